What follows belongs to an exercise in optimizing a design on an open flow for small area, a short achievable clock period and few clock cycles per item; a production flow would make more cautious choices. RTL that was checked went through simulation tests only; none was proved equivalent to the original. Runs are listed by start time; runs that overlapped did not see each other's results, and the first one shown may already differ from the original design. Some runs may be left out. An edit can pass the tests and still lose a function that they never use. For runs 2 and 3, only the layout was checked, not whether the RTL still works. Power and IR drop assume default switching activity.

`config.mk`:
```
export PLATFORM = sky130hd
export DESIGN_NAME = hw2core
export DESIGN_NICKNAME = hw2core
export VERILOG_FILES = /design/flow/design.v
export SDC_FILE = /design/flow/constraint.sdc
export NUM_CORES = 4
export LEC_CHECK = 0
export CAP_MARGIN = 20
export CORE_MARGIN = 2
export CORE_UTILIZATION = 40
export SLEW_MARGIN = 20
```
`constraint.sdc`:
```
create_clock -name core_clock -period 10.0 [get_ports {clk}]
set_input_delay 2.0000 -clock core_clock [delete_from_list [all_inputs] [get_ports {clk}]]
set_output_delay 2.0000 -clock core_clock [all_outputs]
set_load 0.01 [all_outputs]
```
`design.v`:
```
module hw2core_clz (
    input  wire [31:0] x,
    output wire [5:0]  n
);
    wire [31:0] v0 = x;
    wire        z16 = (v0[31:16] == 16'd0);
    wire [31:0] v1 = z16 ? {v0[15:0], 16'd0} : v0;
    wire        z8  = (v1[31:24] == 8'd0);
    wire [31:0] v2 = z8 ? {v1[23:0], 8'd0} : v1;
    wire        z4  = (v2[31:28] == 4'd0);
    wire [31:0] v3 = z4 ? {v2[27:0], 4'd0} : v2;
    wire        z2  = (v3[31:30] == 2'd0);
    wire [31:0] v4 = z2 ? {v3[29:0], 2'd0} : v3;
    wire        z1  = ~v4[31];
    assign n = (x == 32'd0) ? 6'd32 : {1'b0, z16, z8, z4, z2, z1};
endmodule
module hw2core_seed (
    input  wire [4:0]  idx,
    output reg  [31:0] val
);
    always @(*) begin
        case (idx)
            5'd0:  val = 32'd65536;
            5'd1:  val = 32'd46341;
            5'd2:  val = 32'd32768;
            5'd3:  val = 32'd23170;
            5'd4:  val = 32'd16384;
            5'd5:  val = 32'd11585;
            5'd6:  val = 32'd8192;
            5'd7:  val = 32'd5792;
            5'd8:  val = 32'd4096;
            5'd9:  val = 32'd2896;
            5'd10: val = 32'd2048;
            5'd11: val = 32'd1448;
            5'd12: val = 32'd1024;
            5'd13: val = 32'd724;
            5'd14: val = 32'd512;
            5'd15: val = 32'd362;
            5'd16: val = 32'd256;
            5'd17: val = 32'd181;
            5'd18: val = 32'd128;
            5'd19: val = 32'd90;
            5'd20: val = 32'd64;
            5'd21: val = 32'd45;
            5'd22: val = 32'd32;
            5'd23: val = 32'd22;
            5'd24: val = 32'd16;
            5'd25: val = 32'd11;
            5'd26: val = 32'd8;
            5'd27: val = 32'd5;
            5'd28: val = 32'd4;
            5'd29: val = 32'd2;
            5'd30: val = 32'd2;
            default: val = 32'd1;
        endcase
    end
endmodule
module hw2core (
    input  wire        clk,
    input  wire        rst,      
    input  wire        start,
    input  wire [2:0]  op,
    input  wire [31:0] a,
    input  wire [31:0] b,
    output wire        busy,
    output wire        done,
    output wire [31:0] r0,
    output wire [31:0] r1
);
    localparam [2:0] OP_CLZ    = 3'd0;
    localparam [2:0] OP_MULW   = 3'd1;
    localparam [2:0] OP_MUL    = 3'd2;
    localparam [2:0] OP_DIVREM = 3'd3;
    localparam [2:0] OP_RSQRT  = 3'd4;
    reg        busy_q, done_q;
    reg [2:0]  opr_q;
    reg [2:0]  ph_q;
    reg        iter_q;
    reg [5:0]  cnt_q;
    reg [31:0] xa_q, xb_q;
    reg [31:0] r0_q, r1_q;
    reg [63:0] acc_q, mcand_q;
    reg [31:0] mplier_q;
    reg [31:0] rem_q, quo_q, dvd_q;
    reg [31:0] y_q, t_q;
    assign busy = busy_q;
    assign done = done_q;
    assign r0   = r0_q;
    assign r1   = r1_q;
    wire [63:0] acc_n    = mplier_q[0] ? (acc_q + mcand_q) : acc_q;
    wire        cnt_last = (cnt_q == 6'd1);
    wire [31:0] div_t    = {rem_q[30:0], dvd_q[31]};
    wire        div_take = (xb_q != 32'd0) && (div_t >= xb_q);
    wire [31:0] rem_n    = div_take ? (div_t - xb_q) : div_t;
    wire [31:0] quo_n    = {quo_q[30:0], div_take};
    wire [5:0]  lz;
    hw2core_clz u_clz (.x(xa_q), .n(lz));
    wire [4:0]  e = 5'd31 - lz[4:0];           
    wire [31:0] y0;
    wire [31:0] y0_next_rom;
    hw2core_seed u_seed0 (.idx(e),        .val(y0));
    hw2core_seed u_seed1 (.idx(e + 5'd1), .val(y0_next_rom));
    wire [31:0] y0_next  = (e == 5'd31) ? 32'd0 : y0_next_rom;
    wire [63:0] pow2_e   = 64'd1 << e;
    wire        is_pow2  = ({32'd0, xa_q} == pow2_e);
    wire [63:0] frac64   = ((({32'd0, xa_q} - pow2_e) << 16) >> e);
    wire [31:0] frac     = frac64[31:0];
    wire [31:0] delta    = y0 - y0_next;
    wire [31:0] y1   = y_q - {16'd0, acc_n[31:16]};         
    wire [31:0] y2   = acc_n[31:0];                         
    wire [31:0] xy2  = acc_n[47:16];                        
    wire [31:0] tt   = 32'h0003_0000 - xy2;                 
    wire [31:0] ynew = acc_n[48:17];                        
    always @(posedge clk) begin
        if (rst) begin
            busy_q   <= 1'b0;
            done_q   <= 1'b0;
            opr_q    <= 3'd0;
            ph_q     <= 3'd0;
            iter_q   <= 1'b0;
            cnt_q    <= 6'd0;
            xa_q     <= 32'd0;
            xb_q     <= 32'd0;
            r0_q     <= 32'd0;
            r1_q     <= 32'd0;
            acc_q    <= 64'd0;
            mcand_q  <= 64'd0;
            mplier_q <= 32'd0;
            rem_q    <= 32'd0;
            quo_q    <= 32'd0;
            dvd_q    <= 32'd0;
            y_q      <= 32'd0;
            t_q      <= 32'd0;
        end else if (!busy_q) begin
            if (start && op <= OP_RSQRT) begin
                opr_q  <= op;
                xa_q   <= a;
                xb_q   <= b;
                busy_q <= 1'b1;
                done_q <= 1'b0;
                case (op)
                    OP_MULW, OP_MUL: begin
                        acc_q    <= 64'd0;
                        mcand_q  <= {32'd0, a};
                        mplier_q <= b;
                        cnt_q    <= 6'd32;
                    end
                    OP_DIVREM: begin
                        rem_q <= 32'd0;
                        quo_q <= 32'd0;
                        dvd_q <= a;
                        cnt_q <= 6'd32;
                    end
                    OP_RSQRT: begin
                        ph_q   <= 3'd0;
                        iter_q <= 1'b0;
                    end
                    default: ;
                endcase
            end
        end else begin
            case (opr_q)
                OP_CLZ: begin
                    r0_q   <= {26'd0, lz};
                    r1_q   <= 32'd0;
                    busy_q <= 1'b0;
                    done_q <= 1'b1;
                end
                OP_MULW, OP_MUL: begin
                    acc_q    <= acc_n;
                    mcand_q  <= {mcand_q[62:0], 1'b0};
                    mplier_q <= {1'b0, mplier_q[31:1]};
                    cnt_q    <= cnt_q - 6'd1;
                    if (cnt_last) begin
                        r0_q   <= acc_n[31:0];
                        r1_q   <= (opr_q == OP_MULW) ? acc_n[63:32] : 32'd0;
                        busy_q <= 1'b0;
                        done_q <= 1'b1;
                    end
                end
                OP_DIVREM: begin
                    rem_q <= rem_n;
                    quo_q <= quo_n;
                    dvd_q <= {dvd_q[30:0], 1'b0};
                    cnt_q <= cnt_q - 6'd1;
                    if (cnt_last) begin
                        r0_q   <= quo_n;
                        r1_q   <= (xb_q == 32'd0) ? 32'd0 : rem_n;
                        busy_q <= 1'b0;
                        done_q <= 1'b1;
                    end
                end
                OP_RSQRT: begin
                    if (ph_q == 3'd0) begin
                        if (xa_q == 32'd0) begin
                            r0_q   <= 32'hFFFF_FFFF;
                            r1_q   <= 32'd0;
                            busy_q <= 1'b0;
                            done_q <= 1'b1;
                        end else if (xa_q == 32'd1) begin
                            r0_q   <= 32'h0001_0000;
                            r1_q   <= 32'd0;
                            busy_q <= 1'b0;
                            done_q <= 1'b1;
                        end else begin
                            y_q     <= y0;
                            acc_q   <= 64'd0;
                            cnt_q   <= 6'd32;
                            if (!is_pow2) begin
                                mcand_q  <= {32'd0, delta};
                                mplier_q <= frac;
                                ph_q     <= 3'd1;
                            end else begin
                                mcand_q  <= {32'd0, y0};
                                mplier_q <= y0;
                                ph_q     <= 3'd2;
                            end
                        end
                    end else begin
                        acc_q    <= acc_n;
                        mcand_q  <= {mcand_q[62:0], 1'b0};
                        mplier_q <= {1'b0, mplier_q[31:1]};
                        cnt_q    <= cnt_q - 6'd1;
                        if (cnt_last) begin
                            case (ph_q)
                                3'd1: begin
                                    y_q      <= y1;
                                    acc_q    <= 64'd0;
                                    mcand_q  <= {32'd0, y1};
                                    mplier_q <= y1;
                                    cnt_q    <= 6'd32;
                                    ph_q     <= 3'd2;
                                end
                                3'd2: begin
                                    t_q      <= y2;
                                    acc_q    <= 64'd0;
                                    mcand_q  <= {32'd0, xa_q};
                                    mplier_q <= y2;
                                    cnt_q    <= 6'd32;
                                    ph_q     <= 3'd3;
                                end
                                3'd3: begin
                                    t_q      <= tt;
                                    acc_q    <= 64'd0;
                                    mcand_q  <= {32'd0, y_q};
                                    mplier_q <= tt;
                                    cnt_q    <= 6'd32;
                                    ph_q     <= 3'd4;
                                end
                                default: begin  
                                    y_q <= ynew;
                                    if (!iter_q) begin
                                        iter_q   <= 1'b1;
                                        acc_q    <= 64'd0;
                                        mcand_q  <= {32'd0, ynew};
                                        mplier_q <= ynew;
                                        cnt_q    <= 6'd32;
                                        ph_q     <= 3'd2;
                                    end else begin
                                        r0_q   <= ynew;
                                        r1_q   <= 32'd0;
                                        busy_q <= 1'b0;
                                        done_q <= 1'b1;
                                    end
                                end
                            endcase
                        end
                    end
                end
                default: ;
            endcase
        end
    end
endmodule
```
`run.sh`:
```
#!/bin/bash
# synth_recipe.tcl (not shown) runs the flow's synth.tcl, then flattens the netlist and writes it again
# the make line also repeats each setting of config.mk as NAME=value (left out here)
make -C /OpenROAD-flow-scripts/flow DESIGN_CONFIG=/design/flow/config.mk WORK_HOME=/design/flow/orfs CLKGATE_MAP_FILE= SYNTH_SCRIPT=/design/flow/synth_recipe.tcl finish
```
==> results of run 1 <==
cell type report:
type	count	area, um2	share of cell area, %
Antenna cell	20	50.0	0.124
Clock buffer	66	1490	3.68
Clock inverter	36	427	1.05
Inverter	101	382	0.943
Multi-Input combinational cell	4175	25700	63.6
Sequential cell	429	8590	21.2
Tap cell	1165	1460	3.60
Timing Repair Buffer	265	2340	5.79
cell usage in the layout, fill, tap and decap left out, types with 39 or more instances in the layout:
master / instances
sky130_fd_sc_hd__nor2_1: 660
sky130_fd_sc_hd__nand2_1: 594
sky130_fd_sc_hd__a21oi_1: 540
sky130_fd_sc_hd__dfxtp_1: 426
sky130_fd_sc_hd__o21ai_0: 293
sky130_fd_sc_hd__a22oi_1: 179
sky130_fd_sc_hd__ha_1: 171
sky130_fd_sc_hd__clkdlybuf4s50_1: 134
sky130_fd_sc_hd__mux2i_1: 128
sky130_fd_sc_hd__buf_4: 128
sky130_fd_sc_hd__nor3_1: 119
sky130_fd_sc_hd__a211oi_1: 115
sky130_fd_sc_hd__inv_1: 95
sky130_fd_sc_hd__o211ai_1: 94
sky130_fd_sc_hd__nand3_1: 91
sky130_fd_sc_hd__xnor2_1: 90
sky130_fd_sc_hd__a21o_1: 89
sky130_fd_sc_hd__a31oi_1: 59
sky130_fd_sc_hd__and3_1: 56
sky130_fd_sc_hd__clkbuf_16: 55
sky130_fd_sc_hd__nand4_1: 54
sky130_fd_sc_hd__o21a_1: 48
sky130_fd_sc_hd__xor2_1: 46
sky130_fd_sc_hd__a221oi_1: 42
sky130_fd_sc_hd__nor4_1: 41
sky130_fd_sc_hd__nor2b_1: 41
sky130_fd_sc_hd__o31ai_1: 39
kinds of logic (layout without fill, tap and decap cells):
group                      after synthesis  after routing
other                                    0             20
and+or+nand+nor                       1852           1852
AOI/OAI and AO/OA                     1848           1848
buffers and inverters                  470            468
xor gates and xnor gates               136            136
muxes                                  163            163
adders and majority gates              176            176
DFF                                    429            429
routing by layer:
layer	up-vias	track usage, %	wire length, um
met5	-	0	126
met4	18	21.5	11600
met3	597	12.5	25600
met2	2972	57.5	79000
met1	20600	56.4	82800
li1	18700	-	-
registers in the layout, indices dropped and copies added (netlist names):
register	count
rem_q	31
r1_q	32
r0_q	32
mcand_q	64
acc_q	64
xb_q	32
ph_q	3
cnt_q	6
opr_q	3
done_q	1
mplier_q	32
busy_q	1
quo_q	31
dvd_q	32
xa_q	32
iter_q	1
y_q	32
power groups by stage:
| stage | logic (W) | registers [W] | clock network (W) |
|---|---|---|---|
| 2_1_floorplan | 0.00231 | 0.00185 | 0 |
| 3_3_place_gp | 0.00355 | 0.00191 | 0 |
| 3_5_place_dp | 0.00351 | 0.00191 | 0 |
| 4_1_cts | 0.00353 | 0.00188 | 0.00220 |
| 5_1_grt | 0.00387 | 0.00188 | 0.00226 |
| 6_report | 0.00371 | 0.00189 | 0.00219 |
worst max-delay path, delay by kind of cell, from the launching register on:
kind,cells,cell delay [ps]
flops,1,390
compound gates,14,4230
buf+inv,1,300
fa+ha+maj,3,1410
simple gates,4,2220
stage by stage:
step | hold slack (ps) | instance area [um2]
floorplan | 437 | 36000
global placement | 444 | 38500
detailed placement | 447 | 38500
CTS | 456 | 40400
global route | 471 | 40400
finish | 457 | 40500
path summary, 6_finish.rpt:
| check | start | end | slack [ps] | cells after the start |
|---|---|---|---|---|
| setup / recovery | xa_q[24] | mplier_q[29] | 1340 | 22 |
| hold / removal | dvd_q[21] | dvd_q[21] | 460 | 2 |
| setup reg to reg | xa_q[24] | mplier_q[29] | 1340 | 22 |
| hold reg to reg | dvd_q[21] | dvd_q[21] | 460 | 2 |
==> report_table.html, run 1 <==
<table>
<tr><th>Metric</th><th>Value</th></tr>
<tr><th colspan="2">Route</th></tr>
<tr><td>Average vias per placed instance</td><td>6.86</td></tr>
<tr><td>DRC viols</td><td>0</td></tr>
<tr><td>Antenna Nets Post-Route</td><td>0</td></tr>
<tr><td>Post-detailed-routing wire length</td><td>199000 um</td></tr>
<tr><td>DRT iter0 DRCs</td><td>6427</td></tr>
<tr><td>Count of TritonRoute iterations in the first routing pass</td><td>6</td></tr>
<tr><td>Routed wire per std cell</td><td>31.8 um</td></tr>
<tr><td>Vias after detailed routing</td><td>42900</td></tr>
<tr><th colspan="2">Logic synthesis</th></tr>
<tr><td>Cell taking the most area after synthesis</td><td>sky130_fd_sc_hd__dfxtp_1</td></tr>
<tr><td>Sequential element share of the synthesized area</td><td>23.9%</td></tr>
<tr><td>Number of nets produced by synthesis</td><td>5320</td></tr>
<tr><td>Count of cell types in the netlist</td><td>97</td></tr>
<tr><td>Number of enable flip-flop cells after synthesis</td><td>0</td></tr>
<tr><td>FF+latch count, synth</td><td>429</td></tr>
<tr><td>Ys flop type</td><td>sky130_fd_sc_hd__dfxtp_1</td></tr>
<tr><td>Warnings, synthesis</td><td>2</td></tr>
<tr><td>Post-synth design cell area</td><td>0.0360 mm2</td></tr>
<tr><td>Post-synthesis mux area share</td><td>4.73%</td></tr>
<tr><td>Synth top cells by count</td><td>667 x sky130_fd_sc_hd__nor2_1, 597 x sky130_fd_sc_hd__nand2_1, 541 x sky130_fd_sc_hd__a21oi_1</td></tr>
<tr><td>Share of the synthesized area in compound gates (AO/OA/AOI/OAI)</td><td>33.7%</td></tr>
<tr><td>Dominant combinational cell family by area after synthesis</td><td>compound AO/OA/AOI/OAI gates</td></tr>
<tr><td>Parity-gate share of the synthesized area counting xor and xnor cells</td><td>3.31%</td></tr>
<tr><td>Leading cell types by total area after synthesis</td><td>sky130_fd_sc_hd__dfxtp_1 24%, sky130_fd_sc_hd__a21oi_1 7.5%, sky130_fd_sc_hd__nor2_1 7.0%</td></tr>
<tr><td>Count leader, synth</td><td>sky130_fd_sc_hd__nor2_1</td></tr>
<tr><td>Yosys top cell area share</td><td>23.9%</td></tr>
<tr><td>Mean area per synthesized cell</td><td>7.09 um2</td></tr>
<tr><td>Area share of and/or/nand/nor cells after synthesis</td><td>23.1%</td></tr>
<tr><td>Cell count after synthesis</td><td>5074</td></tr>
<tr><td>Adder-cell share of the synthesized area</td><td>6.23%</td></tr>
<tr><td>Post-synthesis async set-or-reset flop share</td><td>0%</td></tr>
<tr><th colspan="2">Place</th></tr>
<tr><td>Post-place setup slack</td><td>1670 ps</td></tr>
<tr><td>Placed cell count</td><td>6135</td></tr>
<tr><td>HPWL reported at the end of detailed placement</td><td>150000 um</td></tr>
<tr><td>RD Place Congestion</td><td>1.10</td></tr>
<tr><td>IO buf count</td><td>135</td></tr>
<tr><th colspan="2">Clocking</th></tr>
<tr><td>CTS root buffer</td><td>sky130_fd_sc_hd__clkbuf_16</td></tr>
<tr><td>Clk Latency, worst-skew pair</td><td>660 ps</td></tr>
<tr><td>Inserted Clock Buffers</td><td>54</td></tr>
<tr><td>Total of hold buffers inserted after clock tree synthesis</td><td>0</td></tr>
<tr><td># clock sinks</td><td>429</td></tr>
<tr><td>CTS Buffer Depth</td><td>3</td></tr>
<tr><td>CTS tree</td><td>done</td></tr>
<tr><td>Resized Gates After CTS</td><td>0</td></tr>
<tr><td>Reg clk slew, reported paths</td><td>70 ps</td></tr>
<tr><td>Number of setup buffers added after CTS</td><td>0</td></tr>
<tr><td>Number of H-tree levels</td><td>2</td></tr>
<tr><th colspan="2">Floorplan</th></tr>
<tr><td>Width of the chip</td><td>304 um</td></tr>
<tr><td>Floorplan die height</td><td>304 um</td></tr>
<tr><td>Core area</td><td>0.0888 mm2</td></tr>
<tr><td>FP Rows</td><td>109</td></tr>
<tr><td>Initial core utilization</td><td>40.5%</td></tr>
<tr><td>Number of top-level pins</td><td>136</td></tr>
<tr><td>Overall die area</td><td>0.0923 mm2</td></tr>
<tr><th colspan="2">Worst setup path</th></tr>
<tr><td>Critical setup path kind</td><td>flop to flop</td></tr>
<tr><td>Kind of end point of the critical path</td><td>flop</td></tr>
<tr><td>Biggest cell delay along the critical path</td><td>780 ps</td></tr>
<tr><td>Worst Path Max Fanout</td><td>26</td></tr>
<tr><td>Required time of the critical path</td><td>10550 ps</td></tr>
<tr><td>Critical-path top delay cell</td><td>sky130_fd_sc_hd__or4_1</td></tr>
<tr><td>Most common cell type on the critical path</td><td>sky130_fd_sc_hd__ha_1</td></tr>
<tr><td>Arr. time, crit path</td><td>9210 ps</td></tr>
<tr><td>Cell-by-cell trace of the critical path</td><td>or4_1, a41oi_1, nor2b_2, a221oi_1, o21ai_2, a21oi_4, inv_4, ha_1, ha_1, nand2_1, ha_1, or4_1, o211ai_1, a21oi_1, o21ai_0, a211oi_1, o31a_1, o31ai_1, o21ai_0, a211oi_1, a21oi_1, a311oi_1</td></tr>
<tr><td>Kind of launch point of the worst setup path</td><td>flop</td></tr>
<tr><th colspan="2">Timing</th></tr>
<tr><td>Worst slew margin</td><td>16.4%</td></tr>
<tr><td>Minimum setup slack in the final design</td><td>1340 ps</td></tr>
<tr><td>Final Hold Vio Count</td><td>0</td></tr>
<tr><td>Clock period minus final worst setup slack</td><td>8660 ps</td></tr>
<tr><td>Slew Viols, Final</td><td>0</td></tr>
<tr><td>Total of endpoints with negative setup slack in the final report</td><td>0</td></tr>
<tr><td>Final worst-path cycle share</td><td>86.6%</td></tr>
<tr><td>Tightest Pin Transition</td><td>1250 ps</td></tr>
<tr><td>Clock skew after layout</td><td>40.2 ps</td></tr>
<tr><td>Fmax</td><td>115 MHz</td></tr>
<tr><td>Unrepaired setup endpoints after global routing</td><td>false</td></tr>
<tr><td>Setup TNS</td><td>0 ps</td></tr>
<tr><th colspan="2">Global routing</th></tr>
<tr><td>Number of antenna violations at the first check in global routing</td><td>22</td></tr>
<tr><td>Global-route wire length before repair</td><td>282000 um</td></tr>
<tr><td>Largest net degree at the start of global routing</td><td>147</td></tr>
<tr><td>Vias in the first global route</td><td>38600</td></tr>
<tr><td>Total global routing track utilization</td><td>41.1%</td></tr>
<tr><td>Total overflow reported by the global router</td><td>0</td></tr>
<tr><th colspan="2">Worst hold path</th></tr>
<tr><td>Type of the tightest min-delay check</td><td>flop to flop</td></tr>
<tr><th colspan="2">Power and ir drop</th></tr>
<tr><td>Relative contribution of the clock network to total power</td><td>28.1%</td></tr>
<tr><td>Power density over cell area</td><td>192 mW/mm2</td></tr>
<tr><td>Leakage power</td><td>15.0 nW</td></tr>
<tr><td>Total power consumption of the routed design</td><td>0.00779 W</td></tr>
<tr><td>Pint</td><td>0.00420 W</td></tr>
<tr><td>Flop pwr share</td><td>24.2%</td></tr>
<tr><td>Logic pwr share</td><td>47.7%</td></tr>
<tr><td>Worst IR drop on VDD</td><td>0.000136 V</td></tr>
<tr><td>Switching portion of total power</td><td>46.1%</td></tr>
<tr><td>Switching power</td><td>0.00359 W</td></tr>
<tr><th colspan="2">Cells and area</th></tr>
<tr><td>Fin nets</td><td>5272</td></tr>
<tr><td>Non-Filler Instances</td><td>6257</td></tr>
<tr><td>Layout area overhead</td><td>12.5%</td></tr>
<tr><td>Fraction of layout instances using a drive strength above 1</td><td>6.98%</td></tr>
<tr><td>Layout filler cell count</td><td>9185</td></tr>
<tr><td>Final Core Density</td><td>45.6%</td></tr>
<tr><th colspan="2">Run</th></tr>
<tr><td>Max cap viols</td><td>0</td></tr>
<tr><th colspan="2">Outcome</th></tr>
<tr><td>Run status</td><td>complete, no violations</td></tr>
</table>
Testbench counts, summed over its fixed seeds: cycles 71,587, items 960.
==> run 2, diff against run 1 <==
==> design.v (replaced) <==
module hw2core_clz (
    input  wire [31:0] x,
    output wire [5:0]  n
);
    wire [31:0] v0 = x;
    wire        z16 = (v0[31:16] == 16'd0);
    wire [31:0] v1 = z16 ? {v0[15:0], 16'd0} : v0;
    wire        z8  = (v1[31:24] == 8'd0);
    wire [31:0] v2 = z8 ? {v1[23:0], 8'd0} : v1;
    wire        z4  = (v2[31:28] == 4'd0);
    wire [31:0] v3 = z4 ? {v2[27:0], 4'd0} : v2;
    wire        z2  = (v3[31:30] == 2'd0);
    wire [31:0] v4 = z2 ? {v3[29:0], 2'd0} : v3;
    wire        z1  = ~v4[31];
    assign n = (x == 32'd0) ? 6'd32 : {1'b0, z16, z8, z4, z2, z1};
endmodule
module hw2core_seed (
    input  wire [4:0]  idx,
    output reg  [15:0] val,
    output reg  [13:0] dlt
);
    always @(*) begin
        case (idx)
            5'd1: begin val = 16'd46341; dlt = 14'd13573; end
            5'd2: begin val = 16'd32768; dlt = 14'd9598; end
            5'd3: begin val = 16'd23170; dlt = 14'd6786; end
            5'd4: begin val = 16'd16384; dlt = 14'd4799; end
            5'd5: begin val = 16'd11585; dlt = 14'd3393; end
            5'd6: begin val = 16'd8192; dlt = 14'd2400; end
            5'd7: begin val = 16'd5792; dlt = 14'd1696; end
            5'd8: begin val = 16'd4096; dlt = 14'd1200; end
            5'd9: begin val = 16'd2896; dlt = 14'd848; end
            5'd10: begin val = 16'd2048; dlt = 14'd600; end
            5'd11: begin val = 16'd1448; dlt = 14'd424; end
            5'd12: begin val = 16'd1024; dlt = 14'd300; end
            5'd13: begin val = 16'd724; dlt = 14'd212; end
            5'd14: begin val = 16'd512; dlt = 14'd150; end
            5'd15: begin val = 16'd362; dlt = 14'd106; end
            5'd16: begin val = 16'd256; dlt = 14'd75; end
            5'd17: begin val = 16'd181; dlt = 14'd53; end
            5'd18: begin val = 16'd128; dlt = 14'd38; end
            5'd19: begin val = 16'd90; dlt = 14'd26; end
            5'd20: begin val = 16'd64; dlt = 14'd19; end
            5'd21: begin val = 16'd45; dlt = 14'd13; end
            5'd22: begin val = 16'd32; dlt = 14'd10; end
            5'd23: begin val = 16'd22; dlt = 14'd6; end
            5'd24: begin val = 16'd16; dlt = 14'd5; end
            5'd25: begin val = 16'd11; dlt = 14'd3; end
            5'd26: begin val = 16'd8; dlt = 14'd3; end
            5'd27: begin val = 16'd5; dlt = 14'd1; end
            5'd28: begin val = 16'd4; dlt = 14'd2; end
            5'd29: begin val = 16'd2; dlt = 14'd0; end
            5'd30: begin val = 16'd2; dlt = 14'd1; end
            5'd31: begin val = 16'd1; dlt = 14'd1; end
            default: begin val = 16'd0; dlt = 14'd0; end
        endcase
    end
endmodule
module hw2core (
    input  wire        clk,
    input  wire        rst,      
    input  wire        start,
    input  wire [2:0]  op,
    input  wire [31:0] a,
    input  wire [31:0] b,
    output wire        busy,
    output wire        done,
    output wire [31:0] r0,
    output wire [31:0] r1
);
    localparam integer DIV_K = 2;     
    localparam [2:0] OP_CLZ    = 3'd0;
    localparam [2:0] OP_MULW   = 3'd1;
    localparam [2:0] OP_MUL    = 3'd2;
    localparam [2:0] OP_DIVREM = 3'd3;
    localparam [2:0] OP_RSQRT  = 3'd4;
    localparam integer S_CLZ = 0, S_MUL1 = 1, S_MUL2 = 2, S_DSET = 3, S_DIV = 4,
                       S_RSET = 5, S_RINT = 6, S_NA = 7, S_NB = 8, S_NC = 9;
    reg        busy_q, done_q;
    reg [9:0]  st_q;
    reg        wide_q;             
    reg        iter_q;             
    reg [4:0]  cnt_q;              
    reg [31:0] x_q, b_q;           
    reg [31:0] r0_q, r1_q;
    assign busy = busy_q;
    assign done = done_q;
    assign r0   = r0_q;
    assign r1   = r1_q;
    wire [5:0] lza, lzb;
    hw2core_clz u_clza (.x(x_q), .n(lza));
    hw2core_clz u_clzb (.x(b_q), .n(lzb));
    wire [5:0]  dn      = lzb - lza;
    wire        sh_div  = st_q[S_DSET];
    wire [31:0] sh_in   = sh_div ? b_q : x_q;
    wire [4:0]  sh_amt  = sh_div ? dn[4:0] : lza[4:0];
    wire [31:0] sh_out  = sh_in << sh_amt;
    wire [15:0] seed;
    wire [13:0] dlt;
    hw2core_seed u_seed (.idx(~lza[4:0]), .val(seed), .dlt(dlt));
    wire        ma_x   = st_q[S_MUL1] | st_q[S_MUL2] | st_q[S_NA];
    wire        ma_nc  = st_q[S_NC];
    wire [31:0] ma     = ma_x  ? x_q :
                         ma_nc ? {15'd0, ~r1_q[16:0]} : r1_q;
    wire        mb_hi  = st_q[S_MUL2] | st_q[S_RINT];
    wire [15:0] mb     = mb_hi ? b_q[31:16] : b_q[15:0];
    wire [32:0] mc     = st_q[S_MUL2] ? {1'b0, r1_q} :
                         st_q[S_NB]   ? {r0_q[0] & b_q[0], 32'd0} :
                         st_q[S_NC]   ? {1'b0, b_q[15:0], b_q[15:0]} : 33'd0;
    wire [47:0] prod   = ma * mb + mc;
    wire [15:0] y1     = b_q[15:0] - prod[31:16];    
    wire [15:0] ynew   = prod[32:17];                
    reg [31:0] dv_rem, dv_d, dv_q;
    reg [32:0] dv_diff;
    integer k;
    always @(*) begin
        dv_rem = r1_q;
        dv_d   = b_q;
        dv_q   = r0_q;
        for (k = 0; k < DIV_K; k = k + 1) begin
            if (k == 0 || cnt_q >= k) begin
                dv_diff = {1'b0, dv_rem} - {1'b0, dv_d};
                if (!dv_diff[32]) dv_rem = dv_diff[31:0];
                dv_q = {dv_q[30:0], ~dv_diff[32]};
                dv_d = {1'b0, dv_d[31:1]};
            end
        end
    end
    wire dv_last = (cnt_q < DIV_K);
    always @(posedge clk) begin
        if (rst) begin
            busy_q <= 1'b0;
            done_q <= 1'b0;
            st_q   <= 10'd0;
        end else if (!busy_q) begin
            if (start && op <= OP_RSQRT) begin
                busy_q <= 1'b1;
                done_q <= 1'b0;
                st_q   <= 10'd0;
                case (op)
                    OP_CLZ:          st_q[S_CLZ]  <= 1'b1;
                    OP_MULW, OP_MUL: st_q[S_MUL1] <= 1'b1;
                    OP_DIVREM:       st_q[S_DSET] <= 1'b1;
                    default:         st_q[S_RSET] <= 1'b1;
                endcase
            end
        end else begin
            st_q <= 10'd0;
            case (1'b1)
                st_q[S_CLZ]: begin
                    busy_q <= 1'b0;
                    done_q <= 1'b1;
                end
                st_q[S_MUL1]: begin
                    if (b_q[31:16] == 16'd0) begin
                        busy_q <= 1'b0;
                        done_q <= 1'b1;
                    end else
                        st_q[S_MUL2] <= 1'b1;
                end
                st_q[S_MUL2]: begin
                    busy_q <= 1'b0;
                    done_q <= 1'b1;
                end
                st_q[S_DSET]: begin
                    if (b_q == 32'd0 || lzb < lza) begin
                        busy_q <= 1'b0;
                        done_q <= 1'b1;
                    end else
                        st_q[S_DIV] <= 1'b1;
                end
                st_q[S_DIV]: begin
                    if (dv_last) begin
                        busy_q <= 1'b0;
                        done_q <= 1'b1;
                    end else
                        st_q[S_DIV] <= 1'b1;
                end
                st_q[S_RSET]: begin
                    if (lza[5] || lza == 6'd31) begin
                        busy_q <= 1'b0;
                        done_q <= 1'b1;
                    end else
                        st_q[S_RINT] <= 1'b1;
                end
                st_q[S_RINT]: st_q[S_NA] <= 1'b1;
                st_q[S_NA]:   st_q[S_NB] <= 1'b1;
                st_q[S_NB]:   st_q[S_NC] <= 1'b1;
                st_q[S_NC]: begin
                    if (iter_q) begin
                        busy_q <= 1'b0;
                        done_q <= 1'b1;
                    end else
                        st_q[S_NA] <= 1'b1;
                end
                default: begin
                    busy_q <= 1'b0;
                    done_q <= 1'b1;
                end
            endcase
        end
    end
    always @(posedge clk) begin
        if (!busy_q) begin
            if (start) begin
                x_q    <= a;
                b_q    <= b;
                wide_q <= (op == OP_MULW);
            end
        end else begin
            case (1'b1)
                st_q[S_CLZ]: begin
                    r0_q <= {26'd0, lza};
                    r1_q <= 32'd0;
                end
                st_q[S_MUL1]: begin
                    r0_q <= prod[31:0];
                    if (b_q[31:16] == 16'd0)
                        r1_q <= wide_q ? {16'd0, prod[47:32]} : 32'd0;
                    else
                        r1_q <= prod[47:16];
                end
                st_q[S_MUL2]: begin
                    r0_q[31:16] <= prod[15:0];
                    r1_q        <= wide_q ? prod[47:16] : 32'd0;
                end
                st_q[S_DSET]: begin
                    r0_q  <= 32'd0;
                    r1_q  <= (b_q == 32'd0) ? 32'd0 : x_q;
                    b_q   <= sh_out;
                    cnt_q <= dn[4:0];
                end
                st_q[S_DIV]: begin
                    r0_q  <= dv_q;
                    r1_q  <= dv_rem;
                    b_q   <= dv_d;
                    cnt_q <= cnt_q - DIV_K;
                end
                st_q[S_RSET]: begin
                    r0_q   <= lza[5] ? 32'hFFFF_FFFF : 32'h0001_0000;
                    r1_q   <= lza[5] ? 32'd0 : {18'd0, dlt};
                    b_q    <= {sh_out[30:15], seed};
                    iter_q <= 1'b0;
                end
                st_q[S_RINT]: begin
                    b_q[15:0] <= y1;
                end
                st_q[S_NA]: begin
                    r1_q    <= prod[31:0];
                    r0_q[0] <= prod[32];
                end
                st_q[S_NB]: begin
                    r1_q <= {15'd0, prod[32:16]};
                end
                st_q[S_NC]: begin
                    b_q[15:0] <= ynew;
                    iter_q    <= 1'b1;
                    r0_q      <= {16'd0, ynew};
                    r1_q      <= 32'd0;
                end
                default: ;
            endcase
        end
    end
endmodule
==> run 2 against run 1 <==
Effect of this change:
- largest cell class unchanged
- still clean
- critical path depth up 9
- clock-buffer cell count down 49
- clock skew down 22 ps
- synthesized area down 2.8%
- highest routed layer unchanged
- synthesized cell count down 13%
- sequential cell count down 282
- hold slack better by 140 ps
- die area down 2.8%
- core utilization up 0.42 points
- via count down 17%
==> report_table.html, run 2 <==
<table>
<tr><th>Metric</th><th>Value</th></tr>
<tr><th colspan="2">Logic synthesis</th></tr>
<tr><td>Yosys top cell area share</td><td>26.1% (+2.2 points)</td></tr>
<tr><td>Cell taking the most area after synthesis</td><td>sky130_fd_sc_hd__fa_1</td></tr>
<tr><td>Post-synthesis async set-or-reset flop share</td><td>0% (unchanged)</td></tr>
<tr><td>Count of cell types in the netlist</td><td>97 (unchanged)</td></tr>
<tr><td>FF+latch count, synth</td><td>147 (-66%)</td></tr>
<tr><td>Mean area per synthesized cell</td><td>7.94 um2 (+12%)</td></tr>
<tr><td>Cell count after synthesis</td><td>4404 (-13%)</td></tr>
<tr><td>Leading cell types by total area after synthesis</td><td>sky130_fd_sc_hd__fa_1 26%, sky130_fd_sc_hd__edfxtp_1 12%, sky130_fd_sc_hd__nand2_1 7.5%</td></tr>
<tr><td>Number of enable flip-flop cells after synthesis</td><td>135 (+135)</td></tr>
<tr><td>Warnings, synthesis</td><td>2 (unchanged)</td></tr>
<tr><td>Number of nets produced by synthesis</td><td>5133 (-3.5%)</td></tr>
<tr><td>Ys flop type</td><td>sky130_fd_sc_hd__edfxtp_1</td></tr>
<tr><td>Sequential element share of the synthesized area</td><td>12.3% (-12 points)</td></tr>
<tr><td>Synth top cells by count</td><td>697 x sky130_fd_sc_hd__nand2_1, 551 x sky130_fd_sc_hd__inv_1, 455 x sky130_fd_sc_hd__fa_1</td></tr>
<tr><td>Post-synth design cell area</td><td>0.0350 mm2 (-2.8%)</td></tr>
<tr><td>Count leader, synth</td><td>sky130_fd_sc_hd__nand2_1</td></tr>
<tr><th colspan="2">Worst setup path</th></tr>
<tr><td>Buf+Inv Stages, Crit Path</td><td>7 (+6)</td></tr>
<tr><td>Kind of end point of the critical path</td><td>flop</td></tr>
<tr><td>Biggest cell delay along the critical path</td><td>790 ps (about the same)</td></tr>
<tr><td>Kind of launch point of the worst setup path</td><td>flop</td></tr>
<tr><td>Required time of the critical path</td><td>10230 ps (-320 ps)</td></tr>
<tr><td>Worst path top cell family by delay</td><td>adder cells</td></tr>
<tr><td>Arr. time, crit path</td><td>9830 ps (+620 ps)</td></tr>
<tr><td>Most common cell type on the critical path</td><td>sky130_fd_sc_hd__fa_1</td></tr>
<tr><td>Critical-path top delay cell</td><td>sky130_fd_sc_hd__o21ai_0</td></tr>
<tr><td>Worst Path Max Fanout</td><td>24 (-7.7%)</td></tr>
<tr><td>Critical setup path kind</td><td>flop to flop</td></tr>
<tr><th colspan="2">Floorplan</th></tr>
<tr><td>Number of top-level pins</td><td>136 (unchanged)</td></tr>
<tr><td>FP Rows</td><td>108 (-0.92%)</td></tr>
<tr><td>Initial core utilization</td><td>40.3% (-0.21 points)</td></tr>
<tr><td>Core area</td><td>0.0868 mm2 (-2.3%)</td></tr>
<tr><td>Floorplan die height</td><td>300 um (-1.4%)</td></tr>
<tr><td>Overall die area</td><td>0.0898 mm2 (-2.8%)</td></tr>
<tr><td>Width of the chip</td><td>300 um (-1.4%)</td></tr>
<tr><th colspan="2">Outcome</th></tr>
<tr><td>Run status</td><td>complete, no violations</td></tr>
<tr><th colspan="2">Clocking</th></tr>
<tr><td>Inserted Clock Buffers</td><td>17 (-69%)</td></tr>
<tr><td>CTS tree</td><td>done</td></tr>
<tr><td>CTS Buffer Depth</td><td>2 (-1)</td></tr>
<tr><td># clock sinks</td><td>147 (-66%)</td></tr>
<tr><td>Clk Latency, worst-skew pair</td><td>520 ps (-140 ps)</td></tr>
<tr><td>Reg clk slew, reported paths</td><td>80 ps (about the same)</td></tr>
<tr><td>CTS root buffer</td><td>sky130_fd_sc_hd__clkbuf_16</td></tr>
<tr><td>Number of H-tree levels</td><td>4 (+2)</td></tr>
<tr><th colspan="2">Run</th></tr>
<tr><td>Max cap viols</td><td>0 (unchanged)</td></tr>
<tr><th colspan="2">Cells and area</th></tr>
<tr><td>Layout area overhead</td><td>14.2%</td></tr>
<tr><td>Fin nets</td><td>5303 (+0.59%)</td></tr>
<tr><td>Top library cells by usage in the layout, fill and taps aside</td><td>697 x sky130_fd_sc_hd__nand2_1, 549 x sky130_fd_sc_hd__inv_1, 454 x sky130_fd_sc_hd__fa_1, 394 x sky130_fd_sc_hd__nor2_1, 259 x sky130_fd_sc_hd__buf_4</td></tr>
<tr><td>Layout filler cell count</td><td>8758 (-4.6%)</td></tr>
<tr><td>Non-Filler Instances</td><td>5745 (-8.2%)</td></tr>
<tr><td>Combined flip-flop and latch cell area</td><td>0.00430 mm2 (-50%)</td></tr>
<tr><td>Area taken by multi-input logic gates</td><td>0.0279 mm2 (+8.4%)</td></tr>
<tr><td>Commonest non-fill, non-tap cell in the layout</td><td>sky130_fd_sc_hd__nand2_1</td></tr>
<tr><td>Fraction of layout instances using a drive strength above 1</td><td>9.55% (+2.6 points)</td></tr>
<tr><th colspan="2">Global routing</th></tr>
<tr><td>Number of antenna violations at the first check in global routing</td><td>9 (-59%)</td></tr>
<tr><td>Total overflow reported by the global router</td><td>0 (unchanged)</td></tr>
<tr><td>Total global routing track utilization</td><td>37.4% (-3.8 points)</td></tr>
<tr><td>Vias in the first global route</td><td>34400 (-11%)</td></tr>
<tr><td>Largest net degree at the start of global routing</td><td>68 (-54%)</td></tr>
<tr><td>Global-route wire length before repair</td><td>242000 um (-14%)</td></tr>
<tr><th colspan="2">Route</th></tr>
<tr><td>Count of TritonRoute iterations in the first routing pass</td><td>9 (+3)</td></tr>
<tr><td>Routed wire per std cell</td><td>29.5 um (-7.2%)</td></tr>
<tr><td>Average vias per placed instance</td><td>6.24 (-9.1%)</td></tr>
<tr><td>Post-detailed-routing wire length</td><td>170000 um (-15%)</td></tr>
<tr><td>Antenna Nets Post-Route</td><td>0 (unchanged)</td></tr>
<tr><td>DRC viols</td><td>0 (unchanged)</td></tr>
<tr><td>DRT iter0 DRCs</td><td>4787 (-26%)</td></tr>
<tr><td>Vias after detailed routing</td><td>35800 (-17%)</td></tr>
<tr><th colspan="2">Timing</th></tr>
<tr><td>Final worst-path cycle share</td><td>95.9% (+9.4 points)</td></tr>
<tr><td>Slew Viols, Final</td><td>0 (unchanged)</td></tr>
<tr><td>Tightest Pin Transition</td><td>1150 ps (-106 ps)</td></tr>
<tr><td>Total of endpoints with negative setup slack in the final report</td><td>0 (unchanged)</td></tr>
<tr><td>Fmax</td><td>104 MHz (-9.7%)</td></tr>
<tr><td>Clock skew after layout</td><td>18.2 ps (-22.0 ps)</td></tr>
<tr><td>Clock period minus final worst setup slack</td><td>9590 ps (+935 ps)</td></tr>
<tr><td>Final Hold Vio Count</td><td>0 (unchanged)</td></tr>
<tr><td>Worst slew margin</td><td>23.5% (+7.0 points)</td></tr>
<tr><th colspan="2">Place</th></tr>
<tr><td>RD Place Congestion</td><td>1.07 (-2.5%)</td></tr>
<tr><td>IO buf count</td><td>135 (unchanged)</td></tr>
<tr><td>HPWL reported at the end of detailed placement</td><td>134000 um (-10%)</td></tr>
<tr><td>Placed cell count</td><td>5682 (-7.4%)</td></tr>
<tr><th colspan="2">Worst hold path</th></tr>
<tr><td>Type of the tightest min-delay check</td><td>flop to flop</td></tr>
</table>
[run 2: cell count changes after synthesis, moves of 108 or more]
cell,previous run,this run
sky130_fd_sc_hd__a21oi_1,541,259
sky130_fd_sc_hd__clkbuf_1,330,222
sky130_fd_sc_hd__a22oi_1,179,70
sky130_fd_sc_hd__fa_1,5,455
sky130_fd_sc_hd__edfxtp_1,0,135
sky130_fd_sc_hd__nor2_1,667,400
sky130_fd_sc_hd__inv_1,96,551
sky130_fd_sc_hd__dfxtp_1,429,12
[run 2: logic make-up after synthesis]
group / count (synthesis) / synth area share [%]
and+or+nand+nor: 1434 / 17.7
DFF: 147 / 12.3
muxes: 111 / 3.40
AOI/OAI and AO/OA: 1119 / 21.4
adders and majority gates: 661 / 33.4
buffers and inverters: 813 / 8.85
xor gates and xnor gates: 119 / 2.98
[run 2: area by class of cell]
class | instances | area share (%)
clock inverter | 15 | 0.593
inverter | 557 | 5.24
timing repair buffer | 407 | 8.80
tap | 1155 | 3.62
sequential | 147 | 10.8
antenna | 3 | 0.0188
multi-input combinational | 3444 | 69.9
clock buffer | 17 | 1.07
[run 2: stage by stage]
stage | worst slack (ps) | hold WS (ps) | util [%] | instance area (um2) | TNS, ps
after CTS | 82.6 | 607 | 45.5 | 39400 | 0
after floorplan | 510 | 564 | - | 35000 | 0
after global placement | 205 | 577 | 44.7 | 38800 | 0
after detailed placement | 110 | 595 | 44.7 | 38800 | 0
after global routing | -57.3 | 642 | 46.0 | 39900 | -67.3
final | 407 | 600 | 46.0 | 39900 | 0
[run 2: worst paths after layout]
path / endpoint / slack, ps / from / cells after the start
max: b_q[12] / 410 / st_q[1] / 31
min reg2reg: done_q / 600 / done_q / 2
min: done_q / 600 / done_q / 2
max reg2reg: b_q[12] / 410 / st_q[1] / 31
[run 2: metal layers]
layer / GRT usage (%) / wire [um] / vias up
li1: - / - / 15300
met1: 48.1 / 64700 / 17600
met2: 55.9 / 72600 / 2323
met3: 11.2 / 20800 / 567
met4: 20.8 / 11500 / 14
met5: 0.476 / 136 / -
[run 2: worst register-to-register path: cells and delay by family (launching register included)]
family,cells,cell delay [ps]
fa+ha+maj,7,3620
compound gates,9,2740
simple gates,7,1250
buf+inv,7,1190
flops,1,350
xor+xnor,1,160
[run 2: repair_timing]
action,4_1_cts,5_1_grt
hold buffers,0,0
setup buffers,0,26
gates resized for setup,0,54
setup endpoints to repair,0,14
Power of run 2 is not shown: default switching activity piles up to over one toggle a cycle in this logic, so the estimate is an artifact.
==> run 3, diff against run 2 <==
==> design.v (replaced) <==
module hw2core_clz (
    input  wire [31:0] x,
    output wire [5:0]  n
);
    wire [31:0] v0 = x;
    wire        z16 = (v0[31:16] == 16'd0);
    wire [31:0] v1 = z16 ? {v0[15:0], 16'd0} : v0;
    wire        z8  = (v1[31:24] == 8'd0);
    wire [31:0] v2 = z8 ? {v1[23:0], 8'd0} : v1;
    wire        z4  = (v2[31:28] == 4'd0);
    wire [31:0] v3 = z4 ? {v2[27:0], 4'd0} : v2;
    wire        z2  = (v3[31:30] == 2'd0);
    wire [31:0] v4 = z2 ? {v3[29:0], 2'd0} : v3;
    wire        z1  = ~v4[31];
    assign n = (x == 32'd0) ? 6'd32 : {1'b0, z16, z8, z4, z2, z1};
endmodule
module hw2core_seed (
    input  wire [4:0]  idx,
    output reg  [15:0] sp1,
    output reg  [15:0] ndl
);
    always @(*) begin
        case (idx)
            5'd1: begin sp1 = 16'd46342; ndl = 16'd51962; end
            5'd2: begin sp1 = 16'd32769; ndl = 16'd55937; end
            5'd3: begin sp1 = 16'd23171; ndl = 16'd58749; end
            5'd4: begin sp1 = 16'd16385; ndl = 16'd60736; end
            5'd5: begin sp1 = 16'd11586; ndl = 16'd62142; end
            5'd6: begin sp1 = 16'd8193; ndl = 16'd63135; end
            5'd7: begin sp1 = 16'd5793; ndl = 16'd63839; end
            5'd8: begin sp1 = 16'd4097; ndl = 16'd64335; end
            5'd9: begin sp1 = 16'd2897; ndl = 16'd64687; end
            5'd10: begin sp1 = 16'd2049; ndl = 16'd64935; end
            5'd11: begin sp1 = 16'd1449; ndl = 16'd65111; end
            5'd12: begin sp1 = 16'd1025; ndl = 16'd65235; end
            5'd13: begin sp1 = 16'd725; ndl = 16'd65323; end
            5'd14: begin sp1 = 16'd513; ndl = 16'd65385; end
            5'd15: begin sp1 = 16'd363; ndl = 16'd65429; end
            5'd16: begin sp1 = 16'd257; ndl = 16'd65460; end
            5'd17: begin sp1 = 16'd182; ndl = 16'd65482; end
            5'd18: begin sp1 = 16'd129; ndl = 16'd65497; end
            5'd19: begin sp1 = 16'd91; ndl = 16'd65509; end
            5'd20: begin sp1 = 16'd65; ndl = 16'd65516; end
            5'd21: begin sp1 = 16'd46; ndl = 16'd65522; end
            5'd22: begin sp1 = 16'd33; ndl = 16'd65525; end
            5'd23: begin sp1 = 16'd23; ndl = 16'd65529; end
            5'd24: begin sp1 = 16'd17; ndl = 16'd65530; end
            5'd25: begin sp1 = 16'd12; ndl = 16'd65532; end
            5'd26: begin sp1 = 16'd9; ndl = 16'd65532; end
            5'd27: begin sp1 = 16'd6; ndl = 16'd65534; end
            5'd28: begin sp1 = 16'd5; ndl = 16'd65533; end
            5'd29: begin sp1 = 16'd3; ndl = 16'd65535; end
            5'd30: begin sp1 = 16'd3; ndl = 16'd65534; end
            5'd31: begin sp1 = 16'd2; ndl = 16'd65534; end
            default: begin sp1 = 16'd0; ndl = 16'd0; end
        endcase
    end
endmodule
module hw2core (
    input  wire        clk,
    input  wire        rst,      
    input  wire        start,
    input  wire [2:0]  op,
    input  wire [31:0] a,
    input  wire [31:0] b,
    output wire        busy,
    output wire        done,
    output wire [31:0] r0,
    output wire [31:0] r1
);
    localparam integer DIV_K = 2;     
    localparam [2:0] OP_CLZ    = 3'd0;
    localparam [2:0] OP_MULW   = 3'd1;
    localparam [2:0] OP_MUL    = 3'd2;
    localparam [2:0] OP_DIVREM = 3'd3;
    localparam [2:0] OP_RSQRT  = 3'd4;
    localparam integer S_CLZ = 0, S_MUL1 = 1, S_MUL2 = 2, S_DSET = 3, S_DIV = 4,
                       S_RSET = 5, S_RINT = 6, S_NA = 7, S_NB = 8, S_NC = 9;
    reg        busy_q, done_q;
    reg [9:0]  st_q;
    reg        wide_q;             
    reg        iter_q;             
    reg [4:0]  cnt_q;              
    reg [31:0] x_q, b_q;           
    reg [31:0] r0_q, r1_q;
    reg        sx_q, shi_q, smc2_q, snb_q, syy_q, sint_q;
    assign busy = busy_q;
    assign done = done_q;
    assign r0   = r0_q;
    assign r1   = r1_q;
    wire [5:0] lza, lzb;
    hw2core_clz u_clza (.x(x_q), .n(lza));
    hw2core_clz u_clzb (.x(b_q), .n(lzb));
    wire [5:0]  dn      = lzb - lza;
    wire        sh_div  = st_q[S_DSET];
    wire [31:0] sh_in   = sh_div ? b_q : x_q;
    wire [4:0]  sh_amt  = sh_div ? dn[4:0] : lza[4:0];
    wire [31:0] sh_out  = sh_in << sh_amt;
    wire [15:0] sp1, ndl;
    hw2core_seed u_seed (.idx(~lza[4:0]), .sp1(sp1), .ndl(ndl));
    wire [31:0] ma = sx_q ? x_q : r1_q;
    wire [15:0] mb = shi_q ? b_q[31:16] : b_q[15:0];
    wire [32:0] mc = {snb_q & r0_q[0] & b_q[0],
                      ({16{smc2_q}} & r1_q[31:16]) | ({16{syy_q | sint_q}} & b_q[15:0]),
                      ({16{smc2_q}} & r1_q[15:0])  | ({16{syy_q}} & b_q[15:0]) | {16{sint_q}}};
    wire [31:0] md = {32{sint_q}} & {~b_q[31:16], b_q[31:16]};
    wire [47:0] prod;
    hw2core_mul u_mul (.ma(ma), .mb(mb), .mc(mc), .md(md), .p(prod));
    reg [31:0] dv_rem, dv_d, dv_q;
    reg [32:0] dv_diff;
    integer k;
    always @(*) begin
        dv_rem = r1_q;
        dv_d   = b_q;
        dv_q   = r0_q;
        for (k = 0; k < DIV_K; k = k + 1) begin
            if (k == 0 || cnt_q >= k) begin
                dv_diff = {1'b0, dv_rem} - {1'b0, dv_d};
                if (!dv_diff[32]) dv_rem = dv_diff[31:0];
                dv_q = {dv_q[30:0], ~dv_diff[32]};
                dv_d = {1'b0, dv_d[31:1]};
            end
        end
    end
    wire dv_last = (cnt_q < DIV_K);
    reg [9:0] st_n;
    reg       fin;
    always @(*) begin
        st_n = 10'd0;
        fin  = 1'b0;
        case (1'b1)
            st_q[S_CLZ]:  fin = 1'b1;
            st_q[S_MUL1]: if (b_q[31:16] == 16'd0) fin = 1'b1; else st_n[S_MUL2] = 1'b1;
            st_q[S_MUL2]: fin = 1'b1;
            st_q[S_DSET]: if (b_q == 32'd0 || lzb < lza) fin = 1'b1; else st_n[S_DIV] = 1'b1;
            st_q[S_DIV]:  if (dv_last) fin = 1'b1; else st_n[S_DIV] = 1'b1;
            st_q[S_RSET]: if (lza[5] || lza == 6'd31) fin = 1'b1; else st_n[S_RINT] = 1'b1;
            st_q[S_RINT]: st_n[S_NA] = 1'b1;
            st_q[S_NA]:   st_n[S_NB] = 1'b1;
            st_q[S_NB]:   st_n[S_NC] = 1'b1;
            st_q[S_NC]:   if (iter_q) fin = 1'b1; else st_n[S_NA] = 1'b1;
            default:      fin = 1'b1;
        endcase
        if (!busy_q) begin
            st_n = 10'd0;
            case (op)
                OP_CLZ:          st_n[S_CLZ]  = 1'b1;
                OP_MULW, OP_MUL: st_n[S_MUL1] = 1'b1;
                OP_DIVREM:       st_n[S_DSET] = 1'b1;
                default:         st_n[S_RSET] = 1'b1;
            endcase
        end
    end
    always @(posedge clk) begin
        if (rst) begin
            busy_q <= 1'b0;
            done_q <= 1'b0;
            st_q   <= 10'd0;
        end else if (!busy_q) begin
            if (start && op <= OP_RSQRT) begin
                busy_q <= 1'b1;
                done_q <= 1'b0;
                st_q   <= st_n;
            end
        end else begin
            st_q <= st_n;
            if (fin) begin
                busy_q <= 1'b0;
                done_q <= 1'b1;
            end
        end
    end
    always @(posedge clk) begin
        sx_q   <= st_n[S_MUL1] | st_n[S_MUL2] | st_n[S_NA];
        shi_q  <= st_n[S_MUL2] | st_n[S_RINT];
        smc2_q <= st_n[S_MUL2];
        snb_q  <= st_n[S_NB];
        syy_q  <= st_n[S_NC];
        sint_q <= st_n[S_RINT];
    end
    always @(posedge clk) begin
        if (!busy_q) begin
            if (start) begin
                x_q    <= a;
                b_q    <= b;
                wide_q <= (op == OP_MULW);
            end
        end else begin
            case (1'b1)
                st_q[S_CLZ]: begin
                    r0_q <= {26'd0, lza};
                    r1_q <= 32'd0;
                end
                st_q[S_MUL1]: begin
                    r0_q <= prod[31:0];
                    if (b_q[31:16] == 16'd0)
                        r1_q <= wide_q ? {16'd0, prod[47:32]} : 32'd0;
                    else
                        r1_q <= prod[47:16];
                end
                st_q[S_MUL2]: begin
                    r0_q[31:16] <= prod[15:0];
                    r1_q        <= wide_q ? prod[47:16] : 32'd0;
                end
                st_q[S_DSET]: begin
                    r0_q  <= 32'd0;
                    r1_q  <= (b_q == 32'd0) ? 32'd0 : x_q;
                    b_q   <= sh_out;
                    cnt_q <= dn[4:0];
                end
                st_q[S_DIV]: begin
                    r0_q  <= dv_q;
                    r1_q  <= dv_rem;
                    b_q   <= dv_d;
                    cnt_q <= cnt_q - DIV_K;
                end
                st_q[S_RSET]: begin
                    r0_q   <= lza[5] ? 32'hFFFF_FFFF : 32'h0001_0000;
                    r1_q   <= lza[5] ? 32'd0 : {16'd0, ndl};
                    b_q    <= {sh_out[30:15], sp1};
                    iter_q <= 1'b0;
                end
                st_q[S_RINT]: begin
                    b_q[15:0] <= prod[31:16];
                end
                st_q[S_NA]: begin
                    r1_q    <= prod[31:0];
                    r0_q[0] <= prod[32];
                end
                st_q[S_NB]: begin
                    r1_q <= {15'd0, ~prod[32:16]};
                end
                st_q[S_NC]: begin
                    b_q[15:0] <= prod[32:17];
                    iter_q    <= 1'b1;
                    r0_q      <= {16'd0, prod[32:17]};
                    r1_q      <= 32'd0;
                end
                default: ;
            endcase
        end
    end
endmodule
module hw2core_mul (
    input  wire [31:0] ma,
    input  wire [15:0] mb,
    input  wire [32:0] mc,
    input  wire [31:0] md,
    output wire [47:0] p
);
    wire bo0 = mb[0] ^ 1'b0;
    wire bt0 = (mb[1] & ~mb[0] & ~1'b0) | (~mb[1] & mb[0] & 1'b0);
    wire bn0 = mb[1];
    wire n1 = ((bo0 & ma[0]) | (bt0 & 1'b0)) ^ bn0;
    wire n2 = ((bo0 & ma[1]) | (bt0 & ma[0])) ^ bn0;
    wire n3 = ((bo0 & ma[2]) | (bt0 & ma[1])) ^ bn0;
    wire n4 = ((bo0 & ma[3]) | (bt0 & ma[2])) ^ bn0;
    wire n5 = ((bo0 & ma[4]) | (bt0 & ma[3])) ^ bn0;
    wire n6 = ((bo0 & ma[5]) | (bt0 & ma[4])) ^ bn0;
    wire n7 = ((bo0 & ma[6]) | (bt0 & ma[5])) ^ bn0;
    wire n8 = ((bo0 & ma[7]) | (bt0 & ma[6])) ^ bn0;
    wire n9 = ((bo0 & ma[8]) | (bt0 & ma[7])) ^ bn0;
    wire n10 = ((bo0 & ma[9]) | (bt0 & ma[8])) ^ bn0;
    wire n11 = ((bo0 & ma[10]) | (bt0 & ma[9])) ^ bn0;
    wire n12 = ((bo0 & ma[11]) | (bt0 & ma[10])) ^ bn0;
    wire n13 = ((bo0 & ma[12]) | (bt0 & ma[11])) ^ bn0;
    wire n14 = ((bo0 & ma[13]) | (bt0 & ma[12])) ^ bn0;
    wire n15 = ((bo0 & ma[14]) | (bt0 & ma[13])) ^ bn0;
    wire n16 = ((bo0 & ma[15]) | (bt0 & ma[14])) ^ bn0;
    wire n17 = ((bo0 & ma[16]) | (bt0 & ma[15])) ^ bn0;
    wire n18 = ((bo0 & ma[17]) | (bt0 & ma[16])) ^ bn0;
    wire n19 = ((bo0 & ma[18]) | (bt0 & ma[17])) ^ bn0;
    wire n20 = ((bo0 & ma[19]) | (bt0 & ma[18])) ^ bn0;
    wire n21 = ((bo0 & ma[20]) | (bt0 & ma[19])) ^ bn0;
    wire n22 = ((bo0 & ma[21]) | (bt0 & ma[20])) ^ bn0;
    wire n23 = ((bo0 & ma[22]) | (bt0 & ma[21])) ^ bn0;
    wire n24 = ((bo0 & ma[23]) | (bt0 & ma[22])) ^ bn0;
    wire n25 = ((bo0 & ma[24]) | (bt0 & ma[23])) ^ bn0;
    wire n26 = ((bo0 & ma[25]) | (bt0 & ma[24])) ^ bn0;
    wire n27 = ((bo0 & ma[26]) | (bt0 & ma[25])) ^ bn0;
    wire n28 = ((bo0 & ma[27]) | (bt0 & ma[26])) ^ bn0;
    wire n29 = ((bo0 & ma[28]) | (bt0 & ma[27])) ^ bn0;
    wire n30 = ((bo0 & ma[29]) | (bt0 & ma[28])) ^ bn0;
    wire n31 = ((bo0 & ma[30]) | (bt0 & ma[29])) ^ bn0;
    wire n32 = ((bo0 & ma[31]) | (bt0 & ma[30])) ^ bn0;
    wire n33 = ((bo0 & 1'b0) | (bt0 & ma[31])) ^ bn0;
    wire n34 = ~bn0;
    wire bo1 = mb[2] ^ mb[1];
    wire bt1 = (mb[3] & ~mb[2] & ~mb[1]) | (~mb[3] & mb[2] & mb[1]);
    wire bn1 = mb[3];
    wire n35 = ((bo1 & ma[0]) | (bt1 & 1'b0)) ^ bn1;
    wire n36 = ((bo1 & ma[1]) | (bt1 & ma[0])) ^ bn1;
    wire n37 = ((bo1 & ma[2]) | (bt1 & ma[1])) ^ bn1;
    wire n38 = ((bo1 & ma[3]) | (bt1 & ma[2])) ^ bn1;
    wire n39 = ((bo1 & ma[4]) | (bt1 & ma[3])) ^ bn1;
    wire n40 = ((bo1 & ma[5]) | (bt1 & ma[4])) ^ bn1;
    wire n41 = ((bo1 & ma[6]) | (bt1 & ma[5])) ^ bn1;
    wire n42 = ((bo1 & ma[7]) | (bt1 & ma[6])) ^ bn1;
    wire n43 = ((bo1 & ma[8]) | (bt1 & ma[7])) ^ bn1;
    wire n44 = ((bo1 & ma[9]) | (bt1 & ma[8])) ^ bn1;
    wire n45 = ((bo1 & ma[10]) | (bt1 & ma[9])) ^ bn1;
    wire n46 = ((bo1 & ma[11]) | (bt1 & ma[10])) ^ bn1;
    wire n47 = ((bo1 & ma[12]) | (bt1 & ma[11])) ^ bn1;
    wire n48 = ((bo1 & ma[13]) | (bt1 & ma[12])) ^ bn1;
    wire n49 = ((bo1 & ma[14]) | (bt1 & ma[13])) ^ bn1;
    wire n50 = ((bo1 & ma[15]) | (bt1 & ma[14])) ^ bn1;
    wire n51 = ((bo1 & ma[16]) | (bt1 & ma[15])) ^ bn1;
    wire n52 = ((bo1 & ma[17]) | (bt1 & ma[16])) ^ bn1;
    wire n53 = ((bo1 & ma[18]) | (bt1 & ma[17])) ^ bn1;
    wire n54 = ((bo1 & ma[19]) | (bt1 & ma[18])) ^ bn1;
    wire n55 = ((bo1 & ma[20]) | (bt1 & ma[19])) ^ bn1;
    wire n56 = ((bo1 & ma[21]) | (bt1 & ma[20])) ^ bn1;
    wire n57 = ((bo1 & ma[22]) | (bt1 & ma[21])) ^ bn1;
    wire n58 = ((bo1 & ma[23]) | (bt1 & ma[22])) ^ bn1;
    wire n59 = ((bo1 & ma[24]) | (bt1 & ma[23])) ^ bn1;
    wire n60 = ((bo1 & ma[25]) | (bt1 & ma[24])) ^ bn1;
    wire n61 = ((bo1 & ma[26]) | (bt1 & ma[25])) ^ bn1;
    wire n62 = ((bo1 & ma[27]) | (bt1 & ma[26])) ^ bn1;
    wire n63 = ((bo1 & ma[28]) | (bt1 & ma[27])) ^ bn1;
    wire n64 = ((bo1 & ma[29]) | (bt1 & ma[28])) ^ bn1;
    wire n65 = ((bo1 & ma[30]) | (bt1 & ma[29])) ^ bn1;
    wire n66 = ((bo1 & ma[31]) | (bt1 & ma[30])) ^ bn1;
    wire n67 = ((bo1 & 1'b0) | (bt1 & ma[31])) ^ bn1;
    wire n68 = ~bn1;
    wire bo2 = mb[4] ^ mb[3];
    wire bt2 = (mb[5] & ~mb[4] & ~mb[3]) | (~mb[5] & mb[4] & mb[3]);
    wire bn2 = mb[5];
    wire n69 = ((bo2 & ma[0]) | (bt2 & 1'b0)) ^ bn2;
    wire n70 = ((bo2 & ma[1]) | (bt2 & ma[0])) ^ bn2;
    wire n71 = ((bo2 & ma[2]) | (bt2 & ma[1])) ^ bn2;
    wire n72 = ((bo2 & ma[3]) | (bt2 & ma[2])) ^ bn2;
    wire n73 = ((bo2 & ma[4]) | (bt2 & ma[3])) ^ bn2;
    wire n74 = ((bo2 & ma[5]) | (bt2 & ma[4])) ^ bn2;
    wire n75 = ((bo2 & ma[6]) | (bt2 & ma[5])) ^ bn2;
    wire n76 = ((bo2 & ma[7]) | (bt2 & ma[6])) ^ bn2;
    wire n77 = ((bo2 & ma[8]) | (bt2 & ma[7])) ^ bn2;
    wire n78 = ((bo2 & ma[9]) | (bt2 & ma[8])) ^ bn2;
    wire n79 = ((bo2 & ma[10]) | (bt2 & ma[9])) ^ bn2;
    wire n80 = ((bo2 & ma[11]) | (bt2 & ma[10])) ^ bn2;
    wire n81 = ((bo2 & ma[12]) | (bt2 & ma[11])) ^ bn2;
    wire n82 = ((bo2 & ma[13]) | (bt2 & ma[12])) ^ bn2;
    wire n83 = ((bo2 & ma[14]) | (bt2 & ma[13])) ^ bn2;
    wire n84 = ((bo2 & ma[15]) | (bt2 & ma[14])) ^ bn2;
    wire n85 = ((bo2 & ma[16]) | (bt2 & ma[15])) ^ bn2;
    wire n86 = ((bo2 & ma[17]) | (bt2 & ma[16])) ^ bn2;
    wire n87 = ((bo2 & ma[18]) | (bt2 & ma[17])) ^ bn2;
    wire n88 = ((bo2 & ma[19]) | (bt2 & ma[18])) ^ bn2;
    wire n89 = ((bo2 & ma[20]) | (bt2 & ma[19])) ^ bn2;
    wire n90 = ((bo2 & ma[21]) | (bt2 & ma[20])) ^ bn2;
    wire n91 = ((bo2 & ma[22]) | (bt2 & ma[21])) ^ bn2;
    wire n92 = ((bo2 & ma[23]) | (bt2 & ma[22])) ^ bn2;
    wire n93 = ((bo2 & ma[24]) | (bt2 & ma[23])) ^ bn2;
    wire n94 = ((bo2 & ma[25]) | (bt2 & ma[24])) ^ bn2;
    wire n95 = ((bo2 & ma[26]) | (bt2 & ma[25])) ^ bn2;
    wire n96 = ((bo2 & ma[27]) | (bt2 & ma[26])) ^ bn2;
    wire n97 = ((bo2 & ma[28]) | (bt2 & ma[27])) ^ bn2;
    wire n98 = ((bo2 & ma[29]) | (bt2 & ma[28])) ^ bn2;
    wire n99 = ((bo2 & ma[30]) | (bt2 & ma[29])) ^ bn2;
    wire n100 = ((bo2 & ma[31]) | (bt2 & ma[30])) ^ bn2;
    wire n101 = ((bo2 & 1'b0) | (bt2 & ma[31])) ^ bn2;
    wire n102 = ~bn2;
    wire bo3 = mb[6] ^ mb[5];
    wire bt3 = (mb[7] & ~mb[6] & ~mb[5]) | (~mb[7] & mb[6] & mb[5]);
    wire bn3 = mb[7];
    wire n103 = ((bo3 & ma[0]) | (bt3 & 1'b0)) ^ bn3;
    wire n104 = ((bo3 & ma[1]) | (bt3 & ma[0])) ^ bn3;
    wire n105 = ((bo3 & ma[2]) | (bt3 & ma[1])) ^ bn3;
    wire n106 = ((bo3 & ma[3]) | (bt3 & ma[2])) ^ bn3;
    wire n107 = ((bo3 & ma[4]) | (bt3 & ma[3])) ^ bn3;
    wire n108 = ((bo3 & ma[5]) | (bt3 & ma[4])) ^ bn3;
    wire n109 = ((bo3 & ma[6]) | (bt3 & ma[5])) ^ bn3;
    wire n110 = ((bo3 & ma[7]) | (bt3 & ma[6])) ^ bn3;
    wire n111 = ((bo3 & ma[8]) | (bt3 & ma[7])) ^ bn3;
    wire n112 = ((bo3 & ma[9]) | (bt3 & ma[8])) ^ bn3;
    wire n113 = ((bo3 & ma[10]) | (bt3 & ma[9])) ^ bn3;
    wire n114 = ((bo3 & ma[11]) | (bt3 & ma[10])) ^ bn3;
    wire n115 = ((bo3 & ma[12]) | (bt3 & ma[11])) ^ bn3;
    wire n116 = ((bo3 & ma[13]) | (bt3 & ma[12])) ^ bn3;
    wire n117 = ((bo3 & ma[14]) | (bt3 & ma[13])) ^ bn3;
    wire n118 = ((bo3 & ma[15]) | (bt3 & ma[14])) ^ bn3;
    wire n119 = ((bo3 & ma[16]) | (bt3 & ma[15])) ^ bn3;
    wire n120 = ((bo3 & ma[17]) | (bt3 & ma[16])) ^ bn3;
    wire n121 = ((bo3 & ma[18]) | (bt3 & ma[17])) ^ bn3;
    wire n122 = ((bo3 & ma[19]) | (bt3 & ma[18])) ^ bn3;
    wire n123 = ((bo3 & ma[20]) | (bt3 & ma[19])) ^ bn3;
    wire n124 = ((bo3 & ma[21]) | (bt3 & ma[20])) ^ bn3;
    wire n125 = ((bo3 & ma[22]) | (bt3 & ma[21])) ^ bn3;
    wire n126 = ((bo3 & ma[23]) | (bt3 & ma[22])) ^ bn3;
    wire n127 = ((bo3 & ma[24]) | (bt3 & ma[23])) ^ bn3;
    wire n128 = ((bo3 & ma[25]) | (bt3 & ma[24])) ^ bn3;
    wire n129 = ((bo3 & ma[26]) | (bt3 & ma[25])) ^ bn3;
    wire n130 = ((bo3 & ma[27]) | (bt3 & ma[26])) ^ bn3;
    wire n131 = ((bo3 & ma[28]) | (bt3 & ma[27])) ^ bn3;
    wire n132 = ((bo3 & ma[29]) | (bt3 & ma[28])) ^ bn3;
    wire n133 = ((bo3 & ma[30]) | (bt3 & ma[29])) ^ bn3;
    wire n134 = ((bo3 & ma[31]) | (bt3 & ma[30])) ^ bn3;
    wire n135 = ((bo3 & 1'b0) | (bt3 & ma[31])) ^ bn3;
    wire n136 = ~bn3;
    wire bo4 = mb[8] ^ mb[7];
    wire bt4 = (mb[9] & ~mb[8] & ~mb[7]) | (~mb[9] & mb[8] & mb[7]);
    wire bn4 = mb[9];
    wire n137 = ((bo4 & ma[0]) | (bt4 & 1'b0)) ^ bn4;
    wire n138 = ((bo4 & ma[1]) | (bt4 & ma[0])) ^ bn4;
    wire n139 = ((bo4 & ma[2]) | (bt4 & ma[1])) ^ bn4;
    wire n140 = ((bo4 & ma[3]) | (bt4 & ma[2])) ^ bn4;
    wire n141 = ((bo4 & ma[4]) | (bt4 & ma[3])) ^ bn4;
    wire n142 = ((bo4 & ma[5]) | (bt4 & ma[4])) ^ bn4;
    wire n143 = ((bo4 & ma[6]) | (bt4 & ma[5])) ^ bn4;
    wire n144 = ((bo4 & ma[7]) | (bt4 & ma[6])) ^ bn4;
    wire n145 = ((bo4 & ma[8]) | (bt4 & ma[7])) ^ bn4;
    wire n146 = ((bo4 & ma[9]) | (bt4 & ma[8])) ^ bn4;
    wire n147 = ((bo4 & ma[10]) | (bt4 & ma[9])) ^ bn4;
    wire n148 = ((bo4 & ma[11]) | (bt4 & ma[10])) ^ bn4;
    wire n149 = ((bo4 & ma[12]) | (bt4 & ma[11])) ^ bn4;
    wire n150 = ((bo4 & ma[13]) | (bt4 & ma[12])) ^ bn4;
    wire n151 = ((bo4 & ma[14]) | (bt4 & ma[13])) ^ bn4;
    wire n152 = ((bo4 & ma[15]) | (bt4 & ma[14])) ^ bn4;
    wire n153 = ((bo4 & ma[16]) | (bt4 & ma[15])) ^ bn4;
    wire n154 = ((bo4 & ma[17]) | (bt4 & ma[16])) ^ bn4;
    wire n155 = ((bo4 & ma[18]) | (bt4 & ma[17])) ^ bn4;
    wire n156 = ((bo4 & ma[19]) | (bt4 & ma[18])) ^ bn4;
    wire n157 = ((bo4 & ma[20]) | (bt4 & ma[19])) ^ bn4;
    wire n158 = ((bo4 & ma[21]) | (bt4 & ma[20])) ^ bn4;
    wire n159 = ((bo4 & ma[22]) | (bt4 & ma[21])) ^ bn4;
    wire n160 = ((bo4 & ma[23]) | (bt4 & ma[22])) ^ bn4;
    wire n161 = ((bo4 & ma[24]) | (bt4 & ma[23])) ^ bn4;
    wire n162 = ((bo4 & ma[25]) | (bt4 & ma[24])) ^ bn4;
    wire n163 = ((bo4 & ma[26]) | (bt4 & ma[25])) ^ bn4;
    wire n164 = ((bo4 & ma[27]) | (bt4 & ma[26])) ^ bn4;
    wire n165 = ((bo4 & ma[28]) | (bt4 & ma[27])) ^ bn4;
    wire n166 = ((bo4 & ma[29]) | (bt4 & ma[28])) ^ bn4;
    wire n167 = ((bo4 & ma[30]) | (bt4 & ma[29])) ^ bn4;
    wire n168 = ((bo4 & ma[31]) | (bt4 & ma[30])) ^ bn4;
    wire n169 = ((bo4 & 1'b0) | (bt4 & ma[31])) ^ bn4;
    wire n170 = ~bn4;
    wire bo5 = mb[10] ^ mb[9];
    wire bt5 = (mb[11] & ~mb[10] & ~mb[9]) | (~mb[11] & mb[10] & mb[9]);
    wire bn5 = mb[11];
    wire n171 = ((bo5 & ma[0]) | (bt5 & 1'b0)) ^ bn5;
    wire n172 = ((bo5 & ma[1]) | (bt5 & ma[0])) ^ bn5;
    wire n173 = ((bo5 & ma[2]) | (bt5 & ma[1])) ^ bn5;
    wire n174 = ((bo5 & ma[3]) | (bt5 & ma[2])) ^ bn5;
    wire n175 = ((bo5 & ma[4]) | (bt5 & ma[3])) ^ bn5;
    wire n176 = ((bo5 & ma[5]) | (bt5 & ma[4])) ^ bn5;
    wire n177 = ((bo5 & ma[6]) | (bt5 & ma[5])) ^ bn5;
    wire n178 = ((bo5 & ma[7]) | (bt5 & ma[6])) ^ bn5;
    wire n179 = ((bo5 & ma[8]) | (bt5 & ma[7])) ^ bn5;
    wire n180 = ((bo5 & ma[9]) | (bt5 & ma[8])) ^ bn5;
    wire n181 = ((bo5 & ma[10]) | (bt5 & ma[9])) ^ bn5;
    wire n182 = ((bo5 & ma[11]) | (bt5 & ma[10])) ^ bn5;
    wire n183 = ((bo5 & ma[12]) | (bt5 & ma[11])) ^ bn5;
    wire n184 = ((bo5 & ma[13]) | (bt5 & ma[12])) ^ bn5;
    wire n185 = ((bo5 & ma[14]) | (bt5 & ma[13])) ^ bn5;
    wire n186 = ((bo5 & ma[15]) | (bt5 & ma[14])) ^ bn5;
    wire n187 = ((bo5 & ma[16]) | (bt5 & ma[15])) ^ bn5;
    wire n188 = ((bo5 & ma[17]) | (bt5 & ma[16])) ^ bn5;
    wire n189 = ((bo5 & ma[18]) | (bt5 & ma[17])) ^ bn5;
    wire n190 = ((bo5 & ma[19]) | (bt5 & ma[18])) ^ bn5;
    wire n191 = ((bo5 & ma[20]) | (bt5 & ma[19])) ^ bn5;
    wire n192 = ((bo5 & ma[21]) | (bt5 & ma[20])) ^ bn5;
    wire n193 = ((bo5 & ma[22]) | (bt5 & ma[21])) ^ bn5;
    wire n194 = ((bo5 & ma[23]) | (bt5 & ma[22])) ^ bn5;
    wire n195 = ((bo5 & ma[24]) | (bt5 & ma[23])) ^ bn5;
    wire n196 = ((bo5 & ma[25]) | (bt5 & ma[24])) ^ bn5;
    wire n197 = ((bo5 & ma[26]) | (bt5 & ma[25])) ^ bn5;
    wire n198 = ((bo5 & ma[27]) | (bt5 & ma[26])) ^ bn5;
    wire n199 = ((bo5 & ma[28]) | (bt5 & ma[27])) ^ bn5;
    wire n200 = ((bo5 & ma[29]) | (bt5 & ma[28])) ^ bn5;
    wire n201 = ((bo5 & ma[30]) | (bt5 & ma[29])) ^ bn5;
    wire n202 = ((bo5 & ma[31]) | (bt5 & ma[30])) ^ bn5;
    wire n203 = ((bo5 & 1'b0) | (bt5 & ma[31])) ^ bn5;
    wire n204 = ~bn5;
    wire bo6 = mb[12] ^ mb[11];
    wire bt6 = (mb[13] & ~mb[12] & ~mb[11]) | (~mb[13] & mb[12] & mb[11]);
    wire bn6 = mb[13];
    wire n205 = ((bo6 & ma[0]) | (bt6 & 1'b0)) ^ bn6;
    wire n206 = ((bo6 & ma[1]) | (bt6 & ma[0])) ^ bn6;
    wire n207 = ((bo6 & ma[2]) | (bt6 & ma[1])) ^ bn6;
    wire n208 = ((bo6 & ma[3]) | (bt6 & ma[2])) ^ bn6;
    wire n209 = ((bo6 & ma[4]) | (bt6 & ma[3])) ^ bn6;
    wire n210 = ((bo6 & ma[5]) | (bt6 & ma[4])) ^ bn6;
    wire n211 = ((bo6 & ma[6]) | (bt6 & ma[5])) ^ bn6;
    wire n212 = ((bo6 & ma[7]) | (bt6 & ma[6])) ^ bn6;
    wire n213 = ((bo6 & ma[8]) | (bt6 & ma[7])) ^ bn6;
    wire n214 = ((bo6 & ma[9]) | (bt6 & ma[8])) ^ bn6;
    wire n215 = ((bo6 & ma[10]) | (bt6 & ma[9])) ^ bn6;
    wire n216 = ((bo6 & ma[11]) | (bt6 & ma[10])) ^ bn6;
    wire n217 = ((bo6 & ma[12]) | (bt6 & ma[11])) ^ bn6;
    wire n218 = ((bo6 & ma[13]) | (bt6 & ma[12])) ^ bn6;
    wire n219 = ((bo6 & ma[14]) | (bt6 & ma[13])) ^ bn6;
    wire n220 = ((bo6 & ma[15]) | (bt6 & ma[14])) ^ bn6;
    wire n221 = ((bo6 & ma[16]) | (bt6 & ma[15])) ^ bn6;
    wire n222 = ((bo6 & ma[17]) | (bt6 & ma[16])) ^ bn6;
    wire n223 = ((bo6 & ma[18]) | (bt6 & ma[17])) ^ bn6;
    wire n224 = ((bo6 & ma[19]) | (bt6 & ma[18])) ^ bn6;
    wire n225 = ((bo6 & ma[20]) | (bt6 & ma[19])) ^ bn6;
    wire n226 = ((bo6 & ma[21]) | (bt6 & ma[20])) ^ bn6;
    wire n227 = ((bo6 & ma[22]) | (bt6 & ma[21])) ^ bn6;
    wire n228 = ((bo6 & ma[23]) | (bt6 & ma[22])) ^ bn6;
    wire n229 = ((bo6 & ma[24]) | (bt6 & ma[23])) ^ bn6;
    wire n230 = ((bo6 & ma[25]) | (bt6 & ma[24])) ^ bn6;
    wire n231 = ((bo6 & ma[26]) | (bt6 & ma[25])) ^ bn6;
    wire n232 = ((bo6 & ma[27]) | (bt6 & ma[26])) ^ bn6;
    wire n233 = ((bo6 & ma[28]) | (bt6 & ma[27])) ^ bn6;
    wire n234 = ((bo6 & ma[29]) | (bt6 & ma[28])) ^ bn6;
    wire n235 = ((bo6 & ma[30]) | (bt6 & ma[29])) ^ bn6;
    wire n236 = ((bo6 & ma[31]) | (bt6 & ma[30])) ^ bn6;
    wire n237 = ((bo6 & 1'b0) | (bt6 & ma[31])) ^ bn6;
    wire n238 = ~bn6;
    wire bo7 = mb[14] ^ mb[13];
    wire bt7 = (mb[15] & ~mb[14] & ~mb[13]) | (~mb[15] & mb[14] & mb[13]);
    wire bn7 = mb[15];
    wire n239 = ((bo7 & ma[0]) | (bt7 & 1'b0)) ^ bn7;
    wire n240 = ((bo7 & ma[1]) | (bt7 & ma[0])) ^ bn7;
    wire n241 = ((bo7 & ma[2]) | (bt7 & ma[1])) ^ bn7;
    wire n242 = ((bo7 & ma[3]) | (bt7 & ma[2])) ^ bn7;
    wire n243 = ((bo7 & ma[4]) | (bt7 & ma[3])) ^ bn7;
    wire n244 = ((bo7 & ma[5]) | (bt7 & ma[4])) ^ bn7;
    wire n245 = ((bo7 & ma[6]) | (bt7 & ma[5])) ^ bn7;
    wire n246 = ((bo7 & ma[7]) | (bt7 & ma[6])) ^ bn7;
    wire n247 = ((bo7 & ma[8]) | (bt7 & ma[7])) ^ bn7;
    wire n248 = ((bo7 & ma[9]) | (bt7 & ma[8])) ^ bn7;
    wire n249 = ((bo7 & ma[10]) | (bt7 & ma[9])) ^ bn7;
    wire n250 = ((bo7 & ma[11]) | (bt7 & ma[10])) ^ bn7;
    wire n251 = ((bo7 & ma[12]) | (bt7 & ma[11])) ^ bn7;
    wire n252 = ((bo7 & ma[13]) | (bt7 & ma[12])) ^ bn7;
    wire n253 = ((bo7 & ma[14]) | (bt7 & ma[13])) ^ bn7;
    wire n254 = ((bo7 & ma[15]) | (bt7 & ma[14])) ^ bn7;
    wire n255 = ((bo7 & ma[16]) | (bt7 & ma[15])) ^ bn7;
    wire n256 = ((bo7 & ma[17]) | (bt7 & ma[16])) ^ bn7;
    wire n257 = ((bo7 & ma[18]) | (bt7 & ma[17])) ^ bn7;
    wire n258 = ((bo7 & ma[19]) | (bt7 & ma[18])) ^ bn7;
    wire n259 = ((bo7 & ma[20]) | (bt7 & ma[19])) ^ bn7;
    wire n260 = ((bo7 & ma[21]) | (bt7 & ma[20])) ^ bn7;
    wire n261 = ((bo7 & ma[22]) | (bt7 & ma[21])) ^ bn7;
    wire n262 = ((bo7 & ma[23]) | (bt7 & ma[22])) ^ bn7;
    wire n263 = ((bo7 & ma[24]) | (bt7 & ma[23])) ^ bn7;
    wire n264 = ((bo7 & ma[25]) | (bt7 & ma[24])) ^ bn7;
    wire n265 = ((bo7 & ma[26]) | (bt7 & ma[25])) ^ bn7;
    wire n266 = ((bo7 & ma[27]) | (bt7 & ma[26])) ^ bn7;
    wire n267 = ((bo7 & ma[28]) | (bt7 & ma[27])) ^ bn7;
    wire n268 = ((bo7 & ma[29]) | (bt7 & ma[28])) ^ bn7;
    wire n269 = ((bo7 & ma[30]) | (bt7 & ma[29])) ^ bn7;
    wire n270 = ((bo7 & ma[31]) | (bt7 & ma[30])) ^ bn7;
    wire n271 = ((bo7 & 1'b0) | (bt7 & ma[31])) ^ bn7;
    wire n272 = ~bn7;
    wire bo8 = 1'b0 ^ mb[15];
    wire bt8 = (1'b0 & ~1'b0 & ~mb[15]) | (~1'b0 & 1'b0 & mb[15]);
    wire bn8 = 1'b0;
    wire n273 = ((bo8 & ma[0]) | (bt8 & 1'b0)) ^ bn8;
    wire n274 = ((bo8 & ma[1]) | (bt8 & ma[0])) ^ bn8;
    wire n275 = ((bo8 & ma[2]) | (bt8 & ma[1])) ^ bn8;
    wire n276 = ((bo8 & ma[3]) | (bt8 & ma[2])) ^ bn8;
    wire n277 = ((bo8 & ma[4]) | (bt8 & ma[3])) ^ bn8;
    wire n278 = ((bo8 & ma[5]) | (bt8 & ma[4])) ^ bn8;
    wire n279 = ((bo8 & ma[6]) | (bt8 & ma[5])) ^ bn8;
    wire n280 = ((bo8 & ma[7]) | (bt8 & ma[6])) ^ bn8;
    wire n281 = ((bo8 & ma[8]) | (bt8 & ma[7])) ^ bn8;
    wire n282 = ((bo8 & ma[9]) | (bt8 & ma[8])) ^ bn8;
    wire n283 = ((bo8 & ma[10]) | (bt8 & ma[9])) ^ bn8;
    wire n284 = ((bo8 & ma[11]) | (bt8 & ma[10])) ^ bn8;
    wire n285 = ((bo8 & ma[12]) | (bt8 & ma[11])) ^ bn8;
    wire n286 = ((bo8 & ma[13]) | (bt8 & ma[12])) ^ bn8;
    wire n287 = ((bo8 & ma[14]) | (bt8 & ma[13])) ^ bn8;
    wire n288 = ((bo8 & ma[15]) | (bt8 & ma[14])) ^ bn8;
    wire n289 = ((bo8 & ma[16]) | (bt8 & ma[15])) ^ bn8;
    wire n290 = ((bo8 & ma[17]) | (bt8 & ma[16])) ^ bn8;
    wire n291 = ((bo8 & ma[18]) | (bt8 & ma[17])) ^ bn8;
    wire n292 = ((bo8 & ma[19]) | (bt8 & ma[18])) ^ bn8;
    wire n293 = ((bo8 & ma[20]) | (bt8 & ma[19])) ^ bn8;
    wire n294 = ((bo8 & ma[21]) | (bt8 & ma[20])) ^ bn8;
    wire n295 = ((bo8 & ma[22]) | (bt8 & ma[21])) ^ bn8;
    wire n296 = ((bo8 & ma[23]) | (bt8 & ma[22])) ^ bn8;
    wire n297 = ((bo8 & ma[24]) | (bt8 & ma[23])) ^ bn8;
    wire n298 = ((bo8 & ma[25]) | (bt8 & ma[24])) ^ bn8;
    wire n299 = ((bo8 & ma[26]) | (bt8 & ma[25])) ^ bn8;
    wire n300 = ((bo8 & ma[27]) | (bt8 & ma[26])) ^ bn8;
    wire n301 = ((bo8 & ma[28]) | (bt8 & ma[27])) ^ bn8;
    wire n302 = ((bo8 & ma[29]) | (bt8 & ma[28])) ^ bn8;
    wire n303 = ((bo8 & ma[30]) | (bt8 & ma[29])) ^ bn8;
    wire n304 = ((bo8 & ma[31]) | (bt8 & ma[30])) ^ bn8;
    wire n305 = n13 ^ n45;
    wire n306 = n13 & n45;
    wire n307 = n14 ^ n46;
    wire n308 = n14 & n46;
    wire n309 = n15 ^ n47 ^ n79;
    wire n310 = (n15 & n47) | (n15 & n79) | (n47 & n79);
    wire n311 = n111 ^ n143;
    wire n312 = n111 & n143;
    wire n313 = n16 ^ n48 ^ n80;
    wire n314 = (n16 & n48) | (n16 & n80) | (n48 & n80);
    wire n315 = n112 ^ n144;
    wire n316 = n112 & n144;
    wire n317 = n17 ^ n49 ^ n81;
    wire n318 = (n17 & n49) | (n17 & n81) | (n49 & n81);
    wire n319 = n113 ^ n145 ^ n177;
    wire n320 = (n113 & n145) | (n113 & n177) | (n145 & n177);
    wire n321 = n209 ^ n241;
    wire n322 = n209 & n241;
    wire n323 = n18 ^ n50 ^ n82;
    wire n324 = (n18 & n50) | (n18 & n82) | (n50 & n82);
    wire n325 = n114 ^ n146 ^ n178;
    wire n326 = (n114 & n146) | (n114 & n178) | (n146 & n178);
    wire n327 = n210 ^ n242;
    wire n328 = n210 & n242;
    wire n329 = n19 ^ n51 ^ n83;
    wire n330 = (n19 & n51) | (n19 & n83) | (n51 & n83);
    wire n331 = n115 ^ n147 ^ n179;
    wire n332 = (n115 & n147) | (n115 & n179) | (n147 & n179);
    wire n333 = n211 ^ n243;
    wire n334 = n211 & n243;
    wire n335 = n20 ^ n52 ^ n84;
    wire n336 = (n20 & n52) | (n20 & n84) | (n52 & n84);
    wire n337 = n116 ^ n148 ^ n180;
    wire n338 = (n116 & n148) | (n116 & n180) | (n148 & n180);
    wire n339 = n212 ^ n244;
    wire n340 = n212 & n244;
    wire n341 = n21 ^ n53 ^ n85;
    wire n342 = (n21 & n53) | (n21 & n85) | (n53 & n85);
    wire n343 = n117 ^ n149 ^ n181;
    wire n344 = (n117 & n149) | (n117 & n181) | (n149 & n181);
    wire n345 = n213 ^ n245;
    wire n346 = n213 & n245;
    wire n347 = n22 ^ n54 ^ n86;
    wire n348 = (n22 & n54) | (n22 & n86) | (n54 & n86);
    wire n349 = n118 ^ n150 ^ n182;
    wire n350 = (n118 & n150) | (n118 & n182) | (n150 & n182);
    wire n351 = n214 ^ n246;
    wire n352 = n214 & n246;
    wire n353 = n23 ^ n55 ^ n87;
    wire n354 = (n23 & n55) | (n23 & n87) | (n55 & n87);
    wire n355 = n119 ^ n151 ^ n183;
    wire n356 = (n119 & n151) | (n119 & n183) | (n151 & n183);
    wire n357 = n215 ^ n247;
    wire n358 = n215 & n247;
    wire n359 = n24 ^ n56 ^ n88;
    wire n360 = (n24 & n56) | (n24 & n88) | (n56 & n88);
    wire n361 = n120 ^ n152 ^ n184;
    wire n362 = (n120 & n152) | (n120 & n184) | (n152 & n184);
    wire n363 = n216 ^ n248;
    wire n364 = n216 & n248;
    wire n365 = n25 ^ n57 ^ n89;
    wire n366 = (n25 & n57) | (n25 & n89) | (n57 & n89);
    wire n367 = n121 ^ n153 ^ n185;
    wire n368 = (n121 & n153) | (n121 & n185) | (n153 & n185);
    wire n369 = n217 ^ n249;
    wire n370 = n217 & n249;
    wire n371 = n26 ^ n58 ^ n90;
    wire n372 = (n26 & n58) | (n26 & n90) | (n58 & n90);
    wire n373 = n122 ^ n154 ^ n186;
    wire n374 = (n122 & n154) | (n122 & n186) | (n154 & n186);
    wire n375 = n218 ^ n250;
    wire n376 = n218 & n250;
    wire n377 = n27 ^ n59 ^ n91;
    wire n378 = (n27 & n59) | (n27 & n91) | (n59 & n91);
    wire n379 = n123 ^ n155 ^ n187;
    wire n380 = (n123 & n155) | (n123 & n187) | (n155 & n187);
    wire n381 = n219 ^ n251;
    wire n382 = n219 & n251;
    wire n383 = n28 ^ n60 ^ n92;
    wire n384 = (n28 & n60) | (n28 & n92) | (n60 & n92);
    wire n385 = n124 ^ n156 ^ n188;
    wire n386 = (n124 & n156) | (n124 & n188) | (n156 & n188);
    wire n387 = n220 ^ n252;
    wire n388 = n220 & n252;
    wire n389 = n29 ^ n61 ^ n93;
    wire n390 = (n29 & n61) | (n29 & n93) | (n61 & n93);
    wire n391 = n125 ^ n157 ^ n189;
    wire n392 = (n125 & n157) | (n125 & n189) | (n157 & n189);
    wire n393 = n221 ^ n253;
    wire n394 = n221 & n253;
    wire n395 = n30 ^ n62 ^ n94;
    wire n396 = (n30 & n62) | (n30 & n94) | (n62 & n94);
    wire n397 = n126 ^ n158 ^ n190;
    wire n398 = (n126 & n158) | (n126 & n190) | (n158 & n190);
    wire n399 = n222 ^ n254;
    wire n400 = n222 & n254;
    wire n401 = n31 ^ n63 ^ n95;
    wire n402 = (n31 & n63) | (n31 & n95) | (n63 & n95);
    wire n403 = n127 ^ n159 ^ n191;
    wire n404 = (n127 & n159) | (n127 & n191) | (n159 & n191);
    wire n405 = n223 ^ n255;
    wire n406 = n223 & n255;
    wire n407 = n32 ^ n64 ^ n96;
    wire n408 = (n32 & n64) | (n32 & n96) | (n64 & n96);
    wire n409 = n128 ^ n160 ^ n192;
    wire n410 = (n128 & n160) | (n128 & n192) | (n160 & n192);
    wire n411 = n224 ^ n256;
    wire n412 = n224 & n256;
    wire n413 = n33 ^ n65 ^ n97;
    wire n414 = (n33 & n65) | (n33 & n97) | (n65 & n97);
    wire n415 = n129 ^ n161 ^ n193;
    wire n416 = (n129 & n161) | (n129 & n193) | (n161 & n193);
    wire n417 = n34 ^ n66 ^ n98;
    wire n418 = (n34 & n66) | (n34 & n98) | (n66 & n98);
    wire n419 = n130 ^ n162;
    wire n420 = n130 & n162;
    wire n421 = n67 ^ n99 ^ n131;
    wire n422 = (n67 & n99) | (n67 & n131) | (n99 & n131);
    wire n423 = n7 ^ n39;
    wire n424 = n7 & n39;
    wire n425 = n8 ^ n40;
    wire n426 = n8 & n40;
    wire n427 = n9 ^ n41 ^ n73;
    wire n428 = (n9 & n41) | (n9 & n73) | (n41 & n73);
    wire n429 = n105 ^ n137;
    wire n430 = n105 & n137;
    wire n431 = n10 ^ n42 ^ n74;
    wire n432 = (n10 & n42) | (n10 & n74) | (n42 & n74);
    wire n433 = n106 ^ n138;
    wire n434 = n106 & n138;
    wire n435 = n11 ^ n43 ^ n75;
    wire n436 = (n11 & n43) | (n11 & n75) | (n43 & n75);
    wire n437 = n107 ^ n139 ^ n171;
    wire n438 = (n107 & n139) | (n107 & n171) | (n139 & n171);
    wire n439 = bn5 ^ mc[10];
    wire n440 = bn5 & mc[10];
    wire n441 = n12 ^ n44 ^ n76;
    wire n442 = (n12 & n44) | (n12 & n76) | (n44 & n76);
    wire n443 = n108 ^ n140 ^ n172;
    wire n444 = (n108 & n140) | (n108 & n172) | (n140 & n172);
    wire n445 = mc[11] ^ md[11];
    wire n446 = mc[11] & md[11];
    wire n447 = n305 ^ n77 ^ n109;
    wire n448 = (n305 & n77) | (n305 & n109) | (n77 & n109);
    wire n449 = n141 ^ n173 ^ n205;
    wire n450 = (n141 & n173) | (n141 & n205) | (n173 & n205);
    wire n451 = bn6 ^ mc[12] ^ md[12];
    wire n452 = (bn6 & mc[12]) | (bn6 & md[12]) | (mc[12] & md[12]);
    wire n453 = n306 ^ n307 ^ n78;
    wire n454 = (n306 & n307) | (n306 & n78) | (n307 & n78);
    wire n455 = n110 ^ n142 ^ n174;
    wire n456 = (n110 & n142) | (n110 & n174) | (n142 & n174);
    wire n457 = n206 ^ mc[13] ^ md[13];
    wire n458 = (n206 & mc[13]) | (n206 & md[13]) | (mc[13] & md[13]);
    wire n459 = n308 ^ n309 ^ n311;
    wire n460 = (n308 & n309) | (n308 & n311) | (n309 & n311);
    wire n461 = n175 ^ n207 ^ n239;
    wire n462 = (n175 & n207) | (n175 & n239) | (n207 & n239);
    wire n463 = bn7 ^ mc[14] ^ md[14];
    wire n464 = (bn7 & mc[14]) | (bn7 & md[14]) | (mc[14] & md[14]);
    wire n465 = n310 ^ n312 ^ n313;
    wire n466 = (n310 & n312) | (n310 & n313) | (n312 & n313);
    wire n467 = n315 ^ n176 ^ n208;
    wire n468 = (n315 & n176) | (n315 & n208) | (n176 & n208);
    wire n469 = n240 ^ mc[15] ^ md[15];
    wire n470 = (n240 & mc[15]) | (n240 & md[15]) | (mc[15] & md[15]);
    wire n471 = n314 ^ n316 ^ n317;
    wire n472 = (n314 & n316) | (n314 & n317) | (n316 & n317);
    wire n473 = n319 ^ n321 ^ n273;
    wire n474 = (n319 & n321) | (n319 & n273) | (n321 & n273);
    wire n475 = bn8 ^ mc[16] ^ md[16];
    wire n476 = (bn8 & mc[16]) | (bn8 & md[16]) | (mc[16] & md[16]);
    wire n477 = n318 ^ n320 ^ n322;
    wire n478 = (n318 & n320) | (n318 & n322) | (n320 & n322);
    wire n479 = n323 ^ n325 ^ n327;
    wire n480 = (n323 & n325) | (n323 & n327) | (n325 & n327);
    wire n481 = n274 ^ mc[17] ^ md[17];
    wire n482 = (n274 & mc[17]) | (n274 & md[17]) | (mc[17] & md[17]);
    wire n483 = n324 ^ n326 ^ n328;
    wire n484 = (n324 & n326) | (n324 & n328) | (n326 & n328);
    wire n485 = n329 ^ n331 ^ n333;
    wire n486 = (n329 & n331) | (n329 & n333) | (n331 & n333);
    wire n487 = n275 ^ mc[18] ^ md[18];
    wire n488 = (n275 & mc[18]) | (n275 & md[18]) | (mc[18] & md[18]);
    wire n489 = n330 ^ n332 ^ n334;
    wire n490 = (n330 & n332) | (n330 & n334) | (n332 & n334);
    wire n491 = n335 ^ n337 ^ n339;
    wire n492 = (n335 & n337) | (n335 & n339) | (n337 & n339);
    wire n493 = n276 ^ mc[19] ^ md[19];
    wire n494 = (n276 & mc[19]) | (n276 & md[19]) | (mc[19] & md[19]);
    wire n495 = n336 ^ n338 ^ n340;
    wire n496 = (n336 & n338) | (n336 & n340) | (n338 & n340);
    wire n497 = n341 ^ n343 ^ n345;
    wire n498 = (n341 & n343) | (n341 & n345) | (n343 & n345);
    wire n499 = n277 ^ mc[20] ^ md[20];
    wire n500 = (n277 & mc[20]) | (n277 & md[20]) | (mc[20] & md[20]);
    wire n501 = n342 ^ n344 ^ n346;
    wire n502 = (n342 & n344) | (n342 & n346) | (n344 & n346);
    wire n503 = n347 ^ n349 ^ n351;
    wire n504 = (n347 & n349) | (n347 & n351) | (n349 & n351);
    wire n505 = n278 ^ mc[21] ^ md[21];
    wire n506 = (n278 & mc[21]) | (n278 & md[21]) | (mc[21] & md[21]);
    wire n507 = n348 ^ n350 ^ n352;
    wire n508 = (n348 & n350) | (n348 & n352) | (n350 & n352);
    wire n509 = n353 ^ n355 ^ n357;
    wire n510 = (n353 & n355) | (n353 & n357) | (n355 & n357);
    wire n511 = n279 ^ mc[22] ^ md[22];
    wire n512 = (n279 & mc[22]) | (n279 & md[22]) | (mc[22] & md[22]);
    wire n513 = n354 ^ n356 ^ n358;
    wire n514 = (n354 & n356) | (n354 & n358) | (n356 & n358);
    wire n515 = n359 ^ n361 ^ n363;
    wire n516 = (n359 & n361) | (n359 & n363) | (n361 & n363);
    wire n517 = n280 ^ mc[23] ^ md[23];
    wire n518 = (n280 & mc[23]) | (n280 & md[23]) | (mc[23] & md[23]);
    wire n519 = n360 ^ n362 ^ n364;
    wire n520 = (n360 & n362) | (n360 & n364) | (n362 & n364);
    wire n521 = n365 ^ n367 ^ n369;
    wire n522 = (n365 & n367) | (n365 & n369) | (n367 & n369);
    wire n523 = n281 ^ mc[24] ^ md[24];
    wire n524 = (n281 & mc[24]) | (n281 & md[24]) | (mc[24] & md[24]);
    wire n525 = n366 ^ n368 ^ n370;
    wire n526 = (n366 & n368) | (n366 & n370) | (n368 & n370);
    wire n527 = n371 ^ n373 ^ n375;
    wire n528 = (n371 & n373) | (n371 & n375) | (n373 & n375);
    wire n529 = n282 ^ mc[25] ^ md[25];
    wire n530 = (n282 & mc[25]) | (n282 & md[25]) | (mc[25] & md[25]);
    wire n531 = n372 ^ n374 ^ n376;
    wire n532 = (n372 & n374) | (n372 & n376) | (n374 & n376);
    wire n533 = n377 ^ n379 ^ n381;
    wire n534 = (n377 & n379) | (n377 & n381) | (n379 & n381);
    wire n535 = n283 ^ mc[26] ^ md[26];
    wire n536 = (n283 & mc[26]) | (n283 & md[26]) | (mc[26] & md[26]);
    wire n537 = n378 ^ n380 ^ n382;
    wire n538 = (n378 & n380) | (n378 & n382) | (n380 & n382);
    wire n539 = n383 ^ n385 ^ n387;
    wire n540 = (n383 & n385) | (n383 & n387) | (n385 & n387);
    wire n541 = n284 ^ mc[27] ^ md[27];
    wire n542 = (n284 & mc[27]) | (n284 & md[27]) | (mc[27] & md[27]);
    wire n543 = n384 ^ n386 ^ n388;
    wire n544 = (n384 & n386) | (n384 & n388) | (n386 & n388);
    wire n545 = n389 ^ n391 ^ n393;
    wire n546 = (n389 & n391) | (n389 & n393) | (n391 & n393);
    wire n547 = n285 ^ mc[28] ^ md[28];
    wire n548 = (n285 & mc[28]) | (n285 & md[28]) | (mc[28] & md[28]);
    wire n549 = n390 ^ n392 ^ n394;
    wire n550 = (n390 & n392) | (n390 & n394) | (n392 & n394);
    wire n551 = n395 ^ n397 ^ n399;
    wire n552 = (n395 & n397) | (n395 & n399) | (n397 & n399);
    wire n553 = n286 ^ mc[29] ^ md[29];
    wire n554 = (n286 & mc[29]) | (n286 & md[29]) | (mc[29] & md[29]);
    wire n555 = n396 ^ n398 ^ n400;
    wire n556 = (n396 & n398) | (n396 & n400) | (n398 & n400);
    wire n557 = n401 ^ n403 ^ n405;
    wire n558 = (n401 & n403) | (n401 & n405) | (n403 & n405);
    wire n559 = n287 ^ mc[30] ^ md[30];
    wire n560 = (n287 & mc[30]) | (n287 & md[30]) | (mc[30] & md[30]);
    wire n561 = n402 ^ n404 ^ n406;
    wire n562 = (n402 & n404) | (n402 & n406) | (n404 & n406);
    wire n563 = n407 ^ n409 ^ n411;
    wire n564 = (n407 & n409) | (n407 & n411) | (n409 & n411);
    wire n565 = n288 ^ mc[31] ^ md[31];
    wire n566 = (n288 & mc[31]) | (n288 & md[31]) | (mc[31] & md[31]);
    wire n567 = n408 ^ n410 ^ n412;
    wire n568 = (n408 & n410) | (n408 & n412) | (n410 & n412);
    wire n569 = n413 ^ n415 ^ n225;
    wire n570 = (n413 & n415) | (n413 & n225) | (n415 & n225);
    wire n571 = n257 ^ n289 ^ mc[32];
    wire n572 = (n257 & n289) | (n257 & mc[32]) | (n289 & mc[32]);
    wire n573 = n414 ^ n416 ^ n417;
    wire n574 = (n414 & n416) | (n414 & n417) | (n416 & n417);
    wire n575 = n419 ^ n194 ^ n226;
    wire n576 = (n419 & n194) | (n419 & n226) | (n194 & n226);
    wire n577 = n258 ^ n290 ^ 1'b1;
    wire n578 = (n258 & n290) | (n258 & 1'b1) | (n290 & 1'b1);
    wire n579 = n418 ^ n420 ^ n421;
    wire n580 = (n418 & n420) | (n418 & n421) | (n420 & n421);
    wire n581 = n163 ^ n195 ^ n227;
    wire n582 = (n163 & n195) | (n163 & n227) | (n195 & n227);
    wire n583 = n259 ^ n291 ^ 1'b1;
    wire n584 = (n259 & n291) | (n259 & 1'b1) | (n291 & 1'b1);
    wire n585 = n422 ^ n68 ^ n100;
    wire n586 = (n422 & n68) | (n422 & n100) | (n68 & n100);
    wire n587 = n132 ^ n164 ^ n196;
    wire n588 = (n132 & n164) | (n132 & n196) | (n164 & n196);
    wire n589 = n228 ^ n260 ^ n292;
    wire n590 = (n228 & n260) | (n228 & n292) | (n260 & n292);
    wire n591 = n101 ^ n133 ^ n165;
    wire n592 = (n101 & n133) | (n101 & n165) | (n133 & n165);
    wire n593 = n197 ^ n229 ^ n261;
    wire n594 = (n197 & n229) | (n197 & n261) | (n229 & n261);
    wire n595 = n293 ^ 1'b1;
    wire n596 = n293 & 1'b1;
    wire n597 = n102 ^ n134 ^ n166;
    wire n598 = (n102 & n134) | (n102 & n166) | (n134 & n166);
    wire n599 = n198 ^ n230 ^ n262;
    wire n600 = (n198 & n230) | (n198 & n262) | (n230 & n262);
    wire n601 = n135 ^ n167 ^ n199;
    wire n602 = (n135 & n167) | (n135 & n199) | (n167 & n199);
    wire n603 = n231 ^ n263;
    wire n604 = n231 & n263;
    wire n605 = n136 ^ n168 ^ n200;
    wire n606 = (n136 & n168) | (n136 & n200) | (n168 & n200);
    wire n607 = n169 ^ n201;
    wire n608 = n169 & n201;
    wire n609 = n3 ^ n35;
    wire n610 = n3 & n35;
    wire n611 = n4 ^ n36;
    wire n612 = n4 & n36;
    wire n613 = n5 ^ n37 ^ n69;
    wire n614 = (n5 & n37) | (n5 & n69) | (n37 & n69);
    wire n615 = bn2 ^ mc[4];
    wire n616 = bn2 & mc[4];
    wire n617 = n6 ^ n38 ^ n70;
    wire n618 = (n6 & n38) | (n6 & n70) | (n38 & n70);
    wire n619 = mc[5] ^ md[5];
    wire n620 = mc[5] & md[5];
    wire n621 = n423 ^ n71 ^ n103;
    wire n622 = (n423 & n71) | (n423 & n103) | (n71 & n103);
    wire n623 = bn3 ^ mc[6] ^ md[6];
    wire n624 = (bn3 & mc[6]) | (bn3 & md[6]) | (mc[6] & md[6]);
    wire n625 = n424 ^ n425 ^ n72;
    wire n626 = (n424 & n425) | (n424 & n72) | (n425 & n72);
    wire n627 = n104 ^ mc[7] ^ md[7];
    wire n628 = (n104 & mc[7]) | (n104 & md[7]) | (mc[7] & md[7]);
    wire n629 = n426 ^ n427 ^ n429;
    wire n630 = (n426 & n427) | (n426 & n429) | (n427 & n429);
    wire n631 = bn4 ^ mc[8] ^ md[8];
    wire n632 = (bn4 & mc[8]) | (bn4 & md[8]) | (mc[8] & md[8]);
    wire n633 = n428 ^ n430 ^ n431;
    wire n634 = (n428 & n430) | (n428 & n431) | (n430 & n431);
    wire n635 = n433 ^ mc[9] ^ md[9];
    wire n636 = (n433 & mc[9]) | (n433 & md[9]) | (mc[9] & md[9]);
    wire n637 = n432 ^ n434 ^ n435;
    wire n638 = (n432 & n434) | (n432 & n435) | (n434 & n435);
    wire n639 = n437 ^ n439 ^ md[10];
    wire n640 = (n437 & n439) | (n437 & md[10]) | (n439 & md[10]);
    wire n641 = n436 ^ n438 ^ n440;
    wire n642 = (n436 & n438) | (n436 & n440) | (n438 & n440);
    wire n643 = n441 ^ n443 ^ n445;
    wire n644 = (n441 & n443) | (n441 & n445) | (n443 & n445);
    wire n645 = n442 ^ n444 ^ n446;
    wire n646 = (n442 & n444) | (n442 & n446) | (n444 & n446);
    wire n647 = n447 ^ n449 ^ n451;
    wire n648 = (n447 & n449) | (n447 & n451) | (n449 & n451);
    wire n649 = n448 ^ n450 ^ n452;
    wire n650 = (n448 & n450) | (n448 & n452) | (n450 & n452);
    wire n651 = n453 ^ n455 ^ n457;
    wire n652 = (n453 & n455) | (n453 & n457) | (n455 & n457);
    wire n653 = n454 ^ n456 ^ n458;
    wire n654 = (n454 & n456) | (n454 & n458) | (n456 & n458);
    wire n655 = n459 ^ n461 ^ n463;
    wire n656 = (n459 & n461) | (n459 & n463) | (n461 & n463);
    wire n657 = n460 ^ n462 ^ n464;
    wire n658 = (n460 & n462) | (n460 & n464) | (n462 & n464);
    wire n659 = n465 ^ n467 ^ n469;
    wire n660 = (n465 & n467) | (n465 & n469) | (n467 & n469);
    wire n661 = n466 ^ n468 ^ n470;
    wire n662 = (n466 & n468) | (n466 & n470) | (n468 & n470);
    wire n663 = n471 ^ n473 ^ n475;
    wire n664 = (n471 & n473) | (n471 & n475) | (n473 & n475);
    wire n665 = n472 ^ n474 ^ n476;
    wire n666 = (n472 & n474) | (n472 & n476) | (n474 & n476);
    wire n667 = n477 ^ n479 ^ n481;
    wire n668 = (n477 & n479) | (n477 & n481) | (n479 & n481);
    wire n669 = n478 ^ n480 ^ n482;
    wire n670 = (n478 & n480) | (n478 & n482) | (n480 & n482);
    wire n671 = n483 ^ n485 ^ n487;
    wire n672 = (n483 & n485) | (n483 & n487) | (n485 & n487);
    wire n673 = n484 ^ n486 ^ n488;
    wire n674 = (n484 & n486) | (n484 & n488) | (n486 & n488);
    wire n675 = n489 ^ n491 ^ n493;
    wire n676 = (n489 & n491) | (n489 & n493) | (n491 & n493);
    wire n677 = n490 ^ n492 ^ n494;
    wire n678 = (n490 & n492) | (n490 & n494) | (n492 & n494);
    wire n679 = n495 ^ n497 ^ n499;
    wire n680 = (n495 & n497) | (n495 & n499) | (n497 & n499);
    wire n681 = n496 ^ n498 ^ n500;
    wire n682 = (n496 & n498) | (n496 & n500) | (n498 & n500);
    wire n683 = n501 ^ n503 ^ n505;
    wire n684 = (n501 & n503) | (n501 & n505) | (n503 & n505);
    wire n685 = n502 ^ n504 ^ n506;
    wire n686 = (n502 & n504) | (n502 & n506) | (n504 & n506);
    wire n687 = n507 ^ n509 ^ n511;
    wire n688 = (n507 & n509) | (n507 & n511) | (n509 & n511);
    wire n689 = n508 ^ n510 ^ n512;
    wire n690 = (n508 & n510) | (n508 & n512) | (n510 & n512);
    wire n691 = n513 ^ n515 ^ n517;
    wire n692 = (n513 & n515) | (n513 & n517) | (n515 & n517);
    wire n693 = n514 ^ n516 ^ n518;
    wire n694 = (n514 & n516) | (n514 & n518) | (n516 & n518);
    wire n695 = n519 ^ n521 ^ n523;
    wire n696 = (n519 & n521) | (n519 & n523) | (n521 & n523);
    wire n697 = n520 ^ n522 ^ n524;
    wire n698 = (n520 & n522) | (n520 & n524) | (n522 & n524);
    wire n699 = n525 ^ n527 ^ n529;
    wire n700 = (n525 & n527) | (n525 & n529) | (n527 & n529);
    wire n701 = n526 ^ n528 ^ n530;
    wire n702 = (n526 & n528) | (n526 & n530) | (n528 & n530);
    wire n703 = n531 ^ n533 ^ n535;
    wire n704 = (n531 & n533) | (n531 & n535) | (n533 & n535);
    wire n705 = n532 ^ n534 ^ n536;
    wire n706 = (n532 & n534) | (n532 & n536) | (n534 & n536);
    wire n707 = n537 ^ n539 ^ n541;
    wire n708 = (n537 & n539) | (n537 & n541) | (n539 & n541);
    wire n709 = n538 ^ n540 ^ n542;
    wire n710 = (n538 & n540) | (n538 & n542) | (n540 & n542);
    wire n711 = n543 ^ n545 ^ n547;
    wire n712 = (n543 & n545) | (n543 & n547) | (n545 & n547);
    wire n713 = n544 ^ n546 ^ n548;
    wire n714 = (n544 & n546) | (n544 & n548) | (n546 & n548);
    wire n715 = n549 ^ n551 ^ n553;
    wire n716 = (n549 & n551) | (n549 & n553) | (n551 & n553);
    wire n717 = n550 ^ n552 ^ n554;
    wire n718 = (n550 & n552) | (n550 & n554) | (n552 & n554);
    wire n719 = n555 ^ n557 ^ n559;
    wire n720 = (n555 & n557) | (n555 & n559) | (n557 & n559);
    wire n721 = n556 ^ n558 ^ n560;
    wire n722 = (n556 & n558) | (n556 & n560) | (n558 & n560);
    wire n723 = n561 ^ n563 ^ n565;
    wire n724 = (n561 & n563) | (n561 & n565) | (n563 & n565);
    wire n725 = n562 ^ n564 ^ n566;
    wire n726 = (n562 & n564) | (n562 & n566) | (n564 & n566);
    wire n727 = n567 ^ n569 ^ n571;
    wire n728 = (n567 & n569) | (n567 & n571) | (n569 & n571);
    wire n729 = n568 ^ n570 ^ n572;
    wire n730 = (n568 & n570) | (n568 & n572) | (n570 & n572);
    wire n731 = n573 ^ n575 ^ n577;
    wire n732 = (n573 & n575) | (n573 & n577) | (n575 & n577);
    wire n733 = n574 ^ n576 ^ n578;
    wire n734 = (n574 & n576) | (n574 & n578) | (n576 & n578);
    wire n735 = n579 ^ n581 ^ n583;
    wire n736 = (n579 & n581) | (n579 & n583) | (n581 & n583);
    wire n737 = n580 ^ n582 ^ n584;
    wire n738 = (n580 & n582) | (n580 & n584) | (n582 & n584);
    wire n739 = n585 ^ n587 ^ n589;
    wire n740 = (n585 & n587) | (n585 & n589) | (n587 & n589);
    wire n741 = n586 ^ n588 ^ n590;
    wire n742 = (n586 & n588) | (n586 & n590) | (n588 & n590);
    wire n743 = n591 ^ n593 ^ n595;
    wire n744 = (n591 & n593) | (n591 & n595) | (n593 & n595);
    wire n745 = n592 ^ n594 ^ n596;
    wire n746 = (n592 & n594) | (n592 & n596) | (n594 & n596);
    wire n747 = n597 ^ n599 ^ n294;
    wire n748 = (n597 & n599) | (n597 & n294) | (n599 & n294);
    wire n749 = n598 ^ n600 ^ n601;
    wire n750 = (n598 & n600) | (n598 & n601) | (n600 & n601);
    wire n751 = n603 ^ n295 ^ 1'b1;
    wire n752 = (n603 & n295) | (n603 & 1'b1) | (n295 & 1'b1);
    wire n753 = n602 ^ n604 ^ n605;
    wire n754 = (n602 & n604) | (n602 & n605) | (n604 & n605);
    wire n755 = n232 ^ n264 ^ n296;
    wire n756 = (n232 & n264) | (n232 & n296) | (n264 & n296);
    wire n757 = n606 ^ n607 ^ n233;
    wire n758 = (n606 & n607) | (n606 & n233) | (n607 & n233);
    wire n759 = n265 ^ n297 ^ 1'b1;
    wire n760 = (n265 & n297) | (n265 & 1'b1) | (n297 & 1'b1);
    wire n761 = n608 ^ n170 ^ n202;
    wire n762 = (n608 & n170) | (n608 & n202) | (n170 & n202);
    wire n763 = n234 ^ n266 ^ n298;
    wire n764 = (n234 & n266) | (n234 & n298) | (n266 & n298);
    wire n765 = n203 ^ n235 ^ n267;
    wire n766 = (n203 & n235) | (n203 & n267) | (n235 & n267);
    wire n767 = n299 ^ 1'b1;
    wire n768 = n299 & 1'b1;
    wire n769 = n204 ^ n236 ^ n268;
    wire n770 = (n204 & n236) | (n204 & n268) | (n236 & n268);
    wire n771 = n237 ^ n269;
    wire n772 = n237 & n269;
    wire n773 = n1 ^ bn0;
    wire n774 = n1 & bn0;
    wire n775 = n2 ^ mc[1];
    wire n776 = n2 & mc[1];
    wire n777 = n609 ^ bn1 ^ mc[2];
    wire n778 = (n609 & bn1) | (n609 & mc[2]) | (bn1 & mc[2]);
    wire n779 = n610 ^ n611 ^ mc[3];
    wire n780 = (n610 & n611) | (n610 & mc[3]) | (n611 & mc[3]);
    wire n781 = n612 ^ n613 ^ n615;
    wire n782 = (n612 & n613) | (n612 & n615) | (n613 & n615);
    wire n783 = n614 ^ n616 ^ n617;
    wire n784 = (n614 & n616) | (n614 & n617) | (n616 & n617);
    wire n785 = n618 ^ n620 ^ n621;
    wire n786 = (n618 & n620) | (n618 & n621) | (n620 & n621);
    wire n787 = n622 ^ n624 ^ n625;
    wire n788 = (n622 & n624) | (n622 & n625) | (n624 & n625);
    wire n789 = n626 ^ n628 ^ n629;
    wire n790 = (n626 & n628) | (n626 & n629) | (n628 & n629);
    wire n791 = n630 ^ n632 ^ n633;
    wire n792 = (n630 & n632) | (n630 & n633) | (n632 & n633);
    wire n793 = n634 ^ n636 ^ n637;
    wire n794 = (n634 & n636) | (n634 & n637) | (n636 & n637);
    wire n795 = n638 ^ n640 ^ n641;
    wire n796 = (n638 & n640) | (n638 & n641) | (n640 & n641);
    wire n797 = n642 ^ n644 ^ n645;
    wire n798 = (n642 & n644) | (n642 & n645) | (n644 & n645);
    wire n799 = n646 ^ n648 ^ n649;
    wire n800 = (n646 & n648) | (n646 & n649) | (n648 & n649);
    wire n801 = n650 ^ n652 ^ n653;
    wire n802 = (n650 & n652) | (n650 & n653) | (n652 & n653);
    wire n803 = n654 ^ n656 ^ n657;
    wire n804 = (n654 & n656) | (n654 & n657) | (n656 & n657);
    wire n805 = n658 ^ n660 ^ n661;
    wire n806 = (n658 & n660) | (n658 & n661) | (n660 & n661);
    wire n807 = n662 ^ n664 ^ n665;
    wire n808 = (n662 & n664) | (n662 & n665) | (n664 & n665);
    wire n809 = n666 ^ n668 ^ n669;
    wire n810 = (n666 & n668) | (n666 & n669) | (n668 & n669);
    wire n811 = n670 ^ n672 ^ n673;
    wire n812 = (n670 & n672) | (n670 & n673) | (n672 & n673);
    wire n813 = n674 ^ n676 ^ n677;
    wire n814 = (n674 & n676) | (n674 & n677) | (n676 & n677);
    wire n815 = n678 ^ n680 ^ n681;
    wire n816 = (n678 & n680) | (n678 & n681) | (n680 & n681);
    wire n817 = n682 ^ n684 ^ n685;
    wire n818 = (n682 & n684) | (n682 & n685) | (n684 & n685);
    wire n819 = n686 ^ n688 ^ n689;
    wire n820 = (n686 & n688) | (n686 & n689) | (n688 & n689);
    wire n821 = n690 ^ n692 ^ n693;
    wire n822 = (n690 & n692) | (n690 & n693) | (n692 & n693);
    wire n823 = n694 ^ n696 ^ n697;
    wire n824 = (n694 & n696) | (n694 & n697) | (n696 & n697);
    wire n825 = n698 ^ n700 ^ n701;
    wire n826 = (n698 & n700) | (n698 & n701) | (n700 & n701);
    wire n827 = n702 ^ n704 ^ n705;
    wire n828 = (n702 & n704) | (n702 & n705) | (n704 & n705);
    wire n829 = n706 ^ n708 ^ n709;
    wire n830 = (n706 & n708) | (n706 & n709) | (n708 & n709);
    wire n831 = n710 ^ n712 ^ n713;
    wire n832 = (n710 & n712) | (n710 & n713) | (n712 & n713);
    wire n833 = n714 ^ n716 ^ n717;
    wire n834 = (n714 & n716) | (n714 & n717) | (n716 & n717);
    wire n835 = n718 ^ n720 ^ n721;
    wire n836 = (n718 & n720) | (n718 & n721) | (n720 & n721);
    wire n837 = n722 ^ n724 ^ n725;
    wire n838 = (n722 & n724) | (n722 & n725) | (n724 & n725);
    wire n839 = n726 ^ n728 ^ n729;
    wire n840 = (n726 & n728) | (n726 & n729) | (n728 & n729);
    wire n841 = n730 ^ n732 ^ n733;
    wire n842 = (n730 & n732) | (n730 & n733) | (n732 & n733);
    wire n843 = n734 ^ n736 ^ n737;
    wire n844 = (n734 & n736) | (n734 & n737) | (n736 & n737);
    wire n845 = n738 ^ n740 ^ n741;
    wire n846 = (n738 & n740) | (n738 & n741) | (n740 & n741);
    wire n847 = n742 ^ n744 ^ n745;
    wire n848 = (n742 & n744) | (n742 & n745) | (n744 & n745);
    wire n849 = n746 ^ n748 ^ n749;
    wire n850 = (n746 & n748) | (n746 & n749) | (n748 & n749);
    wire n851 = n750 ^ n752 ^ n753;
    wire n852 = (n750 & n752) | (n750 & n753) | (n752 & n753);
    wire n853 = n754 ^ n756 ^ n757;
    wire n854 = (n754 & n756) | (n754 & n757) | (n756 & n757);
    wire n855 = n758 ^ n760 ^ n761;
    wire n856 = (n758 & n760) | (n758 & n761) | (n760 & n761);
    wire n857 = n762 ^ n764 ^ n765;
    wire n858 = (n762 & n764) | (n762 & n765) | (n764 & n765);
    wire n859 = n766 ^ n768 ^ n769;
    wire n860 = (n766 & n768) | (n766 & n769) | (n768 & n769);
    wire n861 = n770 ^ n771 ^ n301;
    wire n862 = (n770 & n771) | (n770 & n301) | (n771 & n301);
    wire n863 = n772 ^ n238 ^ n270;
    wire n864 = (n772 & n238) | (n772 & n270) | (n238 & n270);
    wire n865 = n271 ^ n303;
    wire n866 = n271 & n303;
    wire n867 = n773 ^ mc[0];
    wire n868 = n773 & mc[0];
    wire n869 = n774 ^ n775 ^ md[1];
    wire n870 = (n774 & n775) | (n774 & md[1]) | (n775 & md[1]);
    wire n871 = n776 ^ n777 ^ md[2];
    wire n872 = (n776 & n777) | (n776 & md[2]) | (n777 & md[2]);
    wire n873 = n778 ^ n779 ^ md[3];
    wire n874 = (n778 & n779) | (n778 & md[3]) | (n779 & md[3]);
    wire n875 = n780 ^ n781 ^ md[4];
    wire n876 = (n780 & n781) | (n780 & md[4]) | (n781 & md[4]);
    wire n877 = n782 ^ n783 ^ n619;
    wire n878 = (n782 & n783) | (n782 & n619) | (n783 & n619);
    wire n879 = n784 ^ n785 ^ n623;
    wire n880 = (n784 & n785) | (n784 & n623) | (n785 & n623);
    wire n881 = n786 ^ n787 ^ n627;
    wire n882 = (n786 & n787) | (n786 & n627) | (n787 & n627);
    wire n883 = n788 ^ n789 ^ n631;
    wire n884 = (n788 & n789) | (n788 & n631) | (n789 & n631);
    wire n885 = n790 ^ n791 ^ n635;
    wire n886 = (n790 & n791) | (n790 & n635) | (n791 & n635);
    wire n887 = n792 ^ n793 ^ n639;
    wire n888 = (n792 & n793) | (n792 & n639) | (n793 & n639);
    wire n889 = n794 ^ n795 ^ n643;
    wire n890 = (n794 & n795) | (n794 & n643) | (n795 & n643);
    wire n891 = n796 ^ n797 ^ n647;
    wire n892 = (n796 & n797) | (n796 & n647) | (n797 & n647);
    wire n893 = n798 ^ n799 ^ n651;
    wire n894 = (n798 & n799) | (n798 & n651) | (n799 & n651);
    wire n895 = n800 ^ n801 ^ n655;
    wire n896 = (n800 & n801) | (n800 & n655) | (n801 & n655);
    wire n897 = n802 ^ n803 ^ n659;
    wire n898 = (n802 & n803) | (n802 & n659) | (n803 & n659);
    wire n899 = n804 ^ n805 ^ n663;
    wire n900 = (n804 & n805) | (n804 & n663) | (n805 & n663);
    wire n901 = n806 ^ n807 ^ n667;
    wire n902 = (n806 & n807) | (n806 & n667) | (n807 & n667);
    wire n903 = n808 ^ n809 ^ n671;
    wire n904 = (n808 & n809) | (n808 & n671) | (n809 & n671);
    wire n905 = n810 ^ n811 ^ n675;
    wire n906 = (n810 & n811) | (n810 & n675) | (n811 & n675);
    wire n907 = n812 ^ n813 ^ n679;
    wire n908 = (n812 & n813) | (n812 & n679) | (n813 & n679);
    wire n909 = n814 ^ n815 ^ n683;
    wire n910 = (n814 & n815) | (n814 & n683) | (n815 & n683);
    wire n911 = n816 ^ n817 ^ n687;
    wire n912 = (n816 & n817) | (n816 & n687) | (n817 & n687);
    wire n913 = n818 ^ n819 ^ n691;
    wire n914 = (n818 & n819) | (n818 & n691) | (n819 & n691);
    wire n915 = n820 ^ n821 ^ n695;
    wire n916 = (n820 & n821) | (n820 & n695) | (n821 & n695);
    wire n917 = n822 ^ n823 ^ n699;
    wire n918 = (n822 & n823) | (n822 & n699) | (n823 & n699);
    wire n919 = n824 ^ n825 ^ n703;
    wire n920 = (n824 & n825) | (n824 & n703) | (n825 & n703);
    wire n921 = n826 ^ n827 ^ n707;
    wire n922 = (n826 & n827) | (n826 & n707) | (n827 & n707);
    wire n923 = n828 ^ n829 ^ n711;
    wire n924 = (n828 & n829) | (n828 & n711) | (n829 & n711);
    wire n925 = n830 ^ n831 ^ n715;
    wire n926 = (n830 & n831) | (n830 & n715) | (n831 & n715);
    wire n927 = n832 ^ n833 ^ n719;
    wire n928 = (n832 & n833) | (n832 & n719) | (n833 & n719);
    wire n929 = n834 ^ n835 ^ n723;
    wire n930 = (n834 & n835) | (n834 & n723) | (n835 & n723);
    wire n931 = n836 ^ n837 ^ n727;
    wire n932 = (n836 & n837) | (n836 & n727) | (n837 & n727);
    wire n933 = n838 ^ n839 ^ n731;
    wire n934 = (n838 & n839) | (n838 & n731) | (n839 & n731);
    wire n935 = n840 ^ n841 ^ n735;
    wire n936 = (n840 & n841) | (n840 & n735) | (n841 & n735);
    wire n937 = n842 ^ n843 ^ n739;
    wire n938 = (n842 & n843) | (n842 & n739) | (n843 & n739);
    wire n939 = n844 ^ n845 ^ n743;
    wire n940 = (n844 & n845) | (n844 & n743) | (n845 & n743);
    wire n941 = n846 ^ n847 ^ n747;
    wire n942 = (n846 & n847) | (n846 & n747) | (n847 & n747);
    wire n943 = n848 ^ n849 ^ n751;
    wire n944 = (n848 & n849) | (n848 & n751) | (n849 & n751);
    wire n945 = n850 ^ n851 ^ n755;
    wire n946 = (n850 & n851) | (n850 & n755) | (n851 & n755);
    wire n947 = n852 ^ n853 ^ n759;
    wire n948 = (n852 & n853) | (n852 & n759) | (n853 & n759);
    wire n949 = n854 ^ n855 ^ n763;
    wire n950 = (n854 & n855) | (n854 & n763) | (n855 & n763);
    wire n951 = n856 ^ n857 ^ n767;
    wire n952 = (n856 & n857) | (n856 & n767) | (n857 & n767);
    wire n953 = n858 ^ n859 ^ n300;
    wire n954 = (n858 & n859) | (n858 & n300) | (n859 & n300);
    wire n955 = n860 ^ n861 ^ 1'b1;
    wire n956 = (n860 & n861) | (n860 & 1'b1) | (n861 & 1'b1);
    wire n957 = n862 ^ n863 ^ n302;
    wire n958 = (n862 & n863) | (n862 & n302) | (n863 & n302);
    wire n959 = n864 ^ n865 ^ 1'b1;
    wire n960 = (n864 & n865) | (n864 & 1'b1) | (n865 & 1'b1);
    wire n961 = n866 ^ n272 ^ n304;
    wire n962 = (n866 & n272) | (n866 & n304) | (n272 & n304);
    wire [47:0] ra = {n960, n958, n956, n954, n952, n950, n948, n946, n944, n942, n940, n938, n936, n934, n932, n930, n928, n926, n924, n922, n920, n918, n916, n914, n912, n910, n908, n906, n904, n902, n900, n898, n896, n894, n892, n890, n888, n886, n884, n882, n880, n878, n876, n874, n872, n870, n868, n867};
    wire [47:0] rb = {n961, n959, n957, n955, n953, n951, n949, n947, n945, n943, n941, n939, n937, n935, n933, n931, n929, n927, n925, n923, n921, n919, n917, n915, n913, n911, n909, n907, n905, n903, n901, n899, n897, n895, n893, n891, n889, n887, n885, n883, n881, n879, n877, n875, n873, n871, n869, md[0]};
    assign p = ra + rb;
endmodule
--- a/config.mk
+++ b/config.mk
@@ -9,3 +9,4 @@
 export CORE_MARGIN = 2
-export CORE_UTILIZATION = 40
+export CORE_UTILIZATION = 50
+export SETUP_SLACK_MARGIN = 5
 export SLEW_MARGIN = 20
==> run 3 against run 2 <==
Effect of this change:
- the run now fails in 5_1_grt
- synthesized cell count is 10% higher
- synthesized area grew 3.7%
==> report_table.html, run 3 <==
<table>
<tr><th>Metric</th><th>Value</th></tr>
<tr><th colspan="2">Floorplan</th></tr>
<tr><td>Number of top-level pins</td><td>136 (unchanged)</td></tr>
<tr><td>FP Rows</td><td>98 (-9.3%)</td></tr>
<tr><td>Floorplan die height</td><td>273 um (-8.8%)</td></tr>
<tr><td>Initial core utilization</td><td>50.6% (+10 points)</td></tr>
<tr><td>Width of the chip</td><td>273 um (-8.8%)</td></tr>
<tr><th colspan="2">Clocking</th></tr>
<tr><td># clock sinks</td><td>153 (+4.1%)</td></tr>
<tr><td>CTS root buffer</td><td>sky130_fd_sc_hd__clkbuf_16</td></tr>
<tr><td>CTS Buffer Depth</td><td>2 (unchanged)</td></tr>
<tr><td>Number of H-tree levels</td><td>4 (unchanged)</td></tr>
<tr><td>Inserted Clock Buffers</td><td>17 (unchanged)</td></tr>
<tr><th colspan="2">Logic synthesis</th></tr>
<tr><td>Ys flop type</td><td>sky130_fd_sc_hd__edfxtp_1</td></tr>
<tr><td>Cell taking the most area after synthesis</td><td>sky130_fd_sc_hd__fa_1</td></tr>
<tr><td>Yosys top cell area share</td><td>15.1% (-11 points)</td></tr>
<tr><td>Count of cell types in the netlist</td><td>104 (+7.2%)</td></tr>
<tr><td>Number of nets produced by synthesis</td><td>5374 (+4.7%)</td></tr>
<tr><td>Post-synthesis async set-or-reset flop share</td><td>0% (unchanged)</td></tr>
<tr><td>Count leader, synth</td><td>sky130_fd_sc_hd__o21ai_0</td></tr>
<tr><td>Warnings, synthesis</td><td>2 (unchanged)</td></tr>
<tr><td>Number of enable flip-flop cells after synthesis</td><td>135 (unchanged)</td></tr>
<tr><td>Cell count after synthesis</td><td>4856 (+10%)</td></tr>
<tr><td>Mean area per synthesized cell</td><td>7.47 um2 (-5.9%)</td></tr>
<tr><td>Post-synth design cell area</td><td>0.0363 mm2 (+3.7%)</td></tr>
<tr><td>Synth top cells by count</td><td>514 x sky130_fd_sc_hd__o21ai_0, 461 x sky130_fd_sc_hd__a21oi_1, 444 x sky130_fd_sc_hd__nand2_1</td></tr>
<tr><td>Leading cell types by total area after synthesis</td><td>sky130_fd_sc_hd__fa_1 15%, sky130_fd_sc_hd__edfxtp_1 11%, sky130_fd_sc_hd__o21ai_0 7.1%</td></tr>
<tr><td>Sequential element share of the synthesized area</td><td>12.2% (-0.11 points)</td></tr>
<tr><td>FF+latch count, synth</td><td>153 (+4.1%)</td></tr>
<tr><th colspan="2">Global routing</th></tr>
<tr><td>Total overflow reported by the global router</td><td>6</td></tr>
<tr><td>Largest net degree at the start of global routing</td><td>70</td></tr>
<tr><td>Total global routing track utilization</td><td>63.5%</td></tr>
<tr><th colspan="2">Timing</th></tr>
<tr><td>Worst Endpoint after GRT Repair</td><td>r1_q[10]$_SDFFCE_PP0P_/D</td></tr>
<tr><td>Worst EP Category</td><td>sequential cell input</td></tr>
<tr><th colspan="2">Outcome</th></tr>
<tr><td>Tool error</td><td>[ERROR GRT-0232] Routing congestion too high. Check the congestion heatmap in the GUI.</td></tr>
<tr><td>Last stage reached</td><td>5_1_grt</td></tr>
<tr><td>Run status</td><td>aborted with a tool error</td></tr>
<tr><th colspan="2">Place</th></tr>
<tr><td>Placement-stage cell area</td><td>0.0395 mm2 (+1.9%)</td></tr>
<tr><td>HPWL reported at the end of detailed placement</td><td>146000 um (+8.8%)</td></tr>
<tr><td>IO buf count</td><td>135 (unchanged)</td></tr>
<tr><td>RD Place Congestion</td><td>1.15 (+7.6%)</td></tr>
</table>
[run 3: changes by cell type after synthesis, moves of 44 or more]
cell / delta
sky130_fd_sc_hd__a21oi_1: +202
sky130_fd_sc_hd__a221oi_1: +45
sky130_fd_sc_hd__clkbuf_1: +174
sky130_fd_sc_hd__fa_1: -181
sky130_fd_sc_hd__inv_1: -186
sky130_fd_sc_hd__nand2_1: -253
sky130_fd_sc_hd__nand3_1: +44
sky130_fd_sc_hd__nor2_1: -144
sky130_fd_sc_hd__o21ai_0: +300
sky130_fd_sc_hd__o221ai_1: +163
sky130_fd_sc_hd__o22ai_1: +200
[run 3: kinds of logic after synthesis]
logic type / synth area share [%]
buffers and inverters: 8.90
AOI/OAI and AO/OA: 36.8
xor gates and xnor gates: 3.04
adders and majority gates: 21.1
DFF: 12.2
muxes: 4.82
and+or+nand+nor: 13.1
[run 3: worst min-delay path by stage]
stage / to / cells after the start
after CTS: done_q / 2
after detailed placement: done_q / 2
after floorplan: st_q[9] / 2
after global placement: done_q / 2
[run 3: timing repair]
action,CTS
resized for setup,738
pin swaps,207
setup buffers,381
gates cloned,43
endpoints found under the setup margin,106
hold buffers,0
[run 3: stage by stage]
step / worst slack, ps / util [%] / hold WS (ps) / instances
CTS: 2640 / 66.5 / 496 / 6138
floorplan: 3310 / - / 480 / 4856
global placement: 867 / 55.2 / 482 / 5681
detailed placement: 791 / 55.2 / 477 / 5682
[run 3: routing by layer]
layer | track usage [%] | overflow
met1 | 70.0 | 0
met2 | 80.5 | 2
met3 | 43.1 | 0
met4 | 53.1 | 4
met5 | 20.9 | 0
==> run 4, diff against run 3 <==
--- a/design.v
+++ b/design.v
@@ -76,6 +76,6 @@
     localparam [2:0] OP_RSQRT  = 3'd4;
-    localparam integer S_CLZ = 0, S_MUL1 = 1, S_MUL2 = 2, S_DSET = 3, S_DIV = 4,
-                       S_RSET = 5, S_RINT = 6, S_NA = 7, S_NB = 8, S_NC = 9;
+    localparam integer S_FIN = 0, S_MUL1 = 1, S_MUL2 = 2, S_DIV = 3,
+                       S_RINT = 4, S_NA = 5, S_NB = 6, S_NC = 7;
     reg        busy_q, done_q;
-    reg [9:0]  st_q;
+    reg [7:0]  st_q;
     reg        wide_q;             
@@ -85,3 +85,18 @@
     reg [31:0] r0_q, r1_q;
-    reg        sx_q, shi_q, smc2_q, snb_q, syy_q, sint_q;
+    reg        smc2_q, snb_q, syy_q, sint_q;
+    reg [31:0] ma_q;               
+    reg [26:0] mbe_q;              
+    function [26:0] benc(input [15:0] v);
+        reg [18:0] w;
+        integer j;
+        begin
+            w = {2'b00, v, 1'b0};
+            for (j = 0; j < 9; j = j + 1) begin
+                benc[j]      = w[2*j+1] ^ w[2*j];
+                benc[9 + j]  = (w[2*j+2] & ~w[2*j+1] & ~w[2*j]) |
+                               (~w[2*j+2] & w[2*j+1] & w[2*j]);
+                benc[18 + j] = w[2*j+2];
+            end
+        end
+    endfunction
     assign busy = busy_q;
@@ -90,14 +105,14 @@
     assign r1   = r1_q;
-    wire [5:0] lza, lzb;
-    hw2core_clz u_clza (.x(x_q), .n(lza));
-    hw2core_clz u_clzb (.x(b_q), .n(lzb));
-    wire [5:0]  dn      = lzb - lza;
-    wire        sh_div  = st_q[S_DSET];
-    wire [31:0] sh_in   = sh_div ? b_q : x_q;
-    wire [4:0]  sh_amt  = sh_div ? dn[4:0] : lza[4:0];
-    wire [31:0] sh_out  = sh_in << sh_amt;
+    wire [5:0]  lza, lzb;
+    hw2core_clz u_clza (.x(a), .n(lza));
+    hw2core_clz u_clzb (.x(b), .n(lzb));
+    wire [5:0]  dn     = lzb - lza;
+    wire        b_zero = (lzb[5]);
+    wire        q_zero = b_zero | (lzb < lza);
+    wire [31:0] dsh    = b << dn[4:0];
+    wire [31:0] ash    = a << lza[4:0];
+    wire [15:0] frac   = ash[30:15];
+    wire        rs_sp  = lza[5] | (lza == 6'd31);        
     wire [15:0] sp1, ndl;
     hw2core_seed u_seed (.idx(~lza[4:0]), .sp1(sp1), .ndl(ndl));
-    wire [31:0] ma = sx_q ? x_q : r1_q;
-    wire [15:0] mb = shi_q ? b_q[31:16] : b_q[15:0];
     wire [32:0] mc = {snb_q & r0_q[0] & b_q[0],
@@ -107,3 +122,4 @@
     wire [47:0] prod;
-    hw2core_mul u_mul (.ma(ma), .mb(mb), .mc(mc), .md(md), .p(prod));
+    hw2core_mul u_mul (.ma(ma_q), .bo(mbe_q[8:0]), .bt({1'b0, mbe_q[16:9]}),
+                       .bn({1'b0, mbe_q[25:18]}), .mc(mc), .md(md), .p(prod));
     reg [31:0] dv_rem, dv_d, dv_q;
@@ -125,27 +141,24 @@
     wire dv_last = (cnt_q < DIV_K);
-    reg [9:0] st_n;
-    reg       fin;
+    wire       acc = !busy_q && start && (op <= OP_RSQRT);
+    reg [7:0]  st_n;
+    reg        fin;
     always @(*) begin
-        st_n = 10'd0;
+        st_n = 8'd0;
         fin  = 1'b0;
-        case (1'b1)
-            st_q[S_CLZ]:  fin = 1'b1;
-            st_q[S_MUL1]: if (b_q[31:16] == 16'd0) fin = 1'b1; else st_n[S_MUL2] = 1'b1;
-            st_q[S_MUL2]: fin = 1'b1;
-            st_q[S_DSET]: if (b_q == 32'd0 || lzb < lza) fin = 1'b1; else st_n[S_DIV] = 1'b1;
-            st_q[S_DIV]:  if (dv_last) fin = 1'b1; else st_n[S_DIV] = 1'b1;
-            st_q[S_RSET]: if (lza[5] || lza == 6'd31) fin = 1'b1; else st_n[S_RINT] = 1'b1;
-            st_q[S_RINT]: st_n[S_NA] = 1'b1;
-            st_q[S_NA]:   st_n[S_NB] = 1'b1;
-            st_q[S_NB]:   st_n[S_NC] = 1'b1;
-            st_q[S_NC]:   if (iter_q) fin = 1'b1; else st_n[S_NA] = 1'b1;
-            default:      fin = 1'b1;
-        endcase
         if (!busy_q) begin
-            st_n = 10'd0;
             case (op)
-                OP_CLZ:          st_n[S_CLZ]  = 1'b1;
                 OP_MULW, OP_MUL: st_n[S_MUL1] = 1'b1;
-                OP_DIVREM:       st_n[S_DSET] = 1'b1;
-                default:         st_n[S_RSET] = 1'b1;
+                OP_DIVREM:       if (q_zero) st_n[S_FIN] = 1'b1; else st_n[S_DIV] = 1'b1;
+                OP_RSQRT:        if (rs_sp)  st_n[S_FIN] = 1'b1; else st_n[S_RINT] = 1'b1;
+                default:         st_n[S_FIN] = 1'b1;
+            endcase
+        end else begin
+            case (1'b1)
+                st_q[S_MUL1]: if (b_q[31:16] == 16'd0) fin = 1'b1; else st_n[S_MUL2] = 1'b1;
+                st_q[S_DIV]:  if (dv_last) fin = 1'b1; else st_n[S_DIV] = 1'b1;
+                st_q[S_RINT]: st_n[S_NA] = 1'b1;
+                st_q[S_NA]:   st_n[S_NB] = 1'b1;
+                st_q[S_NB]:   st_n[S_NC] = 1'b1;
+                st_q[S_NC]:   if (iter_q) fin = 1'b1; else st_n[S_NA] = 1'b1;
+                default:      fin = 1'b1;    
             endcase
@@ -157,5 +170,5 @@
             done_q <= 1'b0;
-            st_q   <= 10'd0;
+            st_q   <= 8'd0;
         end else if (!busy_q) begin
-            if (start && op <= OP_RSQRT) begin
+            if (acc) begin
                 busy_q <= 1'b1;
@@ -173,4 +186,2 @@
     always @(posedge clk) begin
-        sx_q   <= st_n[S_MUL1] | st_n[S_MUL2] | st_n[S_NA];
-        shi_q  <= st_n[S_MUL2] | st_n[S_RINT];
         smc2_q <= st_n[S_MUL2];
@@ -184,4 +195,34 @@
                 x_q    <= a;
-                b_q    <= b;
                 wide_q <= (op == OP_MULW);
+                iter_q <= 1'b0;
+                cnt_q  <= dn[4:0];
+                case (op)
+                    OP_DIVREM: b_q <= dsh;
+                    OP_RSQRT:  b_q <= {frac, sp1};
+                    default:   b_q <= b;
+                endcase
+                if (op == OP_RSQRT) begin
+                    ma_q  <= {16'd0, ndl};
+                    mbe_q <= benc(frac);
+                end else begin
+                    ma_q  <= a;
+                    mbe_q <= benc(b[15:0]);
+                end
+            end
+            if (acc) begin
+                case (op)
+                    OP_CLZ: begin
+                        r0_q <= {26'd0, lza};
+                        r1_q <= 32'd0;
+                    end
+                    OP_DIVREM: begin
+                        r0_q <= 32'd0;
+                        r1_q <= b_zero ? 32'd0 : a;
+                    end
+                    OP_RSQRT: begin
+                        r0_q <= lza[5] ? 32'hFFFF_FFFF : 32'h0001_0000;
+                        r1_q <= 32'd0;
+                    end
+                    default: ;
+                endcase
             end
@@ -189,6 +230,2 @@
             case (1'b1)
-                st_q[S_CLZ]: begin
-                    r0_q <= {26'd0, lza};
-                    r1_q <= 32'd0;
-                end
                 st_q[S_MUL1]: begin
@@ -199,2 +236,3 @@
                         r1_q <= prod[47:16];
+                    mbe_q <= benc(b_q[31:16]);
                 end
@@ -204,8 +242,2 @@
                 end
-                st_q[S_DSET]: begin
-                    r0_q  <= 32'd0;
-                    r1_q  <= (b_q == 32'd0) ? 32'd0 : x_q;
-                    b_q   <= sh_out;
-                    cnt_q <= dn[4:0];
-                end
                 st_q[S_DIV]: begin
@@ -216,17 +248,13 @@
                 end
-                st_q[S_RSET]: begin
-                    r0_q   <= lza[5] ? 32'hFFFF_FFFF : 32'h0001_0000;
-                    r1_q   <= lza[5] ? 32'd0 : {16'd0, ndl};
-                    b_q    <= {sh_out[30:15], sp1};
-                    iter_q <= 1'b0;
-                end
                 st_q[S_RINT]: begin
                     b_q[15:0] <= prod[31:16];
+                    ma_q      <= x_q;
+                    mbe_q     <= benc(prod[31:16]);
                 end
                 st_q[S_NA]: begin
-                    r1_q    <= prod[31:0];
                     r0_q[0] <= prod[32];
+                    ma_q    <= prod[31:0];
                 end
                 st_q[S_NB]: begin
-                    r1_q <= {15'd0, ~prod[32:16]};
+                    ma_q <= {15'd0, ~prod[32:16]};
                 end
@@ -234,5 +262,6 @@
                     b_q[15:0] <= prod[32:17];
+                    ma_q      <= x_q;
+                    mbe_q     <= benc(prod[32:17]);
                     iter_q    <= 1'b1;
                     r0_q      <= {16'd0, prod[32:17]};
-                    r1_q      <= 32'd0;
                 end
@@ -245,3 +274,5 @@
     input  wire [31:0] ma,
-    input  wire [15:0] mb,
+    input  wire [8:0]  bo,    
+    input  wire [8:0]  bt,    
+    input  wire [8:0]  bn,    
     input  wire [32:0] mc,
@@ -250,333 +281,306 @@
 );
-    wire bo0 = mb[0] ^ 1'b0;
-    wire bt0 = (mb[1] & ~mb[0] & ~1'b0) | (~mb[1] & mb[0] & 1'b0);
-    wire bn0 = mb[1];
-    wire n1 = ((bo0 & ma[0]) | (bt0 & 1'b0)) ^ bn0;
-    wire n2 = ((bo0 & ma[1]) | (bt0 & ma[0])) ^ bn0;
-    wire n3 = ((bo0 & ma[2]) | (bt0 & ma[1])) ^ bn0;
-    wire n4 = ((bo0 & ma[3]) | (bt0 & ma[2])) ^ bn0;
-    wire n5 = ((bo0 & ma[4]) | (bt0 & ma[3])) ^ bn0;
-    wire n6 = ((bo0 & ma[5]) | (bt0 & ma[4])) ^ bn0;
-    wire n7 = ((bo0 & ma[6]) | (bt0 & ma[5])) ^ bn0;
-    wire n8 = ((bo0 & ma[7]) | (bt0 & ma[6])) ^ bn0;
-    wire n9 = ((bo0 & ma[8]) | (bt0 & ma[7])) ^ bn0;
-    wire n10 = ((bo0 & ma[9]) | (bt0 & ma[8])) ^ bn0;
-    wire n11 = ((bo0 & ma[10]) | (bt0 & ma[9])) ^ bn0;
-    wire n12 = ((bo0 & ma[11]) | (bt0 & ma[10])) ^ bn0;
-    wire n13 = ((bo0 & ma[12]) | (bt0 & ma[11])) ^ bn0;
-    wire n14 = ((bo0 & ma[13]) | (bt0 & ma[12])) ^ bn0;
-    wire n15 = ((bo0 & ma[14]) | (bt0 & ma[13])) ^ bn0;
-    wire n16 = ((bo0 & ma[15]) | (bt0 & ma[14])) ^ bn0;
-    wire n17 = ((bo0 & ma[16]) | (bt0 & ma[15])) ^ bn0;
-    wire n18 = ((bo0 & ma[17]) | (bt0 & ma[16])) ^ bn0;
-    wire n19 = ((bo0 & ma[18]) | (bt0 & ma[17])) ^ bn0;
-    wire n20 = ((bo0 & ma[19]) | (bt0 & ma[18])) ^ bn0;
-    wire n21 = ((bo0 & ma[20]) | (bt0 & ma[19])) ^ bn0;
-    wire n22 = ((bo0 & ma[21]) | (bt0 & ma[20])) ^ bn0;
-    wire n23 = ((bo0 & ma[22]) | (bt0 & ma[21])) ^ bn0;
-    wire n24 = ((bo0 & ma[23]) | (bt0 & ma[22])) ^ bn0;
-    wire n25 = ((bo0 & ma[24]) | (bt0 & ma[23])) ^ bn0;
-    wire n26 = ((bo0 & ma[25]) | (bt0 & ma[24])) ^ bn0;
-    wire n27 = ((bo0 & ma[26]) | (bt0 & ma[25])) ^ bn0;
-    wire n28 = ((bo0 & ma[27]) | (bt0 & ma[26])) ^ bn0;
-    wire n29 = ((bo0 & ma[28]) | (bt0 & ma[27])) ^ bn0;
-    wire n30 = ((bo0 & ma[29]) | (bt0 & ma[28])) ^ bn0;
-    wire n31 = ((bo0 & ma[30]) | (bt0 & ma[29])) ^ bn0;
-    wire n32 = ((bo0 & ma[31]) | (bt0 & ma[30])) ^ bn0;
-    wire n33 = ((bo0 & 1'b0) | (bt0 & ma[31])) ^ bn0;
-    wire n34 = ~bn0;
-    wire bo1 = mb[2] ^ mb[1];
-    wire bt1 = (mb[3] & ~mb[2] & ~mb[1]) | (~mb[3] & mb[2] & mb[1]);
-    wire bn1 = mb[3];
-    wire n35 = ((bo1 & ma[0]) | (bt1 & 1'b0)) ^ bn1;
-    wire n36 = ((bo1 & ma[1]) | (bt1 & ma[0])) ^ bn1;
-    wire n37 = ((bo1 & ma[2]) | (bt1 & ma[1])) ^ bn1;
-    wire n38 = ((bo1 & ma[3]) | (bt1 & ma[2])) ^ bn1;
-    wire n39 = ((bo1 & ma[4]) | (bt1 & ma[3])) ^ bn1;
-    wire n40 = ((bo1 & ma[5]) | (bt1 & ma[4])) ^ bn1;
-    wire n41 = ((bo1 & ma[6]) | (bt1 & ma[5])) ^ bn1;
-    wire n42 = ((bo1 & ma[7]) | (bt1 & ma[6])) ^ bn1;
-    wire n43 = ((bo1 & ma[8]) | (bt1 & ma[7])) ^ bn1;
-    wire n44 = ((bo1 & ma[9]) | (bt1 & ma[8])) ^ bn1;
-    wire n45 = ((bo1 & ma[10]) | (bt1 & ma[9])) ^ bn1;
-    wire n46 = ((bo1 & ma[11]) | (bt1 & ma[10])) ^ bn1;
-    wire n47 = ((bo1 & ma[12]) | (bt1 & ma[11])) ^ bn1;
-    wire n48 = ((bo1 & ma[13]) | (bt1 & ma[12])) ^ bn1;
-    wire n49 = ((bo1 & ma[14]) | (bt1 & ma[13])) ^ bn1;
-    wire n50 = ((bo1 & ma[15]) | (bt1 & ma[14])) ^ bn1;
-    wire n51 = ((bo1 & ma[16]) | (bt1 & ma[15])) ^ bn1;
-    wire n52 = ((bo1 & ma[17]) | (bt1 & ma[16])) ^ bn1;
-    wire n53 = ((bo1 & ma[18]) | (bt1 & ma[17])) ^ bn1;
-    wire n54 = ((bo1 & ma[19]) | (bt1 & ma[18])) ^ bn1;
-    wire n55 = ((bo1 & ma[20]) | (bt1 & ma[19])) ^ bn1;
-    wire n56 = ((bo1 & ma[21]) | (bt1 & ma[20])) ^ bn1;
-    wire n57 = ((bo1 & ma[22]) | (bt1 & ma[21])) ^ bn1;
-    wire n58 = ((bo1 & ma[23]) | (bt1 & ma[22])) ^ bn1;
-    wire n59 = ((bo1 & ma[24]) | (bt1 & ma[23])) ^ bn1;
-    wire n60 = ((bo1 & ma[25]) | (bt1 & ma[24])) ^ bn1;
-    wire n61 = ((bo1 & ma[26]) | (bt1 & ma[25])) ^ bn1;
-    wire n62 = ((bo1 & ma[27]) | (bt1 & ma[26])) ^ bn1;
-    wire n63 = ((bo1 & ma[28]) | (bt1 & ma[27])) ^ bn1;
-    wire n64 = ((bo1 & ma[29]) | (bt1 & ma[28])) ^ bn1;
-    wire n65 = ((bo1 & ma[30]) | (bt1 & ma[29])) ^ bn1;
-    wire n66 = ((bo1 & ma[31]) | (bt1 & ma[30])) ^ bn1;
-    wire n67 = ((bo1 & 1'b0) | (bt1 & ma[31])) ^ bn1;
-    wire n68 = ~bn1;
-    wire bo2 = mb[4] ^ mb[3];
-    wire bt2 = (mb[5] & ~mb[4] & ~mb[3]) | (~mb[5] & mb[4] & mb[3]);
-    wire bn2 = mb[5];
-    wire n69 = ((bo2 & ma[0]) | (bt2 & 1'b0)) ^ bn2;
-    wire n70 = ((bo2 & ma[1]) | (bt2 & ma[0])) ^ bn2;
-    wire n71 = ((bo2 & ma[2]) | (bt2 & ma[1])) ^ bn2;
-    wire n72 = ((bo2 & ma[3]) | (bt2 & ma[2])) ^ bn2;
-    wire n73 = ((bo2 & ma[4]) | (bt2 & ma[3])) ^ bn2;
-    wire n74 = ((bo2 & ma[5]) | (bt2 & ma[4])) ^ bn2;
-    wire n75 = ((bo2 & ma[6]) | (bt2 & ma[5])) ^ bn2;
-    wire n76 = ((bo2 & ma[7]) | (bt2 & ma[6])) ^ bn2;
-    wire n77 = ((bo2 & ma[8]) | (bt2 & ma[7])) ^ bn2;
-    wire n78 = ((bo2 & ma[9]) | (bt2 & ma[8])) ^ bn2;
-    wire n79 = ((bo2 & ma[10]) | (bt2 & ma[9])) ^ bn2;
-    wire n80 = ((bo2 & ma[11]) | (bt2 & ma[10])) ^ bn2;
-    wire n81 = ((bo2 & ma[12]) | (bt2 & ma[11])) ^ bn2;
-    wire n82 = ((bo2 & ma[13]) | (bt2 & ma[12])) ^ bn2;
-    wire n83 = ((bo2 & ma[14]) | (bt2 & ma[13])) ^ bn2;
-    wire n84 = ((bo2 & ma[15]) | (bt2 & ma[14])) ^ bn2;
-    wire n85 = ((bo2 & ma[16]) | (bt2 & ma[15])) ^ bn2;
-    wire n86 = ((bo2 & ma[17]) | (bt2 & ma[16])) ^ bn2;
-    wire n87 = ((bo2 & ma[18]) | (bt2 & ma[17])) ^ bn2;
-    wire n88 = ((bo2 & ma[19]) | (bt2 & ma[18])) ^ bn2;
-    wire n89 = ((bo2 & ma[20]) | (bt2 & ma[19])) ^ bn2;
-    wire n90 = ((bo2 & ma[21]) | (bt2 & ma[20])) ^ bn2;
-    wire n91 = ((bo2 & ma[22]) | (bt2 & ma[21])) ^ bn2;
-    wire n92 = ((bo2 & ma[23]) | (bt2 & ma[22])) ^ bn2;
-    wire n93 = ((bo2 & ma[24]) | (bt2 & ma[23])) ^ bn2;
-    wire n94 = ((bo2 & ma[25]) | (bt2 & ma[24])) ^ bn2;
-    wire n95 = ((bo2 & ma[26]) | (bt2 & ma[25])) ^ bn2;
-    wire n96 = ((bo2 & ma[27]) | (bt2 & ma[26])) ^ bn2;
-    wire n97 = ((bo2 & ma[28]) | (bt2 & ma[27])) ^ bn2;
-    wire n98 = ((bo2 & ma[29]) | (bt2 & ma[28])) ^ bn2;
-    wire n99 = ((bo2 & ma[30]) | (bt2 & ma[29])) ^ bn2;
-    wire n100 = ((bo2 & ma[31]) | (bt2 & ma[30])) ^ bn2;
-    wire n101 = ((bo2 & 1'b0) | (bt2 & ma[31])) ^ bn2;
-    wire n102 = ~bn2;
-    wire bo3 = mb[6] ^ mb[5];
-    wire bt3 = (mb[7] & ~mb[6] & ~mb[5]) | (~mb[7] & mb[6] & mb[5]);
-    wire bn3 = mb[7];
-    wire n103 = ((bo3 & ma[0]) | (bt3 & 1'b0)) ^ bn3;
-    wire n104 = ((bo3 & ma[1]) | (bt3 & ma[0])) ^ bn3;
-    wire n105 = ((bo3 & ma[2]) | (bt3 & ma[1])) ^ bn3;
-    wire n106 = ((bo3 & ma[3]) | (bt3 & ma[2])) ^ bn3;
-    wire n107 = ((bo3 & ma[4]) | (bt3 & ma[3])) ^ bn3;
-    wire n108 = ((bo3 & ma[5]) | (bt3 & ma[4])) ^ bn3;
-    wire n109 = ((bo3 & ma[6]) | (bt3 & ma[5])) ^ bn3;
-    wire n110 = ((bo3 & ma[7]) | (bt3 & ma[6])) ^ bn3;
-    wire n111 = ((bo3 & ma[8]) | (bt3 & ma[7])) ^ bn3;
-    wire n112 = ((bo3 & ma[9]) | (bt3 & ma[8])) ^ bn3;
-    wire n113 = ((bo3 & ma[10]) | (bt3 & ma[9])) ^ bn3;
-    wire n114 = ((bo3 & ma[11]) | (bt3 & ma[10])) ^ bn3;
-    wire n115 = ((bo3 & ma[12]) | (bt3 & ma[11])) ^ bn3;
-    wire n116 = ((bo3 & ma[13]) | (bt3 & ma[12])) ^ bn3;
-    wire n117 = ((bo3 & ma[14]) | (bt3 & ma[13])) ^ bn3;
-    wire n118 = ((bo3 & ma[15]) | (bt3 & ma[14])) ^ bn3;
-    wire n119 = ((bo3 & ma[16]) | (bt3 & ma[15])) ^ bn3;
-    wire n120 = ((bo3 & ma[17]) | (bt3 & ma[16])) ^ bn3;
-    wire n121 = ((bo3 & ma[18]) | (bt3 & ma[17])) ^ bn3;
-    wire n122 = ((bo3 & ma[19]) | (bt3 & ma[18])) ^ bn3;
-    wire n123 = ((bo3 & ma[20]) | (bt3 & ma[19])) ^ bn3;
-    wire n124 = ((bo3 & ma[21]) | (bt3 & ma[20])) ^ bn3;
-    wire n125 = ((bo3 & ma[22]) | (bt3 & ma[21])) ^ bn3;
-    wire n126 = ((bo3 & ma[23]) | (bt3 & ma[22])) ^ bn3;
-    wire n127 = ((bo3 & ma[24]) | (bt3 & ma[23])) ^ bn3;
-    wire n128 = ((bo3 & ma[25]) | (bt3 & ma[24])) ^ bn3;
-    wire n129 = ((bo3 & ma[26]) | (bt3 & ma[25])) ^ bn3;
-    wire n130 = ((bo3 & ma[27]) | (bt3 & ma[26])) ^ bn3;
-    wire n131 = ((bo3 & ma[28]) | (bt3 & ma[27])) ^ bn3;
-    wire n132 = ((bo3 & ma[29]) | (bt3 & ma[28])) ^ bn3;
-    wire n133 = ((bo3 & ma[30]) | (bt3 & ma[29])) ^ bn3;
-    wire n134 = ((bo3 & ma[31]) | (bt3 & ma[30])) ^ bn3;
-    wire n135 = ((bo3 & 1'b0) | (bt3 & ma[31])) ^ bn3;
-    wire n136 = ~bn3;
-    wire bo4 = mb[8] ^ mb[7];
-    wire bt4 = (mb[9] & ~mb[8] & ~mb[7]) | (~mb[9] & mb[8] & mb[7]);
-    wire bn4 = mb[9];
-    wire n137 = ((bo4 & ma[0]) | (bt4 & 1'b0)) ^ bn4;
-    wire n138 = ((bo4 & ma[1]) | (bt4 & ma[0])) ^ bn4;
-    wire n139 = ((bo4 & ma[2]) | (bt4 & ma[1])) ^ bn4;
-    wire n140 = ((bo4 & ma[3]) | (bt4 & ma[2])) ^ bn4;
-    wire n141 = ((bo4 & ma[4]) | (bt4 & ma[3])) ^ bn4;
-    wire n142 = ((bo4 & ma[5]) | (bt4 & ma[4])) ^ bn4;
-    wire n143 = ((bo4 & ma[6]) | (bt4 & ma[5])) ^ bn4;
-    wire n144 = ((bo4 & ma[7]) | (bt4 & ma[6])) ^ bn4;
-    wire n145 = ((bo4 & ma[8]) | (bt4 & ma[7])) ^ bn4;
-    wire n146 = ((bo4 & ma[9]) | (bt4 & ma[8])) ^ bn4;
-    wire n147 = ((bo4 & ma[10]) | (bt4 & ma[9])) ^ bn4;
-    wire n148 = ((bo4 & ma[11]) | (bt4 & ma[10])) ^ bn4;
-    wire n149 = ((bo4 & ma[12]) | (bt4 & ma[11])) ^ bn4;
-    wire n150 = ((bo4 & ma[13]) | (bt4 & ma[12])) ^ bn4;
-    wire n151 = ((bo4 & ma[14]) | (bt4 & ma[13])) ^ bn4;
-    wire n152 = ((bo4 & ma[15]) | (bt4 & ma[14])) ^ bn4;
-    wire n153 = ((bo4 & ma[16]) | (bt4 & ma[15])) ^ bn4;
-    wire n154 = ((bo4 & ma[17]) | (bt4 & ma[16])) ^ bn4;
-    wire n155 = ((bo4 & ma[18]) | (bt4 & ma[17])) ^ bn4;
-    wire n156 = ((bo4 & ma[19]) | (bt4 & ma[18])) ^ bn4;
-    wire n157 = ((bo4 & ma[20]) | (bt4 & ma[19])) ^ bn4;
-    wire n158 = ((bo4 & ma[21]) | (bt4 & ma[20])) ^ bn4;
-    wire n159 = ((bo4 & ma[22]) | (bt4 & ma[21])) ^ bn4;
-    wire n160 = ((bo4 & ma[23]) | (bt4 & ma[22])) ^ bn4;
-    wire n161 = ((bo4 & ma[24]) | (bt4 & ma[23])) ^ bn4;
-    wire n162 = ((bo4 & ma[25]) | (bt4 & ma[24])) ^ bn4;
-    wire n163 = ((bo4 & ma[26]) | (bt4 & ma[25])) ^ bn4;
-    wire n164 = ((bo4 & ma[27]) | (bt4 & ma[26])) ^ bn4;
-    wire n165 = ((bo4 & ma[28]) | (bt4 & ma[27])) ^ bn4;
-    wire n166 = ((bo4 & ma[29]) | (bt4 & ma[28])) ^ bn4;
-    wire n167 = ((bo4 & ma[30]) | (bt4 & ma[29])) ^ bn4;
-    wire n168 = ((bo4 & ma[31]) | (bt4 & ma[30])) ^ bn4;
-    wire n169 = ((bo4 & 1'b0) | (bt4 & ma[31])) ^ bn4;
-    wire n170 = ~bn4;
-    wire bo5 = mb[10] ^ mb[9];
-    wire bt5 = (mb[11] & ~mb[10] & ~mb[9]) | (~mb[11] & mb[10] & mb[9]);
-    wire bn5 = mb[11];
-    wire n171 = ((bo5 & ma[0]) | (bt5 & 1'b0)) ^ bn5;
-    wire n172 = ((bo5 & ma[1]) | (bt5 & ma[0])) ^ bn5;
-    wire n173 = ((bo5 & ma[2]) | (bt5 & ma[1])) ^ bn5;
-    wire n174 = ((bo5 & ma[3]) | (bt5 & ma[2])) ^ bn5;
-    wire n175 = ((bo5 & ma[4]) | (bt5 & ma[3])) ^ bn5;
-    wire n176 = ((bo5 & ma[5]) | (bt5 & ma[4])) ^ bn5;
-    wire n177 = ((bo5 & ma[6]) | (bt5 & ma[5])) ^ bn5;
-    wire n178 = ((bo5 & ma[7]) | (bt5 & ma[6])) ^ bn5;
-    wire n179 = ((bo5 & ma[8]) | (bt5 & ma[7])) ^ bn5;
-    wire n180 = ((bo5 & ma[9]) | (bt5 & ma[8])) ^ bn5;
-    wire n181 = ((bo5 & ma[10]) | (bt5 & ma[9])) ^ bn5;
-    wire n182 = ((bo5 & ma[11]) | (bt5 & ma[10])) ^ bn5;
-    wire n183 = ((bo5 & ma[12]) | (bt5 & ma[11])) ^ bn5;
-    wire n184 = ((bo5 & ma[13]) | (bt5 & ma[12])) ^ bn5;
-    wire n185 = ((bo5 & ma[14]) | (bt5 & ma[13])) ^ bn5;
-    wire n186 = ((bo5 & ma[15]) | (bt5 & ma[14])) ^ bn5;
-    wire n187 = ((bo5 & ma[16]) | (bt5 & ma[15])) ^ bn5;
-    wire n188 = ((bo5 & ma[17]) | (bt5 & ma[16])) ^ bn5;
-    wire n189 = ((bo5 & ma[18]) | (bt5 & ma[17])) ^ bn5;
-    wire n190 = ((bo5 & ma[19]) | (bt5 & ma[18])) ^ bn5;
-    wire n191 = ((bo5 & ma[20]) | (bt5 & ma[19])) ^ bn5;
-    wire n192 = ((bo5 & ma[21]) | (bt5 & ma[20])) ^ bn5;
-    wire n193 = ((bo5 & ma[22]) | (bt5 & ma[21])) ^ bn5;
-    wire n194 = ((bo5 & ma[23]) | (bt5 & ma[22])) ^ bn5;
-    wire n195 = ((bo5 & ma[24]) | (bt5 & ma[23])) ^ bn5;
-    wire n196 = ((bo5 & ma[25]) | (bt5 & ma[24])) ^ bn5;
-    wire n197 = ((bo5 & ma[26]) | (bt5 & ma[25])) ^ bn5;
-    wire n198 = ((bo5 & ma[27]) | (bt5 & ma[26])) ^ bn5;
-    wire n199 = ((bo5 & ma[28]) | (bt5 & ma[27])) ^ bn5;
-    wire n200 = ((bo5 & ma[29]) | (bt5 & ma[28])) ^ bn5;
-    wire n201 = ((bo5 & ma[30]) | (bt5 & ma[29])) ^ bn5;
-    wire n202 = ((bo5 & ma[31]) | (bt5 & ma[30])) ^ bn5;
-    wire n203 = ((bo5 & 1'b0) | (bt5 & ma[31])) ^ bn5;
-    wire n204 = ~bn5;
-    wire bo6 = mb[12] ^ mb[11];
-    wire bt6 = (mb[13] & ~mb[12] & ~mb[11]) | (~mb[13] & mb[12] & mb[11]);
-    wire bn6 = mb[13];
-    wire n205 = ((bo6 & ma[0]) | (bt6 & 1'b0)) ^ bn6;
-    wire n206 = ((bo6 & ma[1]) | (bt6 & ma[0])) ^ bn6;
-    wire n207 = ((bo6 & ma[2]) | (bt6 & ma[1])) ^ bn6;
-    wire n208 = ((bo6 & ma[3]) | (bt6 & ma[2])) ^ bn6;
-    wire n209 = ((bo6 & ma[4]) | (bt6 & ma[3])) ^ bn6;
-    wire n210 = ((bo6 & ma[5]) | (bt6 & ma[4])) ^ bn6;
-    wire n211 = ((bo6 & ma[6]) | (bt6 & ma[5])) ^ bn6;
-    wire n212 = ((bo6 & ma[7]) | (bt6 & ma[6])) ^ bn6;
-    wire n213 = ((bo6 & ma[8]) | (bt6 & ma[7])) ^ bn6;
-    wire n214 = ((bo6 & ma[9]) | (bt6 & ma[8])) ^ bn6;
-    wire n215 = ((bo6 & ma[10]) | (bt6 & ma[9])) ^ bn6;
-    wire n216 = ((bo6 & ma[11]) | (bt6 & ma[10])) ^ bn6;
-    wire n217 = ((bo6 & ma[12]) | (bt6 & ma[11])) ^ bn6;
-    wire n218 = ((bo6 & ma[13]) | (bt6 & ma[12])) ^ bn6;
-    wire n219 = ((bo6 & ma[14]) | (bt6 & ma[13])) ^ bn6;
-    wire n220 = ((bo6 & ma[15]) | (bt6 & ma[14])) ^ bn6;
-    wire n221 = ((bo6 & ma[16]) | (bt6 & ma[15])) ^ bn6;
-    wire n222 = ((bo6 & ma[17]) | (bt6 & ma[16])) ^ bn6;
-    wire n223 = ((bo6 & ma[18]) | (bt6 & ma[17])) ^ bn6;
-    wire n224 = ((bo6 & ma[19]) | (bt6 & ma[18])) ^ bn6;
-    wire n225 = ((bo6 & ma[20]) | (bt6 & ma[19])) ^ bn6;
-    wire n226 = ((bo6 & ma[21]) | (bt6 & ma[20])) ^ bn6;
-    wire n227 = ((bo6 & ma[22]) | (bt6 & ma[21])) ^ bn6;
-    wire n228 = ((bo6 & ma[23]) | (bt6 & ma[22])) ^ bn6;
-    wire n229 = ((bo6 & ma[24]) | (bt6 & ma[23])) ^ bn6;
-    wire n230 = ((bo6 & ma[25]) | (bt6 & ma[24])) ^ bn6;
-    wire n231 = ((bo6 & ma[26]) | (bt6 & ma[25])) ^ bn6;
-    wire n232 = ((bo6 & ma[27]) | (bt6 & ma[26])) ^ bn6;
-    wire n233 = ((bo6 & ma[28]) | (bt6 & ma[27])) ^ bn6;
-    wire n234 = ((bo6 & ma[29]) | (bt6 & ma[28])) ^ bn6;
-    wire n235 = ((bo6 & ma[30]) | (bt6 & ma[29])) ^ bn6;
-    wire n236 = ((bo6 & ma[31]) | (bt6 & ma[30])) ^ bn6;
-    wire n237 = ((bo6 & 1'b0) | (bt6 & ma[31])) ^ bn6;
-    wire n238 = ~bn6;
-    wire bo7 = mb[14] ^ mb[13];
-    wire bt7 = (mb[15] & ~mb[14] & ~mb[13]) | (~mb[15] & mb[14] & mb[13]);
-    wire bn7 = mb[15];
-    wire n239 = ((bo7 & ma[0]) | (bt7 & 1'b0)) ^ bn7;
-    wire n240 = ((bo7 & ma[1]) | (bt7 & ma[0])) ^ bn7;
-    wire n241 = ((bo7 & ma[2]) | (bt7 & ma[1])) ^ bn7;
-    wire n242 = ((bo7 & ma[3]) | (bt7 & ma[2])) ^ bn7;
-    wire n243 = ((bo7 & ma[4]) | (bt7 & ma[3])) ^ bn7;
-    wire n244 = ((bo7 & ma[5]) | (bt7 & ma[4])) ^ bn7;
-    wire n245 = ((bo7 & ma[6]) | (bt7 & ma[5])) ^ bn7;
-    wire n246 = ((bo7 & ma[7]) | (bt7 & ma[6])) ^ bn7;
-    wire n247 = ((bo7 & ma[8]) | (bt7 & ma[7])) ^ bn7;
-    wire n248 = ((bo7 & ma[9]) | (bt7 & ma[8])) ^ bn7;
-    wire n249 = ((bo7 & ma[10]) | (bt7 & ma[9])) ^ bn7;
-    wire n250 = ((bo7 & ma[11]) | (bt7 & ma[10])) ^ bn7;
-    wire n251 = ((bo7 & ma[12]) | (bt7 & ma[11])) ^ bn7;
-    wire n252 = ((bo7 & ma[13]) | (bt7 & ma[12])) ^ bn7;
-    wire n253 = ((bo7 & ma[14]) | (bt7 & ma[13])) ^ bn7;
-    wire n254 = ((bo7 & ma[15]) | (bt7 & ma[14])) ^ bn7;
-    wire n255 = ((bo7 & ma[16]) | (bt7 & ma[15])) ^ bn7;
-    wire n256 = ((bo7 & ma[17]) | (bt7 & ma[16])) ^ bn7;
-    wire n257 = ((bo7 & ma[18]) | (bt7 & ma[17])) ^ bn7;
-    wire n258 = ((bo7 & ma[19]) | (bt7 & ma[18])) ^ bn7;
-    wire n259 = ((bo7 & ma[20]) | (bt7 & ma[19])) ^ bn7;
-    wire n260 = ((bo7 & ma[21]) | (bt7 & ma[20])) ^ bn7;
-    wire n261 = ((bo7 & ma[22]) | (bt7 & ma[21])) ^ bn7;
-    wire n262 = ((bo7 & ma[23]) | (bt7 & ma[22])) ^ bn7;
-    wire n263 = ((bo7 & ma[24]) | (bt7 & ma[23])) ^ bn7;
-    wire n264 = ((bo7 & ma[25]) | (bt7 & ma[24])) ^ bn7;
-    wire n265 = ((bo7 & ma[26]) | (bt7 & ma[25])) ^ bn7;
-    wire n266 = ((bo7 & ma[27]) | (bt7 & ma[26])) ^ bn7;
-    wire n267 = ((bo7 & ma[28]) | (bt7 & ma[27])) ^ bn7;
-    wire n268 = ((bo7 & ma[29]) | (bt7 & ma[28])) ^ bn7;
-    wire n269 = ((bo7 & ma[30]) | (bt7 & ma[29])) ^ bn7;
-    wire n270 = ((bo7 & ma[31]) | (bt7 & ma[30])) ^ bn7;
-    wire n271 = ((bo7 & 1'b0) | (bt7 & ma[31])) ^ bn7;
-    wire n272 = ~bn7;
-    wire bo8 = 1'b0 ^ mb[15];
-    wire bt8 = (1'b0 & ~1'b0 & ~mb[15]) | (~1'b0 & 1'b0 & mb[15]);
-    wire bn8 = 1'b0;
-    wire n273 = ((bo8 & ma[0]) | (bt8 & 1'b0)) ^ bn8;
-    wire n274 = ((bo8 & ma[1]) | (bt8 & ma[0])) ^ bn8;
-    wire n275 = ((bo8 & ma[2]) | (bt8 & ma[1])) ^ bn8;
-    wire n276 = ((bo8 & ma[3]) | (bt8 & ma[2])) ^ bn8;
-    wire n277 = ((bo8 & ma[4]) | (bt8 & ma[3])) ^ bn8;
-    wire n278 = ((bo8 & ma[5]) | (bt8 & ma[4])) ^ bn8;
-    wire n279 = ((bo8 & ma[6]) | (bt8 & ma[5])) ^ bn8;
-    wire n280 = ((bo8 & ma[7]) | (bt8 & ma[6])) ^ bn8;
-    wire n281 = ((bo8 & ma[8]) | (bt8 & ma[7])) ^ bn8;
-    wire n282 = ((bo8 & ma[9]) | (bt8 & ma[8])) ^ bn8;
-    wire n283 = ((bo8 & ma[10]) | (bt8 & ma[9])) ^ bn8;
-    wire n284 = ((bo8 & ma[11]) | (bt8 & ma[10])) ^ bn8;
-    wire n285 = ((bo8 & ma[12]) | (bt8 & ma[11])) ^ bn8;
-    wire n286 = ((bo8 & ma[13]) | (bt8 & ma[12])) ^ bn8;
-    wire n287 = ((bo8 & ma[14]) | (bt8 & ma[13])) ^ bn8;
-    wire n288 = ((bo8 & ma[15]) | (bt8 & ma[14])) ^ bn8;
-    wire n289 = ((bo8 & ma[16]) | (bt8 & ma[15])) ^ bn8;
-    wire n290 = ((bo8 & ma[17]) | (bt8 & ma[16])) ^ bn8;
-    wire n291 = ((bo8 & ma[18]) | (bt8 & ma[17])) ^ bn8;
-    wire n292 = ((bo8 & ma[19]) | (bt8 & ma[18])) ^ bn8;
-    wire n293 = ((bo8 & ma[20]) | (bt8 & ma[19])) ^ bn8;
-    wire n294 = ((bo8 & ma[21]) | (bt8 & ma[20])) ^ bn8;
-    wire n295 = ((bo8 & ma[22]) | (bt8 & ma[21])) ^ bn8;
-    wire n296 = ((bo8 & ma[23]) | (bt8 & ma[22])) ^ bn8;
-    wire n297 = ((bo8 & ma[24]) | (bt8 & ma[23])) ^ bn8;
-    wire n298 = ((bo8 & ma[25]) | (bt8 & ma[24])) ^ bn8;
-    wire n299 = ((bo8 & ma[26]) | (bt8 & ma[25])) ^ bn8;
-    wire n300 = ((bo8 & ma[27]) | (bt8 & ma[26])) ^ bn8;
-    wire n301 = ((bo8 & ma[28]) | (bt8 & ma[27])) ^ bn8;
-    wire n302 = ((bo8 & ma[29]) | (bt8 & ma[28])) ^ bn8;
-    wire n303 = ((bo8 & ma[30]) | (bt8 & ma[29])) ^ bn8;
-    wire n304 = ((bo8 & ma[31]) | (bt8 & ma[30])) ^ bn8;
+    wire n1 = ((bo[0] & ma[0]) | (bt[0] & 1'b0)) ^ bn[0];
+    wire n2 = ((bo[0] & ma[1]) | (bt[0] & ma[0])) ^ bn[0];
+    wire n3 = ((bo[0] & ma[2]) | (bt[0] & ma[1])) ^ bn[0];
+    wire n4 = ((bo[0] & ma[3]) | (bt[0] & ma[2])) ^ bn[0];
+    wire n5 = ((bo[0] & ma[4]) | (bt[0] & ma[3])) ^ bn[0];
+    wire n6 = ((bo[0] & ma[5]) | (bt[0] & ma[4])) ^ bn[0];
+    wire n7 = ((bo[0] & ma[6]) | (bt[0] & ma[5])) ^ bn[0];
+    wire n8 = ((bo[0] & ma[7]) | (bt[0] & ma[6])) ^ bn[0];
+    wire n9 = ((bo[0] & ma[8]) | (bt[0] & ma[7])) ^ bn[0];
+    wire n10 = ((bo[0] & ma[9]) | (bt[0] & ma[8])) ^ bn[0];
+    wire n11 = ((bo[0] & ma[10]) | (bt[0] & ma[9])) ^ bn[0];
+    wire n12 = ((bo[0] & ma[11]) | (bt[0] & ma[10])) ^ bn[0];
+    wire n13 = ((bo[0] & ma[12]) | (bt[0] & ma[11])) ^ bn[0];
+    wire n14 = ((bo[0] & ma[13]) | (bt[0] & ma[12])) ^ bn[0];
+    wire n15 = ((bo[0] & ma[14]) | (bt[0] & ma[13])) ^ bn[0];
+    wire n16 = ((bo[0] & ma[15]) | (bt[0] & ma[14])) ^ bn[0];
+    wire n17 = ((bo[0] & ma[16]) | (bt[0] & ma[15])) ^ bn[0];
+    wire n18 = ((bo[0] & ma[17]) | (bt[0] & ma[16])) ^ bn[0];
+    wire n19 = ((bo[0] & ma[18]) | (bt[0] & ma[17])) ^ bn[0];
+    wire n20 = ((bo[0] & ma[19]) | (bt[0] & ma[18])) ^ bn[0];
+    wire n21 = ((bo[0] & ma[20]) | (bt[0] & ma[19])) ^ bn[0];
+    wire n22 = ((bo[0] & ma[21]) | (bt[0] & ma[20])) ^ bn[0];
+    wire n23 = ((bo[0] & ma[22]) | (bt[0] & ma[21])) ^ bn[0];
+    wire n24 = ((bo[0] & ma[23]) | (bt[0] & ma[22])) ^ bn[0];
+    wire n25 = ((bo[0] & ma[24]) | (bt[0] & ma[23])) ^ bn[0];
+    wire n26 = ((bo[0] & ma[25]) | (bt[0] & ma[24])) ^ bn[0];
+    wire n27 = ((bo[0] & ma[26]) | (bt[0] & ma[25])) ^ bn[0];
+    wire n28 = ((bo[0] & ma[27]) | (bt[0] & ma[26])) ^ bn[0];
+    wire n29 = ((bo[0] & ma[28]) | (bt[0] & ma[27])) ^ bn[0];
+    wire n30 = ((bo[0] & ma[29]) | (bt[0] & ma[28])) ^ bn[0];
+    wire n31 = ((bo[0] & ma[30]) | (bt[0] & ma[29])) ^ bn[0];
+    wire n32 = ((bo[0] & ma[31]) | (bt[0] & ma[30])) ^ bn[0];
+    wire n33 = ((bo[0] & 1'b0) | (bt[0] & ma[31])) ^ bn[0];
+    wire n34 = ~bn[0];
+    wire n35 = ((bo[1] & ma[0]) | (bt[1] & 1'b0)) ^ bn[1];
+    wire n36 = ((bo[1] & ma[1]) | (bt[1] & ma[0])) ^ bn[1];
+    wire n37 = ((bo[1] & ma[2]) | (bt[1] & ma[1])) ^ bn[1];
+    wire n38 = ((bo[1] & ma[3]) | (bt[1] & ma[2])) ^ bn[1];
+    wire n39 = ((bo[1] & ma[4]) | (bt[1] & ma[3])) ^ bn[1];
+    wire n40 = ((bo[1] & ma[5]) | (bt[1] & ma[4])) ^ bn[1];
+    wire n41 = ((bo[1] & ma[6]) | (bt[1] & ma[5])) ^ bn[1];
+    wire n42 = ((bo[1] & ma[7]) | (bt[1] & ma[6])) ^ bn[1];
+    wire n43 = ((bo[1] & ma[8]) | (bt[1] & ma[7])) ^ bn[1];
+    wire n44 = ((bo[1] & ma[9]) | (bt[1] & ma[8])) ^ bn[1];
+    wire n45 = ((bo[1] & ma[10]) | (bt[1] & ma[9])) ^ bn[1];
+    wire n46 = ((bo[1] & ma[11]) | (bt[1] & ma[10])) ^ bn[1];
+    wire n47 = ((bo[1] & ma[12]) | (bt[1] & ma[11])) ^ bn[1];
+    wire n48 = ((bo[1] & ma[13]) | (bt[1] & ma[12])) ^ bn[1];
+    wire n49 = ((bo[1] & ma[14]) | (bt[1] & ma[13])) ^ bn[1];
+    wire n50 = ((bo[1] & ma[15]) | (bt[1] & ma[14])) ^ bn[1];
+    wire n51 = ((bo[1] & ma[16]) | (bt[1] & ma[15])) ^ bn[1];
+    wire n52 = ((bo[1] & ma[17]) | (bt[1] & ma[16])) ^ bn[1];
+    wire n53 = ((bo[1] & ma[18]) | (bt[1] & ma[17])) ^ bn[1];
+    wire n54 = ((bo[1] & ma[19]) | (bt[1] & ma[18])) ^ bn[1];
+    wire n55 = ((bo[1] & ma[20]) | (bt[1] & ma[19])) ^ bn[1];
+    wire n56 = ((bo[1] & ma[21]) | (bt[1] & ma[20])) ^ bn[1];
+    wire n57 = ((bo[1] & ma[22]) | (bt[1] & ma[21])) ^ bn[1];
+    wire n58 = ((bo[1] & ma[23]) | (bt[1] & ma[22])) ^ bn[1];
+    wire n59 = ((bo[1] & ma[24]) | (bt[1] & ma[23])) ^ bn[1];
+    wire n60 = ((bo[1] & ma[25]) | (bt[1] & ma[24])) ^ bn[1];
+    wire n61 = ((bo[1] & ma[26]) | (bt[1] & ma[25])) ^ bn[1];
+    wire n62 = ((bo[1] & ma[27]) | (bt[1] & ma[26])) ^ bn[1];
+    wire n63 = ((bo[1] & ma[28]) | (bt[1] & ma[27])) ^ bn[1];
+    wire n64 = ((bo[1] & ma[29]) | (bt[1] & ma[28])) ^ bn[1];
+    wire n65 = ((bo[1] & ma[30]) | (bt[1] & ma[29])) ^ bn[1];
+    wire n66 = ((bo[1] & ma[31]) | (bt[1] & ma[30])) ^ bn[1];
+    wire n67 = ((bo[1] & 1'b0) | (bt[1] & ma[31])) ^ bn[1];
+    wire n68 = ~bn[1];
+    wire n69 = ((bo[2] & ma[0]) | (bt[2] & 1'b0)) ^ bn[2];
+    wire n70 = ((bo[2] & ma[1]) | (bt[2] & ma[0])) ^ bn[2];
+    wire n71 = ((bo[2] & ma[2]) | (bt[2] & ma[1])) ^ bn[2];
+    wire n72 = ((bo[2] & ma[3]) | (bt[2] & ma[2])) ^ bn[2];
+    wire n73 = ((bo[2] & ma[4]) | (bt[2] & ma[3])) ^ bn[2];
+    wire n74 = ((bo[2] & ma[5]) | (bt[2] & ma[4])) ^ bn[2];
+    wire n75 = ((bo[2] & ma[6]) | (bt[2] & ma[5])) ^ bn[2];
+    wire n76 = ((bo[2] & ma[7]) | (bt[2] & ma[6])) ^ bn[2];
+    wire n77 = ((bo[2] & ma[8]) | (bt[2] & ma[7])) ^ bn[2];
+    wire n78 = ((bo[2] & ma[9]) | (bt[2] & ma[8])) ^ bn[2];
+    wire n79 = ((bo[2] & ma[10]) | (bt[2] & ma[9])) ^ bn[2];
+    wire n80 = ((bo[2] & ma[11]) | (bt[2] & ma[10])) ^ bn[2];
+    wire n81 = ((bo[2] & ma[12]) | (bt[2] & ma[11])) ^ bn[2];
+    wire n82 = ((bo[2] & ma[13]) | (bt[2] & ma[12])) ^ bn[2];
+    wire n83 = ((bo[2] & ma[14]) | (bt[2] & ma[13])) ^ bn[2];
+    wire n84 = ((bo[2] & ma[15]) | (bt[2] & ma[14])) ^ bn[2];
+    wire n85 = ((bo[2] & ma[16]) | (bt[2] & ma[15])) ^ bn[2];
+    wire n86 = ((bo[2] & ma[17]) | (bt[2] & ma[16])) ^ bn[2];
+    wire n87 = ((bo[2] & ma[18]) | (bt[2] & ma[17])) ^ bn[2];
+    wire n88 = ((bo[2] & ma[19]) | (bt[2] & ma[18])) ^ bn[2];
+    wire n89 = ((bo[2] & ma[20]) | (bt[2] & ma[19])) ^ bn[2];
+    wire n90 = ((bo[2] & ma[21]) | (bt[2] & ma[20])) ^ bn[2];
+    wire n91 = ((bo[2] & ma[22]) | (bt[2] & ma[21])) ^ bn[2];
+    wire n92 = ((bo[2] & ma[23]) | (bt[2] & ma[22])) ^ bn[2];
+    wire n93 = ((bo[2] & ma[24]) | (bt[2] & ma[23])) ^ bn[2];
+    wire n94 = ((bo[2] & ma[25]) | (bt[2] & ma[24])) ^ bn[2];
+    wire n95 = ((bo[2] & ma[26]) | (bt[2] & ma[25])) ^ bn[2];
+    wire n96 = ((bo[2] & ma[27]) | (bt[2] & ma[26])) ^ bn[2];
+    wire n97 = ((bo[2] & ma[28]) | (bt[2] & ma[27])) ^ bn[2];
+    wire n98 = ((bo[2] & ma[29]) | (bt[2] & ma[28])) ^ bn[2];
+    wire n99 = ((bo[2] & ma[30]) | (bt[2] & ma[29])) ^ bn[2];
+    wire n100 = ((bo[2] & ma[31]) | (bt[2] & ma[30])) ^ bn[2];
+    wire n101 = ((bo[2] & 1'b0) | (bt[2] & ma[31])) ^ bn[2];
+    wire n102 = ~bn[2];
+    wire n103 = ((bo[3] & ma[0]) | (bt[3] & 1'b0)) ^ bn[3];
+    wire n104 = ((bo[3] & ma[1]) | (bt[3] & ma[0])) ^ bn[3];
+    wire n105 = ((bo[3] & ma[2]) | (bt[3] & ma[1])) ^ bn[3];
+    wire n106 = ((bo[3] & ma[3]) | (bt[3] & ma[2])) ^ bn[3];
+    wire n107 = ((bo[3] & ma[4]) | (bt[3] & ma[3])) ^ bn[3];
+    wire n108 = ((bo[3] & ma[5]) | (bt[3] & ma[4])) ^ bn[3];
+    wire n109 = ((bo[3] & ma[6]) | (bt[3] & ma[5])) ^ bn[3];
+    wire n110 = ((bo[3] & ma[7]) | (bt[3] & ma[6])) ^ bn[3];
+    wire n111 = ((bo[3] & ma[8]) | (bt[3] & ma[7])) ^ bn[3];
+    wire n112 = ((bo[3] & ma[9]) | (bt[3] & ma[8])) ^ bn[3];
+    wire n113 = ((bo[3] & ma[10]) | (bt[3] & ma[9])) ^ bn[3];
+    wire n114 = ((bo[3] & ma[11]) | (bt[3] & ma[10])) ^ bn[3];
+    wire n115 = ((bo[3] & ma[12]) | (bt[3] & ma[11])) ^ bn[3];
+    wire n116 = ((bo[3] & ma[13]) | (bt[3] & ma[12])) ^ bn[3];
+    wire n117 = ((bo[3] & ma[14]) | (bt[3] & ma[13])) ^ bn[3];
+    wire n118 = ((bo[3] & ma[15]) | (bt[3] & ma[14])) ^ bn[3];
+    wire n119 = ((bo[3] & ma[16]) | (bt[3] & ma[15])) ^ bn[3];
+    wire n120 = ((bo[3] & ma[17]) | (bt[3] & ma[16])) ^ bn[3];
+    wire n121 = ((bo[3] & ma[18]) | (bt[3] & ma[17])) ^ bn[3];
+    wire n122 = ((bo[3] & ma[19]) | (bt[3] & ma[18])) ^ bn[3];
+    wire n123 = ((bo[3] & ma[20]) | (bt[3] & ma[19])) ^ bn[3];
+    wire n124 = ((bo[3] & ma[21]) | (bt[3] & ma[20])) ^ bn[3];
+    wire n125 = ((bo[3] & ma[22]) | (bt[3] & ma[21])) ^ bn[3];
+    wire n126 = ((bo[3] & ma[23]) | (bt[3] & ma[22])) ^ bn[3];
+    wire n127 = ((bo[3] & ma[24]) | (bt[3] & ma[23])) ^ bn[3];
+    wire n128 = ((bo[3] & ma[25]) | (bt[3] & ma[24])) ^ bn[3];
+    wire n129 = ((bo[3] & ma[26]) | (bt[3] & ma[25])) ^ bn[3];
+    wire n130 = ((bo[3] & ma[27]) | (bt[3] & ma[26])) ^ bn[3];
+    wire n131 = ((bo[3] & ma[28]) | (bt[3] & ma[27])) ^ bn[3];
+    wire n132 = ((bo[3] & ma[29]) | (bt[3] & ma[28])) ^ bn[3];
+    wire n133 = ((bo[3] & ma[30]) | (bt[3] & ma[29])) ^ bn[3];
+    wire n134 = ((bo[3] & ma[31]) | (bt[3] & ma[30])) ^ bn[3];
+    wire n135 = ((bo[3] & 1'b0) | (bt[3] & ma[31])) ^ bn[3];
+    wire n136 = ~bn[3];
+    wire n137 = ((bo[4] & ma[0]) | (bt[4] & 1'b0)) ^ bn[4];
+    wire n138 = ((bo[4] & ma[1]) | (bt[4] & ma[0])) ^ bn[4];
+    wire n139 = ((bo[4] & ma[2]) | (bt[4] & ma[1])) ^ bn[4];
+    wire n140 = ((bo[4] & ma[3]) | (bt[4] & ma[2])) ^ bn[4];
+    wire n141 = ((bo[4] & ma[4]) | (bt[4] & ma[3])) ^ bn[4];
+    wire n142 = ((bo[4] & ma[5]) | (bt[4] & ma[4])) ^ bn[4];
+    wire n143 = ((bo[4] & ma[6]) | (bt[4] & ma[5])) ^ bn[4];
+    wire n144 = ((bo[4] & ma[7]) | (bt[4] & ma[6])) ^ bn[4];
+    wire n145 = ((bo[4] & ma[8]) | (bt[4] & ma[7])) ^ bn[4];
+    wire n146 = ((bo[4] & ma[9]) | (bt[4] & ma[8])) ^ bn[4];
+    wire n147 = ((bo[4] & ma[10]) | (bt[4] & ma[9])) ^ bn[4];
+    wire n148 = ((bo[4] & ma[11]) | (bt[4] & ma[10])) ^ bn[4];
+    wire n149 = ((bo[4] & ma[12]) | (bt[4] & ma[11])) ^ bn[4];
+    wire n150 = ((bo[4] & ma[13]) | (bt[4] & ma[12])) ^ bn[4];
+    wire n151 = ((bo[4] & ma[14]) | (bt[4] & ma[13])) ^ bn[4];
+    wire n152 = ((bo[4] & ma[15]) | (bt[4] & ma[14])) ^ bn[4];
+    wire n153 = ((bo[4] & ma[16]) | (bt[4] & ma[15])) ^ bn[4];
+    wire n154 = ((bo[4] & ma[17]) | (bt[4] & ma[16])) ^ bn[4];
+    wire n155 = ((bo[4] & ma[18]) | (bt[4] & ma[17])) ^ bn[4];
+    wire n156 = ((bo[4] & ma[19]) | (bt[4] & ma[18])) ^ bn[4];
+    wire n157 = ((bo[4] & ma[20]) | (bt[4] & ma[19])) ^ bn[4];
+    wire n158 = ((bo[4] & ma[21]) | (bt[4] & ma[20])) ^ bn[4];
+    wire n159 = ((bo[4] & ma[22]) | (bt[4] & ma[21])) ^ bn[4];
+    wire n160 = ((bo[4] & ma[23]) | (bt[4] & ma[22])) ^ bn[4];
+    wire n161 = ((bo[4] & ma[24]) | (bt[4] & ma[23])) ^ bn[4];
+    wire n162 = ((bo[4] & ma[25]) | (bt[4] & ma[24])) ^ bn[4];
+    wire n163 = ((bo[4] & ma[26]) | (bt[4] & ma[25])) ^ bn[4];
+    wire n164 = ((bo[4] & ma[27]) | (bt[4] & ma[26])) ^ bn[4];
+    wire n165 = ((bo[4] & ma[28]) | (bt[4] & ma[27])) ^ bn[4];
+    wire n166 = ((bo[4] & ma[29]) | (bt[4] & ma[28])) ^ bn[4];
+    wire n167 = ((bo[4] & ma[30]) | (bt[4] & ma[29])) ^ bn[4];
+    wire n168 = ((bo[4] & ma[31]) | (bt[4] & ma[30])) ^ bn[4];
+    wire n169 = ((bo[4] & 1'b0) | (bt[4] & ma[31])) ^ bn[4];
+    wire n170 = ~bn[4];
+    wire n171 = ((bo[5] & ma[0]) | (bt[5] & 1'b0)) ^ bn[5];
+    wire n172 = ((bo[5] & ma[1]) | (bt[5] & ma[0])) ^ bn[5];
+    wire n173 = ((bo[5] & ma[2]) | (bt[5] & ma[1])) ^ bn[5];
+    wire n174 = ((bo[5] & ma[3]) | (bt[5] & ma[2])) ^ bn[5];
+    wire n175 = ((bo[5] & ma[4]) | (bt[5] & ma[3])) ^ bn[5];
+    wire n176 = ((bo[5] & ma[5]) | (bt[5] & ma[4])) ^ bn[5];
+    wire n177 = ((bo[5] & ma[6]) | (bt[5] & ma[5])) ^ bn[5];
+    wire n178 = ((bo[5] & ma[7]) | (bt[5] & ma[6])) ^ bn[5];
+    wire n179 = ((bo[5] & ma[8]) | (bt[5] & ma[7])) ^ bn[5];
+    wire n180 = ((bo[5] & ma[9]) | (bt[5] & ma[8])) ^ bn[5];
+    wire n181 = ((bo[5] & ma[10]) | (bt[5] & ma[9])) ^ bn[5];
+    wire n182 = ((bo[5] & ma[11]) | (bt[5] & ma[10])) ^ bn[5];
+    wire n183 = ((bo[5] & ma[12]) | (bt[5] & ma[11])) ^ bn[5];
+    wire n184 = ((bo[5] & ma[13]) | (bt[5] & ma[12])) ^ bn[5];
+    wire n185 = ((bo[5] & ma[14]) | (bt[5] & ma[13])) ^ bn[5];
+    wire n186 = ((bo[5] & ma[15]) | (bt[5] & ma[14])) ^ bn[5];
+    wire n187 = ((bo[5] & ma[16]) | (bt[5] & ma[15])) ^ bn[5];
+    wire n188 = ((bo[5] & ma[17]) | (bt[5] & ma[16])) ^ bn[5];
+    wire n189 = ((bo[5] & ma[18]) | (bt[5] & ma[17])) ^ bn[5];
+    wire n190 = ((bo[5] & ma[19]) | (bt[5] & ma[18])) ^ bn[5];
+    wire n191 = ((bo[5] & ma[20]) | (bt[5] & ma[19])) ^ bn[5];
+    wire n192 = ((bo[5] & ma[21]) | (bt[5] & ma[20])) ^ bn[5];
+    wire n193 = ((bo[5] & ma[22]) | (bt[5] & ma[21])) ^ bn[5];
+    wire n194 = ((bo[5] & ma[23]) | (bt[5] & ma[22])) ^ bn[5];
+    wire n195 = ((bo[5] & ma[24]) | (bt[5] & ma[23])) ^ bn[5];
+    wire n196 = ((bo[5] & ma[25]) | (bt[5] & ma[24])) ^ bn[5];
+    wire n197 = ((bo[5] & ma[26]) | (bt[5] & ma[25])) ^ bn[5];
+    wire n198 = ((bo[5] & ma[27]) | (bt[5] & ma[26])) ^ bn[5];
+    wire n199 = ((bo[5] & ma[28]) | (bt[5] & ma[27])) ^ bn[5];
+    wire n200 = ((bo[5] & ma[29]) | (bt[5] & ma[28])) ^ bn[5];
+    wire n201 = ((bo[5] & ma[30]) | (bt[5] & ma[29])) ^ bn[5];
+    wire n202 = ((bo[5] & ma[31]) | (bt[5] & ma[30])) ^ bn[5];
+    wire n203 = ((bo[5] & 1'b0) | (bt[5] & ma[31])) ^ bn[5];
+    wire n204 = ~bn[5];
+    wire n205 = ((bo[6] & ma[0]) | (bt[6] & 1'b0)) ^ bn[6];
+    wire n206 = ((bo[6] & ma[1]) | (bt[6] & ma[0])) ^ bn[6];
+    wire n207 = ((bo[6] & ma[2]) | (bt[6] & ma[1])) ^ bn[6];
+    wire n208 = ((bo[6] & ma[3]) | (bt[6] & ma[2])) ^ bn[6];
+    wire n209 = ((bo[6] & ma[4]) | (bt[6] & ma[3])) ^ bn[6];
+    wire n210 = ((bo[6] & ma[5]) | (bt[6] & ma[4])) ^ bn[6];
+    wire n211 = ((bo[6] & ma[6]) | (bt[6] & ma[5])) ^ bn[6];
+    wire n212 = ((bo[6] & ma[7]) | (bt[6] & ma[6])) ^ bn[6];
+    wire n213 = ((bo[6] & ma[8]) | (bt[6] & ma[7])) ^ bn[6];
+    wire n214 = ((bo[6] & ma[9]) | (bt[6] & ma[8])) ^ bn[6];
+    wire n215 = ((bo[6] & ma[10]) | (bt[6] & ma[9])) ^ bn[6];
+    wire n216 = ((bo[6] & ma[11]) | (bt[6] & ma[10])) ^ bn[6];
+    wire n217 = ((bo[6] & ma[12]) | (bt[6] & ma[11])) ^ bn[6];
+    wire n218 = ((bo[6] & ma[13]) | (bt[6] & ma[12])) ^ bn[6];
+    wire n219 = ((bo[6] & ma[14]) | (bt[6] & ma[13])) ^ bn[6];
+    wire n220 = ((bo[6] & ma[15]) | (bt[6] & ma[14])) ^ bn[6];
+    wire n221 = ((bo[6] & ma[16]) | (bt[6] & ma[15])) ^ bn[6];
+    wire n222 = ((bo[6] & ma[17]) | (bt[6] & ma[16])) ^ bn[6];
+    wire n223 = ((bo[6] & ma[18]) | (bt[6] & ma[17])) ^ bn[6];
+    wire n224 = ((bo[6] & ma[19]) | (bt[6] & ma[18])) ^ bn[6];
+    wire n225 = ((bo[6] & ma[20]) | (bt[6] & ma[19])) ^ bn[6];
+    wire n226 = ((bo[6] & ma[21]) | (bt[6] & ma[20])) ^ bn[6];
+    wire n227 = ((bo[6] & ma[22]) | (bt[6] & ma[21])) ^ bn[6];
+    wire n228 = ((bo[6] & ma[23]) | (bt[6] & ma[22])) ^ bn[6];
+    wire n229 = ((bo[6] & ma[24]) | (bt[6] & ma[23])) ^ bn[6];
+    wire n230 = ((bo[6] & ma[25]) | (bt[6] & ma[24])) ^ bn[6];
+    wire n231 = ((bo[6] & ma[26]) | (bt[6] & ma[25])) ^ bn[6];
+    wire n232 = ((bo[6] & ma[27]) | (bt[6] & ma[26])) ^ bn[6];
+    wire n233 = ((bo[6] & ma[28]) | (bt[6] & ma[27])) ^ bn[6];
+    wire n234 = ((bo[6] & ma[29]) | (bt[6] & ma[28])) ^ bn[6];
+    wire n235 = ((bo[6] & ma[30]) | (bt[6] & ma[29])) ^ bn[6];
+    wire n236 = ((bo[6] & ma[31]) | (bt[6] & ma[30])) ^ bn[6];
+    wire n237 = ((bo[6] & 1'b0) | (bt[6] & ma[31])) ^ bn[6];
+    wire n238 = ~bn[6];
+    wire n239 = ((bo[7] & ma[0]) | (bt[7] & 1'b0)) ^ bn[7];
+    wire n240 = ((bo[7] & ma[1]) | (bt[7] & ma[0])) ^ bn[7];
+    wire n241 = ((bo[7] & ma[2]) | (bt[7] & ma[1])) ^ bn[7];
+    wire n242 = ((bo[7] & ma[3]) | (bt[7] & ma[2])) ^ bn[7];
+    wire n243 = ((bo[7] & ma[4]) | (bt[7] & ma[3])) ^ bn[7];
+    wire n244 = ((bo[7] & ma[5]) | (bt[7] & ma[4])) ^ bn[7];
+    wire n245 = ((bo[7] & ma[6]) | (bt[7] & ma[5])) ^ bn[7];
+    wire n246 = ((bo[7] & ma[7]) | (bt[7] & ma[6])) ^ bn[7];
+    wire n247 = ((bo[7] & ma[8]) | (bt[7] & ma[7])) ^ bn[7];
+    wire n248 = ((bo[7] & ma[9]) | (bt[7] & ma[8])) ^ bn[7];
+    wire n249 = ((bo[7] & ma[10]) | (bt[7] & ma[9])) ^ bn[7];
+    wire n250 = ((bo[7] & ma[11]) | (bt[7] & ma[10])) ^ bn[7];
+    wire n251 = ((bo[7] & ma[12]) | (bt[7] & ma[11])) ^ bn[7];
+    wire n252 = ((bo[7] & ma[13]) | (bt[7] & ma[12])) ^ bn[7];
+    wire n253 = ((bo[7] & ma[14]) | (bt[7] & ma[13])) ^ bn[7];
+    wire n254 = ((bo[7] & ma[15]) | (bt[7] & ma[14])) ^ bn[7];
+    wire n255 = ((bo[7] & ma[16]) | (bt[7] & ma[15])) ^ bn[7];
+    wire n256 = ((bo[7] & ma[17]) | (bt[7] & ma[16])) ^ bn[7];
+    wire n257 = ((bo[7] & ma[18]) | (bt[7] & ma[17])) ^ bn[7];
+    wire n258 = ((bo[7] & ma[19]) | (bt[7] & ma[18])) ^ bn[7];
+    wire n259 = ((bo[7] & ma[20]) | (bt[7] & ma[19])) ^ bn[7];
+    wire n260 = ((bo[7] & ma[21]) | (bt[7] & ma[20])) ^ bn[7];
+    wire n261 = ((bo[7] & ma[22]) | (bt[7] & ma[21])) ^ bn[7];
+    wire n262 = ((bo[7] & ma[23]) | (bt[7] & ma[22])) ^ bn[7];
+    wire n263 = ((bo[7] & ma[24]) | (bt[7] & ma[23])) ^ bn[7];
+    wire n264 = ((bo[7] & ma[25]) | (bt[7] & ma[24])) ^ bn[7];
+    wire n265 = ((bo[7] & ma[26]) | (bt[7] & ma[25])) ^ bn[7];
+    wire n266 = ((bo[7] & ma[27]) | (bt[7] & ma[26])) ^ bn[7];
+    wire n267 = ((bo[7] & ma[28]) | (bt[7] & ma[27])) ^ bn[7];
+    wire n268 = ((bo[7] & ma[29]) | (bt[7] & ma[28])) ^ bn[7];
+    wire n269 = ((bo[7] & ma[30]) | (bt[7] & ma[29])) ^ bn[7];
+    wire n270 = ((bo[7] & ma[31]) | (bt[7] & ma[30])) ^ bn[7];
+    wire n271 = ((bo[7] & 1'b0) | (bt[7] & ma[31])) ^ bn[7];
+    wire n272 = ~bn[7];
+    wire n273 = ((bo[8] & ma[0]) | (bt[8] & 1'b0)) ^ bn[8];
+    wire n274 = ((bo[8] & ma[1]) | (bt[8] & ma[0])) ^ bn[8];
+    wire n275 = ((bo[8] & ma[2]) | (bt[8] & ma[1])) ^ bn[8];
+    wire n276 = ((bo[8] & ma[3]) | (bt[8] & ma[2])) ^ bn[8];
+    wire n277 = ((bo[8] & ma[4]) | (bt[8] & ma[3])) ^ bn[8];
+    wire n278 = ((bo[8] & ma[5]) | (bt[8] & ma[4])) ^ bn[8];
+    wire n279 = ((bo[8] & ma[6]) | (bt[8] & ma[5])) ^ bn[8];
+    wire n280 = ((bo[8] & ma[7]) | (bt[8] & ma[6])) ^ bn[8];
+    wire n281 = ((bo[8] & ma[8]) | (bt[8] & ma[7])) ^ bn[8];
+    wire n282 = ((bo[8] & ma[9]) | (bt[8] & ma[8])) ^ bn[8];
+    wire n283 = ((bo[8] & ma[10]) | (bt[8] & ma[9])) ^ bn[8];
+    wire n284 = ((bo[8] & ma[11]) | (bt[8] & ma[10])) ^ bn[8];
+    wire n285 = ((bo[8] & ma[12]) | (bt[8] & ma[11])) ^ bn[8];
+    wire n286 = ((bo[8] & ma[13]) | (bt[8] & ma[12])) ^ bn[8];
+    wire n287 = ((bo[8] & ma[14]) | (bt[8] & ma[13])) ^ bn[8];
+    wire n288 = ((bo[8] & ma[15]) | (bt[8] & ma[14])) ^ bn[8];
+    wire n289 = ((bo[8] & ma[16]) | (bt[8] & ma[15])) ^ bn[8];
+    wire n290 = ((bo[8] & ma[17]) | (bt[8] & ma[16])) ^ bn[8];
+    wire n291 = ((bo[8] & ma[18]) | (bt[8] & ma[17])) ^ bn[8];
+    wire n292 = ((bo[8] & ma[19]) | (bt[8] & ma[18])) ^ bn[8];
+    wire n293 = ((bo[8] & ma[20]) | (bt[8] & ma[19])) ^ bn[8];
+    wire n294 = ((bo[8] & ma[21]) | (bt[8] & ma[20])) ^ bn[8];
+    wire n295 = ((bo[8] & ma[22]) | (bt[8] & ma[21])) ^ bn[8];
+    wire n296 = ((bo[8] & ma[23]) | (bt[8] & ma[22])) ^ bn[8];
+    wire n297 = ((bo[8] & ma[24]) | (bt[8] & ma[23])) ^ bn[8];
+    wire n298 = ((bo[8] & ma[25]) | (bt[8] & ma[24])) ^ bn[8];
+    wire n299 = ((bo[8] & ma[26]) | (bt[8] & ma[25])) ^ bn[8];
+    wire n300 = ((bo[8] & ma[27]) | (bt[8] & ma[26])) ^ bn[8];
+    wire n301 = ((bo[8] & ma[28]) | (bt[8] & ma[27])) ^ bn[8];
+    wire n302 = ((bo[8] & ma[29]) | (bt[8] & ma[28])) ^ bn[8];
+    wire n303 = ((bo[8] & ma[30]) | (bt[8] & ma[29])) ^ bn[8];
+    wire n304 = ((bo[8] & ma[31]) | (bt[8] & ma[30])) ^ bn[8];
     wire n305 = n13 ^ n45;
@@ -715,4 +719,4 @@
     wire n438 = (n107 & n139) | (n107 & n171) | (n139 & n171);
-    wire n439 = bn5 ^ mc[10];
-    wire n440 = bn5 & mc[10];
+    wire n439 = bn[5] ^ mc[10];
+    wire n440 = bn[5] & mc[10];
     wire n441 = n12 ^ n44 ^ n76;
@@ -727,4 +731,4 @@
     wire n450 = (n141 & n173) | (n141 & n205) | (n173 & n205);
-    wire n451 = bn6 ^ mc[12] ^ md[12];
-    wire n452 = (bn6 & mc[12]) | (bn6 & md[12]) | (mc[12] & md[12]);
+    wire n451 = bn[6] ^ mc[12] ^ md[12];
+    wire n452 = (bn[6] & mc[12]) | (bn[6] & md[12]) | (mc[12] & md[12]);
     wire n453 = n306 ^ n307 ^ n78;
@@ -739,4 +743,4 @@
     wire n462 = (n175 & n207) | (n175 & n239) | (n207 & n239);
-    wire n463 = bn7 ^ mc[14] ^ md[14];
-    wire n464 = (bn7 & mc[14]) | (bn7 & md[14]) | (mc[14] & md[14]);
+    wire n463 = bn[7] ^ mc[14] ^ md[14];
+    wire n464 = (bn[7] & mc[14]) | (bn[7] & md[14]) | (mc[14] & md[14]);
     wire n465 = n310 ^ n312 ^ n313;
@@ -751,4 +755,4 @@
     wire n474 = (n319 & n321) | (n319 & n273) | (n321 & n273);
-    wire n475 = bn8 ^ mc[16] ^ md[16];
-    wire n476 = (bn8 & mc[16]) | (bn8 & md[16]) | (mc[16] & md[16]);
+    wire n475 = bn[8] ^ mc[16] ^ md[16];
+    wire n476 = (bn[8] & mc[16]) | (bn[8] & md[16]) | (mc[16] & md[16]);
     wire n477 = n318 ^ n320 ^ n322;
@@ -891,4 +895,4 @@
     wire n614 = (n5 & n37) | (n5 & n69) | (n37 & n69);
-    wire n615 = bn2 ^ mc[4];
-    wire n616 = bn2 & mc[4];
+    wire n615 = bn[2] ^ mc[4];
+    wire n616 = bn[2] & mc[4];
     wire n617 = n6 ^ n38 ^ n70;
@@ -899,4 +903,4 @@
     wire n622 = (n423 & n71) | (n423 & n103) | (n71 & n103);
-    wire n623 = bn3 ^ mc[6] ^ md[6];
-    wire n624 = (bn3 & mc[6]) | (bn3 & md[6]) | (mc[6] & md[6]);
+    wire n623 = bn[3] ^ mc[6] ^ md[6];
+    wire n624 = (bn[3] & mc[6]) | (bn[3] & md[6]) | (mc[6] & md[6]);
     wire n625 = n424 ^ n425 ^ n72;
@@ -907,4 +911,4 @@
     wire n630 = (n426 & n427) | (n426 & n429) | (n427 & n429);
-    wire n631 = bn4 ^ mc[8] ^ md[8];
-    wire n632 = (bn4 & mc[8]) | (bn4 & md[8]) | (mc[8] & md[8]);
+    wire n631 = bn[4] ^ mc[8] ^ md[8];
+    wire n632 = (bn[4] & mc[8]) | (bn[4] & md[8]) | (mc[8] & md[8]);
     wire n633 = n428 ^ n430 ^ n431;
@@ -1049,8 +1053,8 @@
     wire n772 = n237 & n269;
-    wire n773 = n1 ^ bn0;
-    wire n774 = n1 & bn0;
+    wire n773 = n1 ^ bn[0];
+    wire n774 = n1 & bn[0];
     wire n775 = n2 ^ mc[1];
     wire n776 = n2 & mc[1];
-    wire n777 = n609 ^ bn1 ^ mc[2];
-    wire n778 = (n609 & bn1) | (n609 & mc[2]) | (bn1 & mc[2]);
+    wire n777 = n609 ^ bn[1] ^ mc[2];
+    wire n778 = (n609 & bn[1]) | (n609 & mc[2]) | (bn[1] & mc[2]);
     wire n779 = n610 ^ n611 ^ mc[3];
--- a/config.mk
+++ b/config.mk
@@ -9,4 +9,4 @@
 export CORE_MARGIN = 2
-export CORE_UTILIZATION = 50
-export SETUP_SLACK_MARGIN = 5
+export CORE_UTILIZATION = 40
+export SETUP_SLACK_MARGIN = 3
 export SLEW_MARGIN = 20
==> run 4 against run 3 <==
Effect of this change:
- synthesized cell count fell by 13%
- synthesized area down 1.8%
- now clean on timing, DRC and antenna
==> report_table.html, run 4 <==
<table>
<tr><th>Metric</th><th>Value</th></tr>
<tr><th colspan="2">Timing</th></tr>
<tr><td>Fmax</td><td>139 MHz</td></tr>
<tr><td>Clock skew after layout</td><td>24.8 ps</td></tr>
<tr><td>Total of endpoints with negative setup slack in the final report</td><td>0</td></tr>
<tr><td>Worst slew margin</td><td>20.0%</td></tr>
<tr><td>Slew Viols, Final</td><td>0</td></tr>
<tr><td>Unrepaired setup endpoints after global routing</td><td>true</td></tr>
<tr><td>Final Hold Vio Count</td><td>0</td></tr>
<tr><td>Setup TNS</td><td>0 ps</td></tr>
<tr><td>Tightest Pin Transition</td><td>1200 ps</td></tr>
<tr><td>Final worst-path cycle share</td><td>71.8%</td></tr>
<tr><td>Clock period minus final worst setup slack</td><td>7180 ps</td></tr>
<tr><th colspan="2">Logic synthesis</th></tr>
<tr><td>FF+latch count, synth</td><td>204 (+33%)</td></tr>
<tr><td>Post-synthesis async set-or-reset flop share</td><td>0% (unchanged)</td></tr>
<tr><td>Cell count after synthesis</td><td>4243 (-13%)</td></tr>
<tr><td>Leading cell types by total area after synthesis</td><td>sky130_fd_sc_hd__edfxtp_1 16%, sky130_fd_sc_hd__fa_1 15%, sky130_fd_sc_hd__xnor2_1 8.6%</td></tr>
<tr><td>Number of enable flip-flop cells after synthesis</td><td>191 (+41%)</td></tr>
<tr><td>Number of nets produced by synthesis</td><td>4761 (-11%)</td></tr>
<tr><td>Count leader, synth</td><td>sky130_fd_sc_hd__inv_1</td></tr>
<tr><td>Warnings, synthesis</td><td>2 (unchanged)</td></tr>
<tr><td>Ys flop type</td><td>sky130_fd_sc_hd__edfxtp_1</td></tr>
<tr><td>Post-synth design cell area</td><td>0.0356 mm2 (-1.8%)</td></tr>
<tr><td>Synth top cells by count</td><td>371 x sky130_fd_sc_hd__inv_1, 349 x sky130_fd_sc_hd__xnor2_1, 319 x sky130_fd_sc_hd__clkbuf_1</td></tr>
<tr><td>Sequential element share of the synthesized area</td><td>16.8% (+4.7 points)</td></tr>
<tr><td>Mean area per synthesized cell</td><td>8.39 um2 (+12%)</td></tr>
<tr><td>Yosys top cell area share</td><td>16.1% (+0.98 points)</td></tr>
<tr><td>Count of cell types in the netlist</td><td>95 (-8.7%)</td></tr>
<tr><td>Cell taking the most area after synthesis</td><td>sky130_fd_sc_hd__edfxtp_1</td></tr>
<tr><th colspan="2">Clocking</th></tr>
<tr><td># clock sinks</td><td>204 (+33%)</td></tr>
<tr><td>Inserted Clock Buffers</td><td>24 (+7)</td></tr>
<tr><td>CTS tree</td><td>done</td></tr>
<tr><td>CTS Buffer Depth</td><td>3 (+1)</td></tr>
<tr><td>Reg clk slew, reported paths</td><td>70 ps</td></tr>
<tr><td>CTS root buffer</td><td>sky130_fd_sc_hd__clkbuf_16</td></tr>
<tr><td>Number of H-tree levels</td><td>1 (-3)</td></tr>
<tr><td>Clk Latency, worst-skew pair</td><td>570 ps</td></tr>
<tr><th colspan="2">Place</th></tr>
<tr><td>RD Place Congestion</td><td>1.07 (-7.2%)</td></tr>
<tr><td>IO buf count</td><td>135 (unchanged)</td></tr>
<tr><td>HPWL reported at the end of detailed placement</td><td>122000 um (-16%)</td></tr>
<tr><th colspan="2">Worst setup path</th></tr>
<tr><td>Kind of end point of the critical path</td><td>flop</td></tr>
<tr><td>Worst path top cell family by delay</td><td>compound AO/OA/AOI/OAI gates</td></tr>
<tr><td>Biggest cell delay along the critical path</td><td>860 ps</td></tr>
<tr><td>Buf+Inv Stages, Crit Path</td><td>6</td></tr>
<tr><td>Most common cell type on the critical path</td><td>sky130_fd_sc_hd__fa_2</td></tr>
<tr><td>Arr. time, crit path</td><td>7450 ps</td></tr>
<tr><td>Kind of launch point of the worst setup path</td><td>flop</td></tr>
<tr><td>Critical-path top delay cell</td><td>sky130_fd_sc_hd__a222oi_1</td></tr>
<tr><td>Worst Path Max Fanout</td><td>6</td></tr>
<tr><td>Required time of the critical path</td><td>10270 ps</td></tr>
<tr><td>Critical setup path kind</td><td>flop to flop</td></tr>
<tr><th colspan="2">Global routing</th></tr>
<tr><td>GR Util met1</td><td>46.1%</td></tr>
<tr><td>Layer carrying the most global-route usage</td><td>met2</td></tr>
<tr><td>Total overflow reported by the global router</td><td>0</td></tr>
<tr><td>Vias in the first global route</td><td>34400</td></tr>
<tr><td>Met3 Use GR</td><td>8.38%</td></tr>
<tr><td>GR Layer Usage met2</td><td>50.7%</td></tr>
<tr><td>Number of antenna violations at the first check in global routing</td><td>10</td></tr>
<tr><td>Largest net degree at the start of global routing</td><td>82</td></tr>
<tr><td>Global-route wire length before repair</td><td>237000 um</td></tr>
<tr><td>Total global routing track utilization</td><td>35.0%</td></tr>
<tr><th colspan="2">Route</th></tr>
<tr><td>Antenna Nets Post-Route</td><td>0</td></tr>
<tr><td>Average vias per placed instance</td><td>6.59</td></tr>
<tr><td>Count of TritonRoute iterations in the first routing pass</td><td>7</td></tr>
<tr><td>DRT iter0 DRCs</td><td>5982</td></tr>
<tr><td>Routed wire per std cell</td><td>29.9 um</td></tr>
<tr><td>DRC viols</td><td>0</td></tr>
<tr><td>Post-detailed-routing wire length</td><td>166000 um</td></tr>
<tr><td>Vias after detailed routing</td><td>36600</td></tr>
<tr><th colspan="2">Cells and area</th></tr>
<tr><td>Fin nets</td><td>4888</td></tr>
<tr><td>Layout area overhead</td><td>19.0%</td></tr>
<tr><td>Commonest non-fill, non-tap cell in the layout</td><td>sky130_fd_sc_hd__inv_1</td></tr>
<tr><td>Fraction of layout instances using a drive strength above 1</td><td>15.8%</td></tr>
<tr><td>Layout filler cell count</td><td>8468</td></tr>
<tr><td>Top library cells by usage in the layout, fill and taps aside</td><td>364 x sky130_fd_sc_hd__inv_1, 324 x sky130_fd_sc_hd__xnor2_1, 293 x sky130_fd_sc_hd__nand2_1, 276 x sky130_fd_sc_hd__a22oi_1, 270 x sky130_fd_sc_hd__buf_4</td></tr>
<tr><th colspan="2">Floorplan</th></tr>
<tr><td>Width of the chip</td><td>302 um (+11%)</td></tr>
<tr><td>Number of top-level pins</td><td>136 (unchanged)</td></tr>
<tr><td>Core area</td><td>0.0884 mm2</td></tr>
<tr><td>Initial core utilization</td><td>40.3% (-10 points)</td></tr>
<tr><td>Overall die area</td><td>0.0914 mm2</td></tr>
<tr><td>Floorplan die height</td><td>302 um (+11%)</td></tr>
<tr><td>FP Rows</td><td>109 (+11%)</td></tr>
<tr><th colspan="2">Worst hold path</th></tr>
<tr><td>Type of the tightest min-delay check</td><td>flop to flop</td></tr>
<tr><th colspan="2">Outcome</th></tr>
<tr><td>Run status</td><td>complete, no violations</td></tr>
<tr><th colspan="2">Run</th></tr>
<tr><td>Max cap viols</td><td>0</td></tr>
</table>
==> run 4: per-stage QoR <==
step	hold WS [ps]	setup WS [ps]	utilization, %	instance area, um2	std cells
after global routing	547	2840	47.9	42400	5554
after global placement	504	942	43.2	38200	5320
after floorplan	529	3010	-	35600	4243
final	520	2820	47.9	42400	5558
after CTS	522	2850	46.4	41000	5487
after detailed placement	501	817	43.3	38200	5321
==> run 4: worst min-delay path: cells and delay by family, from the launching register on <==
family | cells | cell delay, ps
AOI/OAI and AO/OA | 1 | 70
DFF | 1 | 340
and+or+nand+nor | 1 | 80
==> run 4: what timing repair did <==
action,CTS,global route
pin swaps,92,98
resized for setup,189,175
setup buffers,122,56
cloned,1,6
setup endpoints to repair,111,85
hold buffers,0,0
==> run 4: path summary, 6_finish.rpt <==
path	startpoint	to	slack, ps	cells past startpoint
hold / removal	done_q	done_q	520	2
setup / recovery	mbe_q[11]	r1_q[13]	2820	25
hold reg to reg	done_q	done_q	520	2
setup reg to reg	mbe_q[11]	r1_q[13]	2820	25
==> run 4: per-layer routing <==
metal / vias to the layer above / share of wire [%]
met5: - / 0.086
met4: 8 / 8.2
met3: 576 / 13
met2: 2830 / 42
met1: 17800 / 37
li1: 15400 / -
==> run 4: cells by family (layout without fill, tap and decap cells) <==
group	count (synthesis)	after routing	synth area share (%)
AO/OA/AOI/OAI	1350	1350	25.8
AND/OR/NAND/NOR	872	872	11.3
buffers and inverters	754	898	8.15
adder cells (fa/ha/maj)	448	448	21.5
XOR/XNOR	415	415	10.2
flip-flops	204	204	16.8
multiplexers	200	200	6.17
other	0	6	0
==> run 4: layout make-up <==
cell class	count	area, um2	area share (%)
Timing Repair Buffer	472	4580	10.8
Multi-Input combinational cell	3285	28100	66.2
Clock buffer	33	644	1.52
Timing Repair inverter	1	8.76	0.0207
Clock inverter	10	145	0.343
Inverter	382	1450	3.43
Tap cell	1165	1460	3.44
Antenna cell	6	15.0	0.0354
Sequential cell	204	6000	14.2
Testbench counts for the RTL of run 4, summed over its fixed seeds: cycles 4,229, items 960.
Power of run 4 is left out for the same reason.
==> run 5, diff against run 4 <==
==> design.v (replaced) <==
module hw2core_clz (
    input  wire [31:0] x,
    output wire [5:0]  n
);
    wire [31:0] v0 = x;
    wire        z16 = (v0[31:16] == 16'd0);
    wire [31:0] v1 = z16 ? {v0[15:0], 16'd0} : v0;
    wire        z8  = (v1[31:24] == 8'd0);
    wire [31:0] v2 = z8 ? {v1[23:0], 8'd0} : v1;
    wire        z4  = (v2[31:28] == 4'd0);
    wire [31:0] v3 = z4 ? {v2[27:0], 4'd0} : v2;
    wire        z2  = (v3[31:30] == 2'd0);
    wire [31:0] v4 = z2 ? {v3[29:0], 2'd0} : v3;
    wire        z1  = ~v4[31];
    assign n = (x == 32'd0) ? 6'd32 : {1'b0, z16, z8, z4, z2, z1};
endmodule
module hw2core_seed (
    input  wire [4:0]  idx,
    output reg  [13:0] dlt,
    output reg  [31:0] kad
);
    always @(*) begin
        case (idx)
            5'd1: begin dlt = 14'd13573; kad = 32'd3037082884; end
            5'd2: begin dlt = 14'd9598; kad = 32'd2147558781; end
            5'd3: begin dlt = 14'd6786; kad = 32'd1518541441; end
            5'd4: begin dlt = 14'd4799; kad = 32'd1073812158; end
            5'd5: begin dlt = 14'd3393; kad = 32'd759303488; end
            5'd6: begin dlt = 14'd2400; kad = 32'd536938847; end
            5'd7: begin dlt = 14'd1696; kad = 32'd379651743; end
            5'd8: begin dlt = 14'd1200; kad = 32'd268502191; end
            5'd9: begin dlt = 14'd848; kad = 32'd189858639; end
            5'd10: begin dlt = 14'd600; kad = 32'd134283863; end
            5'd11: begin dlt = 14'd424; kad = 32'd94962087; end
            5'd12: begin dlt = 14'd300; kad = 32'd67174699; end
            5'd13: begin dlt = 14'd212; kad = 32'd47513811; end
            5'd14: begin dlt = 14'd150; kad = 32'd33620117; end
            5'd15: begin dlt = 14'd106; kad = 32'd23789673; end
            5'd16: begin dlt = 14'd75; kad = 32'd16842826; end
            5'd17: begin dlt = 14'd53; kad = 32'd11927604; end
            5'd18: begin dlt = 14'd38; kad = 32'd8454181; end
            5'd19: begin dlt = 14'd26; kad = 32'd5963801; end
            5'd20: begin dlt = 14'd19; kad = 32'd4259858; end
            5'd21: begin dlt = 14'd13; kad = 32'd3014668; end
            5'd22: begin dlt = 14'd10; kad = 32'd2162697; end
            5'd23: begin dlt = 14'd6; kad = 32'd1507333; end
            5'd24: begin dlt = 14'd5; kad = 32'd1114116; end
            5'd25: begin dlt = 14'd3; kad = 32'd786434; end
            5'd26: begin dlt = 14'd3; kad = 32'd589826; end
            5'd27: begin dlt = 14'd1; kad = 32'd393216; end
            5'd28: begin dlt = 14'd2; kad = 32'd327681; end
            5'd29: begin dlt = 14'd0; kad = 32'd196607; end
            5'd30: begin dlt = 14'd1; kad = 32'd196608; end
            5'd31: begin dlt = 14'd1; kad = 32'd131072; end
            default: begin dlt = 14'd0; kad = 32'd0; end
        endcase
    end
endmodule
module hw2core (
    input  wire        clk,
    input  wire        rst,      
    input  wire        start,
    input  wire [2:0]  op,
    input  wire [31:0] a,
    input  wire [31:0] b,
    output wire        busy,
    output wire        done,
    output wire [31:0] r0,
    output wire [31:0] r1
);
    localparam integer DIV_K = 2;     
    localparam [2:0] OP_CLZ    = 3'd0;
    localparam [2:0] OP_MULW   = 3'd1;
    localparam [2:0] OP_MUL    = 3'd2;
    localparam [2:0] OP_DIVREM = 3'd3;
    localparam [2:0] OP_RSQRT  = 3'd4;
    localparam integer S_FIN = 0, S_MUL1 = 1, S_MUL2 = 2, S_DIV = 3,
                       S_RINT = 4, S_NA = 5, S_NB = 6, S_NC = 7;
    reg        busy_q, done_q;
    reg [7:0]  st_q;
    reg        wide_q;             
    reg        iter_q;             
    reg [4:0]  cnt_q;              
    reg [31:0] b_q;                
    reg [31:0] r0_q, r1_q;
    reg        smc2_q, snb_q, syy_q, sint_q;
    reg [31:0] ma_q;               
    reg [26:0] mbe_q;              
    function [26:0] benc(input [17:0] v);
        reg [18:0] w;
        integer j;
        begin
            w = {v, 1'b0};
            for (j = 0; j < 9; j = j + 1) begin
                benc[j]      = w[2*j+1] ^ w[2*j];
                benc[9 + j]  = (w[2*j+2] & ~w[2*j+1] & ~w[2*j]) |
                               (~w[2*j+2] & w[2*j+1] & w[2*j]);
                benc[18 + j] = w[2*j+2];
            end
        end
    endfunction
    assign busy = busy_q;
    assign done = done_q;
    assign r0   = r0_q;
    assign r1   = r1_q;
    wire [5:0]  lza, lzb;
    hw2core_clz u_clza (.x(a), .n(lza));
    hw2core_clz u_clzb (.x(b), .n(lzb));
    wire [5:0]  dn     = lzb - lza;
    wire        b_zero = (lzb[5]);
    wire        q_zero = b_zero | (lzb < lza);
    wire [31:0] dsh    = b << dn[4:0];
    wire [31:0] ash    = a << lza[4:0];
    wire [15:0] frac   = ash[30:15];
    wire        rs_sp  = lza[5] | (lza == 6'd31);        
    wire [13:0] dlt;
    wire [31:0] kad;
    hw2core_seed u_seed (.idx(~lza[4:0]), .dlt(dlt), .kad(kad));
    wire [32:0] mc = {snb_q & r0_q[0] & b_q[0],
                      ({16{smc2_q}} & r1_q[31:16]) | ({16{syy_q}} & b_q[15:0]) |
                      ({16{sint_q}} & b_q[31:16]),
                      ({16{smc2_q}} & r1_q[15:0])  | ({16{syy_q | sint_q}} & b_q[15:0])};
    wire [47:0] prod;
    hw2core_mul u_mul (.ma(ma_q), .bo(mbe_q[8:0]), .bt(mbe_q[17:9]),
                       .bn(mbe_q[26:18]), .mc(mc), .p(prod));
    reg [31:0] dv_rem, dv_d, dv_q;
    reg [32:0] dv_diff;
    integer k;
    always @(*) begin
        dv_rem = r1_q;
        dv_d   = b_q;
        dv_q   = r0_q;
        for (k = 0; k < DIV_K; k = k + 1) begin
            if (k == 0 || cnt_q >= k) begin
                dv_diff = {1'b0, dv_rem} - {1'b0, dv_d};
                if (!dv_diff[32]) dv_rem = dv_diff[31:0];
                dv_q = {dv_q[30:0], ~dv_diff[32]};
                dv_d = {1'b0, dv_d[31:1]};
            end
        end
    end
    wire dv_last = (cnt_q < DIV_K);
    wire       acc = !busy_q && start && (op <= OP_RSQRT);
    reg [7:0]  st_n;
    reg        fin;
    always @(*) begin
        st_n = 8'd0;
        fin  = 1'b0;
        if (!busy_q) begin
            case (op)
                OP_MULW, OP_MUL: st_n[S_MUL1] = 1'b1;
                OP_DIVREM:       if (q_zero) st_n[S_FIN] = 1'b1; else st_n[S_DIV] = 1'b1;
                OP_RSQRT:        if (rs_sp)  st_n[S_FIN] = 1'b1; else st_n[S_RINT] = 1'b1;
                default:         st_n[S_FIN] = 1'b1;
            endcase
        end else begin
            case (1'b1)
                st_q[S_MUL1]: if (b_q[31:16] == 16'd0) fin = 1'b1; else st_n[S_MUL2] = 1'b1;
                st_q[S_DIV]:  if (dv_last) fin = 1'b1; else st_n[S_DIV] = 1'b1;
                st_q[S_RINT]: st_n[S_NA] = 1'b1;
                st_q[S_NA]:   st_n[S_NB] = 1'b1;
                st_q[S_NB]:   st_n[S_NC] = 1'b1;
                st_q[S_NC]:   if (iter_q) fin = 1'b1; else st_n[S_NA] = 1'b1;
                default:      fin = 1'b1;    
            endcase
        end
    end
    always @(posedge clk) begin
        if (rst) begin
            busy_q <= 1'b0;
            done_q <= 1'b0;
            st_q   <= 8'd0;
        end else if (!busy_q) begin
            if (acc) begin
                busy_q <= 1'b1;
                done_q <= 1'b0;
                st_q   <= st_n;
            end
        end else begin
            st_q <= st_n;
            if (fin) begin
                busy_q <= 1'b0;
                done_q <= 1'b1;
            end
        end
    end
    always @(posedge clk) begin
        smc2_q <= st_n[S_MUL2];
        snb_q  <= st_n[S_NB];
        syy_q  <= st_n[S_NC];
        sint_q <= st_n[S_RINT];
    end
    always @(posedge clk) begin
        if (!busy_q) begin
            if (start) begin
                wide_q <= (op == OP_MULW);
                iter_q <= 1'b0;
                cnt_q  <= dn[4:0];
                case (op)
                    OP_DIVREM: b_q <= dsh;
                    OP_RSQRT:  b_q <= kad;
                    default:   b_q <= b;
                endcase
                if (op == OP_RSQRT) begin
                    ma_q  <= {18'd0, dlt};
                    mbe_q <= benc({2'b11, ~frac});
                end else begin
                    ma_q  <= a;
                    mbe_q <= benc({2'b00, b[15:0]});
                end
            end
            if (acc) begin
                case (op)
                    OP_CLZ: begin
                        r0_q <= {26'd0, lza};
                        r1_q <= 32'd0;
                    end
                    OP_DIVREM: begin
                        r0_q <= 32'd0;
                        r1_q <= b_zero ? 32'd0 : a;
                    end
                    OP_RSQRT: begin
                        r0_q <= lza[5] ? 32'hFFFF_FFFF : 32'h0001_0000;
                        r1_q <= rs_sp ? 32'd0 : a;
                    end
                    default: ;
                endcase
            end
        end else begin
            case (1'b1)
                st_q[S_MUL1]: begin
                    r0_q <= prod[31:0];
                    if (b_q[31:16] == 16'd0)
                        r1_q <= wide_q ? {16'd0, prod[47:32]} : 32'd0;
                    else
                        r1_q <= prod[47:16];
                    mbe_q <= benc({2'b00, b_q[31:16]});
                end
                st_q[S_MUL2]: begin
                    r0_q[31:16] <= prod[15:0];
                    r1_q        <= wide_q ? prod[47:16] : 32'd0;
                end
                st_q[S_DIV]: begin
                    r0_q  <= dv_q;
                    r1_q  <= dv_rem;
                    b_q   <= dv_d;
                    cnt_q <= cnt_q - DIV_K;
                end
                st_q[S_RINT]: begin
                    b_q[15:0] <= prod[31:16];
                    ma_q      <= r1_q;
                    mbe_q     <= benc({2'b00, prod[31:16]});
                end
                st_q[S_NA]: begin
                    r0_q[0] <= prod[32];
                    ma_q    <= prod[31:0];
                end
                st_q[S_NB]: begin
                    ma_q <= {15'd0, ~prod[32:16]};
                end
                st_q[S_NC]: begin
                    b_q[15:0] <= prod[32:17];
                    ma_q      <= r1_q;
                    mbe_q     <= benc({2'b00, prod[32:17]});
                    iter_q    <= 1'b1;
                    if (iter_q) r1_q <= 32'd0;
                    r0_q      <= {16'd0, prod[32:17]};
                end
                default: ;
            endcase
        end
    end
endmodule
module hw2core_mul (
    input  wire [31:0] ma,
    input  wire [8:0]  bo,    
    input  wire [8:0]  bt,    
    input  wire [8:0]  bn,    
    input  wire [32:0] mc,
    output wire [47:0] p
);
    wire n1 = ((bo[0] & ma[0]) | (bt[0] & 1'b0)) ^ bn[0];
    wire n2 = ((bo[0] & ma[1]) | (bt[0] & ma[0])) ^ bn[0];
    wire n3 = ((bo[0] & ma[2]) | (bt[0] & ma[1])) ^ bn[0];
    wire n4 = ((bo[0] & ma[3]) | (bt[0] & ma[2])) ^ bn[0];
    wire n5 = ((bo[0] & ma[4]) | (bt[0] & ma[3])) ^ bn[0];
    wire n6 = ((bo[0] & ma[5]) | (bt[0] & ma[4])) ^ bn[0];
    wire n7 = ((bo[0] & ma[6]) | (bt[0] & ma[5])) ^ bn[0];
    wire n8 = ((bo[0] & ma[7]) | (bt[0] & ma[6])) ^ bn[0];
    wire n9 = ((bo[0] & ma[8]) | (bt[0] & ma[7])) ^ bn[0];
    wire n10 = ((bo[0] & ma[9]) | (bt[0] & ma[8])) ^ bn[0];
    wire n11 = ((bo[0] & ma[10]) | (bt[0] & ma[9])) ^ bn[0];
    wire n12 = ((bo[0] & ma[11]) | (bt[0] & ma[10])) ^ bn[0];
    wire n13 = ((bo[0] & ma[12]) | (bt[0] & ma[11])) ^ bn[0];
    wire n14 = ((bo[0] & ma[13]) | (bt[0] & ma[12])) ^ bn[0];
    wire n15 = ((bo[0] & ma[14]) | (bt[0] & ma[13])) ^ bn[0];
    wire n16 = ((bo[0] & ma[15]) | (bt[0] & ma[14])) ^ bn[0];
    wire n17 = ((bo[0] & ma[16]) | (bt[0] & ma[15])) ^ bn[0];
    wire n18 = ((bo[0] & ma[17]) | (bt[0] & ma[16])) ^ bn[0];
    wire n19 = ((bo[0] & ma[18]) | (bt[0] & ma[17])) ^ bn[0];
    wire n20 = ((bo[0] & ma[19]) | (bt[0] & ma[18])) ^ bn[0];
    wire n21 = ((bo[0] & ma[20]) | (bt[0] & ma[19])) ^ bn[0];
    wire n22 = ((bo[0] & ma[21]) | (bt[0] & ma[20])) ^ bn[0];
    wire n23 = ((bo[0] & ma[22]) | (bt[0] & ma[21])) ^ bn[0];
    wire n24 = ((bo[0] & ma[23]) | (bt[0] & ma[22])) ^ bn[0];
    wire n25 = ((bo[0] & ma[24]) | (bt[0] & ma[23])) ^ bn[0];
    wire n26 = ((bo[0] & ma[25]) | (bt[0] & ma[24])) ^ bn[0];
    wire n27 = ((bo[0] & ma[26]) | (bt[0] & ma[25])) ^ bn[0];
    wire n28 = ((bo[0] & ma[27]) | (bt[0] & ma[26])) ^ bn[0];
    wire n29 = ((bo[0] & ma[28]) | (bt[0] & ma[27])) ^ bn[0];
    wire n30 = ((bo[0] & ma[29]) | (bt[0] & ma[28])) ^ bn[0];
    wire n31 = ((bo[0] & ma[30]) | (bt[0] & ma[29])) ^ bn[0];
    wire n32 = ((bo[0] & ma[31]) | (bt[0] & ma[30])) ^ bn[0];
    wire n33 = ((bo[0] & 1'b0) | (bt[0] & ma[31])) ^ bn[0];
    wire n34 = ~bn[0];
    wire n35 = ((bo[1] & ma[0]) | (bt[1] & 1'b0)) ^ bn[1];
    wire n36 = ((bo[1] & ma[1]) | (bt[1] & ma[0])) ^ bn[1];
    wire n37 = ((bo[1] & ma[2]) | (bt[1] & ma[1])) ^ bn[1];
    wire n38 = ((bo[1] & ma[3]) | (bt[1] & ma[2])) ^ bn[1];
    wire n39 = ((bo[1] & ma[4]) | (bt[1] & ma[3])) ^ bn[1];
    wire n40 = ((bo[1] & ma[5]) | (bt[1] & ma[4])) ^ bn[1];
    wire n41 = ((bo[1] & ma[6]) | (bt[1] & ma[5])) ^ bn[1];
    wire n42 = ((bo[1] & ma[7]) | (bt[1] & ma[6])) ^ bn[1];
    wire n43 = ((bo[1] & ma[8]) | (bt[1] & ma[7])) ^ bn[1];
    wire n44 = ((bo[1] & ma[9]) | (bt[1] & ma[8])) ^ bn[1];
    wire n45 = ((bo[1] & ma[10]) | (bt[1] & ma[9])) ^ bn[1];
    wire n46 = ((bo[1] & ma[11]) | (bt[1] & ma[10])) ^ bn[1];
    wire n47 = ((bo[1] & ma[12]) | (bt[1] & ma[11])) ^ bn[1];
    wire n48 = ((bo[1] & ma[13]) | (bt[1] & ma[12])) ^ bn[1];
    wire n49 = ((bo[1] & ma[14]) | (bt[1] & ma[13])) ^ bn[1];
    wire n50 = ((bo[1] & ma[15]) | (bt[1] & ma[14])) ^ bn[1];
    wire n51 = ((bo[1] & ma[16]) | (bt[1] & ma[15])) ^ bn[1];
    wire n52 = ((bo[1] & ma[17]) | (bt[1] & ma[16])) ^ bn[1];
    wire n53 = ((bo[1] & ma[18]) | (bt[1] & ma[17])) ^ bn[1];
    wire n54 = ((bo[1] & ma[19]) | (bt[1] & ma[18])) ^ bn[1];
    wire n55 = ((bo[1] & ma[20]) | (bt[1] & ma[19])) ^ bn[1];
    wire n56 = ((bo[1] & ma[21]) | (bt[1] & ma[20])) ^ bn[1];
    wire n57 = ((bo[1] & ma[22]) | (bt[1] & ma[21])) ^ bn[1];
    wire n58 = ((bo[1] & ma[23]) | (bt[1] & ma[22])) ^ bn[1];
    wire n59 = ((bo[1] & ma[24]) | (bt[1] & ma[23])) ^ bn[1];
    wire n60 = ((bo[1] & ma[25]) | (bt[1] & ma[24])) ^ bn[1];
    wire n61 = ((bo[1] & ma[26]) | (bt[1] & ma[25])) ^ bn[1];
    wire n62 = ((bo[1] & ma[27]) | (bt[1] & ma[26])) ^ bn[1];
    wire n63 = ((bo[1] & ma[28]) | (bt[1] & ma[27])) ^ bn[1];
    wire n64 = ((bo[1] & ma[29]) | (bt[1] & ma[28])) ^ bn[1];
    wire n65 = ((bo[1] & ma[30]) | (bt[1] & ma[29])) ^ bn[1];
    wire n66 = ((bo[1] & ma[31]) | (bt[1] & ma[30])) ^ bn[1];
    wire n67 = ((bo[1] & 1'b0) | (bt[1] & ma[31])) ^ bn[1];
    wire n68 = ~bn[1];
    wire n69 = ((bo[2] & ma[0]) | (bt[2] & 1'b0)) ^ bn[2];
    wire n70 = ((bo[2] & ma[1]) | (bt[2] & ma[0])) ^ bn[2];
    wire n71 = ((bo[2] & ma[2]) | (bt[2] & ma[1])) ^ bn[2];
    wire n72 = ((bo[2] & ma[3]) | (bt[2] & ma[2])) ^ bn[2];
    wire n73 = ((bo[2] & ma[4]) | (bt[2] & ma[3])) ^ bn[2];
    wire n74 = ((bo[2] & ma[5]) | (bt[2] & ma[4])) ^ bn[2];
    wire n75 = ((bo[2] & ma[6]) | (bt[2] & ma[5])) ^ bn[2];
    wire n76 = ((bo[2] & ma[7]) | (bt[2] & ma[6])) ^ bn[2];
    wire n77 = ((bo[2] & ma[8]) | (bt[2] & ma[7])) ^ bn[2];
    wire n78 = ((bo[2] & ma[9]) | (bt[2] & ma[8])) ^ bn[2];
    wire n79 = ((bo[2] & ma[10]) | (bt[2] & ma[9])) ^ bn[2];
    wire n80 = ((bo[2] & ma[11]) | (bt[2] & ma[10])) ^ bn[2];
    wire n81 = ((bo[2] & ma[12]) | (bt[2] & ma[11])) ^ bn[2];
    wire n82 = ((bo[2] & ma[13]) | (bt[2] & ma[12])) ^ bn[2];
    wire n83 = ((bo[2] & ma[14]) | (bt[2] & ma[13])) ^ bn[2];
    wire n84 = ((bo[2] & ma[15]) | (bt[2] & ma[14])) ^ bn[2];
    wire n85 = ((bo[2] & ma[16]) | (bt[2] & ma[15])) ^ bn[2];
    wire n86 = ((bo[2] & ma[17]) | (bt[2] & ma[16])) ^ bn[2];
    wire n87 = ((bo[2] & ma[18]) | (bt[2] & ma[17])) ^ bn[2];
    wire n88 = ((bo[2] & ma[19]) | (bt[2] & ma[18])) ^ bn[2];
    wire n89 = ((bo[2] & ma[20]) | (bt[2] & ma[19])) ^ bn[2];
    wire n90 = ((bo[2] & ma[21]) | (bt[2] & ma[20])) ^ bn[2];
    wire n91 = ((bo[2] & ma[22]) | (bt[2] & ma[21])) ^ bn[2];
    wire n92 = ((bo[2] & ma[23]) | (bt[2] & ma[22])) ^ bn[2];
    wire n93 = ((bo[2] & ma[24]) | (bt[2] & ma[23])) ^ bn[2];
    wire n94 = ((bo[2] & ma[25]) | (bt[2] & ma[24])) ^ bn[2];
    wire n95 = ((bo[2] & ma[26]) | (bt[2] & ma[25])) ^ bn[2];
    wire n96 = ((bo[2] & ma[27]) | (bt[2] & ma[26])) ^ bn[2];
    wire n97 = ((bo[2] & ma[28]) | (bt[2] & ma[27])) ^ bn[2];
    wire n98 = ((bo[2] & ma[29]) | (bt[2] & ma[28])) ^ bn[2];
    wire n99 = ((bo[2] & ma[30]) | (bt[2] & ma[29])) ^ bn[2];
    wire n100 = ((bo[2] & ma[31]) | (bt[2] & ma[30])) ^ bn[2];
    wire n101 = ((bo[2] & 1'b0) | (bt[2] & ma[31])) ^ bn[2];
    wire n102 = ~bn[2];
    wire n103 = ((bo[3] & ma[0]) | (bt[3] & 1'b0)) ^ bn[3];
    wire n104 = ((bo[3] & ma[1]) | (bt[3] & ma[0])) ^ bn[3];
    wire n105 = ((bo[3] & ma[2]) | (bt[3] & ma[1])) ^ bn[3];
    wire n106 = ((bo[3] & ma[3]) | (bt[3] & ma[2])) ^ bn[3];
    wire n107 = ((bo[3] & ma[4]) | (bt[3] & ma[3])) ^ bn[3];
    wire n108 = ((bo[3] & ma[5]) | (bt[3] & ma[4])) ^ bn[3];
    wire n109 = ((bo[3] & ma[6]) | (bt[3] & ma[5])) ^ bn[3];
    wire n110 = ((bo[3] & ma[7]) | (bt[3] & ma[6])) ^ bn[3];
    wire n111 = ((bo[3] & ma[8]) | (bt[3] & ma[7])) ^ bn[3];
    wire n112 = ((bo[3] & ma[9]) | (bt[3] & ma[8])) ^ bn[3];
    wire n113 = ((bo[3] & ma[10]) | (bt[3] & ma[9])) ^ bn[3];
    wire n114 = ((bo[3] & ma[11]) | (bt[3] & ma[10])) ^ bn[3];
    wire n115 = ((bo[3] & ma[12]) | (bt[3] & ma[11])) ^ bn[3];
    wire n116 = ((bo[3] & ma[13]) | (bt[3] & ma[12])) ^ bn[3];
    wire n117 = ((bo[3] & ma[14]) | (bt[3] & ma[13])) ^ bn[3];
    wire n118 = ((bo[3] & ma[15]) | (bt[3] & ma[14])) ^ bn[3];
    wire n119 = ((bo[3] & ma[16]) | (bt[3] & ma[15])) ^ bn[3];
    wire n120 = ((bo[3] & ma[17]) | (bt[3] & ma[16])) ^ bn[3];
    wire n121 = ((bo[3] & ma[18]) | (bt[3] & ma[17])) ^ bn[3];
    wire n122 = ((bo[3] & ma[19]) | (bt[3] & ma[18])) ^ bn[3];
    wire n123 = ((bo[3] & ma[20]) | (bt[3] & ma[19])) ^ bn[3];
    wire n124 = ((bo[3] & ma[21]) | (bt[3] & ma[20])) ^ bn[3];
    wire n125 = ((bo[3] & ma[22]) | (bt[3] & ma[21])) ^ bn[3];
    wire n126 = ((bo[3] & ma[23]) | (bt[3] & ma[22])) ^ bn[3];
    wire n127 = ((bo[3] & ma[24]) | (bt[3] & ma[23])) ^ bn[3];
    wire n128 = ((bo[3] & ma[25]) | (bt[3] & ma[24])) ^ bn[3];
    wire n129 = ((bo[3] & ma[26]) | (bt[3] & ma[25])) ^ bn[3];
    wire n130 = ((bo[3] & ma[27]) | (bt[3] & ma[26])) ^ bn[3];
    wire n131 = ((bo[3] & ma[28]) | (bt[3] & ma[27])) ^ bn[3];
    wire n132 = ((bo[3] & ma[29]) | (bt[3] & ma[28])) ^ bn[3];
    wire n133 = ((bo[3] & ma[30]) | (bt[3] & ma[29])) ^ bn[3];
    wire n134 = ((bo[3] & ma[31]) | (bt[3] & ma[30])) ^ bn[3];
    wire n135 = ((bo[3] & 1'b0) | (bt[3] & ma[31])) ^ bn[3];
    wire n136 = ~bn[3];
    wire n137 = ((bo[4] & ma[0]) | (bt[4] & 1'b0)) ^ bn[4];
    wire n138 = ((bo[4] & ma[1]) | (bt[4] & ma[0])) ^ bn[4];
    wire n139 = ((bo[4] & ma[2]) | (bt[4] & ma[1])) ^ bn[4];
    wire n140 = ((bo[4] & ma[3]) | (bt[4] & ma[2])) ^ bn[4];
    wire n141 = ((bo[4] & ma[4]) | (bt[4] & ma[3])) ^ bn[4];
    wire n142 = ((bo[4] & ma[5]) | (bt[4] & ma[4])) ^ bn[4];
    wire n143 = ((bo[4] & ma[6]) | (bt[4] & ma[5])) ^ bn[4];
    wire n144 = ((bo[4] & ma[7]) | (bt[4] & ma[6])) ^ bn[4];
    wire n145 = ((bo[4] & ma[8]) | (bt[4] & ma[7])) ^ bn[4];
    wire n146 = ((bo[4] & ma[9]) | (bt[4] & ma[8])) ^ bn[4];
    wire n147 = ((bo[4] & ma[10]) | (bt[4] & ma[9])) ^ bn[4];
    wire n148 = ((bo[4] & ma[11]) | (bt[4] & ma[10])) ^ bn[4];
    wire n149 = ((bo[4] & ma[12]) | (bt[4] & ma[11])) ^ bn[4];
    wire n150 = ((bo[4] & ma[13]) | (bt[4] & ma[12])) ^ bn[4];
    wire n151 = ((bo[4] & ma[14]) | (bt[4] & ma[13])) ^ bn[4];
    wire n152 = ((bo[4] & ma[15]) | (bt[4] & ma[14])) ^ bn[4];
    wire n153 = ((bo[4] & ma[16]) | (bt[4] & ma[15])) ^ bn[4];
    wire n154 = ((bo[4] & ma[17]) | (bt[4] & ma[16])) ^ bn[4];
    wire n155 = ((bo[4] & ma[18]) | (bt[4] & ma[17])) ^ bn[4];
    wire n156 = ((bo[4] & ma[19]) | (bt[4] & ma[18])) ^ bn[4];
    wire n157 = ((bo[4] & ma[20]) | (bt[4] & ma[19])) ^ bn[4];
    wire n158 = ((bo[4] & ma[21]) | (bt[4] & ma[20])) ^ bn[4];
    wire n159 = ((bo[4] & ma[22]) | (bt[4] & ma[21])) ^ bn[4];
    wire n160 = ((bo[4] & ma[23]) | (bt[4] & ma[22])) ^ bn[4];
    wire n161 = ((bo[4] & ma[24]) | (bt[4] & ma[23])) ^ bn[4];
    wire n162 = ((bo[4] & ma[25]) | (bt[4] & ma[24])) ^ bn[4];
    wire n163 = ((bo[4] & ma[26]) | (bt[4] & ma[25])) ^ bn[4];
    wire n164 = ((bo[4] & ma[27]) | (bt[4] & ma[26])) ^ bn[4];
    wire n165 = ((bo[4] & ma[28]) | (bt[4] & ma[27])) ^ bn[4];
    wire n166 = ((bo[4] & ma[29]) | (bt[4] & ma[28])) ^ bn[4];
    wire n167 = ((bo[4] & ma[30]) | (bt[4] & ma[29])) ^ bn[4];
    wire n168 = ((bo[4] & ma[31]) | (bt[4] & ma[30])) ^ bn[4];
    wire n169 = ((bo[4] & 1'b0) | (bt[4] & ma[31])) ^ bn[4];
    wire n170 = ~bn[4];
    wire n171 = ((bo[5] & ma[0]) | (bt[5] & 1'b0)) ^ bn[5];
    wire n172 = ((bo[5] & ma[1]) | (bt[5] & ma[0])) ^ bn[5];
    wire n173 = ((bo[5] & ma[2]) | (bt[5] & ma[1])) ^ bn[5];
    wire n174 = ((bo[5] & ma[3]) | (bt[5] & ma[2])) ^ bn[5];
    wire n175 = ((bo[5] & ma[4]) | (bt[5] & ma[3])) ^ bn[5];
    wire n176 = ((bo[5] & ma[5]) | (bt[5] & ma[4])) ^ bn[5];
    wire n177 = ((bo[5] & ma[6]) | (bt[5] & ma[5])) ^ bn[5];
    wire n178 = ((bo[5] & ma[7]) | (bt[5] & ma[6])) ^ bn[5];
    wire n179 = ((bo[5] & ma[8]) | (bt[5] & ma[7])) ^ bn[5];
    wire n180 = ((bo[5] & ma[9]) | (bt[5] & ma[8])) ^ bn[5];
    wire n181 = ((bo[5] & ma[10]) | (bt[5] & ma[9])) ^ bn[5];
    wire n182 = ((bo[5] & ma[11]) | (bt[5] & ma[10])) ^ bn[5];
    wire n183 = ((bo[5] & ma[12]) | (bt[5] & ma[11])) ^ bn[5];
    wire n184 = ((bo[5] & ma[13]) | (bt[5] & ma[12])) ^ bn[5];
    wire n185 = ((bo[5] & ma[14]) | (bt[5] & ma[13])) ^ bn[5];
    wire n186 = ((bo[5] & ma[15]) | (bt[5] & ma[14])) ^ bn[5];
    wire n187 = ((bo[5] & ma[16]) | (bt[5] & ma[15])) ^ bn[5];
    wire n188 = ((bo[5] & ma[17]) | (bt[5] & ma[16])) ^ bn[5];
    wire n189 = ((bo[5] & ma[18]) | (bt[5] & ma[17])) ^ bn[5];
    wire n190 = ((bo[5] & ma[19]) | (bt[5] & ma[18])) ^ bn[5];
    wire n191 = ((bo[5] & ma[20]) | (bt[5] & ma[19])) ^ bn[5];
    wire n192 = ((bo[5] & ma[21]) | (bt[5] & ma[20])) ^ bn[5];
    wire n193 = ((bo[5] & ma[22]) | (bt[5] & ma[21])) ^ bn[5];
    wire n194 = ((bo[5] & ma[23]) | (bt[5] & ma[22])) ^ bn[5];
    wire n195 = ((bo[5] & ma[24]) | (bt[5] & ma[23])) ^ bn[5];
    wire n196 = ((bo[5] & ma[25]) | (bt[5] & ma[24])) ^ bn[5];
    wire n197 = ((bo[5] & ma[26]) | (bt[5] & ma[25])) ^ bn[5];
    wire n198 = ((bo[5] & ma[27]) | (bt[5] & ma[26])) ^ bn[5];
    wire n199 = ((bo[5] & ma[28]) | (bt[5] & ma[27])) ^ bn[5];
    wire n200 = ((bo[5] & ma[29]) | (bt[5] & ma[28])) ^ bn[5];
    wire n201 = ((bo[5] & ma[30]) | (bt[5] & ma[29])) ^ bn[5];
    wire n202 = ((bo[5] & ma[31]) | (bt[5] & ma[30])) ^ bn[5];
    wire n203 = ((bo[5] & 1'b0) | (bt[5] & ma[31])) ^ bn[5];
    wire n204 = ~bn[5];
    wire n205 = ((bo[6] & ma[0]) | (bt[6] & 1'b0)) ^ bn[6];
    wire n206 = ((bo[6] & ma[1]) | (bt[6] & ma[0])) ^ bn[6];
    wire n207 = ((bo[6] & ma[2]) | (bt[6] & ma[1])) ^ bn[6];
    wire n208 = ((bo[6] & ma[3]) | (bt[6] & ma[2])) ^ bn[6];
    wire n209 = ((bo[6] & ma[4]) | (bt[6] & ma[3])) ^ bn[6];
    wire n210 = ((bo[6] & ma[5]) | (bt[6] & ma[4])) ^ bn[6];
    wire n211 = ((bo[6] & ma[6]) | (bt[6] & ma[5])) ^ bn[6];
    wire n212 = ((bo[6] & ma[7]) | (bt[6] & ma[6])) ^ bn[6];
    wire n213 = ((bo[6] & ma[8]) | (bt[6] & ma[7])) ^ bn[6];
    wire n214 = ((bo[6] & ma[9]) | (bt[6] & ma[8])) ^ bn[6];
    wire n215 = ((bo[6] & ma[10]) | (bt[6] & ma[9])) ^ bn[6];
    wire n216 = ((bo[6] & ma[11]) | (bt[6] & ma[10])) ^ bn[6];
    wire n217 = ((bo[6] & ma[12]) | (bt[6] & ma[11])) ^ bn[6];
    wire n218 = ((bo[6] & ma[13]) | (bt[6] & ma[12])) ^ bn[6];
    wire n219 = ((bo[6] & ma[14]) | (bt[6] & ma[13])) ^ bn[6];
    wire n220 = ((bo[6] & ma[15]) | (bt[6] & ma[14])) ^ bn[6];
    wire n221 = ((bo[6] & ma[16]) | (bt[6] & ma[15])) ^ bn[6];
    wire n222 = ((bo[6] & ma[17]) | (bt[6] & ma[16])) ^ bn[6];
    wire n223 = ((bo[6] & ma[18]) | (bt[6] & ma[17])) ^ bn[6];
    wire n224 = ((bo[6] & ma[19]) | (bt[6] & ma[18])) ^ bn[6];
    wire n225 = ((bo[6] & ma[20]) | (bt[6] & ma[19])) ^ bn[6];
    wire n226 = ((bo[6] & ma[21]) | (bt[6] & ma[20])) ^ bn[6];
    wire n227 = ((bo[6] & ma[22]) | (bt[6] & ma[21])) ^ bn[6];
    wire n228 = ((bo[6] & ma[23]) | (bt[6] & ma[22])) ^ bn[6];
    wire n229 = ((bo[6] & ma[24]) | (bt[6] & ma[23])) ^ bn[6];
    wire n230 = ((bo[6] & ma[25]) | (bt[6] & ma[24])) ^ bn[6];
    wire n231 = ((bo[6] & ma[26]) | (bt[6] & ma[25])) ^ bn[6];
    wire n232 = ((bo[6] & ma[27]) | (bt[6] & ma[26])) ^ bn[6];
    wire n233 = ((bo[6] & ma[28]) | (bt[6] & ma[27])) ^ bn[6];
    wire n234 = ((bo[6] & ma[29]) | (bt[6] & ma[28])) ^ bn[6];
    wire n235 = ((bo[6] & ma[30]) | (bt[6] & ma[29])) ^ bn[6];
    wire n236 = ((bo[6] & ma[31]) | (bt[6] & ma[30])) ^ bn[6];
    wire n237 = ((bo[6] & 1'b0) | (bt[6] & ma[31])) ^ bn[6];
    wire n238 = ~bn[6];
    wire n239 = ((bo[7] & ma[0]) | (bt[7] & 1'b0)) ^ bn[7];
    wire n240 = ((bo[7] & ma[1]) | (bt[7] & ma[0])) ^ bn[7];
    wire n241 = ((bo[7] & ma[2]) | (bt[7] & ma[1])) ^ bn[7];
    wire n242 = ((bo[7] & ma[3]) | (bt[7] & ma[2])) ^ bn[7];
    wire n243 = ((bo[7] & ma[4]) | (bt[7] & ma[3])) ^ bn[7];
    wire n244 = ((bo[7] & ma[5]) | (bt[7] & ma[4])) ^ bn[7];
    wire n245 = ((bo[7] & ma[6]) | (bt[7] & ma[5])) ^ bn[7];
    wire n246 = ((bo[7] & ma[7]) | (bt[7] & ma[6])) ^ bn[7];
    wire n247 = ((bo[7] & ma[8]) | (bt[7] & ma[7])) ^ bn[7];
    wire n248 = ((bo[7] & ma[9]) | (bt[7] & ma[8])) ^ bn[7];
    wire n249 = ((bo[7] & ma[10]) | (bt[7] & ma[9])) ^ bn[7];
    wire n250 = ((bo[7] & ma[11]) | (bt[7] & ma[10])) ^ bn[7];
    wire n251 = ((bo[7] & ma[12]) | (bt[7] & ma[11])) ^ bn[7];
    wire n252 = ((bo[7] & ma[13]) | (bt[7] & ma[12])) ^ bn[7];
    wire n253 = ((bo[7] & ma[14]) | (bt[7] & ma[13])) ^ bn[7];
    wire n254 = ((bo[7] & ma[15]) | (bt[7] & ma[14])) ^ bn[7];
    wire n255 = ((bo[7] & ma[16]) | (bt[7] & ma[15])) ^ bn[7];
    wire n256 = ((bo[7] & ma[17]) | (bt[7] & ma[16])) ^ bn[7];
    wire n257 = ((bo[7] & ma[18]) | (bt[7] & ma[17])) ^ bn[7];
    wire n258 = ((bo[7] & ma[19]) | (bt[7] & ma[18])) ^ bn[7];
    wire n259 = ((bo[7] & ma[20]) | (bt[7] & ma[19])) ^ bn[7];
    wire n260 = ((bo[7] & ma[21]) | (bt[7] & ma[20])) ^ bn[7];
    wire n261 = ((bo[7] & ma[22]) | (bt[7] & ma[21])) ^ bn[7];
    wire n262 = ((bo[7] & ma[23]) | (bt[7] & ma[22])) ^ bn[7];
    wire n263 = ((bo[7] & ma[24]) | (bt[7] & ma[23])) ^ bn[7];
    wire n264 = ((bo[7] & ma[25]) | (bt[7] & ma[24])) ^ bn[7];
    wire n265 = ((bo[7] & ma[26]) | (bt[7] & ma[25])) ^ bn[7];
    wire n266 = ((bo[7] & ma[27]) | (bt[7] & ma[26])) ^ bn[7];
    wire n267 = ((bo[7] & ma[28]) | (bt[7] & ma[27])) ^ bn[7];
    wire n268 = ((bo[7] & ma[29]) | (bt[7] & ma[28])) ^ bn[7];
    wire n269 = ((bo[7] & ma[30]) | (bt[7] & ma[29])) ^ bn[7];
    wire n270 = ((bo[7] & ma[31]) | (bt[7] & ma[30])) ^ bn[7];
    wire n271 = ((bo[7] & 1'b0) | (bt[7] & ma[31])) ^ bn[7];
    wire n272 = ~bn[7];
    wire n273 = ((bo[8] & ma[0]) | (bt[8] & 1'b0)) ^ bn[8];
    wire n274 = ((bo[8] & ma[1]) | (bt[8] & ma[0])) ^ bn[8];
    wire n275 = ((bo[8] & ma[2]) | (bt[8] & ma[1])) ^ bn[8];
    wire n276 = ((bo[8] & ma[3]) | (bt[8] & ma[2])) ^ bn[8];
    wire n277 = ((bo[8] & ma[4]) | (bt[8] & ma[3])) ^ bn[8];
    wire n278 = ((bo[8] & ma[5]) | (bt[8] & ma[4])) ^ bn[8];
    wire n279 = ((bo[8] & ma[6]) | (bt[8] & ma[5])) ^ bn[8];
    wire n280 = ((bo[8] & ma[7]) | (bt[8] & ma[6])) ^ bn[8];
    wire n281 = ((bo[8] & ma[8]) | (bt[8] & ma[7])) ^ bn[8];
    wire n282 = ((bo[8] & ma[9]) | (bt[8] & ma[8])) ^ bn[8];
    wire n283 = ((bo[8] & ma[10]) | (bt[8] & ma[9])) ^ bn[8];
    wire n284 = ((bo[8] & ma[11]) | (bt[8] & ma[10])) ^ bn[8];
    wire n285 = ((bo[8] & ma[12]) | (bt[8] & ma[11])) ^ bn[8];
    wire n286 = ((bo[8] & ma[13]) | (bt[8] & ma[12])) ^ bn[8];
    wire n287 = ((bo[8] & ma[14]) | (bt[8] & ma[13])) ^ bn[8];
    wire n288 = ((bo[8] & ma[15]) | (bt[8] & ma[14])) ^ bn[8];
    wire n289 = ((bo[8] & ma[16]) | (bt[8] & ma[15])) ^ bn[8];
    wire n290 = ((bo[8] & ma[17]) | (bt[8] & ma[16])) ^ bn[8];
    wire n291 = ((bo[8] & ma[18]) | (bt[8] & ma[17])) ^ bn[8];
    wire n292 = ((bo[8] & ma[19]) | (bt[8] & ma[18])) ^ bn[8];
    wire n293 = ((bo[8] & ma[20]) | (bt[8] & ma[19])) ^ bn[8];
    wire n294 = ((bo[8] & ma[21]) | (bt[8] & ma[20])) ^ bn[8];
    wire n295 = ((bo[8] & ma[22]) | (bt[8] & ma[21])) ^ bn[8];
    wire n296 = ((bo[8] & ma[23]) | (bt[8] & ma[22])) ^ bn[8];
    wire n297 = ((bo[8] & ma[24]) | (bt[8] & ma[23])) ^ bn[8];
    wire n298 = ((bo[8] & ma[25]) | (bt[8] & ma[24])) ^ bn[8];
    wire n299 = ((bo[8] & ma[26]) | (bt[8] & ma[25])) ^ bn[8];
    wire n300 = ((bo[8] & ma[27]) | (bt[8] & ma[26])) ^ bn[8];
    wire n301 = ((bo[8] & ma[28]) | (bt[8] & ma[27])) ^ bn[8];
    wire n302 = ((bo[8] & ma[29]) | (bt[8] & ma[28])) ^ bn[8];
    wire n303 = ((bo[8] & ma[30]) | (bt[8] & ma[29])) ^ bn[8];
    wire n304 = ((bo[8] & ma[31]) | (bt[8] & ma[30])) ^ bn[8];
    wire n305 = n15 ^ n47;
    wire n306 = n15 & n47;
    wire n307 = n16 ^ n48;
    wire n308 = n16 & n48;
    wire n309 = n17 ^ n49 ^ n81;
    wire n310 = (n17 & n49) | (n17 & n81) | (n49 & n81);
    wire n311 = n113 ^ n145;
    wire n312 = n113 & n145;
    wire n313 = n18 ^ n50 ^ n82;
    wire n314 = (n18 & n50) | (n18 & n82) | (n50 & n82);
    wire n315 = n114 ^ n146;
    wire n316 = n114 & n146;
    wire n317 = n19 ^ n51 ^ n83;
    wire n318 = (n19 & n51) | (n19 & n83) | (n51 & n83);
    wire n319 = n115 ^ n147;
    wire n320 = n115 & n147;
    wire n321 = n20 ^ n52 ^ n84;
    wire n322 = (n20 & n52) | (n20 & n84) | (n52 & n84);
    wire n323 = n116 ^ n148;
    wire n324 = n116 & n148;
    wire n325 = n21 ^ n53 ^ n85;
    wire n326 = (n21 & n53) | (n21 & n85) | (n53 & n85);
    wire n327 = n117 ^ n149;
    wire n328 = n117 & n149;
    wire n329 = n22 ^ n54 ^ n86;
    wire n330 = (n22 & n54) | (n22 & n86) | (n54 & n86);
    wire n331 = n118 ^ n150;
    wire n332 = n118 & n150;
    wire n333 = n23 ^ n55 ^ n87;
    wire n334 = (n23 & n55) | (n23 & n87) | (n55 & n87);
    wire n335 = n119 ^ n151;
    wire n336 = n119 & n151;
    wire n337 = n24 ^ n56 ^ n88;
    wire n338 = (n24 & n56) | (n24 & n88) | (n56 & n88);
    wire n339 = n120 ^ n152;
    wire n340 = n120 & n152;
    wire n341 = n25 ^ n57 ^ n89;
    wire n342 = (n25 & n57) | (n25 & n89) | (n57 & n89);
    wire n343 = n121 ^ n153;
    wire n344 = n121 & n153;
    wire n345 = n26 ^ n58 ^ n90;
    wire n346 = (n26 & n58) | (n26 & n90) | (n58 & n90);
    wire n347 = n122 ^ n154;
    wire n348 = n122 & n154;
    wire n349 = n27 ^ n59 ^ n91;
    wire n350 = (n27 & n59) | (n27 & n91) | (n59 & n91);
    wire n351 = n123 ^ n155;
    wire n352 = n123 & n155;
    wire n353 = n28 ^ n60 ^ n92;
    wire n354 = (n28 & n60) | (n28 & n92) | (n60 & n92);
    wire n355 = n124 ^ n156;
    wire n356 = n124 & n156;
    wire n357 = n29 ^ n61 ^ n93;
    wire n358 = (n29 & n61) | (n29 & n93) | (n61 & n93);
    wire n359 = n125 ^ n157;
    wire n360 = n125 & n157;
    wire n361 = n30 ^ n62 ^ n94;
    wire n362 = (n30 & n62) | (n30 & n94) | (n62 & n94);
    wire n363 = n126 ^ n158;
    wire n364 = n126 & n158;
    wire n365 = n31 ^ n63 ^ n95;
    wire n366 = (n31 & n63) | (n31 & n95) | (n63 & n95);
    wire n367 = n127 ^ n159;
    wire n368 = n127 & n159;
    wire n369 = n32 ^ n64 ^ n96;
    wire n370 = (n32 & n64) | (n32 & n96) | (n64 & n96);
    wire n371 = n128 ^ n160;
    wire n372 = n128 & n160;
    wire n373 = n33 ^ n65 ^ n97;
    wire n374 = (n33 & n65) | (n33 & n97) | (n65 & n97);
    wire n375 = n129 ^ n161;
    wire n376 = n129 & n161;
    wire n377 = n34 ^ n66 ^ n98;
    wire n378 = (n34 & n66) | (n34 & n98) | (n66 & n98);
    wire n379 = n130 ^ n162;
    wire n380 = n130 & n162;
    wire n381 = n67 ^ n99 ^ n131;
    wire n382 = (n67 & n99) | (n67 & n131) | (n99 & n131);
    wire n383 = n9 ^ n41;
    wire n384 = n9 & n41;
    wire n385 = n10 ^ n42;
    wire n386 = n10 & n42;
    wire n387 = n11 ^ n43 ^ n75;
    wire n388 = (n11 & n43) | (n11 & n75) | (n43 & n75);
    wire n389 = n107 ^ n139;
    wire n390 = n107 & n139;
    wire n391 = n12 ^ n44 ^ n76;
    wire n392 = (n12 & n44) | (n12 & n76) | (n44 & n76);
    wire n393 = n108 ^ n140;
    wire n394 = n108 & n140;
    wire n395 = n13 ^ n45 ^ n77;
    wire n396 = (n13 & n45) | (n13 & n77) | (n45 & n77);
    wire n397 = n109 ^ n141 ^ n173;
    wire n398 = (n109 & n141) | (n109 & n173) | (n141 & n173);
    wire n399 = n205 ^ bn[6];
    wire n400 = n205 & bn[6];
    wire n401 = n14 ^ n46 ^ n78;
    wire n402 = (n14 & n46) | (n14 & n78) | (n46 & n78);
    wire n403 = n110 ^ n142 ^ n174;
    wire n404 = (n110 & n142) | (n110 & n174) | (n142 & n174);
    wire n405 = n206 ^ mc[13];
    wire n406 = n206 & mc[13];
    wire n407 = n305 ^ n79 ^ n111;
    wire n408 = (n305 & n79) | (n305 & n111) | (n79 & n111);
    wire n409 = n143 ^ n175 ^ n207;
    wire n410 = (n143 & n175) | (n143 & n207) | (n175 & n207);
    wire n411 = n239 ^ bn[7] ^ mc[14];
    wire n412 = (n239 & bn[7]) | (n239 & mc[14]) | (bn[7] & mc[14]);
    wire n413 = n306 ^ n307 ^ n80;
    wire n414 = (n306 & n307) | (n306 & n80) | (n307 & n80);
    wire n415 = n112 ^ n144 ^ n176;
    wire n416 = (n112 & n144) | (n112 & n176) | (n144 & n176);
    wire n417 = n208 ^ n240 ^ mc[15];
    wire n418 = (n208 & n240) | (n208 & mc[15]) | (n240 & mc[15]);
    wire n419 = n308 ^ n309 ^ n311;
    wire n420 = (n308 & n309) | (n308 & n311) | (n309 & n311);
    wire n421 = n177 ^ n209 ^ n241;
    wire n422 = (n177 & n209) | (n177 & n241) | (n209 & n241);
    wire n423 = n273 ^ bn[8] ^ mc[16];
    wire n424 = (n273 & bn[8]) | (n273 & mc[16]) | (bn[8] & mc[16]);
    wire n425 = n310 ^ n312 ^ n313;
    wire n426 = (n310 & n312) | (n310 & n313) | (n312 & n313);
    wire n427 = n315 ^ n178 ^ n210;
    wire n428 = (n315 & n178) | (n315 & n210) | (n178 & n210);
    wire n429 = n242 ^ n274 ^ mc[17];
    wire n430 = (n242 & n274) | (n242 & mc[17]) | (n274 & mc[17]);
    wire n431 = n314 ^ n316 ^ n317;
    wire n432 = (n314 & n316) | (n314 & n317) | (n316 & n317);
    wire n433 = n319 ^ n179 ^ n211;
    wire n434 = (n319 & n179) | (n319 & n211) | (n179 & n211);
    wire n435 = n243 ^ n275 ^ mc[18];
    wire n436 = (n243 & n275) | (n243 & mc[18]) | (n275 & mc[18]);
    wire n437 = n318 ^ n320 ^ n321;
    wire n438 = (n318 & n320) | (n318 & n321) | (n320 & n321);
    wire n439 = n323 ^ n180 ^ n212;
    wire n440 = (n323 & n180) | (n323 & n212) | (n180 & n212);
    wire n441 = n244 ^ n276 ^ mc[19];
    wire n442 = (n244 & n276) | (n244 & mc[19]) | (n276 & mc[19]);
    wire n443 = n322 ^ n324 ^ n325;
    wire n444 = (n322 & n324) | (n322 & n325) | (n324 & n325);
    wire n445 = n327 ^ n181 ^ n213;
    wire n446 = (n327 & n181) | (n327 & n213) | (n181 & n213);
    wire n447 = n245 ^ n277 ^ mc[20];
    wire n448 = (n245 & n277) | (n245 & mc[20]) | (n277 & mc[20]);
    wire n449 = n326 ^ n328 ^ n329;
    wire n450 = (n326 & n328) | (n326 & n329) | (n328 & n329);
    wire n451 = n331 ^ n182 ^ n214;
    wire n452 = (n331 & n182) | (n331 & n214) | (n182 & n214);
    wire n453 = n246 ^ n278 ^ mc[21];
    wire n454 = (n246 & n278) | (n246 & mc[21]) | (n278 & mc[21]);
    wire n455 = n330 ^ n332 ^ n333;
    wire n456 = (n330 & n332) | (n330 & n333) | (n332 & n333);
    wire n457 = n335 ^ n183 ^ n215;
    wire n458 = (n335 & n183) | (n335 & n215) | (n183 & n215);
    wire n459 = n247 ^ n279 ^ mc[22];
    wire n460 = (n247 & n279) | (n247 & mc[22]) | (n279 & mc[22]);
    wire n461 = n334 ^ n336 ^ n337;
    wire n462 = (n334 & n336) | (n334 & n337) | (n336 & n337);
    wire n463 = n339 ^ n184 ^ n216;
    wire n464 = (n339 & n184) | (n339 & n216) | (n184 & n216);
    wire n465 = n248 ^ n280 ^ mc[23];
    wire n466 = (n248 & n280) | (n248 & mc[23]) | (n280 & mc[23]);
    wire n467 = n338 ^ n340 ^ n341;
    wire n468 = (n338 & n340) | (n338 & n341) | (n340 & n341);
    wire n469 = n343 ^ n185 ^ n217;
    wire n470 = (n343 & n185) | (n343 & n217) | (n185 & n217);
    wire n471 = n249 ^ n281 ^ mc[24];
    wire n472 = (n249 & n281) | (n249 & mc[24]) | (n281 & mc[24]);
    wire n473 = n342 ^ n344 ^ n345;
    wire n474 = (n342 & n344) | (n342 & n345) | (n344 & n345);
    wire n475 = n347 ^ n186 ^ n218;
    wire n476 = (n347 & n186) | (n347 & n218) | (n186 & n218);
    wire n477 = n250 ^ n282 ^ mc[25];
    wire n478 = (n250 & n282) | (n250 & mc[25]) | (n282 & mc[25]);
    wire n479 = n346 ^ n348 ^ n349;
    wire n480 = (n346 & n348) | (n346 & n349) | (n348 & n349);
    wire n481 = n351 ^ n187 ^ n219;
    wire n482 = (n351 & n187) | (n351 & n219) | (n187 & n219);
    wire n483 = n251 ^ n283 ^ mc[26];
    wire n484 = (n251 & n283) | (n251 & mc[26]) | (n283 & mc[26]);
    wire n485 = n350 ^ n352 ^ n353;
    wire n486 = (n350 & n352) | (n350 & n353) | (n352 & n353);
    wire n487 = n355 ^ n188 ^ n220;
    wire n488 = (n355 & n188) | (n355 & n220) | (n188 & n220);
    wire n489 = n252 ^ n284 ^ mc[27];
    wire n490 = (n252 & n284) | (n252 & mc[27]) | (n284 & mc[27]);
    wire n491 = n354 ^ n356 ^ n357;
    wire n492 = (n354 & n356) | (n354 & n357) | (n356 & n357);
    wire n493 = n359 ^ n189 ^ n221;
    wire n494 = (n359 & n189) | (n359 & n221) | (n189 & n221);
    wire n495 = n253 ^ n285 ^ mc[28];
    wire n496 = (n253 & n285) | (n253 & mc[28]) | (n285 & mc[28]);
    wire n497 = n358 ^ n360 ^ n361;
    wire n498 = (n358 & n360) | (n358 & n361) | (n360 & n361);
    wire n499 = n363 ^ n190 ^ n222;
    wire n500 = (n363 & n190) | (n363 & n222) | (n190 & n222);
    wire n501 = n254 ^ n286 ^ mc[29];
    wire n502 = (n254 & n286) | (n254 & mc[29]) | (n286 & mc[29]);
    wire n503 = n362 ^ n364 ^ n365;
    wire n504 = (n362 & n364) | (n362 & n365) | (n364 & n365);
    wire n505 = n367 ^ n191 ^ n223;
    wire n506 = (n367 & n191) | (n367 & n223) | (n191 & n223);
    wire n507 = n255 ^ n287 ^ mc[30];
    wire n508 = (n255 & n287) | (n255 & mc[30]) | (n287 & mc[30]);
    wire n509 = n366 ^ n368 ^ n369;
    wire n510 = (n366 & n368) | (n366 & n369) | (n368 & n369);
    wire n511 = n371 ^ n192 ^ n224;
    wire n512 = (n371 & n192) | (n371 & n224) | (n192 & n224);
    wire n513 = n256 ^ n288 ^ mc[31];
    wire n514 = (n256 & n288) | (n256 & mc[31]) | (n288 & mc[31]);
    wire n515 = n370 ^ n372 ^ n373;
    wire n516 = (n370 & n372) | (n370 & n373) | (n372 & n373);
    wire n517 = n375 ^ n193 ^ n225;
    wire n518 = (n375 & n193) | (n375 & n225) | (n193 & n225);
    wire n519 = n257 ^ n289 ^ mc[32];
    wire n520 = (n257 & n289) | (n257 & mc[32]) | (n289 & mc[32]);
    wire n521 = n374 ^ n376 ^ n377;
    wire n522 = (n374 & n376) | (n374 & n377) | (n376 & n377);
    wire n523 = n379 ^ n194 ^ n226;
    wire n524 = (n379 & n194) | (n379 & n226) | (n194 & n226);
    wire n525 = n258 ^ n290 ^ 1'b1;
    wire n526 = (n258 & n290) | (n258 & 1'b1) | (n290 & 1'b1);
    wire n527 = n378 ^ n380 ^ n381;
    wire n528 = (n378 & n380) | (n378 & n381) | (n380 & n381);
    wire n529 = n163 ^ n195 ^ n227;
    wire n530 = (n163 & n195) | (n163 & n227) | (n195 & n227);
    wire n531 = n259 ^ n291 ^ 1'b1;
    wire n532 = (n259 & n291) | (n259 & 1'b1) | (n291 & 1'b1);
    wire n533 = n382 ^ n68 ^ n100;
    wire n534 = (n382 & n68) | (n382 & n100) | (n68 & n100);
    wire n535 = n132 ^ n164 ^ n196;
    wire n536 = (n132 & n164) | (n132 & n196) | (n164 & n196);
    wire n537 = n228 ^ n260 ^ n292;
    wire n538 = (n228 & n260) | (n228 & n292) | (n260 & n292);
    wire n539 = n101 ^ n133 ^ n165;
    wire n540 = (n101 & n133) | (n101 & n165) | (n133 & n165);
    wire n541 = n197 ^ n229 ^ n261;
    wire n542 = (n197 & n229) | (n197 & n261) | (n229 & n261);
    wire n543 = n293 ^ 1'b1;
    wire n544 = n293 & 1'b1;
    wire n545 = n102 ^ n134 ^ n166;
    wire n546 = (n102 & n134) | (n102 & n166) | (n134 & n166);
    wire n547 = n198 ^ n230 ^ n262;
    wire n548 = (n198 & n230) | (n198 & n262) | (n230 & n262);
    wire n549 = n135 ^ n167 ^ n199;
    wire n550 = (n135 & n167) | (n135 & n199) | (n167 & n199);
    wire n551 = n231 ^ n263;
    wire n552 = n231 & n263;
    wire n553 = n136 ^ n168 ^ n200;
    wire n554 = (n136 & n168) | (n136 & n200) | (n168 & n200);
    wire n555 = n169 ^ n201;
    wire n556 = n169 & n201;
    wire n557 = n5 ^ n37;
    wire n558 = n5 & n37;
    wire n559 = n6 ^ n38;
    wire n560 = n6 & n38;
    wire n561 = n7 ^ n39 ^ n71;
    wire n562 = (n7 & n39) | (n7 & n71) | (n39 & n71);
    wire n563 = n103 ^ bn[3];
    wire n564 = n103 & bn[3];
    wire n565 = n8 ^ n40 ^ n72;
    wire n566 = (n8 & n40) | (n8 & n72) | (n40 & n72);
    wire n567 = n104 ^ mc[7];
    wire n568 = n104 & mc[7];
    wire n569 = n383 ^ n73 ^ n105;
    wire n570 = (n383 & n73) | (n383 & n105) | (n73 & n105);
    wire n571 = n137 ^ bn[4] ^ mc[8];
    wire n572 = (n137 & bn[4]) | (n137 & mc[8]) | (bn[4] & mc[8]);
    wire n573 = n384 ^ n385 ^ n74;
    wire n574 = (n384 & n385) | (n384 & n74) | (n385 & n74);
    wire n575 = n106 ^ n138 ^ mc[9];
    wire n576 = (n106 & n138) | (n106 & mc[9]) | (n138 & mc[9]);
    wire n577 = n386 ^ n387 ^ n389;
    wire n578 = (n386 & n387) | (n386 & n389) | (n387 & n389);
    wire n579 = n171 ^ bn[5] ^ mc[10];
    wire n580 = (n171 & bn[5]) | (n171 & mc[10]) | (bn[5] & mc[10]);
    wire n581 = n388 ^ n390 ^ n391;
    wire n582 = (n388 & n390) | (n388 & n391) | (n390 & n391);
    wire n583 = n393 ^ n172 ^ mc[11];
    wire n584 = (n393 & n172) | (n393 & mc[11]) | (n172 & mc[11]);
    wire n585 = n392 ^ n394 ^ n395;
    wire n586 = (n392 & n394) | (n392 & n395) | (n394 & n395);
    wire n587 = n397 ^ n399 ^ mc[12];
    wire n588 = (n397 & n399) | (n397 & mc[12]) | (n399 & mc[12]);
    wire n589 = n396 ^ n398 ^ n400;
    wire n590 = (n396 & n398) | (n396 & n400) | (n398 & n400);
    wire n591 = n401 ^ n403 ^ n405;
    wire n592 = (n401 & n403) | (n401 & n405) | (n403 & n405);
    wire n593 = n402 ^ n404 ^ n406;
    wire n594 = (n402 & n404) | (n402 & n406) | (n404 & n406);
    wire n595 = n407 ^ n409 ^ n411;
    wire n596 = (n407 & n409) | (n407 & n411) | (n409 & n411);
    wire n597 = n408 ^ n410 ^ n412;
    wire n598 = (n408 & n410) | (n408 & n412) | (n410 & n412);
    wire n599 = n413 ^ n415 ^ n417;
    wire n600 = (n413 & n415) | (n413 & n417) | (n415 & n417);
    wire n601 = n414 ^ n416 ^ n418;
    wire n602 = (n414 & n416) | (n414 & n418) | (n416 & n418);
    wire n603 = n419 ^ n421 ^ n423;
    wire n604 = (n419 & n421) | (n419 & n423) | (n421 & n423);
    wire n605 = n420 ^ n422 ^ n424;
    wire n606 = (n420 & n422) | (n420 & n424) | (n422 & n424);
    wire n607 = n425 ^ n427 ^ n429;
    wire n608 = (n425 & n427) | (n425 & n429) | (n427 & n429);
    wire n609 = n426 ^ n428 ^ n430;
    wire n610 = (n426 & n428) | (n426 & n430) | (n428 & n430);
    wire n611 = n431 ^ n433 ^ n435;
    wire n612 = (n431 & n433) | (n431 & n435) | (n433 & n435);
    wire n613 = n432 ^ n434 ^ n436;
    wire n614 = (n432 & n434) | (n432 & n436) | (n434 & n436);
    wire n615 = n437 ^ n439 ^ n441;
    wire n616 = (n437 & n439) | (n437 & n441) | (n439 & n441);
    wire n617 = n438 ^ n440 ^ n442;
    wire n618 = (n438 & n440) | (n438 & n442) | (n440 & n442);
    wire n619 = n443 ^ n445 ^ n447;
    wire n620 = (n443 & n445) | (n443 & n447) | (n445 & n447);
    wire n621 = n444 ^ n446 ^ n448;
    wire n622 = (n444 & n446) | (n444 & n448) | (n446 & n448);
    wire n623 = n449 ^ n451 ^ n453;
    wire n624 = (n449 & n451) | (n449 & n453) | (n451 & n453);
    wire n625 = n450 ^ n452 ^ n454;
    wire n626 = (n450 & n452) | (n450 & n454) | (n452 & n454);
    wire n627 = n455 ^ n457 ^ n459;
    wire n628 = (n455 & n457) | (n455 & n459) | (n457 & n459);
    wire n629 = n456 ^ n458 ^ n460;
    wire n630 = (n456 & n458) | (n456 & n460) | (n458 & n460);
    wire n631 = n461 ^ n463 ^ n465;
    wire n632 = (n461 & n463) | (n461 & n465) | (n463 & n465);
    wire n633 = n462 ^ n464 ^ n466;
    wire n634 = (n462 & n464) | (n462 & n466) | (n464 & n466);
    wire n635 = n467 ^ n469 ^ n471;
    wire n636 = (n467 & n469) | (n467 & n471) | (n469 & n471);
    wire n637 = n468 ^ n470 ^ n472;
    wire n638 = (n468 & n470) | (n468 & n472) | (n470 & n472);
    wire n639 = n473 ^ n475 ^ n477;
    wire n640 = (n473 & n475) | (n473 & n477) | (n475 & n477);
    wire n641 = n474 ^ n476 ^ n478;
    wire n642 = (n474 & n476) | (n474 & n478) | (n476 & n478);
    wire n643 = n479 ^ n481 ^ n483;
    wire n644 = (n479 & n481) | (n479 & n483) | (n481 & n483);
    wire n645 = n480 ^ n482 ^ n484;
    wire n646 = (n480 & n482) | (n480 & n484) | (n482 & n484);
    wire n647 = n485 ^ n487 ^ n489;
    wire n648 = (n485 & n487) | (n485 & n489) | (n487 & n489);
    wire n649 = n486 ^ n488 ^ n490;
    wire n650 = (n486 & n488) | (n486 & n490) | (n488 & n490);
    wire n651 = n491 ^ n493 ^ n495;
    wire n652 = (n491 & n493) | (n491 & n495) | (n493 & n495);
    wire n653 = n492 ^ n494 ^ n496;
    wire n654 = (n492 & n494) | (n492 & n496) | (n494 & n496);
    wire n655 = n497 ^ n499 ^ n501;
    wire n656 = (n497 & n499) | (n497 & n501) | (n499 & n501);
    wire n657 = n498 ^ n500 ^ n502;
    wire n658 = (n498 & n500) | (n498 & n502) | (n500 & n502);
    wire n659 = n503 ^ n505 ^ n507;
    wire n660 = (n503 & n505) | (n503 & n507) | (n505 & n507);
    wire n661 = n504 ^ n506 ^ n508;
    wire n662 = (n504 & n506) | (n504 & n508) | (n506 & n508);
    wire n663 = n509 ^ n511 ^ n513;
    wire n664 = (n509 & n511) | (n509 & n513) | (n511 & n513);
    wire n665 = n510 ^ n512 ^ n514;
    wire n666 = (n510 & n512) | (n510 & n514) | (n512 & n514);
    wire n667 = n515 ^ n517 ^ n519;
    wire n668 = (n515 & n517) | (n515 & n519) | (n517 & n519);
    wire n669 = n516 ^ n518 ^ n520;
    wire n670 = (n516 & n518) | (n516 & n520) | (n518 & n520);
    wire n671 = n521 ^ n523 ^ n525;
    wire n672 = (n521 & n523) | (n521 & n525) | (n523 & n525);
    wire n673 = n522 ^ n524 ^ n526;
    wire n674 = (n522 & n524) | (n522 & n526) | (n524 & n526);
    wire n675 = n527 ^ n529 ^ n531;
    wire n676 = (n527 & n529) | (n527 & n531) | (n529 & n531);
    wire n677 = n528 ^ n530 ^ n532;
    wire n678 = (n528 & n530) | (n528 & n532) | (n530 & n532);
    wire n679 = n533 ^ n535 ^ n537;
    wire n680 = (n533 & n535) | (n533 & n537) | (n535 & n537);
    wire n681 = n534 ^ n536 ^ n538;
    wire n682 = (n534 & n536) | (n534 & n538) | (n536 & n538);
    wire n683 = n539 ^ n541 ^ n543;
    wire n684 = (n539 & n541) | (n539 & n543) | (n541 & n543);
    wire n685 = n540 ^ n542 ^ n544;
    wire n686 = (n540 & n542) | (n540 & n544) | (n542 & n544);
    wire n687 = n545 ^ n547 ^ n294;
    wire n688 = (n545 & n547) | (n545 & n294) | (n547 & n294);
    wire n689 = n546 ^ n548 ^ n549;
    wire n690 = (n546 & n548) | (n546 & n549) | (n548 & n549);
    wire n691 = n551 ^ n295 ^ 1'b1;
    wire n692 = (n551 & n295) | (n551 & 1'b1) | (n295 & 1'b1);
    wire n693 = n550 ^ n552 ^ n553;
    wire n694 = (n550 & n552) | (n550 & n553) | (n552 & n553);
    wire n695 = n232 ^ n264 ^ n296;
    wire n696 = (n232 & n264) | (n232 & n296) | (n264 & n296);
    wire n697 = n554 ^ n555 ^ n233;
    wire n698 = (n554 & n555) | (n554 & n233) | (n555 & n233);
    wire n699 = n265 ^ n297 ^ 1'b1;
    wire n700 = (n265 & n297) | (n265 & 1'b1) | (n297 & 1'b1);
    wire n701 = n556 ^ n170 ^ n202;
    wire n702 = (n556 & n170) | (n556 & n202) | (n170 & n202);
    wire n703 = n234 ^ n266 ^ n298;
    wire n704 = (n234 & n266) | (n234 & n298) | (n266 & n298);
    wire n705 = n203 ^ n235 ^ n267;
    wire n706 = (n203 & n235) | (n203 & n267) | (n235 & n267);
    wire n707 = n299 ^ 1'b1;
    wire n708 = n299 & 1'b1;
    wire n709 = n204 ^ n236 ^ n268;
    wire n710 = (n204 & n236) | (n204 & n268) | (n236 & n268);
    wire n711 = n237 ^ n269;
    wire n712 = n237 & n269;
    wire n713 = n3 ^ n35;
    wire n714 = n3 & n35;
    wire n715 = n4 ^ n36;
    wire n716 = n4 & n36;
    wire n717 = n557 ^ n69 ^ bn[2];
    wire n718 = (n557 & n69) | (n557 & bn[2]) | (n69 & bn[2]);
    wire n719 = n558 ^ n559 ^ n70;
    wire n720 = (n558 & n559) | (n558 & n70) | (n559 & n70);
    wire n721 = n560 ^ n561 ^ n563;
    wire n722 = (n560 & n561) | (n560 & n563) | (n561 & n563);
    wire n723 = n562 ^ n564 ^ n565;
    wire n724 = (n562 & n564) | (n562 & n565) | (n564 & n565);
    wire n725 = n566 ^ n568 ^ n569;
    wire n726 = (n566 & n568) | (n566 & n569) | (n568 & n569);
    wire n727 = n570 ^ n572 ^ n573;
    wire n728 = (n570 & n572) | (n570 & n573) | (n572 & n573);
    wire n729 = n574 ^ n576 ^ n577;
    wire n730 = (n574 & n576) | (n574 & n577) | (n576 & n577);
    wire n731 = n578 ^ n580 ^ n581;
    wire n732 = (n578 & n580) | (n578 & n581) | (n580 & n581);
    wire n733 = n582 ^ n584 ^ n585;
    wire n734 = (n582 & n584) | (n582 & n585) | (n584 & n585);
    wire n735 = n586 ^ n588 ^ n589;
    wire n736 = (n586 & n588) | (n586 & n589) | (n588 & n589);
    wire n737 = n590 ^ n592 ^ n593;
    wire n738 = (n590 & n592) | (n590 & n593) | (n592 & n593);
    wire n739 = n594 ^ n596 ^ n597;
    wire n740 = (n594 & n596) | (n594 & n597) | (n596 & n597);
    wire n741 = n598 ^ n600 ^ n601;
    wire n742 = (n598 & n600) | (n598 & n601) | (n600 & n601);
    wire n743 = n602 ^ n604 ^ n605;
    wire n744 = (n602 & n604) | (n602 & n605) | (n604 & n605);
    wire n745 = n606 ^ n608 ^ n609;
    wire n746 = (n606 & n608) | (n606 & n609) | (n608 & n609);
    wire n747 = n610 ^ n612 ^ n613;
    wire n748 = (n610 & n612) | (n610 & n613) | (n612 & n613);
    wire n749 = n614 ^ n616 ^ n617;
    wire n750 = (n614 & n616) | (n614 & n617) | (n616 & n617);
    wire n751 = n618 ^ n620 ^ n621;
    wire n752 = (n618 & n620) | (n618 & n621) | (n620 & n621);
    wire n753 = n622 ^ n624 ^ n625;
    wire n754 = (n622 & n624) | (n622 & n625) | (n624 & n625);
    wire n755 = n626 ^ n628 ^ n629;
    wire n756 = (n626 & n628) | (n626 & n629) | (n628 & n629);
    wire n757 = n630 ^ n632 ^ n633;
    wire n758 = (n630 & n632) | (n630 & n633) | (n632 & n633);
    wire n759 = n634 ^ n636 ^ n637;
    wire n760 = (n634 & n636) | (n634 & n637) | (n636 & n637);
    wire n761 = n638 ^ n640 ^ n641;
    wire n762 = (n638 & n640) | (n638 & n641) | (n640 & n641);
    wire n763 = n642 ^ n644 ^ n645;
    wire n764 = (n642 & n644) | (n642 & n645) | (n644 & n645);
    wire n765 = n646 ^ n648 ^ n649;
    wire n766 = (n646 & n648) | (n646 & n649) | (n648 & n649);
    wire n767 = n650 ^ n652 ^ n653;
    wire n768 = (n650 & n652) | (n650 & n653) | (n652 & n653);
    wire n769 = n654 ^ n656 ^ n657;
    wire n770 = (n654 & n656) | (n654 & n657) | (n656 & n657);
    wire n771 = n658 ^ n660 ^ n661;
    wire n772 = (n658 & n660) | (n658 & n661) | (n660 & n661);
    wire n773 = n662 ^ n664 ^ n665;
    wire n774 = (n662 & n664) | (n662 & n665) | (n664 & n665);
    wire n775 = n666 ^ n668 ^ n669;
    wire n776 = (n666 & n668) | (n666 & n669) | (n668 & n669);
    wire n777 = n670 ^ n672 ^ n673;
    wire n778 = (n670 & n672) | (n670 & n673) | (n672 & n673);
    wire n779 = n674 ^ n676 ^ n677;
    wire n780 = (n674 & n676) | (n674 & n677) | (n676 & n677);
    wire n781 = n678 ^ n680 ^ n681;
    wire n782 = (n678 & n680) | (n678 & n681) | (n680 & n681);
    wire n783 = n682 ^ n684 ^ n685;
    wire n784 = (n682 & n684) | (n682 & n685) | (n684 & n685);
    wire n785 = n686 ^ n688 ^ n689;
    wire n786 = (n686 & n688) | (n686 & n689) | (n688 & n689);
    wire n787 = n690 ^ n692 ^ n693;
    wire n788 = (n690 & n692) | (n690 & n693) | (n692 & n693);
    wire n789 = n694 ^ n696 ^ n697;
    wire n790 = (n694 & n696) | (n694 & n697) | (n696 & n697);
    wire n791 = n698 ^ n700 ^ n701;
    wire n792 = (n698 & n700) | (n698 & n701) | (n700 & n701);
    wire n793 = n702 ^ n704 ^ n705;
    wire n794 = (n702 & n704) | (n702 & n705) | (n704 & n705);
    wire n795 = n706 ^ n708 ^ n709;
    wire n796 = (n706 & n708) | (n706 & n709) | (n708 & n709);
    wire n797 = n710 ^ n711 ^ n301;
    wire n798 = (n710 & n711) | (n710 & n301) | (n711 & n301);
    wire n799 = n712 ^ n238 ^ n270;
    wire n800 = (n712 & n238) | (n712 & n270) | (n238 & n270);
    wire n801 = n271 ^ n303;
    wire n802 = n271 & n303;
    wire n803 = n1 ^ bn[0];
    wire n804 = n1 & bn[0];
    wire n805 = n2 ^ mc[1];
    wire n806 = n2 & mc[1];
    wire n807 = n713 ^ bn[1] ^ mc[2];
    wire n808 = (n713 & bn[1]) | (n713 & mc[2]) | (bn[1] & mc[2]);
    wire n809 = n714 ^ n715 ^ mc[3];
    wire n810 = (n714 & n715) | (n714 & mc[3]) | (n715 & mc[3]);
    wire n811 = n716 ^ n717 ^ mc[4];
    wire n812 = (n716 & n717) | (n716 & mc[4]) | (n717 & mc[4]);
    wire n813 = n718 ^ n719 ^ mc[5];
    wire n814 = (n718 & n719) | (n718 & mc[5]) | (n719 & mc[5]);
    wire n815 = n720 ^ n721 ^ mc[6];
    wire n816 = (n720 & n721) | (n720 & mc[6]) | (n721 & mc[6]);
    wire n817 = n722 ^ n723 ^ n567;
    wire n818 = (n722 & n723) | (n722 & n567) | (n723 & n567);
    wire n819 = n724 ^ n725 ^ n571;
    wire n820 = (n724 & n725) | (n724 & n571) | (n725 & n571);
    wire n821 = n726 ^ n727 ^ n575;
    wire n822 = (n726 & n727) | (n726 & n575) | (n727 & n575);
    wire n823 = n728 ^ n729 ^ n579;
    wire n824 = (n728 & n729) | (n728 & n579) | (n729 & n579);
    wire n825 = n730 ^ n731 ^ n583;
    wire n826 = (n730 & n731) | (n730 & n583) | (n731 & n583);
    wire n827 = n732 ^ n733 ^ n587;
    wire n828 = (n732 & n733) | (n732 & n587) | (n733 & n587);
    wire n829 = n734 ^ n735 ^ n591;
    wire n830 = (n734 & n735) | (n734 & n591) | (n735 & n591);
    wire n831 = n736 ^ n737 ^ n595;
    wire n832 = (n736 & n737) | (n736 & n595) | (n737 & n595);
    wire n833 = n738 ^ n739 ^ n599;
    wire n834 = (n738 & n739) | (n738 & n599) | (n739 & n599);
    wire n835 = n740 ^ n741 ^ n603;
    wire n836 = (n740 & n741) | (n740 & n603) | (n741 & n603);
    wire n837 = n742 ^ n743 ^ n607;
    wire n838 = (n742 & n743) | (n742 & n607) | (n743 & n607);
    wire n839 = n744 ^ n745 ^ n611;
    wire n840 = (n744 & n745) | (n744 & n611) | (n745 & n611);
    wire n841 = n746 ^ n747 ^ n615;
    wire n842 = (n746 & n747) | (n746 & n615) | (n747 & n615);
    wire n843 = n748 ^ n749 ^ n619;
    wire n844 = (n748 & n749) | (n748 & n619) | (n749 & n619);
    wire n845 = n750 ^ n751 ^ n623;
    wire n846 = (n750 & n751) | (n750 & n623) | (n751 & n623);
    wire n847 = n752 ^ n753 ^ n627;
    wire n848 = (n752 & n753) | (n752 & n627) | (n753 & n627);
    wire n849 = n754 ^ n755 ^ n631;
    wire n850 = (n754 & n755) | (n754 & n631) | (n755 & n631);
    wire n851 = n756 ^ n757 ^ n635;
    wire n852 = (n756 & n757) | (n756 & n635) | (n757 & n635);
    wire n853 = n758 ^ n759 ^ n639;
    wire n854 = (n758 & n759) | (n758 & n639) | (n759 & n639);
    wire n855 = n760 ^ n761 ^ n643;
    wire n856 = (n760 & n761) | (n760 & n643) | (n761 & n643);
    wire n857 = n762 ^ n763 ^ n647;
    wire n858 = (n762 & n763) | (n762 & n647) | (n763 & n647);
    wire n859 = n764 ^ n765 ^ n651;
    wire n860 = (n764 & n765) | (n764 & n651) | (n765 & n651);
    wire n861 = n766 ^ n767 ^ n655;
    wire n862 = (n766 & n767) | (n766 & n655) | (n767 & n655);
    wire n863 = n768 ^ n769 ^ n659;
    wire n864 = (n768 & n769) | (n768 & n659) | (n769 & n659);
    wire n865 = n770 ^ n771 ^ n663;
    wire n866 = (n770 & n771) | (n770 & n663) | (n771 & n663);
    wire n867 = n772 ^ n773 ^ n667;
    wire n868 = (n772 & n773) | (n772 & n667) | (n773 & n667);
    wire n869 = n774 ^ n775 ^ n671;
    wire n870 = (n774 & n775) | (n774 & n671) | (n775 & n671);
    wire n871 = n776 ^ n777 ^ n675;
    wire n872 = (n776 & n777) | (n776 & n675) | (n777 & n675);
    wire n873 = n778 ^ n779 ^ n679;
    wire n874 = (n778 & n779) | (n778 & n679) | (n779 & n679);
    wire n875 = n780 ^ n781 ^ n683;
    wire n876 = (n780 & n781) | (n780 & n683) | (n781 & n683);
    wire n877 = n782 ^ n783 ^ n687;
    wire n878 = (n782 & n783) | (n782 & n687) | (n783 & n687);
    wire n879 = n784 ^ n785 ^ n691;
    wire n880 = (n784 & n785) | (n784 & n691) | (n785 & n691);
    wire n881 = n786 ^ n787 ^ n695;
    wire n882 = (n786 & n787) | (n786 & n695) | (n787 & n695);
    wire n883 = n788 ^ n789 ^ n699;
    wire n884 = (n788 & n789) | (n788 & n699) | (n789 & n699);
    wire n885 = n790 ^ n791 ^ n703;
    wire n886 = (n790 & n791) | (n790 & n703) | (n791 & n703);
    wire n887 = n792 ^ n793 ^ n707;
    wire n888 = (n792 & n793) | (n792 & n707) | (n793 & n707);
    wire n889 = n794 ^ n795 ^ n300;
    wire n890 = (n794 & n795) | (n794 & n300) | (n795 & n300);
    wire n891 = n796 ^ n797 ^ 1'b1;
    wire n892 = (n796 & n797) | (n796 & 1'b1) | (n797 & 1'b1);
    wire n893 = n798 ^ n799 ^ n302;
    wire n894 = (n798 & n799) | (n798 & n302) | (n799 & n302);
    wire n895 = n800 ^ n801 ^ 1'b1;
    wire n896 = (n800 & n801) | (n800 & 1'b1) | (n801 & 1'b1);
    wire n897 = n802 ^ n272 ^ n304;
    wire n898 = (n802 & n272) | (n802 & n304) | (n272 & n304);
    wire [47:0] ra = {n896, n894, n892, n890, n888, n886, n884, n882, n880, n878, n876, n874, n872, n870, n868, n866, n864, n862, n860, n858, n856, n854, n852, n850, n848, n846, n844, n842, n840, n838, n836, n834, n832, n830, n828, n826, n824, n822, n820, n818, n816, n814, n812, n810, n808, n806, n804, n803};
    wire [47:0] rb = {n897, n895, n893, n891, n889, n887, n885, n883, n881, n879, n877, n875, n873, n871, n869, n867, n865, n863, n861, n859, n857, n855, n853, n851, n849, n847, n845, n843, n841, n839, n837, n835, n833, n831, n829, n827, n825, n823, n821, n819, n817, n815, n813, n811, n809, n807, n805, mc[0]};
    assign p = ra + rb;
endmodule
--- a/config.mk
+++ b/config.mk
@@ -7,2 +7,3 @@
 export LEC_CHECK = 0
+export ABC_AREA = 1
 export CAP_MARGIN = 20
@@ -10,3 +11,3 @@
 export CORE_UTILIZATION = 40
-export SETUP_SLACK_MARGIN = 3
+export SETUP_SLACK_MARGIN = 4.5
 export SLEW_MARGIN = 20
==> run 5 against run 4 <==
Effect of this change:
- non-clock buffer count grew 235
- design area rose by 14%
- first-iteration DRC count down 5.2%
- synthesized cell count up 17%
- synthesized area shrank 3.4%
- sequential share of layout area decreased by 3.6 points
- hold slack got worse by 32 ps
- critical path type unchanged
==> report_table.html, run 5 <==
<table>
<tr><th>Metric</th><th>Value</th></tr>
<tr><th colspan="2">Floorplan</th></tr>
<tr><td>Overall die area</td><td>0.0884 mm2 (-3.4%)</td></tr>
<tr><td>FP Rows</td><td>107 (-1.8%)</td></tr>
<tr><td>Width of the chip</td><td>297 um (-1.7%)</td></tr>
<tr><td>Number of top-level pins</td><td>136 (unchanged)</td></tr>
<tr><td>Initial core utilization</td><td>40.4% (+0.10 points)</td></tr>
<tr><td>Floorplan die height</td><td>297 um (-1.7%)</td></tr>
<tr><td>Core area</td><td>0.0851 mm2 (-3.7%)</td></tr>
<tr><th colspan="2">Timing</th></tr>
<tr><td>Slew Viols, Final</td><td>0 (unchanged)</td></tr>
<tr><td>Clock skew after layout</td><td>27.2 ps (+2.36 ps)</td></tr>
<tr><td>Worst slew margin</td><td>17.3% (-2.8 points)</td></tr>
<tr><td>Final Hold Vio Count</td><td>0 (unchanged)</td></tr>
<tr><td>Total of endpoints with negative setup slack in the final report</td><td>0 (unchanged)</td></tr>
<tr><td>Clock period minus final worst setup slack</td><td>6390 ps (-794 ps)</td></tr>
<tr><td>Setup TNS</td><td>0 ps (unchanged)</td></tr>
<tr><td>Final worst-path cycle share</td><td>63.9% (-7.9 points)</td></tr>
<tr><td>Unrepaired setup endpoints after global routing</td><td>true</td></tr>
<tr><td>Fmax</td><td>157 MHz (+12%)</td></tr>
<tr><td>Tightest Pin Transition</td><td>1240 ps (+41.4 ps)</td></tr>
<tr><th colspan="2">Logic synthesis</th></tr>
<tr><td>Count leader, synth</td><td>sky130_fd_sc_hd__nand2_1</td></tr>
<tr><td>Number of nets produced by synthesis</td><td>5456 (+15%)</td></tr>
<tr><td>Cell count after synthesis</td><td>4974 (+17%)</td></tr>
<tr><td>Number of enable flip-flop cells after synthesis</td><td>161 (-16%)</td></tr>
<tr><td>Count of cell types in the netlist</td><td>64 (-33%)</td></tr>
<tr><td>Warnings, synthesis</td><td>2 (unchanged)</td></tr>
<tr><td>Synth top cells by count</td><td>971 x sky130_fd_sc_hd__nand2_1, 747 x sky130_fd_sc_hd__inv_1, 341 x sky130_fd_sc_hd__xor2_1</td></tr>
<tr><td>FF+latch count, synth</td><td>174 (-15%)</td></tr>
<tr><td>Post-synthesis async set-or-reset flop share</td><td>0% (unchanged)</td></tr>
<tr><td>Ys flop type</td><td>sky130_fd_sc_hd__edfxtp_1</td></tr>
<tr><td>Mean area per synthesized cell</td><td>6.92 um2 (-18%)</td></tr>
<tr><td>Leading cell types by total area after synthesis</td><td>sky130_fd_sc_hd__fa_1 14%, sky130_fd_sc_hd__edfxtp_1 14%, sky130_fd_sc_hd__nand2_1 11%</td></tr>
<tr><td>Post-synth design cell area</td><td>0.0344 mm2 (-3.4%)</td></tr>
<tr><td>Sequential element share of the synthesized area</td><td>14.8% (-2.0 points)</td></tr>
<tr><td>Yosys top cell area share</td><td>14.4% (-1.7 points)</td></tr>
<tr><td>Cell taking the most area after synthesis</td><td>sky130_fd_sc_hd__fa_1</td></tr>
<tr><th colspan="2">Route</th></tr>
<tr><td>DRC viols</td><td>0 (unchanged)</td></tr>
<tr><td>Count of TritonRoute iterations in the first routing pass</td><td>8 (+1)</td></tr>
<tr><td>Uppermost routed layer</td><td>met5</td></tr>
<tr><td>Average vias per placed instance</td><td>6.34 (-3.8%)</td></tr>
<tr><td>Routed wire per std cell</td><td>29.7 um (-0.48%)</td></tr>
<tr><td>DRT iter0 DRCs</td><td>5668 (-5.2%)</td></tr>
<tr><td>Post-detailed-routing wire length</td><td>196000 um (+18%)</td></tr>
<tr><td>Met1 Routed Length</td><td>70300 um (+16%)</td></tr>
<tr><td>Antenna Nets Post-Route</td><td>0 (unchanged)</td></tr>
<tr><td>Vias after detailed routing</td><td>41800 (+14%)</td></tr>
<tr><td>Met3 wire length</td><td>23900 um (+7.2%)</td></tr>
<tr><td>Routed length on met2</td><td>84300 um (+22%)</td></tr>
<tr><th colspan="2">Worst hold path</th></tr>
<tr><td>Endpoint of the worst hold path</td><td>done_q</td></tr>
<tr><td>Type of the tightest min-delay check</td><td>flop to flop</td></tr>
<tr><td>Hold_sp</td><td>done_q</td></tr>
<tr><td>Cell count of the worst hold path</td><td>2 (unchanged)</td></tr>
<tr><th colspan="2">Worst setup path</th></tr>
<tr><td>Kind of launch point of the worst setup path</td><td>flop</td></tr>
<tr><td>Critical-path top delay cell</td><td>sky130_fd_sc_hd__fa_1</td></tr>
<tr><td>Most common cell type on the critical path</td><td>sky130_fd_sc_hd__fa_1</td></tr>
<tr><td>Biggest cell delay along the critical path</td><td>590 ps (-270 ps)</td></tr>
<tr><td>Arr. time, crit path</td><td>6620 ps (-830 ps)</td></tr>
<tr><td>Required time of the critical path</td><td>10230 ps (-40 ps)</td></tr>
<tr><td>Worst Path Max Fanout</td><td>7 (+1)</td></tr>
<tr><td>Crit Reg-Reg Startpoint</td><td>ma_q[18]</td></tr>
<tr><td>Cells on worst reg2reg path</td><td>23 (-8.0%)</td></tr>
<tr><td>Critical setup path kind</td><td>flop to flop</td></tr>
<tr><td>End of the worst register-to-register path</td><td>mbe_q[11]</td></tr>
<tr><td>Cell-by-cell trace of the critical path</td><td>clkinvlp_4, o22ai_4, xor2_2, fa_1, inv_1, fa_2, fa_1, fa_1, inv_2, fa_1, ha_4, a21oi_2, inv_2, a31oi_4, o21ai_4, buf_12, xor2_4, buf_4, nand2_1, o21ai_0, nand2_1, a41oi_4, nand2_1</td></tr>
<tr><td>Internal reg-to-reg setup slack</td><td>3610 ps (+790 ps)</td></tr>
<tr><td>Buf+Inv Stages, Crit Path</td><td>6 (unchanged)</td></tr>
<tr><td>Worst path top cell family by delay</td><td>adder cells</td></tr>
<tr><td>Kind of end point of the critical path</td><td>flop</td></tr>
<tr><th colspan="2">Cells and area</th></tr>
<tr><td>Fin nets</td><td>5919 (+21%)</td></tr>
<tr><td>Layout area overhead</td><td>40.3%</td></tr>
<tr><td>Commonest non-fill, non-tap cell in the layout</td><td>sky130_fd_sc_hd__nand2_1</td></tr>
<tr><td>Top library cells by usage in the layout, fill and taps aside</td><td>806 x sky130_fd_sc_hd__nand2_1, 608 x sky130_fd_sc_hd__inv_1, 378 x sky130_fd_sc_hd__buf_4, 316 x sky130_fd_sc_hd__xor2_1, 279 x sky130_fd_sc_hd__nand3_1</td></tr>
<tr><td>Fraction of layout instances using a drive strength above 1</td><td>29.7% (+14 points)</td></tr>
<tr><td>Non-Filler Instances</td><td>6596 (+19%)</td></tr>
<tr><th colspan="2">Place</th></tr>
<tr><td>HPWL reported at the end of detailed placement</td><td>139000 um (+14%)</td></tr>
<tr><td>IO buf count</td><td>135 (unchanged)</td></tr>
<tr><td>RD Place Congestion</td><td>1.08 (+1.1%)</td></tr>
<tr><td>Placed cell count</td><td>6067 (+14%)</td></tr>
<tr><th colspan="2">Clocking</th></tr>
<tr><td>Clk Latency, worst-skew pair</td><td>530 ps (-40 ps)</td></tr>
<tr><td>Reg clk slew, reported paths</td><td>80 ps (about the same)</td></tr>
<tr><td>Inserted Clock Buffers</td><td>17 (-29%)</td></tr>
<tr><td>CTS root buffer</td><td>sky130_fd_sc_hd__clkbuf_16</td></tr>
<tr><td>CTS Buffer Depth</td><td>2 (-1)</td></tr>
<tr><td># clock sinks</td><td>174 (-15%)</td></tr>
<tr><td>Number of H-tree levels</td><td>4 (+3)</td></tr>
<tr><td>CTS tree</td><td>done</td></tr>
<tr><th colspan="2">Global routing</th></tr>
<tr><td>Number of antenna violations at the first check in global routing</td><td>9 (-1)</td></tr>
<tr><td>Total overflow reported by the global router</td><td>0 (unchanged)</td></tr>
<tr><td>Global-route wire length before repair</td><td>274000 um (+16%)</td></tr>
<tr><td>Vias in the first global route</td><td>39100 (+14%)</td></tr>
<tr><td>Total global routing track utilization</td><td>42.1% (+7.0 points)</td></tr>
<tr><td>Largest net degree at the start of global routing</td><td>69 (-16%)</td></tr>
<tr><th colspan="2">Outcome</th></tr>
<tr><td>Run status</td><td>complete, no violations</td></tr>
<tr><th colspan="2">Run</th></tr>
<tr><td>Max cap viols</td><td>0 (unchanged)</td></tr>
</table>
==> run 5: cell count changes in the layout (fill, tap and decap cells not counted), moves of 67 or more <==
| cell | previous run | this run |
|---|---|---|
| sky130_fd_sc_hd__a21o_1 | 74 | 6 |
| sky130_fd_sc_hd__a22oi_1 | 276 | 3 |
| sky130_fd_sc_hd__buf_4 | 270 | 378 |
| sky130_fd_sc_hd__buf_6 | 23 | 116 |
| sky130_fd_sc_hd__inv_1 | 364 | 608 |
| sky130_fd_sc_hd__inv_2 | 11 | 78 |
| sky130_fd_sc_hd__mux2i_1 | 147 | 4 |
| sky130_fd_sc_hd__nand2_1 | 293 | 806 |
| sky130_fd_sc_hd__nand2_2 | 3 | 106 |
| sky130_fd_sc_hd__nand3_1 | 48 | 279 |
| sky130_fd_sc_hd__o22ai_1 | 14 | 231 |
| sky130_fd_sc_hd__xnor2_1 | 324 | 40 |
| sky130_fd_sc_hd__xor2_1 | 59 | 316 |
==> run 5: cell type report <==
class                   instances  area (um2)
inverters                     779        3310
repair buffers                707        7120
clock buffers                  17         425
repair inverters               12         100
multi-input cells            3746       30600
clock inverters                15         189
fillers                      7938       36900
well taps                    1144        1430
flip-flops and latches        174        5100
diodes                          2        5.00
==> run 5: metrics by stage <==
step           hold WS (ps)  cell area, um2  worst slack (ps)  util (%)
4_1_cts                 489           44900              3910      52.7
6_report                488           48200              3610      56.7
3_3_place_gp            471           37200              1740      43.7
2_1_floorplan           468           35100              4170         -
3_5_place_dp            474           37200              1830      43.7
5_1_grt                 504           48200              3510      56.7
==> run 5: layer usage <==
| metal | up-vias | GRT usage, % |
|---|---|---|
| met3 | 860 | 12.5 |
| met5 | - | 0 |
| met2 | 3124 | 64.1 |
| met4 | 16 | 28.2 |
| li1 | 17700 | - |
| met1 | 20100 | 51.4 |
==> run 5: worst max path at each step <==
| stage | start | endpoint | slack, ps | cells past startpoint |
|---|---|---|---|---|
| global placement | a[31] | b_q[13] | 1740 | 30 |
| detailed placement | a[18] | b_q[13] | 1830 | 30 |
| global route | mbe_q[10] | mbe_q[15] | 3510 | 28 |
| CTS | mbe_q[10] | mbe_q[5] | 3910 | 27 |
| finish | ma_q[18] | mbe_q[11] | 3610 | 23 |
| floorplan | b[20] | b_q[30] | 4170 | 28 |
==> run 5: cells by family after synthesis <==
group           count (synthesis)  share of synthesized area (%)
compound gates               1264                           22.2
xor+xnor                      391                           9.98
fa+ha+maj                     413                           20.4
buf+inv                      1060                           11.8
flops                         174                           14.8
mux                            21                          0.611
simple gates                 1651                           20.2
==> run 5: worst min-delay path, stage by stage, from the launching register on <==
cell and delay, ps:
sky130_fd_sc_hd__dfxtp_1 320, sky130_fd_sc_hd__nand2_1 60, sky130_fd_sc_hd__a21oi_1 60
==> run 5: what timing repair did <==
item                                    4_1_cts  5_1_grt
endpoints found under the setup margin      161      155
hold buffers                                  0        0
cloned                                       26        4
pin swaps                                   237      261
resized for setup                          1034      519
setup buffers                               335      130
Testbench counts for the RTL of run 5, summed over its fixed seeds: cycles 4,229, items 960.
Power of run 5 is left out for the same reason.
==> run 6, diff against run 5 <==
--- a/config.mk
+++ b/config.mk
@@ -11,3 +11,4 @@
 export CORE_UTILIZATION = 40
-export SETUP_SLACK_MARGIN = 4.5
+export SETUP_SLACK_MARGIN = 5
 export SLEW_MARGIN = 20
+export TNS_END_PERCENT = 5
==> run 6 against run 5 <==
Effect of this change:
- largest cell class unchanged
- critical endpoint is now ma_q[2]
- non-clock buffer count decreased by 193
- routed wire length decreased by 5.6%
- maximum frequency increased by 0.66%
- still clean on timing, DRC and antenna
- highest routed layer unchanged
- clock-buffer cell count increased by 1
- setup slack improved by 42 ps
- sequential share of layout area increased by 1.3 points
- core utilization decreased by 6.2 points
- first-iteration DRC count decreased by 2.7%
- synthesized area unchanged
- sequential cell count unchanged
==> report_table.html, run 6 <==
<table>
<tr><th>Metric</th><th>Value</th></tr>
<tr><th colspan="2">Outcome</th></tr>
<tr><td>Run status</td><td>complete, no violations</td></tr>
<tr><th colspan="2">Floorplan</th></tr>
<tr><td>Initial core utilization</td><td>40.4% (unchanged)</td></tr>
<tr><td>Core area</td><td>0.0851 mm2 (unchanged)</td></tr>
<tr><td>Number of top-level pins</td><td>136 (unchanged)</td></tr>
<tr><td>Width of the chip</td><td>297 um (unchanged)</td></tr>
<tr><td>FP Rows</td><td>107 (unchanged)</td></tr>
<tr><td>Overall die area</td><td>0.0884 mm2 (unchanged)</td></tr>
<tr><td>Floorplan die height</td><td>297 um (unchanged)</td></tr>
<tr><th colspan="2">Worst setup path</th></tr>
<tr><td>Cells on worst reg2reg path</td><td>19 (-17%)</td></tr>
<tr><td>Required time of the critical path</td><td>10150 ps (-80 ps)</td></tr>
<tr><td>Kind of end point of the critical path</td><td>flop</td></tr>
<tr><td>Critical setup path kind</td><td>flop to flop</td></tr>
<tr><td>Kind of launch point of the worst setup path</td><td>flop</td></tr>
<tr><td>Arr. time, crit path</td><td>6490 ps (-130 ps)</td></tr>
<tr><td>Worst Path Max Fanout</td><td>15 (+8)</td></tr>
<tr><th colspan="2">Clocking</th></tr>
<tr><td>Inserted Clock Buffers</td><td>17 (unchanged)</td></tr>
<tr><td>Clk Latency, worst-skew pair</td><td>480 ps (-50 ps)</td></tr>
<tr><td>CTS root buffer</td><td>sky130_fd_sc_hd__clkbuf_16</td></tr>
<tr><td>Total of hold buffers inserted after clock tree synthesis</td><td>0 (unchanged)</td></tr>
<tr><td>CTS Buffer Depth</td><td>2 (unchanged)</td></tr>
<tr><td>CTS tree</td><td>done</td></tr>
<tr><td>Number of H-tree levels</td><td>4 (unchanged)</td></tr>
<tr><td># clock sinks</td><td>174 (unchanged)</td></tr>
<tr><td>Reg clk slew, reported paths</td><td>80 ps (about the same)</td></tr>
<tr><th colspan="2">Place</th></tr>
<tr><td>IO buf count</td><td>135 (unchanged)</td></tr>
<tr><td>RD Place Congestion</td><td>1.08 (about the same)</td></tr>
<tr><td>Post-place setup slack</td><td>1590 ps (-239 ps)</td></tr>
<tr><td>HPWL reported at the end of detailed placement</td><td>137000 um (-1.9%)</td></tr>
<tr><th colspan="2">Timing</th></tr>
<tr><td>Tightest Pin Transition</td><td>1080 ps (-157 ps)</td></tr>
<tr><td>Clock skew after layout</td><td>24.5 ps (-2.72 ps)</td></tr>
<tr><td>Worst slew margin</td><td>27.8% (+10 points)</td></tr>
<tr><td>Minimum setup slack in the final design</td><td>3660 ps (+42.1 ps)</td></tr>
<tr><td>Total of endpoints with negative setup slack in the final report</td><td>0 (unchanged)</td></tr>
<tr><td>Fmax</td><td>158 MHz (+0.66%)</td></tr>
<tr><td>Final worst-path cycle share</td><td>63.4% (-0.42 points)</td></tr>
<tr><td>Slew Viols, Final</td><td>0 (unchanged)</td></tr>
<tr><td>Clock period minus final worst setup slack</td><td>6340 ps (-42.1 ps)</td></tr>
<tr><td>Setup TNS</td><td>0 ps (unchanged)</td></tr>
<tr><td>Unrepaired setup endpoints after global routing</td><td>true</td></tr>
<tr><td>Final Hold Vio Count</td><td>0 (unchanged)</td></tr>
<tr><th colspan="2">Cells and area</th></tr>
<tr><td>Fraction of layout instances using a drive strength above 1</td><td>18.5% (-11 points)</td></tr>
<tr><td>Commonest non-fill, non-tap cell in the layout</td><td>sky130_fd_sc_hd__nand2_1</td></tr>
<tr><td>Layout area overhead</td><td>24.9%</td></tr>
<tr><td>Combined flip-flop and latch cell area</td><td>0.00509 mm2 (about the same)</td></tr>
<tr><td>Layout filler cell count</td><td>8569 (+7.9%)</td></tr>
<tr><td>Fin nets</td><td>5724 (-3.3%)</td></tr>
<tr><td>Area taken by multi-input logic gates</td><td>0.0277 mm2 (-9.3%)</td></tr>
<tr><td>Top library cells by usage in the layout, fill and taps aside</td><td>908 x sky130_fd_sc_hd__nand2_1, 656 x sky130_fd_sc_hd__inv_1, 328 x sky130_fd_sc_hd__xor2_1, 305 x sky130_fd_sc_hd__buf_4, 299 x sky130_fd_sc_hd__nand3_1</td></tr>
<tr><th colspan="2">Logic synthesis</th></tr>
<tr><td>Share of the synthesized area in compound gates (AO/OA/AOI/OAI)</td><td>22.2% (unchanged)</td></tr>
<tr><td>Dominant combinational cell family by area after synthesis</td><td>compound AO/OA/AOI/OAI gates</td></tr>
<tr><td>Mean area per synthesized cell</td><td>6.92 um2 (unchanged)</td></tr>
<tr><td>Count of cell types in the netlist</td><td>64 (unchanged)</td></tr>
<tr><td>Cell taking the most area after synthesis</td><td>sky130_fd_sc_hd__fa_1</td></tr>
<tr><td>Adder-cell share of the synthesized area</td><td>20.4% (unchanged)</td></tr>
<tr><td>Sequential element share of the synthesized area</td><td>14.8% (unchanged)</td></tr>
<tr><td>Synth top cells by count</td><td>971 x sky130_fd_sc_hd__nand2_1, 747 x sky130_fd_sc_hd__inv_1, 341 x sky130_fd_sc_hd__xor2_1</td></tr>
<tr><td>Warnings, synthesis</td><td>2 (unchanged)</td></tr>
<tr><td>Parity-gate share of the synthesized area counting xor and xnor cells</td><td>9.98% (unchanged)</td></tr>
<tr><td>Post-synthesis async set-or-reset flop share</td><td>0% (unchanged)</td></tr>
<tr><td>Post-synth design cell area</td><td>0.0344 mm2 (unchanged)</td></tr>
<tr><td>Number of enable flip-flop cells after synthesis</td><td>161 (unchanged)</td></tr>
<tr><td>Post-synthesis mux area share</td><td>0.611% (unchanged)</td></tr>
<tr><td>Area share of and/or/nand/nor cells after synthesis</td><td>20.2% (unchanged)</td></tr>
<tr><td>Cell count after synthesis</td><td>4974 (unchanged)</td></tr>
<tr><td>Number of nets produced by synthesis</td><td>5456 (unchanged)</td></tr>
<tr><td>FF+latch count, synth</td><td>174 (unchanged)</td></tr>
<tr><td>Leading cell types by total area after synthesis</td><td>sky130_fd_sc_hd__fa_1 14%, sky130_fd_sc_hd__edfxtp_1 14%, sky130_fd_sc_hd__nand2_1 11%</td></tr>
<tr><td>Ys flop type</td><td>sky130_fd_sc_hd__edfxtp_1</td></tr>
<tr><td>Yosys top cell area share</td><td>14.4% (unchanged)</td></tr>
<tr><td>Count leader, synth</td><td>sky130_fd_sc_hd__nand2_1</td></tr>
<tr><th colspan="2">Route</th></tr>
<tr><td>Antenna Nets Post-Route</td><td>0 (unchanged)</td></tr>
<tr><td>Uppermost routed layer</td><td>met5</td></tr>
<tr><td>Routed length on met2</td><td>78700 um (-6.7%)</td></tr>
<tr><td>DRC viols</td><td>0 (unchanged)</td></tr>
<tr><td>Met1 Routed Length</td><td>68300 um (-2.9%)</td></tr>
<tr><td>Routed wire per std cell</td><td>28.9 um (-2.7%)</td></tr>
<tr><td>Count of TritonRoute iterations in the first routing pass</td><td>14 (+6)</td></tr>
<tr><td>DRT iter0 DRCs</td><td>5516 (-2.7%)</td></tr>
<tr><td>Average vias per placed instance</td><td>6.28 (-0.94%)</td></tr>
<tr><td>Post-detailed-routing wire length</td><td>185000 um (-5.6%)</td></tr>
<tr><td>Vias after detailed routing</td><td>40200 (-3.8%)</td></tr>
<tr><td>Met3 wire length</td><td>22700 um (-4.8%)</td></tr>
<tr><th colspan="2">Run</th></tr>
<tr><td>Max cap viols</td><td>0 (unchanged)</td></tr>
<tr><th colspan="2">Global routing</th></tr>
<tr><td>Vias in the first global route</td><td>38200 (-2.3%)</td></tr>
<tr><td>Total overflow reported by the global router</td><td>0 (unchanged)</td></tr>
<tr><td>Global-route wire length before repair</td><td>266000 um (-3.1%)</td></tr>
<tr><td>Total global routing track utilization</td><td>40.4% (-1.6 points)</td></tr>
<tr><td>Largest net degree at the start of global routing</td><td>52 (-25%)</td></tr>
<tr><td>Number of antenna violations at the first check in global routing</td><td>12 (+3)</td></tr>
<tr><th colspan="2">Worst hold path</th></tr>
<tr><td>Type of the tightest min-delay check</td><td>flop to flop</td></tr>
<tr><td>Cell count of the worst hold path</td><td>2 (unchanged)</td></tr>
</table>
==> run 6: changes by cell type in the layout (fill, tap and decap cells not counted), moves of 30 or more <==
cell	delta
sky130_fd_sc_hd__o22ai_1	+43
sky130_fd_sc_hd__o21ai_2	-40
sky130_fd_sc_hd__o221ai_1	+38
sky130_fd_sc_hd__buf_6	-80
sky130_fd_sc_hd__nand2_4	-44
sky130_fd_sc_hd__inv_1	+48
sky130_fd_sc_hd__a21oi_1	+30
sky130_fd_sc_hd__buf_4	-73
sky130_fd_sc_hd__nand2_2	-54
sky130_fd_sc_hd__nand2_1	+102
sky130_fd_sc_hd__o21ai_0	+47
==> run 6: final timing paths <==
| check | startpoint | slack [ps] | end |
|---|---|---|---|
| min | done_q | 480 | done_q |
| max | smc2_q | 3660 | ma_q[2] |
| min reg2reg | done_q | 480 | done_q |
| max reg2reg | smc2_q | 3660 | ma_q[2] |
==> run 6: final cells by class <==
type | count | share of cell area (%)
clock inverter | 14 | 0.437
timing repair buffer | 514 | 11.3
timing repair inverter | 9 | 0.143
clock buffer | 18 | 1.02
inverter | 779 | 7.36
tap | 1144 | 3.33
antenna | 5 | 0.0291
sequential | 174 | 11.9
multi-input combinational | 3747 | 64.5
==> run 6: metrics by stage <==
| stage | std cells | cell area [um2] | utilization, % | hold slack [ps] |
|---|---|---|---|---|
| final | 6404 | 43000 | 50.4 | 479 |
| after floorplan | 4974 | 34500 | - | 468 |
| after global placement | 6072 | 36900 | 43.3 | 480 |
| after CTS | 6342 | 41700 | 49.0 | 484 |
| after global routing | 6399 | 42900 | 50.4 | 516 |
| after detailed placement | 6073 | 36900 | 43.3 | 470 |
==> run 6: cell families (layout without fill, tap and decap cells) <==
kind of cell | count (synthesis) | after routing
AO/OA/AOI/OAI | 1264 | 1264
XOR/XNOR | 391 | 391
adder cells (fa/ha/maj) | 413 | 413
buffers and inverters | 1060 | 1334
flip-flops | 174 | 174
multiplexers | 21 | 21
other | 0 | 5
AND/OR/NAND/NOR | 1651 | 1658
==> run 6: layer usage <==
| layer | vias up | track usage [%] |
|---|---|---|
| met5 | - | 0 |
| met4 | 14 | 26.0 |
| met3 | 784 | 11.4 |
| met2 | 3045 | 61.2 |
| met1 | 19100 | 50.5 |
| li1 | 17300 | - |
==> run 6: what timing repair did <==
item,CTS,global route
setup endpoints to repair,161,193
setup buffers,216,51
pin swaps,178,75
gates cloned,21,6
gates resized for setup,666,173
==> run 6: critical path, cell delays in order, from the launching register on <==
cell	delay, ps
sky130_fd_sc_hd__dfxtp_1	590
sky130_fd_sc_hd__clkinvlp_4	500
sky130_fd_sc_hd__o22ai_1	630
sky130_fd_sc_hd__o21ai_0	310
sky130_fd_sc_hd__fa_1	500
sky130_fd_sc_hd__fa_1	490
sky130_fd_sc_hd__inv_1	50
sky130_fd_sc_hd__fa_1	550
sky130_fd_sc_hd__ha_4	240
sky130_fd_sc_hd__a21oi_1	140
sky130_fd_sc_hd__inv_1	120
sky130_fd_sc_hd__a31oi_1	170
sky130_fd_sc_hd__a21boi_4	250
sky130_fd_sc_hd__buf_4	140
sky130_fd_sc_hd__xnor2_1	180
sky130_fd_sc_hd__buf_6	240
sky130_fd_sc_hd__clkinv_1	110
sky130_fd_sc_hd__buf_4	230
sky130_fd_sc_hd__o221ai_1	290
sky130_fd_sc_hd__o2111ai_1	290
Power of run 6 is left out for the same reason.
==> run 7, diff against run 6 <==
--- a/config.mk
+++ b/config.mk
@@ -11,3 +11,4 @@
 export CORE_UTILIZATION = 40
-export SETUP_SLACK_MARGIN = 5
+export PLACE_DENSITY = 0.75
+export SETUP_SLACK_MARGIN = 4
 export SLEW_MARGIN = 20
==> run 7 against run 6 <==
Effect of this change:
- register-to-register slack worse by 80 ps
- synthesized area stayed put
- non-clock buffer count down 37
- still clean
- clock-buffer cell count down 1
==> report_table.html, run 7 <==
<table>
<tr><th>Metric</th><th>Value</th></tr>
<tr><th colspan="2">Clocking</th></tr>
<tr><td>Inserted Clock Buffers</td><td>17 (unchanged)</td></tr>
<tr><td>Reg clk slew, reported paths</td><td>80 ps (about the same)</td></tr>
<tr><td>CTS root buffer</td><td>sky130_fd_sc_hd__clkbuf_16</td></tr>
<tr><td>CTS tree</td><td>done</td></tr>
<tr><td>Number of H-tree levels</td><td>4 (unchanged)</td></tr>
<tr><td>CTS Buffer Depth</td><td>2 (unchanged)</td></tr>
<tr><td># clock sinks</td><td>174 (unchanged)</td></tr>
<tr><td>Clk Latency, worst-skew pair</td><td>480 ps (about the same)</td></tr>
<tr><th colspan="2">Cells and area</th></tr>
<tr><td>Fin nets</td><td>5689 (-0.61%)</td></tr>
<tr><td>Commonest non-fill, non-tap cell in the layout</td><td>sky130_fd_sc_hd__nand2_1</td></tr>
<tr><td>Layout area overhead</td><td>24.2%</td></tr>
<tr><td>Top library cells by usage in the layout, fill and taps aside</td><td>904 x sky130_fd_sc_hd__nand2_1, 664 x sky130_fd_sc_hd__inv_1, 327 x sky130_fd_sc_hd__xor2_1, 303 x sky130_fd_sc_hd__nand3_1, 283 x sky130_fd_sc_hd__o22ai_1</td></tr>
<tr><td>Fraction of layout instances using a drive strength above 1</td><td>18.1% (-0.36 points)</td></tr>
<tr><td>Layout filler cell count</td><td>8351 (-2.5%)</td></tr>
<tr><td>Post-route cell area</td><td>0.0427 mm2 (-0.55%)</td></tr>
<tr><th colspan="2">Floorplan</th></tr>
<tr><td>Initial core utilization</td><td>40.4% (unchanged)</td></tr>
<tr><td>FP Rows</td><td>107 (unchanged)</td></tr>
<tr><td>Core area</td><td>0.0851 mm2 (unchanged)</td></tr>
<tr><td>Floorplan die height</td><td>297 um (unchanged)</td></tr>
<tr><td>Width of the chip</td><td>297 um (unchanged)</td></tr>
<tr><td>Overall die area</td><td>0.0884 mm2 (unchanged)</td></tr>
<tr><td>Number of top-level pins</td><td>136 (unchanged)</td></tr>
<tr><th colspan="2">Global routing</th></tr>
<tr><td>Global-route wire length before repair</td><td>253000 um (-4.6%)</td></tr>
<tr><td>Vias in the first global route</td><td>38100 (-0.37%)</td></tr>
<tr><td>Largest net degree at the start of global routing</td><td>65 (+25%)</td></tr>
<tr><td>Total global routing track utilization</td><td>38.3% (-2.1 points)</td></tr>
<tr><td>Total overflow reported by the global router</td><td>0 (unchanged)</td></tr>
<tr><td>Number of antenna violations at the first check in global routing</td><td>13 (+1)</td></tr>
<tr><th colspan="2">Timing</th></tr>
<tr><td>Total of endpoints with negative setup slack in the final report</td><td>0 (unchanged)</td></tr>
<tr><td>Unrepaired setup endpoints after global routing</td><td>true</td></tr>
<tr><td>Slew Viols, Final</td><td>0 (unchanged)</td></tr>
<tr><td>Clock period minus final worst setup slack</td><td>6420 ps (+77.4 ps)</td></tr>
<tr><td>Tightest Pin Transition</td><td>1240 ps (+165 ps)</td></tr>
<tr><td>Fmax</td><td>156 MHz (-1.2%)</td></tr>
<tr><td>Minimum setup slack in the final design</td><td>3580 ps (-77.4 ps)</td></tr>
<tr><td>Clock skew after layout</td><td>16.0 ps (-8.45 ps)</td></tr>
<tr><td>Final worst-path cycle share</td><td>64.2% (+0.77 points)</td></tr>
<tr><td>Setup TNS</td><td>0 ps (unchanged)</td></tr>
<tr><td>Final Hold Vio Count</td><td>0 (unchanged)</td></tr>
<tr><td>Worst slew margin</td><td>16.9% (-11 points)</td></tr>
<tr><th colspan="2">Worst setup path</th></tr>
<tr><td>Critical-path top delay cell</td><td>sky130_fd_sc_hd__fa_1</td></tr>
<tr><td>Most common cell type on the critical path</td><td>sky130_fd_sc_hd__fa_1</td></tr>
<tr><td>Kind of end point of the critical path</td><td>flop</td></tr>
<tr><td>Required time of the critical path</td><td>10180 ps (+30 ps)</td></tr>
<tr><td>Worst Path Max Fanout</td><td>5 (-10)</td></tr>
<tr><td>Biggest cell delay along the critical path</td><td>600 ps (-30 ps)</td></tr>
<tr><td>Critical setup path kind</td><td>flop to flop</td></tr>
<tr><td>Cell-by-cell trace of the critical path</td><td>clkinvlp_4, buf_12, buf_6, buf_4, o22ai_1, xor2_1, ha_1, fa_1, inv_1, fa_1, fa_1, inv_1, fa_1, ha_4, a21oi_2, inv_1, nor2_2, nand3_1, nand2_2, clkinvlp_4, o21ai_0, o21ai_0, a21oi_1, o21ai_0</td></tr>
<tr><td>Arr. time, crit path</td><td>6600 ps (+110 ps)</td></tr>
<tr><td>Kind of launch point of the worst setup path</td><td>flop</td></tr>
<tr><th colspan="2">Place</th></tr>
<tr><td>HPWL reported at the end of detailed placement</td><td>132000 um (-3.1%)</td></tr>
<tr><td>Post-place setup slack</td><td>1700 ps (+109 ps)</td></tr>
<tr><td>RD Place Congestion</td><td>1.12 (+3.5%)</td></tr>
<tr><td>IO buf count</td><td>135 (unchanged)</td></tr>
<tr><td>Placement-stage cell area</td><td>0.0368 mm2 (-0.29%)</td></tr>
<tr><th colspan="2">Route</th></tr>
<tr><td>DRC viols</td><td>0 (unchanged)</td></tr>
<tr><td>Post-detailed-routing wire length</td><td>178000 um (-3.7%)</td></tr>
<tr><td>Vias after detailed routing</td><td>40500 (+0.83%)</td></tr>
<tr><td>Average vias per placed instance</td><td>6.37 (+1.4%)</td></tr>
<tr><td>DRT iter0 DRCs</td><td>5840 (+5.9%)</td></tr>
<tr><td>Routed wire per std cell</td><td>28.0 um (-3.2%)</td></tr>
<tr><td>Count of TritonRoute iterations in the first routing pass</td><td>12 (-2)</td></tr>
<tr><td>Antenna Nets Post-Route</td><td>0 (unchanged)</td></tr>
<tr><th colspan="2">Logic synthesis</th></tr>
<tr><td>Count leader, synth</td><td>sky130_fd_sc_hd__nand2_1</td></tr>
<tr><td>Sequential element share of the synthesized area</td><td>14.8% (unchanged)</td></tr>
<tr><td>Post-synth design cell area</td><td>0.0344 mm2 (unchanged)</td></tr>
<tr><td>Cell count after synthesis</td><td>4974 (unchanged)</td></tr>
<tr><td>Number of enable flip-flop cells after synthesis</td><td>161 (unchanged)</td></tr>
<tr><td>Mean area per synthesized cell</td><td>6.92 um2 (unchanged)</td></tr>
<tr><td>Count of cell types in the netlist</td><td>64 (unchanged)</td></tr>
<tr><td>Warnings, synthesis</td><td>2 (unchanged)</td></tr>
<tr><td>Post-synthesis async set-or-reset flop share</td><td>0% (unchanged)</td></tr>
<tr><td>FF+latch count, synth</td><td>174 (unchanged)</td></tr>
<tr><td>Synth top cells by count</td><td>971 x sky130_fd_sc_hd__nand2_1, 747 x sky130_fd_sc_hd__inv_1, 341 x sky130_fd_sc_hd__xor2_1</td></tr>
<tr><td>Yosys top cell area share</td><td>14.4% (unchanged)</td></tr>
<tr><td>Cell taking the most area after synthesis</td><td>sky130_fd_sc_hd__fa_1</td></tr>
<tr><td>Ys flop type</td><td>sky130_fd_sc_hd__edfxtp_1</td></tr>
<tr><td>Number of nets produced by synthesis</td><td>5456 (unchanged)</td></tr>
<tr><td>Leading cell types by total area after synthesis</td><td>sky130_fd_sc_hd__fa_1 14%, sky130_fd_sc_hd__edfxtp_1 14%, sky130_fd_sc_hd__nand2_1 11%</td></tr>
<tr><th colspan="2">Worst hold path</th></tr>
<tr><td>Type of the tightest min-delay check</td><td>flop to flop</td></tr>
<tr><th colspan="2">Run</th></tr>
<tr><td>Max cap viols</td><td>0 (unchanged)</td></tr>
<tr><th colspan="2">Outcome</th></tr>
<tr><td>Run status</td><td>complete, no violations</td></tr>
</table>
==> run 7: cell types whose count changed in the layout (fill, tap and decap cells not counted), moves of 8 or more <==
cell,before,now
sky130_fd_sc_hd__buf_4,305,272
sky130_fd_sc_hd__dlygate4sd2_1,16,30
sky130_fd_sc_hd__clkdlybuf4s50_1,102,89
sky130_fd_sc_hd__a21oi_2,33,45
sky130_fd_sc_hd__buf_6,36,24
sky130_fd_sc_hd__inv_2,53,42
sky130_fd_sc_hd__a21oi_1,245,235
sky130_fd_sc_hd__nand2_2,52,61
sky130_fd_sc_hd__o22ai_1,274,283
sky130_fd_sc_hd__o22ai_2,31,22
sky130_fd_sc_hd__inv_1,656,664
==> run 7: per-layer routing <==
layer	track usage (%)	part of all wire, %	vias up
met5	0.920	0.11	-
met4	27.2	9.4	14
met3	10.9	13	903
met2	58.2	42	3259
met1	46.5	35	19100
li1	-	-	17200
==> run 7: cell families after synthesis <==
kind of cell	synth area share [%]
AOI/OAI and AO/OA	22.2
xor gates and xnor gates	9.98
adders and majority gates	20.4
buffers and inverters	11.8
DFF	14.8
muxes	0.611
and+or+nand+nor	20.2
==> run 7: stage by stage <==
| step | instances | hold WS (ps) | util [%] |
|---|---|---|---|
| floorplan | 4974 | 468 | - |
| global placement | 6062 | 461 | 43.2 |
| detailed placement | 6062 | 460 | 43.2 |
| CTS | 6246 | 471 | 47.2 |
| global route | 6365 | 487 | 50.2 |
| finish | 6369 | 467 | 50.2 |
==> run 7: worst max-delay path: cells and delay by family, from the launching register on <==
family | cells | cell delay, ps
xor+xnor | 1 | 170
flops | 1 | 410
buf+inv | 8 | 1210
compound gates | 6 | 1260
fa+ha+maj | 6 | 2500
simple gates | 3 | 540
==> run 7: repair_timing <==
| item | in CTS | in global routing |
|---|---|---|
| resized for setup | 513 | 346 |
| pin swaps | 108 | 112 |
| cloned | 18 | 11 |
| setup buffers | 134 | 106 |
| setup endpoints to repair | 155 | 140 |
| hold buffers | 0 | 0 |
==> run 7: path summary, 6_finish.rpt <==
path / from / endpoint / slack [ps] / cells past startpoint
worst min-delay path: done_q / done_q / 470 / 2
worst min register to register: done_q / done_q / 470 / 2
worst max-delay path: mbe_q[10] / ma_q[1] / 3580 / 24
worst max register to register: mbe_q[10] / ma_q[1] / 3580 / 24
==> run 7: area by class of cell <==
class | count | area, um2 | area share, %
tap | 1144 | 1430 | 3.35
clock buffer | 17 | 425 | 0.996
antenna | 5 | 12.5 | 0.0293
multi-input combinational | 3749 | 27800 | 65.1
timing repair inverter | 9 | 61.3 | 0.144
inverter | 779 | 3180 | 7.45
sequential | 174 | 5090 | 11.9
timing repair buffer | 477 | 4540 | 10.6
clock inverter | 15 | 166 | 0.390
Power of run 7 is left out for the same reason.
==> run 8, diff against run 7 <==
--- a/design.v
+++ b/design.v
@@ -118,6 +118,6 @@
     hw2core_seed u_seed (.idx(~lza[4:0]), .dlt(dlt), .kad(kad));
-    wire [32:0] mc = {snb_q & r0_q[0] & b_q[0],
-                      ({16{smc2_q}} & r1_q[31:16]) | ({16{syy_q}} & b_q[15:0]) |
-                      ({16{sint_q}} & b_q[31:16]),
-                      ({16{smc2_q}} & r1_q[15:0])  | ({16{syy_q | sint_q}} & b_q[15:0])};
+    wire [32:0] mc = ({33{smc2_q}} & {1'b0, r1_q}) |
+                     ({33{syy_q}}  & {1'b0, b_q[15:0], b_q[15:0]}) |
+                     ({33{sint_q}} & {b_q, 1'b0}) |
+                     {snb_q & r0_q[0] & b_q[0], 32'd0};
     wire [47:0] prod;
@@ -204,3 +204,3 @@
                 if (op == OP_RSQRT) begin
-                    ma_q  <= {18'd0, dlt};
+                    ma_q  <= {17'd0, dlt, 1'b0};
                     mbe_q <= benc({2'b11, ~frac});
@@ -249,5 +249,5 @@
                 st_q[S_RINT]: begin
-                    b_q[15:0] <= prod[31:16];
+                    b_q[15:0] <= prod[32:17];
                     ma_q      <= r1_q;
-                    mbe_q     <= benc({2'b00, prod[31:16]});
+                    mbe_q     <= benc({2'b00, prod[32:17]});
                 end
--- a/config.mk
+++ b/config.mk
@@ -11,4 +11,3 @@
 export CORE_UTILIZATION = 40
-export PLACE_DENSITY = 0.75
-export SETUP_SLACK_MARGIN = 4
+export SETUP_SLACK_MARGIN = 5
 export SLEW_MARGIN = 20
==> run 8 against run 7 <==
Effect of this change:
- first-iteration DRC count down 1.9%
- die area is 0.61% lower
- setup slack gained 9.8 ps
- core utilization grew 0.57 points
- maximum frequency up 0.15%
- sequential share of layout area decreased by 0.094 points
- global-route usage increased by 5.1 points
- design area up 0.82%
- non-clock buffer count up 50
- critical path depth increased by 5
- hold slack better by 7.1 ps
==> report_table.html, run 8 <==
<table>
<tr><th>Metric</th><th>Value</th></tr>
<tr><th colspan="2">Route</th></tr>
<tr><td>Post-detailed-routing wire length</td><td>195000 um (+9.5%)</td></tr>
<tr><td>Vias after detailed routing</td><td>40300 (-0.66%)</td></tr>
<tr><td>Routed wire per std cell</td><td>30.8 um (+9.9%)</td></tr>
<tr><td>DRC viols</td><td>0 (unchanged)</td></tr>
<tr><td>Count of TritonRoute iterations in the first routing pass</td><td>10 (-2)</td></tr>
<tr><td>Antenna Nets Post-Route</td><td>0 (unchanged)</td></tr>
<tr><td>Average vias per placed instance</td><td>6.35 (-0.27%)</td></tr>
<tr><td>DRT iter0 DRCs</td><td>5730 (-1.9%)</td></tr>
<tr><th colspan="2">Worst setup path</th></tr>
<tr><td>Worst Path Max Fanout</td><td>9 (+4)</td></tr>
<tr><td>Arr. time, crit path</td><td>6640 ps (+40 ps)</td></tr>
<tr><td>Kind of end point of the critical path</td><td>flop</td></tr>
<tr><td>Critical setup path kind</td><td>flop to flop</td></tr>
<tr><td>Buf+Inv Stages, Crit Path</td><td>11 (+3)</td></tr>
<tr><td>Worst path top cell family by delay</td><td>adder cells</td></tr>
<tr><td>Biggest cell delay along the critical path</td><td>590 ps (about the same)</td></tr>
<tr><td>Most common cell type on the critical path</td><td>sky130_fd_sc_hd__nand2_1</td></tr>
<tr><td>Required time of the critical path</td><td>10230 ps (+50 ps)</td></tr>
<tr><td>Critical-path top delay cell</td><td>sky130_fd_sc_hd__edfxtp_1</td></tr>
<tr><td>Kind of launch point of the worst setup path</td><td>flop</td></tr>
<tr><th colspan="2">Place</th></tr>
<tr><td>RD Place Congestion</td><td>1.09 (-2.9%)</td></tr>
<tr><td>HPWL reported at the end of detailed placement</td><td>146000 um (+11%)</td></tr>
<tr><td>IO buf count</td><td>135 (unchanged)</td></tr>
<tr><th colspan="2">Timing</th></tr>
<tr><td>Clock period minus final worst setup slack</td><td>6410 ps (-9.79 ps)</td></tr>
<tr><td>Total of endpoints with negative setup slack in the final report</td><td>0 (unchanged)</td></tr>
<tr><td>Worst slew margin</td><td>13.7% (-3.3 points)</td></tr>
<tr><td>Worst Hold Margin</td><td>474 ps (+7.09 ps)</td></tr>
<tr><td>Slew Viols, Final</td><td>0 (unchanged)</td></tr>
<tr><td>Setup TNS</td><td>0 ps (unchanged)</td></tr>
<tr><td>Clock skew after layout</td><td>28.1 ps (+12.1 ps)</td></tr>
<tr><td>Final Hold Vio Count</td><td>0 (unchanged)</td></tr>
<tr><td>Tightest Pin Transition</td><td>1290 ps (+41.3 ps)</td></tr>
<tr><td>Final worst-path cycle share</td><td>64.1% (-0.098 points)</td></tr>
<tr><td>Unrepaired setup endpoints after global routing</td><td>true</td></tr>
<tr><td>Fmax</td><td>156 MHz (+0.15%)</td></tr>
<tr><th colspan="2">Cells and area</th></tr>
<tr><td>Top library cells by usage in the layout, fill and taps aside</td><td>873 x sky130_fd_sc_hd__nand2_1, 673 x sky130_fd_sc_hd__inv_1, 330 x sky130_fd_sc_hd__xor2_1, 307 x sky130_fd_sc_hd__buf_4, 258 x sky130_fd_sc_hd__o22ai_1</td></tr>
<tr><td>Final Core Density</td><td>50.7% (+0.57 points)</td></tr>
<tr><td>Fraction of layout instances using a drive strength above 1</td><td>19.1% (+1.0 points)</td></tr>
<tr><td>Commonest non-fill, non-tap cell in the layout</td><td>sky130_fd_sc_hd__nand2_1</td></tr>
<tr><td>Fin nets</td><td>5660 (-0.51%)</td></tr>
<tr><td>Layout area overhead</td><td>26.0%</td></tr>
<tr><th colspan="2">Outcome</th></tr>
<tr><td>Run status</td><td>complete, no violations</td></tr>
<tr><th colspan="2">Logic synthesis</th></tr>
<tr><td>Count leader, synth</td><td>sky130_fd_sc_hd__nand2_1</td></tr>
<tr><td>Post-synth design cell area</td><td>0.0342 mm2 (-0.62%)</td></tr>
<tr><td>Cell taking the most area after synthesis</td><td>sky130_fd_sc_hd__fa_1</td></tr>
<tr><td>Post-synthesis async set-or-reset flop share</td><td>0% (unchanged)</td></tr>
<tr><td>Dominant combinational cell family by area after synthesis</td><td>compound AO/OA/AOI/OAI gates</td></tr>
<tr><td>Cell count after synthesis</td><td>4888 (-1.7%)</td></tr>
<tr><td>Sequential element share of the synthesized area</td><td>14.9% (+0.093 points)</td></tr>
<tr><td>Adder-cell share of the synthesized area</td><td>20.5% (+0.098 points)</td></tr>
<tr><td>Ys flop type</td><td>sky130_fd_sc_hd__edfxtp_1</td></tr>
<tr><td>Share of the synthesized area in compound gates (AO/OA/AOI/OAI)</td><td>23.0% (+0.80 points)</td></tr>
<tr><td>Mean area per synthesized cell</td><td>6.99 um2 (+1.1%)</td></tr>
<tr><td>Leading cell types by total area after synthesis</td><td>sky130_fd_sc_hd__fa_1 14%, sky130_fd_sc_hd__edfxtp_1 14%, sky130_fd_sc_hd__nand2_1 10%</td></tr>
<tr><td>Number of nets produced by synthesis</td><td>5370 (-1.6%)</td></tr>
<tr><td>Number of enable flip-flop cells after synthesis</td><td>161 (unchanged)</td></tr>
<tr><td>FF+latch count, synth</td><td>174 (unchanged)</td></tr>
<tr><td>Yosys top cell area share</td><td>14.5% (+0.090 points)</td></tr>
<tr><td>Post-synthesis mux area share</td><td>0.527% (-0.084 points)</td></tr>
<tr><td>Synth top cells by count</td><td>915 x sky130_fd_sc_hd__nand2_1, 756 x sky130_fd_sc_hd__inv_1, 346 x sky130_fd_sc_hd__xor2_1</td></tr>
<tr><td>Parity-gate share of the synthesized area counting xor and xnor cells</td><td>10.4% (+0.37 points)</td></tr>
<tr><td>Area share of and/or/nand/nor cells after synthesis</td><td>18.9% (-1.3 points)</td></tr>
<tr><td>Warnings, synthesis</td><td>2 (unchanged)</td></tr>
<tr><td>Count of cell types in the netlist</td><td>67 (+4.7%)</td></tr>
<tr><th colspan="2">Clocking</th></tr>
<tr><td>Inserted Clock Buffers</td><td>17 (unchanged)</td></tr>
<tr><td># clock sinks</td><td>174 (unchanged)</td></tr>
<tr><td>CTS Buffer Depth</td><td>2 (unchanged)</td></tr>
<tr><td>Reg clk slew, reported paths</td><td>90 ps (about the same)</td></tr>
<tr><td>CTS root buffer</td><td>sky130_fd_sc_hd__clkbuf_16</td></tr>
<tr><td>Clk Latency, worst-skew pair</td><td>530 ps (+50 ps)</td></tr>
<tr><td>CTS tree</td><td>done</td></tr>
<tr><td>Number of H-tree levels</td><td>4 (unchanged)</td></tr>
<tr><th colspan="2">Floorplan</th></tr>
<tr><td>Number of top-level pins</td><td>136 (unchanged)</td></tr>
<tr><td>FP Rows</td><td>107 (unchanged)</td></tr>
<tr><td>Initial core utilization</td><td>40.3% (-0.12 points)</td></tr>
<tr><td>Floorplan die height</td><td>296 um (-0.31%)</td></tr>
<tr><td>Width of the chip</td><td>296 um (-0.31%)</td></tr>
<tr><td>Core area</td><td>0.0849 mm2 (-0.31%)</td></tr>
<tr><td>Overall die area</td><td>0.0878 mm2 (-0.61%)</td></tr>
<tr><th colspan="2">Run</th></tr>
<tr><td>Max cap viols</td><td>0 (unchanged)</td></tr>
<tr><th colspan="2">Global routing</th></tr>
<tr><td>Total overflow reported by the global router</td><td>0 (unchanged)</td></tr>
<tr><td>Vias in the first global route</td><td>37900 (-0.59%)</td></tr>
<tr><td>Total global routing track utilization</td><td>43.5% (+5.1 points)</td></tr>
<tr><td>Number of antenna violations at the first check in global routing</td><td>12 (-1)</td></tr>
<tr><td>Global-route wire length before repair</td><td>273000 um (+7.6%)</td></tr>
<tr><td>Largest net degree at the start of global routing</td><td>50 (-23%)</td></tr>
<tr><th colspan="2">Worst hold path</th></tr>
<tr><td>Type of the tightest min-delay check</td><td>flop to flop</td></tr>
</table>
run 8: changes by cell type after synthesis, sizes merged, moves of 10 or more:
cell / delta
a31oi: +11
clkbuf: -20
inv: +14
nand2: -47
nand3: -66
nor2: +13
o21ai: +13
o221ai: +28
o22ai: -22
o31ai: -10
run 8: repair_timing:
action | CTS | global route
setup endpoints to repair | 192 | 192
pin swaps | 154 | 81
setup buffers | 197 | 78
hold buffers | 0 | 0
gates resized for setup | 564 | 235
gates cloned | 8 | 5
run 8: kinds of logic after synthesis:
logic type	count (synthesis)
multiplexers	18
adder cells (fa/ha/maj)	412
AND/OR/NAND/NOR	1543
XOR/XNOR	404
AO/OA/AOI/OAI	1285
flip-flops	174
buffers and inverters	1052
run 8: per-layer routing:
| metal | up-vias | GRT usage [%] | routed length, um |
|---|---|---|---|
| met1 | 19400 | 53.5 | 73200 |
| met2 | 2999 | 65.0 | 82200 |
| met3 | 758 | 14.1 | 23800 |
| met4 | 12 | 28.4 | 15900 |
| li1 | 17100 | - | - |
| met5 | - | 1.16 | 114 |
run 8: per-stage QoR:
step / instances / setup WS, ps / instance area (um2)
4_1_cts: 6250 / 3890 / 41600
3_5_place_dp: 6013 / 2100 / 37000
2_1_floorplan: 4888 / 4130 / 34400
5_1_grt: 6336 / 3500 / 43000
6_report: 6344 / 3590 / 43100
3_3_place_gp: 6013 / 2050 / 37000
run 8: worst paths after layout:
check                                 to  cells past startpoint  slack [ps]    start
worst max-delay path            mbe_q[6]                     29        3590  ma_q[7]
worst min register to register    done_q                      2         470   done_q
worst min-delay path              done_q                      2         470   done_q
worst max register to register  mbe_q[6]                     29        3590  ma_q[7]
run 8: worst reg2reg max path: cells and delay by family (launching register included):
kind,cells,cell delay [ps]
XOR/XNOR,2,320
AO/OA/AOI/OAI,3,660
buffers and inverters,11,1390
flip-flops,1,590
AND/OR/NAND/NOR,7,730
adder cells (fa/ha/maj),6,2420
run 8: layout make-up:
class / count / area [um2]
timing repair buffer: 527 / 4990
multi-input combinational: 3666 / 27600
antenna: 9 / 22.5
clock inverter: 15 / 188
clock buffer: 17 / 425
inverter: 786 / 3230
sequential: 174 / 5100
fill: 8480 / 41800
timing repair inverter: 6 / 53.8
tap: 1144 / 1430
Testbench counts for the RTL of run 8, summed over its fixed seeds: cycles 4,229, items 960.
Power of run 8 is left out for the same reason.
==> run 9, diff against run 8 <==
--- a/design.v
+++ b/design.v
@@ -118,6 +118,6 @@
     hw2core_seed u_seed (.idx(~lza[4:0]), .dlt(dlt), .kad(kad));
-    wire [32:0] mc = ({33{smc2_q}} & {1'b0, r1_q}) |
-                     ({33{syy_q}}  & {1'b0, b_q[15:0], b_q[15:0]}) |
-                     ({33{sint_q}} & {b_q, 1'b0}) |
-                     {snb_q & r0_q[0] & b_q[0], 32'd0};
+    wire [32:0] mc = {snb_q & r0_q[0] & b_q[0],
+                      ({16{smc2_q}} & r1_q[31:16]) | ({16{syy_q}} & b_q[15:0]) |
+                      ({16{sint_q}} & b_q[31:16]),
+                      ({16{smc2_q}} & r1_q[15:0])  | ({16{syy_q | sint_q}} & b_q[15:0])};
     wire [47:0] prod;
@@ -204,3 +204,3 @@
                 if (op == OP_RSQRT) begin
-                    ma_q  <= {17'd0, dlt, 1'b0};
+                    ma_q  <= {18'd0, dlt};
                     mbe_q <= benc({2'b11, ~frac});
@@ -249,5 +249,5 @@
                 st_q[S_RINT]: begin
-                    b_q[15:0] <= prod[32:17];
+                    b_q[15:0] <= prod[31:16];
                     ma_q      <= r1_q;
-                    mbe_q     <= benc({2'b00, prod[32:17]});
+                    mbe_q     <= benc({2'b00, prod[31:16]});
                 end
--- a/config.mk
+++ b/config.mk
@@ -11,4 +11,4 @@
 export CORE_UTILIZATION = 40
-export SETUP_SLACK_MARGIN = 5
+export SETUP_SLACK_MARGIN = 4.2
 export SLEW_MARGIN = 20
-export TNS_END_PERCENT = 5
+export TNS_END_PERCENT = 0
==> run 9 against run 8 <==
Effect of this change:
- clock skew decreased by 11 ps
- hold slack improved by 4.6 ps
- critical path type unchanged
- synthesized area increased by 0.63%
- clock-buffer cell count increased by 1
- global-route usage decreased by 3.9 points
- synthesized cell count increased by 1.8%
- sequential cell count unchanged
- still clean on timing, DRC and antenna
==> report_table.html, run 9 <==
<table>
<tr><th>Metric</th><th>Value</th></tr>
<tr><th colspan="2">Outcome</th></tr>
<tr><td>Run status</td><td>complete, no violations</td></tr>
<tr><th colspan="2">Cells and area</th></tr>
<tr><td>Non-Filler Instances</td><td>6321 (-0.36%)</td></tr>
<tr><td>Fin nets</td><td>5643 (-0.30%)</td></tr>
<tr><td>Layout filler cell count</td><td>8711 (+2.7%)</td></tr>
<tr><td>Fraction of layout instances using a drive strength above 1</td><td>14.3% (-4.8 points)</td></tr>
<tr><td>Commonest non-fill, non-tap cell in the layout</td><td>sky130_fd_sc_hd__nand2_1</td></tr>
<tr><td>Top library cells by usage in the layout, fill and taps aside</td><td>922 x sky130_fd_sc_hd__nand2_1, 678 x sky130_fd_sc_hd__inv_1, 334 x sky130_fd_sc_hd__xor2_1, 307 x sky130_fd_sc_hd__nand3_1, 293 x sky130_fd_sc_hd__o22ai_1</td></tr>
<tr><td>Layout area overhead</td><td>20.2%</td></tr>
<tr><td>Post-route cell area</td><td>0.0414 mm2 (-4.0%)</td></tr>
<tr><th colspan="2">Route</th></tr>
<tr><td>Met3 wire length</td><td>21200 um (-11%)</td></tr>
<tr><td>DRT iter0 DRCs</td><td>5501 (-4.0%)</td></tr>
<tr><td>Routed length on met2</td><td>77700 um (-5.5%)</td></tr>
<tr><td>Average vias per placed instance</td><td>6.25 (-1.6%)</td></tr>
<tr><td>DRC viols</td><td>0 (unchanged)</td></tr>
<tr><td>Vias after detailed routing</td><td>39500 (-1.9%)</td></tr>
<tr><td>Count of TritonRoute iterations in the first routing pass</td><td>6 (-4)</td></tr>
<tr><td>Routed wire per std cell</td><td>28.6 um (-7.1%)</td></tr>
<tr><td>Uppermost routed layer</td><td>met5</td></tr>
<tr><td>Antenna Nets Post-Route</td><td>0 (unchanged)</td></tr>
<tr><td>Met1 Routed Length</td><td>68000 um (-7.0%)</td></tr>
<tr><td>Post-detailed-routing wire length</td><td>181000 um (-7.4%)</td></tr>
<tr><th colspan="2">Worst setup path</th></tr>
<tr><td>Internal reg-to-reg setup slack</td><td>3540 ps (-50 ps)</td></tr>
<tr><td>Buf+Inv Stages, Crit Path</td><td>6 (-5)</td></tr>
<tr><td>Kind of launch point of the worst setup path</td><td>flop</td></tr>
<tr><td>Kind of end point of the critical path</td><td>flop</td></tr>
<tr><td>Number of gates on the worst path with buffers counted</td><td>23 (-21%)</td></tr>
<tr><td>Biggest cell delay along the critical path</td><td>840 ps (+250 ps)</td></tr>
<tr><td>Crit path launch</td><td>smc2_q</td></tr>
<tr><td>Critical-path top delay cell</td><td>sky130_fd_sc_hd__o22ai_1</td></tr>
<tr><td>Crit Reg-Reg Startpoint</td><td>smc2_q</td></tr>
<tr><td>Cell-by-cell trace of the critical path</td><td>clkinvlp_4, o22ai_1, o21ai_0, fa_1, inv_1, fa_1, ha_1, a21oi_1, a21boi_1, o21ai_4, a21boi_4, o21ai_2, a21boi_2, buf_6, o21ai_4, xor2_4, buf_6, o21ai_1, buf_4, buf_12, o21ai_1, a21oi_1, o21ai_2</td></tr>
<tr><td>Worst Path Max Fanout</td><td>15 (+6)</td></tr>
<tr><td>End of the worst register-to-register path</td><td>mbe_q[24]</td></tr>
<tr><td>Required time of the critical path</td><td>10220 ps (about the same)</td></tr>
<tr><td>Worst setup endpoint</td><td>mbe_q[24]</td></tr>
<tr><td>Critical setup path kind</td><td>flop to flop</td></tr>
<tr><td>Arr. time, crit path</td><td>6680 ps (+40 ps)</td></tr>
<tr><td>Cells on worst reg2reg path</td><td>23 (-21%)</td></tr>
<tr><td>Worst path top cell family by delay</td><td>compound AO/OA/AOI/OAI gates</td></tr>
<tr><th colspan="2">Place</th></tr>
<tr><td>IO buf count</td><td>135 (unchanged)</td></tr>
<tr><td>Post-place setup slack</td><td>1700 ps (-402 ps)</td></tr>
<tr><td>RD Place Congestion</td><td>1.08 (-0.66%)</td></tr>
<tr><td>Placement-stage cell area</td><td>0.0369 mm2 (-0.33%)</td></tr>
<tr><td>Placed cell count</td><td>6068 (+0.91%)</td></tr>
<tr><td>HPWL reported at the end of detailed placement</td><td>135000 um (-7.7%)</td></tr>
<tr><th colspan="2">Timing</th></tr>
<tr><td>Minimum setup slack in the final design</td><td>3540 ps (-47.8 ps)</td></tr>
<tr><td>Worst slew margin</td><td>27.8% (+14 points)</td></tr>
<tr><td>Unrepaired setup endpoints after global routing</td><td>true</td></tr>
<tr><td>Final worst-path cycle share</td><td>64.6% (+0.48 points)</td></tr>
<tr><td>Final Hold Vio Count</td><td>0 (unchanged)</td></tr>
<tr><td>Fmax</td><td>155 MHz (-0.74%)</td></tr>
<tr><td>Tightest Pin Transition</td><td>1080 ps (-207 ps)</td></tr>
<tr><td>Setup TNS</td><td>0 ps (unchanged)</td></tr>
<tr><td>Clock skew after layout</td><td>17.4 ps (-10.7 ps)</td></tr>
<tr><td>Slew Viols, Final</td><td>0 (unchanged)</td></tr>
<tr><td>Clock period minus final worst setup slack</td><td>6460 ps (+47.8 ps)</td></tr>
<tr><td>Total of endpoints with negative setup slack in the final report</td><td>0 (unchanged)</td></tr>
<tr><th colspan="2">Logic synthesis</th></tr>
<tr><td>Number of enable flip-flop cells after synthesis</td><td>161 (unchanged)</td></tr>
<tr><td>Dominant combinational cell family by area after synthesis</td><td>compound AO/OA/AOI/OAI gates</td></tr>
<tr><td>Ys flop type</td><td>sky130_fd_sc_hd__edfxtp_1</td></tr>
<tr><td>Parity-gate share of the synthesized area counting xor and xnor cells</td><td>9.98% (-0.37 points)</td></tr>
<tr><td>Share of the synthesized area in compound gates (AO/OA/AOI/OAI)</td><td>22.2% (-0.80 points)</td></tr>
<tr><td>Leading cell types by total area after synthesis</td><td>sky130_fd_sc_hd__fa_1 14%, sky130_fd_sc_hd__edfxtp_1 14%, sky130_fd_sc_hd__nand2_1 11%</td></tr>
<tr><td>FF+latch count, synth</td><td>174 (unchanged)</td></tr>
<tr><td>Warnings, synthesis</td><td>2 (unchanged)</td></tr>
<tr><td>Mean area per synthesized cell</td><td>6.92 um2 (-1.1%)</td></tr>
<tr><td>Cell count after synthesis</td><td>4974 (+1.8%)</td></tr>
<tr><td>Post-synthesis mux area share</td><td>0.611% (+0.084 points)</td></tr>
<tr><td>Count of cell types in the netlist</td><td>64 (-4.5%)</td></tr>
<tr><td>Post-synth design cell area</td><td>0.0344 mm2 (+0.63%)</td></tr>
<tr><td>Synth top cells by count</td><td>971 x sky130_fd_sc_hd__nand2_1, 747 x sky130_fd_sc_hd__inv_1, 341 x sky130_fd_sc_hd__xor2_1</td></tr>
<tr><td>Number of nets produced by synthesis</td><td>5456 (+1.6%)</td></tr>
<tr><td>Adder-cell share of the synthesized area</td><td>20.4% (-0.098 points)</td></tr>
<tr><td>Sequential element share of the synthesized area</td><td>14.8% (-0.093 points)</td></tr>
<tr><td>Area share of and/or/nand/nor cells after synthesis</td><td>20.2% (+1.3 points)</td></tr>
<tr><td>Yosys top cell area share</td><td>14.4% (-0.090 points)</td></tr>
<tr><td>Cell taking the most area after synthesis</td><td>sky130_fd_sc_hd__fa_1</td></tr>
<tr><td>Count leader, synth</td><td>sky130_fd_sc_hd__nand2_1</td></tr>
<tr><td>Post-synthesis async set-or-reset flop share</td><td>0% (unchanged)</td></tr>
<tr><th colspan="2">Floorplan</th></tr>
<tr><td>Overall die area</td><td>0.0884 mm2 (+0.62%)</td></tr>
<tr><td>Floorplan die height</td><td>297 um (+0.31%)</td></tr>
<tr><td>Core area</td><td>0.0851 mm2 (+0.32%)</td></tr>
<tr><td>FP Rows</td><td>107 (unchanged)</td></tr>
<tr><td>Initial core utilization</td><td>40.4% (+0.12 points)</td></tr>
<tr><td>Number of top-level pins</td><td>136 (unchanged)</td></tr>
<tr><td>Width of the chip</td><td>297 um (+0.31%)</td></tr>
<tr><th colspan="2">Run</th></tr>
<tr><td>Max cap viols</td><td>0 (unchanged)</td></tr>
<tr><th colspan="2">Global routing</th></tr>
<tr><td>Vias in the first global route</td><td>37300 (-1.4%)</td></tr>
<tr><td>Largest net degree at the start of global routing</td><td>52 (+4.0%)</td></tr>
<tr><td>Global-route wire length before repair</td><td>258000 um (-5.2%)</td></tr>
<tr><td>Total overflow reported by the global router</td><td>0 (unchanged)</td></tr>
<tr><td>Number of antenna violations at the first check in global routing</td><td>8 (-4)</td></tr>
<tr><td>Total global routing track utilization</td><td>39.5% (-3.9 points)</td></tr>
<tr><th colspan="2">Worst hold path</th></tr>
<tr><td>Type of the tightest min-delay check</td><td>flop to flop</td></tr>
<tr><th colspan="2">Clocking</th></tr>
<tr><td>CTS root buffer</td><td>sky130_fd_sc_hd__clkbuf_16</td></tr>
<tr><td>CTS Buffer Depth</td><td>2 (unchanged)</td></tr>
<tr><td>Number of H-tree levels</td><td>4 (unchanged)</td></tr>
<tr><td>Total of hold buffers inserted after clock tree synthesis</td><td>0 (unchanged)</td></tr>
<tr><td>Clk Latency, worst-skew pair</td><td>500 ps (-30 ps)</td></tr>
<tr><td># clock sinks</td><td>174 (unchanged)</td></tr>
<tr><td>Reg clk slew, reported paths</td><td>80 ps (about the same)</td></tr>
<tr><td>CTS tree</td><td>done</td></tr>
<tr><td>Inserted Clock Buffers</td><td>17 (unchanged)</td></tr>
</table>
[run 9: cell count changes in the layout (fill, tap and decap cells not counted), moves of 22 or more]
cell / before / now
sky130_fd_sc_hd__nand2_1: 873 / 922
sky130_fd_sc_hd__o221ai_1: 77 / 55
sky130_fd_sc_hd__a21oi_1: 238 / 260
sky130_fd_sc_hd__buf_4: 307 / 252
sky130_fd_sc_hd__nand3_1: 233 / 307
sky130_fd_sc_hd__o22ai_1: 258 / 293
sky130_fd_sc_hd__o21ai_2: 43 / 19
sky130_fd_sc_hd__buf_6: 45 / 19
[run 9: worst reg2reg max path, cell delays in order, from the launching register on]
cell and delay [ps]:
sky130_fd_sc_hd__dfxtp_1 580, sky130_fd_sc_hd__clkinvlp_4 490, sky130_fd_sc_hd__o22ai_1 840, sky130_fd_sc_hd__o21ai_0 290
sky130_fd_sc_hd__fa_1 570, sky130_fd_sc_hd__inv_1 50, sky130_fd_sc_hd__fa_1 500, sky130_fd_sc_hd__ha_1 360
sky130_fd_sc_hd__a21oi_1 140, sky130_fd_sc_hd__a21boi_1 400, sky130_fd_sc_hd__o21ai_4 150, sky130_fd_sc_hd__a21boi_4 220
sky130_fd_sc_hd__o21ai_2 110, sky130_fd_sc_hd__a21boi_2 140, sky130_fd_sc_hd__buf_6 140, sky130_fd_sc_hd__o21ai_4 80
sky130_fd_sc_hd__xor2_4 210, sky130_fd_sc_hd__buf_6 150, sky130_fd_sc_hd__o21ai_1 130, sky130_fd_sc_hd__buf_4 150
sky130_fd_sc_hd__buf_12 100, sky130_fd_sc_hd__o21ai_1 80, sky130_fd_sc_hd__a21oi_1 170, sky130_fd_sc_hd__o21ai_2 130
[run 9: cell families after synthesis]
logic type | after synthesis
simple gates | 1651
compound gates | 1264
buf+inv | 1060
fa+ha+maj | 413
xor+xnor | 391
flops | 174
mux | 21
[run 9: per-stage QoR]
stage	hold slack (ps)	util, %
detailed placement	468	43.3
global route	509	48.6
finish	479	48.6
floorplan	468	-
global placement	466	43.3
CTS	480	47.0
[run 9: final cells by class]
class	instances	area, um2	share of cell area [%]
multi-input cells	3746	26900	65.0
flip-flops and latches	174	5090	12.3
repair buffers	436	4150	10.0
inverters	779	3140	7.59
well taps	1144	1430	3.46
clock buffers	18	429	1.04
clock inverters	14	175	0.424
repair inverters	7	48.8	0.118
diodes	3	7.51	0.0182
[run 9: worst min-delay path by stage]
| stage | startpoint | to | depth (start not counted) |
|---|---|---|---|
| floorplan | st_q[6] | syy_q | 2 |
| finish | done_q | done_q | 2 |
| detailed placement | done_q | done_q | 2 |
| global route | done_q | done_q | 2 |
| global placement | done_q | done_q | 2 |
| CTS | done_q | done_q | 2 |
[run 9: per-layer routing]
layer	GRT usage [%]	vias to the layer above
li1	-	17100
met1	50.5	18900
met2	60.7	2827
met3	9.47	696
met4	23.4	6
met5	0	-
[run 9: what timing repair did]
item                       in CTS  in global routing
pin swaps                      57                 76
setup buffers                 129                 65
gates cloned                   20                  3
setup endpoints to repair     158                151
gates resized for setup       396                208
Testbench counts for the RTL of run 9, summed over its fixed seeds: cycles 4,229, items 960.
Power of run 9 is left out for the same reason.
==> run 10, diff against run 9 <==
--- a/config.mk
+++ b/config.mk
@@ -10,5 +10,6 @@
 export CORE_MARGIN = 2
-export CORE_UTILIZATION = 40
-export SETUP_SLACK_MARGIN = 4.2
+export CORE_UTILIZATION = 45
+export PLACE_DENSITY = 0.65
+export SETUP_SLACK_MARGIN = 5
 export SLEW_MARGIN = 20
-export TNS_END_PERCENT = 0
+export TNS_END_PERCENT = 5
==> run 10 against run 9 <==
Effect of this change:
- sequential share of layout area fell by 0.22 points
- non-clock buffer count rose by 56
- clock-buffer cell count fell by 1
- register-to-register slack got worse by 40 ps
- final cell count fell by 1.7%
- synthesized area did not move
- first-iteration DRC count fell by 0.40%
- largest cell class unchanged
- core utilization rose by 7.0 points
- via count rose by 1.2%
==> report_table.html, run 10 <==
<table>
<tr><th>Metric</th><th>Value</th></tr>
<tr><th colspan="2">Route</th></tr>
<tr><td>Count of TritonRoute iterations in the first routing pass</td><td>9 (+3)</td></tr>
<tr><td>Post-detailed-routing wire length</td><td>179000 um (-1.0%)</td></tr>
<tr><td>DRC viols</td><td>0 (unchanged)</td></tr>
<tr><td>Routed wire per std cell</td><td>28.8 um (+0.74%)</td></tr>
<tr><td>Vias after detailed routing</td><td>40000 (+1.2%)</td></tr>
<tr><td>DRT iter0 DRCs</td><td>5479 (-0.40%)</td></tr>
<tr><td>Average vias per placed instance</td><td>6.43 (+2.9%)</td></tr>
<tr><td>Antenna Nets Post-Route</td><td>0 (unchanged)</td></tr>
<tr><th colspan="2">Logic synthesis</th></tr>
<tr><td>Post-synthesis async set-or-reset flop share</td><td>0% (unchanged)</td></tr>
<tr><td>Post-synth design cell area</td><td>0.0344 mm2 (unchanged)</td></tr>
<tr><td>Mean area per synthesized cell</td><td>6.92 um2 (unchanged)</td></tr>
<tr><td>Number of nets produced by synthesis</td><td>5456 (unchanged)</td></tr>
<tr><td>Yosys top cell area share</td><td>14.4% (unchanged)</td></tr>
<tr><td>Warnings, synthesis</td><td>2 (unchanged)</td></tr>
<tr><td>Cell count after synthesis</td><td>4974 (unchanged)</td></tr>
<tr><td>Ys flop type</td><td>sky130_fd_sc_hd__edfxtp_1</td></tr>
<tr><td>Leading cell types by total area after synthesis</td><td>sky130_fd_sc_hd__fa_1 14%, sky130_fd_sc_hd__edfxtp_1 14%, sky130_fd_sc_hd__nand2_1 11%</td></tr>
<tr><td>Synth top cells by count</td><td>971 x sky130_fd_sc_hd__nand2_1, 747 x sky130_fd_sc_hd__inv_1, 341 x sky130_fd_sc_hd__xor2_1</td></tr>
<tr><td>Cell taking the most area after synthesis</td><td>sky130_fd_sc_hd__fa_1</td></tr>
<tr><td>Count of cell types in the netlist</td><td>64 (unchanged)</td></tr>
<tr><td>Count leader, synth</td><td>sky130_fd_sc_hd__nand2_1</td></tr>
<tr><td>FF+latch count, synth</td><td>174 (unchanged)</td></tr>
<tr><td>Sequential element share of the synthesized area</td><td>14.8% (unchanged)</td></tr>
<tr><td>Number of enable flip-flop cells after synthesis</td><td>161 (unchanged)</td></tr>
<tr><th colspan="2">Global routing</th></tr>
<tr><td>Number of antenna violations at the first check in global routing</td><td>6 (-2)</td></tr>
<tr><td>Vias in the first global route</td><td>37600 (+0.71%)</td></tr>
<tr><td>Global-route wire length before repair</td><td>256000 um (-1.0%)</td></tr>
<tr><td>Largest net degree at the start of global routing</td><td>57 (+9.6%)</td></tr>
<tr><td>Total overflow reported by the global router</td><td>0 (unchanged)</td></tr>
<tr><td>Total global routing track utilization</td><td>44.3% (+4.8 points)</td></tr>
<tr><th colspan="2">Timing</th></tr>
<tr><td>Worst slew margin</td><td>25.5% (-2.3 points)</td></tr>
<tr><td>Clock skew after layout</td><td>20.3 ps (+2.87 ps)</td></tr>
<tr><td>Tightest Pin Transition</td><td>1110 ps (+34.0 ps)</td></tr>
<tr><td>Setup TNS</td><td>0 ps (unchanged)</td></tr>
<tr><td>Total of endpoints with negative setup slack in the final report</td><td>0 (unchanged)</td></tr>
<tr><td>Final worst-path cycle share</td><td>65.0% (+0.37 points)</td></tr>
<tr><td>Unrepaired setup endpoints after global routing</td><td>true</td></tr>
<tr><td>Fmax</td><td>154 MHz (-0.56%)</td></tr>
<tr><td>Slew Viols, Final</td><td>0 (unchanged)</td></tr>
<tr><td>Clock period minus final worst setup slack</td><td>6500 ps (+36.6 ps)</td></tr>
<tr><td>Final Hold Vio Count</td><td>0 (unchanged)</td></tr>
<tr><th colspan="2">Place</th></tr>
<tr><td>HPWL reported at the end of detailed placement</td><td>135000 um (about the same)</td></tr>
<tr><td>IO buf count</td><td>135 (unchanged)</td></tr>
<tr><td>RD Place Congestion</td><td>1.09 (+0.41%)</td></tr>
<tr><th colspan="2">Clocking</th></tr>
<tr><td># clock sinks</td><td>174 (unchanged)</td></tr>
<tr><td>Clk Latency, worst-skew pair</td><td>520 ps (+20 ps)</td></tr>
<tr><td>Number of H-tree levels</td><td>4 (unchanged)</td></tr>
<tr><td>CTS Buffer Depth</td><td>2 (unchanged)</td></tr>
<tr><td>Inserted Clock Buffers</td><td>17 (unchanged)</td></tr>
<tr><td>CTS root buffer</td><td>sky130_fd_sc_hd__clkbuf_16</td></tr>
<tr><td>Reg clk slew, reported paths</td><td>80 ps (about the same)</td></tr>
<tr><td>CTS tree</td><td>done</td></tr>
<tr><th colspan="2">Cells and area</th></tr>
<tr><td>Fraction of layout instances using a drive strength above 1</td><td>17.4% (+3.1 points)</td></tr>
<tr><td>Fin nets</td><td>5700 (+1.0%)</td></tr>
<tr><td>Commonest non-fill, non-tap cell in the layout</td><td>sky130_fd_sc_hd__nand2_1</td></tr>
<tr><td>Layout area overhead</td><td>22.4%</td></tr>
<tr><td>Top library cells by usage in the layout, fill and taps aside</td><td>911 x sky130_fd_sc_hd__nand2_1, 659 x sky130_fd_sc_hd__inv_1, 330 x sky130_fd_sc_hd__xor2_1, 297 x sky130_fd_sc_hd__nand3_1</td></tr>
<tr><th colspan="2">Floorplan</th></tr>
<tr><td>Core area</td><td>0.0758 mm2 (-11%)</td></tr>
<tr><td>Floorplan die height</td><td>280 um (-5.6%)</td></tr>
<tr><td>Initial core utilization</td><td>45.4% (+5.0 points)</td></tr>
<tr><td>Number of top-level pins</td><td>136 (unchanged)</td></tr>
<tr><td>FP Rows</td><td>101 (-5.6%)</td></tr>
<tr><td>Overall die area</td><td>0.0787 mm2 (-11%)</td></tr>
<tr><td>Width of the chip</td><td>280 um (-5.6%)</td></tr>
<tr><th colspan="2">Worst setup path</th></tr>
<tr><td>Kind of launch point of the worst setup path</td><td>flop</td></tr>
<tr><td>Arr. time, crit path</td><td>6850 ps (+170 ps)</td></tr>
<tr><td>Required time of the critical path</td><td>10360 ps (+140 ps)</td></tr>
<tr><td>Critical setup path kind</td><td>flop to flop</td></tr>
<tr><td>Kind of end point of the critical path</td><td>flop</td></tr>
<tr><td>Worst Path Max Fanout</td><td>6 (-9)</td></tr>
<tr><th colspan="2">Worst hold path</th></tr>
<tr><td>Type of the tightest min-delay check</td><td>flop to flop</td></tr>
<tr><th colspan="2">Outcome</th></tr>
<tr><td>Run status</td><td>complete, no violations</td></tr>
<tr><th colspan="2">Run</th></tr>
<tr><td>Max cap viols</td><td>0 (unchanged)</td></tr>
</table>
-- run 10: cell counts after synthesis --
No cell type changed its count.
-- run 10: critical path, stage by stage, from the launching register on --
cell and delay (ps):
sky130_fd_sc_hd__edfxtp_1 400, sky130_fd_sc_hd__clkinvlp_4 290, sky130_fd_sc_hd__buf_6 240, sky130_fd_sc_hd__o22ai_2 120, sky130_fd_sc_hd__xor2_1 210, sky130_fd_sc_hd__fa_1 460
sky130_fd_sc_hd__inv_2 70, sky130_fd_sc_hd__fa_1 460, sky130_fd_sc_hd__fa_1 430, sky130_fd_sc_hd__inv_1 80, sky130_fd_sc_hd__fa_1 430, sky130_fd_sc_hd__inv_2 80
sky130_fd_sc_hd__fa_1 460, sky130_fd_sc_hd__ha_4 270, sky130_fd_sc_hd__a21oi_1 150, sky130_fd_sc_hd__inv_1 80, sky130_fd_sc_hd__a31oi_1 180, sky130_fd_sc_hd__a21boi_4 240
sky130_fd_sc_hd__o21ai_4 90, sky130_fd_sc_hd__buf_4 140, sky130_fd_sc_hd__xor2_1 130, sky130_fd_sc_hd__buf_4 240, sky130_fd_sc_hd__clkinvlp_4 220, sky130_fd_sc_hd__o21ai_1 210
sky130_fd_sc_hd__nand3_1 100, sky130_fd_sc_hd__o21ai_0 220, sky130_fd_sc_hd__nand2_1 160, sky130_fd_sc_hd__nand3_2 170
-- run 10: cell type report --
| type | count | area (um2) |
|---|---|---|
| Antenna cell | 2 | 5.00 |
| Clock buffer | 17 | 425 |
| Clock inverter | 15 | 168 |
| Sequential cell | 174 | 5100 |
| Timing Repair Buffer | 492 | 4620 |
| Inverter | 779 | 3170 |
| Tap cell | 978 | 1220 |
| Fill cell | 7453 | 33700 |
| Multi-Input combinational cell | 3746 | 27300 |
| Timing Repair inverter | 8 | 63.8 |
-- run 10: per-layer routing --
layer	track usage (%)	vias to the layer above	wire (um)
li1	-	17200	-
met1	55.7	19100	66000
met2	67.8	2953	76900
met3	10.9	691	21000
met4	28.6	4	15000
met5	0	-	30
-- run 10: final timing paths --
check        cells after the start  slack [ps]        end     start
max                             27        3500  mbe_q[12]  mbe_q[1]
min                              2         510      syy_q   st_q[6]
max reg2reg                     27        3500  mbe_q[12]  mbe_q[1]
min reg2reg                      2         510      syy_q   st_q[6]
-- run 10: per-stage QoR --
step | hold WS, ps | worst slack (ps) | area, um2 | util, % | std cells
final | 514 | 3500 | 42100 | 55.5 | 6211
after detailed placement | 503 | 1270 | 36700 | 48.4 | 5911
after CTS | 513 | 3710 | 40800 | 53.8 | 6145
after floorplan | 468 | 4010 | 34500 | - | 4974
after global placement | 486 | 1230 | 36700 | 48.4 | 5911
after global routing | 534 | 3310 | 42100 | 55.5 | 6209
-- run 10: repair_timing --
item,in CTS,in global routing
setup endpoints to repair,161,161
gates cloned,21,2
pin swaps,125,96
hold buffers,0,0
endpoints found under the hold margin,0,0
setup buffers,181,62
resized for setup,559,194
-- run 10: cell families (layout without fill, tap and decap cells) --
logic type / after synthesis / count (layout) / share of synthesized area, %
AO/OA/AOI/OAI: 1264 / 1264 / 22.2
XOR/XNOR: 391 / 391 / 9.98
adder cells (fa/ha/maj): 413 / 413 / 20.4
buffers and inverters: 1060 / 1311 / 11.8
flip-flops: 174 / 174 / 14.8
multiplexers: 21 / 21 / 0.611
other: 0 / 2 / 0
AND/OR/NAND/NOR: 1651 / 1657 / 20.2
Power of run 10 is left out for the same reason.
==> run 11, diff against run 10 <==
--- a/config.mk
+++ b/config.mk
@@ -10,6 +10,5 @@
 export CORE_MARGIN = 2
-export CORE_UTILIZATION = 45
-export PLACE_DENSITY = 0.65
-export SETUP_SLACK_MARGIN = 5
+export CORE_UTILIZATION = 40
+export SETUP_SLACK_MARGIN = 4.6
 export SLEW_MARGIN = 20
-export TNS_END_PERCENT = 5
+export TNS_END_PERCENT = 0
==> run 11 against run 10 <==
Effect of this change:
- clock-buffer cell count rose by 1
- sequential share of layout area rose by 0.22 points
- synthesized cell count did not move
- clock skew fell by 2.9 ps
- critical path type unchanged
- highest routed layer unchanged
- sequential cell count did not move
- final cell count rose by 1.8%
- critical endpoint is now mbe_q[24]
- non-clock buffer count fell by 56
==> report_table.html, run 11 <==
<table>
<tr><th>Metric</th><th>Value</th></tr>
<tr><th colspan="2">Route</th></tr>
<tr><td>DRT iter0 DRCs</td><td>5501 (+0.40%)</td></tr>
<tr><td>Vias after detailed routing</td><td>39500 (-1.1%)</td></tr>
<tr><td>Routed wire per std cell</td><td>28.6 um (-0.73%)</td></tr>
<tr><td>Antenna Nets Post-Route</td><td>0 (unchanged)</td></tr>
<tr><td>Count of TritonRoute iterations in the first routing pass</td><td>6 (-3)</td></tr>
<tr><td>DRC viols</td><td>0 (unchanged)</td></tr>
<tr><td>Average vias per placed instance</td><td>6.25 (-2.9%)</td></tr>
<tr><td>Post-detailed-routing wire length</td><td>181000 um (+1.0%)</td></tr>
<tr><th colspan="2">Logic synthesis</th></tr>
<tr><td>Count leader, synth</td><td>sky130_fd_sc_hd__nand2_1</td></tr>
<tr><td>Warnings, synthesis</td><td>2 (unchanged)</td></tr>
<tr><td>FF+latch count, synth</td><td>174 (unchanged)</td></tr>
<tr><td>Number of enable flip-flop cells after synthesis</td><td>161 (unchanged)</td></tr>
<tr><td>Leading cell types by total area after synthesis</td><td>sky130_fd_sc_hd__fa_1 14%, sky130_fd_sc_hd__edfxtp_1 14%, sky130_fd_sc_hd__nand2_1 11%</td></tr>
<tr><td>Cell count after synthesis</td><td>4974 (unchanged)</td></tr>
<tr><td>Count of cell types in the netlist</td><td>64 (unchanged)</td></tr>
<tr><td>Synth top cells by count</td><td>971 x sky130_fd_sc_hd__nand2_1, 747 x sky130_fd_sc_hd__inv_1, 341 x sky130_fd_sc_hd__xor2_1</td></tr>
<tr><td>Post-synth design cell area</td><td>0.0344 mm2 (unchanged)</td></tr>
<tr><td>Ys flop type</td><td>sky130_fd_sc_hd__edfxtp_1</td></tr>
<tr><td>Cell taking the most area after synthesis</td><td>sky130_fd_sc_hd__fa_1</td></tr>
<tr><td>Sequential element share of the synthesized area</td><td>14.8% (unchanged)</td></tr>
<tr><td>Yosys top cell area share</td><td>14.4% (unchanged)</td></tr>
<tr><td>Number of nets produced by synthesis</td><td>5456 (unchanged)</td></tr>
<tr><td>Post-synthesis async set-or-reset flop share</td><td>0% (unchanged)</td></tr>
<tr><td>Mean area per synthesized cell</td><td>6.92 um2 (unchanged)</td></tr>
<tr><th colspan="2">Place</th></tr>
<tr><td>Placed cell count</td><td>6068 (+2.7%)</td></tr>
<tr><td>RD Place Congestion</td><td>1.08 (-0.41%)</td></tr>
<tr><td>Post-place setup slack</td><td>1700 ps (+432 ps)</td></tr>
<tr><td>HPWL reported at the end of detailed placement</td><td>135000 um (about the same)</td></tr>
<tr><td>IO buf count</td><td>135 (unchanged)</td></tr>
<tr><th colspan="2">Clocking</th></tr>
<tr><td>Reg clk slew, reported paths</td><td>80 ps (about the same)</td></tr>
<tr><td>Inserted Clock Buffers</td><td>17 (unchanged)</td></tr>
<tr><td>Number of H-tree levels</td><td>4 (unchanged)</td></tr>
<tr><td>Total of hold buffers inserted after clock tree synthesis</td><td>0 (unchanged)</td></tr>
<tr><td>CTS Buffer Depth</td><td>2 (unchanged)</td></tr>
<tr><td># clock sinks</td><td>174 (unchanged)</td></tr>
<tr><td>CTS root buffer</td><td>sky130_fd_sc_hd__clkbuf_16</td></tr>
<tr><td>CTS tree</td><td>done</td></tr>
<tr><td>Clk Latency, worst-skew pair</td><td>500 ps (-20 ps)</td></tr>
<tr><th colspan="2">Cells and area</th></tr>
<tr><td>Fraction of layout instances using a drive strength above 1</td><td>14.3% (-3.1 points)</td></tr>
<tr><td>Non-Filler Instances</td><td>6321 (+1.8%)</td></tr>
<tr><td>Commonest non-fill, non-tap cell in the layout</td><td>sky130_fd_sc_hd__nand2_1</td></tr>
<tr><td>Top library cells by usage in the layout, fill and taps aside</td><td>922 x sky130_fd_sc_hd__nand2_1, 678 x sky130_fd_sc_hd__inv_1, 334 x sky130_fd_sc_hd__xor2_1, 307 x sky130_fd_sc_hd__nand3_1, 293 x sky130_fd_sc_hd__o22ai_1</td></tr>
<tr><td>Layout area overhead</td><td>20.2%</td></tr>
<tr><td>Fin nets</td><td>5643 (-1.0%)</td></tr>
<tr><th colspan="2">Timing</th></tr>
<tr><td>Unrepaired setup endpoints after global routing</td><td>true</td></tr>
<tr><td>Clock skew after layout</td><td>17.4 ps (-2.87 ps)</td></tr>
<tr><td>Worst slew margin</td><td>27.8% (+2.3 points)</td></tr>
<tr><td>Tightest Pin Transition</td><td>1080 ps (-34.0 ps)</td></tr>
<tr><td>Fmax</td><td>155 MHz (+0.57%)</td></tr>
<tr><td>Clock period minus final worst setup slack</td><td>6460 ps (-36.6 ps)</td></tr>
<tr><td>Setup TNS</td><td>0 ps (unchanged)</td></tr>
<tr><td>Total of endpoints with negative setup slack in the final report</td><td>0 (unchanged)</td></tr>
<tr><td>Slew Viols, Final</td><td>0 (unchanged)</td></tr>
<tr><td>Final Hold Vio Count</td><td>0 (unchanged)</td></tr>
<tr><td>Final worst-path cycle share</td><td>64.6% (-0.37 points)</td></tr>
<tr><td>Minimum setup slack in the final design</td><td>3540 ps (+36.6 ps)</td></tr>
<tr><th colspan="2">Worst setup path</th></tr>
<tr><td>Cells on worst reg2reg path</td><td>23 (-15%)</td></tr>
<tr><td>Critical-path top delay cell</td><td>sky130_fd_sc_hd__o22ai_1</td></tr>
<tr><td>Buf+Inv Stages, Crit Path</td><td>6 (-3)</td></tr>
<tr><td>Kind of launch point of the worst setup path</td><td>flop</td></tr>
<tr><td>Critical setup path kind</td><td>flop to flop</td></tr>
<tr><td>Number of gates on the worst path with buffers counted</td><td>23 (-15%)</td></tr>
<tr><td>Cell-by-cell trace of the critical path</td><td>clkinvlp_4, o22ai_1, o21ai_0, fa_1, inv_1, fa_1, ha_1, a21oi_1, a21boi_1, o21ai_4, a21boi_4, o21ai_2, a21boi_2, buf_6, o21ai_4, xor2_4, buf_6, o21ai_1, buf_4, buf_12, o21ai_1, a21oi_1, o21ai_2</td></tr>
<tr><td>Worst Path Max Fanout</td><td>15 (+9)</td></tr>
<tr><td>Arr. time, crit path</td><td>6680 ps (-170 ps)</td></tr>
<tr><td>Kind of end point of the critical path</td><td>flop</td></tr>
<tr><td>Worst path top cell family by delay</td><td>compound AO/OA/AOI/OAI gates</td></tr>
<tr><td>Required time of the critical path</td><td>10220 ps (-140 ps)</td></tr>
<tr><td>Biggest cell delay along the critical path</td><td>840 ps (+380 ps)</td></tr>
<tr><th colspan="2">Global routing</th></tr>
<tr><td>Vias in the first global route</td><td>37300 (-0.71%)</td></tr>
<tr><td>Total global routing track utilization</td><td>39.5% (-4.8 points)</td></tr>
<tr><td>Total overflow reported by the global router</td><td>0 (unchanged)</td></tr>
<tr><td>Largest net degree at the start of global routing</td><td>52 (-8.8%)</td></tr>
<tr><td>Number of antenna violations at the first check in global routing</td><td>8 (+2)</td></tr>
<tr><td>Global-route wire length before repair</td><td>258000 um (+1.0%)</td></tr>
<tr><th colspan="2">Floorplan</th></tr>
<tr><td>FP Rows</td><td>107 (+5.9%)</td></tr>
<tr><td>Initial core utilization</td><td>40.4% (-5.0 points)</td></tr>
<tr><td>Overall die area</td><td>0.0884 mm2 (+12%)</td></tr>
<tr><td>Core area</td><td>0.0851 mm2 (+12%)</td></tr>
<tr><td>Width of the chip</td><td>297 um (+6.0%)</td></tr>
<tr><td>Floorplan die height</td><td>297 um (+6.0%)</td></tr>
<tr><td>Number of top-level pins</td><td>136 (unchanged)</td></tr>
<tr><th colspan="2">Worst hold path</th></tr>
<tr><td>Cell count of the worst hold path</td><td>2 (unchanged)</td></tr>
<tr><td>Type of the tightest min-delay check</td><td>flop to flop</td></tr>
<tr><th colspan="2">Run</th></tr>
<tr><td>Max cap viols</td><td>0 (unchanged)</td></tr>
<tr><th colspan="2">Outcome</th></tr>
<tr><td>Run status</td><td>complete, no violations</td></tr>
</table>
==> run 11: cell types whose count changed in the layout (fill, tap and decap cells not counted), sizes merged, moves of 4 or more <==
cell	change
buf	-59
clkinvlp	-4
inv	+5
dlygate4sd2	-12
clkbuf	+4
dlymetal6s2s	+7
clkdlybuf4s50	+5
==> run 11: metal layers <==
layer / up-vias / global-route usage, % / share of wire [%]
met4: 6 / 23.4 / 7.6
li1: 17100 / - / -
met3: 696 / 9.47 / 12
met1: 18900 / 50.5 / 38
met5: - / 0 / 0.022
met2: 2827 / 60.7 / 43
==> run 11: final timing paths <==
path              startpoint  slack, ps         to
setup reg to reg      smc2_q       3540  mbe_q[24]
hold reg to reg       done_q        480     done_q
hold / removal        done_q        480     done_q
setup / recovery      smc2_q       3540  mbe_q[24]
==> run 11: cell families (layout without fill, tap and decap cells) <==
family / count (synthesis) / count (layout) / synth area share (%)
buffers and inverters: 1060 / 1254 / 11.8
muxes: 21 / 21 / 0.611
AOI/OAI and AO/OA: 1264 / 1264 / 22.2
xor gates and xnor gates: 391 / 391 / 9.98
other: 0 / 3 / 0
and+or+nand+nor: 1651 / 1657 / 20.2
DFF: 174 / 174 / 14.8
adders and majority gates: 413 / 413 / 20.4
==> run 11: layout make-up <==
class                      count  area, um2
clock buffer                  18        429
fill                        8711      43800
sequential                   174       5090
tap                         1144       1430
clock inverter                14        175
timing repair buffer         436       4150
timing repair inverter         7       48.8
inverter                     779       3140
antenna                        3       7.51
multi-input combinational   3746      26900
==> run 11: worst reg2reg max path, cell delays in order (launching register included) <==
cell	delay [ps]
sky130_fd_sc_hd__dfxtp_1	580
sky130_fd_sc_hd__clkinvlp_4	490
sky130_fd_sc_hd__o22ai_1	840
sky130_fd_sc_hd__o21ai_0	290
sky130_fd_sc_hd__fa_1	570
sky130_fd_sc_hd__inv_1	50
sky130_fd_sc_hd__fa_1	500
sky130_fd_sc_hd__ha_1	360
sky130_fd_sc_hd__a21oi_1	140
sky130_fd_sc_hd__a21boi_1	400
sky130_fd_sc_hd__o21ai_4	150
sky130_fd_sc_hd__a21boi_4	220
sky130_fd_sc_hd__o21ai_2	110
sky130_fd_sc_hd__a21boi_2	140
sky130_fd_sc_hd__buf_6	140
sky130_fd_sc_hd__o21ai_4	80
sky130_fd_sc_hd__xor2_4	210
sky130_fd_sc_hd__buf_6	150
sky130_fd_sc_hd__o21ai_1	130
sky130_fd_sc_hd__buf_4	150
sky130_fd_sc_hd__buf_12	100
sky130_fd_sc_hd__o21ai_1	80
sky130_fd_sc_hd__a21oi_1	170
sky130_fd_sc_hd__o21ai_2	130
==> run 11: through the flow <==
step	hold slack, ps	area [um2]	utilization (%)
floorplan	468	34500	-
global placement	466	36800	43.3
detailed placement	468	36900	43.3
CTS	480	40000	47.0
global route	509	41300	48.6
finish	479	41400	48.6
==> run 11: timing repair <==
| action | CTS | global route |
|---|---|---|
| cloned | 20 | 3 |
| resized for setup | 396 | 208 |
| setup buffers | 129 | 65 |
| endpoints found under the setup margin | 161 | 158 |
| pin swaps | 57 | 76 |
Power of run 11 is left out for the same reason.
==> run 12, diff against run 11 <==
--- a/config.mk
+++ b/config.mk
@@ -11,3 +11,3 @@
 export CORE_UTILIZATION = 40
-export SETUP_SLACK_MARGIN = 4.6
+export SETUP_SLACK_MARGIN = 3.8
 export SLEW_MARGIN = 20
==> run 12 against run 11 <==
Effect of this change:
- critical endpoint is now mbe_q[15]
- still clean on timing, DRC and antenna
- via count down 0.90%
- first-iteration DRC count down 8.6%
- final cell count down 0.17%
==> report_table.html, run 12 <==
<table>
<tr><th>Metric</th><th>Value</th></tr>
<tr><th colspan="2">Outcome</th></tr>
<tr><td>Run status</td><td>complete, no violations</td></tr>
<tr><th colspan="2">Logic synthesis</th></tr>
<tr><td>Post-synth design cell area</td><td>0.0344 mm2 (unchanged)</td></tr>
<tr><td>Number of enable flip-flop cells after synthesis</td><td>161 (unchanged)</td></tr>
<tr><td>Count of cell types in the netlist</td><td>64 (unchanged)</td></tr>
<tr><td>Mean area per synthesized cell</td><td>6.92 um2 (unchanged)</td></tr>
<tr><td>FF+latch count, synth</td><td>174 (unchanged)</td></tr>
<tr><td>Leading cell types by total area after synthesis</td><td>sky130_fd_sc_hd__fa_1 14%, sky130_fd_sc_hd__edfxtp_1 14%, sky130_fd_sc_hd__nand2_1 11%</td></tr>
<tr><td>Post-synthesis mux area share</td><td>0.611% (unchanged)</td></tr>
<tr><td>Post-synthesis async set-or-reset flop share</td><td>0% (unchanged)</td></tr>
<tr><td>Synth top cells by count</td><td>971 x sky130_fd_sc_hd__nand2_1, 747 x sky130_fd_sc_hd__inv_1, 341 x sky130_fd_sc_hd__xor2_1</td></tr>
<tr><td>Cell count after synthesis</td><td>4974 (unchanged)</td></tr>
<tr><td>Cell taking the most area after synthesis</td><td>sky130_fd_sc_hd__fa_1</td></tr>
<tr><td>Share of the synthesized area in compound gates (AO/OA/AOI/OAI)</td><td>22.2% (unchanged)</td></tr>
<tr><td>Adder-cell share of the synthesized area</td><td>20.4% (unchanged)</td></tr>
<tr><td>Warnings, synthesis</td><td>2 (unchanged)</td></tr>
<tr><td>Parity-gate share of the synthesized area counting xor and xnor cells</td><td>9.98% (unchanged)</td></tr>
<tr><td>Count leader, synth</td><td>sky130_fd_sc_hd__nand2_1</td></tr>
<tr><td>Sequential element share of the synthesized area</td><td>14.8% (unchanged)</td></tr>
<tr><td>Area share of and/or/nand/nor cells after synthesis</td><td>20.2% (unchanged)</td></tr>
<tr><td>Dominant combinational cell family by area after synthesis</td><td>compound AO/OA/AOI/OAI gates</td></tr>
<tr><td>Yosys top cell area share</td><td>14.4% (unchanged)</td></tr>
<tr><td>Ys flop type</td><td>sky130_fd_sc_hd__edfxtp_1</td></tr>
<tr><td>Number of nets produced by synthesis</td><td>5456 (unchanged)</td></tr>
<tr><th colspan="2">Route</th></tr>
<tr><td>DRC viols</td><td>0 (unchanged)</td></tr>
<tr><td>Average vias per placed instance</td><td>6.21 (-0.72%)</td></tr>
<tr><td>Routed wire per std cell</td><td>28.2 um (-1.3%)</td></tr>
<tr><td>Count of TritonRoute iterations in the first routing pass</td><td>7 (+1)</td></tr>
<tr><td>Antenna Nets Post-Route</td><td>0 (unchanged)</td></tr>
<tr><td>DRT iter0 DRCs</td><td>5030 (-8.6%)</td></tr>
<tr><td>Post-detailed-routing wire length</td><td>178000 um (-1.5%)</td></tr>
<tr><td>Vias after detailed routing</td><td>39200 (-0.90%)</td></tr>
<tr><th colspan="2">Cells and area</th></tr>
<tr><td>Non-Filler Instances</td><td>6310 (-0.17%)</td></tr>
<tr><td>Top library cells by usage in the layout, fill and taps aside</td><td>932 x sky130_fd_sc_hd__nand2_1, 680 x sky130_fd_sc_hd__inv_1, 331 x sky130_fd_sc_hd__xor2_1, 306 x sky130_fd_sc_hd__nand3_1, 290 x sky130_fd_sc_hd__o22ai_1</td></tr>
<tr><td>Commonest non-fill, non-tap cell in the layout</td><td>sky130_fd_sc_hd__nand2_1</td></tr>
<tr><td>Post-route cell area</td><td>0.0414 mm2 (about the same)</td></tr>
<tr><td>Fin nets</td><td>5633 (-0.18%)</td></tr>
<tr><td>Fraction of layout instances using a drive strength above 1</td><td>14.6% (+0.28 points)</td></tr>
<tr><td>Layout area overhead</td><td>20.2% (about the same)</td></tr>
<tr><td>Layout filler cell count</td><td>8791 (+0.92%)</td></tr>
<tr><th colspan="2">Global routing</th></tr>
<tr><td>Number of antenna violations at the first check in global routing</td><td>5 (-3)</td></tr>
<tr><td>Vias in the first global route</td><td>37300 (-0.25%)</td></tr>
<tr><td>Global-route wire length before repair</td><td>257000 um (-0.73%)</td></tr>
<tr><td>Total overflow reported by the global router</td><td>0 (unchanged)</td></tr>
<tr><td>Largest net degree at the start of global routing</td><td>67 (+29%)</td></tr>
<tr><td>Total global routing track utilization</td><td>39.0% (-0.57 points)</td></tr>
<tr><th colspan="2">Clocking</th></tr>
<tr><td>Reg clk slew, reported paths</td><td>80 ps (about the same)</td></tr>
<tr><td>Number of H-tree levels</td><td>4 (unchanged)</td></tr>
<tr><td>Clk Latency, worst-skew pair</td><td>480 ps (-20 ps)</td></tr>
<tr><td># clock sinks</td><td>174 (unchanged)</td></tr>
<tr><td>Total of hold buffers inserted after clock tree synthesis</td><td>0 (unchanged)</td></tr>
<tr><td>CTS tree</td><td>done</td></tr>
<tr><td>CTS root buffer</td><td>sky130_fd_sc_hd__clkbuf_16</td></tr>
<tr><td>Inserted Clock Buffers</td><td>17 (unchanged)</td></tr>
<tr><td>CTS Buffer Depth</td><td>2 (unchanged)</td></tr>
<tr><th colspan="2">Worst setup path</th></tr>
<tr><td>Worst Path Max Fanout</td><td>17 (+2)</td></tr>
<tr><td>End of the worst register-to-register path</td><td>mbe_q[15]</td></tr>
<tr><td>Kind of launch point of the worst setup path</td><td>flop</td></tr>
<tr><td>Crit Reg-Reg Startpoint</td><td>sint_q</td></tr>
<tr><td>Required time of the critical path</td><td>10200 ps (-20 ps)</td></tr>
<tr><td>Internal reg-to-reg setup slack</td><td>3520 ps (-20 ps)</td></tr>
<tr><td>Kind of end point of the critical path</td><td>flop</td></tr>
<tr><td>Critical setup path kind</td><td>flop to flop</td></tr>
<tr><td>Arr. time, crit path</td><td>6690 ps (about the same)</td></tr>
<tr><td>Cells on worst reg2reg path</td><td>25 (+8.7%)</td></tr>
<tr><th colspan="2">Place</th></tr>
<tr><td>IO buf count</td><td>135 (unchanged)</td></tr>
<tr><td>RD Place Congestion</td><td>1.09 (+0.87%)</td></tr>
<tr><td>HPWL reported at the end of detailed placement</td><td>135000 um (-0.17%)</td></tr>
<tr><td>Placement-stage cell area</td><td>0.0368 mm2 (about the same)</td></tr>
<tr><td>Placed cell count</td><td>6069 (+0.016%)</td></tr>
<tr><td>Post-place setup slack</td><td>1550 ps (-150 ps)</td></tr>
<tr><th colspan="2">Timing</th></tr>
<tr><td>Clock period minus final worst setup slack</td><td>6480 ps (+20.9 ps)</td></tr>
<tr><td>Final worst-path cycle share</td><td>64.8% (+0.21 points)</td></tr>
<tr><td>Final Hold Vio Count</td><td>0 (unchanged)</td></tr>
<tr><td>Setup TNS</td><td>0 ps (unchanged)</td></tr>
<tr><td>Fmax</td><td>154 MHz (-0.32%)</td></tr>
<tr><td>Minimum setup slack in the final design</td><td>3520 ps (-20.9 ps)</td></tr>
<tr><td>Slew Viols, Final</td><td>0 (unchanged)</td></tr>
<tr><td>Worst slew margin</td><td>21.2% (-6.6 points)</td></tr>
<tr><td>Clock skew after layout</td><td>15.1 ps (-2.36 ps)</td></tr>
<tr><td>Tightest Pin Transition</td><td>1170 ps (+94.1 ps)</td></tr>
<tr><td>Total of endpoints with negative setup slack in the final report</td><td>0 (unchanged)</td></tr>
<tr><td>Unrepaired setup endpoints after global routing</td><td>true</td></tr>
<tr><th colspan="2">Floorplan</th></tr>
<tr><td>Overall die area</td><td>0.0884 mm2 (unchanged)</td></tr>
<tr><td>Width of the chip</td><td>297 um (unchanged)</td></tr>
<tr><td>Floorplan die height</td><td>297 um (unchanged)</td></tr>
<tr><td>Core area</td><td>0.0851 mm2 (unchanged)</td></tr>
<tr><td>FP Rows</td><td>107 (unchanged)</td></tr>
<tr><td>Initial core utilization</td><td>40.4% (unchanged)</td></tr>
<tr><td>Number of top-level pins</td><td>136 (unchanged)</td></tr>
<tr><th colspan="2">Worst hold path</th></tr>
<tr><td>Hold_sp</td><td>done_q</td></tr>
<tr><td>Endpoint of the worst hold path</td><td>done_q</td></tr>
<tr><td>Cell count of the worst hold path</td><td>2 (unchanged)</td></tr>
<tr><td>Type of the tightest min-delay check</td><td>flop to flop</td></tr>
<tr><th colspan="2">Run</th></tr>
<tr><td>Max cap viols</td><td>0 (unchanged)</td></tr>
</table>
## run 12: cell type report
class | count | area [um2] | share of cell area (%)
flip-flops and latches | 174 | 5100 | 12.3
repair buffers | 430 | 4050 | 9.79
diodes | 2 | 5.00 | 0.0121
multi-input cells | 3744 | 27000 | 65.3
clock inverters | 15 | 180 | 0.436
clock buffers | 17 | 425 | 1.03
repair inverters | 5 | 32.5 | 0.0787
well taps | 1144 | 1430 | 3.46
inverters | 779 | 3140 | 7.60
## run 12: through the flow
step	util (%)	hold slack, ps
4_1_cts	47.3	478
3_5_place_dp	43.3	464
2_1_floorplan	-	468
5_1_grt	48.6	497
6_report	48.6	477
3_3_place_gp	43.3	466
## run 12: logic make-up after synthesis
family	Yosys count
multiplexers	21
AND/OR/NAND/NOR	1651
AO/OA/AOI/OAI	1264
flip-flops	174
adder cells (fa/ha/maj)	413
XOR/XNOR	391
buffers and inverters	1060
## run 12: per-layer routing
metal / share of wire [%] / wire length, um / track usage, % / vias to the layer above
met1: 38 / 67600 / 49.7 / 18700
met2: 44 / 77800 / 60.9 / 2695
li1: - / - / - / 17100
met3: 11 / 19200 / 8.15 / 613
met5: 0.053 / 95 / 0 / -
met4: 7.5 / 13400 / 22.6 / 4
## run 12: critical path, stage by stage, from the launching register on
cell	delay, ps
sky130_fd_sc_hd__dfxtp_1	830
sky130_fd_sc_hd__nor2_1	80
sky130_fd_sc_hd__buf_4	220
sky130_fd_sc_hd__o21ai_0	810
sky130_fd_sc_hd__o21ai_0	390
sky130_fd_sc_hd__fa_1	600
sky130_fd_sc_hd__inv_1	60
sky130_fd_sc_hd__fa_1	550
sky130_fd_sc_hd__ha_4	230
sky130_fd_sc_hd__a21oi_2	150
sky130_fd_sc_hd__nor2_1	70
sky130_fd_sc_hd__a211oi_2	220
sky130_fd_sc_hd__o21ai_4	130
sky130_fd_sc_hd__a21boi_4	230
sky130_fd_sc_hd__o21ai_4	90
sky130_fd_sc_hd__a21boi_4	220
sky130_fd_sc_hd__o21ai_4	90
sky130_fd_sc_hd__xor2_2	180
sky130_fd_sc_hd__buf_6	140
sky130_fd_sc_hd__clkinvlp_4	190
sky130_fd_sc_hd__o21ai_1	190
sky130_fd_sc_hd__nand2_1	80
sky130_fd_sc_hd__nand3_2	120
sky130_fd_sc_hd__nand2_2	60
sky130_fd_sc_hd__nor2_2	130
sky130_fd_sc_hd__nand2_2	120
## run 12: timing repair
item | 4_1_cts | 5_1_grt
setup buffers | 146 | 46
setup endpoints to repair | 149 | 130
gates cloned | 11 | 4
gates resized for setup | 401 | 173
pin swaps | 88 | 70
## run 12: how the worst max path moves through the flow
stage	from	to	slack, ps	cells after the start
floorplan	b[24]	b_q[10]	3590	27
global placement	a[18]	b_q[23]	1590	29
detailed placement	a[18]	b_q[23]	1550	29
CTS	mbe_q[0]	mbe_q[10]	3700	29
global route	mbe_q[11]	mbe_q[15]	3390	29
finish	sint_q	mbe_q[15]	3520	25
Power of run 12 is left out for the same reason.

[separate check: timing with driven ports]
No port has a modelled driver above. Below, the same layouts with a new extraction and two added sets of constraints. Step 1, drivers: a clkbuf_16 drives clk and a buf_2 each remaining input, both assumed. Step 2 adds t to the input delays and takes it off the output delays; t is the mean of the earliest and latest rising clock arrival at the registers after step 1. Input paths then give back, and output paths get back, about the clock's delay inside the block. Slacks: ideal ports / drivers / drivers and shift; pairs: ideal ports / drivers.
run	t (ns)	setup WS [ns]	hold slack, ns	worst setup path after step 2
run 1	0.716	1.342 / 1.342 / 1.342	0.457 / 0.457 / 0.457	register to register
run 2	0.575	0.407 / 0.407 / 0.407	0.600 / 0.600 / 0.600	register to register
run 4	0.614	2.820 / 2.820 / 2.523	0.520 / 0.520 / 0.520	input to register
run 5	0.572	3.614 / 3.614 / 3.242	0.488 / 0.488 / 0.488	input to register
run 6	0.530	3.656 / 3.656 / 3.255	0.479 / 0.479 / 0.479	input to register
run 7	0.530	3.579 / 3.579 / 3.278	0.467 / 0.467 / 0.467	input to register
run 8	0.576	3.588 / 3.588 / 3.213	0.474 / 0.474 / 0.474	input to register
run 9	0.559	3.541 / 3.541 / 3.117	0.479 / 0.479 / 0.479	input to register
run 10	0.563	3.504 / 3.504 / 3.138	0.514 / 0.514 / 0.514	input to register
run 11	0.559	3.541 / 3.541 / 3.117	0.479 / 0.479 / 0.479	input to register
run 12	0.534	3.520 / 3.520 / 3.125	0.477 / 0.477 / 0.477	input to register
After both steps setup and hold are still met in every run listed.
